Source: an optimization exercise on an open RTL-to-GDS flow (aim: small area, a short achievable clock period and few clock cycles). Production flows keep margins and buffers that such runs may drop. RTL that was checked went through simulation tests only; none was proved equivalent to the original. Order is by start time. A run may have started before the one above it ended, and the first run may already hold edits. Not every run is shown, and edits may drop behaviour that the tests do not exercise. Only the layout flow was run in runs 2 to 9 and 11 to 14; the RTL was not checked for function there. Power is estimated from default activity; no workload was simulated.

<file path="design/flow/constraint.sdc">
create_clock -name core_clock -period 8.0 [get_ports {clk}]
set_input_delay 1.6000 -clock core_clock [delete_from_list [all_inputs] [get_ports {clk}]]
set_output_delay 1.6000 -clock core_clock [all_outputs]
set_load 0.01 [all_outputs]
</file>
<file path="design/flow/run.sh">
#!/bin/bash
# synth_recipe.tcl (not shown) runs the flow's synth.tcl, then flattens the netlist and writes it again
# the make line also repeats each setting of config.mk as NAME=value (left out here)
make -C /OpenROAD-flow-scripts/flow DESIGN_CONFIG=/design/flow/config.mk WORK_HOME=/design/flow/orfs CLKGATE_MAP_FILE= SYNTH_SCRIPT=/design/flow/synth_recipe.tcl finish
</file>
<file path="design/flow/config.mk">
export PLATFORM = sky130hd
export DESIGN_NAME = gb_mbc_core
export DESIGN_NICKNAME = gb_mbc_core
export VERILOG_FILES = /design/flow/design.v
export SDC_FILE = /design/flow/constraint.sdc
export NUM_CORES = 4
export LEC_CHECK = 0
export CAP_MARGIN = 20
export CORE_MARGIN = 2
export CORE_UTILIZATION = 40
export SLEW_MARGIN = 20
</file>
<file path="design/flow/design.v">
`default_nettype none
module gb_mbc_core (
    input  wire         clk,
    input  wire         rst,
    input  wire         cmd_valid,
    output wire         cmd_ready,
    input  wire [31:0]  cmd_word,
    output wire         res_valid,
    output reg  [7:0]   res_status,
    output reg  [31:0]  res_value,
    output reg  [31:0]  res_aux,
    output reg          res_flag,
    output reg          res_hdr_valid,
    output wire [127:0] res_title,
    output reg  [3:0]   res_mbc_type,
    output reg  [1:0]   res_warn,
    output wire [15:0]  bus_addr,
    output wire         bus_set,
    output wire         bus_rd,
    output wire         bus_wr,
    output wire         bus_wait,
    output wire [7:0]   bus_wdata,
    input  wire         bus_ack,
    input  wire [7:0]   bus_rdata,
    input  wire         bus_err,
    output wire         out_valid,
    output reg  [7:0]   out_data,
    input  wire         out_ready,
    output wire         in_req,
    input  wire         in_ack,
    input  wire [7:0]   in_data,
    input  wire         in_end,
    input  wire         in_fail
);
    localparam [7:0] ST_OK        = 8'h00;
    localparam [7:0] ST_BUSERR    = 8'h01;
    localparam [7:0] ST_UNSUP     = 8'h02;
    localparam [7:0] ST_FILEIO    = 8'h03;
    localparam [7:0] ST_ILLEGAL   = 8'h04;
    localparam [7:0] ST_NOSESSION = 8'h05;
    localparam [7:0] ST_FAULTED   = 8'h06;
    localparam [7:0] ST_ADDRUNSET = 8'h07;
    localparam [7:0] ST_CTRLWR    = 8'h08;
    localparam [7:0] ST_RAMNOTEN  = 8'h09;
    localparam [1:0] PH_NOSESSION = 2'd0;
    localparam [1:0] PH_READY     = 2'd1;
    localparam [1:0] PH_FAULTED   = 2'd2;
    localparam [2:0] FAM_ROMONLY = 3'd0;
    localparam [2:0] FAM_MBC1    = 3'd1;
    localparam [2:0] FAM_MBC2    = 3'd2;
    localparam [2:0] FAM_MBC3    = 3'd3;
    localparam [2:0] FAM_MBC5    = 3'd4;
    localparam [7:0] OP_PARSE_HEADER    = 8'h01;
    localparam [7:0] OP_MAKE_ROM_READER = 8'h02;
    localparam [7:0] OP_ENABLE_RAM      = 8'h03;
    localparam [7:0] OP_DISABLE_RAM     = 8'h04;
    localparam [7:0] OP_SELECT_ROM_BANK = 8'h05;
    localparam [7:0] OP_SELECT_RAM_BANK = 8'h06;
    localparam [7:0] OP_SET_ADDR        = 8'h07;
    localparam [7:0] OP_READ_BYTE       = 8'h08;
    localparam [7:0] OP_WRITE_BYTE      = 8'h09;
    localparam [7:0] OP_ROM_SIZE        = 8'h0A;
    localparam [7:0] OP_ROM_STATUS      = 8'h0B;
    localparam [7:0] OP_ROM_READ        = 8'h0C;
    localparam [7:0] OP_RAM_DUMP        = 8'h0D;
    localparam [7:0] OP_RAM_RESTORE     = 8'h0E;
    localparam [7:0] OP_XLATE_ROM       = 8'h0F;
    localparam [7:0] OP_XLATE_RAM       = 8'h10;
    localparam [2:0] UPD_NONE   = 3'd0;
    localparam [2:0] UPD_RAMEN  = 3'd1;
    localparam [2:0] UPD_RAMDIS = 3'd2;
    localparam [2:0] UPD_ROMB   = 3'd3;
    localparam [2:0] UPD_RAMB   = 3'd4;
    localparam [5:0] S_IDLE   = 6'd0;    
    localparam [5:0] S_EXEC   = 6'd1;    
    localparam [5:0] S_RESULT = 6'd2;    
    localparam [5:0] S_HSET   = 6'd3;    
    localparam [5:0] S_HRD    = 6'd4;    
    localparam [5:0] S_HDONE  = 6'd5;    
    localparam [5:0] S_WSET   = 6'd6;    
    localparam [5:0] S_WWR    = 6'd7;    
    localparam [5:0] S_CDONE  = 6'd8;    
    localparam [5:0] S_ASET   = 6'd9;    
    localparam [5:0] S_BRD    = 6'd10;   
    localparam [5:0] S_BW1    = 6'd11;   
    localparam [5:0] S_BWR    = 6'd12;   
    localparam [5:0] S_BW2    = 6'd13;   
    localparam [5:0] S_RCHK   = 6'd14;   
    localparam [5:0] S_RSET   = 6'd15;   
    localparam [5:0] S_RRD    = 6'd16;   
    localparam [5:0] S_REMIT  = 6'd17;   
    localparam [5:0] S_XFIX   = 6'd18;   
    localparam [5:0] S_FSET   = 6'd19;   
    localparam [5:0] S_FRD    = 6'd20;   
    localparam [5:0] S_XEN    = 6'd21;   
    localparam [5:0] S_XBANK  = 6'd22;   
    localparam [5:0] S_XBYTE  = 6'd23;   
    localparam [5:0] S_DSET   = 6'd24;   
    localparam [5:0] S_DRD    = 6'd25;   
    localparam [5:0] S_DEMIT  = 6'd26;   
    localparam [5:0] S_TIN    = 6'd27;   
    localparam [5:0] S_TSET   = 6'd28;   
    localparam [5:0] S_TW1    = 6'd29;   
    localparam [5:0] S_TWR    = 6'd30;   
    localparam [5:0] S_TW2    = 6'd31;   
    localparam [5:0] S_XNEXT  = 6'd32;   
    localparam [5:0] S_XDONE  = 6'd33;   
    reg  [5:0]   state;
    reg  [31:0]  cmd_r;
    reg  [1:0]   phase;
    reg  [15:0]  addr_r;         
    reg          addr_valid;
    reg  [2:0]   s_family;
    reg  [31:0]  s_rom_size;
    reg  [31:0]  s_ram_size;
    reg  [15:0]  rom_bank;
    reg  [15:0]  ram_bank;
    reg          ram_en;
    reg  [23:0]  cursor;
    reg          eos;
    reg  [6:0]   hidx;
    reg  [127:0] title_r;
    reg  [7:0]   type_byte;
    reg  [7:0]   romc_byte;
    reg  [7:0]   ramc_byte;
    reg  [3:0]   utf_st;
    reg  [15:0]  wq_a0, wq_a1, wq_a2;
    reg  [7:0]   wq_d0, wq_d1, wq_d2;
    reg  [1:0]   wq_cnt;
    reg  [1:0]   widx;
    reg  [2:0]   wupd;
    reg  [15:0]  wpend;
    reg  [5:0]   wret;
    reg  [31:0]  moved;          
    reg  [23:0]  rem;            
    reg          is_restore;
    reg  [4:0]   xbank;          
    reg  [12:0]  xidx;           
    reg  [7:0]   tdata;          
    reg          bw_ram;         
    wire [7:0]  op    = cmd_r[31:24];
    wire [15:0] imm16 = cmd_r[15:0];
    wire [23:0] imm24 = cmd_r[23:0];
    wire [7:0]  imm8  = cmd_r[7:0];
    reg illegal;
    always @(*) begin
        case (op)
            OP_PARSE_HEADER, OP_MAKE_ROM_READER, OP_ENABLE_RAM, OP_DISABLE_RAM,
            OP_READ_BYTE, OP_ROM_SIZE, OP_ROM_STATUS, OP_RAM_DUMP, OP_RAM_RESTORE:
                illegal = (cmd_r[23:0] != 24'd0);
            OP_WRITE_BYTE:
                illegal = (cmd_r[23:8] != 16'd0);
            OP_SELECT_ROM_BANK, OP_SELECT_RAM_BANK, OP_SET_ADDR:
                illegal = (cmd_r[23:16] != 8'd0);
            OP_ROM_READ, OP_XLATE_ROM, OP_XLATE_RAM:
                illegal = 1'b0;
            default:
                illegal = 1'b1;
        endcase
    end
    reg  [3:0]  h_mbc_type;
    reg         h_unrec;
    reg  [2:0]  h_family;
    reg  [31:0] h_rom_size;
    reg  [31:0] h_ram_size;
    always @(*) begin
        h_unrec = 1'b0;
        case (type_byte)
            8'h00: h_mbc_type = 4'd0;
            8'h01: h_mbc_type = 4'd1;
            8'h02: h_mbc_type = 4'd2;
            8'h03: h_mbc_type = 4'd3;
            8'h05: h_mbc_type = 4'd4;
            8'h06: h_mbc_type = 4'd5;
            8'h11: h_mbc_type = 4'd6;
            8'h12: h_mbc_type = 4'd7;
            8'h13: h_mbc_type = 4'd8;
            8'h19: h_mbc_type = 4'd9;
            8'h1A: h_mbc_type = 4'd10;
            8'h1B: h_mbc_type = 4'd11;
            default: begin
                h_mbc_type = 4'd0;
                h_unrec    = 1'b1;
            end
        endcase
        case (h_mbc_type)
            4'd1, 4'd2, 4'd3:  h_family = FAM_MBC1;
            4'd4, 4'd5:        h_family = FAM_MBC2;
            4'd6, 4'd7, 4'd8:  h_family = FAM_MBC3;
            4'd9, 4'd10, 4'd11: h_family = FAM_MBC5;
            default:           h_family = FAM_ROMONLY;
        endcase
        if (romc_byte <= 8'h08)
            h_rom_size = 32'h0000_8000 << romc_byte[3:0];
        else
            h_rom_size = 32'd0;
        if (h_mbc_type == 4'd0)
            h_ram_size = 32'd0;
        else begin
            case (ramc_byte)
                8'h02:   h_ram_size = 32'h0000_2000;
                8'h03:   h_ram_size = 32'h0000_8000;
                8'h04:   h_ram_size = 32'h0002_0000;
                8'h05:   h_ram_size = 32'h0001_0000;
                default: h_ram_size = 32'd0;
            endcase
        end
    end
    localparam [3:0] U_OK  = 4'd0;   
    localparam [3:0] U_N1  = 4'd1;   
    localparam [3:0] U_N2  = 4'd2;   
    localparam [3:0] U_N3  = 4'd3;   
    localparam [3:0] U_E0  = 4'd4;   
    localparam [3:0] U_ED  = 4'd5;   
    localparam [3:0] U_F0  = 4'd6;   
    localparam [3:0] U_F4  = 4'd7;   
    localparam [3:0] U_BAD = 4'd8;   
    reg [3:0] utf_next;
    always @(*) begin
        utf_next = U_BAD;
        case (utf_st)
            U_OK: begin
                if (bus_rdata < 8'h80)                              utf_next = U_OK;
                else if (bus_rdata >= 8'hC2 && bus_rdata <= 8'hDF)  utf_next = U_N1;
                else if (bus_rdata == 8'hE0)                        utf_next = U_E0;
                else if (bus_rdata == 8'hED)                        utf_next = U_ED;
                else if (bus_rdata >= 8'hE1 && bus_rdata <= 8'hEF)  utf_next = U_N2;
                else if (bus_rdata == 8'hF0)                        utf_next = U_F0;
                else if (bus_rdata >= 8'hF1 && bus_rdata <= 8'hF3)  utf_next = U_N3;
                else if (bus_rdata == 8'hF4)                        utf_next = U_F4;
                else                                                utf_next = U_BAD;
            end
            U_N1: utf_next = (bus_rdata[7:6] == 2'b10) ? U_OK : U_BAD;
            U_N2: utf_next = (bus_rdata[7:6] == 2'b10) ? U_N1 : U_BAD;
            U_N3: utf_next = (bus_rdata[7:6] == 2'b10) ? U_N2 : U_BAD;
            U_E0: utf_next = (bus_rdata >= 8'hA0 && bus_rdata <= 8'hBF) ? U_N1 : U_BAD;
            U_ED: utf_next = (bus_rdata >= 8'h80 && bus_rdata <= 8'h9F) ? U_N1 : U_BAD;
            U_F0: utf_next = (bus_rdata >= 8'h90 && bus_rdata <= 8'hBF) ? U_N2 : U_BAD;
            U_F4: utf_next = (bus_rdata >= 8'h80 && bus_rdata <= 8'h8F) ? U_N2 : U_BAD;
            default: utf_next = U_BAD;
        endcase
    end
    wire [17:0] rom_banks = s_rom_size[31:14];
    wire [18:0] ram_banks = s_ram_size[31:13];
    reg  [9:0]  fam_max_rom;
    reg  [4:0]  fam_max_ram;
    reg         has_ram_banking;
    always @(*) begin
        case (s_family)
            FAM_MBC1: begin fam_max_rom = 10'd128; fam_max_ram = 5'd4;  has_ram_banking = 1'b1; end
            FAM_MBC2: begin fam_max_rom = 10'd16;  fam_max_ram = 5'd0;  has_ram_banking = 1'b0; end
            FAM_MBC3: begin fam_max_rom = 10'd128; fam_max_ram = 5'd4;  has_ram_banking = 1'b1; end
            FAM_MBC5: begin fam_max_rom = 10'd512; fam_max_ram = 5'd16; has_ram_banking = 1'b1; end
            default:  begin fam_max_rom = 10'd2;   fam_max_ram = 5'd0;  has_ram_banking = 1'b0; end
        endcase
    end
    wire [17:0] lim_rom = (rom_banks < {8'd0, fam_max_rom}) ? rom_banks : {8'd0, fam_max_rom};
    wire [18:0] lim_ram = (ram_banks < {14'd0, fam_max_ram}) ? ram_banks : {14'd0, fam_max_ram};
    wire        need_select = has_ram_banking && (ram_banks != 19'd1);
    wire        bank_limit_bad = need_select && (ram_banks > {14'd0, fam_max_ram});
    wire        mbc1_big = (rom_banks > 18'd32);
    wire [15:0] sel_rom_n = (imm16 == 16'd0) ? 16'd1 : imm16;
    wire [15:0] rd_rom_n  = {6'd0, cursor[23:14]};
    wire        addr_in_ram = (addr_r >= 16'hA000) && (addr_r <= 16'hBFFF);
    reg [15:0] set_val;
    always @(*) begin
        case (state)
            S_HSET:  set_val = 16'h0100 + {9'd0, hidx};
            S_WSET:  set_val = (widx == 2'd0) ? wq_a0 : (widx == 2'd1) ? wq_a1 : wq_a2;
            S_ASET:  set_val = imm16;
            S_RSET:  set_val = (cursor[23:14] == 10'd0) ? {2'b00, cursor[13:0]}
                                                       : {2'b01, cursor[13:0]};
            S_FSET:  set_val = 16'h0134;
            S_DSET,
            S_TSET:  set_val = 16'hA000 + {3'd0, xidx};
            default: set_val = addr_r;
        endcase
    end
    assign bus_set = (state == S_HSET) || (state == S_ASET) || (state == S_RSET) ||
                     (state == S_FSET) || (state == S_DSET) || (state == S_TSET) ||
                     ((state == S_WSET) && (widx != wq_cnt));
    assign bus_addr = bus_set ? set_val : addr_r;
    assign bus_rd   = (state == S_HRD) || (state == S_BRD) || (state == S_RRD) ||
                      (state == S_FRD) || (state == S_DRD);
    assign bus_wr   = (state == S_WWR) || (state == S_BWR) || (state == S_TWR);
    assign bus_wait = (state == S_BW1) || (state == S_BW2) || (state == S_TW1) || (state == S_TW2);
    assign bus_wdata = (state == S_WWR) ? ((widx == 2'd0) ? wq_d0 : (widx == 2'd1) ? wq_d1 : wq_d2) :
                       (state == S_BWR) ? imm8 : tdata;
    assign out_valid = (state == S_REMIT) || (state == S_DEMIT);
    assign in_req    = (state == S_TIN);
    assign cmd_ready = (state == S_IDLE);
    assign res_valid = (state == S_RESULT);
    assign res_title = title_r;
    always @(posedge clk) begin
        if (rst) begin
            state         <= S_IDLE;
            cmd_r         <= 32'd0;
            phase         <= PH_NOSESSION;
            addr_r        <= 16'd0;
            addr_valid    <= 1'b0;
            s_family      <= FAM_ROMONLY;
            s_rom_size    <= 32'd0;
            s_ram_size    <= 32'd0;
            rom_bank      <= 16'd1;
            ram_bank      <= 16'd0;
            ram_en        <= 1'b0;
            cursor        <= 24'd0;
            eos           <= 1'b0;
            hidx          <= 7'd0;
            utf_st        <= U_OK;
            wq_cnt        <= 2'd0;
            widx          <= 2'd0;
            wupd          <= UPD_NONE;
            wpend         <= 16'd0;
            wret          <= S_IDLE;
            moved         <= 32'd0;
            rem           <= 24'd0;
            is_restore    <= 1'b0;
            xbank         <= 5'd0;
            xidx          <= 13'd0;
            bw_ram        <= 1'b0;
            res_status    <= 8'd0;
            res_value     <= 32'd0;
            res_aux       <= 32'd0;
            res_flag      <= 1'b0;
            res_hdr_valid <= 1'b0;
            res_mbc_type  <= 4'd0;
            res_warn      <= 2'd0;
        end else begin
            if (bus_set) begin
                addr_r     <= set_val;
                addr_valid <= 1'b1;
            end
            case (state)
                S_IDLE: begin
                    if (cmd_valid) begin
                        cmd_r <= cmd_word;
                        state <= S_EXEC;
                    end
                end
                S_RESULT: begin
                    state <= S_IDLE;
                end
                S_EXEC: begin
                    moved         <= 32'd0;
                    res_status    <= ST_OK;
                    res_value     <= 32'd0;
                    res_aux       <= 32'd0;
                    res_flag      <= 1'b0;
                    res_hdr_valid <= 1'b0;
                    state         <= S_RESULT;
                    if (illegal) begin
                        res_status <= ST_ILLEGAL;
                    end else if (phase == PH_FAULTED) begin
                        res_status <= ST_FAULTED;
                    end else if (phase == PH_NOSESSION &&
                                 op != OP_PARSE_HEADER && op != OP_MAKE_ROM_READER) begin
                        res_status <= ST_NOSESSION;
                    end else begin
                        case (op)
                            OP_PARSE_HEADER, OP_MAKE_ROM_READER: begin
                                hidx   <= 7'd0;
                                utf_st <= U_OK;
                                state  <= S_HSET;
                            end
                            OP_ENABLE_RAM: begin
                                wq_a0  <= 16'h0000;
                                wq_d0  <= 8'h0A;
                                wq_cnt <= (s_family == FAM_ROMONLY) ? 2'd0 : 2'd1;
                                widx   <= 2'd0;
                                wupd   <= UPD_RAMEN;
                                wret   <= S_CDONE;
                                state  <= S_WSET;
                            end
                            OP_DISABLE_RAM: begin
                                wq_a0  <= 16'h0000;
                                wq_d0  <= 8'h00;
                                wq_cnt <= (s_family == FAM_ROMONLY) ? 2'd0 : 2'd1;
                                widx   <= 2'd0;
                                wupd   <= UPD_RAMDIS;
                                wret   <= S_CDONE;
                                state  <= S_WSET;
                            end
                            OP_SELECT_ROM_BANK: begin
                                if ({2'd0, sel_rom_n} >= lim_rom) begin
                                    res_status <= ST_UNSUP;
                                end else begin
                                    load_rom_seq(sel_rom_n);
                                    wret  <= S_CDONE;
                                    state <= S_WSET;
                                end
                            end
                            OP_SELECT_RAM_BANK: begin
                                if (!has_ram_banking || {3'd0, imm16} >= lim_ram) begin
                                    res_status <= ST_UNSUP;
                                end else begin
                                    load_ram_seq(imm16);
                                    wret  <= S_CDONE;
                                    state <= S_WSET;
                                end
                            end
                            OP_SET_ADDR: begin
                                state <= S_ASET;
                            end
                            OP_READ_BYTE: begin
                                if (!addr_valid)
                                    res_status <= ST_ADDRUNSET;
                                else if (addr_in_ram && !ram_en)
                                    res_status <= ST_RAMNOTEN;
                                else
                                    state <= S_BRD;
                            end
                            OP_WRITE_BYTE: begin
                                if (!addr_valid)
                                    res_status <= ST_ADDRUNSET;
                                else if (addr_r < 16'h8000)
                                    res_status <= ST_CTRLWR;
                                else if (addr_in_ram && !ram_en)
                                    res_status <= ST_RAMNOTEN;
                                else begin
                                    bw_ram <= addr_in_ram;
                                    state  <= addr_in_ram ? S_BW1 : S_BWR;
                                end
                            end
                            OP_ROM_SIZE: begin
                                res_value <= s_rom_size;
                            end
                            OP_ROM_STATUS: begin
                                res_value <= {8'd0, cursor};
                                res_aux   <= {16'd0, rom_bank};
                                res_flag  <= eos;
                            end
                            OP_ROM_READ: begin
                                if (imm24 == 24'd0) begin
                                end else if ({8'd0, cursor} == s_rom_size) begin
                                    eos <= 1'b1;
                                end else begin
                                    if ({8'd0, imm24} < s_rom_size - {8'd0, cursor})
                                        rem <= imm24;
                                    else
                                        rem <= s_rom_size[23:0] - cursor;
                                    state <= S_RCHK;
                                end
                            end
                            OP_RAM_DUMP: begin
                                if (bank_limit_bad) begin
                                    res_status <= ST_UNSUP;
                                end else begin
                                    is_restore <= 1'b0;
                                    state      <= S_XEN;
                                end
                            end
                            OP_RAM_RESTORE: begin
                                if (s_ram_size == 32'd0) begin
                                end else if (bank_limit_bad) begin
                                    res_status <= ST_UNSUP;
                                end else begin
                                    is_restore <= 1'b1;
                                    state      <= S_XFIX;
                                end
                            end
                            OP_XLATE_ROM: begin
                                res_value <= {22'd0, imm24[23:14]};
                                res_aux   <= (imm24[23:14] == 10'd0) ? {18'd0, imm24[13:0]}
                                                                     : {16'd0, 2'b01, imm24[13:0]};
                                res_flag  <= ({8'd0, imm24} < s_rom_size);
                            end
                            OP_XLATE_RAM: begin
                                res_value <= {21'd0, imm24[23:13]};
                                res_aux   <= {16'd0, 3'b101, imm24[12:0]};
                                res_flag  <= ({8'd0, imm24} < s_ram_size);
                            end
                            default: begin
                                res_status <= ST_ILLEGAL;
                            end
                        endcase
                    end
                end
                S_HSET: begin
                    state <= S_HRD;
                end
                S_HRD: begin
                    if (bus_ack) begin
                        if (bus_err) begin
                            bus_fault();
                        end else begin
                            if (hidx >= 7'h34 && hidx <= 7'h43) begin
                                title_r <= {bus_rdata, title_r[127:8]};
                                utf_st  <= utf_next;
                            end
                            if (hidx == 7'h47) type_byte <= bus_rdata;
                            if (hidx == 7'h48) romc_byte <= bus_rdata;
                            if (hidx == 7'h49) ramc_byte <= bus_rdata;
                            if (hidx == 7'h4F) begin
                                state <= S_HDONE;
                            end else begin
                                hidx  <= hidx + 7'd1;
                                state <= S_HSET;
                            end
                        end
                    end
                end
                S_HDONE: begin
                    if (op == OP_MAKE_ROM_READER) begin
                        phase      <= PH_READY;
                        s_family   <= h_family;
                        s_rom_size <= h_rom_size;
                        s_ram_size <= h_ram_size;
                        rom_bank   <= 16'd1;
                        ram_bank   <= 16'd0;
                        ram_en     <= 1'b0;
                        cursor     <= 24'd0;
                        eos        <= 1'b0;
                    end
                    res_status    <= ST_OK;
                    res_value     <= h_rom_size;
                    res_aux       <= h_ram_size;
                    res_flag      <= h_unrec || (utf_st != U_OK);
                    res_hdr_valid <= 1'b1;
                    res_mbc_type  <= h_mbc_type;
                    res_warn      <= {h_unrec, (utf_st != U_OK)};
                    state         <= S_RESULT;
                end
                S_WSET: begin
                    if (widx == wq_cnt) begin
                        case (wupd)
                            UPD_RAMEN:  ram_en   <= 1'b1;
                            UPD_RAMDIS: ram_en   <= 1'b0;
                            UPD_ROMB:   rom_bank <= wpend;
                            UPD_RAMB:   ram_bank <= wpend;
                            default: ;
                        endcase
                        state <= wret;
                    end else begin
                        state <= S_WWR;
                    end
                end
                S_WWR: begin
                    if (bus_ack) begin
                        if (bus_err) begin
                            bus_fault();
                        end else begin
                            widx  <= widx + 2'd1;
                            state <= S_WSET;
                        end
                    end
                end
                S_CDONE: begin
                    state <= S_RESULT;
                end
                S_ASET: begin
                    state <= S_RESULT;
                end
                S_BRD: begin
                    if (bus_ack) begin
                        if (bus_err) begin
                            bus_fault();
                        end else begin
                            res_value <= {24'd0, bus_rdata};
                            state     <= S_RESULT;
                        end
                    end
                end
                S_BW1: begin
                    if (bus_ack) state <= S_BWR;
                end
                S_BWR: begin
                    if (bus_ack) begin
                        if (bus_err)
                            bus_fault();
                        else
                            state <= bw_ram ? S_BW2 : S_RESULT;
                    end
                end
                S_BW2: begin
                    if (bus_ack) state <= S_RESULT;
                end
                S_RCHK: begin
                    if (rem == 24'd0) begin
                        res_status <= ST_OK;
                        res_value  <= moved;
                        state      <= S_RESULT;
                    end else if (cursor[13:0] == 14'd0 && cursor[23:14] != 10'd0) begin
                        if ({2'd0, rd_rom_n} >= lim_rom) begin
                            res_status <= ST_UNSUP;
                            res_value  <= moved;
                            state      <= S_RESULT;
                        end else begin
                            load_rom_seq(rd_rom_n);
                            wret  <= S_RSET;
                            state <= S_WSET;
                        end
                    end else begin
                        state <= S_RSET;
                    end
                end
                S_RSET: begin
                    state <= S_RRD;
                end
                S_RRD: begin
                    if (bus_ack) begin
                        if (bus_err) begin
                            bus_fault();
                        end else begin
                            out_data <= bus_rdata;
                            state    <= S_REMIT;
                        end
                    end
                end
                S_REMIT: begin
                    if (out_ready) begin
                        cursor <= cursor + 24'd1;
                        moved  <= moved + 32'd1;
                        rem    <= rem - 24'd1;
                        state  <= S_RCHK;
                    end
                end
                S_XFIX: begin
                    if (s_family == FAM_MBC2) begin
                        state <= S_FSET;
                    end else if (s_family == FAM_MBC1) begin
                        wq_a0  <= 16'h6000;
                        wq_d0  <= 8'h01;
                        wq_cnt <= 2'd1;
                        widx   <= 2'd0;
                        wupd   <= UPD_NONE;
                        wret   <= S_XEN;
                        state  <= S_WSET;
                    end else begin
                        state <= S_XEN;
                    end
                end
                S_FSET: begin
                    state <= S_FRD;
                end
                S_FRD: begin
                    if (bus_ack) begin
                        if (bus_err)
                            bus_fault();
                        else
                            state <= S_XEN;
                    end
                end
                S_XEN: begin
                    wq_a0  <= 16'h0000;
                    wq_d0  <= 8'h0A;
                    wq_cnt <= (s_family == FAM_ROMONLY) ? 2'd0 : 2'd1;
                    widx   <= 2'd0;
                    wupd   <= UPD_RAMEN;
                    wret   <= S_XBANK;
                    xbank  <= 5'd0;
                    xidx   <= 13'd0;
                    state  <= S_WSET;
                end
                S_XBANK: begin
                    xidx <= 13'd0;
                    if ({14'd0, xbank} == ram_banks) begin
                        wq_a0  <= 16'h0000;
                        wq_d0  <= 8'h00;
                        wq_cnt <= (s_family == FAM_ROMONLY) ? 2'd0 : 2'd1;
                        widx   <= 2'd0;
                        wupd   <= UPD_RAMDIS;
                        wret   <= S_XDONE;
                        state  <= S_WSET;
                    end else if (need_select) begin
                        load_ram_seq({11'd0, xbank});
                        wret  <= S_XBYTE;
                        state <= S_WSET;
                    end else begin
                        state <= S_XBYTE;
                    end
                end
                S_XBYTE: begin
                    state <= is_restore ? S_TIN : S_DSET;
                end
                S_DSET: begin
                    state <= S_DRD;
                end
                S_DRD: begin
                    if (bus_ack) begin
                        if (bus_err) begin
                            bus_fault();
                        end else begin
                            out_data <= bus_rdata;
                            state    <= S_DEMIT;
                        end
                    end
                end
                S_DEMIT: begin
                    if (out_ready) state <= S_XNEXT;
                end
                S_TIN: begin
                    if (in_ack) begin
                        if (in_end && in_fail) begin
                            res_status    <= ST_FILEIO;
                            res_value     <= moved;
                            res_aux       <= 32'd0;
                            res_flag      <= 1'b0;
                            res_hdr_valid <= 1'b0;
                            phase         <= PH_FAULTED;
                            state         <= S_RESULT;
                        end else begin
                            tdata <= in_end ? 8'hFF : in_data;
                            state <= S_TSET;
                        end
                    end
                end
                S_TSET: begin
                    state <= S_TW1;
                end
                S_TW1: begin
                    if (bus_ack) state <= S_TWR;
                end
                S_TWR: begin
                    if (bus_ack) begin
                        if (bus_err)
                            bus_fault();
                        else
                            state <= S_TW2;
                    end
                end
                S_TW2: begin
                    if (bus_ack) state <= S_XNEXT;
                end
                S_XNEXT: begin
                    moved <= moved + 32'd1;
                    xidx  <= xidx + 13'd1;
                    if (xidx == 13'h1FFF) begin
                        xbank <= xbank + 5'd1;
                        state <= S_XBANK;
                    end else begin
                        state <= S_XBYTE;
                    end
                end
                S_XDONE: begin
                    res_status <= ST_OK;
                    res_value  <= moved;
                    state      <= S_RESULT;
                end
                default: begin
                    state <= S_IDLE;
                end
            endcase
        end
    end
    task bus_fault;
        begin
            res_status    <= ST_BUSERR;
            res_value     <= moved;
            res_aux       <= 32'd0;
            res_flag      <= 1'b0;
            res_hdr_valid <= 1'b0;
            phase         <= PH_FAULTED;
            state         <= S_RESULT;
        end
    endtask
    task load_rom_seq;
        input [15:0] n;
        begin
            widx  <= 2'd0;
            wupd  <= UPD_ROMB;
            wpend <= n;
            case (s_family)
                FAM_MBC1: begin
                    if (mbc1_big) begin
                        wq_a0 <= 16'h6000; wq_d0 <= 8'h00;
                        wq_a1 <= 16'h2000; wq_d1 <= {3'd0, n[4:0]};
                        wq_a2 <= 16'h4000; wq_d2 <= {6'd0, n[6:5]};
                        wq_cnt <= 2'd3;
                    end else begin
                        wq_a0 <= 16'h2000; wq_d0 <= {3'd0, n[4:0]};
                        wq_cnt <= 2'd1;
                    end
                end
                FAM_MBC2: begin
                    wq_a0 <= 16'h2100; wq_d0 <= {4'd0, n[3:0]};
                    wq_cnt <= 2'd1;
                end
                FAM_MBC3: begin
                    wq_a0 <= 16'h2000; wq_d0 <= {1'b0, n[6:0]};
                    wq_cnt <= 2'd1;
                end
                FAM_MBC5: begin
                    wq_a0 <= 16'h2000; wq_d0 <= n[7:0];
                    wq_a1 <= 16'h3000; wq_d1 <= {7'd0, n[8]};
                    wq_cnt <= 2'd2;
                end
                default: begin
                    wq_cnt <= 2'd0;
                end
            endcase
        end
    endtask
    task load_ram_seq;
        input [15:0] n;
        begin
            widx  <= 2'd0;
            wupd  <= UPD_RAMB;
            wpend <= n;
            case (s_family)
                FAM_MBC1: begin
                    wq_a0 <= 16'h6000; wq_d0 <= 8'h01;
                    wq_a1 <= 16'h4000; wq_d1 <= {6'd0, n[1:0]};
                    wq_cnt <= 2'd2;
                end
                FAM_MBC3: begin
                    wq_a0 <= 16'h4000; wq_d0 <= {6'd0, n[1:0]};
                    wq_cnt <= 2'd1;
                end
                FAM_MBC5: begin
                    wq_a0 <= 16'h4000; wq_d0 <= {4'd0, n[3:0]};
                    wq_cnt <= 2'd1;
                end
                default: begin
                    wq_cnt <= 2'd0;
                end
            endcase
        end
    endtask
endmodule
`default_nettype wire
</file>
==> flow_metrics.tcl, run 1 <==
set metrics [dict create \
    outcome "no timing/DRC/antenna violations" \
    power_per_cell_area_nw_per_um2 260 \
    grt_setup_unrepaired "false" \
    post_cts_resize_count 0 \
    numClockSinks 520 \
    worst_clock_skew_ns 0.0633 \
    nNetsFinal 3455 \
    yosysSeqAreaShare 0.461 \
    relSlewSlack 0.243 \
    route.detailed.drc 0 \
    core.rowCount 95 \
    via_per_inst 6.07 \
    drt_first_iter_violations 2740 \
    grt_util_overall 0.291 \
    crit_path_start_kind "flop" \
    routedWlPerCell_um 25.0 \
    critPathKind "reg2reg" \
    tightest_slew_ns 1.13 \
    place_area_um2 31000 \
    grt_start_max_net_pins 84 \
    place.detailed.hpwl_um 77800 \
    ratio_of_final_minimum_period_to_clock_period 0.829 \
    ios 305 \
    post-route-cell-area_um2 33100 \
    timing.critical_path.required_ns 8.26 \
    slew_viol_final 0 \
    synthArstFlopShare 0 \
    areaGrowthSynthToFinish_pct 21.4 \
    cp_max_fo 18 \
    cts_htree_levels 2 \
    final_period_minus_worst_setup_slack_ns 6.64 \
    ys.flop_type "sky130_fd_sc_hd__dfxtp_1" \
    post-route-util 0.492 \
    initial_utilization 0.405 \
    total_leakage_power_uw 0.0116 \
    syn_avg_cell_area_um2 8.79 \
    antenna_left 0 \
    distinct_cells_synth 93 \
    io_buffer_count 286 \
    first_global_vias 24300 \
    cts_made_buffers 58 \
    detailedRoute.firstPassIterationCount 6 \
    die_w_um 265 \
    post_cts_buffers 0 \
    synth_edf_count 215 \
    cts.hold.buffers_added 0 \
    grt_overflow 0 \
    gp_routability_congestion 0.978 \
    clockRootBuffer "sky130_fd_sc_hd__clkbuf_16" \
    clock_tree.buffer_depth 3 \
    layout_commonest_cell "sky130_fd_sc_hd__nor2_1" \
    cap_viol_max_count 0 \
    die_height_um 265 \
    synthesis_stage_register_bit_count 520 \
    tns_ns 0 \
    global_route_wire_length_before_repair_um 156000 \
    antenna_found_initial 3 \
    capturing_element_type_of_the_critical_path "flop" \
    drt-total-wl_um 106000 \
    cts_tree "built" \
    worst_hold_path_type "reg2reg" \
    clk_transition_reported_paths_ns 0.06 \
    fp.dieArea_um2 70300 \
    ir_worst_vdd_mv 0.165 \
    finalSetupViolCount 0 \
    hold_viol 0 \
    route.vias.total 25700 \
    coreArea_um2 67300 \
    syn-instance-count 3103 \
    synth_area_um2 27300 \
    ys_warn_count 1 \
    clock.fmax_mhz 151 \
    most-common-layout-cells "sky130_fd_sc_hd__nor2_1, sky130_fd_sc_hd__nand2_1, sky130_fd_sc_hd__dfxtp_1" \
    worst_skew_pair.late_latency_ns 0.65 \
    drive_above_1_share 0.0700 \
    critical_path_arrival_ns 6.90 \
]
-- flip-flops by register name, indices dropped and copies added, names as in the netlist, 18 cells and up, named ones only --
name,cells
title_r,128
res_value,32
moved,32
cursor,24
res_aux,18
rem,24
cmd_r,32
-- layout make-up --
| class | instances | area [µm²] |
|---|---|---|
| antenna | 2 | 5.00 |
| clock buffer | 79 | 1640 |
| clock inverter | 30 | 469 |
| fill | 6373 | 34200 |
| inverter | 89 | 334 |
| multi-input combinational | 2285 | 13600 |
| sequential | 520 | 12600 |
| tap | 873 | 1090 |
| timing repair buffer | 355 | 3380 |
-- per-layer routing --
metal | vias up | part of all wire | GRT usage
met2 | 1276 | 0.46 | 0.469
met1 | 12500 | 0.42 | 0.388
li1 | 11700 | - | -
met4 | 2 | 0.046 | 0.131
met3 | 254 | 0.075 | 0.0432
met5 | - | 0.00011 | 0
-- logic make-up after synthesis --
kind of cell / share of synthesized area
adders and majority gates: 0.0419
and+or+nand+nor: 0.212
buffers and inverters: 0.0478
muxes: 0.0161
other: 0.000275
AOI/OAI and AO/OA: 0.192
DFF: 0.461
xor gates and xnor gates: 0.0286
-- cell usage after synthesis (all sizes together) (22+ instances only) --
cell type	n	area (µm²)
nand4	33	206
edfxtp	215	6460
nor2b	24	153
a31oi	22	138
a21oi	286	1440
nor4	41	284
nor3	113	571
a22oi	76	571
nor2	372	1400
buf	38	245
nand2b	25	156
nand2	329	1230
nand3	106	531
xor2	44	385
dfxtp	305	6110
mux2i	36	360
ha	89	1110
and3	33	206
or2	25	159
and2	48	300
xnor2	45	394
a211oi	62	465
clkbuf	193	724
inv	87	327
o21ai	143	716
-- report_power, final --
group	leakage (µW)	internal, µW	total [µW]	switching [µW]
Sequential	0.00441	2930	3110	181
Clock	0.00102	1740	2900	1160
Combinational	0.00618	914	2590	1670
Total	0.0116	5580	8600	3020
-- metrics by stage --
step	hold WS [ns]	instances	total power, µW	setup slack (ns)
final	0.394	4233	8600	1.36
after CTS	0.381	4231	8590	1.52
after detailed placement	0.431	4122	5680	1.52
after floorplan	0.416	3125	4690	0.262
after global routing	0.405	4231	8960	0.972
after global placement	0.428	4121	5650	1.55
-- worst max-delay path: stages (launching register included) --
cell	delay (ns)
sky130_fd_sc_hd__dfxtp_1	0.61
sky130_fd_sc_hd__nor3b_1	0.54
sky130_fd_sc_hd__inv_1	0.41
sky130_fd_sc_hd__ha_1	0.42
sky130_fd_sc_hd__nand2_1	0.10
sky130_fd_sc_hd__a211oi_1	0.06
sky130_fd_sc_hd__and4bb_1	0.51
sky130_fd_sc_hd__nor2b_2	0.40
sky130_fd_sc_hd__nor2_1	0.07
sky130_fd_sc_hd__a21oi_1	0.21
sky130_fd_sc_hd__ha_1	0.29
sky130_fd_sc_hd__a21oi_1	0.15
sky130_fd_sc_hd__nor2_1	0.06
sky130_fd_sc_hd__a211oi_1	0.35
sky130_fd_sc_hd__nand2_1	0.10
sky130_fd_sc_hd__a31oi_1	0.18
sky130_fd_sc_hd__mux2_2	0.16
sky130_fd_sc_hd__nand3_1	0.19
sky130_fd_sc_hd__a221o_1	0.39
sky130_fd_sc_hd__buf_4	0.23
sky130_fd_sc_hd__nor3_1	0.87
-- worst paths after layout --
kind	startpoint	end	slack [ns]	cells past startpoint
worst min-delay path	title_r[119]	title_r[111]	0.39	0
worst max-delay path	s_family[2]	wq_d0[0]	1.36	20
worst min register to register	title_r[119]	title_r[111]	0.39	0
worst max register to register	s_family[2]	wq_d0[0]	1.36	20
Testbench counts, summed over its fixed seeds: cycles 3,213,141.
==> run 2: changes to the inputs <==
==> design/flow/design.v (replaced) <==
`default_nettype none
module gb_mbc_core (
    input  wire         clk,
    input  wire         rst,
    input  wire         cmd_valid,
    output wire         cmd_ready,
    input  wire [31:0]  cmd_word,
    output wire         res_valid,
    output wire [7:0]   res_status,
    output wire [31:0]  res_value,
    output wire [31:0]  res_aux,
    output wire         res_flag,
    output wire         res_hdr_valid,
    output wire [127:0] res_title,
    output wire [3:0]   res_mbc_type,
    output wire [1:0]   res_warn,
    output wire [15:0]  bus_addr,
    output wire         bus_set,
    output wire         bus_rd,
    output wire         bus_wr,
    output wire         bus_wait,
    output wire [7:0]   bus_wdata,
    input  wire         bus_ack,
    input  wire [7:0]   bus_rdata,
    input  wire         bus_err,
    output wire         out_valid,
    output wire [7:0]   out_data,
    input  wire         out_ready,
    output wire         in_req,
    input  wire         in_ack,
    input  wire [7:0]   in_data,
    input  wire         in_end,
    input  wire         in_fail
);
    localparam [3:0] ST_OK        = 4'h0;
    localparam [3:0] ST_BUSERR    = 4'h1;
    localparam [3:0] ST_UNSUP     = 4'h2;
    localparam [3:0] ST_FILEIO    = 4'h3;
    localparam [3:0] ST_ILLEGAL   = 4'h4;
    localparam [3:0] ST_NOSESSION = 4'h5;
    localparam [3:0] ST_FAULTED   = 4'h6;
    localparam [3:0] ST_ADDRUNSET = 4'h7;
    localparam [3:0] ST_CTRLWR    = 4'h8;
    localparam [3:0] ST_RAMNOTEN  = 4'h9;
    localparam [2:0] FAM_ROMONLY = 3'd0;
    localparam [2:0] FAM_MBC1    = 3'd1;
    localparam [2:0] FAM_MBC2    = 3'd2;
    localparam [2:0] FAM_MBC3    = 3'd3;
    localparam [2:0] FAM_MBC5    = 3'd4;
    localparam [4:0] OP_PARSE_HEADER    = 5'h01;
    localparam [4:0] OP_MAKE_ROM_READER = 5'h02;
    localparam [4:0] OP_ENABLE_RAM      = 5'h03;
    localparam [4:0] OP_DISABLE_RAM     = 5'h04;
    localparam [4:0] OP_SELECT_ROM_BANK = 5'h05;
    localparam [4:0] OP_SELECT_RAM_BANK = 5'h06;
    localparam [4:0] OP_SET_ADDR        = 5'h07;
    localparam [4:0] OP_READ_BYTE       = 5'h08;
    localparam [4:0] OP_WRITE_BYTE      = 5'h09;
    localparam [4:0] OP_ROM_SIZE        = 5'h0A;
    localparam [4:0] OP_ROM_STATUS      = 5'h0B;
    localparam [4:0] OP_ROM_READ        = 5'h0C;
    localparam [4:0] OP_RAM_DUMP        = 5'h0D;
    localparam [4:0] OP_RAM_RESTORE     = 5'h0E;
    localparam [4:0] OP_XLATE_ROM       = 5'h0F;
    localparam [4:0] OP_XLATE_RAM       = 5'h10;
    localparam [2:0] CK_EN     = 3'd0;   
    localparam [2:0] CK_DIS    = 3'd1;   
    localparam [2:0] CK_ROMSEL = 3'd2;   
    localparam [2:0] CK_RAMSEL = 3'd3;   
    localparam [2:0] CK_FIX    = 3'd4;   
    localparam [4:0] S_IDLE  = 5'd0;    
    localparam [4:0] S_EXEC  = 5'd1;    
    localparam [4:0] S_RES   = 5'd2;    
    localparam [4:0] S_HDR   = 5'd3;    
    localparam [4:0] S_HDONE = 5'd4;    
    localparam [4:0] S_CW    = 5'd5;    
    localparam [4:0] S_ASET  = 5'd6;    
    localparam [4:0] S_BRD   = 5'd7;    
    localparam [4:0] S_W1    = 5'd8;    
    localparam [4:0] S_WR    = 5'd9;    
    localparam [4:0] S_W2    = 5'd10;   
    localparam [4:0] S_RCHK  = 5'd11;   
    localparam [4:0] S_RRD   = 5'd12;   
    localparam [4:0] S_DRAIN = 5'd13;   
    localparam [4:0] S_FRD   = 5'd14;   
    localparam [4:0] S_BANK  = 5'd15;   
    localparam [4:0] S_DRD   = 5'd16;   
    localparam [4:0] S_TIN   = 5'd17;   
    localparam [3:0] U_OK  = 4'd0;
    localparam [3:0] U_N1  = 4'd1;
    localparam [3:0] U_N2  = 4'd2;
    localparam [3:0] U_N3  = 4'd3;
    localparam [3:0] U_E0  = 4'd4;
    localparam [3:0] U_ED  = 4'd5;
    localparam [3:0] U_F0  = 4'd6;
    localparam [3:0] U_F4  = 4'd7;
    localparam [3:0] U_BAD = 4'd8;
    reg  [4:0]   state;
    reg  [31:0]  cmd_r;
    reg  [3:0]   status;
    reg          ph_ready;       
    reg          ph_fault;       
    reg  [15:0]  addr_r;         
    reg          addr_valid;
    reg          pend;           
    reg  [2:0]   s_fam;
    reg  [3:0]   s_romc;         
    reg  [2:0]   s_ramc;         
    reg  [8:0]   rom_bank;
    reg          ram_en;
    reg  [23:0]  cursor;
    reg          eos;
    reg  [127:0] title_r;
    reg  [3:0]   h_type;
    reg          h_unrec;
    reg  [3:0]   h_romc;
    reg  [2:0]   h_ramc;
    reg  [3:0]   utf_st;
    reg          t_title, t_type, t_romc, t_ramc;   
    reg  [2:0]   ck;
    reg  [1:0]   step;
    reg  [23:0]  cnt;            
    reg  [7:0]   bq;             
    reg  [7:0]   od;             
    reg          ov;
    reg  [7:0]   sk;             
    reg          sv;
    reg          wdone, idone, ifail;
    wire [4:0]  op    = cmd_r[28:24];
    wire [15:0] imm16 = cmd_r[15:0];
    wire [23:0] imm24 = cmd_r[23:0];
    reg illegal;
    always @(*) begin
        if (cmd_r[31:29] != 3'd0)
            illegal = 1'b1;
        else case (op)
            OP_PARSE_HEADER, OP_MAKE_ROM_READER, OP_ENABLE_RAM, OP_DISABLE_RAM,
            OP_READ_BYTE, OP_ROM_SIZE, OP_ROM_STATUS, OP_RAM_DUMP, OP_RAM_RESTORE:
                illegal = (cmd_r[23:0] != 24'd0);
            OP_WRITE_BYTE:
                illegal = (cmd_r[23:8] != 16'd0);
            OP_SELECT_ROM_BANK, OP_SELECT_RAM_BANK, OP_SET_ADDR:
                illegal = (cmd_r[23:16] != 8'd0);
            OP_ROM_READ, OP_XLATE_ROM, OP_XLATE_RAM:
                illegal = 1'b0;
            default:
                illegal = 1'b1;
        endcase
    end
    wire op_hdr  = (op == OP_PARSE_HEADER) || (op == OP_MAKE_ROM_READER);
    wire op_rr   = (op == OP_ROM_READ);
    wire op_dump = (op == OP_RAM_DUMP);
    wire op_rest = (op == OP_RAM_RESTORE);
    wire op_data = op_rr || op_dump || op_rest;
    function [23:0] rom_size_of;
        input [3:0] c;
        begin
            rom_size_of = (c <= 4'd8) ? (24'h008000 << c) : 24'd0;
        end
    endfunction
    function [17:0] ram_size_of;
        input [2:0] c;
        begin
            case (c)
                3'd1:    ram_size_of = 18'h02000;
                3'd2:    ram_size_of = 18'h08000;
                3'd3:    ram_size_of = 18'h10000;
                3'd4:    ram_size_of = 18'h20000;
                default: ram_size_of = 18'h00000;
            endcase
        end
    endfunction
    wire [23:0] s_rom_size = rom_size_of(s_romc);
    wire [17:0] s_ram_size = ram_size_of(s_ramc);
    wire [9:0]  rom_banks  = s_rom_size[23:14];
    wire [4:0]  ram_banks  = s_ram_size[17:13];
    reg  [9:0]  fam_max_rom;
    reg  [4:0]  fam_max_ram;
    reg         has_ram_banking;
    always @(*) begin
        case (s_fam)
            FAM_MBC1: begin fam_max_rom = 10'd128; fam_max_ram = 5'd4;  has_ram_banking = 1'b1; end
            FAM_MBC2: begin fam_max_rom = 10'd16;  fam_max_ram = 5'd0;  has_ram_banking = 1'b0; end
            FAM_MBC3: begin fam_max_rom = 10'd128; fam_max_ram = 5'd4;  has_ram_banking = 1'b1; end
            FAM_MBC5: begin fam_max_rom = 10'd512; fam_max_ram = 5'd16; has_ram_banking = 1'b1; end
            default:  begin fam_max_rom = 10'd2;   fam_max_ram = 5'd0;  has_ram_banking = 1'b0; end
        endcase
    end
    wire [9:0]  lim_rom = (rom_banks < fam_max_rom) ? rom_banks : fam_max_rom;
    wire [4:0]  lim_ram = (ram_banks < fam_max_ram) ? ram_banks : fam_max_ram;
    wire        need_select    = has_ram_banking && (ram_banks != 5'd1);
    wire        bank_limit_bad = need_select && (ram_banks > fam_max_ram);
    wire        mbc1_big       = (rom_banks > 10'd32);
    wire [15:0] sel_rom_n = (imm16 == 16'd0) ? 16'd1 : imm16;
    wire [9:0]  rd_rom_n  = cursor[23:14];
    wire        addr_in_ram = (addr_r[15:13] == 3'b101);
    wire        at_end    = ({8'd0, cursor} == {8'd0, s_rom_size});
    wire [8:0]  cw_rom_n = op_rr ? rd_rom_n[8:0] : sel_rom_n[8:0];
    wire [3:0]  cw_ram_n = (op == OP_SELECT_RAM_BANK) ? imm16[3:0] : cnt[16:13];
    reg  [15:0] cw_addr;
    reg  [7:0]  cw_data;
    reg  [1:0]  cw_len;
    always @(*) begin
        cw_addr = 16'h0000;
        cw_data = 8'h00;
        cw_len  = 2'd0;
        case (ck)
            CK_EN: begin
                cw_data = 8'h0A;
                cw_len  = (s_fam == FAM_ROMONLY) ? 2'd0 : 2'd1;
            end
            CK_DIS: begin
                cw_len  = (s_fam == FAM_ROMONLY) ? 2'd0 : 2'd1;
            end
            CK_FIX: begin
                cw_addr = 16'h6000;
                cw_data = 8'h01;
                cw_len  = 2'd1;
            end
            CK_ROMSEL: begin
                case (s_fam)
                    FAM_MBC1: begin
                        if (mbc1_big) begin
                            cw_len = 2'd3;
                            case (step)
                                2'd0:    begin cw_addr = 16'h6000; cw_data = 8'h00; end
                                2'd1:    begin cw_addr = 16'h2000; cw_data = {3'd0, cw_rom_n[4:0]}; end
                                default: begin cw_addr = 16'h4000; cw_data = {6'd0, cw_rom_n[6:5]}; end
                            endcase
                        end else begin
                            cw_len  = 2'd1;
                            cw_addr = 16'h2000;
                            cw_data = {3'd0, cw_rom_n[4:0]};
                        end
                    end
                    FAM_MBC2: begin
                        cw_len  = 2'd1;
                        cw_addr = 16'h2100;
                        cw_data = {4'd0, cw_rom_n[3:0]};
                    end
                    FAM_MBC3: begin
                        cw_len  = 2'd1;
                        cw_addr = 16'h2000;
                        cw_data = {1'b0, cw_rom_n[6:0]};
                    end
                    FAM_MBC5: begin
                        cw_len = 2'd2;
                        if (step == 2'd0) begin
                            cw_addr = 16'h2000;
                            cw_data = cw_rom_n[7:0];
                        end else begin
                            cw_addr = 16'h3000;
                            cw_data = {7'd0, cw_rom_n[8]};
                        end
                    end
                    default: ;
                endcase
            end
            default: begin   
                case (s_fam)
                    FAM_MBC1: begin
                        cw_len = 2'd2;
                        if (step == 2'd0) begin
                            cw_addr = 16'h6000;
                            cw_data = 8'h01;
                        end else begin
                            cw_addr = 16'h4000;
                            cw_data = {6'd0, cw_ram_n[1:0]};
                        end
                    end
                    FAM_MBC3: begin
                        cw_len  = 2'd1;
                        cw_addr = 16'h4000;
                        cw_data = {6'd0, cw_ram_n[1:0]};
                    end
                    FAM_MBC5: begin
                        cw_len  = 2'd1;
                        cw_addr = 16'h4000;
                        cw_data = {4'd0, cw_ram_n[3:0]};
                    end
                    default: ;
                endcase
            end
        endcase
    end
    wire st_setreq = (state == S_HDR) || (state == S_RRD) || (state == S_DRD) ||
                     (state == S_FRD) || (state == S_CW && cw_len != 2'd0) ||
                     (state == S_W1 && op_rest);
    wire go      = !(((state == S_RRD) || (state == S_DRD)) && sv);
    assign bus_set = ((st_setreq && go) && !pend) || (state == S_ASET);
    reg [15:0] set_val;
    always @(*) begin
        case (state)
            S_HDR:   set_val = {9'h002, cnt[6:0]};
            S_CW:    set_val = cw_addr;
            S_ASET:  set_val = imm16;
            S_RRD:   set_val = {1'b0, (rd_rom_n != 10'd0), cursor[13:0]};
            S_FRD:   set_val = 16'h0134;
            default: set_val = {3'b101, cnt[12:0]};    
        endcase
    end
    assign bus_addr = bus_set ? set_val : addr_r;
    wire rd_st = (state == S_HDR) || (state == S_RRD) || (state == S_DRD) ||
                 (state == S_FRD) || (state == S_BRD);
    assign bus_rd   = rd_st && (go || pend);
    assign bus_wr   = (state == S_WR) || (state == S_CW && cw_len != 2'd0);
    assign bus_wait = (state == S_W1) || (state == S_W2 && !wdone);
    assign bus_wdata = (state == S_CW) ? cw_data : bq;
    wire req = bus_rd || bus_wr || bus_wait;
    wire ack = req && bus_ack;
    wire ack_ok = ack && !bus_err;
    wire ack_err = ack && bus_err && !bus_wait;
    wire pf = op_rest && (cnt[12:0] != 13'h1FFF);    
    assign in_req = (state == S_TIN) || (state == S_W2 && pf && !idone);
    wire iack = in_req && in_ack;
    wire iack_fail = iack && in_end && in_fail;
    assign out_valid = ov;
    assign out_data  = od;
    wire taken = ov && out_ready;
    assign cmd_ready = (state == S_IDLE);
    assign res_valid = (state == S_RES);
    wire        ok = (status == ST_OK);
    wire [23:0] h_rom_size = rom_size_of(h_romc);
    wire [17:0] h_ram_size = ram_size_of(h_ramc);
    wire        warn_any = h_unrec || (utf_st != U_OK);
    reg  [23:0] rv;
    reg  [17:0] ra;
    reg         rf;
    always @(*) begin
        rv = 24'd0;
        ra = 18'd0;
        rf = 1'b0;
        if (op_data) begin
            rv = cnt;
        end else if (ok) begin
            case (op)
                OP_PARSE_HEADER, OP_MAKE_ROM_READER: begin
                    rv = h_rom_size;
                    ra = h_ram_size;
                    rf = warn_any;
                end
                OP_READ_BYTE:  rv = {16'd0, bq};
                OP_ROM_SIZE:   rv = s_rom_size;
                OP_ROM_STATUS: begin
                    rv = cursor;
                    ra = {9'd0, rom_bank};
                    rf = eos;
                end
                OP_XLATE_ROM: begin
                    rv = {14'd0, imm24[23:14]};
                    ra = {3'd0, (imm24[23:14] != 10'd0), imm24[13:0]};
                    rf = (imm24 < s_rom_size);
                end
                OP_XLATE_RAM: begin
                    rv = {13'd0, imm24[23:13]};
                    ra = {2'd0, 3'b101, imm24[12:0]};
                    rf = ({6'd0, imm24[17:0]} < {6'd0, s_ram_size}) && (imm24[23:18] == 6'd0);
                end
                default: ;
            endcase
        end
    end
    assign res_status    = {4'd0, status};
    assign res_value     = {8'd0, rv};
    assign res_aux       = {14'd0, ra};
    assign res_flag      = rf;
    assign res_hdr_valid = ok && op_hdr;
    assign res_title     = title_r;
    assign res_mbc_type  = h_type;
    assign res_warn      = {h_unrec, (utf_st != U_OK)};
    reg  [3:0] d_type;
    reg        d_unrec;
    always @(*) begin
        d_unrec = 1'b0;
        case (bq)
            8'h00: d_type = 4'd0;
            8'h01: d_type = 4'd1;
            8'h02: d_type = 4'd2;
            8'h03: d_type = 4'd3;
            8'h05: d_type = 4'd4;
            8'h06: d_type = 4'd5;
            8'h11: d_type = 4'd6;
            8'h12: d_type = 4'd7;
            8'h13: d_type = 4'd8;
            8'h19: d_type = 4'd9;
            8'h1A: d_type = 4'd10;
            8'h1B: d_type = 4'd11;
            default: begin
                d_type  = 4'd0;
                d_unrec = 1'b1;
            end
        endcase
    end
    reg [2:0] h_fam;
    always @(*) begin
        case (h_type)
            4'd1, 4'd2, 4'd3:   h_fam = FAM_MBC1;
            4'd4, 4'd5:         h_fam = FAM_MBC2;
            4'd6, 4'd7, 4'd8:   h_fam = FAM_MBC3;
            4'd9, 4'd10, 4'd11: h_fam = FAM_MBC5;
            default:            h_fam = FAM_ROMONLY;
        endcase
    end
    reg [2:0] d_ramc;
    always @(*) begin
        if (h_type == 4'd0)
            d_ramc = 3'd0;
        else case (bq)
            8'h02:   d_ramc = 3'd1;
            8'h03:   d_ramc = 3'd2;
            8'h04:   d_ramc = 3'd4;
            8'h05:   d_ramc = 3'd3;
            default: d_ramc = 3'd0;
        endcase
    end
    reg [3:0] utf_next;
    always @(*) begin
        utf_next = U_BAD;
        case (utf_st)
            U_OK: begin
                if (bq < 8'h80)                       utf_next = U_OK;
                else if (bq >= 8'hC2 && bq <= 8'hDF)  utf_next = U_N1;
                else if (bq == 8'hE0)                 utf_next = U_E0;
                else if (bq == 8'hED)                 utf_next = U_ED;
                else if (bq >= 8'hE1 && bq <= 8'hEF)  utf_next = U_N2;
                else if (bq == 8'hF0)                 utf_next = U_F0;
                else if (bq >= 8'hF1 && bq <= 8'hF3)  utf_next = U_N3;
                else if (bq == 8'hF4)                 utf_next = U_F4;
                else                                  utf_next = U_BAD;
            end
            U_N1: utf_next = (bq[7:6] == 2'b10) ? U_OK : U_BAD;
            U_N2: utf_next = (bq[7:6] == 2'b10) ? U_N1 : U_BAD;
            U_N3: utf_next = (bq[7:6] == 2'b10) ? U_N2 : U_BAD;
            U_E0: utf_next = (bq >= 8'hA0 && bq <= 8'hBF) ? U_N1 : U_BAD;
            U_ED: utf_next = (bq >= 8'h80 && bq <= 8'h9F) ? U_N1 : U_BAD;
            U_F0: utf_next = (bq >= 8'h90 && bq <= 8'hBF) ? U_N2 : U_BAD;
            U_F4: utf_next = (bq >= 8'h80 && bq <= 8'h8F) ? U_N2 : U_BAD;
            default: utf_next = U_BAD;
        endcase
    end
    wire [23:0] cursor_inc = cursor + 24'd1;
    wire [23:0] cnt_inc    = cnt + 24'd1;
    wire        rr_last    = (cnt_inc == imm24) || ({8'd0, cursor_inc} == {8'd0, s_rom_size});
    wire        rr_bnd     = (cursor[13:0] == 14'h3FFF);
    wire        push       = ack_ok && ((state == S_RRD) || (state == S_DRD));
    always @(posedge clk) begin
        if (rst) begin
            state      <= S_IDLE;
            ph_ready   <= 1'b0;
            ph_fault   <= 1'b0;
            addr_valid <= 1'b0;
            pend       <= 1'b0;
            ov         <= 1'b0;
            sv         <= 1'b0;
            t_title    <= 1'b0;
            t_type     <= 1'b0;
            t_romc     <= 1'b0;
            t_ramc     <= 1'b0;
        end else begin
            pend <= req && !bus_ack;
            if (bus_set) begin
                addr_r     <= set_val;
                addr_valid <= 1'b1;
            end
            if (sv) begin
                if (taken) begin
                    od <= sk;
                    sv <= 1'b0;
                end
            end else if (push) begin
                if (!ov || taken) begin
                    od <= bus_rdata;
                    ov <= 1'b1;
                end else begin
                    sk <= bus_rdata;
                    sv <= 1'b1;
                end
            end else if (taken) begin
                ov <= 1'b0;
            end
            t_title <= 1'b0;
            t_type  <= 1'b0;
            t_romc  <= 1'b0;
            t_ramc  <= 1'b0;
            if (t_title) utf_st <= utf_next;
            if (t_type) begin
                h_type  <= d_type;
                h_unrec <= d_unrec;
            end
            if (t_romc) h_romc <= (bq <= 8'h08) ? bq[3:0] : 4'hF;
            if (t_ramc) h_ramc <= d_ramc;
            case (state)
                S_IDLE: begin
                    if (cmd_valid) begin
                        cmd_r <= cmd_word;
                        state <= S_EXEC;
                    end
                end
                S_RES: begin
                    state <= S_IDLE;
                end
                S_EXEC: begin
                    cnt    <= 24'd0;
                    status <= ST_OK;
                    state  <= S_RES;
                    step   <= 2'd0;
                    if (illegal) begin
                        status <= ST_ILLEGAL;
                    end else if (ph_fault) begin
                        status <= ST_FAULTED;
                    end else if (!ph_ready && !op_hdr) begin
                        status <= ST_NOSESSION;
                    end else begin
                        case (op)
                            OP_PARSE_HEADER, OP_MAKE_ROM_READER: begin
                                utf_st <= U_OK;
                                state  <= S_HDR;
                            end
                            OP_ENABLE_RAM: begin
                                ck    <= CK_EN;
                                state <= S_CW;
                            end
                            OP_DISABLE_RAM: begin
                                ck    <= CK_DIS;
                                state <= S_CW;
                            end
                            OP_SELECT_ROM_BANK: begin
                                if ((sel_rom_n >= {6'd0, rom_banks}) || (sel_rom_n >= {6'd0, fam_max_rom})) begin
                                    status <= ST_UNSUP;
                                end else begin
                                    ck    <= CK_ROMSEL;
                                    state <= S_CW;
                                end
                            end
                            OP_SELECT_RAM_BANK: begin
                                if (!has_ram_banking || imm16 >= {11'd0, lim_ram}) begin
                                    status <= ST_UNSUP;
                                end else begin
                                    ck    <= CK_RAMSEL;
                                    state <= S_CW;
                                end
                            end
                            OP_SET_ADDR: begin
                                state <= S_ASET;
                            end
                            OP_READ_BYTE: begin
                                if (!addr_valid)
                                    status <= ST_ADDRUNSET;
                                else if (addr_in_ram && !ram_en)
                                    status <= ST_RAMNOTEN;
                                else
                                    state <= S_BRD;
                            end
                            OP_WRITE_BYTE: begin
                                bq <= cmd_r[7:0];
                                if (!addr_valid)
                                    status <= ST_ADDRUNSET;
                                else if (!addr_r[15])
                                    status <= ST_CTRLWR;
                                else if (addr_in_ram && !ram_en)
                                    status <= ST_RAMNOTEN;
                                else
                                    state <= addr_in_ram ? S_W1 : S_WR;
                            end
                            OP_ROM_READ: begin
                                if (imm24 == 24'd0) begin
                                end else if (at_end) begin
                                    eos <= 1'b1;
                                end else begin
                                    state <= S_RCHK;
                                end
                            end
                            OP_RAM_DUMP: begin
                                if (bank_limit_bad) begin
                                    status <= ST_UNSUP;
                                end else begin
                                    ck    <= CK_EN;
                                    state <= S_CW;
                                end
                            end
                            OP_RAM_RESTORE: begin
                                if (s_ramc == 3'd0) begin
                                end else if (bank_limit_bad) begin
                                    status <= ST_UNSUP;
                                end else if (s_fam == FAM_MBC2) begin
                                    state <= S_FRD;
                                end else if (s_fam == FAM_MBC1) begin
                                    ck    <= CK_FIX;
                                    state <= S_CW;
                                end else begin
                                    ck    <= CK_EN;
                                    state <= S_CW;
                                end
                            end
                            default: ;   
                        endcase
                    end
                end
                S_HDR: begin
                    if (ack) begin
                        if (bus_err) begin
                            status   <= ST_BUSERR;
                            ph_fault <= 1'b1;
                            state    <= S_RES;
                        end else begin
                            bq <= bus_rdata;
                            if (cnt[6:0] >= 7'h34 && cnt[6:0] <= 7'h43) begin
                                title_r <= {bus_rdata, title_r[127:8]};
                                t_title <= 1'b1;
                            end
                            t_type <= (cnt[6:0] == 7'h47);
                            t_romc <= (cnt[6:0] == 7'h48);
                            t_ramc <= (cnt[6:0] == 7'h49);
                            cnt[6:0] <= cnt[6:0] + 7'd1;
                            if (cnt[6:0] == 7'h4F)
                                state <= S_HDONE;
                        end
                    end
                end
                S_HDONE: begin
                    if (op == OP_MAKE_ROM_READER) begin
                        ph_ready <= 1'b1;
                        s_fam    <= h_fam;
                        s_romc   <= h_romc;
                        s_ramc   <= h_ramc;
                        rom_bank <= 9'd1;
                        ram_en   <= 1'b0;
                        cursor   <= 24'd0;
                        eos      <= 1'b0;
                    end
                    state <= S_RES;
                end
                S_CW: begin
                    if (cw_len == 2'd0 || (ack && !bus_err && step == cw_len - 2'd1)) begin
                        step <= 2'd0;
                        case (ck)
                            CK_EN: begin
                                ram_en <= 1'b1;
                                state  <= op_data ? S_BANK : S_RES;
                            end
                            CK_DIS: begin
                                ram_en <= 1'b0;
                                state  <= op_dump ? S_DRAIN : S_RES;
                            end
                            CK_ROMSEL: begin
                                rom_bank <= cw_rom_n;
                                state    <= op_rr ? S_RRD : S_RES;
                            end
                            CK_RAMSEL: begin
                                state <= op_dump ? S_DRD : op_rest ? S_TIN : S_RES;
                            end
                            default: begin   
                                ck <= CK_EN;
                            end
                        endcase
                    end else if (ack) begin
                        if (bus_err) begin
                            status   <= ST_BUSERR;
                            ph_fault <= 1'b1;
                            state    <= op_data ? S_DRAIN : S_RES;
                        end else begin
                            step <= step + 2'd1;
                        end
                    end
                end
                S_ASET: begin
                    state <= S_RES;
                end
                S_BRD: begin
                    if (ack) begin
                        if (bus_err) begin
                            status   <= ST_BUSERR;
                            ph_fault <= 1'b1;
                        end else begin
                            bq <= bus_rdata;
                        end
                        state <= S_RES;
                    end
                end
                S_W1: begin
                    wdone <= 1'b0;
                    idone <= 1'b0;
                    ifail <= 1'b0;
                    if (ack) state <= S_WR;
                end
                S_WR: begin
                    wdone <= 1'b0;
                    idone <= 1'b0;
                    ifail <= 1'b0;
                    if (ack) begin
                        if (bus_err) begin
                            status   <= ST_BUSERR;
                            ph_fault <= 1'b1;
                            state    <= S_RES;
                        end else if (op_rest || addr_in_ram) begin
                            state <= S_W2;
                        end else begin
                            state <= S_RES;
                        end
                    end
                end
                S_W2: begin
                    if (ack) wdone <= 1'b1;
                    if (iack) begin
                        idone <= 1'b1;
                        if (iack_fail)
                            ifail <= 1'b1;
                        else
                            bq <= in_end ? 8'hFF : in_data;
                    end
                    if ((wdone || ack) && (!pf || idone || iack)) begin
                        if (!op_rest) begin
                            state <= S_RES;
                        end else begin
                            cnt <= cnt_inc;
                            if (!pf) begin
                                state <= S_BANK;
                            end else if (ifail || iack_fail) begin
                                status   <= ST_FILEIO;
                                ph_fault <= 1'b1;
                                state    <= S_RES;
                            end else begin
                                state <= S_W1;
                            end
                        end
                    end
                end
                S_RCHK: begin
                    if (cursor[13:0] == 14'd0 && rd_rom_n != 10'd0) begin
                        if (rd_rom_n >= lim_rom) begin
                            status <= ST_UNSUP;
                            state  <= S_DRAIN;
                        end else begin
                            ck    <= CK_ROMSEL;
                            state <= S_CW;
                        end
                    end else begin
                        state <= S_RRD;
                    end
                end
                S_RRD: begin
                    if (ack) begin
                        if (bus_err) begin
                            status   <= ST_BUSERR;
                            ph_fault <= 1'b1;
                            state    <= S_DRAIN;
                        end else begin
                            cursor <= cursor_inc;
                            cnt    <= cnt_inc;
                            if (rr_last)
                                state <= S_DRAIN;
                            else if (rr_bnd)
                                state <= S_RCHK;
                        end
                    end
                end
                S_DRAIN: begin
                    if (!sv && (!ov || taken))
                        state <= S_RES;
                end
                S_FRD: begin
                    if (ack) begin
                        if (bus_err) begin
                            status   <= ST_BUSERR;
                            ph_fault <= 1'b1;
                            state    <= S_RES;
                        end else begin
                            ck    <= CK_EN;
                            state <= S_CW;
                        end
                    end
                end
                S_BANK: begin
                    if (cnt[17:13] == ram_banks) begin
                        ck    <= CK_DIS;
                        state <= S_CW;
                    end else if (need_select) begin
                        ck    <= CK_RAMSEL;
                        state <= S_CW;
                    end else begin
                        state <= op_dump ? S_DRD : S_TIN;
                    end
                end
                S_DRD: begin
                    if (ack) begin
                        if (bus_err) begin
                            status   <= ST_BUSERR;
                            ph_fault <= 1'b1;
                            state    <= S_DRAIN;
                        end else begin
                            cnt <= cnt_inc;
                            if (cnt[12:0] == 13'h1FFF)
                                state <= S_BANK;
                        end
                    end
                end
                S_TIN: begin
                    if (iack) begin
                        if (iack_fail) begin
                            status   <= ST_FILEIO;
                            ph_fault <= 1'b1;
                            state    <= S_RES;
                        end else begin
                            bq    <= in_end ? 8'hFF : in_data;
                            state <= S_W1;
                        end
                    end
                end
                default: begin
                    state <= S_IDLE;
                end
            endcase
        end
    end
endmodule
`default_nettype wire
==> flow_metrics.tcl, run 2 <==
set metrics [dict create \
    outcome "no timing/DRC/antenna violations" \
    final_period_minus_worst_setup_slack_ns 6.98 \
    reg_top3 "title_r: 128 flops, cmd_r: 32 flops" \
    place.detailed.hpwl_um 56100 \
    regArea_um2 9220 \
    num_antenna_cells 0 \
    cp_num_buf_inv 2 \
    gp_routability_congestion 0.969 \
    clock.fmax_mhz 143 \
    grt_util_overall 0.303 \
    route.detailed.drc 0 \
    io_buffer_count 278 \
    route.vias.total 16700 \
    coreArea_um2 46400 \
    nNetsFinal 2223 \
    distinct_cells_synth 98 \
    synthesis_stage_register_bit_count 312 \
    cts.hold.buffers_added 0 \
    grt_overflow 0 \
    die_w_um 220 \
    post_synth_main_area_contributors "sky130_fd_sc_hd__edfxtp_1, sky130_fd_sc_hd__nor2_1, sky130_fd_sc_hd__ha_1" \
    ratio_of_final_minimum_period_to_clock_period 0.872 \
    grt_start_max_net_pins 67 \
    largest_register_ffs 128 \
    initial_utilization 0.403 \
    critPathKind "reg2out" \
    synth_compound_area_frac 0.155 \
    timing.critical_path.slowest_stage_cell "sky130_fd_sc_hd__clkinv_1" \
    hold_viol 0 \
    antenna_found_initial 1 \
    routedWlPerCell_um 27.2 \
    worst_clock_skew_ns 0.0224 \
    via_per_inst 6.10 \
    syn-instance-count 1884 \
    synth_area_um2 18700 \
    finalSetupViolCount 0 \
    nFillCells 4303 \
    clock_tree.buffer_depth 3 \
    clockRootBuffer "sky130_fd_sc_hd__clkbuf_16" \
    ir_worst_vdd_mv 0.145 \
    slew_viol_final 0 \
    netlist_top_cells_count "sky130_fd_sc_hd__edfxtp_1, sky130_fd_sc_hd__nor2_1, sky130_fd_sc_hd__nand2_1" \
    layout_commonest_cell "sky130_fd_sc_hd__edfxtp_1" \
    critical-path-top-cell-by-count "sky130_fd_sc_hd__a21oi_1" \
    ys_warn_count 1 \
    tightest_slew_ns 1.08 \
    capturing_element_type_of_the_critical_path "output pin" \
    power_per_cell_area_nw_per_um2 191 \
    fp.dieArea_um2 48500 \
    family_with_the_most_delay_on_the_worst_path "compound AO/OA/AOI/OAI gates" \
    finish.cell_count_without_fillers 2745 \
    cp_slowest_stage_delay_ns 0.86 \
    clk_transition_reported_paths_ns 0.07 \
    ios 305 \
    grt_setup_unrepaired "false" \
    relSlewSlack 0.281 \
    synth_edf_count 297 \
    synthArstFlopShare 0 \
    tns_ns 0 \
    cts_made_buffers 38 \
    total_leakage_power_uw 0.00788 \
    cts_htree_levels 2 \
    first_global_vias 15600 \
    post_cts_resize_count 0 \
    synth_largest_area_cell "sky130_fd_sc_hd__edfxtp_1" \
    multi_input_area_um2 8630 \
    crit_chain "nor2_1 -> nand3b_1 -> o21ai_0 -> o21ai_0 -> a21oi_1 -> a21oi_1 -> ha_1 -> nor3_1 -> a21oi_1 -> o32ai_1 -> a21oi_1 -> clkinv_1 -> a41oi_1 -> clkdlybuf4s50_1" \
    yosysSeqAreaShare 0.493 \
    timing.critical_path.required_ns 6.40 \
    register_name_with_the_most_flops "title_r" \
    die_height_um 220 \
    placed_cells_incl_taps 2677 \
    drt-total-wl_um 74700 \
    worst_hold_path_type "reg2reg" \
    post_synth_and_or_nand_nor_area_fraction 0.202 \
    synthMostInstantiatedCell "sky130_fd_sc_hd__edfxtp_1" \
    cts_tree "built" \
    synthXorXnorAreaFrac 0.0380 \
    critical_path_arrival_ns 5.38 \
    syn_avg_cell_area_um2 9.92 \
    crit_path_start_kind "flop" \
    global_route_wire_length_before_repair_um 107000 \
    post_synth_fa_ha_maj_area_fraction 0.0375 \
    areaGrowthSynthToFinish_pct 24.0 \
    netlist.area_leader.share 0.477 \
    antenna_left 0 \
    synthMuxAreaShare 0.0196 \
    drt_first_iter_violations 1967 \
    core.rowCount 79 \
    detailedRoute.firstPassIterationCount 6 \
    most-common-layout-cells "sky130_fd_sc_hd__edfxtp_1, sky130_fd_sc_hd__clkdlybuf4s50_1, sky130_fd_sc_hd__nor2_1" \
    cap_viol_max_count 0 \
    synth_comb_area_leader "simple AND/OR/NAND/NOR gates" \
    post_cts_buffers 0 \
    drive_above_1_share 0.0725 \
    numClockSinks 312 \
    cp_max_fo 31 \
    ys.flop_type "sky130_fd_sc_hd__edfxtp_1" \
    worst_skew_pair.late_latency_ns 0.57 \
]
==> run 2: kinds of logic after synthesis <==
logic type,count (synthesis)
mux,35
buf+inv,229
simple gates,738
compound gates,435
flops,312
fa+ha+maj,56
other cells,1
xor+xnor,78
==> run 2: power breakdown <==
group | internal (µW) | leakage, µW | switching [µW] | total [µW]
Combinational | 278 | 0.00446 | 473 | 751
Clock | 946 | 0.000576 | 724 | 1670
Sequential | 1860 | 0.00284 | 137 | 2000
==> run 2: routing by layer <==
metal,vias to the layer above,wire (µm),global-route usage
met5,-,13,0
met4,2,2620,0.106
met3,147,7650,0.0674
met2,907,33400,0.465
met1,8238,31000,0.422
li1,7450,-,-
==> run 2: area by class of cell <==
| cell class | instances | share of cell area |
|---|---|---|
| Clock buffer | 50 | 0.0443 |
| Timing Repair Buffer | 326 | 0.136 |
| Sequential cell | 312 | 0.398 |
| Tap cell | 607 | 0.0328 |
| Inverter | 64 | 0.0104 |
| Multi-Input combinational cell | 1368 | 0.372 |
| Clock inverter | 18 | 0.00664 |
==> run 2: metrics by stage <==
stage	area (µm²)	utilization	power (µW)	setup slack (ns)	hold slack, ns
after global placement	22000	0.474	2750	2.08	0.430
after CTS	23200	0.499	4430	1.25	0.438
after floorplan	18800	-	2410	0.783	0.464
final	23200	0.500	4420	1.02	0.430
after global routing	23200	0.500	4560	0.687	0.443
after detailed placement	22000	0.474	2760	1.87	0.432
==> run 2: path summary, 6_finish.rpt <==
path	startpoint	end	slack [ns]	depth (start not counted)
hold reg to reg	title_r[71]	title_r[63]	0.43	0
setup reg to reg	s_fam[1]	ck[0]	2.37	18
hold / removal	title_r[71]	title_r[63]	0.43	0
setup / recovery	s_romc[0]	bus_addr[2]	1.02	14
==> run 3: changes to the inputs <==
==> design/flow/design.v (replaced) <==
`default_nettype none
module gb_mbc_core (
    input  wire         clk,
    input  wire         rst,
    input  wire         cmd_valid,
    output wire         cmd_ready,
    input  wire [31:0]  cmd_word,
    output wire         res_valid,
    output wire [7:0]   res_status,
    output wire [31:0]  res_value,
    output wire [31:0]  res_aux,
    output wire         res_flag,
    output wire         res_hdr_valid,
    output wire [127:0] res_title,
    output wire [3:0]   res_mbc_type,
    output wire [1:0]   res_warn,
    output wire [15:0]  bus_addr,
    output wire         bus_set,
    output wire         bus_rd,
    output wire         bus_wr,
    output wire         bus_wait,
    output wire [7:0]   bus_wdata,
    input  wire         bus_ack,
    input  wire [7:0]   bus_rdata,
    input  wire         bus_err,
    output wire         out_valid,
    output wire [7:0]   out_data,
    input  wire         out_ready,
    output wire         in_req,
    input  wire         in_ack,
    input  wire [7:0]   in_data,
    input  wire         in_end,
    input  wire         in_fail
);
    localparam [3:0] ST_OK        = 4'h0;
    localparam [3:0] ST_BUSERR    = 4'h1;
    localparam [3:0] ST_UNSUP     = 4'h2;
    localparam [3:0] ST_FILEIO    = 4'h3;
    localparam [3:0] ST_ILLEGAL   = 4'h4;
    localparam [3:0] ST_NOSESSION = 4'h5;
    localparam [3:0] ST_FAULTED   = 4'h6;
    localparam [3:0] ST_ADDRUNSET = 4'h7;
    localparam [3:0] ST_CTRLWR    = 4'h8;
    localparam [3:0] ST_RAMNOTEN  = 4'h9;
    localparam [2:0] FAM_ROMONLY = 3'd0;
    localparam [2:0] FAM_MBC1    = 3'd1;
    localparam [2:0] FAM_MBC2    = 3'd2;
    localparam [2:0] FAM_MBC3    = 3'd3;
    localparam [2:0] FAM_MBC5    = 3'd4;
    localparam [4:0] OP_PARSE_HEADER    = 5'h01;
    localparam [4:0] OP_MAKE_ROM_READER = 5'h02;
    localparam [4:0] OP_ENABLE_RAM      = 5'h03;
    localparam [4:0] OP_DISABLE_RAM     = 5'h04;
    localparam [4:0] OP_SELECT_ROM_BANK = 5'h05;
    localparam [4:0] OP_SELECT_RAM_BANK = 5'h06;
    localparam [4:0] OP_SET_ADDR        = 5'h07;
    localparam [4:0] OP_READ_BYTE       = 5'h08;
    localparam [4:0] OP_WRITE_BYTE      = 5'h09;
    localparam [4:0] OP_ROM_SIZE        = 5'h0A;
    localparam [4:0] OP_ROM_STATUS      = 5'h0B;
    localparam [4:0] OP_ROM_READ        = 5'h0C;
    localparam [4:0] OP_RAM_DUMP        = 5'h0D;
    localparam [4:0] OP_RAM_RESTORE     = 5'h0E;
    localparam [4:0] OP_XLATE_ROM       = 5'h0F;
    localparam [4:0] OP_XLATE_RAM       = 5'h10;
    localparam [2:0] CK_EN     = 3'd0;   
    localparam [2:0] CK_DIS    = 3'd1;   
    localparam [2:0] CK_ROMSEL = 3'd2;   
    localparam [2:0] CK_RAMSEL = 3'd3;   
    localparam [2:0] CK_FIX    = 3'd4;   
    localparam [4:0] S_IDLE  = 5'd0;    
    localparam [4:0] S_EXEC  = 5'd1;    
    localparam [4:0] S_RES   = 5'd2;    
    localparam [4:0] S_HDR   = 5'd3;    
    localparam [4:0] S_HDONE = 5'd4;    
    localparam [4:0] S_CW    = 5'd5;    
    localparam [4:0] S_BRD   = 5'd7;    
    localparam [4:0] S_W1    = 5'd8;    
    localparam [4:0] S_WR    = 5'd9;    
    localparam [4:0] S_W2    = 5'd10;   
    localparam [4:0] S_RCHK  = 5'd11;   
    localparam [4:0] S_RRD   = 5'd12;   
    localparam [4:0] S_DRAIN = 5'd13;   
    localparam [4:0] S_FRD   = 5'd14;   
    localparam [4:0] S_BANK  = 5'd15;   
    localparam [4:0] S_DRD   = 5'd16;   
    localparam [4:0] S_TIN   = 5'd17;   
    localparam [3:0] U_OK  = 4'd0;
    localparam [3:0] U_N1  = 4'd1;
    localparam [3:0] U_N2  = 4'd2;
    localparam [3:0] U_N3  = 4'd3;
    localparam [3:0] U_E0  = 4'd4;
    localparam [3:0] U_ED  = 4'd5;
    localparam [3:0] U_F0  = 4'd6;
    localparam [3:0] U_F4  = 4'd7;
    localparam [3:0] U_BAD = 4'd8;
    reg  [4:0]   state;
    reg  [31:0]  cmd_r;          
    reg  [3:0]   status;
    reg          flag_r;
    reg          hdrv_r;
    reg          crdy;
    reg          rvld;
    reg          ph_ready;       
    reg          ph_fault;       
    reg  [15:0]  a_r;            
    reg          addr_valid;
    reg          set_r, rd_r, wr_r, wt_r;
    reg  [7:0]   wd_r;
    reg          ir_r;
    reg          ifail;
    reg  [2:0]   s_fam;
    reg  [3:0]   s_romc;         
    reg  [2:0]   s_ramc;         
    reg          s_big;          
    reg  [8:0]   s_rlm;          
    reg  [3:0]   s_mlm;          
    reg          s_msel;         
    reg          s_nsel;         
    reg          s_bad;          
    reg  [8:0]   rom_bank;
    reg          ram_en;
    reg  [23:0]  cursor;
    reg          eos;
    reg  [127:0] title_r;
    reg  [3:0]   h_type;
    reg          h_unrec;
    reg  [3:0]   h_romc;
    reg  [2:0]   h_ramc;
    reg  [3:0]   utf_st;
    reg          h_utfbad;
    reg          t_title, t_type, t_romc, t_ramc;   
    reg  [2:0]   ck;
    reg  [1:0]   step;
    reg  [23:0]  cnt;            
    reg  [7:0]   od;             
    reg          ov;
    reg  [7:0]   sk;             
    reg          sv;
    assign cmd_ready     = crdy;
    assign res_valid     = rvld;
    assign res_status    = {4'd0, status};
    assign res_value     = {8'd0, cnt};
    assign res_aux       = {14'd0, cmd_r[17:0]};
    assign res_flag      = flag_r;
    assign res_hdr_valid = hdrv_r;
    assign res_title     = title_r;
    assign res_mbc_type  = h_type;
    assign res_warn      = {h_unrec, h_utfbad};
    assign bus_addr  = a_r;
    assign bus_set   = set_r;
    assign bus_rd    = rd_r;
    assign bus_wr    = wr_r;
    assign bus_wait  = wt_r;
    assign bus_wdata = wd_r;
    assign out_valid = ov;
    assign out_data  = od;
    assign in_req    = ir_r;
    wire [4:0]  op    = cmd_r[28:24];
    wire [15:0] imm16 = cmd_r[15:0];
    wire [23:0] imm24 = cmd_r[23:0];
    reg illegal;
    always @(*) begin
        if (cmd_r[31:29] != 3'd0)
            illegal = 1'b1;
        else case (op)
            OP_PARSE_HEADER, OP_MAKE_ROM_READER, OP_ENABLE_RAM, OP_DISABLE_RAM,
            OP_READ_BYTE, OP_ROM_SIZE, OP_ROM_STATUS, OP_RAM_DUMP, OP_RAM_RESTORE:
                illegal = (cmd_r[23:0] != 24'd0);
            OP_WRITE_BYTE:
                illegal = (cmd_r[23:8] != 16'd0);
            OP_SELECT_ROM_BANK, OP_SELECT_RAM_BANK, OP_SET_ADDR:
                illegal = (cmd_r[23:16] != 8'd0);
            OP_ROM_READ, OP_XLATE_ROM, OP_XLATE_RAM:
                illegal = 1'b0;
            default:
                illegal = 1'b1;
        endcase
    end
    wire op_hdr  = (op == OP_PARSE_HEADER) || (op == OP_MAKE_ROM_READER);
    wire op_rr   = (op == OP_ROM_READ);
    wire op_dump = (op == OP_RAM_DUMP);
    wire op_rest = (op == OP_RAM_RESTORE);
    wire op_data = op_rr || op_dump || op_rest;
    function [23:0] rom_size_of;
        input [3:0] c;
        begin
            rom_size_of = (c <= 4'd8) ? (24'h008000 << c) : 24'd0;
        end
    endfunction
    function [17:0] ram_size_of;
        input [2:0] c;
        begin
            case (c)
                3'd1:    ram_size_of = 18'h02000;
                3'd2:    ram_size_of = 18'h08000;
                3'd3:    ram_size_of = 18'h10000;
                3'd4:    ram_size_of = 18'h20000;
                default: ram_size_of = 18'h00000;
            endcase
        end
    endfunction
    function [4:0] ram_banks_of;
        input [2:0] c;
        begin
            case (c)
                3'd1:    ram_banks_of = 5'd1;
                3'd2:    ram_banks_of = 5'd4;
                3'd3:    ram_banks_of = 5'd8;
                3'd4:    ram_banks_of = 5'd16;
                default: ram_banks_of = 5'd0;
            endcase
        end
    endfunction
    reg  [3:0] d_type;
    reg        d_unrec;
    always @(*) begin
        d_unrec = 1'b0;
        case (sk)
            8'h00: d_type = 4'd0;
            8'h01: d_type = 4'd1;
            8'h02: d_type = 4'd2;
            8'h03: d_type = 4'd3;
            8'h05: d_type = 4'd4;
            8'h06: d_type = 4'd5;
            8'h11: d_type = 4'd6;
            8'h12: d_type = 4'd7;
            8'h13: d_type = 4'd8;
            8'h19: d_type = 4'd9;
            8'h1A: d_type = 4'd10;
            8'h1B: d_type = 4'd11;
            default: begin
                d_type  = 4'd0;
                d_unrec = 1'b1;
            end
        endcase
    end
    reg [2:0] d_ramc;
    always @(*) begin
        if (h_type == 4'd0)
            d_ramc = 3'd0;
        else case (sk)
            8'h02:   d_ramc = 3'd1;
            8'h03:   d_ramc = 3'd2;
            8'h04:   d_ramc = 3'd4;
            8'h05:   d_ramc = 3'd3;
            default: d_ramc = 3'd0;
        endcase
    end
    reg [3:0] utf_next;
    always @(*) begin
        utf_next = U_BAD;
        case (utf_st)
            U_OK: begin
                if (sk < 8'h80)                       utf_next = U_OK;
                else if (sk >= 8'hC2 && sk <= 8'hDF)  utf_next = U_N1;
                else if (sk == 8'hE0)                 utf_next = U_E0;
                else if (sk == 8'hED)                 utf_next = U_ED;
                else if (sk >= 8'hE1 && sk <= 8'hEF)  utf_next = U_N2;
                else if (sk == 8'hF0)                 utf_next = U_F0;
                else if (sk >= 8'hF1 && sk <= 8'hF3)  utf_next = U_N3;
                else if (sk == 8'hF4)                 utf_next = U_F4;
                else                                  utf_next = U_BAD;
            end
            U_N1: utf_next = (sk[7:6] == 2'b10) ? U_OK : U_BAD;
            U_N2: utf_next = (sk[7:6] == 2'b10) ? U_N1 : U_BAD;
            U_N3: utf_next = (sk[7:6] == 2'b10) ? U_N2 : U_BAD;
            U_E0: utf_next = (sk >= 8'hA0 && sk <= 8'hBF) ? U_N1 : U_BAD;
            U_ED: utf_next = (sk >= 8'h80 && sk <= 8'h9F) ? U_N1 : U_BAD;
            U_F0: utf_next = (sk >= 8'h90 && sk <= 8'hBF) ? U_N2 : U_BAD;
            U_F4: utf_next = (sk >= 8'h80 && sk <= 8'h8F) ? U_N2 : U_BAD;
            default: utf_next = U_BAD;
        endcase
    end
    reg  [2:0] h_fam;
    reg  [9:0] h_fam_rom;
    reg  [4:0] h_fam_ram;
    reg        h_bankable;
    always @(*) begin
        case (h_type)
            4'd1, 4'd2, 4'd3:   begin h_fam = FAM_MBC1;    h_fam_rom = 10'd128; h_fam_ram = 5'd4;  h_bankable = 1'b1; end
            4'd4, 4'd5:         begin h_fam = FAM_MBC2;    h_fam_rom = 10'd16;  h_fam_ram = 5'd0;  h_bankable = 1'b0; end
            4'd6, 4'd7, 4'd8:   begin h_fam = FAM_MBC3;    h_fam_rom = 10'd128; h_fam_ram = 5'd4;  h_bankable = 1'b1; end
            4'd9, 4'd10, 4'd11: begin h_fam = FAM_MBC5;    h_fam_rom = 10'd512; h_fam_ram = 5'd16; h_bankable = 1'b1; end
            default:            begin h_fam = FAM_ROMONLY; h_fam_rom = 10'd2;   h_fam_ram = 5'd0;  h_bankable = 1'b0; end
        endcase
    end
    wire [9:0] h_rom_banks = rom_size_of(h_romc) >> 14;
    wire [4:0] h_ram_banks = ram_banks_of(h_ramc);
    wire [9:0] h_lim_rom   = (h_rom_banks < h_fam_rom) ? h_rom_banks : h_fam_rom;
    wire [4:0] h_lim_ram   = (h_ram_banks < h_fam_ram) ? h_ram_banks : h_fam_ram;
    wire [9:0] h_rlm       = (h_lim_rom == 10'd0) ? 10'd0 : h_lim_rom - 10'd1;
    wire [4:0] h_mlm       = (h_lim_ram == 5'd0) ? 5'd0 : h_lim_ram - 5'd1;
    wire       h_nsel      = h_bankable && (h_ram_banks != 5'd1);
    wire [15:0] sel_rom_n = (imm16 == 16'd0) ? 16'd1 : imm16;
    wire [9:0]  rd_rom_n  = cursor[23:14];
    wire        rom_sel_bad = ((sel_rom_n & ~{7'd0, s_rlm}) != 16'd0);
    wire        rd_sel_bad  = ((rd_rom_n & ~{1'b0, s_rlm}) != 10'd0);
    wire        ram_sel_bad = !s_msel || ((imm16 & ~{12'd0, s_mlm}) != 16'd0);
    wire        addr_in_ram = (a_r[15:13] == 3'b101);
    reg at_end;
    integer i;
    always @(*) begin
        at_end = 1'b1;
        for (i = 0; i <= 8; i = i + 1)
            if (s_romc == i) at_end = cursor[15 + i];
    end
    reg xr_flag, xm_flag;
    always @(*) begin
        xr_flag = 1'b0;
        for (i = 0; i <= 8; i = i + 1)
            if (s_romc == i) xr_flag = ((imm24 >> (15 + i)) == 24'd0);
        case (s_ramc)
            3'd1:    xm_flag = (imm24[23:13] == 11'd0);
            3'd2:    xm_flag = (imm24[23:15] == 9'd0);
            3'd3:    xm_flag = (imm24[23:16] == 8'd0);
            3'd4:    xm_flag = (imm24[23:17] == 7'd0);
            default: xm_flag = 1'b0;
        endcase
    end
    wire [8:0]  cw_rom_n = op_rr ? rd_rom_n[8:0] : sel_rom_n[8:0];
    wire [3:0]  cw_ram_n = (op == OP_SELECT_RAM_BANK) ? imm16[3:0] : cnt[16:13];
    function [25:0] cwf;
        input [2:0] k;
        input [1:0] s;
        input [2:0] fam;
        input       big;
        input [8:0] rn;
        input [3:0] mn;
        reg   [1:0] len;
        reg   [15:0] a;
        reg   [7:0] d;
        begin
            len = 2'd0;
            a   = 16'h0000;
            d   = 8'h00;
            case (k)
                CK_EN: begin
                    d   = 8'h0A;
                    len = (fam == FAM_ROMONLY) ? 2'd0 : 2'd1;
                end
                CK_DIS: begin
                    len = (fam == FAM_ROMONLY) ? 2'd0 : 2'd1;
                end
                CK_FIX: begin
                    a   = 16'h6000;
                    d   = 8'h01;
                    len = 2'd1;
                end
                CK_ROMSEL: begin
                    case (fam)
                        FAM_MBC1: begin
                            if (big) begin
                                len = 2'd3;
                                case (s)
                                    2'd0:    begin a = 16'h6000; d = 8'h00; end
                                    2'd1:    begin a = 16'h2000; d = {3'd0, rn[4:0]}; end
                                    default: begin a = 16'h4000; d = {6'd0, rn[6:5]}; end
                                endcase
                            end else begin
                                len = 2'd1;
                                a   = 16'h2000;
                                d   = {3'd0, rn[4:0]};
                            end
                        end
                        FAM_MBC2: begin
                            len = 2'd1;
                            a   = 16'h2100;
                            d   = {4'd0, rn[3:0]};
                        end
                        FAM_MBC3: begin
                            len = 2'd1;
                            a   = 16'h2000;
                            d   = {1'b0, rn[6:0]};
                        end
                        FAM_MBC5: begin
                            len = 2'd2;
                            if (s == 2'd0) begin
                                a = 16'h2000;
                                d = rn[7:0];
                            end else begin
                                a = 16'h3000;
                                d = {7'd0, rn[8]};
                            end
                        end
                        default: ;
                    endcase
                end
                default: begin   
                    case (fam)
                        FAM_MBC1: begin
                            len = 2'd2;
                            if (s == 2'd0) begin
                                a = 16'h6000;
                                d = 8'h01;
                            end else begin
                                a = 16'h4000;
                                d = {6'd0, mn[1:0]};
                            end
                        end
                        FAM_MBC3: begin
                            len = 2'd1;
                            a   = 16'h4000;
                            d   = {6'd0, mn[1:0]};
                        end
                        FAM_MBC5: begin
                            len = 2'd1;
                            a   = 16'h4000;
                            d   = {4'd0, mn[3:0]};
                        end
                        default: ;
                    endcase
                end
            endcase
            cwf = {len, a, d};
        end
    endfunction
    wire [25:0] cw_cur  = cwf(ck, step, s_fam, s_big, cw_rom_n, cw_ram_n);
    wire [25:0] cw_nxt  = cwf(ck, step + 2'd1, s_fam, s_big, cw_rom_n, cw_ram_n);
    wire        cw_last = (step == cw_cur[25:24] - 2'd1);
    wire req       = rd_r || wr_r || wt_r;
    wire ack       = bus_ack && req;
    wire berr      = bus_err && (rd_r || wr_r);
    wire iack      = in_ack && ir_r;
    wire ifail_now = iack && in_end && in_fail;
    wire [7:0] ibyte = in_end ? 8'hFF : in_data;
    wire taken     = ov && out_ready;
    wire push      = rd_r && bus_ack && !bus_err && ((state == S_RRD) || (state == S_DRD));
    wire sv_n      = (sv || (push && ov)) && !taken;
    wire [23:0] cursor_inc = cursor + 24'd1;
    wire [23:0] cnt_inc    = cnt + 24'd1;
    wire        rr_last    = (cnt_inc == imm24);
    wire        rr_bnd     = (cursor[13:0] == 14'h3FFF);
    wire        pf         = op_rest && (cnt[12:0] != 13'h1FFF);    
    task go_res;
        begin
            state <= S_RES;
            rvld  <= 1'b1;
        end
    endtask
    task go_cw;
        input [2:0] k;
        reg   [25:0] c;
        begin
            c     = cwf(k, 2'd0, s_fam, s_big, cw_rom_n, cw_ram_n);
            ck    <= k;
            step  <= 2'd0;
            state <= S_CW;
            if (c[25:24] != 2'd0) begin
                a_r   <= c[23:8];
                wd_r  <= c[7:0];
                set_r <= 1'b1;
                wr_r  <= 1'b1;
            end
        end
    endtask
    task bus_fault;
        begin
            status        <= ST_BUSERR;
            ph_fault      <= 1'b1;
            cmd_r[17:0]   <= 18'd0;
            if (op_data)
                state <= S_DRAIN;
            else
                go_res;
        end
    endtask
    always @(posedge clk) begin
        if (rst) begin
            state      <= S_IDLE;
            crdy       <= 1'b1;
            rvld       <= 1'b0;
            ph_ready   <= 1'b0;
            ph_fault   <= 1'b0;
            addr_valid <= 1'b0;
            set_r      <= 1'b0;
            rd_r       <= 1'b0;
            wr_r       <= 1'b0;
            wt_r       <= 1'b0;
            ir_r       <= 1'b0;
            ov         <= 1'b0;
            sv         <= 1'b0;
            t_title    <= 1'b0;
            t_type     <= 1'b0;
            t_romc     <= 1'b0;
            t_ramc     <= 1'b0;
        end else begin
            set_r <= 1'b0;
            if (set_r) addr_valid <= 1'b1;
            if (ack) begin
                rd_r <= 1'b0;
                wr_r <= 1'b0;
                wt_r <= 1'b0;
            end
            if (iack) ir_r <= 1'b0;
            if (sv) begin
                if (taken) begin
                    od <= sk;
                    sv <= 1'b0;
                end
            end else if (push) begin
                if (!ov || taken) begin
                    od <= bus_rdata;
                    ov <= 1'b1;
                end else begin
                    sk <= bus_rdata;
                    sv <= 1'b1;
                end
            end else if (taken) begin
                ov <= 1'b0;
            end
            t_title <= 1'b0;
            t_type  <= 1'b0;
            t_romc  <= 1'b0;
            t_ramc  <= 1'b0;
            if (t_title) utf_st <= utf_next;
            if (t_type) begin
                h_type  <= d_type;
                h_unrec <= d_unrec;
            end
            if (t_romc) h_romc <= (sk <= 8'h08) ? sk[3:0] : 4'hF;
            if (t_ramc) h_ramc <= d_ramc;
            case (state)
                S_IDLE: begin
                    if (cmd_valid) begin
                        cmd_r <= cmd_word;
                        crdy  <= 1'b0;
                        state <= S_EXEC;
                    end
                end
                S_RES: begin
                    rvld  <= 1'b0;
                    crdy  <= 1'b1;
                    state <= S_IDLE;
                end
                S_EXEC: begin
                    cnt         <= 24'd0;
                    cmd_r[17:0] <= 18'd0;
                    status      <= ST_OK;
                    flag_r      <= 1'b0;
                    hdrv_r      <= 1'b0;
                    go_res;
                    if (illegal) begin
                        status <= ST_ILLEGAL;
                    end else if (ph_fault) begin
                        status <= ST_FAULTED;
                    end else if (!ph_ready && !op_hdr) begin
                        status <= ST_NOSESSION;
                    end else begin
                        case (op)
                            OP_PARSE_HEADER, OP_MAKE_ROM_READER: begin
                                utf_st <= U_OK;
                                a_r    <= 16'h0100;
                                set_r  <= 1'b1;
                                rd_r   <= 1'b1;
                                rvld   <= 1'b0;
                                state  <= S_HDR;
                            end
                            OP_ENABLE_RAM: begin
                                rvld <= 1'b0;
                                go_cw(CK_EN);
                            end
                            OP_DISABLE_RAM: begin
                                rvld <= 1'b0;
                                go_cw(CK_DIS);
                            end
                            OP_SELECT_ROM_BANK: begin
                                if (rom_sel_bad) begin
                                    status <= ST_UNSUP;
                                end else begin
                                    cmd_r[17:0] <= cmd_r[17:0];
                                    rvld <= 1'b0;
                                    go_cw(CK_ROMSEL);
                                end
                            end
                            OP_SELECT_RAM_BANK: begin
                                if (ram_sel_bad) begin
                                    status <= ST_UNSUP;
                                end else begin
                                    cmd_r[17:0] <= cmd_r[17:0];
                                    rvld <= 1'b0;
                                    go_cw(CK_RAMSEL);
                                end
                            end
                            OP_SET_ADDR: begin
                                a_r   <= imm16;
                                set_r <= 1'b1;
                            end
                            OP_READ_BYTE: begin
                                if (!addr_valid)
                                    status <= ST_ADDRUNSET;
                                else if (addr_in_ram && !ram_en)
                                    status <= ST_RAMNOTEN;
                                else begin
                                    rd_r  <= 1'b1;
                                    rvld  <= 1'b0;
                                    state <= S_BRD;
                                end
                            end
                            OP_WRITE_BYTE: begin
                                wd_r <= cmd_r[7:0];
                                if (!addr_valid)
                                    status <= ST_ADDRUNSET;
                                else if (!a_r[15])
                                    status <= ST_CTRLWR;
                                else if (addr_in_ram && !ram_en)
                                    status <= ST_RAMNOTEN;
                                else if (addr_in_ram) begin
                                    wt_r  <= 1'b1;
                                    rvld  <= 1'b0;
                                    state <= S_W1;
                                end else begin
                                    wr_r  <= 1'b1;
                                    rvld  <= 1'b0;
                                    state <= S_WR;
                                end
                            end
                            OP_ROM_SIZE: begin
                                cnt <= rom_size_of(s_romc);
                            end
                            OP_ROM_STATUS: begin
                                cnt         <= cursor;
                                cmd_r[17:0] <= {9'd0, rom_bank};
                                flag_r      <= eos;
                            end
                            OP_ROM_READ: begin
                                if (imm24 == 24'd0) begin
                                end else if (at_end) begin
                                    eos <= 1'b1;
                                end else begin
                                    cmd_r[17:0] <= cmd_r[17:0];
                                    rvld  <= 1'b0;
                                    state <= S_RCHK;
                                end
                            end
                            OP_RAM_DUMP: begin
                                if (s_bad) begin
                                    status <= ST_UNSUP;
                                end else begin
                                    rvld <= 1'b0;
                                    go_cw(CK_EN);
                                end
                            end
                            OP_RAM_RESTORE: begin
                                if (s_ramc == 3'd0) begin
                                end else if (s_bad) begin
                                    status <= ST_UNSUP;
                                end else if (s_fam == FAM_MBC2) begin
                                    a_r   <= 16'h0134;
                                    set_r <= 1'b1;
                                    rd_r  <= 1'b1;
                                    rvld  <= 1'b0;
                                    state <= S_FRD;
                                end else begin
                                    rvld <= 1'b0;
                                    go_cw((s_fam == FAM_MBC1) ? CK_FIX : CK_EN);
                                end
                            end
                            OP_XLATE_ROM: begin
                                cnt         <= {14'd0, imm24[23:14]};
                                cmd_r[17:0] <= {3'd0, (imm24[23:14] != 10'd0), imm24[13:0]};
                                flag_r      <= xr_flag;
                            end
                            OP_XLATE_RAM: begin
                                cnt         <= {13'd0, imm24[23:13]};
                                cmd_r[17:0] <= {2'd0, 3'b101, imm24[12:0]};
                                flag_r      <= xm_flag;
                            end
                            default: ;
                        endcase
                    end
                end
                S_HDR: begin
                    if (ack) begin
                        if (berr) begin
                            bus_fault;
                        end else begin
                            sk <= bus_rdata;
                            if (a_r[6:0] >= 7'h34 && a_r[6:0] <= 7'h43) begin
                                title_r <= {bus_rdata, title_r[127:8]};
                                t_title <= 1'b1;
                            end
                            t_type <= (a_r[6:0] == 7'h47);
                            t_romc <= (a_r[6:0] == 7'h48);
                            t_ramc <= (a_r[6:0] == 7'h49);
                            if (a_r[6:0] == 7'h4F) begin
                                state <= S_HDONE;
                            end else begin
                                a_r[6:0] <= a_r[6:0] + 7'd1;
                                set_r    <= 1'b1;
                                rd_r     <= 1'b1;
                            end
                        end
                    end
                end
                S_HDONE: begin
                    if (op == OP_MAKE_ROM_READER) begin
                        ph_ready <= 1'b1;
                        s_fam    <= h_fam;
                        s_romc   <= h_romc;
                        s_ramc   <= h_ramc;
                        s_big    <= (h_rom_banks > 10'd32);
                        s_rlm    <= h_rlm[8:0];
                        s_mlm    <= h_mlm[3:0];
                        s_msel   <= h_bankable && (h_lim_ram != 5'd0);
                        s_nsel   <= h_nsel;
                        s_bad    <= h_nsel && (h_ram_banks > h_fam_ram);
                        rom_bank <= 9'd1;
                        ram_en   <= 1'b0;
                        cursor   <= 24'd0;
                        eos      <= 1'b0;
                    end
                    cnt         <= rom_size_of(h_romc);
                    cmd_r[17:0] <= ram_size_of(h_ramc);
                    flag_r      <= h_unrec || (utf_st != U_OK);
                    h_utfbad    <= (utf_st != U_OK);
                    hdrv_r      <= 1'b1;
                    go_res;
                end
                S_CW: begin
                    if (!wr_r || (ack && !berr && cw_last)) begin
                        case (ck)
                            CK_EN: begin
                                ram_en <= 1'b1;
                                if (op_data)
                                    state <= S_BANK;
                                else
                                    go_res;
                            end
                            CK_DIS: begin
                                ram_en <= 1'b0;
                                if (op_dump)
                                    state <= S_DRAIN;
                                else
                                    go_res;
                            end
                            CK_ROMSEL: begin
                                rom_bank <= cw_rom_n;
                                if (op_rr) begin
                                    state   <= S_RRD;
                                    a_r     <= {1'b0, (rd_rom_n != 10'd0), cursor[13:0]};
                                    set_r   <= !sv_n;
                                    rd_r    <= !sv_n;
                                end else begin
                                    cmd_r[17:0] <= 18'd0;
                                    go_res;
                                end
                            end
                            CK_RAMSEL: begin
                                if (op_dump) begin
                                    state <= S_DRD;
                                    a_r   <= {3'b101, cnt[12:0]};
                                    set_r <= !sv_n;
                                    rd_r  <= !sv_n;
                                end else if (op_rest) begin
                                    state <= S_TIN;
                                    ir_r  <= 1'b1;
                                end else begin
                                    cmd_r[17:0] <= 18'd0;
                                    go_res;
                                end
                            end
                            default: begin   
                                go_cw(CK_EN);
                            end
                        endcase
                    end else if (ack) begin
                        if (berr) begin
                            bus_fault;
                        end else begin
                            step  <= step + 2'd1;
                            a_r   <= cw_nxt[23:8];
                            wd_r  <= cw_nxt[7:0];
                            set_r <= 1'b1;
                            wr_r  <= 1'b1;
                        end
                    end
                end
                S_BRD: begin
                    if (ack) begin
                        if (berr)
                            bus_fault;
                        else begin
                            cnt <= {16'd0, bus_rdata};
                            go_res;
                        end
                    end
                end
                S_W1: begin
                    if (ack) begin
                        wr_r  <= 1'b1;
                        state <= S_WR;
                    end
                end
                S_WR: begin
                    ifail <= 1'b0;
                    if (ack) begin
                        if (berr) begin
                            bus_fault;
                        end else if (op_rest || addr_in_ram) begin
                            wt_r  <= 1'b1;
                            ir_r  <= pf;
                            state <= S_W2;
                        end else begin
                            go_res;
                        end
                    end
                end
                S_W2: begin
                    if (iack) begin
                        if (ifail_now)
                            ifail <= 1'b1;
                        else
                            wd_r <= ibyte;
                    end
                    if ((!wt_r || ack) && (!ir_r || iack)) begin
                        if (!op_rest) begin
                            go_res;
                        end else begin
                            cnt <= cnt_inc;
                            if (!pf) begin
                                state <= S_BANK;
                            end else if (ifail || ifail_now) begin
                                status   <= ST_FILEIO;
                                ph_fault <= 1'b1;
                                go_res;
                            end else begin
                                a_r[12:0] <= cnt_inc[12:0];
                                set_r     <= 1'b1;
                                wt_r      <= 1'b1;
                                state     <= S_W1;
                            end
                        end
                    end
                end
                S_RCHK: begin
                    if (at_end) begin
                        cmd_r[17:0] <= 18'd0;
                        state       <= S_DRAIN;
                    end else if (cursor[13:0] == 14'd0 && rd_rom_n != 10'd0) begin
                        if (rd_sel_bad) begin
                            status      <= ST_UNSUP;
                            cmd_r[17:0] <= 18'd0;
                            state       <= S_DRAIN;
                        end else begin
                            go_cw(CK_ROMSEL);
                        end
                    end else begin
                        state <= S_RRD;
                        a_r   <= {1'b0, (rd_rom_n != 10'd0), cursor[13:0]};
                        set_r <= !sv_n;
                        rd_r  <= !sv_n;
                    end
                end
                S_RRD: begin
                    if (rd_r) begin
                        if (ack) begin
                            if (berr) begin
                                bus_fault;
                            end else begin
                                cursor <= cursor_inc;
                                cnt    <= cnt_inc;
                                if (rr_last) begin
                                    cmd_r[17:0] <= 18'd0;
                                    state       <= S_DRAIN;
                                end else if (rr_bnd) begin
                                    state <= S_RCHK;
                                end else begin
                                    a_r[13:0] <= cursor_inc[13:0];
                                    set_r     <= !sv_n;
                                    rd_r      <= !sv_n;
                                end
                            end
                        end
                    end else if (!sv_n) begin
                        set_r <= 1'b1;
                        rd_r  <= 1'b1;
                    end
                end
                S_DRAIN: begin
                    if (!sv && (!ov || taken))
                        go_res;
                end
                S_FRD: begin
                    if (ack) begin
                        if (berr)
                            bus_fault;
                        else
                            go_cw(CK_EN);
                    end
                end
                S_BANK: begin
                    if (cnt[17:13] == ram_banks_of(s_ramc)) begin
                        go_cw(CK_DIS);
                    end else if (s_nsel) begin
                        go_cw(CK_RAMSEL);
                    end else if (op_dump) begin
                        state <= S_DRD;
                        a_r   <= {3'b101, cnt[12:0]};
                        set_r <= !sv_n;
                        rd_r  <= !sv_n;
                    end else begin
                        state <= S_TIN;
                        ir_r  <= 1'b1;
                    end
                end
                S_DRD: begin
                    if (rd_r) begin
                        if (ack) begin
                            if (berr) begin
                                bus_fault;
                            end else begin
                                cnt <= cnt_inc;
                                if (cnt[12:0] == 13'h1FFF) begin
                                    state <= S_BANK;
                                end else begin
                                    a_r[12:0] <= cnt_inc[12:0];
                                    set_r     <= !sv_n;
                                    rd_r      <= !sv_n;
                                end
                            end
                        end
                    end else if (!sv_n) begin
                        set_r <= 1'b1;
                        rd_r  <= 1'b1;
                    end
                end
                S_TIN: begin
                    if (iack) begin
                        if (ifail_now) begin
                            status   <= ST_FILEIO;
                            ph_fault <= 1'b1;
                            go_res;
                        end else begin
                            wd_r  <= ibyte;
                            a_r   <= {3'b101, cnt[12:0]};
                            set_r <= 1'b1;
                            wt_r  <= 1'b1;
                            state <= S_W1;
                        end
                    end
                end
                default: begin
                    state <= S_IDLE;
                    crdy  <= 1'b1;
                    rvld  <= 1'b0;
                end
            endcase
        end
    end
endmodule
`default_nettype wire
==> flow_metrics.tcl, run 3 <==
set metrics [dict create \
    outcome "no timing/DRC/antenna violations" \
    holdCritStartpoint "title_r[68]" \
    cp_max_fo 13 \
    ys.flop_type "sky130_fd_sc_hd__edfxtp_1" \
    gr-usage-met3 0.0705 \
    post_synth_fa_ha_maj_area_fraction 0.0124 \
    synthMuxAreaShare 0.0248 \
    relSlewSlack 0.206 \
    gr_util_met2 0.505 \
    timing.critical_path.slowest_stage_cell "sky130_fd_sc_hd__nor4_4" \
    grt_setup_unrepaired "false" \
    clockRootBuffer "sky130_fd_sc_hd__clkbuf_16" \
    die_w_um 234 \
    synth_largest_area_cell "sky130_fd_sc_hd__edfxtp_1" \
    cp_num_buf_inv 2 \
    synthArstFlopShare 0 \
    fp.dieArea_um2 54800 \
    post_synth_main_area_contributors "sky130_fd_sc_hd__edfxtp_1, sky130_fd_sc_hd__nor2_1, sky130_fd_sc_hd__o21ai_0" \
    detailedRoute.firstPassIterationCount 6 \
    cts_htree_levels 2 \
    drt_first_iter_violations 2867 \
    final_period_minus_worst_setup_slack_ns 4.96 \
    hold_viol 0 \
    worst_skew_pair.late_latency_ns 0.60 \
    family_with_the_most_delay_on_the_worst_path "simple AND/OR/NAND/NOR gates" \
    distinct_cells_synth 91 \
    grt_util_overall 0.337 \
    post_synth_and_or_nand_nor_area_fraction 0.211 \
    finalSetupViolCount 0 \
    critPathKind "reg2reg" \
    syn-instance-count 2248 \
    timing.critical_path.required_ns 8.26 \
    grt_overflow 0 \
    reg2reg_depth 12 \
    critical_path.reg2reg.endpoint "cmd_r[1]" \
    crit_chain "ha_1 -> nand4_1 -> nor4_1 -> buf_4 -> xnor2_1 -> o211ai_1 -> or4_1 -> nor4_4 -> nand2b_1 -> o2111ai_1 -> a31oi_1 -> buf_4" \
    synthMostInstantiatedCell "sky130_fd_sc_hd__edfxtp_1" \
    core.rowCount 84 \
    antenna_found_initial 5 \
    worst-r2r-setup-slack_ns 3.04 \
    io_buffer_count 278 \
    ir_worst_vdd_mv 0.135 \
    place.detailed.hpwl_um 72200 \
    drt-total-wl_um 95600 \
    clock_tree.buffer_depth 3 \
    antenna_left 0 \
    routedWlPerCell_um 30.0 \
    coreArea_um2 52400 \
    yosysSeqAreaShare 0.465 \
    cap_viol_max_count 0 \
    synth_area_um2 21200 \
    largest_register_ffs 128 \
    ios 305 \
    critical-path-top-cell-by-count "sky130_fd_sc_hd__buf_4" \
    syn_avg_cell_area_um2 9.43 \
    worst_clock_skew_ns 0.0459 \
    via_per_inst 6.55 \
    power_per_cell_area_nw_per_um2 222 \
    cts_tree "built" \
    critical_register_to_register_path_startpoint "cnt[0]" \
    areaGrowthSynthToFinish_pct 22.3 \
    nNetsFinal 2546 \
    layout_commonest_cell "sky130_fd_sc_hd__edfxtp_1" \
    register_name_with_the_most_flops "title_r" \
    ys_warn_count 1 \
    cts_made_buffers 41 \
    global_route.peak_usage_layer "met2" \
    gp_routability_congestion 1.00 \
    netlist_top_cells_count "sky130_fd_sc_hd__edfxtp_1, sky130_fd_sc_hd__nor2_1, sky130_fd_sc_hd__nand2_1" \
    synth_comb_area_leader "simple AND/OR/NAND/NOR gates" \
    route.vias.total 20900 \
    global_route_wire_length_before_repair_um 134000 \
    min_delay_path_depth 0 \
    tns_ns 0 \
    worst_hold_path_type "reg2reg" \
    total_leakage_power_uw 0.00877 \
    netlist.area_leader.share 0.445 \
    post-route-util 0.494 \
    post_cts_resize_count 0 \
    reg_top3 "title_r: 128 flops, cmd_r: 32 flops" \
    cts.hold.buffers_added 0 \
    synth_compound_area_frac 0.201 \
    crit_path_start_kind "flop" \
    cp_slowest_stage_delay_ns 0.71 \
    post_cts_buffers 0 \
    initial_utilization 0.404 \
    first_global_vias 19000 \
    worst_hold_path.endpoint "title_r[60]" \
    grt_util_met1 0.463 \
    tightest_slew_ns 1.18 \
    capturing_element_type_of_the_critical_path "flop" \
    numClockSinks 335 \
    die_height_um 234 \
    slew_viol_final 0 \
    clk_transition_reported_paths_ns 0.06 \
    grt_start_max_net_pins 129 \
    synthesis_stage_register_bit_count 335 \
    route.detailed.drc 0 \
    drive_above_1_share 0.0808 \
    synth_edf_count 314 \
    critical_path_arrival_ns 5.23 \
    synthXorXnorAreaFrac 0.0313 \
    ratio_of_final_minimum_period_to_clock_period 0.620 \
    most-common-layout-cells "sky130_fd_sc_hd__edfxtp_1, sky130_fd_sc_hd__clkdlybuf4s50_1, sky130_fd_sc_hd__nor2_1" \
    clock.fmax_mhz 202 \
]
## run 3: cell families (layout without fill, tap and decap cells)
kind of cell / after synthesis / after routing
xor+xnor: 71 / 71
flops: 335 / 335
buf+inv: 255 / 482
mux: 47 / 47
simple gates: 871 / 871
fa+ha+maj: 21 / 21
compound gates: 647 / 647
other cells: 1 / 28
## run 3: metal layers
layer	part of all wire	wire length (µm)
met1	0.40	38500
met2	0.44	41800
met3	0.10	10000
met4	0.054	5210
met5	0	0
## run 3: layout make-up
class,count,area [µm²]
Antenna cell,2,5.00
Clock buffer,46,1070
Clock inverter,29,256
Fill cell,4911,26500
Inverter,60,225
Multi-Input combinational cell,1683,10300
Sequential cell,335,9850
Tap cell,688,861
Timing Repair Buffer,347,3310
## run 3: where the power goes
group / internal (µW) / switching, µW / total [µW]
Clock: 1060 / 799 / 1860
Combinational: 573 / 980 / 1550
Sequential: 2050 / 286 / 2340
Total: 3690 / 2070 / 5760
## run 3: worst max path at each step
stage | start | end | slack [ns] | cells past startpoint
detailed placement | bus_ack | a_r[2] | 2.64 | 8
CTS | cnt[0] | cmd_r[3] | 3.18 | 12
global route | cnt[0] | cmd_r[3] | 2.75 | 12
finish | cnt[0] | cmd_r[1] | 3.04 | 12
floorplan | bus_ack | title_r[0] | 1.04 | 5
global placement | bus_err | status[2] | 2.79 | 8
## run 3: stage by stage
| stage | total power (µW) | hold slack [ns] | area [µm²] | cells | setup WS, ns |
|---|---|---|---|---|---|
| after floorplan | 3160 | 0.424 | 21300 | 2273 | 1.04 |
| after global placement | 3870 | 0.429 | 24600 | 3113 | 2.79 |
| after detailed placement | 3860 | 0.432 | 24600 | 3113 | 2.64 |
| after CTS | 5730 | 0.440 | 25900 | 3188 | 3.18 |
| after global routing | 5930 | 0.451 | 25900 | 3188 | 2.75 |
| final | 5760 | 0.430 | 25900 | 3190 | 3.04 |
==> run 4: changes to the inputs <==
--- a/design/flow/design.v
+++ b/design/flow/design.v
@@ -417,6 +417,4 @@
     endfunction
     wire [25:0] cw_cur  = cwf(ck, step, s_fam, s_big, cw_rom_n, cw_ram_n);
-    wire [25:0] cw_nxt  = cwf(ck, step + 2'd1, s_fam, s_big, cw_rom_n, cw_ram_n);
-    wire        cw_last = (step == cw_cur[25:24] - 2'd1);
     wire req       = rd_r || wr_r || wt_r;
     wire ack       = bus_ack && req;
@@ -430,5 +428,5 @@
     wire [23:0] cursor_inc = cursor + 24'd1;
     wire [23:0] cnt_inc    = cnt + 24'd1;
-    wire        rr_last    = (cnt_inc == imm24);
+    wire        rr_last    = (imm24 == 24'd1);      
     wire        rr_bnd     = (cursor[13:0] == 14'h3FFF);
     wire        pf         = op_rest && (cnt[12:0] != 13'h1FFF);    
@@ -441,16 +439,8 @@
     task go_cw;
         input [2:0] k;
-        reg   [25:0] c;
         begin
-            c     = cwf(k, 2'd0, s_fam, s_big, cw_rom_n, cw_ram_n);
             ck    <= k;
             step  <= 2'd0;
             state <= S_CW;
-            if (c[25:24] != 2'd0) begin
-                a_r   <= c[23:8];
-                wd_r  <= c[7:0];
-                set_r <= 1'b1;
-                wr_r  <= 1'b1;
-            end
         end
     endtask
@@ -719,5 +709,17 @@
                 end
                 S_CW: begin
-                    if (!wr_r || (ack && !berr && cw_last)) begin
+                    if (wr_r) begin
+                        if (ack) begin
+                            if (berr)
+                                bus_fault;
+                            else
+                                step <= step + 2'd1;
+                        end
+                    end else if (step != cw_cur[25:24]) begin
+                        a_r   <= cw_cur[23:8];
+                        wd_r  <= cw_cur[7:0];
+                        set_r <= 1'b1;
+                        wr_r  <= 1'b1;
+                    end else begin
                         case (ck)
                             CK_EN: begin
@@ -765,14 +767,4 @@
                             end
                         endcase
-                    end else if (ack) begin
-                        if (berr) begin
-                            bus_fault;
-                        end else begin
-                            step  <= step + 2'd1;
-                            a_r   <= cw_nxt[23:8];
-                            wd_r  <= cw_nxt[7:0];
-                            set_r <= 1'b1;
-                            wr_r  <= 1'b1;
-                        end
                     end
                 end
@@ -859,6 +851,7 @@
                                 bus_fault;
                             end else begin
-                                cursor <= cursor_inc;
-                                cnt    <= cnt_inc;
+                                cursor      <= cursor_inc;
+                                cnt         <= cnt_inc;
+                                cmd_r[23:0] <= imm24 - 24'd1;
                                 if (rr_last) begin
                                     cmd_r[17:0] <= 18'd0;
--- a/design/flow/config.mk
+++ b/design/flow/config.mk
@@ -9,3 +9,4 @@
 export CORE_MARGIN = 2
 export CORE_UTILIZATION = 40
+export SETUP_SLACK_MARGIN = 4.5
 export SLEW_MARGIN = 20
==> flow_metrics.tcl, run 4 <==
set metrics [dict create \
    clockRootBuffer "sky130_fd_sc_hd__clkbuf_16" \
    dpl_worst_slack_ns 2.89 \
    synth_largest_area_cell "sky130_fd_sc_hd__edfxtp_1" \
    clock_tree.buffer_depth 3 \
    ios 305 \
    coreArea_um2 51000 \
    cp_slowest_stage_delay_ns 0.68 \
    route.vias.total 19300 \
    power_per_cell_area_nw_per_um2 251 \
    reg_top3 "title_r: 128 flops, cmd_r: 32 flops" \
    crit_path_start_kind "flop" \
    die_height_um 231 \
    grt_setup_unrepaired "true" \
    synthArstFlopShare 0 \
    worst-r2r-setup-slack_ns 4.52 \
    synth_area_um2 20500 \
    crit_chain "clkdlybuf4s50_1" \
    detailedRoute.firstPassIterationCount 6 \
    post-route-cell-area_um2 25600 \
    synthMostInstantiatedCell "sky130_fd_sc_hd__edfxtp_1" \
    yosysSeqAreaShare 0.480 \
    antenna_found_initial 0 \
    global_route_wire_length_before_repair_um 120000 \
    io_buffer_count 278 \
    worst_skew_pair.late_latency_ns 0.58 \
    timing.hold.ws_ns 0.441 \
    worst_clock_skew_ns 0.0304 \
    grt_start_max_net_pins 51 \
    clock.fmax_mhz 285 \
    clk_transition_reported_paths_ns 0.07 \
    family_with_the_most_delay_on_the_worst_path "flip-flops" \
    route.detailed.drc 0 \
    drive_above_1_share 0.107 \
    distinct_cells_synth 98 \
    cp_max_fo 8 \
    finalSetupViolCount 0 \
    first_global_vias 18000 \
    gp_routability_congestion 1.03 \
    tightest_slew_ns 1.09 \
    ys_warn_count 1 \
    cts_tree "built" \
    netlist.area_leader.share 0.459 \
    drt_first_iter_violations 2547 \
    core.rowCount 83 \
    routedWlPerCell_um 27.0 \
    netlist_top_cells_count "sky130_fd_sc_hd__edfxtp_1, sky130_fd_sc_hd__nor2_1, sky130_fd_sc_hd__nand2_1" \
    initial_utilization 0.403 \
    num_antenna_cells 0 \
    place_area_um2 23700 \
    ir_worst_vdd_mv 0.185 \
    outcome "no timing/DRC/antenna violations" \
    cp_num_buf_inv 1 \
    nNetsFinal 2472 \
    largest_register_ffs 128 \
    cap_viol_max_count 0 \
    via_per_inst 6.21 \
    cts_made_buffers 40 \
    post_synth_main_area_contributors "sky130_fd_sc_hd__edfxtp_1, sky130_fd_sc_hd__a21oi_1, sky130_fd_sc_hd__nor2_1" \
    fp.dieArea_um2 53200 \
    areaGrowthSynthToFinish_pct 24.9 \
    drt-total-wl_um 83800 \
    place.detailed.hpwl_um 62300 \
    ys.flop_type "sky130_fd_sc_hd__edfxtp_1" \
    critical_path_arrival_ns 1.91 \
    worst_hold_path_type "reg2reg" \
    syn_avg_cell_area_um2 9.62 \
    die_w_um 231 \
    grt_util_overall 0.305 \
    ratio_of_final_minimum_period_to_clock_period 0.439 \
    relSlewSlack 0.271 \
    grt_overflow 0 \
    cts_htree_levels 2 \
    tns_ns 0 \
    register_name_with_the_most_flops "title_r" \
    hold_viol 0 \
    slew_viol_final 0 \
    timing.critical_path.required_ns 6.40 \
    capturing_element_type_of_the_critical_path "output pin" \
    syn-instance-count 2134 \
    layout_commonest_cell "sky130_fd_sc_hd__edfxtp_1" \
    numClockSinks 335 \
    final_period_minus_worst_setup_slack_ns 3.51 \
    antenna_left 0 \
    timing.critical_path.slowest_stage_cell "sky130_fd_sc_hd__edfxtp_1" \
    synthesis_stage_register_bit_count 335 \
    synth_edf_count 314 \
    critPathKind "reg2out" \
    worst_case_setup_margin_in_the_final_layout_ns 4.49 \
    most-common-layout-cells "sky130_fd_sc_hd__edfxtp_1, sky130_fd_sc_hd__clkdlybuf4s50_1, sky130_fd_sc_hd__nor2_1" \
    total_leakage_power_uw 0.00866 \
]
[run 4: logic make-up after synthesis]
kind of cell             after synthesis  share of synthesized area
multiplexers                          39                     0.0201
buffers and inverters                241                     0.0556
AO/OA/AOI/OAI                        581                      0.187
XOR/XNOR                              66                     0.0282
flip-flops                           335                      0.480
AND/OR/NAND/NOR                      847                      0.215
other                                  1                   0.000183
adder cells (fa/ha/maj)               24                     0.0145
[run 4: path summary, 6_finish.rpt]
path / endpoint / start / cells past startpoint
max reg2reg: rvld / cmd_r[1] / 8
min reg2reg: title_r[39] / title_r[47] / 0
max: res_aux[1] / cmd_r[1] / 1
min: title_r[39] / title_r[47] / 0
[run 4: per-layer routing]
metal / up-vias / wire length [µm] / track usage
met5: - / 0 / 0
met4: 0 / 3950 / 0.133
met3: 216 / 8970 / 0.0678
met2: 1146 / 37700 / 0.477
met1: 9364 / 33200 / 0.405
li1: 8538 / - / -
[run 4: layout make-up]
type                            count  area (µm²)
Fill cell                        4713       25300
Inverter                           52         199
Clock buffer                       51        1040
Tap cell                          680         851
Multi-Input combinational cell   1583        9880
Clock inverter                     19         168
Timing Repair Buffer              380        3660
Sequential cell                   335        9850
[run 4: through the flow]
| stage | std cells | util | power [µW] |
|---|---|---|---|
| 6_report | 3100 | 0.503 | 6430 |
| 5_1_grt | 3100 | 0.503 | 6640 |
| 4_1_cts | 3080 | 0.499 | 6340 |
| 3_5_place_dp | 2972 | 0.465 | 4480 |
| 3_3_place_gp | 2972 | 0.465 | 4480 |
| 2_1_floorplan | 2159 | - | 3610 |
[run 4: where the power goes]
group	switching [µW]	internal (µW)
clock	762	989
sequential	255	2130
combinational	1460	831
total	2480	3950
[run 4: repair_timing]
item                       4_1_cts  5_1_grt
hold endpoints to repair         0        0
hold buffers                     0        0
resized for setup               36       15
setup buffers                   36       20
cloned                           2        0
pin swaps                        7        3
setup endpoints to repair      281      122
==> run 5: changes to the inputs <==
--- a/design/flow/config.mk
+++ b/design/flow/config.mk
@@ -9,4 +9,4 @@
 export CORE_MARGIN = 2
 export CORE_UTILIZATION = 40
-export SETUP_SLACK_MARGIN = 4.5
+export SETUP_SLACK_MARGIN = 3.5
 export SLEW_MARGIN = 20
==> flow_metrics.tcl, run 5 <==
set metrics [dict create \
    outcome "no timing/DRC/antenna violations" \
    num_antenna_cells 0 \
    synthesis_stage_register_bit_count 335 \
    p_comb_frac 0.324 \
    clock.fmax_mhz 230 \
    synthArstFlopShare 0 \
    switching_power_uw 2460 \
    global_route_wire_length_before_repair_um 122000 \
    cts_htree_levels 2 \
    grt_util_overall 0.308 \
    ios 305 \
    place_area_um2 23700 \
    die_w_um 231 \
    yosysSeqAreaShare 0.480 \
    crit_chain "buf_4 -> nor2b_1 -> nand3_1 -> inv_1 -> nand2_1 -> a21oi_1" \
    slew_viol_final 0 \
    io_buffer_count 278 \
    detailedRoute.firstPassIterationCount 6 \
    netlist.area_leader.share 0.459 \
    critPathKind "reg2reg" \
    nFillCells 4750 \
    multi_input_area_um2 9720 \
    distinct_cells_synth 98 \
    post_synth_main_area_contributors "sky130_fd_sc_hd__edfxtp_1, sky130_fd_sc_hd__a21oi_1, sky130_fd_sc_hd__nor2_1" \
    worst_skew_pair.late_latency_ns 0.58 \
    ir_worst_vdd_mv 0.145 \
    reg_top3 "title_r: 128 flops, cmd_r: 32 flops" \
    total_leakage_power_uw 0.00839 \
    relSlewSlack 0.196 \
    areaGrowthSynthToFinish_pct 22.4 \
    family_with_the_most_delay_on_the_worst_path "simple AND/OR/NAND/NOR gates" \
    totalPowerFinal_uw 6490 \
    numClockSinks 335 \
    largest_register_ffs 128 \
    synth_edf_count 314 \
    cap_viol_max_count 0 \
    netlist_top_cells_count "sky130_fd_sc_hd__edfxtp_1, sky130_fd_sc_hd__nor2_1, sky130_fd_sc_hd__nand2_1" \
    initial_utilization 0.403 \
    syn_avg_cell_area_um2 9.62 \
    synth_area_um2 20500 \
    cp_max_fo 41 \
    synthMostInstantiatedCell "sky130_fd_sc_hd__edfxtp_1" \
    place.detailed.hpwl_um 63300 \
    nNetsFinal 2416 \
    grt_overflow 0 \
    timing.critical_path.slowest_stage_cell "sky130_fd_sc_hd__a21oi_1" \
    synth_largest_area_cell "sky130_fd_sc_hd__edfxtp_1" \
    ys.flop_type "sky130_fd_sc_hd__edfxtp_1" \
    cp_slowest_stage_delay_ns 0.85 \
    syn-instance-count 2134 \
    part_of_the_power_in_the_clock_network 0.296 \
    core.rowCount 83 \
    coreArea_um2 51000 \
    placed_cells_incl_taps 2973 \
    ratio_of_final_minimum_period_to_clock_period 0.545 \
    antenna_left 0 \
    final_period_minus_worst_setup_slack_ns 4.36 \
    capturing_element_type_of_the_critical_path "flop" \
    cts_made_buffers 40 \
    clk_transition_reported_paths_ns 0.06 \
    gp_routability_congestion 0.985 \
    tns_ns 0 \
    most-common-layout-cells "sky130_fd_sc_hd__edfxtp_1, sky130_fd_sc_hd__clkdlybuf4s50_1, sky130_fd_sc_hd__nor2_1" \
    drt_first_iter_violations 2883 \
    ys_warn_count 1 \
    route.detailed.drc 0 \
    post-route-cell-area_um2 25100 \
    finalSetupViolCount 0 \
    via_per_inst 6.30 \
    register_name_with_the_most_flops "title_r" \
    power_per_cell_area_nw_per_um2 258 \
    drt-total-wl_um 84200 \
    clock_tree.buffer_depth 3 \
    die_height_um 231 \
    clockRootBuffer "sky130_fd_sc_hd__clkbuf_16" \
    p_int_uw 4030 \
    power.share.sequential 0.380 \
    hold_viol 0 \
    route.vias.total 19200 \
    layout_commonest_cell "sky130_fd_sc_hd__edfxtp_1" \
    routedWlPerCell_um 27.6 \
    worst_hold_path_type "reg2reg" \
    p_sw_frac 0.379 \
    grt_setup_unrepaired "false" \
    fp.dieArea_um2 53200 \
    tightest_slew_ns 1.20 \
    grt_start_max_net_pins 67 \
    drive_above_1_share 0.0782 \
    cp_num_buf_inv 2 \
    worst_clock_skew_ns 0.0320 \
    finish.cell_count_without_fillers 3045 \
    crit_path_start_kind "flop" \
    critical_path_arrival_ns 4.56 \
    first_global_vias 17800 \
    antenna_found_initial 1 \
    regArea_um2 9850 \
    timing.critical_path.required_ns 8.20 \
    cts_tree "built" \
]
## run 5: cell counts after synthesis
No cell type changed its count.
## run 5: routing by layer
layer | global-route usage | up-vias | share of wire
met5 | 0 | - | 0
met4 | 0.126 | 0 | 0.043
met3 | 0.0581 | 184 | 0.098
met2 | 0.477 | 1138 | 0.45
met1 | 0.424 | 9425 | 0.41
li1 | - | 8436 | -
## run 5: power by group through the flow
stage | clock network (µW) | registers (µW) | logic (µW)
after floorplan | 0 | 2300 | 1310
after global placement | 0 | 2480 | 2020
after detailed placement | 0 | 2480 | 2020
after CTS | 1940 | 2450 | 2030
after global routing | 2000 | 2470 | 2230
final | 1920 | 2460 | 2100
## run 5: layout make-up
class / instances / area share
flip-flops and latches: 335 / 0.392
multi-input cells: 1583 / 0.387
repair buffers: 324 / 0.125
clock buffers: 57 / 0.0465
well taps: 680 / 0.0339
inverters: 52 / 0.00777
clock inverters: 14 / 0.00762
## run 5: cell families (layout without fill, tap and decap cells)
kind of cell / Yosys count / after routing / share of synthesized area
adder cells (fa/ha/maj): 24 / 24 / 0.0145
multiplexers: 39 / 39 / 0.0201
XOR/XNOR: 66 / 66 / 0.0282
flip-flops: 335 / 335 / 0.480
other: 1 / 26 / 0.000183
AND/OR/NAND/NOR: 847 / 847 / 0.215
buffers and inverters: 241 / 447 / 0.0556
AO/OA/AOI/OAI: 581 / 581 / 0.187
## run 5: repair_timing
action	in CTS	in global routing
hold endpoints to repair	0	0
setup endpoints to repair	66	88
setup buffers	0	1
hold buffers	0	0
pin swaps	0	0
resized for setup	1	4
## run 5: path summary, 6_finish.rpt
path,start,to,slack (ns),cells after the start
worst max-delay path,state[2],rom_bank[3],3.64,6
worst min-delay path,title_r[56],title_r[48],0.45,0
worst max register to register,state[2],rom_bank[3],3.64,6
worst min register to register,title_r[56],title_r[48],0.45,0
## run 5: metrics by stage
stage	hold slack, ns	setup WS [ns]	util
after floorplan	0.463	1.30	-
after CTS	0.445	3.56	0.492
after global placement	0.430	2.52	0.465
final	0.445	3.64	0.493
after detailed placement	0.433	2.80	0.465
after global routing	0.449	3.49	0.493
==> run 6: changes to the inputs <==
==> design/flow/design.v (replaced) <==
`default_nettype none
module gb_mbc_core (
    input  wire         clk,
    input  wire         rst,
    input  wire         cmd_valid,
    output wire         cmd_ready,
    input  wire [31:0]  cmd_word,
    output wire         res_valid,
    output wire [7:0]   res_status,
    output wire [31:0]  res_value,
    output wire [31:0]  res_aux,
    output wire         res_flag,
    output wire         res_hdr_valid,
    output wire [127:0] res_title,
    output wire [3:0]   res_mbc_type,
    output wire [1:0]   res_warn,
    output wire [15:0]  bus_addr,
    output wire         bus_set,
    output wire         bus_rd,
    output wire         bus_wr,
    output wire         bus_wait,
    output wire [7:0]   bus_wdata,
    input  wire         bus_ack,
    input  wire [7:0]   bus_rdata,
    input  wire         bus_err,
    output wire         out_valid,
    output wire [7:0]   out_data,
    input  wire         out_ready,
    output wire         in_req,
    input  wire         in_ack,
    input  wire [7:0]   in_data,
    input  wire         in_end,
    input  wire         in_fail
);
    localparam [3:0] ST_OK        = 4'h0;
    localparam [3:0] ST_BUSERR    = 4'h1;
    localparam [3:0] ST_UNSUP     = 4'h2;
    localparam [3:0] ST_FILEIO    = 4'h3;
    localparam [3:0] ST_ILLEGAL   = 4'h4;
    localparam [3:0] ST_NOSESSION = 4'h5;
    localparam [3:0] ST_FAULTED   = 4'h6;
    localparam [3:0] ST_ADDRUNSET = 4'h7;
    localparam [3:0] ST_CTRLWR    = 4'h8;
    localparam [3:0] ST_RAMNOTEN  = 4'h9;
    localparam [2:0] FAM_ROMONLY = 3'd0;
    localparam [2:0] FAM_MBC1    = 3'd1;
    localparam [2:0] FAM_MBC2    = 3'd2;
    localparam [2:0] FAM_MBC3    = 3'd3;
    localparam [2:0] FAM_MBC5    = 3'd4;
    localparam [4:0] OP_PARSE_HEADER    = 5'h01;
    localparam [4:0] OP_MAKE_ROM_READER = 5'h02;
    localparam [4:0] OP_ENABLE_RAM      = 5'h03;
    localparam [4:0] OP_DISABLE_RAM     = 5'h04;
    localparam [4:0] OP_SELECT_ROM_BANK = 5'h05;
    localparam [4:0] OP_SELECT_RAM_BANK = 5'h06;
    localparam [4:0] OP_SET_ADDR        = 5'h07;
    localparam [4:0] OP_READ_BYTE       = 5'h08;
    localparam [4:0] OP_WRITE_BYTE      = 5'h09;
    localparam [4:0] OP_ROM_SIZE        = 5'h0A;
    localparam [4:0] OP_ROM_STATUS      = 5'h0B;
    localparam [4:0] OP_ROM_READ        = 5'h0C;
    localparam [4:0] OP_RAM_DUMP        = 5'h0D;
    localparam [4:0] OP_RAM_RESTORE     = 5'h0E;
    localparam [4:0] OP_XLATE_ROM       = 5'h0F;
    localparam [4:0] OP_XLATE_RAM       = 5'h10;
    localparam [2:0] CK_EN     = 3'd0;   
    localparam [2:0] CK_DIS    = 3'd1;   
    localparam [2:0] CK_ROMSEL = 3'd2;   
    localparam [2:0] CK_RAMSEL = 3'd3;   
    localparam [2:0] CK_FIX    = 3'd4;   
    localparam [4:0] S_IDLE  = 5'd0;    
    localparam [4:0] S_EXEC  = 5'd1;    
    localparam [4:0] S_RES   = 5'd2;    
    localparam [4:0] S_HDR   = 5'd3;    
    localparam [4:0] S_HDONE = 5'd4;    
    localparam [4:0] S_CW    = 5'd5;    
    localparam [4:0] S_BRD   = 5'd7;    
    localparam [4:0] S_W1    = 5'd8;    
    localparam [4:0] S_WR    = 5'd9;    
    localparam [4:0] S_W2    = 5'd10;   
    localparam [4:0] S_RCHK  = 5'd11;   
    localparam [4:0] S_RRD   = 5'd12;   
    localparam [4:0] S_DRAIN = 5'd13;   
    localparam [4:0] S_FRD   = 5'd14;   
    localparam [4:0] S_BANK  = 5'd15;   
    localparam [4:0] S_DRD   = 5'd16;   
    localparam [4:0] S_TIN   = 5'd17;   
    localparam [2:0] A_HDR0 = 3'd0;     
    localparam [2:0] A_HINC = 3'd1;     
    localparam [2:0] A_CW   = 3'd2;     
    localparam [2:0] A_IMM  = 3'd3;     
    localparam [2:0] A_FIX  = 3'd4;     
    localparam [2:0] A_ROM  = 3'd5;     
    localparam [2:0] A_RAM  = 3'd6;     
    localparam [2:0] V_ZERO = 3'd0;
    localparam [2:0] V_CUR  = 3'd1;     
    localparam [2:0] V_RSZ  = 3'd2;     
    localparam [2:0] V_XL   = 3'd3;     
    localparam [2:0] V_BYTE = 3'd4;     
    localparam [3:0] U_OK  = 4'd0;
    localparam [3:0] U_N1  = 4'd1;
    localparam [3:0] U_N2  = 4'd2;
    localparam [3:0] U_N3  = 4'd3;
    localparam [3:0] U_E0  = 4'd4;
    localparam [3:0] U_ED  = 4'd5;
    localparam [3:0] U_F0  = 4'd6;
    localparam [3:0] U_F4  = 4'd7;
    localparam [3:0] U_BAD = 4'd8;
    reg  [4:0]   state;
    reg  [4:0]   op;             
    reg          op_hi;          
    reg  [23:0]  imm_r;          
    reg  [3:0]   status;
    reg          flag_r;
    reg          hdrv_r;
    reg          crdy;
    reg          rvld;
    reg          ph_ready;       
    reg          ph_fault;       
    reg  [15:0]  a_r;            
    reg          addr_valid;
    reg          set_r, rd_r, wr_r, wt_r;
    reg  [7:0]   wd_r;
    reg          ir_r;
    reg          ifail;
    reg  [2:0]   s_fam;
    reg  [3:0]   s_romc;         
    reg  [2:0]   s_ramc;         
    reg  [8:0]   rom_bank;
    reg          ram_en;
    reg  [23:0]  cursor;
    reg          eos;
    reg  [127:0] title_r;
    reg  [3:0]   h_type;
    reg          h_unrec;
    reg  [3:0]   h_romc;
    reg  [2:0]   h_ramc;
    reg  [3:0]   utf_st;
    reg          h_utfbad;
    reg  [2:0]   ck;
    reg  [1:0]   step;
    reg  [23:0]  cnt;            
    reg  [7:0]   od;             
    reg          ov;
    reg  [7:0]   sk;             
    reg          sv;
    assign cmd_ready     = crdy;
    assign res_valid     = rvld;
    assign res_status    = {4'd0, status};
    assign res_value     = {8'd0, cnt};
    assign res_aux       = {14'd0, imm_r[17:0]};
    assign res_flag      = flag_r;
    assign res_hdr_valid = hdrv_r;
    assign res_title     = title_r;
    assign res_mbc_type  = h_type;
    assign res_warn      = {h_unrec, h_utfbad};
    assign bus_addr  = a_r;
    assign bus_set   = set_r;
    assign bus_rd    = rd_r;
    assign bus_wr    = wr_r;
    assign bus_wait  = wt_r;
    assign bus_wdata = wd_r;
    assign out_valid = ov;
    assign out_data  = od;
    assign in_req    = ir_r;
    reg illegal;
    always @(*) begin
        if (op_hi)
            illegal = 1'b1;
        else case (op)
            OP_PARSE_HEADER, OP_MAKE_ROM_READER, OP_ENABLE_RAM, OP_DISABLE_RAM,
            OP_READ_BYTE, OP_ROM_SIZE, OP_ROM_STATUS, OP_RAM_DUMP, OP_RAM_RESTORE:
                illegal = (imm_r != 24'd0);
            OP_WRITE_BYTE:
                illegal = (imm_r[23:8] != 16'd0);
            OP_SELECT_ROM_BANK, OP_SELECT_RAM_BANK, OP_SET_ADDR:
                illegal = (imm_r[23:16] != 8'd0);
            OP_ROM_READ, OP_XLATE_ROM, OP_XLATE_RAM:
                illegal = 1'b0;
            default:
                illegal = 1'b1;
        endcase
    end
    wire op_hdr  = (op == OP_PARSE_HEADER) || (op == OP_MAKE_ROM_READER);
    wire op_rr   = (op == OP_ROM_READ);
    wire op_dump = (op == OP_RAM_DUMP);
    wire op_rest = (op == OP_RAM_RESTORE);
    wire op_data = op_rr || op_dump || op_rest;
    function [4:0] ram_banks_of;
        input [2:0] c;
        begin
            case (c)
                3'd1:    ram_banks_of = 5'd1;
                3'd2:    ram_banks_of = 5'd4;
                3'd3:    ram_banks_of = 5'd8;
                3'd4:    ram_banks_of = 5'd16;
                default: ram_banks_of = 5'd0;
            endcase
        end
    endfunction
    wire f_mbc1 = (s_fam == FAM_MBC1);
    wire f_mbc2 = (s_fam == FAM_MBC2);
    wire f_mbc3 = (s_fam == FAM_MBC3);
    wire f_mbc5 = (s_fam == FAM_MBC5);
    wire f_none = (s_fam == FAM_ROMONLY);
    wire s_bankable = f_mbc1 || f_mbc3 || f_mbc5;
    wire [4:0] s_nb = ram_banks_of(s_ramc);
    wire s_nsel = s_bankable && (s_ramc != 3'd1);                         
    wire s_bad  = s_nsel && (s_ramc == 3'd3 || s_ramc == 3'd4) && !f_mbc5;   
    wire s_big  = (s_romc >= 4'd5) && (s_romc <= 4'd8);                   
    function rom_bad;
        input [15:0] n;
        reg          fam_bad, sz_bad;
        integer      j;
        begin
            if (f_mbc1 || f_mbc3)  fam_bad = (n[15:7] != 9'd0);
            else if (f_mbc2)       fam_bad = (n[15:4] != 12'd0);
            else if (f_mbc5)       fam_bad = (n[15:9] != 7'd0);
            else                   fam_bad = (n[15:1] != 15'd0);
            sz_bad = 1'b1;
            for (j = 0; j <= 8; j = j + 1)
                if (s_romc == j) sz_bad = ((n >> (j + 1)) != 16'd0);
            rom_bad = fam_bad || sz_bad;
        end
    endfunction
    wire [15:0] sel_rom_n   = (imm_r[15:0] == 16'd0) ? 16'd1 : imm_r[15:0];
    wire [9:0]  rd_rom_n    = cursor[23:14];
    wire        rom_sel_bad = rom_bad(sel_rom_n);
    wire        rd_sel_bad  = rom_bad({6'd0, rd_rom_n});
    reg ram_sel_bad;
    always @(*) begin
        case (s_ramc)
            3'd1:    ram_sel_bad = (imm_r[15:0] != 16'd0);
            3'd2:    ram_sel_bad = (imm_r[15:2] != 14'd0);
            3'd3:    ram_sel_bad = f_mbc5 ? (imm_r[15:3] != 13'd0) : (imm_r[15:2] != 14'd0);
            3'd4:    ram_sel_bad = f_mbc5 ? (imm_r[15:4] != 12'd0) : (imm_r[15:2] != 14'd0);
            default: ram_sel_bad = 1'b1;
        endcase
        if (!s_bankable) ram_sel_bad = 1'b1;
    end
    wire addr_in_ram = (a_r[15:13] == 3'b101);
    reg at_end;
    reg xr_flag, xm_flag;
    integer i;
    always @(*) begin
        at_end  = 1'b1;
        xr_flag = 1'b0;
        for (i = 0; i <= 8; i = i + 1)
            if (s_romc == i) begin
                at_end  = cursor[15 + i];
                xr_flag = ((imm_r >> (15 + i)) == 24'd0);    
            end
        case (s_ramc)                                       
            3'd1:    xm_flag = (imm_r[23:13] == 11'd0);
            3'd2:    xm_flag = (imm_r[23:15] == 9'd0);
            3'd3:    xm_flag = (imm_r[23:16] == 8'd0);
            3'd4:    xm_flag = (imm_r[23:17] == 7'd0);
            default: xm_flag = 1'b0;
        endcase
    end
    reg  [3:0] d_type;
    reg        d_unrec;
    always @(*) begin
        d_unrec = 1'b0;
        case (bus_rdata)
            8'h00: d_type = 4'd0;
            8'h01: d_type = 4'd1;
            8'h02: d_type = 4'd2;
            8'h03: d_type = 4'd3;
            8'h05: d_type = 4'd4;
            8'h06: d_type = 4'd5;
            8'h11: d_type = 4'd6;
            8'h12: d_type = 4'd7;
            8'h13: d_type = 4'd8;
            8'h19: d_type = 4'd9;
            8'h1A: d_type = 4'd10;
            8'h1B: d_type = 4'd11;
            default: begin
                d_type  = 4'd0;
                d_unrec = 1'b1;
            end
        endcase
    end
    reg [2:0] d_ramc;
    always @(*) begin
        case (bus_rdata)
            8'h02:   d_ramc = 3'd1;
            8'h03:   d_ramc = 3'd2;
            8'h04:   d_ramc = 3'd4;
            8'h05:   d_ramc = 3'd3;
            default: d_ramc = 3'd0;
        endcase
        if (h_type == 4'd0) d_ramc = 3'd0;
    end
    reg [3:0] utf_next;
    always @(*) begin
        utf_next = U_BAD;
        case (utf_st)
            U_OK: begin
                if (bus_rdata < 8'h80)                              utf_next = U_OK;
                else if (bus_rdata >= 8'hC2 && bus_rdata <= 8'hDF)  utf_next = U_N1;
                else if (bus_rdata == 8'hE0)                        utf_next = U_E0;
                else if (bus_rdata == 8'hED)                        utf_next = U_ED;
                else if (bus_rdata >= 8'hE1 && bus_rdata <= 8'hEF)  utf_next = U_N2;
                else if (bus_rdata == 8'hF0)                        utf_next = U_F0;
                else if (bus_rdata >= 8'hF1 && bus_rdata <= 8'hF3)  utf_next = U_N3;
                else if (bus_rdata == 8'hF4)                        utf_next = U_F4;
                else                                                utf_next = U_BAD;
            end
            U_N1: utf_next = (bus_rdata[7:6] == 2'b10) ? U_OK : U_BAD;
            U_N2: utf_next = (bus_rdata[7:6] == 2'b10) ? U_N1 : U_BAD;
            U_N3: utf_next = (bus_rdata[7:6] == 2'b10) ? U_N2 : U_BAD;
            U_E0: utf_next = (bus_rdata >= 8'hA0 && bus_rdata <= 8'hBF) ? U_N1 : U_BAD;
            U_ED: utf_next = (bus_rdata >= 8'h80 && bus_rdata <= 8'h9F) ? U_N1 : U_BAD;
            U_F0: utf_next = (bus_rdata >= 8'h90 && bus_rdata <= 8'hBF) ? U_N2 : U_BAD;
            U_F4: utf_next = (bus_rdata >= 8'h80 && bus_rdata <= 8'h8F) ? U_N2 : U_BAD;
            default: utf_next = U_BAD;
        endcase
    end
    reg [2:0] h_fam;
    always @(*) begin
        case (h_type)
            4'd1, 4'd2, 4'd3:   h_fam = FAM_MBC1;
            4'd4, 4'd5:         h_fam = FAM_MBC2;
            4'd6, 4'd7, 4'd8:   h_fam = FAM_MBC3;
            4'd9, 4'd10, 4'd11: h_fam = FAM_MBC5;
            default:            h_fam = FAM_ROMONLY;
        endcase
    end
    wire [6:0] hidx = a_r[6:0];    
    wire [8:0] cw_rom_n = op_rr ? rd_rom_n[8:0] : sel_rom_n[8:0];
    wire [3:0] cw_ram_n = (op == OP_SELECT_RAM_BANK) ? imm_r[3:0] : cnt[16:13];
    reg  [1:0] cw_len;
    reg  [7:0] cw_ahi;           
    reg  [7:0] cw_data;
    always @(*) begin
        cw_len  = 2'd0;
        cw_ahi  = 8'h00;
        cw_data = 8'h00;
        case (ck)
            CK_EN: begin
                cw_data = 8'h0A;
                cw_len  = f_none ? 2'd0 : 2'd1;
            end
            CK_DIS: begin
                cw_len  = f_none ? 2'd0 : 2'd1;
            end
            CK_FIX: begin
                cw_ahi  = 8'h60;
                cw_data = 8'h01;
                cw_len  = 2'd1;
            end
            CK_ROMSEL: begin
                if (f_mbc1) begin
                    if (s_big) begin
                        cw_len = 2'd3;
                        case (step)
                            2'd0:    begin cw_ahi = 8'h60; cw_data = 8'h00; end
                            2'd1:    begin cw_ahi = 8'h20; cw_data = {3'd0, cw_rom_n[4:0]}; end
                            default: begin cw_ahi = 8'h40; cw_data = {6'd0, cw_rom_n[6:5]}; end
                        endcase
                    end else begin
                        cw_len  = 2'd1;
                        cw_ahi  = 8'h20;
                        cw_data = {3'd0, cw_rom_n[4:0]};
                    end
                end else if (f_mbc2) begin
                    cw_len  = 2'd1;
                    cw_ahi  = 8'h21;
                    cw_data = {4'd0, cw_rom_n[3:0]};
                end else if (f_mbc3) begin
                    cw_len  = 2'd1;
                    cw_ahi  = 8'h20;
                    cw_data = {1'b0, cw_rom_n[6:0]};
                end else if (f_mbc5) begin
                    cw_len = 2'd2;
                    if (step == 2'd0) begin
                        cw_ahi  = 8'h20;
                        cw_data = cw_rom_n[7:0];
                    end else begin
                        cw_ahi  = 8'h30;
                        cw_data = {7'd0, cw_rom_n[8]};
                    end
                end
            end
            default: begin   
                if (f_mbc1) begin
                    cw_len = 2'd2;
                    if (step == 2'd0) begin
                        cw_ahi  = 8'h60;
                        cw_data = 8'h01;
                    end else begin
                        cw_ahi  = 8'h40;
                        cw_data = {6'd0, cw_ram_n[1:0]};
                    end
                end else if (f_mbc3) begin
                    cw_len  = 2'd1;
                    cw_ahi  = 8'h40;
                    cw_data = {6'd0, cw_ram_n[1:0]};
                end else if (f_mbc5) begin
                    cw_len  = 2'd1;
                    cw_ahi  = 8'h40;
                    cw_data = {4'd0, cw_ram_n[3:0]};
                end
            end
        endcase
    end
    wire req       = rd_r || wr_r || wt_r;
    wire ack       = bus_ack && req;
    wire berr      = bus_err && (rd_r || wr_r);
    wire ack_ok    = ack && !berr;
    wire iack      = in_ack && ir_r;
    wire ifail_now = iack && in_end && in_fail;
    wire taken     = ov && out_ready;
    wire streaming = (state == S_RRD) || (state == S_DRD);
    wire push      = rd_r && bus_ack && !bus_err && streaming;
    wire room      = !((sv || (push && ov)) && !taken);
    wire        rr_last = (imm_r == 24'd1);             
    wire        rr_bnd  = (cursor[13:0] == 14'h3FFF);   
    wire        x_last  = (cnt[12:0] == 13'h1FFF);      
    wire        pf      = op_rest && !x_last;           
    reg  [4:0] nstate;
    reg        go_res;           
    reg        iss_set, iss_rd, iss_wr, iss_wt, iss_in;
    reg        a_ld;
    reg  [2:0] a_sel;
    reg        wd_cw, wd_imm, wd_in;
    reg        cnt_clr, cnt_inc, cnt_ld;
    reg  [2:0] v_sel;
    reg        cur_inc;
    reg        imm_dec, imm_zero, aux_st, aux_xl, aux_hdr;
    reg        st_ld;
    reg  [3:0] st_val;
    reg        fault;
    reg        flag_ld;
    reg        flag_val;
    reg        hdr_done;
    reg        ck_ld;
    reg  [2:0] ck_val;
    reg        step_inc;
    reg        title_sh;
    reg        hdr_cap;
    reg        ramen_ld, ramen_val;
    reg        rombank_ld;
    reg        eos_set;
    always @(*) begin
        nstate     = state;
        go_res     = 1'b0;
        iss_set    = 1'b0;
        iss_rd     = 1'b0;
        iss_wr     = 1'b0;
        iss_wt     = 1'b0;
        iss_in     = 1'b0;
        a_ld       = 1'b0;
        a_sel      = A_ROM;
        wd_cw      = 1'b0;
        wd_imm     = 1'b0;
        wd_in      = 1'b0;
        cnt_clr    = 1'b0;
        cnt_inc    = 1'b0;
        cnt_ld     = 1'b0;
        v_sel      = V_ZERO;
        cur_inc    = 1'b0;
        imm_dec    = 1'b0;
        imm_zero   = 1'b0;
        aux_st     = 1'b0;
        aux_xl     = 1'b0;
        aux_hdr    = 1'b0;
        st_ld      = 1'b0;
        st_val     = ST_OK;
        fault      = 1'b0;
        flag_ld    = 1'b0;
        flag_val   = 1'b0;
        hdr_done   = 1'b0;
        ck_ld      = 1'b0;
        ck_val     = CK_EN;
        step_inc   = 1'b0;
        title_sh   = 1'b0;
        hdr_cap    = 1'b0;
        ramen_ld   = 1'b0;
        ramen_val  = 1'b0;
        rombank_ld = 1'b0;
        eos_set    = 1'b0;
        case (state)
            S_IDLE: begin
                if (cmd_valid) nstate = S_EXEC;
            end
            S_RES: begin
                nstate = S_IDLE;
            end
            S_EXEC: begin
                cnt_clr  = 1'b1;
                imm_zero = 1'b1;
                st_ld    = 1'b1;
                flag_ld  = 1'b1;
                go_res   = 1'b1;
                if (illegal) begin
                    st_val = ST_ILLEGAL;
                end else if (ph_fault) begin
                    st_val = ST_FAULTED;
                end else if (!ph_ready && !op_hdr) begin
                    st_val = ST_NOSESSION;
                end else begin
                    case (op)
                        OP_PARSE_HEADER, OP_MAKE_ROM_READER: begin
                            go_res  = 1'b0;
                            nstate  = S_HDR;
                            a_ld    = 1'b1;
                            a_sel   = A_HDR0;
                            iss_set = 1'b1;
                            iss_rd  = 1'b1;
                        end
                        OP_ENABLE_RAM, OP_DISABLE_RAM: begin
                            go_res = 1'b0;
                            nstate = S_CW;
                            ck_ld  = 1'b1;
                            ck_val = (op == OP_ENABLE_RAM) ? CK_EN : CK_DIS;
                        end
                        OP_SELECT_ROM_BANK: begin
                            if (rom_sel_bad) begin
                                st_val = ST_UNSUP;
                            end else begin
                                go_res   = 1'b0;
                                imm_zero = 1'b0;
                                nstate   = S_CW;
                                ck_ld    = 1'b1;
                                ck_val   = CK_ROMSEL;
                            end
                        end
                        OP_SELECT_RAM_BANK: begin
                            if (ram_sel_bad) begin
                                st_val = ST_UNSUP;
                            end else begin
                                go_res   = 1'b0;
                                imm_zero = 1'b0;
                                nstate   = S_CW;
                                ck_ld    = 1'b1;
                                ck_val   = CK_RAMSEL;
                            end
                        end
                        OP_SET_ADDR: begin
                            a_ld    = 1'b1;
                            a_sel   = A_IMM;
                            iss_set = 1'b1;
                        end
                        OP_READ_BYTE: begin
                            if (!addr_valid)
                                st_val = ST_ADDRUNSET;
                            else if (addr_in_ram && !ram_en)
                                st_val = ST_RAMNOTEN;
                            else begin
                                go_res = 1'b0;
                                nstate = S_BRD;
                                iss_rd = 1'b1;
                            end
                        end
                        OP_WRITE_BYTE: begin
                            wd_imm = 1'b1;
                            if (!addr_valid)
                                st_val = ST_ADDRUNSET;
                            else if (!a_r[15])
                                st_val = ST_CTRLWR;
                            else if (addr_in_ram && !ram_en)
                                st_val = ST_RAMNOTEN;
                            else begin
                                go_res = 1'b0;
                                if (addr_in_ram) begin
                                    nstate = S_W1;
                                    iss_wt = 1'b1;
                                end else begin
                                    nstate = S_WR;
                                    iss_wr = 1'b1;
                                end
                            end
                        end
                        OP_ROM_SIZE: begin
                            cnt_ld = 1'b1;
                            v_sel  = V_RSZ;
                        end
                        OP_ROM_STATUS: begin
                            cnt_ld   = 1'b1;
                            v_sel    = V_CUR;
                            imm_zero = 1'b0;
                            aux_st   = 1'b1;
                            flag_val = eos;
                        end
                        OP_ROM_READ: begin
                            if (imm_r == 24'd0) begin
                            end else if (at_end) begin
                                eos_set = 1'b1;
                            end else begin
                                go_res   = 1'b0;
                                imm_zero = 1'b0;
                                nstate   = S_RCHK;
                            end
                        end
                        OP_RAM_DUMP: begin
                            if (s_bad) begin
                                st_val = ST_UNSUP;
                            end else begin
                                go_res = 1'b0;
                                nstate = S_CW;
                                ck_ld  = 1'b1;
                                ck_val = CK_EN;
                            end
                        end
                        OP_RAM_RESTORE: begin
                            if (s_ramc == 3'd0) begin
                            end else if (s_bad) begin
                                st_val = ST_UNSUP;
                            end else begin
                                go_res = 1'b0;
                                if (f_mbc2) begin
                                    nstate  = S_FRD;
                                    a_ld    = 1'b1;
                                    a_sel   = A_FIX;
                                    iss_set = 1'b1;
                                    iss_rd  = 1'b1;
                                end else begin
                                    nstate = S_CW;
                                    ck_ld  = 1'b1;
                                    ck_val = f_mbc1 ? CK_FIX : CK_EN;
                                end
                            end
                        end
                        OP_XLATE_ROM, OP_XLATE_RAM: begin
                            cnt_ld   = 1'b1;
                            v_sel    = V_XL;
                            imm_zero = 1'b0;
                            aux_xl   = 1'b1;
                            flag_val = (op == OP_XLATE_ROM) ? xr_flag : xm_flag;
                        end
                        default: ;
                    endcase
                end
            end
            S_HDR: begin
                if (ack) begin
                    if (berr) begin
                        fault = 1'b1;
                    end else begin
                        hdr_cap  = 1'b1;
                        title_sh = (hidx >= 7'h34) && (hidx <= 7'h43);
                        if (hidx == 7'h4F) begin
                            nstate = S_HDONE;
                        end else begin
                            a_ld    = 1'b1;
                            a_sel   = A_HINC;
                            iss_set = 1'b1;
                            iss_rd  = 1'b1;
                        end
                    end
                end
            end
            S_HDONE: begin
                hdr_done = 1'b1;
                cnt_ld   = 1'b1;
                v_sel    = V_RSZ;
                aux_hdr  = 1'b1;
                flag_ld  = 1'b1;
                flag_val = h_unrec || (utf_st != U_OK);
                go_res   = 1'b1;
            end
            S_CW: begin
                if (wr_r) begin
                    if (ack) begin
                        if (berr)
                            fault = 1'b1;
                        else
                            step_inc = 1'b1;
                    end
                end else if (step != cw_len) begin
                    a_ld    = 1'b1;
                    a_sel   = A_CW;
                    wd_cw   = 1'b1;
                    iss_set = 1'b1;
                    iss_wr  = 1'b1;
                end else begin
                    case (ck)
                        CK_EN, CK_DIS: begin
                            ramen_ld  = 1'b1;
                            ramen_val = (ck == CK_EN);
                            if (ck == CK_EN && op_data)
                                nstate = S_BANK;
                            else if (ck == CK_DIS && op_dump)
                                nstate = S_DRAIN;
                            else
                                go_res = 1'b1;
                        end
                        CK_ROMSEL: begin
                            rombank_ld = 1'b1;
                            if (op_rr) begin
                                nstate  = S_RRD;
                                a_ld    = 1'b1;
                                a_sel   = A_ROM;
                                iss_set = room;
                                iss_rd  = room;
                            end else begin
                                imm_zero = 1'b1;
                                go_res   = 1'b1;
                            end
                        end
                        CK_RAMSEL: begin
                            if (op_dump) begin
                                nstate  = S_DRD;
                                a_ld    = 1'b1;
                                a_sel   = A_RAM;
                                iss_set = room;
                                iss_rd  = room;
                            end else if (op_rest) begin
                                nstate = S_TIN;
                                iss_in = 1'b1;
                            end else begin
                                imm_zero = 1'b1;
                                go_res   = 1'b1;
                            end
                        end
                        default: begin   
                            ck_ld  = 1'b1;
                            ck_val = CK_EN;
                        end
                    endcase
                end
            end
            S_BRD: begin
                if (ack) begin
                    if (berr) begin
                        fault = 1'b1;
                    end else begin
                        cnt_ld = 1'b1;
                        v_sel  = V_BYTE;
                        go_res = 1'b1;
                    end
                end
            end
            S_W1: begin
                if (ack) begin
                    nstate = S_WR;
                    iss_wr = 1'b1;
                end
            end
            S_WR: begin
                if (ack) begin
                    if (berr) begin
                        fault = 1'b1;
                    end else if (op_rest || addr_in_ram) begin
                        nstate = S_W2;
                        iss_wt = 1'b1;
                        iss_in = pf;
                    end else begin
                        go_res = 1'b1;
                    end
                end
            end
            S_W2: begin
                wd_in = 1'b1;
                if ((!wt_r || ack) && (!ir_r || iack)) begin
                    if (!op_rest) begin
                        go_res = 1'b1;
                    end else begin
                        cnt_inc = 1'b1;
                        if (!pf) begin
                            nstate = S_BANK;
                        end else if (ifail || ifail_now) begin
                            st_ld  = 1'b1;
                            st_val = ST_FILEIO;
                            go_res = 1'b1;
                        end else begin
                            nstate  = S_W1;
                            a_ld    = 1'b1;
                            a_sel   = A_RAM;
                            iss_set = 1'b1;
                            iss_wt  = 1'b1;
                        end
                    end
                end
            end
            S_RCHK: begin
                if (at_end) begin
                    imm_zero = 1'b1;
                    nstate   = S_DRAIN;
                end else if (cursor[13:0] == 14'd0 && rd_rom_n != 10'd0) begin
                    if (rd_sel_bad) begin
                        st_ld    = 1'b1;
                        st_val   = ST_UNSUP;
                        imm_zero = 1'b1;
                        nstate   = S_DRAIN;
                    end else begin
                        nstate = S_CW;
                        ck_ld  = 1'b1;
                        ck_val = CK_ROMSEL;
                    end
                end else begin
                    nstate  = S_RRD;
                    a_ld    = 1'b1;
                    a_sel   = A_ROM;
                    iss_set = room;
                    iss_rd  = room;
                end
            end
            S_RRD: begin
                if (rd_r) begin
                    if (ack) begin
                        if (berr) begin
                            fault = 1'b1;
                        end else begin
                            cur_inc = 1'b1;
                            cnt_inc = 1'b1;
                            imm_dec = 1'b1;
                            if (rr_last) begin
                                imm_zero = 1'b1;
                                nstate   = S_DRAIN;
                            end else if (rr_bnd) begin
                                nstate = S_RCHK;
                            end else begin
                                a_ld    = 1'b1;
                                a_sel   = A_ROM;
                                iss_set = room;
                                iss_rd  = room;
                            end
                        end
                    end
                end else begin
                    iss_set = room;
                    iss_rd  = room;
                end
            end
            S_DRAIN: begin
                if (!sv && (!ov || taken)) go_res = 1'b1;
            end
            S_FRD: begin
                if (ack) begin
                    if (berr) begin
                        fault = 1'b1;
                    end else begin
                        nstate = S_CW;
                        ck_ld  = 1'b1;
                        ck_val = CK_EN;
                    end
                end
            end
            S_BANK: begin
                if (cnt[17:13] == s_nb) begin
                    nstate = S_CW;
                    ck_ld  = 1'b1;
                    ck_val = CK_DIS;
                end else if (s_nsel) begin
                    nstate = S_CW;
                    ck_ld  = 1'b1;
                    ck_val = CK_RAMSEL;
                end else if (op_dump) begin
                    nstate  = S_DRD;
                    a_ld    = 1'b1;
                    a_sel   = A_RAM;
                    iss_set = room;
                    iss_rd  = room;
                end else begin
                    nstate = S_TIN;
                    iss_in = 1'b1;
                end
            end
            S_DRD: begin
                if (rd_r) begin
                    if (ack) begin
                        if (berr) begin
                            fault = 1'b1;
                        end else begin
                            cnt_inc = 1'b1;
                            if (x_last) begin
                                nstate = S_BANK;
                            end else begin
                                a_ld    = 1'b1;
                                a_sel   = A_RAM;
                                iss_set = room;
                                iss_rd  = room;
                            end
                        end
                    end
                end else begin
                    iss_set = room;
                    iss_rd  = room;
                end
            end
            S_TIN: begin
                wd_in = 1'b1;
                if (iack) begin
                    if (ifail_now) begin
                        st_ld  = 1'b1;
                        st_val = ST_FILEIO;
                        go_res = 1'b1;
                    end else begin
                        nstate  = S_W1;
                        a_ld    = 1'b1;
                        a_sel   = A_RAM;
                        iss_set = 1'b1;
                        iss_wt  = 1'b1;
                    end
                end
            end
            default: begin
                nstate = S_IDLE;
            end
        endcase
        if (fault) begin
            st_ld    = 1'b1;
            st_val   = ST_BUSERR;
            imm_zero = 1'b1;
            if (op_data)
                nstate = S_DRAIN;
            else
                go_res = 1'b1;
        end
        if (go_res) nstate = S_RES;
    end
    wire [23:0] cursor_d = cur_inc ? cursor + 24'd1 : cursor;
    wire [23:0] cnt_d    = cnt_inc ? cnt + 24'd1 : cnt;
    reg [15:0] a_val;
    always @(*) begin
        case (a_sel)
            A_HDR0:  a_val = 16'h0100;
            A_HINC:  a_val = {9'h002, hidx + 7'd1};
            A_CW:    a_val = {cw_ahi, 8'h00};
            A_IMM:   a_val = imm_r[15:0];
            A_FIX:   a_val = 16'h0134;
            A_ROM:   a_val = {1'b0, (cursor_d[23:14] != 10'd0), cursor_d[13:0]};
            default: a_val = {3'b101, cnt_d[12:0]};
        endcase
    end
    wire [3:0]  rsz_code = (state == S_HDONE) ? h_romc : s_romc;
    reg  [23:0] v_val;
    always @(*) begin
        case (v_sel)
            V_CUR:   v_val = cursor;
            V_RSZ:   v_val = (rsz_code <= 4'd8) ? (24'h008000 << rsz_code) : 24'd0;
            V_XL:    v_val = op[4] ? {13'd0, imm_r[23:13]} : {14'd0, imm_r[23:14]};
            V_BYTE:  v_val = {16'd0, bus_rdata};
            default: v_val = 24'd0;
        endcase
    end
    always @(posedge clk) begin
        if (rst) begin
            state      <= S_IDLE;
            crdy       <= 1'b1;
            rvld       <= 1'b0;
            ph_ready   <= 1'b0;
            ph_fault   <= 1'b0;
            addr_valid <= 1'b0;
            set_r      <= 1'b0;
            rd_r       <= 1'b0;
            wr_r       <= 1'b0;
            wt_r       <= 1'b0;
            ir_r       <= 1'b0;
            ov         <= 1'b0;
            sv         <= 1'b0;
        end else begin
            state <= nstate;
            crdy  <= (nstate == S_IDLE);
            rvld  <= go_res;
            set_r <= iss_set;
            rd_r  <= iss_rd || (rd_r && !bus_ack);
            wr_r  <= iss_wr || (wr_r && !bus_ack);
            wt_r  <= iss_wt || (wt_r && !bus_ack);
            ir_r  <= iss_in || (ir_r && !in_ack);
            if (set_r) addr_valid <= 1'b1;
            if (fault || st_ld && st_val == ST_FILEIO) ph_fault <= 1'b1;
            if (hdr_done && op == OP_MAKE_ROM_READER) ph_ready <= 1'b1;
            if (sv) begin
                if (taken) sv <= 1'b0;
            end else if (push) begin
                if (!ov || taken)
                    ov <= 1'b1;
                else
                    sv <= 1'b1;
            end else if (taken) begin
                ov <= 1'b0;
            end
        end
    end
    always @(posedge clk) begin
        if (state == S_IDLE) begin
            op    <= cmd_word[28:24];
            op_hi <= (cmd_word[31:29] != 3'd0);
        end
        if (state == S_IDLE)
            imm_r <= cmd_word[23:0];
        else if (imm_zero)
            imm_r[17:0] <= 18'd0;
        else if (imm_dec)
            imm_r <= imm_r - 24'd1;
        else if (aux_st)
            imm_r[17:0] <= {9'd0, rom_bank};
        else if (aux_xl) begin
            if (op[4])
                imm_r[17:13] <= 5'b00101;
            else
                imm_r[17:14] <= {3'b000, (imm_r[23:14] != 10'd0)};
        end else if (aux_hdr) begin
            case (h_ramc)
                3'd1:    imm_r[17:13] <= 5'b00001;
                3'd2:    imm_r[17:13] <= 5'b00100;
                3'd3:    imm_r[17:13] <= 5'b01000;
                3'd4:    imm_r[17:13] <= 5'b10000;
                default: imm_r[17:13] <= 5'b00000;
            endcase
        end
        if (cnt_ld)
            cnt <= v_val;
        else if (cnt_clr)
            cnt <= 24'd0;
        else
            cnt <= cnt_d;
        if (st_ld) status <= st_val;
        if (flag_ld) flag_r <= flag_val;
        if (state == S_EXEC) hdrv_r <= 1'b0;
        if (hdr_done) hdrv_r <= 1'b1;
        if (a_ld) a_r <= a_val;
        if (wd_cw)
            wd_r <= cw_data;
        else if (wd_imm)
            wd_r <= imm_r[7:0];
        else if (wd_in && iack && !ifail_now)
            wd_r <= in_end ? 8'hFF : in_data;
        if (state == S_WR) ifail <= 1'b0;
        if (wd_in && ifail_now) ifail <= 1'b1;
        if (ck_ld) begin
            ck   <= ck_val;
            step <= 2'd0;
        end else if (step_inc)
            step <= step + 2'd1;
        if (sv) begin
            if (taken) od <= sk;
        end else if (push) begin
            if (!ov || taken)
                od <= bus_rdata;
            else
                sk <= bus_rdata;
        end
        if (state == S_EXEC) utf_st <= U_OK;
        if (title_sh) begin
            title_r <= {bus_rdata, title_r[127:8]};
            utf_st  <= utf_next;
        end
        if (hdr_cap && hidx == 7'h47) begin
            h_type  <= d_type;
            h_unrec <= d_unrec;
        end
        if (hdr_cap && hidx == 7'h48) h_romc <= (bus_rdata <= 8'h08) ? bus_rdata[3:0] : 4'hF;
        if (hdr_cap && hidx == 7'h49) h_ramc <= d_ramc;
        if (hdr_done) h_utfbad <= (utf_st != U_OK);
        if (hdr_done && op == OP_MAKE_ROM_READER) begin
            s_fam  <= h_fam;
            s_romc <= h_romc;
            s_ramc <= h_ramc;
        end
        if (hdr_done && op == OP_MAKE_ROM_READER)
            rom_bank <= 9'd1;
        else if (rombank_ld)
            rom_bank <= cw_rom_n;
        if (hdr_done && op == OP_MAKE_ROM_READER)
            ram_en <= 1'b0;
        else if (ramen_ld)
            ram_en <= ramen_val;
        if (hdr_done && op == OP_MAKE_ROM_READER)
            cursor <= 24'd0;
        else
            cursor <= cursor_d;
        if (hdr_done && op == OP_MAKE_ROM_READER)
            eos <= 1'b0;
        else if (eos_set)
            eos <= 1'b1;
    end
endmodule
`default_nettype wire
--- a/design/flow/config.mk
+++ b/design/flow/config.mk
@@ -9,4 +9,4 @@
 export CORE_MARGIN = 2
 export CORE_UTILIZATION = 40
-export SETUP_SLACK_MARGIN = 3.5
+export SETUP_SLACK_MARGIN = 5
 export SLEW_MARGIN = 20
==> flow_metrics.tcl, run 6 <==
set metrics [dict create \
    outcome "no timing/DRC/antenna violations" \
    clockRootBuffer "sky130_fd_sc_hd__clkbuf_16" \
    route.detailed.drc 0 \
    num_antenna_cells 0 \
    post-route-cell-area_um2 25100 \
    synthArstFlopShare 0 \
    synthMuxAreaShare 0.0240 \
    cap_viol_max_count 0 \
    critPathKind "reg2reg" \
    antenna_found_initial 2 \
    areaGrowthSynthToFinish_pct 42.1 \
    first_global_vias 16200 \
    hold_viol 0 \
    global_route_wire_length_before_repair_um 107000 \
    netlist.area_leader.share 0.414 \
    fp.dieArea_um2 45900 \
    worst-r2r-setup-slack_ns 4.35 \
    cts_tree "built" \
    grt_overflow 0 \
    worst_skew_pair.late_latency_ns 0.56 \
    synth_edf_count 244 \
    place_area_um2 21000 \
    io_buffer_count 278 \
    cp_max_fo 8 \
    layout_commonest_cell "sky130_fd_sc_hd__edfxtp_1" \
    register_name_with_the_most_flops "title_r" \
    synth_area_um2 17700 \
    synth_compound_area_frac 0.165 \
    ys.flop_type "sky130_fd_sc_hd__edfxtp_1" \
    grt_util_overall 0.312 \
    clk_transition_reported_paths_ns 0.06 \
    yosysSeqAreaShare 0.492 \
    drive_above_1_share 0.249 \
    relSlewSlack 0.268 \
    distinct_cells_synth 86 \
    drt_first_iter_violations 1994 \
    cts_htree_levels 2 \
    synthesis_stage_register_bit_count 313 \
    part_of_the_power_in_the_clock_network 0.374 \
    coreArea_um2 43900 \
    worst_case_setup_margin_in_the_final_layout_ns 4.35 \
    largest_register_ffs 128 \
    post_synth_fa_ha_maj_area_fraction 0.0117 \
    power_per_cell_area_nw_per_um2 178 \
    synthXorXnorAreaFrac 0.0416 \
    clock.fmax_mhz 274 \
    dpl_worst_slack_ns 2.65 \
    syn-instance-count 1850 \
    switching_power_uw 1300 \
    critical_register_to_register_path_startpoint "imm_r[12]" \
    critical_path.reg2reg.endpoint "imm_r[16]" \
    place.detailed.hpwl_um 51300 \
    slew_viol_final 0 \
    worst_hold_path.endpoint "title_r[62]" \
    syn_avg_cell_area_um2 9.56 \
    ios 305 \
    detailedRoute.firstPassIterationCount 8 \
    via_per_inst 6.01 \
    post_synth_and_or_nand_nor_area_fraction 0.208 \
    grt_setup_unrepaired "true" \
    initial_utilization 0.403 \
    holdCritStartpoint "title_r[70]" \
    min_delay_path_depth 0 \
    die_height_um 214 \
    finalSetupViolCount 0 \
    capturing_element_type_of_the_critical_path "flop" \
    synth_largest_area_cell "sky130_fd_sc_hd__edfxtp_1" \
    worst_hold_path_type "reg2reg" \
    route.vias.total 17600 \
    ir_worst_vdd_mv 0.123 \
    p_sw_frac 0.291 \
    total_leakage_power_uw 0.00961 \
    timing.critical_path.required_ns 8.32 \
    tns_ns 0 \
    crit_path_start_kind "flop" \
    reg2reg_depth 12 \
    cts_made_buffers 36 \
    post_synth_main_area_contributors "sky130_fd_sc_hd__edfxtp_1, sky130_fd_sc_hd__dfxtp_1, sky130_fd_sc_hd__nor2_1" \
    netlist_top_cells_count "sky130_fd_sc_hd__edfxtp_1, sky130_fd_sc_hd__nor2_1, sky130_fd_sc_hd__nand2_1" \
    routedWlPerCell_um 25.7 \
    gp_routability_congestion 0.997 \
    cts.hold.buffers_added 0 \
    final_period_minus_worst_setup_slack_ns 3.65 \
    ratio_of_final_minimum_period_to_clock_period 0.456 \
    synthMostInstantiatedCell "sky130_fd_sc_hd__edfxtp_1" \
    p_int_uw 3170 \
    most-common-layout-cells "sky130_fd_sc_hd__edfxtp_1, sky130_fd_sc_hd__nor2_1, sky130_fd_sc_hd__dlygate4sd2_1, sky130_fd_sc_hd__buf_4, sky130_fd_sc_hd__nand2_1" \
    numClockSinks 313 \
    nNetsFinal 2377 \
    drt-total-wl_um 75200 \
    totalPowerFinal_uw 4470 \
    die_w_um 214 \
    worst_clock_skew_ns 0.0172 \
    p_comb_frac 0.209 \
    critical_path_arrival_ns 3.97 \
    grt_start_max_net_pins 55 \
    tightest_slew_ns 1.08 \
    clock_tree.buffer_depth 3 \
    synth_comb_area_leader "simple AND/OR/NAND/NOR gates" \
    ys_warn_count 1 \
    core.rowCount 77 \
    antenna_left 0 \
    power.share.sequential 0.417 \
]
==> run 6: how the worst max path moves through the flow <==
stage                         start          to  cells after the start
final                     imm_r[12]   imm_r[16]                     12
after floorplan             bus_ack  title_r[0]                      3
after CTS                  imm_r[8]   imm_r[17]                     10
after global placement      bus_ack     a_r[10]                      8
after global routing       imm_r[9]   imm_r[16]                     10
after detailed placement    bus_ack      a_r[9]                      8
==> run 6: layout make-up <==
cell class	instances	area (µm²)
Timing Repair Buffer	551	5010
Fill cell	4005	18800
Clock inverter	18	184
Sequential cell	313	8730
Inverter	51	195
Clock buffer	47	1000
Multi-Input combinational cell	1351	9260
Tap cell	592	741
Timing Repair inverter	1	7.51
==> run 6: worst max-delay path, cell delays in order, from the launching register on <==
cell,delay (ns)
sky130_fd_sc_hd__edfxtp_1,0.44
sky130_fd_sc_hd__buf_6,0.15
sky130_fd_sc_hd__buf_6,0.11
sky130_fd_sc_hd__nor4_1,0.29
sky130_fd_sc_hd__buf_4,0.22
sky130_fd_sc_hd__and2_1,0.29
sky130_fd_sc_hd__o221ai_1,0.17
sky130_fd_sc_hd__a31o_2,0.29
sky130_fd_sc_hd__o311a_4,0.41
sky130_fd_sc_hd__nor4_4,0.15
sky130_fd_sc_hd__nor2_1,0.07
sky130_fd_sc_hd__or4_4,0.52
sky130_fd_sc_hd__or2_4,0.30
==> run 6: power by group through the flow <==
stage	logic [µW]	clock network (µW)	registers, µW
after global routing	975	1760	1870
after detailed placement	566	0	1960
after global placement	565	0	1960
final	934	1670	1860
after floorplan	410	0	1880
after CTS	848	1700	1860
==> run 6: per-stage QoR <==
step | util | hold slack [ns] | instances
floorplan | - | 0.416 | 1875
global placement | 0.477 | 0.429 | 2606
detailed placement | 0.477 | 0.431 | 2606
CTS | 0.551 | 0.439 | 2857
global route | 0.572 | 0.437 | 2924
finish | 0.572 | 0.436 | 2924
==> run 6: what timing repair did <==
item,CTS,global route
endpoints found under the setup margin,574,282
cloned,8,4
pin swaps,45,37
resized for setup,515,125
setup buffers,178,63
==> run 6: logic make-up (layout without fill, tap and decap cells) <==
logic type | after synthesis | after routing
AND/OR/NAND/NOR | 738 | 744
buffers and inverters | 217 | 668
AO/OA/AOI/OAI | 440 | 440
XOR/XNOR | 84 | 84
flip-flops | 313 | 313
other | 1 | 26
adder cells (fa/ha/maj) | 17 | 17
multiplexers | 40 | 40
==> run 6: layer usage <==
layer | GRT usage | share of wire
met5 | 0 | 0.00023
met3 | 0.0635 | 0.094
met2 | 0.492 | 0.45
met1 | 0.416 | 0.40
met4 | 0.137 | 0.052
==> run 7: changes to the inputs <==
--- a/design/flow/config.mk
+++ b/design/flow/config.mk
@@ -9,4 +9,4 @@
 export CORE_MARGIN = 2
 export CORE_UTILIZATION = 40
-export SETUP_SLACK_MARGIN = 5
+export SETUP_SLACK_MARGIN = 4.5
 export SLEW_MARGIN = 20
==> flow_metrics.tcl, run 7 <==
set metrics [dict create \
    ys_warn_count 1 \
    gp_routability_congestion 1.02 \
    grt_start_max_net_pins 52 \
    cts_tree "built" \
    coreArea_um2 43900 \
    place.detailed.hpwl_um 50800 \
    initial_utilization 0.403 \
    die_height_um 214 \
    drt_first_iter_violations 1901 \
    p_sw_frac 0.285 \
    grt_setup_unrepaired "true" \
    tns_ns 0 \
    distinct_cells_synth 86 \
    synth_largest_area_cell "sky130_fd_sc_hd__edfxtp_1" \
    synth_area_um2 17700 \
    synth_edf_count 244 \
    ir_worst_vdd_mv 0.179 \
    drive_above_1_share 0.160 \
    total_leakage_power_uw 0.00845 \
    post-route-util 0.541 \
    route.vias.total 16800 \
    p_int_uw 3170 \
    worst-r2r-setup-slack_ns 4.33 \
    power_per_cell_area_nw_per_um2 186 \
    critPathKind "reg2reg" \
    clk_transition_reported_paths_ns 0.06 \
    most-common-layout-cells "sky130_fd_sc_hd__clkdlybuf4s50_1, sky130_fd_sc_hd__edfxtp_1, sky130_fd_sc_hd__nor2_1" \
    dpl_worst_slack_ns 2.60 \
    capturing_element_type_of_the_critical_path "flop" \
    syn_avg_cell_area_um2 9.56 \
    yosysSeqAreaShare 0.492 \
    antenna_found_initial 1 \
    critical_register_to_register_path_startpoint "s_fam[0]" \
    reg2reg_depth 11 \
    numClockSinks 313 \
    ratio_of_final_minimum_period_to_clock_period 0.458 \
    synthMostInstantiatedCell "sky130_fd_sc_hd__edfxtp_1" \
    netlist_top_cells_count "sky130_fd_sc_hd__edfxtp_1, sky130_fd_sc_hd__nor2_1, sky130_fd_sc_hd__nand2_1" \
    min_delay_path_depth 0 \
    global_route_wire_length_before_repair_um 104000 \
    cp_max_fo 7 \
    totalPowerFinal_uw 4430 \
    clock.fmax_mhz 273 \
    netlist.area_leader.share 0.414 \
    worst_skew_pair.late_latency_ns 0.57 \
    clock_tree.buffer_depth 3 \
    num_antenna_cells 0 \
    holdCritStartpoint "title_r[36]" \
    grt_util_overall 0.298 \
    crit_path_start_kind "flop" \
    critical_path_arrival_ns 3.99 \
    synthXorXnorAreaFrac 0.0416 \
    synth_comb_area_leader "simple AND/OR/NAND/NOR gates" \
    syn-instance-count 1850 \
    drt-total-wl_um 71200 \
    worst_hold_path_type "reg2reg" \
    final_period_minus_worst_setup_slack_ns 3.67 \
    largest_register_ffs 128 \
    synthArstFlopShare 0 \
    worst_case_setup_margin_in_the_final_layout_ns 4.33 \
    tightest_slew_ns 1.04 \
    critical_path.reg2reg.endpoint "imm_r[16]" \
    register_name_with_the_most_flops "title_r" \
    antenna_left 0 \
    outcome "no timing/DRC/antenna violations" \
    worst_clock_skew_ns 0.0267 \
    relSlewSlack 0.295 \
    io_buffer_count 278 \
    ios 305 \
    slew_viol_final 0 \
    ys.flop_type "sky130_fd_sc_hd__edfxtp_1" \
    first_global_vias 15800 \
    route.detailed.drc 0 \
    worst_hold_path.endpoint "title_r[28]" \
    power.share.sequential 0.422 \
    fp.dieArea_um2 45900 \
    post_synth_and_or_nand_nor_area_fraction 0.208 \
    p_comb_frac 0.180 \
    cts_htree_levels 2 \
    post_synth_main_area_contributors "sky130_fd_sc_hd__edfxtp_1, sky130_fd_sc_hd__dfxtp_1, sky130_fd_sc_hd__nor2_1" \
    cap_viol_max_count 0 \
    switching_power_uw 1260 \
    routedWlPerCell_um 25.4 \
    core.rowCount 77 \
    synth_compound_area_frac 0.165 \
    areaGrowthSynthToFinish_pct 34.4 \
    part_of_the_power_in_the_clock_network 0.398 \
    die_w_um 214 \
    synthMuxAreaShare 0.0240 \
    synthesis_stage_register_bit_count 313 \
    clockRootBuffer "sky130_fd_sc_hd__clkbuf_16" \
    cts_made_buffers 38 \
    finalSetupViolCount 0 \
    via_per_inst 5.99 \
    detailedRoute.firstPassIterationCount 6 \
    grt_overflow 0 \
    nNetsFinal 2257 \
    hold_viol 0 \
    post_synth_fa_ha_maj_area_fraction 0.0117 \
    timing.critical_path.required_ns 8.32 \
    layout_commonest_cell "sky130_fd_sc_hd__clkdlybuf4s50_1" \
]
run 7: changes by cell type in the layout (fill, tap and decap cells not counted), moves of 8 or more:
cell / before / now
sky130_fd_sc_hd__a21oi_1: 78 / 86
sky130_fd_sc_hd__buf_4: 197 / 136
sky130_fd_sc_hd__buf_6: 70 / 12
sky130_fd_sc_hd__clkdlybuf4s15_1: 9 / 0
sky130_fd_sc_hd__clkdlybuf4s50_1: 43 / 267
sky130_fd_sc_hd__dfxtp_1: 57 / 68
sky130_fd_sc_hd__dfxtp_2: 10 / 1
sky130_fd_sc_hd__dlygate4sd2_1: 197 / 3
sky130_fd_sc_hd__nand2_1: 157 / 174
sky130_fd_sc_hd__nand2_2: 13 / 4
sky130_fd_sc_hd__nand2_4: 10 / 1
sky130_fd_sc_hd__o21ai_0: 82 / 102
sky130_fd_sc_hd__o21ai_1: 24 / 7
run 7: metal layers:
metal	vias up	GRT usage	part of all wire	wire, µm
li1	7455	-	-	-
met1	8218	0.407	0.41	29300
met2	956	0.469	0.46	32500
met3	166	0.0505	0.088	6260
met4	2	0.128	0.044	3120
met5	-	0	0.00011	8
run 7: kinds of logic after synthesis:
group,count (synthesis)
mux,40
fa+ha+maj,17
other cells,1
buf+inv,217
simple gates,738
compound gates,440
xor+xnor,84
flops,313
run 7: power groups by stage:
stage | clock network (µW) | registers (µW) | logic [µW]
2_1_floorplan | 0 | 1880 | 402
3_3_place_gp | 0 | 1950 | 561
3_5_place_dp | 0 | 1960 | 562
4_1_cts | 1790 | 1870 | 750
5_1_grt | 1850 | 1870 | 836
6_report | 1760 | 1870 | 799
run 7: through the flow:
| step | hold slack (ns) | instances | area (µm²) |
|---|---|---|---|
| 6_report | 0.442 | 2805 | 23800 |
| 5_1_grt | 0.448 | 2805 | 23800 |
| 4_1_cts | 0.444 | 2779 | 23300 |
| 3_5_place_dp | 0.430 | 2607 | 20800 |
| 3_3_place_gp | 0.429 | 2607 | 20800 |
| 2_1_floorplan | 0.416 | 1875 | 17900 |
run 7: worst max path at each step:
| stage | startpoint | to | slack [ns] | cells after the start |
|---|---|---|---|---|
| 5_1_grt | imm_r[1] | imm_r[7] | 4.31 | 12 |
| 6_report | s_fam[0] | imm_r[16] | 4.33 | 11 |
| 3_3_place_gp | bus_ack | a_r[14] | 2.66 | 10 |
| 3_5_place_dp | bus_ack | a_r[11] | 2.60 | 8 |
| 2_1_floorplan | bus_ack | title_r[0] | 3.68 | 3 |
| 4_1_cts | imm_r[9] | imm_r[16] | 4.39 | 10 |
run 7: timing repair:
item,in CTS,in global routing
pin swaps,28,27
gates cloned,6,0
setup buffers,98,25
hold buffers,0,0
resized for setup,101,55
endpoints found under the setup margin,326,148
run 7: layout make-up:
| type | count | area (µm²) |
|---|---|---|
| clock inverter | 24 | 226 |
| tap | 592 | 741 |
| inverter | 51 | 195 |
| sequential | 313 | 8710 |
| clock buffer | 44 | 1040 |
| fill | 3927 | 20200 |
| timing repair inverter | 1 | 7.51 |
| multi-input combinational | 1349 | 8800 |
| timing repair buffer | 431 | 4060 |
run 7: worst max-delay path: stages, from the launching register on:
cell and delay [ns]:
sky130_fd_sc_hd__edfxtp_1 0.52, sky130_fd_sc_hd__buf_4 0.22, sky130_fd_sc_hd__or3b_2 0.57, sky130_fd_sc_hd__nor2_1 0.17, sky130_fd_sc_hd__a221oi_2 0.07, sky130_fd_sc_hd__xnor2_2 0.30
sky130_fd_sc_hd__nor3_1 0.11, sky130_fd_sc_hd__buf_4 0.20, sky130_fd_sc_hd__nand2_1 0.13, sky130_fd_sc_hd__o2111ai_4 0.18, sky130_fd_sc_hd__or4_4 0.67, sky130_fd_sc_hd__or2_4 0.29
==> run 8: changes to the inputs <==
--- a/design/flow/config.mk
+++ b/design/flow/config.mk
@@ -9,4 +9,5 @@
 export CORE_MARGIN = 2
 export CORE_UTILIZATION = 40
+export CTS_BUF_LIST = sky130_fd_sc_hd__clkbuf_4 sky130_fd_sc_hd__clkbuf_8
 export SETUP_SLACK_MARGIN = 4.5
 export SLEW_MARGIN = 20
==> flow_metrics.tcl, run 8 <==
set metrics [dict create \
    cts_tree "built" \
    min_delay_path_depth 0 \
    syn_avg_cell_area_um2 9.56 \
    critical_path_arrival_ns 4.09 \
    final_period_minus_worst_setup_slack_ns 3.67 \
    antenna_found_initial 0 \
    gp_routability_congestion 1.02 \
    timing.hold.ws_ns 0.439 \
    synthArstFlopShare 0 \
    synth_edf_count 244 \
    grt_start_max_net_pins 52 \
    cts_htree_levels 2 \
    worst_hold_path.endpoint "title_r[36]" \
    ys.flop_type "sky130_fd_sc_hd__edfxtp_1" \
    areaGrowthSynthToFinish_pct 33.1 \
    antenna_left 0 \
    tightest_slew_ns 1.11 \
    finish.cell_count_without_fillers 2834 \
    ys_warn_count 1 \
    ios 305 \
    clock_tree.buffer_depth 3 \
    reg2reg_depth 9 \
    critical_register_to_register_path_startpoint "imm_r[9]" \
    distinct_cells_synth 86 \
    ratio_of_final_minimum_period_to_clock_period 0.458 \
    drive_above_1_share 0.167 \
    coreArea_um2 43900 \
    layout_commonest_cell "sky130_fd_sc_hd__clkdlybuf4s50_1" \
    power_per_cell_area_nw_per_um2 181 \
    drt_first_iter_violations 1782 \
    outcome "no timing/DRC/antenna violations" \
    global_route_wire_length_before_repair_um 104000 \
    largest_register_ffs 128 \
    synth_area_um2 17700 \
    grt_setup_unrepaired "true" \
    synthMostInstantiatedCell "sky130_fd_sc_hd__edfxtp_1" \
    timing.critical_path.required_ns 8.42 \
    core.rowCount 77 \
    routedWlPerCell_um 25.0 \
    worst_clock_skew_ns 0.0317 \
    nNetsFinal 2268 \
    tns_ns 0 \
    clockRootBuffer "sky130_fd_sc_hd__clkbuf_8" \
    finalSetupViolCount 0 \
    place.detailed.hpwl_um 50800 \
    via_per_inst 5.93 \
    clk_transition_reported_paths_ns 0.07 \
    numClockSinks 313 \
    cp_max_fo 8 \
    initial_utilization 0.403 \
    die_height_um 214 \
    crit_path_start_kind "flop" \
    grt_util_overall 0.298 \
    cts_made_buffers 55 \
    relSlewSlack 0.254 \
    cap_viol_max_count 0 \
    slew_viol_final 0 \
    drt-total-wl_um 70800 \
    ir_worst_vdd_mv 0.137 \
    critPathKind "reg2reg" \
    fp.dieArea_um2 45900 \
    clock.fmax_mhz 273 \
    worst-r2r-setup-slack_ns 4.33 \
    capturing_element_type_of_the_critical_path "flop" \
    netlist.area_leader.share 0.414 \
    holdCritStartpoint "title_r[44]" \
    synthesis_stage_register_bit_count 313 \
    placed_cells_incl_taps 2607 \
    critical_path.reg2reg.endpoint "imm_r[13]" \
    cts.hold.buffers_added 0 \
    netlist_top_cells_count "sky130_fd_sc_hd__edfxtp_1, sky130_fd_sc_hd__nor2_1, sky130_fd_sc_hd__nand2_1" \
    first_global_vias 15900 \
    yosysSeqAreaShare 0.492 \
    most-common-layout-cells "sky130_fd_sc_hd__clkdlybuf4s50_1, sky130_fd_sc_hd__edfxtp_1, sky130_fd_sc_hd__nor2_1" \
    route.vias.total 16800 \
    synth_largest_area_cell "sky130_fd_sc_hd__edfxtp_1" \
    grt_overflow 0 \
    syn-instance-count 1850 \
    register_name_with_the_most_flops "title_r" \
    hold_viol 0 \
    route.detailed.drc 0 \
    total_leakage_power_uw 0.00838 \
    worst_hold_path_type "reg2reg" \
    worst_skew_pair.late_latency_ns 0.67 \
    io_buffer_count 278 \
    die_w_um 214 \
    detailedRoute.firstPassIterationCount 5 \
    post_synth_main_area_contributors "sky130_fd_sc_hd__edfxtp_1, sky130_fd_sc_hd__dfxtp_1, sky130_fd_sc_hd__nor2_1" \
]
## run 8: how the worst max path moves through the flow
stage	cells after the start	end	slack, ns	from
4_1_cts	11	a_r[4]	4.34	state[0]
6_report	9	imm_r[13]	4.33	imm_r[9]
5_1_grt	9	imm_r[13]	4.27	imm_r[9]
3_5_place_dp	8	a_r[11]	2.60	bus_ack
2_1_floorplan	3	title_r[0]	3.68	bus_ack
3_3_place_gp	10	a_r[14]	2.66	bus_ack
## run 8: cell type report
class | count | area (µm²)
Multi-Input combinational cell | 1348 | 8760
Tap cell | 592 | 741
Clock buffer | 76 | 933
Clock inverter | 26 | 245
Timing Repair inverter | 1 | 5.00
Inverter | 51 | 195
Fill cell | 3950 | 20400
Timing Repair Buffer | 426 | 3950
Sequential cell | 313 | 8710
Antenna cell | 1 | 2.50
## run 8: cell families (layout without fill, tap and decap cells)
logic type	after synthesis	after routing	share of synthesized area
multiplexers	40	40	0.0240
XOR/XNOR	84	84	0.0416
AO/OA/AOI/OAI	440	440	0.165
buffers and inverters	217	580	0.0577
adder cells (fa/ha/maj)	17	17	0.0117
flip-flops	313	313	0.492
AND/OR/NAND/NOR	738	741	0.208
other	1	27	0.000212
## run 8: layer usage
layer / GRT usage / share of wire / vias to the layer above / wire length (µm)
li1: - / - / 7482 / -
met2: 0.464 / 0.45 / 935 / 32200
met4: 0.133 / 0.045 / 0 / 3180
met5: 0 / 0 / - / 0
met1: 0.406 / 0.41 / 8214 / 29400
met3: 0.0538 / 0.085 / 178 / 6040
## run 8: worst max-delay path, cell delays in order, from the launching register on
cell	delay (ns)
sky130_fd_sc_hd__edfxtp_1	0.45
sky130_fd_sc_hd__or4_4	0.63
sky130_fd_sc_hd__or4_4	0.61
sky130_fd_sc_hd__a221oi_4	0.34
sky130_fd_sc_hd__a31oi_4	0.16
sky130_fd_sc_hd__nor4_4	0.30
sky130_fd_sc_hd__nor2_1	0.09
sky130_fd_sc_hd__or4_4	0.54
sky130_fd_sc_hd__buf_6	0.16
sky130_fd_sc_hd__o22a_1	0.15
## run 8: report_power, final
part | internal [µW] | switching (µW)
Clock | 891 | 709
Sequential | 1810 | 64.2
Combinational | 319 | 465
## run 8: timing repair
item	in CTS	in global routing
cloned	4	0
pin swaps	22	26
setup buffers	97	22
gates resized for setup	92	55
setup endpoints to repair	290	219
## run 8: stage by stage
| stage | setup WS, ns | power, µW | utilization | instance area (µm²) |
|---|---|---|---|---|
| floorplan | 3.68 | 2290 | - | 17900 |
| global placement | 2.66 | 2520 | 0.474 | 20800 |
| detailed placement | 2.60 | 2520 | 0.474 | 20800 |
| CTS | 4.34 | 4230 | 0.527 | 23200 |
| global route | 4.27 | 4400 | 0.536 | 23500 |
| finish | 4.33 | 4250 | 0.536 | 23500 |
==> run 9: changes to the inputs <==
==> design/flow/flow/run.sh (new file) <==
#!/bin/bash
# The standard layout (standard.sh), with one change: the buffers that
# buffer_ports puts on every input and output port are buf_1 cells instead of
# the delay cells it picks by default; timing repair resizes them as needed.
set -euo pipefail
export BUFFER_PORTS_ARGS="-buffer_cell sky130_fd_sc_hd__buf_1"
bash standard.sh > standard.log 2>&1
==> design/flow/standard.sh (new file) <==
#!/bin/bash
# synth_recipe.tcl (not shown) runs the flow's synth.tcl, then flattens the netlist and writes it again
# the make line also repeats each setting of config.mk as NAME=value (left out here)
make -C /OpenROAD-flow-scripts/flow DESIGN_CONFIG=/design/flow/config.mk WORK_HOME=/design/flow/orfs CLKGATE_MAP_FILE= SYNTH_SCRIPT=/design/flow/synth_recipe.tcl "${@:-finish}"
removed: design/flow/run.sh
==> flow_metrics.tcl, run 9 <==
set metrics [dict create \
    ys_warn_count 1 \
    cap_viol_max_count 0 \
    clockRootBuffer "sky130_fd_sc_hd__clkbuf_8" \
    synthArstFlopShare 0 \
    yosysSeqAreaShare 0.492 \
    syn_avg_cell_area_um2 9.56 \
    finish.cell_count_without_fillers 2824 \
    drive_above_1_share 0.163 \
    areaGrowthSynthToFinish_pct 23.0 \
    worst_skew_pair.late_latency_ns 0.65 \
    most-common-layout-cells "sky130_fd_sc_hd__buf_1, sky130_fd_sc_hd__edfxtp_1, sky130_fd_sc_hd__nor2_1" \
    finalSetupViolCount 0 \
    ys.flop_type "sky130_fd_sc_hd__edfxtp_1" \
    crit_chain "or4_4 -> nor4_4 -> buf_4 -> a211oi_2 -> o32a_1 -> o311a_4 -> nor4_4 -> nor2_2 -> or4_4 -> or2_4" \
    final_period_minus_worst_setup_slack_ns 3.68 \
    clock_tree.buffer_depth 3 \
    timing.hold.ws_ns 0.443 \
    via_per_inst 5.98 \
    cts_made_buffers 54 \
    fp.dieArea_um2 45900 \
    ir_worst_vdd_mv 0.103 \
    antenna_left 0 \
    routedWlPerCell_um 24.9 \
    part_of_the_power_in_the_clock_network 0.382 \
    placed_cells_incl_taps 2606 \
    crit_path_start_kind "flop" \
    syn-instance-count 1850 \
    power_per_cell_area_nw_per_um2 194 \
    p_sw_frac 0.289 \
    post_synth_main_area_contributors "sky130_fd_sc_hd__edfxtp_1, sky130_fd_sc_hd__dfxtp_1, sky130_fd_sc_hd__nor2_1" \
    ratio_of_final_minimum_period_to_clock_period 0.460 \
    antenna_found_initial 0 \
    numClockSinks 313 \
    cts_htree_levels 2 \
    synth_edf_count 244 \
    synth_largest_area_cell "sky130_fd_sc_hd__edfxtp_1" \
    synthesis_stage_register_bit_count 313 \
    nNetsFinal 2259 \
    netlist.area_leader.share 0.414 \
    worst_hold_path_type "reg2reg" \
    grt_util_overall 0.294 \
    power.share.sequential 0.446 \
    clock.fmax_mhz 272 \
    distinct_cells_synth 86 \
    detailedRoute.firstPassIterationCount 6 \
    critical_path_arrival_ns 4.08 \
    grt_setup_unrepaired "true" \
    synthMostInstantiatedCell "sky130_fd_sc_hd__edfxtp_1" \
    slew_viol_final 0 \
    p_int_uw 3000 \
    gp_routability_congestion 1.03 \
    synth_area_um2 17700 \
    register_name_with_the_most_flops "title_r" \
    place.detailed.hpwl_um 50600 \
    cp_max_fo 5 \
    tns_ns 0 \
    largest_register_ffs 128 \
    io_buffer_count 278 \
    coreArea_um2 43900 \
    relSlewSlack 0.255 \
    die_w_um 214 \
    timing.critical_path.required_ns 8.40 \
    timing.critical_path.slowest_stage_cell "sky130_fd_sc_hd__or4_4" \
    grt_overflow 0 \
    drt-total-wl_um 70400 \
    nFillCells 4175 \
    ios 305 \
    capturing_element_type_of_the_critical_path "flop" \
    initial_utilization 0.403 \
    layout_commonest_cell "sky130_fd_sc_hd__buf_1" \
    outcome "no timing/DRC/antenna violations" \
    die_height_um 214 \
    cts_tree "built" \
    drt_first_iter_violations 2600 \
    worst_clock_skew_ns 0.0236 \
    p_comb_frac 0.172 \
    switching_power_uw 1220 \
    global_route_wire_length_before_repair_um 102000 \
    tightest_slew_ns 1.10 \
    hold_viol 0 \
    total_leakage_power_uw 0.00758 \
    critPathKind "reg2reg" \
    first_global_vias 15600 \
    route.vias.total 16900 \
    cp_slowest_stage_delay_ns 0.60 \
    clk_transition_reported_paths_ns 0.06 \
    grt_start_max_net_pins 75 \
    netlist_top_cells_count "sky130_fd_sc_hd__edfxtp_1, sky130_fd_sc_hd__nor2_1, sky130_fd_sc_hd__nand2_1" \
    route.detailed.drc 0 \
    cts.hold.buffers_added 0 \
    core.rowCount 77 \
]
run 9: stage by stage:
stage / util / power, µW / setup WS (ns) / instance area (µm²)
floorplan: - / 2290 / 3.68 / 17900
detailed placement: 0.434 / 2460 / 3.00 / 19100
finish: 0.495 / 4220 / 4.32 / 21800
global route: 0.495 / 4360 / 4.23 / 21800
CTS: 0.487 / 4180 / 4.40 / 21400
global placement: 0.434 / 2450 / 3.09 / 19100
run 9: final timing paths:
check | start | to | slack (ns) | cells after the start
max reg2reg | imm_r[5] | imm_r[17] | 4.32 | 10
min | title_r[105] | title_r[97] | 0.44 | 0
min reg2reg | title_r[105] | title_r[97] | 0.44 | 0
max | imm_r[5] | imm_r[17] | 4.32 | 10
run 9: layout make-up:
class / count / area (µm²) / share of cell area
inverter: 51 / 195 / 0.00897
timing repair buffer: 418 / 2190 / 0.101
sequential: 313 / 8710 / 0.400
clock buffer: 72 / 891 / 0.0409
multi-input combinational: 1349 / 8740 / 0.401
clock inverter: 27 / 295 / 0.0136
tap: 592 / 741 / 0.0340
antenna: 2 / 5.00 / 0.000230
run 9: cell families (layout without fill, tap and decap cells):
logic type	Yosys count	in the layout	share of synthesized area
simple gates	738	742	0.208
compound gates	440	440	0.165
flops	313	313	0.492
buf+inv	217	568	0.0577
xor+xnor	84	84	0.0416
mux	40	40	0.0240
fa+ha+maj	17	17	0.0117
other cells	1	28	0.000212
run 9: metal layers:
metal  up-vias  part of all wire  global-route usage
li1       7463                 -                   -
met4         0             0.048               0.134
met1      8208              0.41               0.397
met2      1009              0.46               0.461
met3       196             0.084              0.0523
met5         -                 0                   0
run 9: worst max-delay path, delay by kind of cell (launching register included):
| kind | cells | cell delay, ns |
|---|---|---|
| buf+inv | 1 | 0.16 |
| flops | 1 | 0.47 |
| simple gates | 6 | 1.99 |
| compound gates | 3 | 0.81 |
run 9: power groups by stage:
stage / clock (µW) / sequential [µW] / combinational, µW
floorplan: 0 / 1880 / 402
global placement: 0 / 1950 / 502
detailed placement: 0 / 1960 / 497
CTS: 1650 / 1880 / 659
global route: 1720 / 1890 / 759
finish: 1610 / 1880 / 726
run 9: repair_timing:
| action | in CTS | in global routing |
|---|---|---|
| gates resized for setup | 92 | 42 |
| pin swaps | 30 | 18 |
| cloned | 4 | 2 |
| endpoints found under the hold margin | 0 | 0 |
| setup buffers | 89 | 22 |
| setup endpoints to repair | 258 | 263 |
==> run 10: changes to the inputs <==
--- a/design/flow/design.v
+++ b/design/flow/design.v
@@ -70,4 +70,5 @@
     localparam [2:0] CK_FIX    = 3'd4;   
     localparam [4:0] S_IDLE  = 5'd0;    
+    localparam [4:0] S_CHK   = 5'd6;    
     localparam [4:0] S_EXEC  = 5'd1;    
     localparam [4:0] S_RES   = 5'd2;    
@@ -112,4 +113,6 @@
     reg  [23:0]  imm_r;          
     reg  [3:0]   status;
+    reg          xgo;            
+    reg          xeos;           
     reg          flag_r;
     reg          hdrv_r;
@@ -420,4 +423,38 @@
     wire        x_last  = (cnt[12:0] == 13'h1FFF);      
     wire        pf      = op_rest && !x_last;           
+    reg [3:0] c_st;
+    reg       c_nop;
+    always @(*) begin
+        c_st  = ST_OK;
+        c_nop = 1'b0;
+        if (illegal) begin
+            c_st = ST_ILLEGAL;
+        end else if (ph_fault) begin
+            c_st = ST_FAULTED;
+        end else if (!ph_ready && !op_hdr) begin
+            c_st = ST_NOSESSION;
+        end else begin
+            case (op)
+                OP_SELECT_ROM_BANK: if (rom_sel_bad) c_st = ST_UNSUP;
+                OP_SELECT_RAM_BANK: if (ram_sel_bad) c_st = ST_UNSUP;
+                OP_READ_BYTE: begin
+                    if (!addr_valid)                 c_st = ST_ADDRUNSET;
+                    else if (addr_in_ram && !ram_en) c_st = ST_RAMNOTEN;
+                end
+                OP_WRITE_BYTE: begin
+                    if (!addr_valid)                 c_st = ST_ADDRUNSET;
+                    else if (!a_r[15])               c_st = ST_CTRLWR;
+                    else if (addr_in_ram && !ram_en) c_st = ST_RAMNOTEN;
+                end
+                OP_ROM_READ:    c_nop = (imm_r == 24'd0) || at_end;
+                OP_RAM_DUMP:    if (s_bad) c_st = ST_UNSUP;
+                OP_RAM_RESTORE: begin
+                    if (s_ramc == 3'd0) c_nop = 1'b1;
+                    else if (s_bad)     c_st = ST_UNSUP;
+                end
+                default: ;
+            endcase
+        end
+    end
     reg  [4:0] nstate;
     reg        go_res;           
@@ -484,5 +521,10 @@
         case (state)
             S_IDLE: begin
-                if (cmd_valid) nstate = S_EXEC;
+                if (cmd_valid) nstate = S_CHK;
+            end
+            S_CHK: begin
+                nstate = S_EXEC;
+                st_ld  = 1'b1;
+                st_val = c_st;
             end
             S_RES: begin
@@ -492,14 +534,7 @@
                 cnt_clr  = 1'b1;
                 imm_zero = 1'b1;
-                st_ld    = 1'b1;
                 flag_ld  = 1'b1;
                 go_res   = 1'b1;
-                if (illegal) begin
-                    st_val = ST_ILLEGAL;
-                end else if (ph_fault) begin
-                    st_val = ST_FAULTED;
-                end else if (!ph_ready && !op_hdr) begin
-                    st_val = ST_NOSESSION;
-                end else begin
+                if (xgo) begin
                     case (op)
                         OP_PARSE_HEADER, OP_MAKE_ROM_READER: begin
@@ -518,24 +553,16 @@
                         end
                         OP_SELECT_ROM_BANK: begin
-                            if (rom_sel_bad) begin
-                                st_val = ST_UNSUP;
-                            end else begin
-                                go_res   = 1'b0;
-                                imm_zero = 1'b0;
-                                nstate   = S_CW;
-                                ck_ld    = 1'b1;
-                                ck_val   = CK_ROMSEL;
-                            end
+                            go_res   = 1'b0;
+                            imm_zero = 1'b0;
+                            nstate   = S_CW;
+                            ck_ld    = 1'b1;
+                            ck_val   = CK_ROMSEL;
                         end
                         OP_SELECT_RAM_BANK: begin
-                            if (ram_sel_bad) begin
-                                st_val = ST_UNSUP;
-                            end else begin
-                                go_res   = 1'b0;
-                                imm_zero = 1'b0;
-                                nstate   = S_CW;
-                                ck_ld    = 1'b1;
-                                ck_val   = CK_RAMSEL;
-                            end
+                            go_res   = 1'b0;
+                            imm_zero = 1'b0;
+                            nstate   = S_CW;
+                            ck_ld    = 1'b1;
+                            ck_val   = CK_RAMSEL;
                         end
                         OP_SET_ADDR: begin
@@ -545,31 +572,17 @@
                         end
                         OP_READ_BYTE: begin
-                            if (!addr_valid)
-                                st_val = ST_ADDRUNSET;
-                            else if (addr_in_ram && !ram_en)
-                                st_val = ST_RAMNOTEN;
-                            else begin
-                                go_res = 1'b0;
-                                nstate = S_BRD;
-                                iss_rd = 1'b1;
-                            end
+                            go_res = 1'b0;
+                            nstate = S_BRD;
+                            iss_rd = 1'b1;
                         end
                         OP_WRITE_BYTE: begin
                             wd_imm = 1'b1;
-                            if (!addr_valid)
-                                st_val = ST_ADDRUNSET;
-                            else if (!a_r[15])
-                                st_val = ST_CTRLWR;
-                            else if (addr_in_ram && !ram_en)
-                                st_val = ST_RAMNOTEN;
-                            else begin
-                                go_res = 1'b0;
-                                if (addr_in_ram) begin
-                                    nstate = S_W1;
-                                    iss_wt = 1'b1;
-                                end else begin
-                                    nstate = S_WR;
-                                    iss_wr = 1'b1;
-                                end
+                            go_res = 1'b0;
+                            if (addr_in_ram) begin
+                                nstate = S_W1;
+                                iss_wt = 1'b1;
+                            end else begin
+                                nstate = S_WR;
+                                iss_wr = 1'b1;
                             end
                         end
@@ -586,40 +599,26 @@
                         end
                         OP_ROM_READ: begin
-                            if (imm_r == 24'd0) begin
-                            end else if (at_end) begin
-                                eos_set = 1'b1;
-                            end else begin
-                                go_res   = 1'b0;
-                                imm_zero = 1'b0;
-                                nstate   = S_RCHK;
-                            end
+                            go_res   = 1'b0;
+                            imm_zero = 1'b0;
+                            nstate   = S_RCHK;
                         end
                         OP_RAM_DUMP: begin
-                            if (s_bad) begin
-                                st_val = ST_UNSUP;
-                            end else begin
-                                go_res = 1'b0;
-                                nstate = S_CW;
-                                ck_ld  = 1'b1;
-                                ck_val = CK_EN;
-                            end
+                            go_res = 1'b0;
+                            nstate = S_CW;
+                            ck_ld  = 1'b1;
+                            ck_val = CK_EN;
                         end
                         OP_RAM_RESTORE: begin
-                            if (s_ramc == 3'd0) begin
-                            end else if (s_bad) begin
-                                st_val = ST_UNSUP;
+                            go_res = 1'b0;
+                            if (f_mbc2) begin
+                                nstate  = S_FRD;
+                                a_ld    = 1'b1;
+                                a_sel   = A_FIX;
+                                iss_set = 1'b1;
+                                iss_rd  = 1'b1;
                             end else begin
-                                go_res = 1'b0;
-                                if (f_mbc2) begin
-                                    nstate  = S_FRD;
-                                    a_ld    = 1'b1;
-                                    a_sel   = A_FIX;
-                                    iss_set = 1'b1;
-                                    iss_rd  = 1'b1;
-                                end else begin
-                                    nstate = S_CW;
-                                    ck_ld  = 1'b1;
-                                    ck_val = f_mbc1 ? CK_FIX : CK_EN;
-                                end
+                                nstate = S_CW;
+                                ck_ld  = 1'b1;
+                                ck_val = f_mbc1 ? CK_FIX : CK_EN;
                             end
                         end
@@ -634,4 +633,5 @@
                     endcase
                 end
+                eos_set = xeos;
             end
             S_HDR: begin
@@ -1011,6 +1011,10 @@
             cnt <= cnt_d;
         if (st_ld) status <= st_val;
+        if (state == S_CHK) begin
+            xgo  <= (c_st == ST_OK) && !c_nop;
+            xeos <= (c_st == ST_OK) && (op == OP_ROM_READ) && (imm_r != 24'd0) && at_end;
+        end
         if (flag_ld) flag_r <= flag_val;
-        if (state == S_EXEC) hdrv_r <= 1'b0;
+        if (state == S_CHK) hdrv_r <= 1'b0;
         if (hdr_done) hdrv_r <= 1'b1;
         if (a_ld) a_r <= a_val;
@@ -1036,5 +1040,5 @@
                 sk <= bus_rdata;
         end
-        if (state == S_EXEC) utf_st <= U_OK;
+        if (state == S_CHK) utf_st <= U_OK;
         if (title_sh) begin
             title_r <= {bus_rdata, title_r[127:8]};
--- a/design/flow/config.mk
+++ b/design/flow/config.mk
@@ -10,4 +10,6 @@
 export CORE_UTILIZATION = 40
 export CTS_BUF_LIST = sky130_fd_sc_hd__clkbuf_4 sky130_fd_sc_hd__clkbuf_8
+export CTS_CLUSTER_DIAMETER = 60
+export CTS_CLUSTER_SIZE = 12
 export SETUP_SLACK_MARGIN = 4.5
 export SLEW_MARGIN = 20
==> flow_metrics.tcl, run 10 <==
set metrics [dict create \
    holdCritStartpoint "title_r[85]" \
    min_delay_path_depth 0 \
    drive_above_1_share 0.110 \
    critPathKind "in2reg" \
    placed_cells_incl_taps 2544 \
    ratio_of_final_minimum_period_to_clock_period 0.434 \
    finalSetupViolCount 0 \
    syn-instance-count 1784 \
    cts_tree "built" \
    worst_clock_skew_ns 0.0346 \
    largest_register_ffs 128 \
    synth_edf_count 246 \
    critical_register_to_register_path_startpoint "op[2]" \
    gp_routability_congestion 0.957 \
    layout_commonest_cell "sky130_fd_sc_hd__buf_1" \
    final_period_minus_worst_setup_slack_ns 3.47 \
    worst_hold_path.endpoint "title_r[77]" \
    critical_path_arrival_ns 3.99 \
    most-common-layout-cells "sky130_fd_sc_hd__buf_1, sky130_fd_sc_hd__edfxtp_1, sky130_fd_sc_hd__nand2_1" \
    ys_warn_count 1 \
    drt-total-wl_um 64700 \
    cap_viol_max_count 0 \
    cts_htree_levels 2 \
    cp_max_fo 10 \
    synth_largest_area_cell "sky130_fd_sc_hd__edfxtp_1" \
    ir_worst_vdd_mv 0.148 \
    synthArstFlopShare 0 \
    critical-path-top-cell-by-count "sky130_fd_sc_hd__o21ai_1" \
    worst_hold_path_type "reg2reg" \
    total_leakage_power_uw 0.00688 \
    coreArea_um2 43900 \
    antenna_found_initial 0 \
    crit_path_start_kind "input port" \
    core.rowCount 77 \
    die_w_um 214 \
    nNetsFinal 2107 \
    place.detailed.hpwl_um 47900 \
    syn_avg_cell_area_um2 9.93 \
    cp_slowest_stage_delay_ns 0.47 \
    worst_skew_pair.late_latency_ns 0.64 \
    timing.critical_path.required_ns 8.52 \
    grt_start_max_net_pins 74 \
    clock_tree.buffer_depth 3 \
    post-route-cell-area_um2 20300 \
    ys.flop_type "sky130_fd_sc_hd__edfxtp_1" \
    netlist.area_leader.share 0.417 \
    grt_util_overall 0.272 \
    netlist_top_cells_count "sky130_fd_sc_hd__edfxtp_1, sky130_fd_sc_hd__nand2_1, sky130_fd_sc_hd__nor2_1" \
    detailedRoute.firstPassIterationCount 6 \
    routedWlPerCell_um 24.4 \
    yosysSeqAreaShare 0.495 \
    first_global_vias 14600 \
    post_synth_main_area_contributors "sky130_fd_sc_hd__edfxtp_1, sky130_fd_sc_hd__dfxtp_1, sky130_fd_sc_hd__nand2_1" \
    fp.dieArea_um2 46000 \
    die_height_um 214 \
    slew_viol_final 0 \
    antenna_left 0 \
    clockRootBuffer "sky130_fd_sc_hd__clkbuf_8" \
    synthMostInstantiatedCell "sky130_fd_sc_hd__edfxtp_1" \
    clk_transition_reported_paths_ns 0.08 \
    grt_setup_unrepaired "true" \
    tightest_slew_ns 1.08 \
    route.vias.total 15800 \
    reg2reg_depth 8 \
    critical_path.reg2reg.endpoint "crdy" \
    areaGrowthSynthToFinish_pct 14.7 \
    worst-r2r-setup-slack_ns 4.58 \
    timing.critical_path.slowest_stage_cell "sky130_fd_sc_hd__nor4_1" \
    hold_viol 0 \
    numClockSinks 315 \
    register_name_with_the_most_flops "title_r" \
    post-route-util 0.462 \
    synth_area_um2 17700 \
    distinct_cells_synth 106 \
    place_area_um2 19000 \
    finish.cell_count_without_fillers 2649 \
    timing.hold.ws_ns 0.445 \
    crit_chain "buf_1 -> o21ai_1 -> nand3_1 -> o21ai_1 -> o211ai_1 -> nor4_1 -> o31ai_1 -> o2bb2ai_1 -> nor4_2" \
    initial_utilization 0.403 \
    capturing_element_type_of_the_critical_path "flop" \
    tns_ns 0 \
    cts.hold.buffers_added 0 \
    io_buffer_count 278 \
    ios 305 \
    global_route_wire_length_before_repair_um 95200 \
    synthesis_stage_register_bit_count 315 \
    drt_first_iter_violations 1832 \
    route.detailed.drc 0 \
    power_per_cell_area_nw_per_um2 215 \
    clock.fmax_mhz 288 \
    via_per_inst 5.96 \
    outcome "no timing/DRC/antenna violations" \
    cts_made_buffers 37 \
    grt_overflow 0 \
    relSlewSlack 0.281 \
]
run 10: worst max path at each step:
stage | startpoint | end | slack (ns)
6_report | bus_err | crdy | 4.53
5_1_grt | op[2] | crdy | 4.46
4_1_cts | state[3] | crdy | 4.40
3_5_place_dp | bus_ack | a_r[13] | 3.42
3_3_place_gp | bus_ack | a_r[9] | 3.48
2_1_floorplan | bus_ack | title_r[0] | 3.63
run 10: metrics by stage:
step,total power (µW),setup WS (ns)
4_1_cts,4350,4.40
6_report,4380,4.53
3_5_place_dp,3110,3.42
5_1_grt,4540,4.46
3_3_place_gp,3110,3.48
2_1_floorplan,2760,3.63
run 10: worst max-delay path: cells and delay by family:
| family | cells | cell delay, ns |
|---|---|---|
| buffers and inverters | 1 | 0.11 |
| AO/OA/AOI/OAI | 5 | 1.11 |
| AND/OR/NAND/NOR | 3 | 1.16 |
run 10: cell type report:
class | count | area (µm²)
Multi-Input combinational cell | 1290 | 8310
Fill cell | 4302 | 23600
Inverter | 49 | 188
Sequential cell | 315 | 8780
Timing Repair Buffer | 342 | 1550
Tap cell | 592 | 741
Clock buffer | 46 | 577
Antenna cell | 1 | 2.50
Clock inverter | 14 | 173
run 10: kinds of logic (layout without fill, tap and decap cells):
| group | Yosys count | count (layout) | synth area share |
|---|---|---|---|
| simple gates | 695 | 696 | 0.207 |
| compound gates | 431 | 431 | 0.168 |
| flops | 315 | 315 | 0.495 |
| buf+inv | 205 | 451 | 0.0559 |
| xor+xnor | 84 | 84 | 0.0415 |
| mux | 35 | 35 | 0.0203 |
| fa+ha+maj | 18 | 18 | 0.0124 |
| other cells | 1 | 27 | 0.000212 |
run 10: metal layers:
layer  GRT usage  share of wire  vias to the layer above
li1            -              -                     7099
met1       0.371           0.42                     7765
met2       0.433           0.46                      777
met3      0.0465          0.082                      139
met4       0.107          0.037                        0
met5           0              0                        -
run 10: timing repair:
item / in CTS / in global routing
setup endpoints to repair: 167 / 162
hold endpoints to repair: 0 / 0
cloned: 0 / 1
gates resized for setup: 25 / 27
pin swaps: 4 / 6
setup buffers: 15 / 28
run 10: where the power goes:
part           leakage [µW]  internal, µW  switching, µW  total (µW)
logic               0.00368           332            633         966
registers           0.00281          1890            298        2190
clock network      0.000392           559            663        1220
Testbench counts for the RTL of run 10, summed over its fixed seeds: cycles 918,856.
==> run 11: changes to the inputs <==
--- a/design/flow/design.v
+++ b/design/flow/design.v
@@ -113,6 +113,7 @@
     reg  [23:0]  imm_r;          
     reg  [3:0]   status;
-    reg          xgo;            
+    reg          xnop;           
     reg          xeos;           
+    reg          fpre;           
     reg          flag_r;
     reg          hdrv_r;
@@ -124,5 +125,4 @@
     reg          addr_valid;
     reg          set_r, rd_r, wr_r, wt_r;
-    reg  [7:0]   wd_r;
     reg          ir_r;
     reg          ifail;
@@ -163,5 +163,5 @@
     assign bus_wr    = wr_r;
     assign bus_wait  = wt_r;
-    assign bus_wdata = wd_r;
+    assign bus_wdata = sk;
     assign out_valid = ov;
     assign out_data  = od;
@@ -331,5 +331,5 @@
         endcase
     end
-    wire [6:0] hidx = a_r[6:0];    
+    wire [6:0] hidx = cnt[6:0];    
     wire [8:0] cw_rom_n = op_rr ? rd_rom_n[8:0] : sel_rom_n[8:0];
     wire [3:0] cw_ram_n = (op == OP_SELECT_RAM_BANK) ? imm_r[3:0] : cnt[16:13];
@@ -536,5 +536,5 @@
                 flag_ld  = 1'b1;
                 go_res   = 1'b1;
-                if (xgo) begin
+                if (status == ST_OK && !xnop) begin
                     case (op)
                         OP_PARSE_HEADER, OP_MAKE_ROM_READER: begin
@@ -596,5 +596,4 @@
                             imm_zero = 1'b0;
                             aux_st   = 1'b1;
-                            flag_val = eos;
                         end
                         OP_ROM_READ: begin
@@ -628,10 +627,10 @@
                             imm_zero = 1'b0;
                             aux_xl   = 1'b1;
-                            flag_val = (op == OP_XLATE_ROM) ? xr_flag : xm_flag;
                         end
                         default: ;
                     endcase
                 end
-                eos_set = xeos;
+                eos_set  = xeos && (status == ST_OK);
+                flag_val = fpre && (status == ST_OK);
             end
             S_HDR: begin
@@ -645,4 +644,5 @@
                             nstate = S_HDONE;
                         end else begin
+                            cnt_inc = 1'b1;
                             a_ld    = 1'b1;
                             a_sel   = A_HINC;
@@ -671,9 +671,11 @@
                     end
                 end else if (step != cw_len) begin
-                    a_ld    = 1'b1;
-                    a_sel   = A_CW;
-                    wd_cw   = 1'b1;
-                    iss_set = 1'b1;
-                    iss_wr  = 1'b1;
+                    if (!sv) begin
+                        a_ld    = 1'b1;
+                        a_sel   = A_CW;
+                        wd_cw   = 1'b1;
+                        iss_set = 1'b1;
+                        iss_wr  = 1'b1;
+                    end
                 end else begin
                     case (ck)
@@ -697,6 +699,5 @@
                                 iss_rd  = room;
                             end else begin
-                                imm_zero = 1'b1;
-                                go_res   = 1'b1;
+                                nstate = S_DRAIN;
                             end
                         end
@@ -712,6 +713,5 @@
                                 iss_in = 1'b1;
                             end else begin
-                                imm_zero = 1'b1;
-                                go_res   = 1'b1;
+                                nstate = S_DRAIN;
                             end
                         end
@@ -778,5 +778,4 @@
             S_RCHK: begin
                 if (at_end) begin
-                    imm_zero = 1'b1;
                     nstate   = S_DRAIN;
                 end else if (cursor[13:0] == 14'd0 && rd_rom_n != 10'd0) begin
@@ -784,5 +783,4 @@
                         st_ld    = 1'b1;
                         st_val   = ST_UNSUP;
-                        imm_zero = 1'b1;
                         nstate   = S_DRAIN;
                     end else begin
@@ -809,5 +807,4 @@
                             imm_dec = 1'b1;
                             if (rr_last) begin
-                                imm_zero = 1'b1;
                                 nstate   = S_DRAIN;
                             end else if (rr_bnd) begin
@@ -827,4 +824,6 @@
             end
             S_DRAIN: begin
+                imm_zero = 1'b1;
+                cnt_clr  = !op_data;
                 if (!sv && (!ov || taken)) go_res = 1'b1;
             end
@@ -905,9 +904,5 @@
             st_ld    = 1'b1;
             st_val   = ST_BUSERR;
-            imm_zero = 1'b1;
-            if (op_data)
-                nstate = S_DRAIN;
-            else
-                go_res = 1'b1;
+            nstate   = S_DRAIN;
         end
         if (go_res) nstate = S_RES;
@@ -919,5 +914,5 @@
         case (a_sel)
             A_HDR0:  a_val = 16'h0100;
-            A_HINC:  a_val = {9'h002, hidx + 7'd1};
+            A_HINC:  a_val = {9'h002, cnt_d[6:0]};
             A_CW:    a_val = {cw_ahi, 8'h00};
             A_IMM:   a_val = imm_r[15:0];
@@ -955,5 +950,5 @@
         end else begin
             state <= nstate;
-            crdy  <= (nstate == S_IDLE);
+            crdy  <= (state == S_RES) || (state == S_IDLE && !cmd_valid);
             rvld  <= go_res;
             set_r <= iss_set;
@@ -1012,6 +1007,9 @@
         if (st_ld) status <= st_val;
         if (state == S_CHK) begin
-            xgo  <= (c_st == ST_OK) && !c_nop;
-            xeos <= (c_st == ST_OK) && (op == OP_ROM_READ) && (imm_r != 24'd0) && at_end;
+            xnop <= c_nop;
+            xeos <= (op == OP_ROM_READ) && (imm_r != 24'd0) && at_end;
+            fpre <= (op == OP_ROM_STATUS) ? eos :
+                    (op == OP_XLATE_ROM)  ? xr_flag :
+                    (op == OP_XLATE_RAM)  ? xm_flag : 1'b0;
         end
         if (flag_ld) flag_r <= flag_val;
@@ -1019,10 +1017,4 @@
         if (hdr_done) hdrv_r <= 1'b1;
         if (a_ld) a_r <= a_val;
-        if (wd_cw)
-            wd_r <= cw_data;
-        else if (wd_imm)
-            wd_r <= imm_r[7:0];
-        else if (wd_in && iack && !ifail_now)
-            wd_r <= in_end ? 8'hFF : in_data;
         if (state == S_WR) ifail <= 1'b0;
         if (wd_in && ifail_now) ifail <= 1'b1;
@@ -1039,5 +1031,10 @@
             else
                 sk <= bus_rdata;
-        end
+        end else if (wd_cw)
+            sk <= cw_data;
+        else if (wd_imm)
+            sk <= imm_r[7:0];
+        else if (wd_in && iack && !ifail_now)
+            sk <= in_end ? 8'hFF : in_data;
         if (state == S_CHK) utf_st <= U_OK;
         if (title_sh) begin
==> flow_metrics.tcl, run 11 <==
set metrics [dict create \
    outcome "no timing/DRC/antenna violations" \
    synth_edf_count 239 \
    drt_first_iter_violations 1877 \
    most-common-layout-cells "sky130_fd_sc_hd__buf_1, sky130_fd_sc_hd__edfxtp_1, sky130_fd_sc_hd__nor2_1" \
    antenna_found_initial 1 \
    route.detailed.drc 0 \
    cp_slowest_stage_delay_ns 0.56 \
    drive_above_1_share 0.124 \
    cap_viol_max_count 0 \
    reg2reg_depth 9 \
    grt_overflow 0 \
    grt_setup_unrepaired "true" \
    synthesis_stage_register_bit_count 308 \
    worst-r2r-setup-slack_ns 4.49 \
    synthMostInstantiatedCell "sky130_fd_sc_hd__edfxtp_1" \
    initial_utilization 0.407 \
    layout_commonest_cell "sky130_fd_sc_hd__buf_1" \
    distinct_cells_synth 96 \
    areaGrowthSynthToFinish_pct 16.9 \
    largest_register_ffs 128 \
    syn-instance-count 1751 \
    tns_ns 0 \
    tightest_slew_ns 1.06 \
    totalPowerFinal_uw 4990 \
    clock_tree.buffer_depth 3 \
    total_leakage_power_uw 0.00667 \
    synth_largest_area_cell "sky130_fd_sc_hd__edfxtp_1" \
    critPathLaunch "bus_ack" \
    nFillCells 4089 \
    timing.critical_path.required_ns 8.37 \
    placed_cells_incl_taps 2465 \
    io_buffer_count 278 \
    grt_start_max_net_pins 76 \
    die_height_um 211 \
    global_route_wire_length_before_repair_um 97100 \
    power_per_cell_area_nw_per_um2 249 \
    hold_viol 0 \
    antenna_left 0 \
    finalSetupViolCount 0 \
    clockRootBuffer "sky130_fd_sc_hd__clkbuf_8" \
    cts_htree_levels 2 \
    crit_path_start_kind "input port" \
    grt_util_overall 0.294 \
    dpl_worst_slack_ns 3.21 \
    detailedRoute.firstPassIterationCount 5 \
    routedWlPerCell_um 25.8 \
    critPathKind "in2reg" \
    gp_routability_congestion 0.977 \
    cts_tree "built" \
    ratio_of_final_minimum_period_to_clock_period 0.443 \
    fp.dieArea_um2 44600 \
    nNetsFinal 2108 \
    via_per_inst 6.02 \
    ir_worst_vdd_mv 0.156 \
    ys_warn_count 1 \
    register_name_with_the_most_flops "title_r" \
    worst_hold_path_type "reg2reg" \
    ios 305 \
    capturing_element_type_of_the_critical_path "flop" \
    finish.cell_count_without_fillers 2604 \
    crit_chain "buf_2 -> nand3b_1 -> or4_1 -> buf_8 -> nor4_4 -> buf_4 -> xnor2_2 -> nor3_1 -> or3_1" \
    clock.fmax_mhz 282 \
    cts_made_buffers 38 \
    slew_viol_final 0 \
    min_delay_path_depth 0 \
    die_w_um 211 \
    numClockSinks 308 \
    synth_area_um2 17200 \
    netlist.area_leader.share 0.418 \
    critical_register_to_register_path_startpoint "op[4]" \
    cp_max_fo 33 \
    core.rowCount 75 \
    timing.critical_path.slowest_stage_cell "sky130_fd_sc_hd__or4_1" \
    worst_case_setup_margin_in_the_final_layout_ns 4.46 \
    clk_transition_reported_paths_ns 0.08 \
    worst_clock_skew_ns 0.0226 \
    yosysSeqAreaShare 0.499 \
    netlist_top_cells_count "sky130_fd_sc_hd__edfxtp_1, sky130_fd_sc_hd__nor2_1, sky130_fd_sc_hd__nand2_1" \
    place.detailed.hpwl_um 50200 \
    route.vias.total 15700 \
    ys.flop_type "sky130_fd_sc_hd__edfxtp_1" \
    coreArea_um2 42100 \
    num_antenna_cells 0 \
    post_synth_main_area_contributors "sky130_fd_sc_hd__edfxtp_1, sky130_fd_sc_hd__dfxtp_1, sky130_fd_sc_hd__nor2_1" \
    first_global_vias 14600 \
    syn_avg_cell_area_um2 9.80 \
    relSlewSlack 0.290 \
    holdCritStartpoint "title_r[15]" \
    worst_skew_pair.late_latency_ns 0.64 \
    critical_path_arrival_ns 3.91 \
    synthArstFlopShare 0 \
    drt-total-wl_um 67100 \
    final_period_minus_worst_setup_slack_ns 3.54 \
]
## run 11: changes by cell type after synthesis, sizes merged, moves of 12 or more
cell   before  now
a22o        1   13
nand2     178  149
a21oi      81   97
o31ai      21    7
nor2      166  183
xor2       41   28
## run 11: critical path: cells and delay by family
kind	cells	cell delay (ns)
XOR/XNOR	1	0.16
buffers and inverters	3	0.60
AND/OR/NAND/NOR	5	1.50
## run 11: logic make-up after synthesis
kind of cell / count (synthesis) / synth area share
XOR/XNOR: 76 / 0.0388
multiplexers: 30 / 0.0179
adder cells (fa/ha/maj): 15 / 0.0109
other: 1 / 0.000219
buffers and inverters: 200 / 0.0554
AND/OR/NAND/NOR: 694 / 0.210
flip-flops: 308 / 0.499
AO/OA/AOI/OAI: 427 / 0.168
## run 11: repair_timing
item,in CTS,in global routing
hold buffers,0,0
resized for setup,17,23
setup buffers,29,41
cloned,0,0
endpoints found under the hold margin,0,0
setup endpoints to repair,184,114
pin swaps,3,9
## run 11: final timing paths
kind / end
setup / recovery: a_r[13]
hold / removal: title_r[7]
setup reg to reg: sk[0]
hold reg to reg: title_r[7]
## run 11: cell type report
type | count | area, µm² | area share
repair buffers | 379 | 1860 | 0.0926
inverters | 42 | 165 | 0.00823
flip-flops and latches | 308 | 8560 | 0.427
well taps | 539 | 674 | 0.0336
clock buffers | 53 | 654 | 0.0326
clock inverters | 15 | 141 | 0.00705
multi-input cells | 1268 | 8000 | 0.399
## run 11: through the flow
stage               utilization  instance area, µm²  hold WS, ns
finish                    0.476               20100        0.449
global route              0.476               20100        0.444
CTS                       0.466               19600        0.438
detailed placement        0.440               18500        0.432
global placement          0.440               18500        0.428
floorplan                     -               17400        0.427
## run 11: routing by layer
| metal | track usage | wire length (µm) | vias to the layer above |
|---|---|---|---|
| li1 | - | - | 7020 |
| met2 | 0.476 | 31500 | 757 |
| met1 | 0.392 | 27400 | 7728 |
| met3 | 0.0398 | 5000 | 161 |
| met5 | 0 | 0 | - |
| met4 | 0.135 | 3200 | 0 |
## run 11: where the power goes
group | switching, µW | leakage [µW] | internal [µW] | total [µW]
registers | 278 | 0.00276 | 1900 | 2180
clock network | 663 | 0.000422 | 559 | 1220
logic | 1050 | 0.00350 | 536 | 1580
total | 1990 | 0.00667 | 3000 | 4990
==> run 12: changes to the inputs <==
--- a/design/flow/design.v
+++ b/design/flow/design.v
@@ -87,11 +87,13 @@
     localparam [4:0] S_DRD   = 5'd16;   
     localparam [4:0] S_TIN   = 5'd17;   
-    localparam [2:0] A_HDR0 = 3'd0;     
-    localparam [2:0] A_HINC = 3'd1;     
-    localparam [2:0] A_CW   = 3'd2;     
-    localparam [2:0] A_IMM  = 3'd3;     
-    localparam [2:0] A_FIX  = 3'd4;     
-    localparam [2:0] A_ROM  = 3'd5;     
-    localparam [2:0] A_RAM  = 3'd6;     
+    localparam [3:0] A_HDR0 = 4'd0;     
+    localparam [3:0] A_HINC = 4'd1;     
+    localparam [3:0] A_CW   = 4'd2;     
+    localparam [3:0] A_IMM  = 4'd3;     
+    localparam [3:0] A_FIX  = 4'd4;     
+    localparam [3:0] A_ROM  = 4'd5;     
+    localparam [3:0] A_RAM  = 4'd6;     
+    localparam [3:0] A_ROMI = 4'd7;     
+    localparam [3:0] A_RAMI = 4'd8;     
     localparam [2:0] V_ZERO = 3'd0;
     localparam [2:0] V_CUR  = 3'd1;     
@@ -332,5 +334,5 @@
     end
     wire [6:0] hidx = cnt[6:0];    
-    wire [8:0] cw_rom_n = op_rr ? rd_rom_n[8:0] : sel_rom_n[8:0];
+    wire [8:0] cw_rom_n = op_rr ? rd_rom_n[8:0] : imm_r[8:0];    
     wire [3:0] cw_ram_n = (op == OP_SELECT_RAM_BANK) ? imm_r[3:0] : cnt[16:13];
     reg  [1:0] cw_len;
@@ -461,10 +463,10 @@
     reg        iss_set, iss_rd, iss_wr, iss_wt, iss_in;
     reg        a_ld;
-    reg  [2:0] a_sel;
+    reg  [3:0] a_sel;
     reg        wd_cw, wd_imm, wd_in;
     reg        cnt_clr, cnt_inc, cnt_ld;
     reg  [2:0] v_sel;
     reg        cur_inc;
-    reg        imm_dec, imm_zero, aux_st, aux_xl, aux_hdr;
+    reg        imm_dec, imm_zero, imm_sel, aux_st, aux_xl, aux_hdr;
     reg        st_ld;
     reg  [3:0] st_val;
@@ -501,4 +503,5 @@
         imm_dec    = 1'b0;
         imm_zero   = 1'b0;
+        imm_sel    = 1'b0;
         aux_st     = 1'b0;
         aux_xl     = 1'b0;
@@ -555,4 +558,5 @@
                             go_res   = 1'b0;
                             imm_zero = 1'b0;
+                            imm_sel  = 1'b1;
                             nstate   = S_CW;
                             ck_ld    = 1'b1;
@@ -769,5 +773,5 @@
                             nstate  = S_W1;
                             a_ld    = 1'b1;
-                            a_sel   = A_RAM;
+                            a_sel   = A_RAMI;
                             iss_set = 1'b1;
                             iss_wt  = 1'b1;
@@ -812,5 +816,5 @@
                             end else begin
                                 a_ld    = 1'b1;
-                                a_sel   = A_ROM;
+                                a_sel   = A_ROMI;
                                 iss_set = room;
                                 iss_rd  = room;
@@ -870,5 +874,5 @@
                             end else begin
                                 a_ld    = 1'b1;
-                                a_sel   = A_RAM;
+                                a_sel   = A_RAMI;
                                 iss_set = room;
                                 iss_rd  = room;
@@ -908,16 +912,20 @@
         if (go_res) nstate = S_RES;
     end
-    wire [23:0] cursor_d = cur_inc ? cursor + 24'd1 : cursor;
-    wire [23:0] cnt_d    = cnt_inc ? cnt + 24'd1 : cnt;
+    wire [23:0] cursor_i = cursor + 24'd1;
+    wire [23:0] cnt_i    = cnt + 24'd1;
+    wire [23:0] cursor_d = cur_inc ? cursor_i : cursor;
+    wire [23:0] cnt_d    = cnt_inc ? cnt_i : cnt;
     reg [15:0] a_val;
     always @(*) begin
         case (a_sel)
             A_HDR0:  a_val = 16'h0100;
-            A_HINC:  a_val = {9'h002, cnt_d[6:0]};
+            A_HINC:  a_val = {9'h002, cnt_i[6:0]};
             A_CW:    a_val = {cw_ahi, 8'h00};
             A_IMM:   a_val = imm_r[15:0];
             A_FIX:   a_val = 16'h0134;
-            A_ROM:   a_val = {1'b0, (cursor_d[23:14] != 10'd0), cursor_d[13:0]};
-            default: a_val = {3'b101, cnt_d[12:0]};
+            A_ROM:   a_val = {1'b0, (cursor[23:14] != 10'd0), cursor[13:0]};
+            A_ROMI:  a_val = {a_r[15:14], cursor_i[13:0]};
+            A_RAM:   a_val = {3'b101, cnt[12:0]};
+            default: a_val = {3'b101, cnt_i[12:0]};
         endcase
     end
@@ -983,4 +991,6 @@
         else if (imm_dec)
             imm_r <= imm_r - 24'd1;
+        else if (imm_sel)
+            imm_r[15:0] <= sel_rom_n;
         else if (aux_st)
             imm_r[17:0] <= {9'd0, rom_bank};
==> flow_metrics.tcl, run 12 <==
set metrics [dict create \
    grt_util_overall 0.291 \
    areaGrowthSynthToFinish_pct 15.2 \
    global_route_wire_length_before_repair_um 101000 \
    synth_edf_count 252 \
    die_height_um 214 \
    worst_clock_skew_ns 0.0477 \
    switching_power_uw 2200 \
    totalPowerFinal_uw 5240 \
    critPathKind "reg2reg" \
    route.vias.total 16500 \
    numClockSinks 308 \
    part_of_the_power_in_the_clock_network 0.219 \
    yosysSeqAreaShare 0.491 \
    post_synth_and_or_nand_nor_area_fraction 0.207 \
    clockRootBuffer "sky130_fd_sc_hd__clkbuf_8" \
    ys_warn_count 1 \
    fp.dieArea_um2 46000 \
    initial_utilization 0.403 \
    post-route-util 0.465 \
    ys.flop_type "sky130_fd_sc_hd__edfxtp_1" \
    largest_register_ffs 128 \
    tns_ns 0 \
    cts_made_buffers 37 \
    p_int_uw 3040 \
    clock.fmax_mhz 288 \
    first_global_vias 15400 \
    capturing_element_type_of_the_critical_path "flop" \
    synthesis_stage_register_bit_count 308 \
    synthMostInstantiatedCell "sky130_fd_sc_hd__edfxtp_1" \
    timing.critical_path.required_ns 8.38 \
    drt-total-wl_um 69100 \
    synthArstFlopShare 0 \
    io_buffer_count 278 \
    routedWlPerCell_um 25.3 \
    ratio_of_final_minimum_period_to_clock_period 0.434 \
    synth_comb_area_leader "simple AND/OR/NAND/NOR gates" \
    synthXorXnorAreaFrac 0.0312 \
    die_w_um 214 \
    clk_transition_reported_paths_ns 0.07 \
    post_synth_fa_ha_maj_area_fraction 0.0112 \
    synth_largest_area_cell "sky130_fd_sc_hd__edfxtp_1" \
    critical_path_arrival_ns 3.85 \
    grt_setup_unrepaired "true" \
    total_leakage_power_uw 0.00675 \
    synth_area_um2 17700 \
    post_synth_main_area_contributors "sky130_fd_sc_hd__edfxtp_1, sky130_fd_sc_hd__dfxtp_1, sky130_fd_sc_hd__nor2_1" \
    power_per_cell_area_nw_per_um2 257 \
    worst_skew_pair.late_latency_ns 0.64 \
    p_sw_frac 0.419 \
    final_period_minus_worst_setup_slack_ns 3.47 \
    synthMuxAreaShare 0.0196 \
    grt_start_max_net_pins 93 \
    detailedRoute.firstPassIterationCount 6 \
    crit_path_start_kind "flop" \
    most-common-layout-cells "sky130_fd_sc_hd__buf_1, sky130_fd_sc_hd__edfxtp_1, sky130_fd_sc_hd__nor2_1" \
    worst_hold_path_type "reg2reg" \
    timing.hold.ws_ns 0.448 \
    distinct_cells_synth 98 \
    ir_worst_vdd_mv 0.196 \
    nNetsFinal 2186 \
    netlist_top_cells_count "sky130_fd_sc_hd__edfxtp_1, sky130_fd_sc_hd__nor2_1, sky130_fd_sc_hd__nand2_1" \
    tightest_slew_ns 1.11 \
    num_antenna_cells 0 \
    layout_commonest_cell "sky130_fd_sc_hd__buf_1" \
    coreArea_um2 43900 \
    place_area_um2 19100 \
    p_comb_frac 0.340 \
    grt_overflow 0 \
    syn_avg_cell_area_um2 9.53 \
    clock_tree.buffer_depth 3 \
    slew_viol_final 0 \
    relSlewSlack 0.249 \
    drive_above_1_share 0.110 \
    place.detailed.hpwl_um 51100 \
    syn-instance-count 1858 \
    antenna_found_initial 0 \
    cap_viol_max_count 0 \
    core.rowCount 77 \
    route.detailed.drc 0 \
    via_per_inst 6.07 \
    antenna_left 0 \
    power.share.sequential 0.441 \
    synth_compound_area_frac 0.185 \
    cts_tree "built" \
    hold_viol 0 \
    cts_htree_levels 2 \
    finalSetupViolCount 0 \
    gp_routability_congestion 1.00 \
    register_name_with_the_most_flops "title_r" \
    drt_first_iter_violations 2018 \
    ios 305 \
    cp_max_fo 17 \
    netlist.area_leader.share 0.427 \
    outcome "no timing/DRC/antenna violations" \
    post-route-cell-area_um2 20400 \
]
-- run 12: cell count changes after synthesis, sizes merged, moves of 17 or more --
cell / delta
o21ai: +46
nand2: +29
nor2: +21
a21oi: +17
-- run 12: path summary, 6_finish.rpt --
kind                     from          end  cells after the start  slack [ns]
setup / recovery        op[2]      a_r[14]                     11        4.53
hold / removal    title_r[56]  title_r[48]                      0        0.45
setup reg to reg        op[2]      a_r[14]                     11        4.53
hold reg to reg   title_r[56]  title_r[48]                      0        0.45
-- run 12: cells by family (layout without fill, tap and decap cells) --
logic type      Yosys count  in the layout
simple gates            728            729
compound gates          501            501
flops                   308            308
buf+inv                 208            459
xor+xnor                 63             63
mux                      33             33
fa+ha+maj                16             16
other cells               1             26
-- run 12: per-stage QoR --
| stage | instances | setup WS [ns] |
|---|---|---|
| 6_report | 2727 | 4.53 |
| 2_1_floorplan | 1883 | 3.78 |
| 3_5_place_dp | 2618 | 3.19 |
| 4_1_cts | 2704 | 4.43 |
| 5_1_grt | 2727 | 4.46 |
| 3_3_place_gp | 2618 | 3.32 |
-- run 12: final cells by class --
class	instances	area, µm²
repair buffers	349	1630
inverters	49	204
multi-input cells	1368	8430
flip-flops and latches	308	8690
repair inverters	1	5.00
fillers	4309	23500
clock inverters	18	161
well taps	592	741
clock buffers	42	547
-- run 12: power by group through the flow --
stage,Clock [µW],Sequential (µW),Combinational (µW)
final,1150,2310,1780
after global routing,1240,2330,1900
after CTS,1170,2340,1640
after detailed placement,0,2410,1520
after global placement,0,2400,1520
after floorplan,0,2160,1120
-- run 12: critical path: stages, from the launching register on --
cell	delay, ns
sky130_fd_sc_hd__edfxtp_1	0.71
sky130_fd_sc_hd__nand3b_1	0.38
sky130_fd_sc_hd__nor2_4	0.32
sky130_fd_sc_hd__inv_1	0.12
sky130_fd_sc_hd__o31ai_1	0.52
sky130_fd_sc_hd__nand4_1	0.15
sky130_fd_sc_hd__buf_4	0.19
sky130_fd_sc_hd__a21oi_2	0.19
sky130_fd_sc_hd__nor3b_4	0.07
sky130_fd_sc_hd__buf_4	0.16
sky130_fd_sc_hd__buf_4	0.13
sky130_fd_sc_hd__a221o_1	0.28
-- run 12: what timing repair did --
item / CTS / global route
setup buffers: 25 / 22
endpoints found under the hold margin: 0 / 0
setup endpoints to repair: 226 / 198
pin swaps: 7 / 3
gates cloned: 1 / 1
hold buffers: 0 / 0
gates resized for setup: 28 / 22
-- run 12: routing by layer --
layer	track usage	wire length (µm)
met4	0.119	3160
met5	0	0
met1	0.397	28500
met3	0.0570	6640
met2	0.456	30900
==> run 13: changes to the inputs <==
--- a/design/flow/config.mk
+++ b/design/flow/config.mk
@@ -12,4 +12,4 @@
 export CTS_CLUSTER_DIAMETER = 60
 export CTS_CLUSTER_SIZE = 12
-export SETUP_SLACK_MARGIN = 4.5
+export SETUP_SLACK_MARGIN = 4.8
 export SLEW_MARGIN = 20
==> flow_metrics.tcl, run 13 <==
set metrics [dict create \
    outcome "no timing/DRC/antenna violations" \
    worst_hold_path_type "reg2reg" \
    detailedRoute.firstPassIterationCount 8 \
    first_global_vias 15800 \
    antenna_left 0 \
    cp_slowest_stage_delay_ns 0.58 \
    io_buffer_count 278 \
    grt_setup_unrepaired "true" \
    finalSetupViolCount 0 \
    cts.hold.buffers_added 0 \
    via_per_inst 6.14 \
    multi_input_area_um2 8940 \
    coreArea_um2 43900 \
    synth_largest_area_cell "sky130_fd_sc_hd__edfxtp_1" \
    worst_clock_skew_ns 0.0308 \
    synthesis_stage_register_bit_count 308 \
    synth_edf_count 252 \
    cts_made_buffers 39 \
    yosysSeqAreaShare 0.491 \
    die_w_um 214 \
    gp_routability_congestion 1.02 \
    critPathKind "reg2reg" \
    regArea_um2 8700 \
    post-route-util 0.492 \
    syn_avg_cell_area_um2 9.53 \
    total_leakage_power_uw 0.00727 \
    clock_tree.buffer_depth 3 \
    ios 305 \
    core.rowCount 77 \
    numClockSinks 308 \
    timing.critical_path.slowest_stage_cell "sky130_fd_sc_hd__edfxtp_1" \
    tightest_slew_ns 0.965 \
    place.detailed.hpwl_um 53300 \
    synth_area_um2 17700 \
    clk_transition_reported_paths_ns 0.08 \
    most-common-layout-cells "sky130_fd_sc_hd__buf_1, sky130_fd_sc_hd__edfxtp_1, sky130_fd_sc_hd__nor2_1" \
    nFillCells 4250 \
    clockRootBuffer "sky130_fd_sc_hd__clkbuf_8" \
    timing.critical_path.required_ns 8.50 \
    crit_chain "or4b_4 -> o21ai_4 -> nand4_1 -> a311oi_4 -> buf_4 -> mux2i_4 -> a21o_1 -> nand4_4 -> a221oi_2 -> o221a_1" \
    areaGrowthSynthToFinish_pct 22.0 \
    routedWlPerCell_um 26.7 \
    drt_first_iter_violations 2233 \
    route.vias.total 17300 \
    post_synth_main_area_contributors "sky130_fd_sc_hd__edfxtp_1, sky130_fd_sc_hd__dfxtp_1, sky130_fd_sc_hd__nor2_1" \
    cts_tree "built" \
    drt-total-wl_um 75100 \
    die_height_um 214 \
    synthArstFlopShare 0 \
    tns_ns 0 \
    nNetsFinal 2260 \
    route.detailed.drc 0 \
    grt_util_overall 0.313 \
    crit_path_start_kind "flop" \
    ys_warn_count 1 \
    initial_utilization 0.403 \
    grt_overflow 0 \
    largest_register_ffs 128 \
    grt_start_max_net_pins 77 \
    ys.flop_type "sky130_fd_sc_hd__edfxtp_1" \
    relSlewSlack 0.340 \
    cp_max_fo 8 \
    fp.dieArea_um2 46000 \
    clock.fmax_mhz 302 \
    synthMostInstantiatedCell "sky130_fd_sc_hd__edfxtp_1" \
    netlist_top_cells_count "sky130_fd_sc_hd__edfxtp_1, sky130_fd_sc_hd__nor2_1, sky130_fd_sc_hd__nand2_1" \
    register_name_with_the_most_flops "title_r" \
    cts_htree_levels 2 \
    syn-instance-count 1858 \
    distinct_cells_synth 98 \
    capturing_element_type_of_the_critical_path "flop" \
    ratio_of_final_minimum_period_to_clock_period 0.413 \
    layout_commonest_cell "sky130_fd_sc_hd__buf_1" \
    final_period_minus_worst_setup_slack_ns 3.31 \
    worst_skew_pair.late_latency_ns 0.63 \
    cap_viol_max_count 0 \
    hold_viol 0 \
    antenna_found_initial 4 \
    global_route_wire_length_before_repair_um 107000 \
    power_per_cell_area_nw_per_um2 254 \
    critical_path_arrival_ns 3.80 \
    ir_worst_vdd_mv 0.136 \
    slew_viol_final 0 \
    drive_above_1_share 0.176 \
    netlist.area_leader.share 0.427 \
]
## run 13: changes by cell type in the layout (fill, tap and decap cells not counted), moves of 5 or more
cell and delta:
sky130_fd_sc_hd__o21ai_0 -5, sky130_fd_sc_hd__nand2_2 +6, sky130_fd_sc_hd__a21oi_1 -5, sky130_fd_sc_hd__buf_4 +57, sky130_fd_sc_hd__buf_6 +10, sky130_fd_sc_hd__nand2_1 -6
sky130_fd_sc_hd__nor2_2 +7, sky130_fd_sc_hd__nor2_1 -11
## run 13: cell families after synthesis
group           after synthesis  synth area share
fa+ha+maj                    16            0.0112
xor+xnor                     63            0.0312
other cells                   1          0.000212
buf+inv                     208            0.0551
mux                          33            0.0196
compound gates              501             0.185
simple gates                728             0.207
flops                       308             0.491
## run 13: metrics by stage
| stage | cells | power (µW) | hold WS [ns] | worst slack, ns | area [µm²] |
|---|---|---|---|---|---|
| after floorplan | 1883 | 3290 | 0.437 | 3.78 | 18000 |
| final | 2810 | 5480 | 0.440 | 4.69 | 21600 |
| after global placement | 2610 | 3910 | 0.429 | 3.16 | 19100 |
| after global routing | 2808 | 5670 | 0.457 | 4.67 | 21600 |
| after CTS | 2765 | 5350 | 0.445 | 4.68 | 21000 |
| after detailed placement | 2611 | 3920 | 0.430 | 3.07 | 19100 |
## run 13: repair_timing
| item | 4_1_cts | 5_1_grt |
|---|---|---|
| gates resized for setup | 83 | 68 |
| gates cloned | 6 | 3 |
| hold endpoints to repair | 0 | 0 |
| setup endpoints to repair | 321 | 195 |
| pin swaps | 17 | 18 |
| setup buffers | 81 | 37 |
## run 13: cell type report
cell class              count  share of cell area
diodes                      4            0.000463
multi-input cells        1372               0.414
clock inverters            16             0.00683
well taps                 592              0.0343
inverters                  49             0.00944
clock buffers              51              0.0296
repair buffers            416               0.102
repair inverters            2            0.000579
flip-flops and latches    308               0.403
## run 13: path summary, 6_finish.rpt
kind	startpoint	to	slack (ns)	depth (start not counted)
hold reg to reg	title_r[101]	title_r[93]	0.44	0
setup reg to reg	s_romc[3]	a_r[7]	4.69	10
hold / removal	title_r[101]	title_r[93]	0.44	0
setup / recovery	s_romc[3]	a_r[7]	4.69	10
## run 13: layer usage
layer | GRT usage | up-vias | wire, µm
met3 | 0.0726 | 199 | 7700
met5 | 0 | - | 13
met1 | 0.418 | 8397 | 30000
met2 | 0.478 | 1084 | 33500
met4 | 0.159 | 2 | 3870
li1 | - | 7580 | -
## run 13: power breakdown
part / total (µW) / internal (µW) / switching, µW / leakage [µW]
registers: 2280 / 1970 / 314 / 0.00277
clock network: 1230 / 575 / 656 / 0.000412
logic: 1970 / 646 / 1320 / 0.00409
total: 5480 / 3190 / 2290 / 0.00727
## run 13: worst max-delay path: cells and delay by family (launching register included)
kind,cells,cell delay (ns)
AND/OR/NAND/NOR,3,0.88
buffers and inverters,1,0.20
AO/OA/AOI/OAI,5,1.22
flip-flops,1,0.58
multiplexers,1,0.30
==> run 14: changes to the inputs <==
--- a/design/flow/design.v
+++ b/design/flow/design.v
@@ -142,4 +142,5 @@
     reg  [2:0]   h_ramc;
     reg  [3:0]   utf_st;
+    reg          t_utf;          
     reg          h_utfbad;
     reg  [2:0]   ck;
@@ -298,4 +299,5 @@
         if (h_type == 4'd0) d_ramc = 3'd0;
     end
+    wire [7:0] tb8 = title_r[127:120];    
     reg [3:0] utf_next;
     always @(*) begin
@@ -303,21 +305,21 @@
         case (utf_st)
             U_OK: begin
-                if (bus_rdata < 8'h80)                              utf_next = U_OK;
-                else if (bus_rdata >= 8'hC2 && bus_rdata <= 8'hDF)  utf_next = U_N1;
-                else if (bus_rdata == 8'hE0)                        utf_next = U_E0;
-                else if (bus_rdata == 8'hED)                        utf_next = U_ED;
-                else if (bus_rdata >= 8'hE1 && bus_rdata <= 8'hEF)  utf_next = U_N2;
-                else if (bus_rdata == 8'hF0)                        utf_next = U_F0;
-                else if (bus_rdata >= 8'hF1 && bus_rdata <= 8'hF3)  utf_next = U_N3;
-                else if (bus_rdata == 8'hF4)                        utf_next = U_F4;
+                if (tb8 < 8'h80)                              utf_next = U_OK;
+                else if (tb8 >= 8'hC2 && tb8 <= 8'hDF)  utf_next = U_N1;
+                else if (tb8 == 8'hE0)                        utf_next = U_E0;
+                else if (tb8 == 8'hED)                        utf_next = U_ED;
+                else if (tb8 >= 8'hE1 && tb8 <= 8'hEF)  utf_next = U_N2;
+                else if (tb8 == 8'hF0)                        utf_next = U_F0;
+                else if (tb8 >= 8'hF1 && tb8 <= 8'hF3)  utf_next = U_N3;
+                else if (tb8 == 8'hF4)                        utf_next = U_F4;
                 else                                                utf_next = U_BAD;
             end
-            U_N1: utf_next = (bus_rdata[7:6] == 2'b10) ? U_OK : U_BAD;
-            U_N2: utf_next = (bus_rdata[7:6] == 2'b10) ? U_N1 : U_BAD;
-            U_N3: utf_next = (bus_rdata[7:6] == 2'b10) ? U_N2 : U_BAD;
-            U_E0: utf_next = (bus_rdata >= 8'hA0 && bus_rdata <= 8'hBF) ? U_N1 : U_BAD;
-            U_ED: utf_next = (bus_rdata >= 8'h80 && bus_rdata <= 8'h9F) ? U_N1 : U_BAD;
-            U_F0: utf_next = (bus_rdata >= 8'h90 && bus_rdata <= 8'hBF) ? U_N2 : U_BAD;
-            U_F4: utf_next = (bus_rdata >= 8'h80 && bus_rdata <= 8'h8F) ? U_N2 : U_BAD;
+            U_N1: utf_next = (tb8[7:6] == 2'b10) ? U_OK : U_BAD;
+            U_N2: utf_next = (tb8[7:6] == 2'b10) ? U_N1 : U_BAD;
+            U_N3: utf_next = (tb8[7:6] == 2'b10) ? U_N2 : U_BAD;
+            U_E0: utf_next = (tb8 >= 8'hA0 && tb8 <= 8'hBF) ? U_N1 : U_BAD;
+            U_ED: utf_next = (tb8 >= 8'h80 && tb8 <= 8'h9F) ? U_N1 : U_BAD;
+            U_F0: utf_next = (tb8 >= 8'h90 && tb8 <= 8'hBF) ? U_N2 : U_BAD;
+            U_F4: utf_next = (tb8 >= 8'h80 && tb8 <= 8'h8F) ? U_N2 : U_BAD;
             default: utf_next = U_BAD;
         endcase
@@ -640,13 +642,13 @@
             S_HDR: begin
                 if (ack) begin
+                    hdr_cap  = 1'b1;
+                    title_sh = (hidx >= 7'h34) && (hidx <= 7'h43);
+                    cnt_inc  = (hidx != 7'h4F);
                     if (berr) begin
                         fault = 1'b1;
                     end else begin
-                        hdr_cap  = 1'b1;
-                        title_sh = (hidx >= 7'h34) && (hidx <= 7'h43);
                         if (hidx == 7'h4F) begin
                             nstate = S_HDONE;
                         end else begin
-                            cnt_inc = 1'b1;
                             a_ld    = 1'b1;
                             a_sel   = A_HINC;
@@ -804,10 +806,10 @@
                 if (rd_r) begin
                     if (ack) begin
+                        cur_inc = 1'b1;
+                        imm_dec = 1'b1;
                         if (berr) begin
                             fault = 1'b1;
                         end else begin
-                            cur_inc = 1'b1;
                             cnt_inc = 1'b1;
-                            imm_dec = 1'b1;
                             if (rr_last) begin
                                 nstate   = S_DRAIN;
@@ -1048,8 +1050,7 @@
             sk <= in_end ? 8'hFF : in_data;
         if (state == S_CHK) utf_st <= U_OK;
-        if (title_sh) begin
-            title_r <= {bus_rdata, title_r[127:8]};
-            utf_st  <= utf_next;
-        end
+        t_utf <= title_sh;
+        if (title_sh) title_r <= {bus_rdata, title_r[127:8]};
+        if (t_utf) utf_st <= utf_next;
         if (hdr_cap && hidx == 7'h47) begin
             h_type  <= d_type;
--- a/design/flow/config.mk
+++ b/design/flow/config.mk
@@ -8,8 +8,8 @@
 export CAP_MARGIN = 20
 export CORE_MARGIN = 2
-export CORE_UTILIZATION = 40
+export CORE_UTILIZATION = 55
 export CTS_BUF_LIST = sky130_fd_sc_hd__clkbuf_4 sky130_fd_sc_hd__clkbuf_8
 export CTS_CLUSTER_DIAMETER = 60
 export CTS_CLUSTER_SIZE = 12
-export SETUP_SLACK_MARGIN = 4.8
+export SETUP_SLACK_MARGIN = 4.6
 export SLEW_MARGIN = 20
==> flow_metrics.tcl, run 14 <==
set metrics [dict create \
    outcome "no timing/DRC/antenna violations" \
    cts_htree_levels 2 \
    slew_viol_final 0 \
    finish.cell_count_without_fillers 2580 \
    netlist.area_leader.share 0.426 \
    most-common-layout-cells "sky130_fd_sc_hd__buf_1, sky130_fd_sc_hd__edfxtp_1, sky130_fd_sc_hd__nor2_1" \
    coreArea_um2 31600 \
    antenna_found_initial 0 \
    synthMostInstantiatedCell "sky130_fd_sc_hd__edfxtp_1" \
    global_route_wire_length_before_repair_um 96200 \
    totalPowerFinal_uw 5290 \
    nNetsFinal 2224 \
    layout_commonest_cell "sky130_fd_sc_hd__buf_1" \
    ratio_of_final_minimum_period_to_clock_period 0.432 \
    num_antenna_cells 0 \
    syn_avg_cell_area_um2 9.43 \
    ys_warn_count 1 \
    fp.dieArea_um2 33700 \
    critPathKind "in2reg" \
    hold_viol 0 \
    drive_above_1_share 0.134 \
    final_period_minus_worst_setup_slack_ns 3.46 \
    gr_util_met2 0.585 \
    grt_setup_unrepaired "false" \
    cap_viol_max_count 0 \
    critPathLaunch "bus_ack" \
    areaGrowthSynthToFinish_pct 15.8 \
    tns_ns 0 \
    post_synth_main_area_contributors "sky130_fd_sc_hd__edfxtp_1, sky130_fd_sc_hd__dfxtp_1, sky130_fd_sc_hd__nor2_1" \
    register_name_with_the_most_flops "title_r" \
    nFillCells 2647 \
    critical_register_to_register_path_startpoint "s_fam[1]" \
    grt_util_met1 0.494 \
    critical_path_arrival_ns 3.79 \
    global_route.peak_usage_layer "met2" \
    gr-usage-met3 0.0921 \
    multi_input_area_um2 8560 \
    synth_edf_count 252 \
    drt-total-wl_um 66200 \
    first_global_vias 15300 \
    placed_cells_incl_taps 2438 \
    gp_routability_congestion 1.05 \
    largest_register_ffs 128 \
    synth_largest_area_cell "sky130_fd_sc_hd__edfxtp_1" \
    total_leakage_power_uw 0.00711 \
    clockRootBuffer "sky130_fd_sc_hd__clkbuf_8" \
    clk_transition_reported_paths_ns 0.09 \
    core.rowCount 65 \
    grt_util_overall 0.379 \
    synthesis_stage_register_bit_count 309 \
    drt_first_iter_violations 1910 \
    ios 305 \
    cts.hold.buffers_added 0 \
    worst_hold_path_type "reg2reg" \
    clock_tree.buffer_depth 3 \
    syn-instance-count 1882 \
    relSlewSlack 0.288 \
    holdCritStartpoint "title_r[84]" \
    grt_start_max_net_pins 81 \
    capturing_element_type_of_the_critical_path "flop" \
    clock.fmax_mhz 289 \
    regArea_um2 8710 \
    die_height_um 184 \
    worst_case_setup_margin_in_the_final_layout_ns 4.54 \
    numClockSinks 309 \
    antenna_left 0 \
    route.detailed.drc 0 \
    route.vias.total 16900 \
    grt_overflow 0 \
    yosysSeqAreaShare 0.490 \
    die_w_um 184 \
    synth_area_um2 17800 \
    worst_skew_pair.late_latency_ns 0.58 \
    dpl_worst_slack_ns 3.25 \
    tightest_slew_ns 1.06 \
    cp_max_fo 15 \
    crit_path_start_kind "input port" \
    distinct_cells_synth 91 \
    timing.critical_path.required_ns 8.33 \
    initial_utilization 0.561 \
    detailedRoute.firstPassIterationCount 6 \
    ir_worst_vdd_mv 0.316 \
    power_per_cell_area_nw_per_um2 258 \
    netlist_top_cells_count "sky130_fd_sc_hd__edfxtp_1, sky130_fd_sc_hd__nor2_1, sky130_fd_sc_hd__nand2_1" \
    ys.flop_type "sky130_fd_sc_hd__edfxtp_1" \
    place.detailed.hpwl_um 48900 \
    cts_made_buffers 34 \
    worst_clock_skew_ns 0.0355 \
    synthArstFlopShare 0 \
    cts_tree "built" \
    finalSetupViolCount 0 \
    worst-r2r-setup-slack_ns 4.61 \
    io_buffer_count 278 \
    routedWlPerCell_um 25.7 \
    via_per_inst 6.54 \
]
-- run 14: changes by cell type after synthesis, sizes merged, moves of 9 or more --
cell and delta:
a21o -9, a22oi -12, nor2 +19, nand2 +9, and3 +14, xnor2 -12
nor2b +10, o21ai -18, clkbuf +12, nand2b -13
-- run 14: power by group --
group | internal (µW) | switching [µW]
Clock | 531 | 606
Combinational | 655 | 1250
Sequential | 1980 | 276
Total | 3160 | 2130
-- run 14: layout make-up --
type,count,area share
Tap cell,402,0.0245
Inverter,44,0.00803
Clock buffer,52,0.0293
Multi-Input combinational cell,1380,0.416
Sequential cell,309,0.424
Clock inverter,10,0.00542
Timing Repair Buffer,383,0.0926
-- run 14: critical path, stage by stage --
cell,delay [ns]
sky130_fd_sc_hd__buf_6,0.13
sky130_fd_sc_hd__nand2b_1,0.15
sky130_fd_sc_hd__nand4_1,0.23
sky130_fd_sc_hd__o21ai_1,0.27
sky130_fd_sc_hd__nand3_2,0.18
sky130_fd_sc_hd__nor4_4,0.35
sky130_fd_sc_hd__o31ai_4,0.17
sky130_fd_sc_hd__nor3b_4,0.19
sky130_fd_sc_hd__buf_12,0.17
sky130_fd_sc_hd__a221oi_4,0.25
sky130_fd_sc_hd__nor3_2,0.08
-- run 14: repair_timing --
item,CTS,global route
setup endpoints to repair,231,178
gates cloned,0,1
setup buffers,27,52
pin swaps,7,13
gates resized for setup,41,52
-- run 14: worst paths after layout --
| kind | to | depth (start not counted) |
|---|---|---|
| worst max-delay path | a_r[9] | 11 |
| worst min-delay path | title_r[76] | 0 |
| worst max register to register | a_r[9] | 10 |
| worst min register to register | title_r[76] | 0 |
-- run 14: per-layer routing --
| metal | wire length (µm) | vias to the layer above | share of wire |
|---|---|---|---|
| li1 | - | 7460 | - |
| met1 | 24700 | 7987 | 0.37 |
| met2 | 29100 | 1180 | 0.44 |
| met3 | 8210 | 245 | 0.12 |
| met4 | 4300 | 0 | 0.065 |
| met5 | 0 | - | 0 |
-- run 14: per-stage QoR --
stage	area [µm²]	util	hold WS (ns)
finish	20600	0.650	0.450
global route	20600	0.650	0.460
CTS	19900	0.630	0.453
detailed placement	18800	0.595	0.433
global placement	18800	0.595	0.427
floorplan	18000	-	0.416
-- run 14: kinds of logic after synthesis --
group / share of synthesized area
AO/OA/AOI/OAI: 0.173
XOR/XNOR: 0.0276
adder cells (fa/ha/maj): 0.0117
buffers and inverters: 0.0578
flip-flops: 0.490
multiplexers: 0.0246
other: 0.000211
AND/OR/NAND/NOR: 0.215
==> run 15: changes to the inputs <==
--- a/design/flow/design.v
+++ b/design/flow/design.v
@@ -87,13 +87,11 @@
     localparam [4:0] S_DRD   = 5'd16;   
     localparam [4:0] S_TIN   = 5'd17;   
-    localparam [3:0] A_HDR0 = 4'd0;     
-    localparam [3:0] A_HINC = 4'd1;     
-    localparam [3:0] A_CW   = 4'd2;     
-    localparam [3:0] A_IMM  = 4'd3;     
-    localparam [3:0] A_FIX  = 4'd4;     
-    localparam [3:0] A_ROM  = 4'd5;     
-    localparam [3:0] A_RAM  = 4'd6;     
-    localparam [3:0] A_ROMI = 4'd7;     
-    localparam [3:0] A_RAMI = 4'd8;     
+    localparam [2:0] A_HDR0 = 3'd0;     
+    localparam [2:0] A_HINC = 3'd1;     
+    localparam [2:0] A_CW   = 3'd2;     
+    localparam [2:0] A_IMM  = 3'd3;     
+    localparam [2:0] A_FIX  = 3'd4;     
+    localparam [2:0] A_ROM  = 3'd5;     
+    localparam [2:0] A_RAM  = 3'd6;     
     localparam [2:0] V_ZERO = 3'd0;
     localparam [2:0] V_CUR  = 3'd1;     
@@ -115,7 +113,6 @@
     reg  [23:0]  imm_r;          
     reg  [3:0]   status;
-    reg          xnop;           
+    reg          xgo;            
     reg          xeos;           
-    reg          fpre;           
     reg          flag_r;
     reg          hdrv_r;
@@ -142,5 +139,4 @@
     reg  [2:0]   h_ramc;
     reg  [3:0]   utf_st;
-    reg          t_utf;          
     reg          h_utfbad;
     reg  [2:0]   ck;
@@ -299,5 +295,4 @@
         if (h_type == 4'd0) d_ramc = 3'd0;
     end
-    wire [7:0] tb8 = title_r[127:120];    
     reg [3:0] utf_next;
     always @(*) begin
@@ -305,21 +300,21 @@
         case (utf_st)
             U_OK: begin
-                if (tb8 < 8'h80)                              utf_next = U_OK;
-                else if (tb8 >= 8'hC2 && tb8 <= 8'hDF)  utf_next = U_N1;
-                else if (tb8 == 8'hE0)                        utf_next = U_E0;
-                else if (tb8 == 8'hED)                        utf_next = U_ED;
-                else if (tb8 >= 8'hE1 && tb8 <= 8'hEF)  utf_next = U_N2;
-                else if (tb8 == 8'hF0)                        utf_next = U_F0;
-                else if (tb8 >= 8'hF1 && tb8 <= 8'hF3)  utf_next = U_N3;
-                else if (tb8 == 8'hF4)                        utf_next = U_F4;
+                if (bus_rdata < 8'h80)                              utf_next = U_OK;
+                else if (bus_rdata >= 8'hC2 && bus_rdata <= 8'hDF)  utf_next = U_N1;
+                else if (bus_rdata == 8'hE0)                        utf_next = U_E0;
+                else if (bus_rdata == 8'hED)                        utf_next = U_ED;
+                else if (bus_rdata >= 8'hE1 && bus_rdata <= 8'hEF)  utf_next = U_N2;
+                else if (bus_rdata == 8'hF0)                        utf_next = U_F0;
+                else if (bus_rdata >= 8'hF1 && bus_rdata <= 8'hF3)  utf_next = U_N3;
+                else if (bus_rdata == 8'hF4)                        utf_next = U_F4;
                 else                                                utf_next = U_BAD;
             end
-            U_N1: utf_next = (tb8[7:6] == 2'b10) ? U_OK : U_BAD;
-            U_N2: utf_next = (tb8[7:6] == 2'b10) ? U_N1 : U_BAD;
-            U_N3: utf_next = (tb8[7:6] == 2'b10) ? U_N2 : U_BAD;
-            U_E0: utf_next = (tb8 >= 8'hA0 && tb8 <= 8'hBF) ? U_N1 : U_BAD;
-            U_ED: utf_next = (tb8 >= 8'h80 && tb8 <= 8'h9F) ? U_N1 : U_BAD;
-            U_F0: utf_next = (tb8 >= 8'h90 && tb8 <= 8'hBF) ? U_N2 : U_BAD;
-            U_F4: utf_next = (tb8 >= 8'h80 && tb8 <= 8'h8F) ? U_N2 : U_BAD;
+            U_N1: utf_next = (bus_rdata[7:6] == 2'b10) ? U_OK : U_BAD;
+            U_N2: utf_next = (bus_rdata[7:6] == 2'b10) ? U_N1 : U_BAD;
+            U_N3: utf_next = (bus_rdata[7:6] == 2'b10) ? U_N2 : U_BAD;
+            U_E0: utf_next = (bus_rdata >= 8'hA0 && bus_rdata <= 8'hBF) ? U_N1 : U_BAD;
+            U_ED: utf_next = (bus_rdata >= 8'h80 && bus_rdata <= 8'h9F) ? U_N1 : U_BAD;
+            U_F0: utf_next = (bus_rdata >= 8'h90 && bus_rdata <= 8'hBF) ? U_N2 : U_BAD;
+            U_F4: utf_next = (bus_rdata >= 8'h80 && bus_rdata <= 8'h8F) ? U_N2 : U_BAD;
             default: utf_next = U_BAD;
         endcase
@@ -336,5 +331,5 @@
     end
     wire [6:0] hidx = cnt[6:0];    
-    wire [8:0] cw_rom_n = op_rr ? rd_rom_n[8:0] : imm_r[8:0];    
+    wire [8:0] cw_rom_n = op_rr ? rd_rom_n[8:0] : sel_rom_n[8:0];
     wire [3:0] cw_ram_n = (op == OP_SELECT_RAM_BANK) ? imm_r[3:0] : cnt[16:13];
     reg  [1:0] cw_len;
@@ -465,10 +460,10 @@
     reg        iss_set, iss_rd, iss_wr, iss_wt, iss_in;
     reg        a_ld;
-    reg  [3:0] a_sel;
+    reg  [2:0] a_sel;
     reg        wd_cw, wd_imm, wd_in;
     reg        cnt_clr, cnt_inc, cnt_ld;
     reg  [2:0] v_sel;
     reg        cur_inc;
-    reg        imm_dec, imm_zero, imm_sel, aux_st, aux_xl, aux_hdr;
+    reg        imm_dec, imm_zero, aux_st, aux_xl, aux_hdr;
     reg        st_ld;
     reg  [3:0] st_val;
@@ -505,5 +500,4 @@
         imm_dec    = 1'b0;
         imm_zero   = 1'b0;
-        imm_sel    = 1'b0;
         aux_st     = 1'b0;
         aux_xl     = 1'b0;
@@ -541,5 +535,5 @@
                 flag_ld  = 1'b1;
                 go_res   = 1'b1;
-                if (status == ST_OK && !xnop) begin
+                if (xgo) begin
                     case (op)
                         OP_PARSE_HEADER, OP_MAKE_ROM_READER: begin
@@ -560,5 +554,4 @@
                             go_res   = 1'b0;
                             imm_zero = 1'b0;
-                            imm_sel  = 1'b1;
                             nstate   = S_CW;
                             ck_ld    = 1'b1;
@@ -602,4 +595,5 @@
                             imm_zero = 1'b0;
                             aux_st   = 1'b1;
+                            flag_val = eos;
                         end
                         OP_ROM_READ: begin
@@ -633,22 +627,22 @@
                             imm_zero = 1'b0;
                             aux_xl   = 1'b1;
+                            flag_val = (op == OP_XLATE_ROM) ? xr_flag : xm_flag;
                         end
                         default: ;
                     endcase
                 end
-                eos_set  = xeos && (status == ST_OK);
-                flag_val = fpre && (status == ST_OK);
+                eos_set = xeos;
             end
             S_HDR: begin
                 if (ack) begin
-                    hdr_cap  = 1'b1;
-                    title_sh = (hidx >= 7'h34) && (hidx <= 7'h43);
-                    cnt_inc  = (hidx != 7'h4F);
                     if (berr) begin
                         fault = 1'b1;
                     end else begin
+                        hdr_cap  = 1'b1;
+                        title_sh = (hidx >= 7'h34) && (hidx <= 7'h43);
                         if (hidx == 7'h4F) begin
                             nstate = S_HDONE;
                         end else begin
+                            cnt_inc = 1'b1;
                             a_ld    = 1'b1;
                             a_sel   = A_HINC;
@@ -705,5 +699,6 @@
                                 iss_rd  = room;
                             end else begin
-                                nstate = S_DRAIN;
+                                imm_zero = 1'b1;
+                                go_res   = 1'b1;
                             end
                         end
@@ -719,5 +714,6 @@
                                 iss_in = 1'b1;
                             end else begin
-                                nstate = S_DRAIN;
+                                imm_zero = 1'b1;
+                                go_res   = 1'b1;
                             end
                         end
@@ -775,5 +771,5 @@
                             nstate  = S_W1;
                             a_ld    = 1'b1;
-                            a_sel   = A_RAMI;
+                            a_sel   = A_RAM;
                             iss_set = 1'b1;
                             iss_wt  = 1'b1;
@@ -784,4 +780,5 @@
             S_RCHK: begin
                 if (at_end) begin
+                    imm_zero = 1'b1;
                     nstate   = S_DRAIN;
                 end else if (cursor[13:0] == 14'd0 && rd_rom_n != 10'd0) begin
@@ -789,4 +786,5 @@
                         st_ld    = 1'b1;
                         st_val   = ST_UNSUP;
+                        imm_zero = 1'b1;
                         nstate   = S_DRAIN;
                     end else begin
@@ -806,11 +804,12 @@
                 if (rd_r) begin
                     if (ack) begin
-                        cur_inc = 1'b1;
-                        imm_dec = 1'b1;
                         if (berr) begin
                             fault = 1'b1;
                         end else begin
+                            cur_inc = 1'b1;
                             cnt_inc = 1'b1;
+                            imm_dec = 1'b1;
                             if (rr_last) begin
+                                imm_zero = 1'b1;
                                 nstate   = S_DRAIN;
                             end else if (rr_bnd) begin
@@ -818,5 +817,5 @@
                             end else begin
                                 a_ld    = 1'b1;
-                                a_sel   = A_ROMI;
+                                a_sel   = A_ROM;
                                 iss_set = room;
                                 iss_rd  = room;
@@ -830,6 +829,4 @@
             end
             S_DRAIN: begin
-                imm_zero = 1'b1;
-                cnt_clr  = !op_data;
                 if (!sv && (!ov || taken)) go_res = 1'b1;
             end
@@ -876,5 +873,5 @@
                             end else begin
                                 a_ld    = 1'b1;
-                                a_sel   = A_RAMI;
+                                a_sel   = A_RAM;
                                 iss_set = room;
                                 iss_rd  = room;
@@ -910,24 +907,26 @@
             st_ld    = 1'b1;
             st_val   = ST_BUSERR;
-            nstate   = S_DRAIN;
+            imm_zero = 1'b1;
+            if (op_data) begin
+                nstate = S_DRAIN;
+            end else begin
+                cnt_clr = 1'b1;
+                go_res  = 1'b1;
+            end
         end
         if (go_res) nstate = S_RES;
     end
-    wire [23:0] cursor_i = cursor + 24'd1;
-    wire [23:0] cnt_i    = cnt + 24'd1;
-    wire [23:0] cursor_d = cur_inc ? cursor_i : cursor;
-    wire [23:0] cnt_d    = cnt_inc ? cnt_i : cnt;
+    wire [23:0] cursor_d = cur_inc ? cursor + 24'd1 : cursor;
+    wire [23:0] cnt_d    = cnt_inc ? cnt + 24'd1 : cnt;
     reg [15:0] a_val;
     always @(*) begin
         case (a_sel)
             A_HDR0:  a_val = 16'h0100;
-            A_HINC:  a_val = {9'h002, cnt_i[6:0]};
+            A_HINC:  a_val = {9'h002, cnt_d[6:0]};
             A_CW:    a_val = {cw_ahi, 8'h00};
             A_IMM:   a_val = imm_r[15:0];
             A_FIX:   a_val = 16'h0134;
-            A_ROM:   a_val = {1'b0, (cursor[23:14] != 10'd0), cursor[13:0]};
-            A_ROMI:  a_val = {a_r[15:14], cursor_i[13:0]};
-            A_RAM:   a_val = {3'b101, cnt[12:0]};
-            default: a_val = {3'b101, cnt_i[12:0]};
+            A_ROM:   a_val = {1'b0, (cursor_d[23:14] != 10'd0), cursor_d[13:0]};
+            default: a_val = {3'b101, cnt_d[12:0]};
         endcase
     end
@@ -960,5 +959,5 @@
         end else begin
             state <= nstate;
-            crdy  <= (state == S_RES) || (state == S_IDLE && !cmd_valid);
+            crdy  <= (nstate == S_IDLE);
             rvld  <= go_res;
             set_r <= iss_set;
@@ -993,6 +992,4 @@
         else if (imm_dec)
             imm_r <= imm_r - 24'd1;
-        else if (imm_sel)
-            imm_r[15:0] <= sel_rom_n;
         else if (aux_st)
             imm_r[17:0] <= {9'd0, rom_bank};
@@ -1019,9 +1016,6 @@
         if (st_ld) status <= st_val;
         if (state == S_CHK) begin
-            xnop <= c_nop;
-            xeos <= (op == OP_ROM_READ) && (imm_r != 24'd0) && at_end;
-            fpre <= (op == OP_ROM_STATUS) ? eos :
-                    (op == OP_XLATE_ROM)  ? xr_flag :
-                    (op == OP_XLATE_RAM)  ? xm_flag : 1'b0;
+            xgo  <= (c_st == ST_OK) && !c_nop;
+            xeos <= (c_st == ST_OK) && (op == OP_ROM_READ) && (imm_r != 24'd0) && at_end;
         end
         if (flag_ld) flag_r <= flag_val;
@@ -1050,7 +1044,8 @@
             sk <= in_end ? 8'hFF : in_data;
         if (state == S_CHK) utf_st <= U_OK;
-        t_utf <= title_sh;
-        if (title_sh) title_r <= {bus_rdata, title_r[127:8]};
-        if (t_utf) utf_st <= utf_next;
+        if (title_sh) begin
+            title_r <= {bus_rdata, title_r[127:8]};
+            utf_st  <= utf_next;
+        end
         if (hdr_cap && hidx == 7'h47) begin
             h_type  <= d_type;
--- a/design/flow/config.mk
+++ b/design/flow/config.mk
@@ -12,4 +12,4 @@
 export CTS_CLUSTER_DIAMETER = 60
 export CTS_CLUSTER_SIZE = 12
-export SETUP_SLACK_MARGIN = 4.6
+export SETUP_SLACK_MARGIN = 4.5
 export SLEW_MARGIN = 20
==> flow_metrics.tcl, run 15 <==
set metrics [dict create \
    syn_avg_cell_area_um2 9.81 \
    syn-instance-count 1769 \
    io_buffer_count 278 \
    post-route-cell-area_um2 19700 \
    post_synth_fa_ha_maj_area_fraction 0.0113 \
    layout_commonest_cell "sky130_fd_sc_hd__buf_1" \
    hold_viol 0 \
    global_route_wire_length_before_repair_um 90500 \
    cp_max_fo 8 \
    synth_compound_area_frac 0.169 \
    ios 305 \
    netlist_top_cells_count "sky130_fd_sc_hd__edfxtp_1, sky130_fd_sc_hd__nor2_1, sky130_fd_sc_hd__nand2_1" \
    drt_first_iter_violations 2189 \
    route.vias.total 16000 \
    slew_viol_final 0 \
    cts_tree "built" \
    place.detailed.hpwl_um 46000 \
    distinct_cells_synth 104 \
    drt-total-wl_um 61800 \
    antenna_found_initial 2 \
    via_per_inst 6.50 \
    areaGrowthSynthToFinish_pct 13.8 \
    yosysSeqAreaShare 0.491 \
    crit_path_start_kind "flop" \
    grt_overflow 0 \
    ys_warn_count 1 \
    synthArstFlopShare 0 \
    post_synth_and_or_nand_nor_area_fraction 0.210 \
    worst_hold_path_type "reg2reg" \
    final_period_minus_worst_setup_slack_ns 3.48 \
    worst_clock_skew_ns 0.0338 \
    register_name_with_the_most_flops "title_r" \
    antenna_left 0 \
    relSlewSlack 0.251 \
    synth_area_um2 17400 \
    grt_util_met1 0.486 \
    ir_worst_vdd_mv 0.250 \
    synthMuxAreaShare 0.0244 \
    nNetsFinal 2108 \
    global_route.peak_usage_layer "met2" \
    grt_util_overall 0.364 \
    most-common-layout-cells "sky130_fd_sc_hd__buf_1, sky130_fd_sc_hd__edfxtp_1, sky130_fd_sc_hd__nor2_1" \
    largest_register_ffs 128 \
    numClockSinks 307 \
    grt_start_max_net_pins 50 \
    initial_utilization 0.554 \
    clockRootBuffer "sky130_fd_sc_hd__clkbuf_8" \
    power_per_cell_area_nw_per_um2 223 \
    route.detailed.drc 0 \
    die_height_um 182 \
    routedWlPerCell_um 25.1 \
    netlist.area_leader.share 0.412 \
    clk_transition_reported_paths_ns 0.09 \
    gr-usage-met3 0.0630 \
    clock.fmax_mhz 288 \
    detailedRoute.firstPassIterationCount 6 \
    num_antenna_cells 0 \
    grt_setup_unrepaired "true" \
    post_synth_main_area_contributors "sky130_fd_sc_hd__edfxtp_1, sky130_fd_sc_hd__dfxtp_1, sky130_fd_sc_hd__nor2_1" \
    synthesis_stage_register_bit_count 307 \
    place_area_um2 18400 \
    timing.critical_path.required_ns 8.25 \
    cts_made_buffers 34 \
    synth_edf_count 238 \
    worst_skew_pair.late_latency_ns 0.57 \
    cap_viol_max_count 0 \
    cts.hold.buffers_added 0 \
    outcome "no timing/DRC/antenna violations" \
    timing.hold.ws_ns 0.444 \
    synth_largest_area_cell "sky130_fd_sc_hd__edfxtp_1" \
    synthXorXnorAreaFrac 0.0358 \
    capturing_element_type_of_the_critical_path "flop" \
    cts_htree_levels 2 \
    critical_path_arrival_ns 3.73 \
    ratio_of_final_minimum_period_to_clock_period 0.434 \
    core.rowCount 65 \
    tns_ns 0 \
    critPathKind "reg2reg" \
    synthMostInstantiatedCell "sky130_fd_sc_hd__edfxtp_1" \
    ys.flop_type "sky130_fd_sc_hd__edfxtp_1" \
    fp.dieArea_um2 33000 \
    gp_routability_congestion 1.02 \
    clock_tree.buffer_depth 3 \
    coreArea_um2 31300 \
    gr_util_met2 0.575 \
    die_w_um 182 \
    finalSetupViolCount 0 \
    synth_comb_area_leader "simple AND/OR/NAND/NOR gates" \
    tightest_slew_ns 1.11 \
    first_global_vias 14500 \
    drive_above_1_share 0.116 \
    total_leakage_power_uw 0.00663 \
]
run 15: report_power, final:
part           leakage (µW)  total (µW)  switching (µW)  internal [µW]
Combinational       0.00353        1210             801            411
Sequential          0.00273        2100             237           1860
Clock              0.000370        1100             587            514
run 15: critical path, cell delays in order, from the launching register on:
cell and delay [ns]:
sky130_fd_sc_hd__edfxtp_1 0.50, sky130_fd_sc_hd__nor4_4 0.46, sky130_fd_sc_hd__and4_4 0.35, sky130_fd_sc_hd__nand2_2 0.18, sky130_fd_sc_hd__a21boi_1 0.20, sky130_fd_sc_hd__a211oi_1 0.34
sky130_fd_sc_hd__a2111oi_2 0.12, sky130_fd_sc_hd__or4_1 0.52, sky130_fd_sc_hd__nor3_2 0.30, sky130_fd_sc_hd__o31ai_1 0.20
run 15: area by class of cell:
cell class | count | area, µm²
Sequential cell | 307 | 8530
Clock inverter | 7 | 66.3
Timing Repair inverter | 1 | 5.00
Timing Repair Buffer | 357 | 1680
Multi-Input combinational cell | 1284 | 8140
Inverter | 52 | 199
Fill cell | 2669 | 11600
Tap cell | 402 | 503
Clock buffer | 53 | 629
run 15: path summary, 6_finish.rpt:
kind | start | to | slack [ns] | depth (start not counted)
worst min register to register | title_r[66] | title_r[58] | 0.44 | 0
worst max-delay path | imm_r[9] | status[1] | 4.52 | 9
worst max register to register | imm_r[9] | status[1] | 4.52 | 9
worst min-delay path | title_r[66] | title_r[58] | 0.44 | 0
run 15: logic make-up (layout without fill, tap and decap cells):
| logic type | count (synthesis) | after routing |
|---|---|---|
| AO/OA/AOI/OAI | 432 | 432 |
| XOR/XNOR | 71 | 71 |
| adder cells (fa/ha/maj) | 16 | 16 |
| buffers and inverters | 203 | 470 |
| flip-flops | 307 | 307 |
| multiplexers | 40 | 40 |
| other | 1 | 26 |
| AND/OR/NAND/NOR | 699 | 699 |
run 15: per-layer routing:
metal	vias up	share of wire
met5	-	0.00049
met4	4	0.060
met3	214	0.10
met2	1134	0.45
met1	7631	0.39
li1	7038	-
run 15: metrics by stage:
step                      cells  power [µW]  setup slack [ns]   util
final                      2463        4410              4.52  0.631
after global routing       2463        4560              4.47  0.631
after floorplan            1794        2810              3.42      -
after detailed placement   2346        3160              3.22  0.588
after CTS                  2417        4270              4.40  0.616
after global placement     2346        3150              3.29  0.588
run 15: repair_timing:
action / 4_1_cts / 5_1_grt
pin swaps: 2 / 7
setup endpoints to repair: 184 / 166
hold endpoints to repair: 0 / 0
setup buffers: 10 / 45
gates cloned: 1 / 0
resized for setup: 19 / 23
Testbench counts for the RTL of run 15, summed over its fixed seeds: cycles 918,856.
==> run 16: changes to the inputs <==
--- a/design/flow/config.mk
+++ b/design/flow/config.mk
@@ -8,5 +8,5 @@
 export CAP_MARGIN = 20
 export CORE_MARGIN = 2
-export CORE_UTILIZATION = 55
+export CORE_UTILIZATION = 40
 export CTS_BUF_LIST = sky130_fd_sc_hd__clkbuf_4 sky130_fd_sc_hd__clkbuf_8
 export CTS_CLUSTER_DIAMETER = 60
==> flow_metrics.tcl, run 16 <==
set metrics [dict create \
    num_antenna_cells 0 \
    synth_area_um2 17400 \
    die_w_um 212 \
    first_global_vias 14500 \
    areaGrowthSynthToFinish_pct 15.5 \
    tightest_slew_ns 0.976 \
    clock_tree.buffer_depth 3 \
    grt_start_max_net_pins 72 \
    clockRootBuffer "sky130_fd_sc_hd__clkbuf_8" \
    layout_commonest_cell "sky130_fd_sc_hd__buf_1" \
    syn_avg_cell_area_um2 9.81 \
    largest_register_ffs 128 \
    critPathKind "reg2reg" \
    outcome "no timing/DRC/antenna violations" \
    route.vias.total 15800 \
    hold_viol 0 \
    grt_overflow 0 \
    gp_routability_congestion 0.993 \
    synth_largest_area_cell "sky130_fd_sc_hd__edfxtp_1" \
    ys_warn_count 1 \
    timing.critical_path.slowest_stage_cell "sky130_fd_sc_hd__a2111oi_1" \
    capturing_element_type_of_the_critical_path "flop" \
    post_synth_main_area_contributors "sky130_fd_sc_hd__edfxtp_1, sky130_fd_sc_hd__dfxtp_1, sky130_fd_sc_hd__nor2_1" \
    tns_ns 0 \
    syn-instance-count 1769 \
    yosysSeqAreaShare 0.491 \
    post-route-cell-area_um2 20000 \
    cp_max_fo 8 \
    antenna_left 0 \
    cts_made_buffers 37 \
    slew_viol_final 0 \
    clk_transition_reported_paths_ns 0.08 \
    crit_chain "inv_1 -> ha_1 -> and2_1 -> nand2_2 -> a21boi_1 -> a211oi_1 -> a2111oi_1 -> or4_1 -> nor3_2 -> o31ai_1" \
    ratio_of_final_minimum_period_to_clock_period 0.431 \
    core.rowCount 76 \
    cts_htree_levels 2 \
    finalSetupViolCount 0 \
    critical_path_arrival_ns 3.84 \
    routedWlPerCell_um 25.2 \
    global_route_wire_length_before_repair_um 96400 \
    place.detailed.hpwl_um 50800 \
    drt_first_iter_violations 1910 \
    worst_hold_path_type "reg2reg" \
    timing.critical_path.required_ns 8.39 \
    total_leakage_power_uw 0.00664 \
    final_period_minus_worst_setup_slack_ns 3.45 \
    clock.fmax_mhz 290 \
    via_per_inst 5.97 \
    nNetsFinal 2097 \
    antenna_found_initial 1 \
    netlist.area_leader.share 0.412 \
    register_name_with_the_most_flops "title_r" \
    coreArea_um2 43000 \
    ios 305 \
    route.detailed.drc 0 \
    numClockSinks 307 \
    crit_path_start_kind "flop" \
    io_buffer_count 278 \
    worst_skew_pair.late_latency_ns 0.64 \
    drive_above_1_share 0.118 \
    drt-total-wl_um 66500 \
    nFillCells 4248 \
    initial_utilization 0.404 \
    synthArstFlopShare 0 \
    most-common-layout-cells "sky130_fd_sc_hd__buf_1, sky130_fd_sc_hd__edfxtp_1, sky130_fd_sc_hd__nor2_1" \
    detailedRoute.firstPassIterationCount 7 \
    die_height_um 212 \
    grt_util_overall 0.290 \
    place_area_um2 18600 \
    ir_worst_vdd_mv 0.218 \
    synth_edf_count 238 \
    distinct_cells_synth 104 \
    cp_slowest_stage_delay_ns 0.65 \
    synthMostInstantiatedCell "sky130_fd_sc_hd__edfxtp_1" \
    netlist_top_cells_count "sky130_fd_sc_hd__edfxtp_1, sky130_fd_sc_hd__nor2_1, sky130_fd_sc_hd__nand2_1" \
    ys.flop_type "sky130_fd_sc_hd__edfxtp_1" \
    cts_tree "built" \
    cap_viol_max_count 0 \
    power_per_cell_area_nw_per_um2 224 \
    fp.dieArea_um2 45100 \
    relSlewSlack 0.350 \
    worst_clock_skew_ns 0.0637 \
    grt_setup_unrepaired "true" \
    synthesis_stage_register_bit_count 307 \
]
==> run 16: timing repair <==
action	CTS	global route
pin swaps	2	7
setup buffers	9	35
endpoints found under the setup margin	173	145
gates resized for setup	22	36
hold buffers	0	0
==> run 16: cell families after synthesis <==
kind of cell / after synthesis / synth area share
compound gates: 432 / 0.169
xor+xnor: 71 / 0.0358
fa+ha+maj: 16 / 0.0113
buf+inv: 203 / 0.0581
flops: 307 / 0.491
mux: 40 / 0.0244
other cells: 1 / 0.000216
simple gates: 699 / 0.210
==> run 16: layout make-up <==
| type | instances | area, µm² | share of cell area |
|---|---|---|---|
| Sequential cell | 307 | 8530 | 0.426 |
| Multi-Input combinational cell | 1284 | 8190 | 0.409 |
| Timing Repair Buffer | 344 | 1600 | 0.0796 |
| Tap cell | 585 | 732 | 0.0365 |
| Clock buffer | 56 | 658 | 0.0328 |
| Inverter | 52 | 199 | 0.00993 |
| Clock inverter | 12 | 133 | 0.00662 |
==> run 16: routing by layer <==
metal	wire (µm)	GRT usage	up-vias
li1	-	-	7027
met1	27000	0.386	7666
met2	31200	0.474	896
met3	5410	0.0459	173
met4	2840	0.120	2
met5	13	0	-
==> run 16: power breakdown <==
part	leakage (µW)	switching, µW	internal [µW]	total, µW
sequential	0.00273	238	1860	2100
clock	0.000413	624	582	1210
combinational	0.00350	802	373	1170
==> run 16: per-stage QoR <==
step           cells  setup WS (ns)   util  hold WS (ns)  power, µW
6_report        2640           4.55  0.466         0.419       4480
5_1_grt         2640           4.46  0.466         0.442       4650
4_1_cts         2605           4.34  0.456         0.422       4410
3_5_place_dp    2528           3.12  0.433         0.430       3190
3_3_place_gp    2528           3.17  0.433         0.427       3180
2_1_floorplan   1794           3.42      -         0.437       2810
==> run 16: critical path: cells and delay by family, from the launching register on <==
family,cells,cell delay [ns]
compound gates,4,1.46
simple gates,4,0.75
flops,1,0.56
buf+inv,1,0.20
fa+ha+maj,1,0.26
==> run 16: final timing paths <==
check                                  from    endpoint  slack (ns)  cells after the start
worst max-delay path               imm_r[1]   status[1]        4.55                     10
worst min-delay path            title_r[14]  title_r[6]        0.42                      0
worst max register to register     imm_r[1]   status[1]        4.55                     10
worst min register to register  title_r[14]  title_r[6]        0.42                      0
==> run 17: changes to the inputs <==
--- a/design/flow/design.v
+++ b/design/flow/design.v
@@ -228,6 +228,7 @@
     wire [15:0] sel_rom_n   = (imm_r[15:0] == 16'd0) ? 16'd1 : imm_r[15:0];
     wire [9:0]  rd_rom_n    = cursor[23:14];
-    wire        rom_sel_bad = rom_bad(sel_rom_n);
-    wire        rd_sel_bad  = rom_bad({6'd0, rd_rom_n});
+    wire        rom_n_bad   = rom_bad(op_rr ? {6'd0, rd_rom_n} : sel_rom_n);
+    wire        rom_sel_bad = rom_n_bad;
+    wire        rd_sel_bad  = rom_n_bad;
     reg ram_sel_bad;
     always @(*) begin
--- a/design/flow/config.mk
+++ b/design/flow/config.mk
@@ -11,5 +11,5 @@
 export CTS_BUF_LIST = sky130_fd_sc_hd__clkbuf_4 sky130_fd_sc_hd__clkbuf_8
 export CTS_CLUSTER_DIAMETER = 60
-export CTS_CLUSTER_SIZE = 12
-export SETUP_SLACK_MARGIN = 4.5
+export CTS_CLUSTER_SIZE = 15
+export SETUP_SLACK_MARGIN = 4.6
 export SLEW_MARGIN = 20
==> flow_metrics.tcl, run 17 <==
set metrics [dict create \
    slew_viol_final 0 \
    clock.fmax_mhz 296 \
    power_per_cell_area_nw_per_um2 217 \
    ratio_of_final_minimum_period_to_clock_period 0.423 \
    die_w_um 211 \
    grt_setup_unrepaired "true" \
    hold_viol 0 \
    coreArea_um2 42000 \
    num_antenna_cells 0 \
    initial_utilization 0.407 \
    outcome "no timing/DRC/antenna violations" \
    areaGrowthSynthToFinish_pct 17.9 \
    first_global_vias 14400 \
    nNetsFinal 2096 \
    worst_hold_path_type "reg2reg" \
    routedWlPerCell_um 24.7 \
    cts_tree "built" \
    grt_start_max_net_pins 44 \
    worstSetupEndpoint "a_r[3]" \
    core.rowCount 75 \
    synth_comb_area_leader "simple AND/OR/NAND/NOR gates" \
    most-common-layout-cells "sky130_fd_sc_hd__buf_1, sky130_fd_sc_hd__edfxtp_1, sky130_fd_sc_hd__nor2_1" \
    cts.hold.buffers_added 0 \
    timing.critical_path.required_ns 8.50 \
    grt_overflow 0 \
    yosysSeqAreaShare 0.499 \
    via_per_inst 6.07 \
    post_synth_main_area_contributors "sky130_fd_sc_hd__edfxtp_1, sky130_fd_sc_hd__dfxtp_1, sky130_fd_sc_hd__nor2_1" \
    regArea_um2 8530 \
    netlist_top_cells_count "sky130_fd_sc_hd__edfxtp_1, sky130_fd_sc_hd__nor2_1, sky130_fd_sc_hd__nand2_1" \
    synth_largest_area_cell "sky130_fd_sc_hd__edfxtp_1" \
    synthMuxAreaShare 0.0260 \
    multi_input_area_um2 8230 \
    distinct_cells_synth 93 \
    worst_skew_pair.late_latency_ns 0.66 \
    final_period_minus_worst_setup_slack_ns 3.38 \
    drive_above_1_share 0.137 \
    ir_worst_vdd_mv 0.165 \
    syn-instance-count 1746 \
    synthesis_stage_register_bit_count 307 \
    critPathLaunch "state[2]" \
    clk_transition_reported_paths_ns 0.10 \
    worst_case_setup_margin_in_the_final_layout_ns 4.62 \
    worst-r2r-setup-slack_ns 4.62 \
    io_buffer_count 278 \
    netlist.area_leader.share 0.418 \
    ys.flop_type "sky130_fd_sc_hd__edfxtp_1" \
    detailedRoute.firstPassIterationCount 6 \
    synth_compound_area_frac 0.170 \
    tns_ns 0 \
    fp.dieArea_um2 44400 \
    relSlewSlack 0.307 \
    cp_max_fo 31 \
    syn_avg_cell_area_um2 9.79 \
    drt-total-wl_um 63900 \
    antenna_left 0 \
    register_name_with_the_most_flops "title_r" \
    numClockSinks 307 \
    post_synth_fa_ha_maj_area_fraction 0.0108 \
    critPathKind "reg2reg" \
    gp_routability_congestion 1.03 \
    synthXorXnorAreaFrac 0.0394 \
    synthArstFlopShare 0 \
    clock_tree.buffer_depth 3 \
    clockRootBuffer "sky130_fd_sc_hd__clkbuf_8" \
    ys_warn_count 1 \
    reg2reg_depth 10 \
    layout_commonest_cell "sky130_fd_sc_hd__buf_1" \
    tightest_slew_ns 1.04 \
    antenna_found_initial 0 \
    synth_area_um2 17100 \
    synthMostInstantiatedCell "sky130_fd_sc_hd__edfxtp_1" \
    nFillCells 4010 \
    die_height_um 211 \
    finalSetupViolCount 0 \
    largest_register_ffs 128 \
    dpl_worst_slack_ns 3.30 \
    timing.hold.ws_ns 0.442 \
    route.vias.total 15700 \
    place.detailed.hpwl_um 47700 \
    critical_path.reg2reg.endpoint "a_r[3]" \
    cap_viol_max_count 0 \
    synth_edf_count 238 \
    critical_path_arrival_ns 3.88 \
    grt_util_overall 0.276 \
    route.detailed.drc 0 \
    total_leakage_power_uw 0.00678 \
    crit_path_start_kind "flop" \
    cts_made_buffers 30 \
    global_route_wire_length_before_repair_um 92200 \
    cts_htree_levels 1 \
    capturing_element_type_of_the_critical_path "flop" \
    drt_first_iter_violations 2058 \
    worst_clock_skew_ns 0.0321 \
    post_synth_and_or_nand_nor_area_fraction 0.198 \
    critical_register_to_register_path_startpoint "state[2]" \
    ios 305 \
]
## run 17: cell count changes after synthesis, sizes merged, moves of 8 or more
cell	previous run	this run
nand3	51	43
clkbuf	77	87
mux2i	31	23
a221oi	16	6
nand2	176	159
inv	52	43
nor4b	2	14
mux2	8	17
a21oi	93	84
## run 17: critical path, stage by stage (launching register included)
cell and delay, ns:
sky130_fd_sc_hd__dfxtp_1 0.31, sky130_fd_sc_hd__buf_4 0.22, sky130_fd_sc_hd__or3_1 0.52, sky130_fd_sc_hd__nand2b_1 0.41, sky130_fd_sc_hd__nor4_2 0.61, sky130_fd_sc_hd__a21oi_1 0.14
sky130_fd_sc_hd__o21ai_0 0.13, sky130_fd_sc_hd__a221o_1 0.21, sky130_fd_sc_hd__nand2_4 0.16, sky130_fd_sc_hd__and2b_2 0.33, sky130_fd_sc_hd__o221ai_2 0.18
## run 17: report_power, final
| group | switching, µW | internal [µW] |
|---|---|---|
| Sequential | 193 | 1850 |
| Combinational | 805 | 449 |
| Clock | 598 | 485 |
| Total | 1600 | 2790 |
## run 17: per-layer routing
layer / track usage / vias to the layer above / routed length [µm]
li1: - / 7001 / -
met3: 0.0462 / 145 / 5980
met1: 0.379 / 7615 / 26000
met5: 0 / - / 0
met2: 0.436 / 944 / 29000
met4: 0.106 / 0 / 2930
## run 17: final cells by class
| class | instances | area share |
|---|---|---|
| Sequential cell | 307 | 0.423 |
| Inverter | 44 | 0.00844 |
| Multi-Input combinational cell | 1259 | 0.408 |
| Clock buffer | 39 | 0.0241 |
| Tap cell | 539 | 0.0335 |
| Clock inverter | 17 | 0.00968 |
| Timing Repair inverter | 1 | 0.000372 |
| Timing Repair Buffer | 382 | 0.0928 |
## run 17: worst min path at each step
stage | slack, ns | start | cells after the start | end
2_1_floorplan | 0.44 | rom_bank[0] | 1 | rom_bank[0]
3_3_place_gp | 0.43 | title_r[14] | 0 | title_r[6]
3_5_place_dp | 0.43 | title_r[123] | 0 | title_r[115]
4_1_cts | 0.42 | title_r[123] | 0 | title_r[115]
5_1_grt | 0.44 | title_r[123] | 0 | title_r[115]
6_report | 0.44 | title_r[103] | 0 | title_r[95]
## run 17: cell families after synthesis
| family | after synthesis |
|---|---|
| buffers and inverters | 205 |
| adder cells (fa/ha/maj) | 15 |
| multiplexers | 41 |
| AND/OR/NAND/NOR | 667 |
| AO/OA/AOI/OAI | 433 |
| flip-flops | 307 |
| XOR/XNOR | 77 |
| other | 1 |
## run 17: repair_timing
action / 4_1_cts / 5_1_grt
setup buffers: 32 / 48
setup endpoints to repair: 211 / 185
pin swaps: 4 / 13
resized for setup: 37 / 49
gates cloned: 1 / 1
## run 17: metrics by stage
| step | instance area [µm²] | std cells | power, µW | utilization |
|---|---|---|---|---|
| 2_1_floorplan | 17400 | 1771 | 2770 | - |
| 5_1_grt | 20200 | 2588 | 4540 | 0.480 |
| 3_5_place_dp | 18400 | 2450 | 3110 | 0.439 |
| 3_3_place_gp | 18400 | 2450 | 3100 | 0.439 |
| 6_report | 20200 | 2588 | 4380 | 0.480 |
| 4_1_cts | 19500 | 2539 | 4250 | 0.465 |
Testbench counts for the RTL of run 17, summed over its fixed seeds: cycles 918,856.
==> run 18: changes to the inputs <==
--- a/design/flow/config.mk
+++ b/design/flow/config.mk
@@ -12,4 +12,4 @@
 export CTS_CLUSTER_DIAMETER = 60
 export CTS_CLUSTER_SIZE = 15
-export SETUP_SLACK_MARGIN = 4.6
+export SETUP_SLACK_MARGIN = 4.7
 export SLEW_MARGIN = 20
==> flow_metrics.tcl, run 18 <==
set metrics [dict create \
    cap_viol_max_count 0 \
    post_synth_main_area_contributors "sky130_fd_sc_hd__edfxtp_1, sky130_fd_sc_hd__dfxtp_1, sky130_fd_sc_hd__nor2_1" \
    relSlewSlack 0.337 \
    layout_commonest_cell "sky130_fd_sc_hd__buf_1" \
    die_height_um 211 \
    capturing_element_type_of_the_critical_path "flop" \
    slew_viol_final 0 \
    clockRootBuffer "sky130_fd_sc_hd__clkbuf_8" \
    ratio_of_final_minimum_period_to_clock_period 0.409 \
    placed_cells_incl_taps 2454 \
    synth_area_um2 17100 \
    antenna_left 0 \
    synthesis_stage_register_bit_count 307 \
    critPathLaunch "bus_err" \
    netlist_top_cells_count "sky130_fd_sc_hd__edfxtp_1, sky130_fd_sc_hd__nor2_1, sky130_fd_sc_hd__nand2_1" \
    place_area_um2 18500 \
    post-route-util 0.489 \
    finalSetupViolCount 0 \
    grt_util_overall 0.284 \
    largest_register_ffs 128 \
    worst_clock_skew_ns 0.0322 \
    power_per_cell_area_nw_per_um2 217 \
    drt-total-wl_um 66000 \
    critical_path_arrival_ns 3.64 \
    distinct_cells_synth 93 \
    critPathKind "in2reg" \
    detailedRoute.firstPassIterationCount 8 \
    areaGrowthSynthToFinish_pct 20.3 \
    routedWlPerCell_um 25.2 \
    synth_largest_area_cell "sky130_fd_sc_hd__edfxtp_1" \
    ios 305 \
    cts_made_buffers 30 \
    antenna_found_initial 2 \
    total_leakage_power_uw 0.00702 \
    netlist.area_leader.share 0.418 \
    cts.hold.buffers_added 0 \
    tns_ns 0 \
    critical-path-top-cell-by-count "sky130_fd_sc_hd__buf_4" \
    dpl_worst_slack_ns 3.17 \
    worst_skew_pair.late_latency_ns 0.67 \
    synthMostInstantiatedCell "sky130_fd_sc_hd__edfxtp_1" \
    final_period_minus_worst_setup_slack_ns 3.27 \
    route.vias.total 15700 \
    post-route-cell-area_um2 20600 \
    critical_register_to_register_path_startpoint "op[4]" \
    outcome "no timing/DRC/antenna violations" \
    clock_tree.buffer_depth 3 \
    worst_case_setup_margin_in_the_final_layout_ns 4.73 \
    global_route_wire_length_before_repair_um 94100 \
    nNetsFinal 2134 \
    most-common-layout-cells "sky130_fd_sc_hd__buf_1, sky130_fd_sc_hd__edfxtp_1, sky130_fd_sc_hd__nor2_1" \
    syn_avg_cell_area_um2 9.79 \
    first_global_vias 14500 \
    timing.critical_path.required_ns 8.37 \
    clk_transition_reported_paths_ns 0.09 \
    hold_viol 0 \
    coreArea_um2 42000 \
    cp_num_buf_inv 4 \
    grt_start_max_net_pins 54 \
    synthArstFlopShare 0 \
    synth_edf_count 238 \
    tightest_slew_ns 0.988 \
    worst_hold_path_type "reg2reg" \
    fp.dieArea_um2 44400 \
    initial_utilization 0.407 \
    crit_path_start_kind "input port" \
    die_w_um 211 \
    cp_max_fo 20 \
    family_with_the_most_delay_on_the_worst_path "simple AND/OR/NAND/NOR gates" \
    io_buffer_count 278 \
    route.detailed.drc 0 \
    crit_chain "buf_1 -> nand3b_1 -> buf_4 -> a2111oi_2 -> buf_4 -> nor3_2 -> buf_6 -> nor2_2 -> nand4_1 -> nor2_1 -> xnor2_1 -> o221ai_1" \
    cts_tree "built" \
    timing.critical_path.slowest_stage_cell "sky130_fd_sc_hd__a2111oi_2" \
    yosysSeqAreaShare 0.499 \
    drive_above_1_share 0.163 \
    cts_htree_levels 1 \
    gp_routability_congestion 0.985 \
    ys.flop_type "sky130_fd_sc_hd__edfxtp_1" \
    register_name_with_the_most_flops "title_r" \
    drt_first_iter_violations 1779 \
    ir_worst_vdd_mv 0.157 \
    core.rowCount 75 \
    ys_warn_count 1 \
    cp_slowest_stage_delay_ns 0.32 \
    holdCritStartpoint "title_r[32]" \
    clock.fmax_mhz 305 \
    syn-instance-count 1746 \
    via_per_inst 6.01 \
    place.detailed.hpwl_um 49000 \
    finish.cell_count_without_fillers 2621 \
    grt_setup_unrepaired "true" \
    numClockSinks 307 \
    grt_overflow 0 \
]
-- run 18: final cells by class --
cell class | instances | area, µm²
Fill cell | 3936 | 21500
Sequential cell | 307 | 8530
Multi-Input combinational cell | 1260 | 8350
Timing Repair Buffer | 420 | 2210
Tap cell | 539 | 674
Clock buffer | 33 | 442
Clock inverter | 17 | 204
Inverter | 44 | 170
Antenna cell | 1 | 2.50
-- run 18: path summary, 6_finish.rpt --
kind	end	cells after the start	slack, ns
worst min register to register	title_r[24]	0	0.45
worst max-delay path	a_r[11]	12	4.73
worst min-delay path	title_r[24]	0	0.45
worst max register to register	imm_r[10]	12	4.73
-- run 18: routing by layer --
metal	share of wire	track usage	routed length (µm)	vias up
met5	0	0	0	-
met4	0.049	0.135	3240	0
met2	0.45	0.443	30000	858
met3	0.090	0.0647	5950	136
li1	-	-	-	7076
met1	0.41	0.375	26900	7674
-- run 18: worst reg2reg max path: cells and delay by family, from the launching register on --
kind | cells | cell delay, ns
AO/OA/AOI/OAI | 6 | 1.36
buffers and inverters | 3 | 0.53
flip-flops | 1 | 0.40
AND/OR/NAND/NOR | 3 | 0.73
-- run 18: timing repair --
action                                  CTS  global route
gates cloned                              1             1
gates resized for setup                  59            54
setup buffers                            62            52
pin swaps                                11            24
endpoints found under the setup margin  264           188
-- run 18: per-stage QoR --
step	total power [µW]	hold slack (ns)
after CTS	4320	0.449
after global routing	4630	0.457
after detailed placement	3140	0.432
after global placement	3130	0.427
after floorplan	2790	0.436
final	4460	0.447
-- run 18: logic make-up (layout without fill, tap and decap cells) --
group                      after synthesis  count (layout)  share of synthesized area
DFF                                    307             307                      0.499
muxes                                   41              41                     0.0260
xor gates and xnor gates                77              77                     0.0394
buffers and inverters                  205             514                     0.0568
and+or+nand+nor                        667             668                      0.198
other                                    1              27                   0.000219
adders and majority gates               15              15                     0.0108
AOI/OAI and AO/OA                      433             433                      0.170
-- run 18: report_power, final --
| part | leakage [µW] | internal [µW] | switching, µW |
|---|---|---|---|
| logic | 0.00398 | 513 | 900 |
| clock network | 0.000316 | 455 | 602 |
| registers | 0.00273 | 1850 | 143 |

[re-timing with driven ports]
How much do the figures lean on ideal ports? The routed layouts below were timed once more, with nothing changed but the port constraints. Step 1 (the two cells are an assumption about what drives the block):
set clk [get_ports {clk}]
set_driving_cell -lib_cell sky130_fd_sc_hd__clkbuf_16 $clk
set_driving_cell -lib_cell sky130_fd_sc_hd__buf_2 [delete_from_list [all_inputs] $clk]
Step 2 moves the port delays by t, midway between the first and last clock arrival at a register: inputs arrive t later, outputs are due t later. That takes back most of the time a late clock gives input paths. Slacks: ideal ports / drivers / drivers and shift; pairs: ideal ports / drivers.
| run | t (ns) | setup slack, ns | latest minus earliest clock arrival (ns) | worst data-port slew with drivers (ns) | cell pins on the clock port's net |
|---|---|---|---|---|---|
| run 1 | 0.680 | 1.364 / 1.364 / 1.364 | 0.064 / 0.063 | 0.09 | 1 |
| run 2 | 0.622 | 1.023 / 0.963 / 1.585 | 0.023 / 0.022 | 0.08 | 1 |
| run 3 | 0.636 | 3.038 / 3.038 / 2.461 | 0.046 / 0.046 | 0.07 | 1 |
| run 4 | 0.625 | 4.491 / 4.435 / 3.923 | 0.031 / 0.031 | 0.06 | 1 |
| run 5 | 0.627 | 3.643 / 3.643 / 3.160 | 0.033 / 0.033 | 0.05 | 1 |
| run 6 | 0.623 | 4.349 / 4.349 / 3.795 | 0.018 / 0.018 | 0.06 | 1 |
| run 7 | 0.613 | 4.332 / 4.332 / 3.880 | 0.028 / 0.028 | 0.06 | 1 |
| run 8 | 0.704 | 4.333 / 4.333 / 3.818 | 0.032 / 0.031 | 0.06 | 1 |
| run 9 | 0.692 | 4.318 / 4.318 / 3.731 | 0.027 / 0.027 | 0.06 | 1 |
| run 10 | 0.678 | 4.531 / 4.540 / 3.862 | 0.034 / 0.034 | 0.06 | 1 |
| run 11 | 0.683 | 4.459 / 4.493 / 3.809 | 0.023 / 0.023 | 0.07 | 1 |
| run 12 | 0.667 | 4.526 / 4.526 / 3.899 | 0.048 / 0.048 | 0.06 | 1 |
| run 13 | 0.672 | 4.692 / 4.692 / 4.106 | 0.032 / 0.032 | 0.08 | 1 |
| run 14 | 0.615 | 4.541 / 4.525 / 3.911 | 0.037 / 0.037 | 0.07 | 1 |
| run 15 | 0.603 | 4.524 / 4.524 / 3.962 | 0.034 / 0.035 | 0.06 | 1 |
| run 16 | 0.653 | 4.550 / 4.550 / 3.974 | 0.065 / 0.064 | 0.06 | 1 |
| run 17 | 0.693 | 4.617 / 4.617 / 3.991 | 0.032 / 0.032 | 0.05 | 1 |
| run 18 | 0.703 | 4.726 / 4.732 / 4.045 | 0.032 / 0.032 | 0.07 | 1 |
After both steps setup and hold are still met in every run listed. The setup slack of run 18, which loses most, moves by +0.006 ns with the drivers and by -0.681 ns with both steps.
